Source: an optimization exercise on an open RTL-to-GDS flow (aim: small area and a short achievable clock period). Production flows keep margins and buffers that such runs may drop. Where RTL was checked, it was by simulation tests only, not by an equivalence proof against the original. The runs stand in the order in which they began. Some may have run side by side, so a run need not build on the results above it, and the first need not be the original design. Some runs may be left out. An edit can pass the tests and still lose a function that they never use. No functional check of the RTL was part of runs 3 to 10. No driver is modelled on the clock port, so clocking that relies on it looks cheaper here than on a real chip.

$ cat flow/constraint.sdc
create_clock -name core_clock -period 12.0 [get_ports {clk}]
set_input_delay 2.4000 -clock core_clock [delete_from_list [all_inputs] [get_ports {clk}]]
set_output_delay 2.4000 -clock core_clock [all_outputs]
set_load 0.01 [all_outputs]
$ cat flow/config.mk
export PLATFORM = sky130hd
export DESIGN_NAME = f007th_core
export DESIGN_NICKNAME = f007th_core
export VERILOG_FILES = /design/flow/design.v
export SDC_FILE = /design/flow/constraint.sdc
export NUM_CORES = 4
export LEC_CHECK = 0
export CAP_MARGIN = 20
export CORE_MARGIN = 2
export CORE_UTILIZATION = 40
export PLACE_DENSITY = 0.6
export SLEW_MARGIN = 20
$ cat flow/run.sh
#!/bin/bash
# synth_recipe.tcl (not shown) runs the flow's synth.tcl, then flattens the netlist and writes it again
# the make line also repeats each setting of config.mk as NAME=value (left out here)
make -C /OpenROAD-flow-scripts/flow DESIGN_CONFIG=/design/flow/config.mk WORK_HOME=/design/flow/orfs CLKGATE_MAP_FILE= SYNTH_SCRIPT=/design/flow/synth_recipe.tcl finish
$ cat flow/design.v
module f007th_core #(
    parameter integer T_BIT    = 16,    
    parameter [0:0]   POLARITY = 1'b0,
    parameter [0:0]   EXP_INIT = 1'b1,
    parameter integer CACHE_AW = 8      
) (
    input  wire        clk,
    input  wire        rst,
    input  wire        rx,
    output reg         o_valid,
    output reg  [2:0]  o_err,
    output reg  [7:0]  o_dev,
    output reg  [3:0]  o_ch,
    output reg         o_batt,
    output reg  [11:0] o_tcode,
    output reg  [7:0]  o_hum
);
    localparam integer T_SHORT = T_BIT / 4;
    localparam integer T_LONG  = T_BIT / 2;
    localparam integer W_TMR   = $clog2(T_LONG + 1);
    localparam integer SLOTS   = 1 << CACHE_AW;
    localparam [1:0] PH_SEARCH = 2'd0;
    localparam [1:0] PH_SHORT  = 2'd1;
    localparam [1:0] PH_LONG   = 2'd2;
    localparam [2:0] ERR_NONE = 3'd0;
    localparam [2:0] ERR_ID   = 3'd1;
    localparam [2:0] ERR_TR   = 3'd2;
    localparam [2:0] ERR_HR   = 3'd3;
    localparam [2:0] ERR_TJ   = 3'd4;
    localparam [2:0] ERR_HJ   = 3'd5;
    reg [1:0]       ph;
    reg [W_TMR-1:0] tmr;
    reg             exp_lvl;
    reg [3:0]       hdr;
    reg             fz;
    reg [7:0]       sr;
    reg [2:0]       nbits;
    reg [2:0]       nbytes;
    reg [7:0]       pkt [0:5];
    reg             c_tset  [0:SLOTS-1];
    reg [11:0]      c_tcode [0:SLOTS-1];
    reg             c_hset  [0:SLOTS-1];
    reg [7:0]       c_hum   [0:SLOTS-1];
    wire match    = (rx == exp_lvl);
    wire tmr_last = (tmr == 1);
    wire hchk     = (ph == PH_LONG) && tmr_last;
    wire exp_new  = exp_lvl ^ match;
    wire bit_val  = exp_new ^ POLARITY;
    wire hdr_ok   = (hdr >= 4'd10);
    wire hdr_hit  = hchk && !fz && bit_val;
    wire hdr_err  = hchk && !fz && !bit_val && !hdr_ok;
    wire emit     = hchk && (fz || (!bit_val && hdr_ok));
    wire [7:0] shifted = {sr[6:0], bit_val};
    wire byte_done = emit && (nbits == 3'd7);
    wire frame     = byte_done && (nbytes == 3'd5);
    wire [7:0]  f_dev   = pkt[1];
    wire        f_batt  = pkt[2][7];
    wire [3:0]  f_ch    = {1'b0, pkt[2][6:4]} + 4'd1;
    wire [11:0] f_tcode = {pkt[2][3:0], pkt[3]};
    wire [7:0]  f_hum   = pkt[4];
    wire [10:0] f_key   = f_dev * f_ch;
    wire [CACHE_AW-1:0] slot = f_key[CACHE_AW-1:0];
    wire        s_tset  = c_tset[slot];
    wire [11:0] s_tcode = c_tcode[slot];
    wire        s_hset  = c_hset[slot];
    wire [7:0]  s_hum   = c_hum[slot];
    wire [11:0] t_diff = (f_tcode >= s_tcode) ? (f_tcode - s_tcode) : (s_tcode - f_tcode);
    wire [7:0]  h_diff = (f_hum >= s_hum) ? (f_hum - s_hum) : (s_hum - f_hum);
    wire chk_id = (f_dev != 8'd0) && (f_ch >= 4'd1) && (f_ch <= 4'd8);
    wire chk_tr = (f_tcode >= 12'd181) && (f_tcode <= 12'd1619);
    wire chk_hr = (f_hum < 8'd100);
    wire chk_tj = !s_tset || (t_diff <= 12'd72);
    wire chk_hj = !s_hset || (h_diff <= 8'd4);
    reg [2:0] verdict;
    always @(*) begin
        if (!chk_id)      verdict = ERR_ID;
        else if (!chk_tr) verdict = ERR_TR;
        else if (!chk_hr) verdict = ERR_HR;
        else if (!chk_tj) verdict = ERR_TJ;
        else if (!chk_hj) verdict = ERR_HJ;
        else              verdict = ERR_NONE;
    end
    wire accept = frame && (verdict == ERR_NONE);
    wire qchk_fail = (ph == PH_SHORT) && tmr_last && !match;
    wire restart   = qchk_fail || hdr_err || frame || (ph == 2'b11);
    always @(posedge clk) begin
        if (rst || restart) begin
            ph      <= PH_SEARCH;
            tmr     <= {W_TMR{1'b0}};
            exp_lvl <= EXP_INIT;
            hdr     <= 4'd0;
            fz      <= 1'b0;
            sr      <= 8'h00;
            nbits   <= 3'd6;
            nbytes  <= 3'd0;
        end else begin
            case (ph)
                PH_SEARCH: begin
                    if (match) begin
                        ph  <= PH_SHORT;
                        tmr <= T_SHORT[W_TMR-1:0];
                    end
                end
                PH_SHORT: begin
                    if (!tmr_last) begin
                        tmr <= tmr - 1'b1;
                    end else begin
                        ph  <= PH_LONG;
                        tmr <= T_LONG[W_TMR-1:0];
                    end
                end
                PH_LONG: begin
                    if (!tmr_last) begin
                        tmr <= tmr - 1'b1;
                    end else begin
                        ph      <= PH_SEARCH;
                        tmr     <= {W_TMR{1'b0}};
                        exp_lvl <= exp_new;
                        if (hdr_hit && !hdr_ok)
                            hdr <= hdr + 4'd1;
                        if (emit && !fz)
                            fz <= 1'b1;
                        if (emit) begin
                            sr <= shifted;
                            if (byte_done) begin
                                nbits  <= 3'd0;
                                nbytes <= nbytes + 3'd1;
                            end else begin
                                nbits  <= nbits + 3'd1;
                            end
                        end
                    end
                end
                default: ;
            endcase
        end
    end
    integer i;
    always @(posedge clk) begin
        if (rst) begin
            for (i = 0; i < 6; i = i + 1)
                pkt[i] <= 8'h00;
        end else if (byte_done) begin
            pkt[nbytes] <= shifted;
        end
    end
    integer k;
    always @(posedge clk) begin
        if (rst) begin
            for (k = 0; k < SLOTS; k = k + 1) begin
                c_tset[k] <= 1'b0;
                c_hset[k] <= 1'b0;
            end
        end else if (accept) begin
            c_tset[slot] <= 1'b1;
            c_hset[slot] <= 1'b1;
        end
    end
    always @(posedge clk) begin
        if (!rst && accept) begin
            c_tcode[slot] <= f_tcode;
            c_hum[slot]   <= f_hum;
        end
    end
    always @(posedge clk) begin
        if (rst) begin
            o_valid <= 1'b0;
            o_err   <= 3'd0;
            o_dev   <= 8'd0;
            o_ch    <= 4'd0;
            o_batt  <= 1'b0;
            o_tcode <= 12'd0;
            o_hum   <= 8'd0;
        end else begin
            o_valid <= frame;
            if (frame)
                o_err <= verdict;
            if (accept) begin
                o_dev   <= f_dev;
                o_ch    <= f_ch;
                o_batt  <= f_batt;
                o_tcode <= f_tcode;
                o_hum   <= f_hum;
            end
        end
    end
endmodule
==> summary.md, run 1 <==
| Metric | Value |
|---|---|
| Slew headroom | 10.1% |
| Ys async rst share | 0% |
| Drt pass-1 iters | 16 |
| Area delta synth->final | 14.4% |
| Mapped Cells | 10306 |
| CTS tree | done |
| Post-route cell area | 256000 um^2 |
| DRC viols | 0 |
| Area share of and/or/nand/nor cells after synthesis | 2.44% |
| Die area | 566000 um^2 |
| IO Pins | 40 |
| Final hold vios | 0 |
| Vias in the first global route | 112666 |
| Final core occ | 46.0% |
| Vias/cell | 6.11 |
| DRT iter0 DRCs | 17583 |
| Pin count of the biggest net entering global routing | 253 |
| Worst path arrival time | 12600 ps |
| H-tree depth | 6 |
| Setup WS post-layout | 403 ps |
| Rows | 274 |
| Worst slew pin tran | 1330 ps |
| Max FO, Critical Path | 187 |
| Clock transition at path regs | 60 ps |
| Hold Path Depth | 2 |
| Core ar. | 557000 um^2 |
| EDFF count, synth | 5152 |
| Worst hold start | c_hset[148]$_DFF_P_ |
| Most common cell after layout, fill and taps aside | edfxtp_1 |
| Fillers | 45719 |
| RSZ-0062 raised after global routing | false |
| Critical path's largest stage delay | 860 ps |
| CP bufs+invs | 9 |
| Largest family of logic cells by synthesized area | multiplexers |
| Via count | 115023 |
| Share of cells above drive strength 1 | 29.9% |
| YS warnings | 1 |
| Setup WS pre-CTS | 325 ps |
| Layout Nets | 10923 |
| Post-synthesis adder-cell area fraction | 0.415% |
| Post-synth cell types | 83 |
| Routability Congestion | 0.951 |
| Register area | 166000 um^2 |
| Main synth FF type | edfxtp_1 |
| Net Count, Synth | 10378 |
| Placed Area | 237000 um^2 |
| Post-synthesis xor/xnor area fraction | 0.0977% |
| I/O Buffers | 39 |
| Worst Path Required | 13010 ps |
| Worst hold path class | reg2reg |
| CTS root buf | clkbuf_16 |
| Max-Cap Viols | 0 |
| Sinks on Clock Net | 5726 |
| Status | complete, no violations |
| # setup viols final | 0 |
| Crit Reg-Reg Endpoint | c_tset[98]$_DFF_P_ |
| Starting Density | 40.2% |
| Post-synthesis compound-gate area fraction | 3.30% |
| Detailed Route WL | 660 mm |
| Top Family by Delay on Critical Path | compound AO/OA/AOI/OAI gates |
| Die Y | 752 um |
| GR Overflow Total | 0 |
| Max Buffers Root-to-Sink | 4 |
| Syn avg cell area | 21.7 um^2 |
| Multi-input logic area | 55100 um^2 |
| Final Max Slew Viols | 0 |
| Post-DP HPWL | 414 mm |
| Mapped Area | 224000 um^2 |
| GRT Overall Usage | 22.7% |
| RR Startpoint | pkt[2][4]$_SDFFCE_PN0P_ |
| Crit. End Element | flip-flop |
| CP Class | reg2reg |
| Mux contribution to synthesized area | 17.9% |
| Fmax | 0.0862 GHz |
| Sequential area share after synthesis | 74.2% |
| Slowest cell on the critical path | fa_4 |
| DR WL/cell | 35.0 um |
| CTS buffer count | 589 |
| Clock Latency Late Sink | 1100 ps |
| Total Neg Setup Slack | 0 ps |
| Die width | 752 um |
| R2R cell count | 31 |
| Number of synthesized register bits | 5726 |
| Initial antenna violation count | 73 |
| CP startpoint kind | flip-flop |
| Hold Crit Endpoint | c_hset[148]$_DFF_P_ |
| Commonest non-fill, non-tap cells in the layout | 5152 x edfxtp_1, 1747 x mux4_2, 606 x clkbuf_16 |
| Max Clock Skew | 90.5 ps |
| Tmin final | 11600 ps |
| R2R Setup Slk | 400 ps |
| Post-DRT Antenna Nets | 0 |
| Final worst-path cycle share | 96.6% |
| First-pass GRT wire length | 912 mm |
state kept, by name (all words and copies together), names as in the netlist, 7 cells and up:
| name | count |
|---|---|
| o_hum | 8 |
| c_tcode | 3072 |
| c_hum | 2048 |
| pkt | 32 |
| c_hset | 256 |
| c_tset | 256 |
| o_dev | 8 |
| o_tcode | 12 |
| sr | 7 |
synthesized netlist by cell type (79+ instances only):
cell	n	area share (%)
edfxtp_1	5152	69
mux4_2	1747	18
dfxtp_1	574	5.1
clkbuf_1	356	0.60
a22o_1	285	1.1
nand2_1	273	0.46
buf_2	240	0.54
nor2_1	230	0.39
o2bb2ai_1	114	0.45
and3_1	113	0.32
a32o_1	111	0.50
inv_1	86	0.14
and4_1	79	0.31
worst reg2reg max path: cells and delay by family, from the launching register on:
family	cells	cell delay, ps
flops	1	560
compound gates	9	3800
mux	2	870
buf+inv	9	2260
simple gates	6	1480
fa+ha+maj	5	2530
area by class of cell:
cell class              instances  share of cell area, %
flip-flops and latches       5726                   64.9
multi-input cells            3765                   21.5
clock buffers                 757                   6.24
well taps                    7452                   3.64
repair buffers                682                   2.39
clock inverters               301                   1.15
inverters                      87                  0.130
diodes                         69                 0.0674
routing by layer:
| layer | global-route usage (%) | share of wire [%] | up-vias |
|---|---|---|---|
| met4 | 8.43 | 4.2 | 14 |
| li1 | - | - | 45112 |
| met1 | 31.6 | 39 | 62044 |
| met3 | 4.96 | 10 | 1131 |
| met2 | 35.5 | 47 | 6722 |
| met5 | 0 | 0.012 | - |
metrics by stage:
stage,hold slack [ps],instances
after floorplan,427,10306
after global placement,439,17702
after detailed placement,444,17705
after CTS,457,18763
after global routing,470,18780
final,455,18839
worst max path at each step:
stage	startpoint	to	cells after the start
CTS	pkt[2][4]$_SDFFCE_PN0P_	c_tcode[198][3]$_DFFE_PP_	30
finish	pkt[2][4]$_SDFFCE_PN0P_	c_tset[98]$_DFF_P_	31
global route	pkt[2][4]$_SDFFCE_PN0P_	c_tcode[8][11]$_DFFE_PP_	31
floorplan	pkt[2][4]$_SDFFCE_PN0P_	c_hum[131][0]$_DFFE_PP_	36
detailed placement	pkt[2][4]$_SDFFCE_PN0P_	c_hum[198][7]$_DFFE_PP_	30
global placement	pkt[2][4]$_SDFFCE_PN0P_	c_tcode[198][1]$_DFFE_PP_	30
logic make-up after synthesis:
family                     Yosys count
muxes                             1824
AOI/OAI and AO/OA                  899
xor gates and xnor gates            25
buffers and inverters              815
DFF                               5726
adders and majority gates           69
and+or+nand+nor                    948
repair_timing:
item,4_1_cts,5_1_grt
hold buffers,0,0
setup endpoints to repair,0,2439
setup buffers,0,4
resized for setup,0,5
Power of run 1 is not shown: the default activity estimate is doubtful for this run.
==> inputs of run 2 (changes only) <==
==> flow/design.v (replaced) <==
module f007th_core (
    input  wire        clk,
    input  wire        rst,
    input  wire        rx,
    output reg         o_valid,
    output wire [2:0]  o_err,
    output wire [7:0]  o_dev,
    output wire [3:0]  o_ch,
    output wire        o_batt,
    output wire [11:0] o_tcode,
    output wire [7:0]  o_hum
);
    localparam [1:0] PH_SEARCH = 2'd0;
    localparam [1:0] PH_SHORT  = 2'd1;
    localparam [1:0] PH_LONG   = 2'd2;
    localparam integer NSLOT = 256;
    localparam integer WW    = 18;
    reg [1:0] ph;
    reg [3:0] tmr;
    reg       exp_lvl;
    reg [3:0] hdr;
    reg       fz;
    reg [2:0] nbits;
    reg [2:0] nbytes;
    wire match    = (rx == exp_lvl);
    wire tmr_last = (tmr == 4'd1);
    wire hchk     = (ph == PH_LONG) && tmr_last;
    wire exp_new  = exp_lvl ^ match;
    wire bit_val  = exp_new;
    wire hdr_ok   = (hdr >= 4'd10);
    wire hdr_hit  = hchk && !fz && bit_val;
    wire hdr_err  = hchk && !fz && !bit_val && !hdr_ok;
    wire emit     = hchk && (fz || (!bit_val && hdr_ok));
    wire byte_done = emit && (nbits == 3'd7);
    wire frame     = byte_done && (nbytes == 3'd5);
    wire qchk_fail = (ph == PH_SHORT) && tmr_last && !match;
    wire restart   = qchk_fail || hdr_err || frame || (ph == 2'b11);
    always @(posedge clk) begin
        if (rst || restart) begin
            ph      <= PH_SEARCH;
            tmr     <= 4'd0;
            exp_lvl <= 1'b1;
            hdr     <= 4'd0;
            fz      <= 1'b0;
            nbits   <= 3'd6;
            nbytes  <= 3'd0;
        end else begin
            case (ph)
                PH_SEARCH: begin
                    if (match) begin
                        ph  <= PH_SHORT;
                        tmr <= 4'd4;
                    end
                end
                PH_SHORT: begin
                    if (!tmr_last) begin
                        tmr <= tmr - 1'b1;
                    end else begin
                        ph  <= PH_LONG;
                        tmr <= 4'd8;
                    end
                end
                PH_LONG: begin
                    if (!tmr_last) begin
                        tmr <= tmr - 1'b1;
                    end else begin
                        ph      <= PH_SEARCH;
                        tmr     <= 4'd0;
                        exp_lvl <= exp_new;
                        if (hdr_hit && !hdr_ok)
                            hdr <= hdr + 4'd1;
                        if (emit)
                            fz <= 1'b1;
                        if (emit) begin
                            if (byte_done) begin
                                nbits  <= 3'd0;
                                nbytes <= nbytes + 3'd1;
                            end else begin
                                nbits  <= nbits + 3'd1;
                            end
                        end
                    end
                end
                default: ;
            endcase
        end
    end
    reg [31:0] d;
    always @(posedge clk)
        if (emit && (nbytes < 3'd5))
            d <= {d[30:0], bit_val};
    wire [7:0]  f_dev   = d[31:24];
    wire        f_batt  = d[23];
    wire [2:0]  f_chraw = d[22:20];
    wire [11:0] f_tcode = d[19:8];
    wire [7:0]  f_hum   = d[7:0];
    reg  [7:0] slot;
    wire [7:0] key = d[15:8] * ({1'b0, d[6:4]} + 4'd1);
    always @(posedge clk)
        if (nbytes == 3'd3 && nbits == 3'd0)
            slot <= key;
    reg [NSLOT*WW-1:0] ring;
    reg [7:0]          ptr;
    reg                clr;
    reg                wbp;       
    reg [WW-1:0]       h;         
    wire          hit  = (ptr == slot);
    wire [WW-1:0] rout = ring[NSLOT*WW-1 -: WW];
    wire [WW-1:0] rin  = clr ? {WW{1'b0}} : ((wbp && hit) ? h : rout);
    always @(posedge clk)
        ring <= {ring[NSLOT*WW-WW-1:0], rin};
    always @(posedge clk) begin
        if (rst) begin
            ptr <= 8'd0;
            clr <= 1'b1;
        end else begin
            ptr <= ptr + 8'd1;
            if (ptr == 8'd255)
                clr <= 1'b0;
        end
    end
    wire [10:0] s_tcode = h[17:7];
    wire [6:0]  s_hum   = h[6:0];
    wire        s_set   = (s_tcode != 11'd0);
    wire [10:0] t_diff = (f_tcode[10:0] >= s_tcode) ? (f_tcode[10:0] - s_tcode)
                                                    : (s_tcode - f_tcode[10:0]);
    wire [6:0]  h_diff = (f_hum[6:0] >= s_hum) ? (f_hum[6:0] - s_hum)
                                               : (s_hum - f_hum[6:0]);
    wire chk_id = (f_dev != 8'd0);
    wire chk_tr = (f_tcode >= 12'd181) && (f_tcode <= 12'd1619);
    wire chk_hr = (f_hum < 8'd100);
    wire chk_tj = !s_set || (t_diff <= 11'd72);
    wire chk_hj = !s_set || (h_diff <= 7'd4);
    reg [2:0] verdict;
    always @(posedge clk) begin
        if (!chk_id)      verdict <= 3'd1;
        else if (!chk_tr) verdict <= 3'd2;
        else if (!chk_hr) verdict <= 3'd3;
        else if (!chk_tj) verdict <= 3'd4;
        else if (!chk_hj) verdict <= 3'd5;
        else              verdict <= 3'd0;
    end
    wire accept = frame && (verdict == 3'd0);
    always @(posedge clk) begin
        if (accept)
            h <= {f_tcode[10:0], f_hum[6:0]};
        else if (hit && !wbp)
            h <= rout;
    end
    always @(posedge clk) begin
        if (rst)
            wbp <= 1'b0;
        else if (accept)
            wbp <= 1'b1;
        else if (hit)
            wbp <= 1'b0;
    end
    reg [3:0] ch_out;
    always @(posedge clk) begin
        o_valid <= !rst && frame;
        ch_out  <= {1'b0, f_chraw} + 4'd1;
    end
    assign o_err   = verdict;
    assign o_dev   = f_dev;
    assign o_ch    = ch_out;
    assign o_batt  = f_batt;
    assign o_tcode = f_tcode;
    assign o_hum   = f_hum;
endmodule
==> summary.md, run 2 <==
| Metric | Value |
|---|---|
| Post-DP HPWL | 51.4 mm (was 414 mm) |
| Clock transition at path regs | 60 ps (about the same) |
| Total Neg Setup Slack | 0 ps (unchanged) |
| Largest Register | ring (was c_tcode) |
| Vias in the first global route | 35698 (was 112666) |
| Max FO, Critical Path | 10 (was 187) |
| Top-count cell post-synth | dfxtp_1 (was edfxtp_1) |
| Area delta synth->final | 18.6% (was 14.4%) |
| Register area | 94700 um^2 (was 166000 um^2) |
| Status | complete, no violations (unchanged) |
| Top Family by Delay on Critical Path | buffers and inverters (was compound AO/OA/AOI/OAI gates) |
| Synth top area share | 94.4% (was 69.1%) |
| Pin count of the biggest net entering global routing | 37 (was 253) |
| Worst path arrival time | 2320 ps (was 12600 ps) |
| Ys async rst share | 0% (unchanged) |
| Routability Congestion | 0.715 (was 0.951) |
| CTS tree | done (unchanged) |
| Largest register FFs | 4608 (was 3072) |
| Critical-path cell list | clkdlybuf4s50_1 |
| Post-synth top area cell | dfxtp_1 (was edfxtp_1) |
| Mapped Area | 98500 um^2 (was 224000 um^2) |
| H-tree depth | 5 (was 6) |
| Mapped Cells | 5251 (was 10306) |
| Worst hold path class | reg2reg (unchanged) |
| Net Count, Synth | 5323 (was 10378) |
| Post-synth top cells | 4644 x dfxtp_1, 92 x nor2_1, 63 x inv_1 (was 5152 x edfxtp_1, 1747 x mux4_2, 574 x dfxtp_1) |
| Fmax | 0.212 GHz (was 0.0862 GHz) |
| CP bufs+invs | 1 (was 9) |
| Setup bufs post-CTS | 0 (unchanged) |
| CTS buffer count | 424 (was 589) |
| RSZ-0062 raised after global routing | false (unchanged) |
| DRT iter0 DRCs | 1449 (was 17583) |
| Rows | 182 (was 274) |
| Slew headroom | 37.9% (was 10.1%) |
| Fillers | 20271 (was 45719) |
| GR Overflow Total | 0 (unchanged) |
| Layout Nets | 5753 (was 10923) |
| GRT Overall Usage | 8.86% (was 22.7%) |
| # setup viols final | 0 (unchanged) |
| Die width | 500 um (was 752 um) |
| Syn avg cell area | 18.8 um^2 (was 21.7 um^2) |
| Max-Cap Viols | 0 (unchanged) |
| Tmin final | 4720 ps (was 11600 ps) |
| Die area | 250000 um^2 (was 566000 um^2) |
| CP Class | reg2out (was reg2reg) |
| Worst Path Required | 9600 ps (was 13010 ps) |
| Clock Latency Late Sink | 950 ps (was 1100 ps) |
| Detailed Route WL | 108 mm (was 660 mm) |
| Most common cell after layout, fill and taps aside | dfxtp_1 (was edfxtp_1) |
| CTS root buf | clkbuf_16 (unchanged) |
| Setup WS pre-CTS | 6540 ps (was 325 ps) |
| DRC viols | 0 (unchanged) |
| Setup WS post-layout | 7280 ps (was 403 ps) |
| Slowest cell on the critical path | clkdlybuf4s50_1 (was fa_4) |
| Sinks on Clock Net | 4702 (was 5726) |
| Final Max Slew Viols | 0 (unchanged) |
| Die Y | 500 um (was 752 um) |
| Worst slew pin tran | 930 ps (was 1330 ps) |
| Top area cells in the synthesized netlist | dfxtp_1 94%, edfxtp_1 1.8%, ha_1 0.76%, nor2_1 0.35%, a21oi_1 0.26% (was edfxtp_1 69%, mux4_2 18%, dfxtp_1 5.1%, a22o_1 1.1%, clkbuf_1 0.60%) |
| Post-cts sizing count | 0 (unchanged) |
| YS warnings | 1 (unchanged) |
| Starting Density | 40.1% (was 40.2%) |
| Post-synth cell types | 63 (was 83) |
| IO Pins | 40 (unchanged) |
| First-pass GRT wire length | 183 mm (was 912 mm) |
| Critical path's largest stage delay | 790 ps (was 860 ps) |
| Final hold vios | 0 (unchanged) |
| Share of cells above drive strength 1 | 11.6% (was 29.9%) |
| CP startpoint kind | flip-flop (unchanged) |
| Max Buffers Root-to-Sink | 4 (unchanged) |
| Initial antenna violation count | 1 (was 73) |
| I/O Buffers | 39 (unchanged) |
| Drt pass-1 iters | 4 (was 16) |
| Commonest non-fill, non-tap cells in the layout | 4643 x dfxtp_1, 430 x clkbuf_16, 101 x clkbuf_8 (was 5152 x edfxtp_1, 1747 x mux4_2, 606 x clkbuf_16) |
| Number of synthesized register bits | 4702 (was 5726) |
| Vias/cell | 3.72 (was 6.11) |
| Core ar. | 245000 um^2 (was 557000 um^2) |
| Max Clock Skew | 57.5 ps (was 90.5 ps) |
| Cts hold-fix bufs | 0 (unchanged) |
| Sequential area share after synthesis | 96.2% (was 74.2%) |
| Multi-input logic area | 3300 um^2 (was 55100 um^2) |
| Crit. End Element | output pin (was flip-flop) |
| DR WL/cell | 11.7 um (was 35.0 um) |
| EDFF count, synth | 58 (was 5152) |
| Via count | 34349 (was 115023) |
| Final worst-path cycle share | 39.4% (was 96.6%) |
| Post-DRT Antenna Nets | 0 (unchanged) |
| Largest regs | ring x4608, d x32, h x18 (was c_tcode x3072, c_hum x2048) |
| Main synth FF type | dfxtp_1 (was edfxtp_1) |
## run 2: cell count changes after synthesis, moves of 70 or more
cell / previous run / this run
and3_1: 113 / 6
and4_1: 79 / 1
nand2_1: 273 / 26
a32o_1: 111 / 0
a22o_1: 285 / 0
o2bb2ai_1: 114 / 2
nor4b_2: 70 / 0
buf_2: 240 / 2
edfxtp_1: 5152 / 58
clkbuf_1: 356 / 8
dfxtp_1: 574 / 4644
nor2_1: 230 / 92
mux4_2: 1747 / 0
## run 2: cell type report
cell class	count	share of cell area (%)
Antenna cell	2	0.00429
Sequential cell	4702	81.1
Tap cell	3220	3.45
Clock buffer	622	10.7
Timing Repair Buffer	42	0.354
Multi-Input combinational cell	448	2.83
Inverter	63	0.203
Clock inverter	129	1.36
## run 2: through the flow
step	hold WS, ps	util [%]	instance area, um^2	cells
global placement	311	41.8	103000	8475
CTS	277	47.6	117000	9226
floorplan	310	-	98500	5251
detailed placement	312	41.8	103000	8475
finish	279	47.6	117000	9228
global route	289	47.6	117000	9227
## run 2: final timing paths
check                           slack, ps  cells after the start                from            endpoint
worst max register to register       8070                     13      d[4]$_DFFE_PP_   slot[7]$_DFFE_PP_
worst max-delay path                 7280                      1     d[11]$_DFFE_PP_          o_tcode[3]
worst min register to register        280                      0  ring[4546]$_DFF_P_  ring[4564]$_DFF_P_
worst min-delay path                  280                      0  ring[4546]$_DFF_P_  ring[4564]$_DFF_P_
## run 2: logic make-up (layout without fill, tap and decap cells)
group	Yosys count	count (layout)	share of synthesized area (%)
flip-flops	4702	4702	96.2
AND/OR/NAND/NOR	189	189	0.918
AO/OA/AOI/OAI	127	127	0.855
buffers and inverters	101	856	0.494
adder cells (fa/ha/maj)	69	69	0.945
XOR/XNOR	36	36	0.320
multiplexers	27	27	0.302
other	0	2	0
## run 2: per-layer routing
layer,global-route usage [%],routed length [um],up-vias,part of all wire (%)
met4,4.35,3420,0,3.2
met5,0,0,-,0
met2,11.7,41100,568,38
met1,13.0,57600,16186,54
met3,2.78,5580,278,5.2
li1,-,-,17317,-
Power of run 2 is not shown: the default activity estimate is doubtful for this run.
==> inputs of run 3 (changes only) <==
--- a/flow/design.v
+++ b/flow/design.v
@@ -5,8 +5,8 @@
     output reg         o_valid,
-    output wire [2:0]  o_err,
-    output wire [7:0]  o_dev,
-    output wire [3:0]  o_ch,
-    output wire        o_batt,
-    output wire [11:0] o_tcode,
-    output wire [7:0]  o_hum
+    output reg  [2:0]  o_err,
+    output reg  [7:0]  o_dev,
+    output reg  [3:0]  o_ch,
+    output reg         o_batt,
+    output reg  [11:0] o_tcode,
+    output reg  [7:0]  o_hum
 );
@@ -34,3 +34,3 @@
     wire byte_done = emit && (nbits == 3'd7);
-    wire frame     = byte_done && (nbytes == 3'd5);
+    wire frame     = hchk && fz && (nbits == 3'd7) && (nbytes == 3'd5);
     wire qchk_fail = (ph == PH_SHORT) && tmr_last && !match;
@@ -106,3 +106,3 @@
     reg [WW-1:0]       h;         
-    wire          hit  = (ptr == slot);
+    reg           hit;       
     wire [WW-1:0] rout = ring[NSLOT*WW-1 -: WW];
@@ -121,2 +121,4 @@
     end
+    always @(posedge clk)
+        hit <= ((rst ? 8'd0 : ptr + 8'd1) == slot);
     wire [10:0] s_tcode = h[17:7];
@@ -157,13 +159,11 @@
     end
-    reg [3:0] ch_out;
     always @(posedge clk) begin
         o_valid <= !rst && frame;
-        ch_out  <= {1'b0, f_chraw} + 4'd1;
+        o_err   <= verdict;
+        o_dev   <= f_dev;
+        o_ch    <= {1'b0, f_chraw} + 4'd1;
+        o_batt  <= f_batt;
+        o_tcode <= f_tcode;
+        o_hum   <= f_hum;
     end
-    assign o_err   = verdict;
-    assign o_dev   = f_dev;
-    assign o_ch    = ch_out;
-    assign o_batt  = f_batt;
-    assign o_tcode = f_tcode;
-    assign o_hum   = f_hum;
 endmodule
--- a/flow/config.mk
+++ b/flow/config.mk
@@ -7,6 +7,7 @@
 export LEC_CHECK = 0
+export ABC_CLOCK_PERIOD_IN_PS = 2500
 export CAP_MARGIN = 20
 export CORE_MARGIN = 2
-export CORE_UTILIZATION = 40
-export PLACE_DENSITY = 0.6
+export CORE_UTILIZATION = 65
+export PLACE_DENSITY = 0.75
 export SLEW_MARGIN = 20
==> summary.md, run 3 <==
| Metric | Value |
|---|---|
| Largest Register | ring (unchanged) |
| YS warnings | 1 (unchanged) |
| Most common cell after layout, fill and taps aside | dfxtp_1 (unchanged) |
| Post-cts sizing count | 0 (unchanged) |
| Net Count, Synth | 5351 (was 5323) |
| Top area cells in the synthesized netlist | dfxtp_1 95%, edfxtp_1 1.8%, ha_1 0.76%, a21oi_1 0.28%, nor2_1 0.25% (was dfxtp_1 94%, edfxtp_1 1.8%, ha_1 0.76%, nor2_1 0.35%, a21oi_1 0.26%) |
| Layout Nets | 5785 (was 5753) |
| Initial antenna violation count | 3 (was 1) |
| IO Pins | 40 (unchanged) |
| Pin count of the biggest net entering global routing | 33 (was 37) |
| GRT Overall Usage | 20.0% (was 8.86%) |
| Post-synth top cells | 4677 x dfxtp_1, 67 x nor2_1, 63 x nand2_1 (was 4644 x dfxtp_1, 92 x nor2_1, 63 x inv_1) |
| Top Family by Delay on Critical Path | buffers and inverters (unchanged) |
| CP bufs+invs | 1 (unchanged) |
| Cts hold-fix bufs | 0 (unchanged) |
| Slowest cell on the critical path | clkdlybuf4s50_1 (unchanged) |
| Worst setup path start | o_tcode[1]$_DFF_P_ (was d[11]$_DFFE_PP_) |
| RSZ-0062 raised after global routing | false (unchanged) |
| Clock transition at path regs | 70 ps (was 60 ps) |
| Post-synth top area cell | dfxtp_1 (unchanged) |
| Die width | 394 um (was 500 um) |
| DRC viols | 0 (unchanged) |
| Setup WS pre-CTS | 7690 ps (was 6540 ps) |
| Top-count cell post-synth | dfxtp_1 (unchanged) |
| First-pass GRT wire length | 242 mm (was 183 mm) |
| I/O Buffers | 39 (unchanged) |
| Die Y | 394 um (was 500 um) |
| Vias in the first global route | 40653 (was 35698) |
| Syn avg cell area | 18.7 um^2 (was 18.8 um^2) |
| Final Max Slew Viols | 0 (unchanged) |
| Detailed Route WL | 150 mm (was 108 mm) |
| Fillers | 7420 (was 20271) |
| Number of synthesized register bits | 4735 (was 4702) |
| DR WL/cell | 18.6 um (was 11.7 um) |
| Critical-path cell list | clkdlybuf4s50_1 (unchanged) |
| CTS buffer count | 404 (was 424) |
| Via count | 35550 (was 34349) |
| Routability Congestion | 0.727 (was 0.715) |
| EDFF count, synth | 58 (unchanged) |
| Ys async rst share | 0% (unchanged) |
| Drt pass-1 iters | 5 (was 4) |
| Main synth FF type | dfxtp_1 (unchanged) |
| Clock Latency Late Sink | 940 ps (was 950 ps) |
| Post-synth cell types | 58 (was 63) |
| GR Overflow Total | 0 (unchanged) |
| Max FO, Critical Path | 1 (was 10) |
| Worst slew pin tran | 1080 ps (was 930 ps) |
| Vias/cell | 4.41 (was 3.72) |
| Critical path's largest stage delay | 570 ps (was 790 ps) |
| Sequential area share after synthesis | 96.4% (was 96.2%) |
| # setup viols final | 0 (unchanged) |
| Die area | 155000 um^2 (was 250000 um^2) |
| Commonest non-fill, non-tap cells in the layout | 4676 x dfxtp_1, 413 x clkbuf_16, 86 x clkbuf_8 (was 4643 x dfxtp_1, 430 x clkbuf_16, 101 x clkbuf_8) |
| RR Startpoint | d[4]$_DFFE_PP_ (unchanged) |
| Starting Density | 65.3% (was 40.1%) |
| Worst Path Required | 9600 ps (about the same) |
| Largest regs | ring x4608, d x32, h x18 (unchanged) |
| Area delta synth->final | 17.0% (was 18.6%) |
| Sinks on Clock Net | 4735 (was 4702) |
| Fmax | 0.234 GHz (was 0.212 GHz) |
| Setup WS post-layout | 7720 ps (was 7280 ps) |
| Mapped Cells | 5279 (was 5251) |
| Crit. End Element | output pin (unchanged) |
| Worst hold start | ring[6]$_SDFF_PP0_ (was ring[4546]$_DFF_P_) |
| Final hold vios | 0 (unchanged) |
| Tmin final | 4280 ps (was 4720 ps) |
| CTS root buf | clkbuf_16 (unchanged) |
| Post-DP HPWL | 51.0 mm (was 51.4 mm) |
| DRT iter0 DRCs | 1770 (was 1449) |
| H-tree depth | 5 (unchanged) |
| Rows | 143 (was 182) |
| Mapped Area | 99000 um^2 (was 98500 um^2) |
| Worst path arrival time | 1880 ps (was 2320 ps) |
| Max Clock Skew | 81.4 ps (was 57.5 ps) |
| Core ar. | 152000 um^2 (was 245000 um^2) |
| Synth top area share | 94.6% (was 94.4%) |
| Status | complete, no violations (unchanged) |
| CP Class | reg2out (unchanged) |
| Share of cells above drive strength 1 | 11.4% (was 11.6%) |
| Max-Cap Viols | 0 (unchanged) |
| Post-DRT Antenna Nets | 0 (unchanged) |
| Slew headroom | 28.2% (was 37.9%) |
| Final worst-path cycle share | 35.6% (was 39.4%) |
| CP startpoint kind | flip-flop (unchanged) |
| CTS tree | done (unchanged) |
| Worst hold path class | reg2reg (unchanged) |
| Setup bufs post-CTS | 0 (unchanged) |
| Total Neg Setup Slack | 0 ps (unchanged) |
| Max Buffers Root-to-Sink | 4 (unchanged) |
| Largest register FFs | 4608 (unchanged) |
[run 3: cell types whose count changed after synthesis, moves of 6 or more]
cell,delta
buf_4,-26
dfxtp_1,+33
nand2_1,+37
nor2_1,-25
o21ai_0,+8
o22ai_1,+6
xnor2_1,+7
xor2_1,-8
[run 3: cell families after synthesis]
group,Yosys count,synth area share (%)
fa+ha+maj,69,0.941
compound gates,127,0.799
xor+xnor,35,0.310
buf+inv,76,0.311
mux,24,0.265
simple gates,213,1.01
flops,4735,96.4
[run 3: stage by stage]
stage | util (%) | hold slack (ps) | instances | instance area [um^2]
after CTS | 76.4 | 268 | 8051 | 116000
after detailed placement | 67.2 | 312 | 7337 | 102000
after floorplan | - | 310 | 5279 | 99000
final | 76.4 | 265 | 8053 | 116000
after global placement | 67.2 | 310 | 7337 | 102000
after global routing | 76.4 | 268 | 8051 | 116000
[run 3: final cells by class]
class                      instances  area [um^2]  area share [%]
tap                             2030         2540            2.19
sequential                      4735        95400            82.3
timing repair buffer              42          413           0.356
multi-input combinational        468         3300            2.85
clock buffer                     563        11800            10.2
antenna                            2         5.00         0.00432
inverter                          62          233           0.201
clock inverter                   151         2200            1.90
[run 3: final timing paths]
kind                                           to  slack [ps]  depth (start not counted)
worst max-delay path                   o_tcode[1]        7720                          1
worst min register to register   ring[24]$_DFF_P_         260                          0
worst max register to register  slot[7]$_DFFE_PP_        8090                         13
worst min-delay path             ring[24]$_DFF_P_         260                          0
[run 3: layer usage]
| metal | vias to the layer above | part of all wire (%) | GRT usage (%) |
|---|---|---|---|
| met5 | - | 0 | 0 |
| met4 | 0 | 1.7 | 5.65 |
| met3 | 231 | 3.3 | 3.97 |
| met2 | 563 | 49 | 33.3 |
| met1 | 17333 | 46 | 26.8 |
| li1 | 17423 | - | - |
Power of run 3 is not shown: the default activity estimate is doubtful for this run.
==> inputs of run 4 (changes only) <==
--- a/flow/config.mk
+++ b/flow/config.mk
@@ -11,2 +11,5 @@
 export CORE_UTILIZATION = 65
+export CTS_BUF_LIST = sky130_fd_sc_hd__clkbuf_8
+export CTS_CLUSTER_DIAMETER = 45
+export CTS_CLUSTER_SIZE = 20
 export PLACE_DENSITY = 0.75
==> summary.md, run 4 <==
| Metric | Value |
|---|---|
| H-tree depth | 5 (unchanged) |
| Final Max Slew Viols | 0 (unchanged) |
| Top-count cell post-synth | dfxtp_1 (unchanged) |
| Largest regs | ring x4608, d x32, h x18 (unchanged) |
| Die area | 155000 um^2 (unchanged) |
| CTS tree | done (unchanged) |
| Max Clock Skew | 64.4 ps (was 81.4 ps) |
| Max Buffers Root-to-Sink | 4 (unchanged) |
| Top area cells in the synthesized netlist | dfxtp_1 95%, edfxtp_1 1.8%, ha_1 0.76%, a21oi_1 0.28%, nor2_1 0.25% (unchanged) |
| CP bufs+invs | 1 (unchanged) |
| Sinks on Clock Net | 4735 (unchanged) |
| Sequential area share after synthesis | 96.4% (unchanged) |
| Worst setup path start | o_tcode[2]$_DFF_P_ (was o_tcode[1]$_DFF_P_) |
| Die width | 394 um (unchanged) |
| Final hold vios | 0 (unchanged) |
| Slowest cell on the critical path | clkdlybuf4s50_1 (unchanged) |
| Post-synth top cells | 4677 x dfxtp_1, 67 x nor2_1, 63 x nand2_1 (unchanged) |
| Die Y | 394 um (unchanged) |
| Hold Path Depth | 0 (unchanged) |
| Initial antenna violation count | 2 (was 3) |
| YS warnings | 1 (unchanged) |
| Area delta synth->final | 8.29% (was 17.0%) |
| Routability Congestion | 0.727 (unchanged) |
| Number of synthesized register bits | 4735 (unchanged) |
| IO Pins | 40 (unchanged) |
| Layout Nets | 5691 (was 5785) |
| DRT iter0 DRCs | 1395 (was 1770) |
| Hold Crit Endpoint | ring[351]$_DFF_P_ (was ring[24]$_DFF_P_) |
| Mapped Cells | 5279 (unchanged) |
| Worst Path Required | 9600 ps (about the same) |
| Share of cells above drive strength 1 | 7.30% (was 11.4%) |
| Post-synth top area cell | dfxtp_1 (unchanged) |
| Total Neg Setup Slack | 0 ps (unchanged) |
| R2R cell count | 13 (unchanged) |
| R2R Setup Slk | 8040 ps (was 8090 ps) |
| Critical-path cell list | clkdlybuf4s50_1 (unchanged) |
| CP Class | reg2out (unchanged) |
| Worst slew pin tran | 1050 ps (was 1080 ps) |
| DR WL/cell | 13.8 um (was 18.6 um) |
| Clock transition at path regs | 110 ps (was 70 ps) |
| Via count | 32980 (was 35550) |
| Setup bufs post-CTS | 0 (unchanged) |
| Most common cell after layout, fill and taps aside | dfxtp_1 (unchanged) |
| Register area | 95400 um^2 (unchanged) |
| Fin Hold WS | 270 ps (was 265 ps) |
| Fillers | 8893 (was 7420) |
| Max FO, Critical Path | 1 (unchanged) |
| Rows | 143 (unchanged) |
| Fmax | 0.232 GHz (was 0.234 GHz) |
| CP startpoint kind | flip-flop (unchanged) |
| RR Startpoint | d[4]$_DFFE_PP_ (unchanged) |
| Mapped Area | 99000 um^2 (unchanged) |
| Net Count, Synth | 5351 (unchanged) |
| Largest Register | ring (unchanged) |
| First-pass GRT wire length | 180 mm (was 242 mm) |
| Slew headroom | 30.2% (was 28.2%) |
| Setup WS post-layout | 7690 ps (was 7720 ps) |
| Post-synthesis adder-cell area fraction | 0.941% (unchanged) |
| Post-synthesis xor/xnor area fraction | 0.310% (unchanged) |
| Clock Latency Late Sink | 970 ps (was 940 ps) |
| CTS root buf | clkbuf_8 (was clkbuf_16) |
| Syn avg cell area | 18.7 um^2 (unchanged) |
| Status | complete, no violations (unchanged) |
| Worst hold path class | reg2reg (unchanged) |
| Ys async rst share | 0% (unchanged) |
| Crit Reg-Reg Endpoint | slot[7]$_DFFE_PP_ (unchanged) |
| GR Overflow Total | 0 (unchanged) |
| Cts hold-fix bufs | 0 (unchanged) |
| # setup viols final | 0 (unchanged) |
| Critical path's largest stage delay | 620 ps (was 570 ps) |
| Multi-input logic area | 3300 um^2 (about the same) |
| Detailed Route WL | 107 mm (was 150 mm) |
| Vias/cell | 4.26 (was 4.41) |
| Final worst-path cycle share | 35.9% (was 35.6%) |
| Post-DP HPWL | 51.0 mm (unchanged) |
| Worst hold start | ring[333]$_DFF_P_ (was ring[6]$_SDFF_PP0_) |
| DRC viols | 0 (unchanged) |
| CTS buffer count | 310 (was 404) |
| Worst path arrival time | 1910 ps (was 1880 ps) |
| GRT Overall Usage | 14.1% (was 20.0%) |
| Main synth FF type | dfxtp_1 (unchanged) |
| Area share of and/or/nand/nor cells after synthesis | 1.01% (unchanged) |
| Core ar. | 152000 um^2 (unchanged) |
| Max-Cap Viols | 0 (unchanged) |
| Top Family by Delay on Critical Path | buffers and inverters (unchanged) |
| Tmin final | 4310 ps (was 4280 ps) |
| Largest family of logic cells by synthesized area | simple AND/OR/NAND/NOR gates (unchanged) |
| Mux contribution to synthesized area | 0.266% (unchanged) |
| Post-cts sizing count | 0 (unchanged) |
| Pin count of the biggest net entering global routing | 33 (unchanged) |
| Post-DRT Antenna Nets | 0 (unchanged) |
| EDFF count, synth | 58 (unchanged) |
| Largest register FFs | 4608 (unchanged) |
| Synth top area share | 94.6% (unchanged) |
| Post-synthesis compound-gate area fraction | 0.799% (unchanged) |
| Starting Density | 65.3% (unchanged) |
| Commonest non-fill, non-tap cells in the layout | 4676 x dfxtp_1, 328 x clkbuf_8, 84 x inv_1 (was 4676 x dfxtp_1, 413 x clkbuf_16, 86 x clkbuf_8) |
| Crit. End Element | output pin (unchanged) |
| Setup WS pre-CTS | 7690 ps (unchanged) |
| RSZ-0062 raised after global routing | false (unchanged) |
| Drt pass-1 iters | 5 (unchanged) |
| I/O Buffers | 39 (unchanged) |
| Post-synth cell types | 58 (unchanged) |
| Vias in the first global route | 34342 (was 40653) |
-- run 4: metal layers --
layer / up-vias / part of all wire, % / GRT usage [%]
met1: 15292 / 53 / 21.8
met4: 0 / 3.2 / 5.80
met5: - / 0 / 0
met2: 439 / 40 / 19.5
li1: 16963 / - / -
met3: 286 / 3.5 / 3.00
-- run 4: cell type report --
class,count,area share [%]
well taps,2030,2.37
inverters,62,0.217
flip-flops and latches,4735,89.0
repair buffers,42,0.385
multi-input cells,468,3.08
clock inverters,74,0.731
diodes,3,0.00701
clock buffers,328,4.21
-- run 4: cells by family after synthesis --
| kind of cell | after synthesis |
|---|---|
| mux | 24 |
| simple gates | 213 |
| compound gates | 127 |
| buf+inv | 76 |
| flops | 4735 |
| xor+xnor | 35 |
| fa+ha+maj | 69 |
-- run 4: how the worst max path moves through the flow --
stage                                 endpoint  slack, ps  depth (start not counted)
final                               o_tcode[2]       7690                          1
after detailed placement  exp_lvl$_SDFFE_PP1P_       7690                          4
after global placement    exp_lvl$_SDFFE_PP1P_       7540                          4
after CTS                           o_tcode[2]       7520                          1
after global routing                o_tcode[2]       7560                          1
after floorplan                 d[0]$_DFFE_PP_       7870                          4
-- run 4: through the flow --
step | instances | area [um^2] | utilization (%)
after CTS | 7739 | 107000 | 70.7
final | 7742 | 107000 | 70.7
after global routing | 7742 | 107000 | 70.7
after global placement | 7337 | 102000 | 67.2
after floorplan | 5279 | 99000 | -
after detailed placement | 7337 | 102000 | 67.2
Power of run 4 is not shown: the default activity estimate is doubtful for this run.
==> inputs of run 5 (changes only) <==
--- a/flow/design.v
+++ b/flow/design.v
@@ -97,3 +97,19 @@
     reg  [7:0] slot;
-    wire [7:0] key = d[15:8] * ({1'b0, d[6:4]} + 4'd1);
+    wire [7:0] k_dev = d[15:8];
+    reg  [7:0] k_a, k_b;
+    reg        k_sub;
+    always @(*) begin
+        k_sub = 1'b0;
+        case (d[6:4])
+            3'd0: begin k_a = k_dev;      k_b = 8'd0;        end   
+            3'd1: begin k_a = k_dev << 1; k_b = 8'd0;        end   
+            3'd2: begin k_a = k_dev << 1; k_b = k_dev;       end   
+            3'd3: begin k_a = k_dev << 2; k_b = 8'd0;        end   
+            3'd4: begin k_a = k_dev << 2; k_b = k_dev;       end   
+            3'd5: begin k_a = k_dev << 2; k_b = k_dev << 1;  end   
+            3'd6: begin k_a = k_dev << 3; k_b = k_dev; k_sub = 1'b1; end   
+            default: begin k_a = k_dev << 3; k_b = 8'd0;     end   
+        endcase
+    end
+    wire [7:0] key = k_sub ? (k_a - k_b) : (k_a + k_b);
     always @(posedge clk)
==> flow/flow/run.sh (new file) <==
#!/bin/bash
set -uo pipefail
bash standard.sh SETUP_SLACK_MARGIN=8.8 finish > standard_flow.log 2>&1
==> flow/standard.sh (new file) <==
#!/bin/bash
# synth_recipe.tcl (not shown) runs the flow's synth.tcl, then flattens the netlist and writes it again
# the make line also repeats each setting of config.mk as NAME=value (left out here)
make -C /OpenROAD-flow-scripts/flow DESIGN_CONFIG=/design/flow/config.mk WORK_HOME=/design/flow/orfs CLKGATE_MAP_FILE= SYNTH_SCRIPT=/design/flow/synth_recipe.tcl "${@:-finish}"
removed: flow/run.sh
==> summary.md, run 5 <==
| Metric | Value |
|---|---|
| Final Max Slew Viols | 0 (unchanged) |
| Worst Path Required | 9600 ps (about the same) |
| Max-Cap Viols | 0 (unchanged) |
| CP startpoint kind | flip-flop (unchanged) |
| Die area | 156000 um^2 (was 155000 um^2) |
| Slew headroom | 29.6% (was 30.2%) |
| Worst path arrival time | 1490 ps (was 1910 ps) |
| Worst hold start | ring[2547]$_DFF_P_ (was ring[333]$_DFF_P_) |
| Main synth FF type | dfxtp_1 (unchanged) |
| H-tree depth | 5 (unchanged) |
| Crit. End Element | output pin (unchanged) |
| Core ar. | 152000 um^2 (about the same) |
| Starting Density | 65.4% (was 65.3%) |
| Share of cells above drive strength 1 | 9.47% (was 7.30%) |
| Final worst-path cycle share | 32.4% (was 35.9%) |
| Area delta synth->final | 8.72% (was 8.29%) |
| Top Family by Delay on Critical Path | flip-flops (was buffers and inverters) |
| RR Startpoint | h[8]$_DFFE_PP_ (was d[4]$_DFFE_PP_) |
| Sinks on Clock Net | 4735 (unchanged) |
| Most common cell after layout, fill and taps aside | dfxtp_1 (unchanged) |
| CTS tree | done (unchanged) |
| Cts hold-fix bufs | 0 (unchanged) |
| Detailed Route WL | 114 mm (was 107 mm) |
| Critical Path Stages | 1 (unchanged) |
| Post-DP HPWL | 54.2 mm (was 51.0 mm) |
| Clock Latency Late Sink | 990 ps (was 970 ps) |
| Vias in the first global route | 35608 (was 34342) |
| R2R Setup Slk | 8920 ps (was 8040 ps) |
| CTS root buf | clkbuf_8 (unchanged) |
| Initial antenna violation count | 3 (was 2) |
| Final core occ | 71.1% (was 70.7%) |
| GRT Overall Usage | 15.0% (was 14.1%) |
| Worst hold path class | reg2reg (unchanged) |
| Post-route cell area | 108000 um^2 (was 107000 um^2) |
| First-pass GRT wire length | 190 mm (was 180 mm) |
| Total Neg Setup Slack | 0 ps (unchanged) |
| Mapped Cells | 5356 (was 5279) |
| Worst setup path start | o_tcode[4]$_DFF_P_ (was o_tcode[2]$_DFF_P_) |
| Number of synthesized register bits | 4735 (unchanged) |
| Crit path capture | o_tcode[4] (was o_tcode[2]) |
| Ys async rst share | 0% (unchanged) |
| CP bufs+invs | 1 (unchanged) |
| Placed Area | 102000 um^2 (about the same) |
| Fmax | 0.257 GHz (was 0.232 GHz) |
| Post-synth top area cell | dfxtp_1 (unchanged) |
| Final hold vios | 0 (unchanged) |
| Drt pass-1 iters | 7 (was 5) |
| Pin count of the biggest net entering global routing | 33 (unchanged) |
| Syn avg cell area | 18.5 um^2 (was 18.7 um^2) |
| R2R cell count | 10 (was 13) |
| Vias/cell | 4.32 (was 4.26) |
| Critical-path cell list | buf_6 (was clkdlybuf4s50_1) |
| Post-synth top cells | 4677 x dfxtp_1, 79 x nand2_1, 68 x a21oi_1 (was 4677 x dfxtp_1, 67 x nor2_1, 63 x nand2_1) |
| Post-DRT Antenna Nets | 0 (unchanged) |
| Tmin final | 3890 ps (was 4310 ps) |
| Max FO, Critical Path | 1 (unchanged) |
| CP Class | reg2out (unchanged) |
| CTS buffer count | 310 (unchanged) |
| Largest Register | ring (unchanged) |
| Post-synth cell types | 66 (was 58) |
| # setup viols final | 0 (unchanged) |
| IO Pins | 40 (unchanged) |
| Largest register FFs | 4608 (unchanged) |
| Commonest non-fill, non-tap cells in the layout | 4657 x dfxtp_1, 324 x clkbuf_8, 78 x nand2_1 (was 4676 x dfxtp_1, 328 x clkbuf_8, 84 x inv_1) |
| DR WL/cell | 14.5 um (was 13.8 um) |
| Synth top area share | 94.3% (was 94.6%) |
| DRC viols | 0 (unchanged) |
| Clock transition at path regs | 110 ps (about the same) |
| Fin Hold WS | 295 ps (was 270 ps) |
| Die Y | 395 um (was 394 um) |
| EDFF count, synth | 58 (unchanged) |
| Largest regs | ring x4608, d x32, h x18 (unchanged) |
| Top-count cell post-synth | dfxtp_1 (unchanged) |
| Top area cells in the synthesized netlist | dfxtp_1 94%, edfxtp_1 1.8%, ha_1 0.72%, a21oi_1 0.34%, nand2_1 0.30% (was dfxtp_1 95%, edfxtp_1 1.8%, ha_1 0.76%, a21oi_1 0.28%, nor2_1 0.25%) |
| Mapped Area | 99300 um^2 (was 99000 um^2) |
| Routability Congestion | 0.761 (was 0.727) |
| Critical path's largest stage delay | 380 ps (was 620 ps) |
| Status | complete, no violations (unchanged) |
| Die width | 395 um (was 394 um) |
| Max Buffers Root-to-Sink | 4 (unchanged) |
| Sequential area share after synthesis | 96.0% (was 96.4%) |
| Worst slew pin tran | 1050 ps (about the same) |
| Net Count, Synth | 5417 (was 5351) |
| I/O Buffers | 39 (unchanged) |
| GR Overflow Total | 0 (unchanged) |
| Slowest cell on the critical path | dfxtp_4 (was clkdlybuf4s50_1) |
| Crit Reg-Reg Endpoint | verdict[0]$_SDFF_PP1_ (was slot[7]$_DFFE_PP_) |
| Rows | 143 (unchanged) |
| DRT iter0 DRCs | 1520 (was 1395) |
| Via count | 33816 (was 32980) |
| RSZ-0062 raised after global routing | true (was false) |
| Max Clock Skew | 81.3 ps (was 64.4 ps) |
| YS warnings | 1 (unchanged) |
| Layout Nets | 5773 (was 5691) |
## run 5: cell count changes in the layout (fill, tap and decap cells not counted), moves of 12 or more
cell	before	now
buf_4	3	26
dfxtp_1	4676	4657
buf_2	0	17
dfxtp_2	1	19
clkdlybuf4s50_1	39	1
nor2_1	66	53
inv_1	84	66
buf_6	0	22
nand2_1	63	78
o21ai_0	21	33
## run 5: metrics by stage
stage / std cells / setup WS [ps]
global route: 7830 / 7990
floorplan: 5356 / 8630
finish: 7830 / 8110
detailed placement: 7403 / 7710
global placement: 7403 / 7750
CTS: 7813 / 7980
## run 5: layout make-up
class / count / area (um^2)
Antenna cell: 1 / 2.50
Clock buffer: 324 / 4460
Clock inverter: 75 / 861
Fill cell: 8661 / 43900
Inverter: 59 / 225
Multi-Input combinational cell: 535 / 3850
Sequential cell: 4735 / 95400
Tap cell: 2030 / 2540
Timing Repair Buffer: 71 / 631
## run 5: cell families after synthesis
logic type	after synthesis	share of synthesized area, %
and+or+nand+nor	231	1.07
DFF	4735	96.0
adders and majority gates	58	0.738
buffers and inverters	87	0.346
AOI/OAI and AO/OA	181	1.17
xor gates and xnor gates	33	0.291
muxes	31	0.355
## run 5: how the worst min path moves through the flow
stage	endpoint	slack [ps]	cells past startpoint
2_1_floorplan	ring[1000]$_DFF_P_	310	0
3_3_place_gp	ring[4554]$_DFF_P_	310	0
3_5_place_dp	ring[1063]$_DFF_P_	310	0
4_1_cts	ring[3370]$_DFF_P_	290	0
5_1_grt	ring[2565]$_DFF_P_	290	0
6_report	ring[2565]$_DFF_P_	300	0
## run 5: per-layer routing
layer / GRT usage, % / share of wire [%] / vias to the layer above
met2: 21.2 / 41 / 480
li1: - / - / 17327
met3: 3.65 / 4.4 / 226
met4: 5.05 / 2.3 / 0
met5: 0 / 0 / -
met1: 23.0 / 52 / 15783
## run 5: repair_timing
item                       4_1_cts  5_1_grt
setup buffers                   11       14
setup endpoints to repair       80       64
pin swaps                        3        7
gates cloned                     0        2
resized for setup              187       48
Power of run 5 is not shown: the default activity estimate is doubtful for this run.
==> inputs of run 6 (changes only) <==
==> flow/run.sh (new file) <==
#!/bin/bash
# synth_recipe.tcl (not shown) runs the flow's synth.tcl, then flattens the netlist and writes it again
# the make line also repeats each setting of config.mk as NAME=value (left out here)
make -C /OpenROAD-flow-scripts/flow DESIGN_CONFIG=/design/flow/config.mk WORK_HOME=/design/flow/orfs CLKGATE_MAP_FILE= SYNTH_SCRIPT=/design/flow/synth_recipe.tcl finish
removed: flow/flow/run.sh
removed: flow/standard.sh
==> summary.md, run 6 <==
| Metric | Value |
|---|---|
| Status | complete, no violations (unchanged) |
| Met2 usage | 19.6% (was 21.2%) |
| CP startpoint kind | flip-flop (unchanged) |
| I/O Buffers | 39 (unchanged) |
| Setup bufs post-CTS | 0 (was 11) |
| Largest register FFs | 4608 (unchanged) |
| Critical path's largest stage delay | 570 ps (was 380 ps) |
| Cts hold-fix bufs | 0 (unchanged) |
| Sinks on Clock Net | 4735 (unchanged) |
| Main synth FF type | dfxtp_1 (unchanged) |
| Die Y | 395 um (unchanged) |
| Worst Path Required | 9600 ps (about the same) |
| Max-Cap Viols | 0 (unchanged) |
| Vias/cell | 4.34 (was 4.32) |
| Post-synth top area cell | dfxtp_1 (unchanged) |
| Initial antenna violation count | 5 (was 3) |
| YS warnings | 1 (unchanged) |
| Final hold vios | 0 (unchanged) |
| GR Overflow Total | 0 (unchanged) |
| Area delta synth->final | 7.99% (was 8.72%) |
| Die area | 156000 um^2 (unchanged) |
| Vias in the first global route | 34539 (was 35608) |
| Tmin final | 4390 ps (was 3890 ps) |
| Core ar. | 152000 um^2 (unchanged) |
| Sequential area share after synthesis | 96.0% (unchanged) |
| Final worst-path cycle share | 36.6% (was 32.4%) |
| Share of cells above drive strength 1 | 7.17% (was 9.47%) |
| CP bufs+invs | 1 (unchanged) |
| Mapped Area | 99300 um^2 (unchanged) |
| Top Family by Delay on Critical Path | buffers and inverters (was flip-flops) |
| Synth top area share | 94.3% (unchanged) |
| Worst hold path class | reg2reg (unchanged) |
| Slew headroom | 28.9% (was 29.6%) |
| Post-synth top cells | 4677 x dfxtp_1, 79 x nand2_1, 68 x a21oi_1 (unchanged) |
| First-pass GRT wire length | 180 mm (was 190 mm) |
| Crit. End Element | output pin (unchanged) |
| Worst path arrival time | 1990 ps (was 1490 ps) |
| Rows | 143 (unchanged) |
| Drt pass-1 iters | 5 (was 7) |
| CTS root buf | clkbuf_8 (unchanged) |
| Die width | 395 um (unchanged) |
| Clock Latency Late Sink | 1010 ps (was 990 ps) |
| Pin count of the biggest net entering global routing | 33 (unchanged) |
| # setup viols final | 0 (unchanged) |
| Largest regs | ring x4608, d x32, h x18 (unchanged) |
| Critical-path cell list | clkdlybuf4s50_1 (was buf_6) |
| Ys async rst share | 0% (unchanged) |
| Final core occ | 70.6% (was 71.1%) |
| CTS buffer count | 304 (was 310) |
| Slowest cell on the critical path | clkdlybuf4s50_1 (was dfxtp_4) |
| Met1 GRT Util | 21.9% (was 23.0%) |
| Detailed Route WL | 109 mm (was 114 mm) |
| Fillers | 8877 (was 8661) |
| CP Class | reg2out (unchanged) |
| Post-DP HPWL | 53.9 mm (was 54.2 mm) |
| Commonest non-fill, non-tap cells in the layout | 4676 x dfxtp_1, 316 x clkbuf_8, 79 x nand2_1 (was 4657 x dfxtp_1, 324 x clkbuf_8, 78 x nand2_1) |
| Number of synthesized register bits | 4735 (unchanged) |
| Post-synth cell types | 66 (unchanged) |
| Starting Density | 65.4% (unchanged) |
| Most Used Layer, Global Route | met1 (unchanged) |
| DRT iter0 DRCs | 1542 (was 1520) |
| Total Neg Setup Slack | 0 ps (unchanged) |
| Max FO, Critical Path | 1 (unchanged) |
| Final Max Slew Viols | 0 (unchanged) |
| GRT Overall Usage | 14.2% (was 15.0%) |
| Multi-input logic area | 3610 um^2 (was 3850 um^2) |
| Post-DRT Antenna Nets | 0 (unchanged) |
| Max Buffers Root-to-Sink | 4 (unchanged) |
| Register area | 95400 um^2 (about the same) |
| Layout Nets | 5743 (was 5773) |
| Max Clock Skew | 68.0 ps (was 81.3 ps) |
| Post-cts sizing count | 0 (was 187) |
| Via count | 33789 (was 33816) |
| H-tree depth | 5 (unchanged) |
| Fmax | 0.228 GHz (was 0.257 GHz) |
| Clock transition at path regs | 120 ps (was 110 ps) |
| Mapped Cells | 5356 (unchanged) |
| Most common cell after layout, fill and taps aside | dfxtp_1 (unchanged) |
| Met3 Usage GRT | 3.73% (was 3.65%) |
| Syn avg cell area | 18.5 um^2 (unchanged) |
| Fin Hold WS | 271 ps (was 295 ps) |
| Top-count cell post-synth | dfxtp_1 (unchanged) |
| EDFF count, synth | 58 (unchanged) |
| Top area cells in the synthesized netlist | dfxtp_1 94%, edfxtp_1 1.8%, ha_1 0.72%, a21oi_1 0.34%, nand2_1 0.30% (unchanged) |
| CTS tree | done (unchanged) |
| DRC viols | 0 (unchanged) |
| IO Pins | 40 (unchanged) |
| DR WL/cell | 14.1 um (was 14.5 um) |
| Worst slew pin tran | 1070 ps (was 1050 ps) |
| Routability Congestion | 0.740 (was 0.761) |
| Net Count, Synth | 5417 (unchanged) |
| RSZ-0062 raised after global routing | false (was true) |
| Largest Register | ring (unchanged) |
run 6: cell types whose count changed in the layout (fill, tap and decap cells not counted), sizes merged:
cell,change
bufinv,-4
clkinvlp,+2
clkdlybuf4s50,+38
clkbuf,-9
and2,-1
clkinv,-5
dlymetal6s2s,-1
buf,-59
run 6: routing by layer:
layer | routed length (um) | vias up
met4 | 2560 | 0
met2 | 43500 | 498
met5 | 0 | -
met3 | 5070 | 241
met1 | 58400 | 15790
li1 | - | 17260
run 6: area by class of cell:
cell class,count,area share (%)
tap,2030,2.37
inverter,59,0.206
antenna,1,0.00233
multi-input combinational,534,3.37
clock inverter,68,0.647
timing repair buffer,48,0.427
clock buffer,316,4.06
sequential,4735,88.9
run 6: path summary, 6_finish.rpt:
check | start | end | slack [ps] | depth (start not counted)
worst min-delay path | ring[257]$_DFF_P_ | ring[275]$_DFF_P_ | 270 | 0
worst max register to register | d[5]$_DFFE_PP_ | slot[7]$_DFFE_PP_ | 7840 | 14
worst min register to register | ring[257]$_DFF_P_ | ring[275]$_DFF_P_ | 270 | 0
worst max-delay path | o_tcode[7]$_DFF_P_ | o_tcode[7] | 7610 | 1
run 6: per-stage QoR:
step | cell area, um^2 | setup slack [ps] | instances
after floorplan | 99300 | 8130 | 5356
after global placement | 102000 | 7540 | 7406
after detailed placement | 102000 | 7440 | 7406
after CTS | 107000 | 7430 | 7790
after global routing | 107000 | 7450 | 7791
final | 107000 | 7610 | 7791
run 6: kinds of logic after synthesis:
logic type | synth area share [%]
simple gates | 1.07
fa+ha+maj | 0.738
flops | 96.0
mux | 0.355
xor+xnor | 0.291
buf+inv | 0.346
compound gates | 1.17
Power of run 6 is not shown: the default activity estimate is doubtful for this run.
==> inputs of run 7 (changes only) <==
==> flow/flow/run.sh (new file) <==
#!/bin/bash
set -uo pipefail
bash standard.sh SETUP_SLACK_MARGIN=8.8 finish > standard_flow.log 2>&1
==> flow/standard.sh (new file) <==
#!/bin/bash
# synth_recipe.tcl (not shown) runs the flow's synth.tcl, then flattens the netlist and writes it again
# the make line also repeats each setting of config.mk as NAME=value (left out here)
make -C /OpenROAD-flow-scripts/flow DESIGN_CONFIG=/design/flow/config.mk WORK_HOME=/design/flow/orfs CLKGATE_MAP_FILE= SYNTH_SCRIPT=/design/flow/synth_recipe.tcl "${@:-finish}"
--- a/flow/config.mk
+++ b/flow/config.mk
@@ -11,5 +11,5 @@
 export CORE_UTILIZATION = 65
-export CTS_BUF_LIST = sky130_fd_sc_hd__clkbuf_8
-export CTS_CLUSTER_DIAMETER = 45
-export CTS_CLUSTER_SIZE = 20
+export CTS_BUF_LIST = sky130_fd_sc_hd__clkbuf_16
+export CTS_CLUSTER_DIAMETER = 50
+export CTS_CLUSTER_SIZE = 25
 export PLACE_DENSITY = 0.75
removed: flow/run.sh
==> summary.md, run 7 <==
| Metric | Value |
|---|---|
| Status | complete, no violations (unchanged) |
| Top-count cell post-synth | dfxtp_1 (unchanged) |
| Post-DRT Antenna Nets | 0 (unchanged) |
| Area delta synth->final | 9.84% (was 7.99%) |
| Multi-input logic area | 3850 um^2 (was 3610 um^2) |
| Post-synth cell types | 66 (unchanged) |
| CP Class | reg2out (unchanged) |
| CTS root buf | clkbuf_16 (was clkbuf_8) |
| EDFF count, synth | 58 (unchanged) |
| Setup WS post-layout | 8250 ps (was 7610 ps) |
| Core ar. | 152000 um^2 (unchanged) |
| Top area cells in the synthesized netlist | dfxtp_1 94%, edfxtp_1 1.8%, ha_1 0.72%, a21oi_1 0.34%, nand2_1 0.30% (unchanged) |
| CP bufs+invs | 1 (unchanged) |
| Ys async rst share | 0% (unchanged) |
| Antenna cells | 0 (was 1) |
| Sinks on Clock Net | 4735 (unchanged) |
| Worst Path Required | 9600 ps (about the same) |
| CP startpoint kind | flip-flop (unchanged) |
| Number of synthesized register bits | 4735 (unchanged) |
| GRT Overall Usage | 17.2% (was 14.2%) |
| Worst slew pin tran | 1090 ps (was 1070 ps) |
| IO Pins | 40 (unchanged) |
| Net Count, Synth | 5417 (unchanged) |
| Final hold vios | 0 (unchanged) |
| Fmax | 0.266 GHz (was 0.228 GHz) |
| H-tree depth | 4 (was 5) |
| Initial antenna violation count | 2 (was 5) |
| R2R Setup Slk | 8850 ps (was 7840 ps) |
| Syn avg cell area | 18.5 um^2 (unchanged) |
| Final worst-path cycle share | 31.3% (was 36.6%) |
| First-pass GRT wire length | 213 mm (was 180 mm) |
| I/O Buffers | 39 (unchanged) |
| Top Family by Delay on Critical Path | flip-flops (was buffers and inverters) |
| Mapped Area | 99300 um^2 (unchanged) |
| Rows | 143 (unchanged) |
| Post-synth top area cell | dfxtp_1 (unchanged) |
| Critical path's largest stage delay | 380 ps (was 570 ps) |
| Sequential area share after synthesis | 96.0% (unchanged) |
| Worst hold path class | reg2reg (unchanged) |
| Max Clock Skew | 37.1 ps (was 68.0 ps) |
| Routability Congestion | 0.761 (was 0.740) |
| Largest Register | ring (unchanged) |
| Fillers | 8439 (was 8877) |
| Slowest cell on the critical path | dfxtp_4 (was clkdlybuf4s50_1) |
| Largest register FFs | 4608 (unchanged) |
| RSZ-0062 raised after global routing | true (was false) |
| Die width | 395 um (unchanged) |
| DR WL/cell | 16.9 um (was 14.1 um) |
| Slew headroom | 27.2% (was 28.9%) |
| Die area | 156000 um^2 (unchanged) |
| CTS tree | done (unchanged) |
| Most common cell after layout, fill and taps aside | dfxtp_1 (unchanged) |
| Total Neg Setup Slack | 0 ps (unchanged) |
| Clock Latency Late Sink | 860 ps (was 1010 ps) |
| # setup viols final | 0 (unchanged) |
| Register area | 95400 um^2 (about the same) |
| Cts hold-fix bufs | 0 (unchanged) |
| CTS buffer count | 222 (was 304) |
| YS warnings | 1 (unchanged) |
| Worst path arrival time | 1350 ps (was 1990 ps) |
| Clock transition at path regs | 100 ps (was 120 ps) |
| Post-DP HPWL | 54.2 mm (was 53.9 mm) |
| Share of cells above drive strength 1 | 7.71% (was 7.17%) |
| Starting Density | 65.4% (unchanged) |
| Final Max Slew Viols | 0 (unchanged) |
| Max-Cap Viols | 0 (unchanged) |
| Tmin final | 3750 ps (was 4390 ps) |
| Via count | 34140 (was 33789) |
| Largest regs | ring x4608, d x32, h x18 (unchanged) |
| Commonest non-fill, non-tap cells in the layout | 4656 x dfxtp_1, 223 x clkbuf_16, 78 x nand2_1 (was 4676 x dfxtp_1, 316 x clkbuf_8, 79 x nand2_1) |
| DRC viols | 0 (unchanged) |
| GR Overflow Total | 0 (unchanged) |
| Post-synth top cells | 4677 x dfxtp_1, 79 x nand2_1, 68 x a21oi_1 (unchanged) |
| Die Y | 395 um (unchanged) |
| Drt pass-1 iters | 5 (unchanged) |
| DRT iter0 DRCs | 1700 (was 1542) |
| Main synth FF type | dfxtp_1 (unchanged) |
| Mapped Cells | 5356 (unchanged) |
| Synth top area share | 94.3% (unchanged) |
| Max Buffers Root-to-Sink | 3 (was 4) |
| Crit. End Element | output pin (unchanged) |
| Post-route cell area | 109000 um^2 (was 107000 um^2) |
| Max FO, Critical Path | 1 (unchanged) |
| Layout Nets | 5689 (was 5743) |
| Pin count of the biggest net entering global routing | 33 (unchanged) |
| Critical-path cell list | buf_6 (was clkdlybuf4s50_1) |
| Setup WS pre-CTS | 7710 ps (was 7440 ps) |
| Detailed Route WL | 131 mm (was 109 mm) |
| Vias/cell | 4.42 (was 4.34) |
| Fin Hold WS | 305 ps (was 271 ps) |
| Vias in the first global route | 37134 (was 34539) |
| Placed Area | 102000 um^2 (about the same) |
[run 7: cell counts after synthesis]
No cell type changed its count.
[run 7: layout make-up]
type | instances | area share (%)
Tap cell | 2030 | 2.33
Inverter | 59 | 0.206
Multi-Input combinational cell | 534 | 3.53
Clock inverter | 66 | 0.798
Timing Repair Buffer | 76 | 0.599
Clock buffer | 222 | 5.09
Sequential cell | 4735 | 87.4
[run 7: worst reg2reg max path, stage by stage, from the launching register on]
cell and delay (ps):
edfxtp_1 360, buf_4 140, clkinvlp_4 100, buf_4 200, ha_1 390, nand4_1 150
o21bai_2 240, nor2_1 110, a22o_1 240, a221oi_1 350, xnor2_1 170, a2111oi_4 440
a311oi_1 140
[run 7: path summary, 6_finish.rpt]
kind,start,end,cells past startpoint
min,ring[4580]$_DFF_P_,ring[4598]$_DFF_P_,0
max reg2reg,d[5]$_DFFE_PP_,verdict[2]$_SDFF_PN0_,12
max,o_tcode[4]$_DFF_P_,o_tcode[4],1
min reg2reg,ring[4580]$_DFF_P_,ring[4598]$_DFF_P_,0
[run 7: timing repair]
action                                  4_1_cts  5_1_grt
pin swaps                                     3        6
endpoints found under the setup margin      117       42
setup buffers                                15       15
cloned                                        0        1
resized for setup                           192       47
[run 7: logic make-up after synthesis]
kind of cell	synth area share (%)
fa+ha+maj	0.738
flops	96.0
xor+xnor	0.291
compound gates	1.17
buf+inv	0.346
simple gates	1.07
mux	0.355
[run 7: per-stage QoR]
| step | util (%) | instances |
|---|---|---|
| 2_1_floorplan | - | 5356 |
| 3_3_place_gp | 67.3 | 7403 |
| 3_5_place_dp | 67.3 | 7403 |
| 4_1_cts | 71.6 | 7706 |
| 5_1_grt | 71.8 | 7722 |
| 6_report | 71.8 | 7722 |
[run 7: routing by layer]
| layer | track usage [%] | part of all wire [%] | up-vias |
|---|---|---|---|
| met3 | 3.01 | 3.1 | 209 |
| met2 | 27.2 | 46 | 408 |
| li1 | - | - | 17161 |
| met1 | 24.9 | 49 | 16362 |
| met4 | 4.81 | 2.0 | 0 |
| met5 | 0 | 0 | - |
Power of run 7 is not shown: the default activity estimate is doubtful for this run.
==> inputs of run 8 (changes only) <==
--- a/flow/config.mk
+++ b/flow/config.mk
@@ -10,7 +10,7 @@
 export CORE_MARGIN = 2
-export CORE_UTILIZATION = 65
-export CTS_BUF_LIST = sky130_fd_sc_hd__clkbuf_16
-export CTS_CLUSTER_DIAMETER = 50
-export CTS_CLUSTER_SIZE = 25
-export PLACE_DENSITY = 0.75
+export CORE_UTILIZATION = 75
+export CTS_BUF_LIST = sky130_fd_sc_hd__clkbuf_8 sky130_fd_sc_hd__clkbuf_16
+export CTS_CLUSTER_DIAMETER = 45
+export CTS_CLUSTER_SIZE = 20
+export PLACE_DENSITY = 0.85
 export SLEW_MARGIN = 20
==> summary.md, run 8 <==
| Metric | Value |
|---|---|
| Status | aborted with a tool error (was complete, no violations) |
| Stop stage | clock tree synthesis |
| First Error | [ERROR DPL-0033] detailed placement checks failed during check placement. |
| Mapped Cells | 5356 (unchanged) |
| Sequential area share after synthesis | 96.0% (unchanged) |
| CTS buffer count | 293 (was 222) |
| Max Buffers Root-to-Sink | 4 (was 3) |
| Die Y | 368 um (was 395 um) |
| IO Pins | 40 (unchanged) |
| Starting Density | 75.5% (was 65.4%) |
| Post-synth cell types | 66 (unchanged) |
| Syn avg cell area | 18.5 um^2 (unchanged) |
| Synth top area share | 94.3% (unchanged) |
| CTS root buf | clkbuf_16 (unchanged) |
| Number of synthesized register bits | 4735 (unchanged) |
| Sinks on Clock Net | 4735 (unchanged) |
| Mapped Area | 99300 um^2 (unchanged) |
| Main synth FF type | dfxtp_1 (unchanged) |
| Routability Congestion | 0.754 (was 0.761) |
| Net Count, Synth | 5417 (unchanged) |
| Post-DP HPWL | 74.9 mm (was 54.2 mm) |
| EDFF count, synth | 58 (unchanged) |
| Post-synth top area cell | dfxtp_1 (unchanged) |
| Cts hold-fix bufs | 0 (unchanged) |
| Ys async rst share | 0% (unchanged) |
| Post-synth top cells | 4677 x dfxtp_1, 79 x nand2_1, 68 x a21oi_1 (unchanged) |
| H-tree depth | 5 (was 4) |
| YS warnings | 1 (unchanged) |
| Setup bufs post-CTS | 58 (was 15) |
| Rows | 133 (was 143) |
| Top area cells in the synthesized netlist | dfxtp_1 94%, edfxtp_1 1.8%, ha_1 0.72%, a21oi_1 0.34%, nand2_1 0.30% (unchanged) |
| Die width | 368 um (was 395 um) |
| Top-count cell post-synth | dfxtp_1 (unchanged) |
| Placed cells | 7127 (was 7403) |
| Post-cts sizing count | 313 (was 192) |
| I/O Buffers | 39 (unchanged) |
run 8: cell counts after synthesis:
Identical to the previous run, type by type.
run 8: stage by stage:
step           util, %  setup slack (ps)  instance area, um^2  hold slack, ps
3_3_place_gp      77.5              7780               102000             310
3_5_place_dp      77.5              7710               102000             312
2_1_floorplan        -              8630                99400             310
run 8: logic make-up after synthesis:
group	Yosys count	synth area share, %
buffers and inverters	87	0.346
adder cells (fa/ha/maj)	58	0.738
AO/OA/AOI/OAI	181	1.17
flip-flops	4735	96.0
XOR/XNOR	33	0.291
AND/OR/NAND/NOR	231	1.07
multiplexers	31	0.355
run 8: worst max path at each step:
stage / end / slack, ps / depth (start not counted)
after floorplan: exp_lvl$_SDFFE_PP1P_ / 8630 / 4
after global placement: exp_lvl$_SDFFE_PP1P_ / 7780 / 5
after detailed placement: exp_lvl$_SDFFE_PP1P_ / 7710 / 5
==> inputs of run 9 (changes only) <==
--- a/flow/design.v
+++ b/flow/design.v
@@ -138,3 +138,3 @@
     always @(posedge clk)
-        hit <= ((rst ? 8'd0 : ptr + 8'd1) == slot);
+        hit <= (ptr + 8'd1 == slot);
     wire [10:0] s_tcode = h[17:7];
==> flow/flow/run.sh (replaced) <==
#!/bin/bash
set -uo pipefail
bash standard.sh SETUP_SLACK_MARGIN=9.0 finish > standard_flow.log 2>&1
--- a/flow/config.mk
+++ b/flow/config.mk
@@ -10,7 +10,7 @@
 export CORE_MARGIN = 2
-export CORE_UTILIZATION = 75
-export CTS_BUF_LIST = sky130_fd_sc_hd__clkbuf_8 sky130_fd_sc_hd__clkbuf_16
-export CTS_CLUSTER_DIAMETER = 45
-export CTS_CLUSTER_SIZE = 20
-export PLACE_DENSITY = 0.85
+export CORE_UTILIZATION = 70
+export CTS_BUF_LIST = sky130_fd_sc_hd__clkbuf_16
+export CTS_CLUSTER_DIAMETER = 50
+export CTS_CLUSTER_SIZE = 25
+export PLACE_DENSITY = 0.8
 export SLEW_MARGIN = 20
==> summary.md, run 9 <==
| Metric | Value |
|---|---|
| Post-DRT Antenna Nets | 0 |
| Worst hold path class | reg2reg |
| Fillers | 6817 |
| Critical-path cell list | buf_6 |
| Status | complete, no violations (was aborted with a tool error) |
| Largest regs | ring x4608, d x32, h x18 |
| Ys async rst share | 0% (unchanged) |
| GRT Overall Usage | 22.4% |
| Area delta synth->final | 10.5% |
| Core ar. | 141000 um^2 |
| CP bufs+invs | 1 |
| Vias/cell | 4.67 |
| Starting Density | 70.4% (was 75.5%) |
| Mapped Area | 99400 um^2 (was 99300 um^2) |
| Top-count cell post-synth | dfxtp_1 (unchanged) |
| EDFF count, synth | 58 (unchanged) |
| Final worst-path cycle share | 30.7% |
| Initial antenna violation count | 4 |
| Detailed Route WL | 158 mm |
| Post-synth top cells | 4677 x dfxtp_1, 77 x nand2_1, 61 x a21oi_1, 61 x nor2_1, 58 x edfxtp_1 (was 4677 x dfxtp_1, 79 x nand2_1, 68 x a21oi_1) |
| Top area cells in the synthesized netlist | dfxtp_1 94%, edfxtp_1 1.8%, ha_1 0.72%, a21oi_1 0.31%, nand2_1 0.29% (was dfxtp_1 94%, edfxtp_1 1.8%, ha_1 0.72%, a21oi_1 0.34%, nand2_1 0.30%) |
| Max Buffers Root-to-Sink | 3 (was 4) |
| Critical Path Stages | 1 |
| Main synth FF type | dfxtp_1 (unchanged) |
| Worst path arrival time | 1280 ps |
| Syn avg cell area | 18.5 um^2 (about the same) |
| I/O Buffers | 39 (unchanged) |
| Net Count, Synth | 5428 (was 5417) |
| Post-synth top area cell | dfxtp_1 (unchanged) |
| Largest register FFs | 4608 |
| Worst Path Required | 9600 ps |
| Mapped Cells | 5367 (was 5356) |
| CTS buffer count | 222 (was 293) |
| Number of synthesized register bits | 4735 (unchanged) |
| IO Pins | 40 (unchanged) |
| Hold Path Depth | 0 |
| H-tree depth | 4 (was 5) |
| Worst slew pin tran | 1160 ps |
| Top Family by Delay on Critical Path | flip-flops |
| GR Overflow Total | 0 |
| Final hold vios | 0 |
| Drt pass-1 iters | 5 |
| Largest Register | ring |
| RSZ-0062 raised after global routing | true |
| Die Y | 381 um (was 368 um) |
| Sinks on Clock Net | 4735 (unchanged) |
| Vias in the first global route | 39536 |
| Cts hold-fix bufs | 0 (unchanged) |
| Synth top area share | 94.2% (was 94.3%) |
| DRT iter0 DRCs | 1838 |
| Post-synth cell types | 68 (was 66) |
| Post-DP HPWL | 67.3 mm (was 74.9 mm) |
| Die width | 381 um (was 368 um) |
| Share of cells above drive strength 1 | 9.17% |
| YS warnings | 1 (unchanged) |
| Crit. End Element | output pin |
| Die area | 145000 um^2 |
| Max-Cap Viols | 0 |
| Clock Latency Late Sink | 860 ps |
| Fmax | 0.272 GHz |
| Most common cell after layout, fill and taps aside | dfxtp_1 |
| Rows | 138 (was 133) |
| DR WL/cell | 20.7 um |
| # setup viols final | 0 |
| Fin Hold WS | 296 ps |
| Max FO, Critical Path | 1 |
| Critical path's largest stage delay | 340 ps |
| Total Neg Setup Slack | 0 ps |
| Sequential area share after synthesis | 95.9% (was 96.0%) |
| Max Clock Skew | 60.2 ps |
| R2R cell count | 9 |
| Slowest cell on the critical path | dfxtp_2 |
| Routability Congestion | 0.749 (was 0.754) |
| Layout Nets | 5747 |
| Commonest non-fill, non-tap cells in the layout | 4661 x dfxtp_1, 226 x clkbuf_16, 72 x nand2_1 |
| CTS root buf | clkbuf_16 (unchanged) |
| Final Max Slew Viols | 0 |
| Clock transition at path regs | 100 ps |
| Pin count of the biggest net entering global routing | 34 |
| CTS tree | done |
| Tmin final | 3680 ps |
| DRC viols | 0 |
| CP startpoint kind | flip-flop |
| Slew headroom | 22.8% |
| CP Class | reg2out |
| First-pass GRT wire length | 247 mm |
| R2R Setup Slk | 9040 ps |
| Via count | 35732 |
-- run 9: changes by cell type after synthesis, moves of 5 or more --
cell / previous run / this run
nor3_1: 22 / 16
a211oi_1: 6 / 11
a21oi_1: 68 / 61
o21a_1: 8 / 1
-- run 9: through the flow --
step / instance area, um^2 / worst slack [ps] / std cells / utilization [%]
finish: 110000 / 8320 / 7648 / 77.8
global route: 110000 / 8260 / 7645 / 77.8
CTS: 109000 / 8250 / 7608 / 77.3
detailed placement: 102000 / 7630 / 7276 / 72.4
global placement: 102000 / 7630 / 7276 / 72.4
floorplan: 99500 / 8700 / 5367 / -
-- run 9: kinds of logic (layout without fill, tap and decap cells) --
group	count (synthesis)	count (layout)	synth area share (%)
AOI/OAI and AO/OA	178	178	1.14
xor gates and xnor gates	34	34	0.299
adders and majority gates	58	58	0.737
buffers and inverters	86	470	0.340
DFF	4735	4735	95.9
muxes	34	34	0.391
other	0	3	0
and+or+nand+nor	242	246	1.18
-- run 9: repair_timing --
item,in CTS,in global routing
resized for setup,223,90
setup endpoints to repair,130,100
pin swaps,14,32
setup buffers,38,32
cloned,1,5
-- run 9: routing by layer --
metal	global-route usage [%]	part of all wire, %	up-vias
met5	0	0	-
met3	3.54	3.3	272
met1	30.2	44	17458
met4	6.35	2.8	0
met2	37.9	50	657
li1	-	-	17345
-- run 9: path summary, 6_finish.rpt --
kind                            from               endpoint
setup / recovery     o_valid$_DFF_P_                o_valid
hold / removal    ring[4559]$_DFF_P_     ring[4577]$_DFF_P_
setup reg to reg      h[9]$_DFFE_PP_  verdict[0]$_SDFF_PP1_
hold reg to reg   ring[4559]$_DFF_P_     ring[4577]$_DFF_P_
-- run 9: final cells by class --
type	instances	area, um^2	area share [%]
Multi-Input combinational cell	550	4350	3.96
Antenna cell	3	7.51	0.00683
Clock buffer	225	5630	5.12
Clock inverter	68	882	0.803
Timing Repair Buffer	119	1020	0.933
Sequential cell	4735	95400	86.8
Tap cell	1890	2360	2.15
Inverter	58	235	0.214
Power of run 9 is not shown: the default activity estimate is doubtful for this run.
==> inputs of run 10 (changes only) <==
--- a/flow/config.mk
+++ b/flow/config.mk
@@ -10,7 +10,7 @@
 export CORE_MARGIN = 2
-export CORE_UTILIZATION = 70
+export CORE_UTILIZATION = 65
 export CTS_BUF_LIST = sky130_fd_sc_hd__clkbuf_16
-export CTS_CLUSTER_DIAMETER = 50
-export CTS_CLUSTER_SIZE = 25
-export PLACE_DENSITY = 0.8
+export CTS_CLUSTER_DIAMETER = 40
+export CTS_CLUSTER_SIZE = 20
+export PLACE_DENSITY = 0.75
 export SLEW_MARGIN = 20
==> summary.md, run 10 <==
| Metric | Value |
|---|---|
| Post-synth top cells | 4677 x dfxtp_1, 77 x nand2_1, 61 x a21oi_1, 61 x nor2_1, 58 x edfxtp_1 (unchanged) |
| Ys async rst share | 0% (unchanged) |
| Total Neg Setup Slack | 0 ps (unchanged) |
| Synth top area share | 94.2% (unchanged) |
| Layout Nets | 5860 (was 5747) |
| Max Clock Skew | 81.2 ps (was 60.2 ps) |
| Via count | 36041 (was 35732) |
| Metal3 WL | 5.49 mm (was 5.26 mm) |
| GRT Overall Usage | 19.7% (was 22.4%) |
| Critical-path cell list | buf_6 (unchanged) |
| Post-synth top area cell | dfxtp_1 (unchanged) |
| Worst path arrival time | 1320 ps (was 1280 ps) |
| Post-synthesis xor/xnor area fraction | 0.299% (unchanged) |
| Top layer in use | met5 (was met4) |
| Initial antenna violation count | 7 (was 4) |
| Worst hold start | ring[19]$_DFF_P_ (was ring[4559]$_DFF_P_) |
| Final worst-path cycle share | 31.0% (was 30.7%) |
| Sinks on Clock Net | 4735 (unchanged) |
| Antenna cells | 0 (was 3) |
| First-pass GRT wire length | 238 mm (was 247 mm) |
| H-tree depth | 5 (was 4) |
| Crit Reg-Reg Endpoint | slot[7]$_DFFE_PP_ (was verdict[0]$_SDFF_PP1_) |
| Fillers | 7599 (was 6817) |
| Largest Register | ring (unchanged) |
| Net Count, Synth | 5428 (unchanged) |
| Worst slew pin tran | 1040 ps (was 1160 ps) |
| Largest regs | ring x4608, d x32, h x18 (unchanged) |
| Commonest non-fill, non-tap cells in the layout | 4660 x dfxtp_1, 362 x clkbuf_16, 72 x nand2_1 (was 4661 x dfxtp_1, 226 x clkbuf_16, 72 x nand2_1) |
| Hold Path Depth | 0 (unchanged) |
| Clock Latency Late Sink | 930 ps (was 860 ps) |
| Fmax | 0.268 GHz (was 0.272 GHz) |
| Largest register FFs | 4608 (unchanged) |
| CTS root buf | clkbuf_16 (unchanged) |
| Die Y | 395 um (was 381 um) |
| Post-synth cell types | 68 (unchanged) |
| Mapped Area | 99400 um^2 (unchanged) |
| DRC viols | 0 (unchanged) |
| Detailed Route WL | 149 mm (was 158 mm) |
| DRT iter0 DRCs | 1854 (was 1838) |
| Top-count cell post-synth | dfxtp_1 (unchanged) |
| Final hold vios | 0 (unchanged) |
| Tmin final | 3720 ps (was 3680 ps) |
| Sequential area share after synthesis | 95.9% (unchanged) |
| Area share of and/or/nand/nor cells after synthesis | 1.18% (unchanged) |
| Final Max Slew Viols | 0 (unchanged) |
| Slew headroom | 30.9% (was 22.8%) |
| Main synth FF type | dfxtp_1 (unchanged) |
| RSZ-0062 raised after global routing | true (unchanged) |
| Rows | 143 (was 138) |
| CTS buffer count | 358 (was 222) |
| IO Pins | 40 (unchanged) |
| Worst hold path class | reg2reg (unchanged) |
| Drt pass-1 iters | 5 (unchanged) |
| Share of cells above drive strength 1 | 12.8% (was 9.17%) |
| Syn avg cell area | 18.5 um^2 (unchanged) |
| DR WL met2 | 72.5 mm (was 78.9 mm) |
| EDFF count, synth | 58 (unchanged) |
| CP startpoint kind | flip-flop (unchanged) |
| Max Buffers Root-to-Sink | 4 (was 3) |
| Post-synthesis compound-gate area fraction | 1.14% (unchanged) |
| Starting Density | 65.5% (was 70.4%) |
| CTS tree | done (unchanged) |
| Mapped Cells | 5367 (unchanged) |
| Hold Crit Endpoint | ring[37]$_DFF_P_ (was ring[4577]$_DFF_P_) |
| Vias in the first global route | 40286 (was 39536) |
| YS warnings | 1 (unchanged) |
| Most common cell after layout, fill and taps aside | dfxtp_1 (unchanged) |
| Critical path's largest stage delay | 320 ps (was 340 ps) |
| Post-DP HPWL | 55.0 mm (was 67.3 mm) |
| Crit. End Element | output pin (unchanged) |
| # setup viols final | 0 (unchanged) |
| Worst Path Required | 9600 ps (about the same) |
| I/O Buffers | 39 (unchanged) |
| RR Startpoint | d[5]$_DFFE_PP_ (was h[9]$_DFFE_PP_) |
| R2R cell count | 12 (was 9) |
| Setup WS post-layout | 8280 ps (was 8320 ps) |
| Mux contribution to synthesized area | 0.391% (unchanged) |
| CP Class | reg2out (unchanged) |
| R2R Setup Slk | 9050 ps (was 9040 ps) |
| Largest family of logic cells by synthesized area | simple AND/OR/NAND/NOR gates (unchanged) |
| DR WL/cell | 18.5 um (was 20.7 um) |
| Core ar. | 152000 um^2 (was 141000 um^2) |
| Area delta synth->final | 15.3% (was 10.5%) |
| Routability Congestion | 0.767 (was 0.749) |
| Clock transition at path regs | 80 ps (was 100 ps) |
| Die width | 395 um (was 381 um) |
| Post-DRT Antenna Nets | 0 (unchanged) |
| Die area | 156000 um^2 (was 145000 um^2) |
| CP bufs+invs | 1 (unchanged) |
| Top area cells in the synthesized netlist | dfxtp_1 94%, edfxtp_1 1.8%, ha_1 0.72%, a21oi_1 0.31%, nand2_1 0.29% (unchanged) |
| GR Overflow Total | 0 (unchanged) |
| Setup WS pre-CTS | 7660 ps (was 7630 ps) |
| Number of synthesized register bits | 4735 (unchanged) |
| Vias/cell | 4.48 (was 4.67) |
| Max FO, Critical Path | 1 (unchanged) |
| Post-synthesis adder-cell area fraction | 0.737% (unchanged) |
| WL met1 | 67.5 mm (was 69.7 mm) |
| Slowest cell on the critical path | dfxtp_2 (unchanged) |
| Top Family by Delay on Critical Path | flip-flops (unchanged) |
| Pin count of the biggest net entering global routing | 30 (was 34) |
| Max-Cap Viols | 0 (unchanged) |
| Status | complete, no violations (unchanged) |
run 10: cell counts after synthesis:
No cell type changed its count.
run 10: cell families (layout without fill, tap and decap cells):
| group | count (synthesis) | in the layout |
|---|---|---|
| and+or+nand+nor | 242 | 243 |
| muxes | 34 | 34 |
| adders and majority gates | 58 | 58 |
| DFF | 4735 | 4735 |
| xor gates and xnor gates | 34 | 34 |
| AOI/OAI and AO/OA | 178 | 179 |
| buffers and inverters | 86 | 736 |
run 10: layout make-up:
| type | count | area (um^2) | area share (%) |
|---|---|---|---|
| Clock buffer | 362 | 9060 | 7.90 |
| Sequential cell | 4735 | 95400 | 83.2 |
| Multi-Input combinational cell | 548 | 4180 | 3.65 |
| Timing Repair Buffer | 98 | 877 | 0.765 |
| Clock inverter | 218 | 2330 | 2.03 |
| Tap cell | 2030 | 2540 | 2.22 |
| Inverter | 58 | 228 | 0.199 |
run 10: repair_timing:
item / in CTS / in global routing
gates resized for setup: 199 / 84
hold buffers: 0 / 0
cloned: 3 / 2
pin swaps: 8 / 30
setup endpoints to repair: 129 / 76
setup buffers: 26 / 23
run 10: how the worst max path moves through the flow:
stage                        from  cells after the start                     to  slack (ps)
2_1_floorplan                  rx                      4   exp_lvl$_SDFFE_PP1P_        8700
3_3_place_gp                  rst                      5  nbits[2]$_SDFFE_PP1P_        7680
3_5_place_dp                   rx                      5   exp_lvl$_SDFFE_PP1P_        7660
4_1_cts           o_ch[2]$_DFF_P_                      1                o_ch[2]        8200
5_1_grt        o_tcode[7]$_DFF_P_                      1             o_tcode[7]        8200
6_report       o_tcode[7]$_DFF_P_                      1             o_tcode[7]        8280
run 10: worst register-to-register path, stage by stage (launching register included):
cell	delay, ps
edfxtp_1	470
buf_12	180
o21ba_4	220
a22oi_2	250
ha_4	210
buf_4	110
and3_4	180
mux2_4	310
o221ai_4	210
ha_4	250
a21oi_2	140
o21ai_2	70
xnor2_1	120
run 10: through the flow:
step,std cells,area (um^2),hold WS [ps],util (%)
2_1_floorplan,5367,99500,310,-
3_3_place_gp,7415,102000,310,67.4
3_5_place_dp,7415,102000,312,67.4
4_1_cts,8024,114000,254,75.1
5_1_grt,8049,115000,248,75.4
6_report,8049,115000,258,75.4
run 10: routing by layer:
metal  vias up  GRT usage, %
met5         -             0
met4         2          6.01
met3       275          4.01
met2       593          32.2
met1     17399          26.7
li1      17772             -
Power of run 10 is not shown: the default activity estimate is doubtful for this run.
==> inputs of run 11 (changes only) <==
--- a/flow/design.v
+++ b/flow/design.v
@@ -142,6 +142,6 @@
     wire        s_set   = (s_tcode != 11'd0);
-    wire [10:0] t_diff = (f_tcode[10:0] >= s_tcode) ? (f_tcode[10:0] - s_tcode)
-                                                    : (s_tcode - f_tcode[10:0]);
-    wire [6:0]  h_diff = (f_hum[6:0] >= s_hum) ? (f_hum[6:0] - s_hum)
-                                               : (s_hum - f_hum[6:0]);
+    wire [11:0] t_d = {1'b0, f_tcode[10:0]} - {1'b0, s_tcode};
+    wire [7:0]  h_d = {1'b0, f_hum[6:0]} - {1'b0, s_hum};
+    wire t_near = t_d[11] ? (t_d[10:0] >= 11'd1976) : (t_d[10:0] <= 11'd72);
+    wire h_near = h_d[7]  ? (h_d[6:0]  >= 7'd124)   : (h_d[6:0]  <= 7'd4);
     wire chk_id = (f_dev != 8'd0);
@@ -149,4 +149,4 @@
     wire chk_hr = (f_hum < 8'd100);
-    wire chk_tj = !s_set || (t_diff <= 11'd72);
-    wire chk_hj = !s_set || (h_diff <= 7'd4);
+    wire chk_tj = !s_set || t_near;
+    wire chk_hj = !s_set || h_near;
     reg [2:0] verdict;
==> flow/flow/run.sh (replaced) <==
#!/bin/bash
set -uo pipefail
bash standard.sh SETUP_SLACK_MARGIN=8.6 finish > standard_flow.log 2>&1
--- a/flow/config.mk
+++ b/flow/config.mk
@@ -10,7 +10,7 @@
 export CORE_MARGIN = 2
-export CORE_UTILIZATION = 65
+export CORE_UTILIZATION = 70
 export CTS_BUF_LIST = sky130_fd_sc_hd__clkbuf_16
-export CTS_CLUSTER_DIAMETER = 40
-export CTS_CLUSTER_SIZE = 20
-export PLACE_DENSITY = 0.75
+export CTS_CLUSTER_DIAMETER = 50
+export CTS_CLUSTER_SIZE = 25
+export PLACE_DENSITY = 0.8
 export SLEW_MARGIN = 20
==> summary.md, run 11 <==
| Metric | Value |
|---|---|
| Status | complete, no violations (unchanged) |
| R2R Setup Slk | 8700 ps (was 9050 ps) |
| Syn avg cell area | 18.7 um^2 (was 18.5 um^2) |
| Core ar. | 141000 um^2 (was 152000 um^2) |
| Critical path's largest stage delay | 350 ps (was 320 ps) |
| Max FO, Critical Path | 1 (unchanged) |
| CTS root buf | clkbuf_16 (unchanged) |
| Number of synthesized register bits | 4735 (unchanged) |
| Clock Latency Late Sink | 850 ps (was 930 ps) |
| Layout Nets | 5611 (was 5860) |
| Die area | 145000 um^2 (was 156000 um^2) |
| Worst setup path start | o_hum[5]$_DFF_P_ (was o_tcode[7]$_DFF_P_) |
| Most common cell after layout, fill and taps aside | dfxtp_1 (unchanged) |
| Worst slew pin tran | 1090 ps (was 1040 ps) |
| Initial antenna violation count | 8 (was 7) |
| Area delta synth->final | 9.32% (was 15.3%) |
| Vias in the first global route | 38457 (was 40286) |
| Top layer in use | met5 (unchanged) |
| Max Clock Skew | 46.2 ps (was 81.2 ps) |
| Vias/cell | 4.61 (was 4.48) |
| Post-synth cell types | 81 (was 68) |
| Fmax | 0.272 GHz (was 0.268 GHz) |
| Total Neg Setup Slack | 0 ps (unchanged) |
| Commonest non-fill, non-tap cells in the layout | 4658 x dfxtp_1, 225 x clkbuf_16, 70 x nand2_1 (was 4660 x dfxtp_1, 362 x clkbuf_16, 72 x nand2_1) |
| Drt pass-1 iters | 5 (unchanged) |
| Worst path arrival time | 1280 ps (was 1320 ps) |
| Largest regs | ring x4608, d x32, h x18 (unchanged) |
| Setup WS pre-CTS | 7360 ps (was 7660 ps) |
| DR WL met2 | 72.2 mm (was 72.5 mm) |
| H-tree depth | 4 (was 5) |
| Share of cells above drive strength 1 | 7.50% (was 12.8%) |
| Die Y | 380 um (was 395 um) |
| Slew headroom | 27.4% (was 30.9%) |
| Post-DP HPWL | 60.7 mm (was 55.0 mm) |
| Sinks on Clock Net | 4735 (unchanged) |
| Top Family by Delay on Critical Path | flip-flops (unchanged) |
| Pin count of the biggest net entering global routing | 35 (was 30) |
| Final Max Slew Viols | 0 (unchanged) |
| Via count | 34671 (was 36041) |
| Fin Hold WS | 306 ps (was 258 ps) |
| Final hold vios | 0 (unchanged) |
| Ys async rst share | 0% (unchanged) |
| Top area cells in the synthesized netlist | dfxtp_1 94%, edfxtp_1 1.8%, ha_1 0.53%, nand2_1 0.27%, mux2_2 0.24% (was dfxtp_1 94%, edfxtp_1 1.8%, ha_1 0.72%, a21oi_1 0.31%, nand2_1 0.29%) |
| RSZ-0062 raised after global routing | true (unchanged) |
| Placed Area | 102000 um^2 (about the same) |
| Post-route cell area | 108000 um^2 (was 115000 um^2) |
| WL met1 | 66.8 mm (was 67.5 mm) |
| DR WL/cell | 19.6 um (was 18.5 um) |
| Worst Path Required | 9600 ps (about the same) |
| Routability Congestion | 0.753 (was 0.767) |
| CP bufs+invs | 1 (unchanged) |
| Post-DRT Antenna Nets | 0 (unchanged) |
| Crit. End Element | output pin (unchanged) |
| Detailed Route WL | 147 mm (was 149 mm) |
| I/O Buffers | 39 (unchanged) |
| Max-Cap Viols | 0 (unchanged) |
| Crit path capture | o_hum[5] (was o_tcode[7]) |
| Largest Register | ring (unchanged) |
| Clock transition at path regs | 120 ps (was 80 ps) |
| Die width | 380 um (was 395 um) |
| DRC viols | 0 (unchanged) |
| Starting Density | 70.3% (was 65.5%) |
| First-pass GRT wire length | 234 mm (was 238 mm) |
| Top-count cell post-synth | dfxtp_1 (unchanged) |
| Crit Reg-Reg Endpoint | verdict[0]$_SDFF_PP1_ (was slot[7]$_DFFE_PP_) |
| Net Count, Synth | 5347 (was 5428) |
| Largest register FFs | 4608 (unchanged) |
| Mapped Cells | 5300 (was 5367) |
| Post-synth top cells | 4677 x dfxtp_1, 70 x nand2_1, 58 x edfxtp_1 (was 4677 x dfxtp_1, 77 x nand2_1, 61 x a21oi_1, 61 x nor2_1, 58 x edfxtp_1) |
| Slowest cell on the critical path | dfxtp_2 (unchanged) |
| Main synth FF type | dfxtp_1 (unchanged) |
| Synth top area share | 94.5% (was 94.2%) |
| CTS buffer count | 220 (was 358) |
| YS warnings | 1 (unchanged) |
| DRT iter0 DRCs | 1876 (was 1854) |
| GRT Overall Usage | 21.0% (was 19.7%) |
| Sequential area share after synthesis | 96.2% (was 95.9%) |
| Worst hold path class | reg2reg (unchanged) |
| IO Pins | 40 (unchanged) |
| Post-synth top area cell | dfxtp_1 (unchanged) |
| CP Class | reg2out (unchanged) |
| Mapped Area | 99100 um^2 (was 99400 um^2) |
| CTS tree | done (unchanged) |
| Rows | 138 (was 143) |
| Tmin final | 3680 ps (was 3720 ps) |
| Critical Path Stages | 1 (unchanged) |
| Max Buffers Root-to-Sink | 3 (was 4) |
| EDFF count, synth | 58 (unchanged) |
| R2R cell count | 8 (was 12) |
| CP startpoint kind | flip-flop (unchanged) |
| Metal3 WL | 4.89 mm (was 5.49 mm) |
| Setup WS post-layout | 8320 ps (was 8280 ps) |
| Fillers | 6899 (was 7599) |
| Critical-path cell list | buf_6 (unchanged) |
| Worst hold start | ring[726]$_DFF_P_ (was ring[19]$_DFF_P_) |
| RR Startpoint | d[12]$_DFFE_PP_ (was d[5]$_DFFE_PP_) |
| GR Overflow Total | 0 (unchanged) |
| # setup viols final | 0 (unchanged) |
| Final worst-path cycle share | 30.7% (was 31.0%) |
run 11: cell type report:
| type | instances | area, um^2 | share of cell area (%) |
|---|---|---|---|
| inverter | 43 | 166 | 0.154 |
| multi-input combinational | 492 | 3580 | 3.31 |
| tap | 1890 | 2360 | 2.18 |
| clock buffer | 224 | 5610 | 5.17 |
| sequential | 4735 | 95400 | 88.0 |
| timing repair buffer | 72 | 603 | 0.557 |
| clock inverter | 58 | 623 | 0.575 |
| antenna | 1 | 2.50 | 0.00231 |
run 11: kinds of logic (layout without fill, tap and decap cells):
group           Yosys count  count (layout)  share of synthesized area [%]
other cells               0               1                              0
fa+ha+maj                45              45                          0.581
flops                  4735            4735                           96.2
simple gates            226             227                           1.11
compound gates          151             151                           1.08
buf+inv                  74             397                          0.294
mux                      34              34                          0.396
xor+xnor                 35              35                          0.309
run 11: how the worst min path moves through the flow:
stage | to | cells after the start | slack (ps)
after CTS | ring[4594]$_DFF_P_ | 0 | 310
final | ring[744]$_DFF_P_ | 0 | 310
after floorplan | ring[1000]$_DFF_P_ | 0 | 310
after detailed placement | ring[1095]$_DFF_P_ | 0 | 310
after global routing | ring[2149]$_DFF_P_ | 0 | 320
after global placement | ring[3203]$_DFF_P_ | 0 | 310
run 11: timing repair:
| action | in CTS | in global routing |
|---|---|---|
| endpoints found under the hold margin | 0 | 0 |
| endpoints found under the setup margin | 80 | 93 |
| resized for setup | 177 | 43 |
| pin swaps | 4 | 8 |
| hold buffers | 0 | 0 |
| cloned | 1 | 1 |
| setup buffers | 8 | 20 |
run 11: metrics by stage:
step | cells | util, %
detailed placement | 7202 | 72.2
floorplan | 5300 | -
global route | 7514 | 76.8
finish | 7515 | 76.8
global placement | 7202 | 72.2
CTS | 7493 | 76.6
run 11: routing by layer:
metal / vias up / GRT usage [%]
li1: 16989 / -
met1: 16797 / 29.1
met2: 616 / 34.7
met3: 265 / 3.49
met4: 4 / 5.94
met5: - / 0
Power of run 11 is not shown: the default activity estimate is doubtful for this run.
==> inputs of run 12 (changes only) <==
--- a/flow/config.mk
+++ b/flow/config.mk
@@ -12,4 +12,4 @@
 export CTS_BUF_LIST = sky130_fd_sc_hd__clkbuf_16
-export CTS_CLUSTER_DIAMETER = 50
-export CTS_CLUSTER_SIZE = 25
+export CTS_CLUSTER_DIAMETER = 45
+export CTS_CLUSTER_SIZE = 32
 export PLACE_DENSITY = 0.8
==> summary.md, run 12 <==
| Metric | Value |
|---|---|
| Max FO, Critical Path | 1 (unchanged) |
| Initial antenna violation count | 7 (was 8) |
| Antenna cells | 0 (was 1) |
| Routability Congestion | 0.753 (unchanged) |
| DRC viols | 0 (unchanged) |
| Ys async rst share | 0% (unchanged) |
| Drt pass-1 iters | 5 (unchanged) |
| Most common cell after layout, fill and taps aside | dfxtp_1 (unchanged) |
| Crit. End Element | output pin (unchanged) |
| Setup WS post-layout | 8310 ps (was 8320 ps) |
| Post-synth top cells | 4677 x dfxtp_1, 70 x nand2_1, 58 x edfxtp_1 (unchanged) |
| H-tree depth | 4 (unchanged) |
| CP Class | reg2out (unchanged) |
| Layout Nets | 5601 (was 5611) |
| Die width | 380 um (unchanged) |
| Rows | 138 (unchanged) |
| Critical-path cell list | buf_6 (unchanged) |
| Max-Cap Viols | 0 (unchanged) |
| CTS buffer count | 218 (was 220) |
| Max Buffers Root-to-Sink | 3 (unchanged) |
| Share of cells above drive strength 1 | 9.25% (was 7.50%) |
| YS warnings | 1 (unchanged) |
| Top Family by Delay on Critical Path | flip-flops (unchanged) |
| Core ar. | 141000 um^2 (unchanged) |
| DR WL/cell | 19.6 um (about the same) |
| Largest Register | ring (unchanged) |
| Clock transition at path regs | 120 ps (about the same) |
| Cts hold-fix bufs | 0 (unchanged) |
| Final hold vios | 0 (unchanged) |
| Fmax | 0.271 GHz (was 0.272 GHz) |
| Vias in the first global route | 38785 (was 38457) |
| Area delta synth->final | 10.8% (was 9.32%) |
| Final worst-path cycle share | 30.7% (about the same) |
| Clock Latency Late Sink | 870 ps (was 850 ps) |
| CTS root buf | clkbuf_16 (unchanged) |
| Worst hold path class | reg2reg (unchanged) |
| Max Clock Skew | 68.9 ps (was 46.2 ps) |
| Commonest non-fill, non-tap cells in the layout | 4657 x dfxtp_1, 223 x clkbuf_16, 70 x nand2_1 (was 4658 x dfxtp_1, 225 x clkbuf_16, 70 x nand2_1) |
| Slew headroom | 22.1% (was 27.4%) |
| DRT iter0 DRCs | 2124 (was 1876) |
| Synth top area share | 94.5% (unchanged) |
| RSZ-0062 raised after global routing | true (unchanged) |
| Worst path arrival time | 1290 ps (was 1280 ps) |
| Detailed Route WL | 149 mm (was 147 mm) |
| GR Overflow Total | 0 (unchanged) |
| CP startpoint kind | flip-flop (unchanged) |
| Mapped Area | 99100 um^2 (unchanged) |
| Fin Hold WS | 263 ps (was 306 ps) |
| Largest register FFs | 4608 (unchanged) |
| Worst Path Required | 9600 ps (about the same) |
| CTS tree | done (unchanged) |
| # setup viols final | 0 (unchanged) |
| R2R Setup Slk | 8690 ps (was 8700 ps) |
| CP bufs+invs | 1 (unchanged) |
| IO Pins | 40 (unchanged) |
| Number of synthesized register bits | 4735 (unchanged) |
| Sequential area share after synthesis | 96.2% (unchanged) |
| Die Y | 380 um (unchanged) |
| Post-DP HPWL | 60.7 mm (unchanged) |
| Setup WS pre-CTS | 7360 ps (unchanged) |
| Post-DRT Antenna Nets | 0 (unchanged) |
| Sinks on Clock Net | 4735 (unchanged) |
| Syn avg cell area | 18.7 um^2 (unchanged) |
| GRT Overall Usage | 21.2% (was 21.0%) |
| Pin count of the biggest net entering global routing | 35 (unchanged) |
| Status | complete, no violations (unchanged) |
| Net Count, Synth | 5347 (unchanged) |
| Final Max Slew Viols | 0 (unchanged) |
| Main synth FF type | dfxtp_1 (unchanged) |
| I/O Buffers | 39 (unchanged) |
| Worst slew pin tran | 1170 ps (was 1090 ps) |
| Top area cells in the synthesized netlist | dfxtp_1 94%, edfxtp_1 1.8%, ha_1 0.53%, nand2_1 0.27%, mux2_2 0.24% (unchanged) |
| Starting Density | 70.3% (unchanged) |
| Post-synth top area cell | dfxtp_1 (unchanged) |
| Mapped Cells | 5300 (unchanged) |
| Vias/cell | 4.62 (was 4.61) |
| Via count | 35188 (was 34671) |
| Post-synth cell types | 81 (unchanged) |
| EDFF count, synth | 58 (unchanged) |
| Critical path's largest stage delay | 340 ps (was 350 ps) |
| Die area | 145000 um^2 (unchanged) |
| Top-count cell post-synth | dfxtp_1 (unchanged) |
| Slowest cell on the critical path | dfxtp_2 (unchanged) |
| Tmin final | 3690 ps (was 3680 ps) |
| Total Neg Setup Slack | 0 ps (unchanged) |
| Largest regs | ring x4608, d x32, h x18 (unchanged) |
| Fillers | 6629 (was 6899) |
| First-pass GRT wire length | 237 mm (was 234 mm) |
run 12: cell count changes in the layout (fill, tap and decap cells not counted), sizes merged:
cell	change
buf	-8
bufinv	+4
clkbuf	-2
clkdlybuf4s50	-1
clkinv	+34
clkinvlp	+9
diode	-1
dlymetal6s2s	+1
inv	+70
run 12: kinds of logic (layout without fill, tap and decap cells):
| logic type | after synthesis | in the layout | synth area share [%] |
|---|---|---|---|
| AOI/OAI and AO/OA | 151 | 151 | 1.08 |
| xor gates and xnor gates | 35 | 35 | 0.309 |
| adders and majority gates | 45 | 45 | 0.581 |
| buffers and inverters | 74 | 504 | 0.294 |
| DFF | 4735 | 4735 | 96.2 |
| muxes | 34 | 34 | 0.396 |
| and+or+nand+nor | 226 | 227 | 1.11 |
run 12: metal layers:
layer | up-vias | global-route usage (%) | routed length [um]
met4 | 6 | 6.57 | 4100
met5 | - | 0 | 60
met3 | 338 | 3.38 | 5340
li1 | 17145 | - | -
met1 | 16962 | 29.5 | 67500
met2 | 737 | 34.7 | 72100
run 12: final timing paths:
check / from / to / cells after the start
worst max register to register: d[9]$_DFFE_PP_ / verdict[0]$_SDFF_PP1_ / 8
worst min-delay path: ring[4581]$_DFF_P_ / ring[4599]$_DFF_P_ / 0
worst max-delay path: o_ch[1]$_DFF_P_ / o_ch[1] / 1
worst min register to register: ring[4581]$_DFF_P_ / ring[4599]$_DFF_P_ / 0
run 12: stage by stage:
stage               instances  area (um^2)  utilization (%)
floorplan                5300        99100                -
CTS                      7608       110000             77.7
detailed placement       7202       102000             72.2
global placement         7202       102000             72.2
global route             7621       110000             77.8
finish                   7621       110000             77.8
run 12: cell type report:
cell class	count	area, um^2	area share, %
clock buffer	222	5560	5.06
clock inverter	175	2210	2.01
inverter	43	164	0.149
multi-input combinational	492	3530	3.21
sequential	4735	95400	86.9
tap	1890	2360	2.15
timing repair buffer	64	558	0.508
run 12: repair_timing:
item                                    CTS  global route
cloned                                    1             1
pin swaps                                 4             3
setup buffers                             8            12
endpoints found under the setup margin   77            77
gates resized for setup                 182            32
Power of run 12 is not shown: the default activity estimate is doubtful for this run.
==> inputs of run 13 (changes only) <==
==> flow/flow/run.sh (replaced) <==
#!/bin/bash
set -uo pipefail
bash standard.sh SETUP_SLACK_MARGIN=8.6 "CTS_ARGS=-sink_clustering_enable -repair_clock_nets -sink_clustering_size 25 -sink_clustering_max_diameter 50 -buf_list sky130_fd_sc_hd__clkbuf_16 -dont_use_dummy_load" finish > standard_flow.log 2>&1
--- a/flow/config.mk
+++ b/flow/config.mk
@@ -12,4 +12,4 @@
 export CTS_BUF_LIST = sky130_fd_sc_hd__clkbuf_16
-export CTS_CLUSTER_DIAMETER = 45
-export CTS_CLUSTER_SIZE = 32
+export CTS_CLUSTER_DIAMETER = 50
+export CTS_CLUSTER_SIZE = 25
 export PLACE_DENSITY = 0.8
==> summary.md, run 13 <==
| Metric | Value |
|---|---|
| Largest Register | ring (unchanged) |
| Layout Nets | 5608 (was 5601) |
| Fmax | 0.276 GHz (was 0.271 GHz) |
| YS warnings | 1 (unchanged) |
| EDFF count, synth | 58 (unchanged) |
| # setup viols final | 0 (unchanged) |
| Top Family by Delay on Critical Path | flip-flops (unchanged) |
| Pin count of the biggest net entering global routing | 35 (unchanged) |
| Total Neg Setup Slack | 0 ps (unchanged) |
| H-tree depth | 4 (unchanged) |
| Clock transition at path regs | 90 ps (was 120 ps) |
| CP bufs+invs | 1 (unchanged) |
| Final Max Slew Viols | 0 (unchanged) |
| Rows | 138 (unchanged) |
| Top area cells in the synthesized netlist | dfxtp_1 94%, edfxtp_1 1.8%, ha_1 0.53%, nand2_1 0.27%, mux2_2 0.24% (unchanged) |
| Vias in the first global route | 38211 (was 38785) |
| Max-Cap Viols | 0 (unchanged) |
| Status | complete, no violations (unchanged) |
| Critical path's largest stage delay | 320 ps (was 340 ps) |
| Initial antenna violation count | 7 (unchanged) |
| Die Y | 380 um (unchanged) |
| Worst slew pin tran | 1050 ps (was 1170 ps) |
| RSZ-0062 raised after global routing | true (unchanged) |
| Post-synth cell types | 81 (unchanged) |
| Core ar. | 141000 um^2 (unchanged) |
| Area delta synth->final | 8.57% (was 10.8%) |
| CTS buffer count | 220 (was 218) |
| Tmin final | 3620 ps (was 3690 ps) |
| I/O Buffers | 39 (unchanged) |
| Slowest cell on the critical path | dfxtp_2 (unchanged) |
| Via count | 34387 (was 35188) |
| Most common cell after layout, fill and taps aside | dfxtp_1 (unchanged) |
| CP Class | reg2out (unchanged) |
| Final worst-path cycle share | 30.2% (was 30.7%) |
| Syn avg cell area | 18.7 um^2 (unchanged) |
| CP startpoint kind | flip-flop (unchanged) |
| Post-DP HPWL | 60.7 mm (unchanged) |
| Synth top area share | 94.5% (unchanged) |
| IO Pins | 40 (unchanged) |
| Post-synth top cells | 4677 x dfxtp_1, 70 x nand2_1, 58 x edfxtp_1 (unchanged) |
| Final hold vios | 0 (unchanged) |
| Max Clock Skew | 99.5 ps (was 68.9 ps) |
| GRT Overall Usage | 20.7% (was 21.2%) |
| DRC viols | 0 (unchanged) |
| CTS tree | done (unchanged) |
| Crit. End Element | output pin (unchanged) |
| Starting Density | 70.3% (unchanged) |
| Number of synthesized register bits | 4735 (unchanged) |
| Worst Path Required | 9600 ps (about the same) |
| Drt pass-1 iters | 5 (unchanged) |
| Net Count, Synth | 5347 (unchanged) |
| DRT iter0 DRCs | 1987 (was 2124) |
| Routability Congestion | 0.753 (unchanged) |
| Share of cells above drive strength 1 | 6.69% (was 9.25%) |
| CTS root buf | clkbuf_16 (unchanged) |
| Die width | 380 um (unchanged) |
| Die area | 145000 um^2 (unchanged) |
| Vias/cell | 4.62 (about the same) |
| First-pass GRT wire length | 231 mm (was 237 mm) |
| Mapped Cells | 5300 (unchanged) |
| Detailed Route WL | 145 mm (was 149 mm) |
| GR Overflow Total | 0 (unchanged) |
| Largest regs | ring x4608, d x32, h x18 (unchanged) |
| Fin Hold WS | 260 ps (was 263 ps) |
| Mapped Area | 99100 um^2 (unchanged) |
| Max FO, Critical Path | 1 (unchanged) |
| Sequential area share after synthesis | 96.2% (unchanged) |
| Worst hold path class | reg2reg (unchanged) |
| Post-DRT Antenna Nets | 0 (unchanged) |
| Largest register FFs | 4608 (unchanged) |
| Ys async rst share | 0% (unchanged) |
| Clock Latency Late Sink | 830 ps (was 870 ps) |
| Worst path arrival time | 1220 ps (was 1290 ps) |
| Critical-path cell list | buf_6 (unchanged) |
| Sinks on Clock Net | 4735 (unchanged) |
| Slew headroom | 30.1% (was 22.1%) |
| DR WL/cell | 19.5 um (was 19.6 um) |
| Final core occ | 76.3% (was 77.8%) |
| Post-synth top area cell | dfxtp_1 (unchanged) |
| Main synth FF type | dfxtp_1 (unchanged) |
| Top-count cell post-synth | dfxtp_1 (unchanged) |
| Placed cells | 7202 (unchanged) |
| Final cell count without fillers | 7450 (was 7621) |
| Commonest non-fill, non-tap cells in the layout | 4657 x dfxtp_1, 221 x clkbuf_16, 70 x nand2_1 (was 4657 x dfxtp_1, 223 x clkbuf_16, 70 x nand2_1) |
| Max Buffers Root-to-Sink | 3 (unchanged) |
## run 13: cell counts after synthesis
No cell type changed its count.
## run 13: worst paths after layout
check	start	to	slack, ps	depth (start not counted)
worst max-delay path	o_ch[1]$_DFF_P_	o_ch[1]	8380	1
worst max register to register	d[12]$_DFFE_PP_	verdict[0]$_SDFF_PP1_	8710	8
worst min-delay path	ring[234]$_DFF_P_	ring[252]$_DFF_P_	260	0
worst min register to register	ring[234]$_DFF_P_	ring[252]$_DFF_P_	260	0
## run 13: layout make-up
type                       instances  area (um^2)
antenna                            1         2.50
clock buffer                     220         5510
fill                            6974        33500
inverter                          43          164
multi-input combinational        492         3540
sequential                      4735        95400
tap                             1890         2360
timing repair buffer              69          627
## run 13: logic make-up (layout without fill, tap and decap cells)
family / after synthesis / after routing / synth area share (%)
flops: 4735 / 4735 / 96.2
simple gates: 226 / 227 / 1.11
compound gates: 151 / 151 / 1.08
buf+inv: 74 / 332 / 0.294
fa+ha+maj: 45 / 45 / 0.581
xor+xnor: 35 / 35 / 0.309
mux: 34 / 34 / 0.396
other cells: 0 / 1 / 0
## run 13: timing repair
action,in CTS,in global routing
endpoints found under the setup margin,83,93
setup buffers,8,16
hold buffers,0,0
cloned,1,1
pin swaps,4,3
gates resized for setup,181,37
## run 13: per-layer routing
metal | share of wire [%] | wire [um] | global-route usage [%]
met1 | 45 | 66200 | 28.6
met2 | 49 | 71100 | 34.3
met3 | 3.4 | 5000 | 3.64
met4 | 2.2 | 3180 | 5.45
met5 | 0.032 | 46 | 0
## run 13: worst reg2reg max path, stage by stage, from the launching register on
cell and delay (ps):
edfxtp_1 800, ha_1 500, a21oi_2 310, nand2_2 80, a311o_1 380, and2_2 200
o32ai_1 450, a2bb2oi_2 290, o311ai_2 140
## run 13: metrics by stage
stage          setup slack, ps  area (um^2)
2_1_floorplan             8560        99100
3_3_place_gp              7390       102000
3_5_place_dp              7360       102000
4_1_cts                   8300       107000
5_1_grt                   8320       108000
6_report                  8380       108000
Power of run 13 is not shown: the default activity estimate is doubtful for this run.
==> inputs of run 14 (changes only) <==
==> flow/flow/run.sh (replaced) <==
#!/bin/bash
set -uo pipefail
bash standard.sh SETUP_SLACK_MARGIN=8.45 "CTS_ARGS=-sink_clustering_enable -repair_clock_nets -sink_clustering_size 25 -sink_clustering_max_diameter 50 -buf_list sky130_fd_sc_hd__clkbuf_16 -dont_use_dummy_load" finish > standard_flow.log 2>&1
--- a/flow/config.mk
+++ b/flow/config.mk
@@ -7,3 +7,3 @@
 export LEC_CHECK = 0
-export ABC_CLOCK_PERIOD_IN_PS = 2500
+export ABC_AREA = 1
 export CAP_MARGIN = 20
@@ -11,5 +11,2 @@
 export CORE_UTILIZATION = 70
-export CTS_BUF_LIST = sky130_fd_sc_hd__clkbuf_16
-export CTS_CLUSTER_DIAMETER = 50
-export CTS_CLUSTER_SIZE = 25
 export PLACE_DENSITY = 0.8
==> summary.md, run 14 <==
| Metric | Value |
|---|---|
| Starting Density | 70.7% (was 70.3%) |
| Mapped Cells | 5355 (was 5300) |
| Placed cells | 7263 (was 7202) |
| CTS root buf | clkbuf_16 (unchanged) |
| Die width | 380 um (about the same) |
| Post-DRT Antenna Nets | 0 (unchanged) |
| DR WL/cell | 20.0 um (was 19.5 um) |
| Largest Register | ring (unchanged) |
| Routability Congestion | 0.775 (was 0.753) |
| Main synth FF type | dfxtp_1 (unchanged) |
| Tmin final | 3730 ps (was 3620 ps) |
| I/O Buffers | 39 (unchanged) |
| Detailed Route WL | 150 mm (was 145 mm) |
| Die area | 144000 um^2 (was 145000 um^2) |
| Layout Nets | 5667 (was 5608) |
| Top-count cell post-synth | dfxtp_1 (unchanged) |
| DRT iter0 DRCs | 1989 (was 1987) |
| H-tree depth | 4 (unchanged) |
| Largest regs | ring x4608, d x32, h x18 (unchanged) |
| Post-synth top area cell | dfxtp_1 (unchanged) |
| Commonest non-fill, non-tap cells in the layout | 4653 x dfxtp_1, 219 x clkbuf_16, 137 x nand2_1 (was 4657 x dfxtp_1, 221 x clkbuf_16, 70 x nand2_1) |
| Fin Hold WS | 250 ps (was 260 ps) |
| Fmax | 0.268 GHz (was 0.276 GHz) |
| Pin count of the biggest net entering global routing | 35 (unchanged) |
| Vias in the first global route | 37916 (was 38211) |
| Worst path arrival time | 1330 ps (was 1220 ps) |
| Syn avg cell area | 18.4 um^2 (was 18.7 um^2) |
| Post-synth cell types | 48 (was 81) |
| Most common cell after layout, fill and taps aside | dfxtp_1 (unchanged) |
| Setup WS pre-CTS | 7250 ps (was 7360 ps) |
| Slew headroom | 38.5% (was 30.1%) |
| Post-synth top cells | 4677 x dfxtp_1, 139 x nand2_1, 104 x inv_1 (was 4677 x dfxtp_1, 70 x nand2_1, 58 x edfxtp_1) |
| Top area cells in the synthesized netlist | dfxtp_1 95%, edfxtp_1 1.8%, ha_1 0.53%, nand2_1 0.53%, inv_1 0.40% (was dfxtp_1 94%, edfxtp_1 1.8%, ha_1 0.53%, nand2_1 0.27%, mux2_2 0.24%) |
| Worst Path Required | 9600 ps (about the same) |
| EDFF count, synth | 58 (unchanged) |
| Sequential area share after synthesis | 96.6% (was 96.2%) |
| Mapped Area | 98800 um^2 (was 99100 um^2) |
| Initial antenna violation count | 10 (was 7) |
| Critical path's largest stage delay | 380 ps (was 320 ps) |
| Clock transition at path regs | 100 ps (was 90 ps) |
| Die Y | 380 um (about the same) |
| Net Count, Synth | 5402 (was 5347) |
| Final hold vios | 0 (unchanged) |
| Sinks on Clock Net | 4735 (unchanged) |
| CP Class | reg2out (unchanged) |
| Clock Latency Late Sink | 840 ps (was 830 ps) |
| Number of synthesized register bits | 4735 (unchanged) |
| Final cell count without fillers | 7502 (was 7450) |
| # setup viols final | 0 (unchanged) |
| CTS buffer count | 219 (was 220) |
| Core ar. | 140000 um^2 (was 141000 um^2) |
| Final worst-path cycle share | 31.0% (was 30.2%) |
| Status | complete, no violations (unchanged) |
| CTS tree | done (unchanged) |
| DRC viols | 0 (unchanged) |
| Largest register FFs | 4608 (unchanged) |
| YS warnings | 1 (unchanged) |
| Drt pass-1 iters | 5 (unchanged) |
| Max Clock Skew | 131 ps (was 99.5 ps) |
| Vias/cell | 4.58 (was 4.62) |
| Share of cells above drive strength 1 | 5.80% (was 6.69%) |
| Total Neg Setup Slack | 0 ps (unchanged) |
| First-pass GRT wire length | 231 mm (about the same) |
| Slowest cell on the critical path | dfxtp_4 (was dfxtp_2) |
| Rows | 137 (was 138) |
| Max FO, Critical Path | 1 (unchanged) |
| Post-DP HPWL | 66.7 mm (was 60.7 mm) |
| Max-Cap Viols | 0 (unchanged) |
| IO Pins | 40 (unchanged) |
| Max Buffers Root-to-Sink | 3 (unchanged) |
| GRT Overall Usage | 21.2% (was 20.7%) |
| Setup WS post-layout | 8270 ps (was 8380 ps) |
| Synth top area share | 94.8% (was 94.5%) |
| Ys async rst share | 0% (unchanged) |
| Via count | 34326 (was 34387) |
| Worst hold path class | reg2reg (unchanged) |
| GR Overflow Total | 0 (unchanged) |
| Crit. End Element | output pin (unchanged) |
| R2R Setup Slk | 8640 ps (was 8710 ps) |
| CP bufs+invs | 1 (unchanged) |
| Final Max Slew Viols | 0 (unchanged) |
| RSZ-0062 raised after global routing | true (unchanged) |
| CP startpoint kind | flip-flop (unchanged) |
| Top Family by Delay on Critical Path | flip-flops (unchanged) |
| Worst slew pin tran | 921 ps (was 1050 ps) |
| Area delta synth->final | 8.49% (was 8.57%) |
| Critical-path cell list | buf_6 (unchanged) |
run 14: cell types whose count changed in the layout (fill, tap and decap cells not counted), sizes merged, moves of 8 or more:
cell	change
nand4	+10
nand2b	-9
buf	-15
o21ai	+19
mux2i	-10
mux2	-17
nand3	+15
nor2	+16
xnor2	-8
nor2b	-15
inv	+72
nand2	+71
run 14: worst paths after layout:
check                                          end  cells after the start                from
worst min-delay path            ring[4511]$_DFF_P_                      0  ring[4493]$_DFF_P_
worst min register to register  ring[4511]$_DFF_P_                      0  ring[4493]$_DFF_P_
worst max-delay path                    o_tcode[5]                      1  o_tcode[5]$_DFF_P_
worst max register to register   slot[7]$_DFFE_PP_                     17      d[5]$_DFFE_PP_
run 14: cell type report:
cell class              count  area [um^2]
clock buffers             219         5480
flip-flops and latches   4735        95400
well taps                1876         2350
diodes                      8         20.0
fillers                  6986        32600
multi-input cells         492         2940
inverters                 119          459
repair buffers             53          498
run 14: kinds of logic (layout without fill, tap and decap cells):
kind of cell	count (synthesis)	in the layout	share of synthesized area (%)
flops	4735	4735	96.6
fa+ha+maj	44	44	0.573
compound gates	123	123	0.765
simple gates	289	290	1.28
mux	5	5	0.0570
xor+xnor	30	30	0.266
buf+inv	129	391	0.493
other cells	0	8	0
run 14: metal layers:
metal  GRT usage, %  share of wire, %  up-vias
met1           27.7                43    16604
met4           6.00               2.5        2
met2           37.0                51      506
li1               -                 -    16945
met3           3.36               3.3      269
met5              0             0.010        -
run 14: per-stage QoR:
step                      util [%]  area [um^2]
after CTS                     76.6       107000
after global routing          76.7       107000
after detailed placement      72.7       102000
final                         76.7       107000
after floorplan                  -        98800
after global placement        72.7       102000
run 14: timing repair:
item	4_1_cts	5_1_grt
endpoints found under the setup margin	69	60
setup buffers	3	8
gates resized for setup	182	18
gates cloned	1	0
hold buffers	0	0
pin swaps	1	2
Power of run 14 is not shown: the default activity estimate is doubtful for this run.
==> inputs of run 15 (changes only) <==
--- a/flow/config.mk
+++ b/flow/config.mk
@@ -7,3 +7,2 @@
 export LEC_CHECK = 0
-export ABC_AREA = 1
 export CAP_MARGIN = 20
==> summary.md, run 15 <==
| Metric | Value |
|---|---|
| Vias/cell | 4.63 (was 4.58) |
| Slew headroom | 23.3% (was 38.5%) |
| Synth top area share | 94.5% (was 94.8%) |
| Most common cell after layout, fill and taps aside | dfxtp_1 (unchanged) |
| Max-Cap Viols | 0 (unchanged) |
| Worst slew pin tran | 1150 ps (was 921 ps) |
| IO Pins | 40 (unchanged) |
| Main synth FF type | dfxtp_1 (unchanged) |
| Post-route cell area | 107000 um^2 (about the same) |
| I/O Buffers | 39 (unchanged) |
| Post-DRT Antenna Nets | 0 (unchanged) |
| Final worst-path cycle share | 30.5% (was 31.0%) |
| Clock Latency Late Sink | 840 ps (about the same) |
| CTS root buf | clkbuf_16 (unchanged) |
| Detailed Route WL | 147 mm (was 150 mm) |
| DRC viols | 0 (unchanged) |
| CTS buffer count | 220 (was 219) |
| GR Overflow Total | 0 (unchanged) |
| Die width | 380 um (about the same) |
| Max Clock Skew | 103 ps (was 131 ps) |
| Sequential area share after synthesis | 96.2% (was 96.6%) |
| Placed cells | 7203 (was 7263) |
| Post-synth top area cell | dfxtp_1 (unchanged) |
| Final hold vios | 0 (unchanged) |
| Via count | 34407 (was 34326) |
| R2R Setup Slk | 8520 ps (was 8640 ps) |
| Top Family by Delay on Critical Path | flip-flops (unchanged) |
| EDFF count, synth | 58 (unchanged) |
| Syn avg cell area | 18.7 um^2 (was 18.4 um^2) |
| CP startpoint kind | flip-flop (unchanged) |
| Post-synth top cells | 4677 x dfxtp_1, 70 x nand2_1, 58 x edfxtp_1 (was 4677 x dfxtp_1, 139 x nand2_1, 104 x inv_1) |
| Net Count, Synth | 5347 (was 5402) |
| GRT Overall Usage | 20.8% (was 21.2%) |
| Fillers | 7012 (was 6986) |
| Worst path arrival time | 1260 ps (was 1330 ps) |
| Die area | 145000 um^2 (was 144000 um^2) |
| Crit. End Element | output pin (unchanged) |
| CP bufs+invs | 1 (unchanged) |
| Worst hold path class | reg2reg (unchanged) |
| YS warnings | 1 (unchanged) |
| Top area cells in the synthesized netlist | dfxtp_1 94%, edfxtp_1 1.8%, ha_1 0.53%, nand2_1 0.27%, mux2_2 0.24% (was dfxtp_1 95%, edfxtp_1 1.8%, ha_1 0.53%, nand2_1 0.53%, inv_1 0.40%) |
| CP Class | reg2out (unchanged) |
| Drt pass-1 iters | 5 (unchanged) |
| Hold Path Depth | 0 (unchanged) |
| Total Neg Setup Slack | 0 ps (unchanged) |
| RSZ-0062 raised after global routing | true (unchanged) |
| Clock transition at path regs | 90 ps (was 100 ps) |
| Critical-path cell list | buf_6 (unchanged) |
| DRT iter0 DRCs | 2011 (was 1989) |
| H-tree depth | 4 (unchanged) |
| Final Max Slew Viols | 0 (unchanged) |
| Commonest non-fill, non-tap cells in the layout | 4656 x dfxtp_1, 220 x clkbuf_16, 70 x nand2_1 (was 4653 x dfxtp_1, 219 x clkbuf_16, 137 x nand2_1) |
| Core ar. | 141000 um^2 (was 140000 um^2) |
| Top-count cell post-synth | dfxtp_1 (unchanged) |
| Pin count of the biggest net entering global routing | 35 (unchanged) |
| Post-DP HPWL | 61.6 mm (was 66.7 mm) |
| Area delta synth->final | 8.31% (was 8.49%) |
| Largest register FFs | 4608 (unchanged) |
| Largest Register | ring (unchanged) |
| R2R cell count | 7 (was 17) |
| Slowest cell on the critical path | dfxtp_2 (was dfxtp_4) |
| Largest regs | ring x4608, d x32, h x18 (unchanged) |
| Number of synthesized register bits | 4735 (unchanged) |
| Placed Area | 102000 um^2 (about the same) |
| Routability Congestion | 0.741 (was 0.775) |
| Post-synth cell types | 81 (was 48) |
| Starting Density | 70.3% (was 70.7%) |
| Tmin final | 3660 ps (was 3730 ps) |
| Rows | 138 (was 137) |
| Sinks on Clock Net | 4735 (unchanged) |
| Die Y | 380 um (about the same) |
| Layout Nets | 5586 (was 5667) |
| First-pass GRT wire length | 231 mm (about the same) |
| Initial antenna violation count | 6 (was 10) |
| Fmax | 0.273 GHz (was 0.268 GHz) |
| CTS tree | done (unchanged) |
| Crit Reg-Reg Endpoint | h[13]$_DFFE_PP_ (was slot[7]$_DFFE_PP_) |
| Vias in the first global route | 37947 (was 37916) |
| Hold Crit Endpoint | ring[36]$_DFF_P_ (was ring[4511]$_DFF_P_) |
| Share of cells above drive strength 1 | 6.19% (was 5.80%) |
| Worst hold start | ring[18]$_DFF_P_ (was ring[4493]$_DFF_P_) |
| Max FO, Critical Path | 1 (unchanged) |
| Antenna cells | 0 (was 8) |
| Max Buffers Root-to-Sink | 3 (unchanged) |
| # setup viols final | 0 (unchanged) |
| DR WL/cell | 19.7 um (was 20.0 um) |
| Status | complete, no violations (unchanged) |
| Mapped Area | 99100 um^2 (was 98800 um^2) |
| Critical path's largest stage delay | 330 ps (was 380 ps) |
| RR Startpoint | tmr[0]$_SDFFE_PP0P_ (was d[5]$_DFFE_PP_) |
| Mapped Cells | 5300 (was 5355) |
| Ys async rst share | 0% (unchanged) |
| Fin Hold WS | 257 ps (was 250 ps) |
| Worst Path Required | 9600 ps (about the same) |
| Final cell count without fillers | 7427 (was 7502) |
==> run 15: cells by family after synthesis <==
| family | Yosys count | synth area share [%] |
|---|---|---|
| AND/OR/NAND/NOR | 226 | 1.11 |
| buffers and inverters | 74 | 0.294 |
| adder cells (fa/ha/maj) | 45 | 0.581 |
| flip-flops | 4735 | 96.2 |
| AO/OA/AOI/OAI | 151 | 1.08 |
| multiplexers | 34 | 0.396 |
| XOR/XNOR | 35 | 0.309 |
==> run 15: worst max path at each step <==
stage | start | end | slack (ps) | depth (start not counted)
floorplan | rx | tmr[2]$_SDFFE_PP0P_ | 8490 | 5
global placement | rx | nbits[1]$_SDFFE_PP1P_ | 7350 | 5
detailed placement | rx | nbits[1]$_SDFFE_PP1P_ | 7370 | 5
CTS | o_hum[5]$_DFF_P_ | o_hum[5] | 8250 | 1
global route | o_hum[2]$_DFF_P_ | o_hum[2] | 8260 | 1
finish | o_hum[5]$_DFF_P_ | o_hum[5] | 8340 | 1
==> run 15: through the flow <==
step                      setup WS, ps  utilization [%]
final                             8340             76.1
after CTS                         8250             76.0
after detailed placement          7370             72.2
after floorplan                   8490                -
after global routing              8260             76.1
after global placement            7350             72.2
==> run 15: area by class of cell <==
class | instances | area, um^2 | share of cell area, %
inverters | 43 | 164 | 0.153
multi-input cells | 492 | 3500 | 3.26
clock buffers | 220 | 5510 | 5.13
well taps | 1890 | 2360 | 2.20
flip-flops and latches | 4735 | 95400 | 88.9
repair buffers | 47 | 404 | 0.377
==> run 15: what timing repair did <==
item	4_1_cts	5_1_grt
setup buffers	0	3
setup endpoints to repair	79	69
pin swaps	0	3
gates cloned	0	1
hold buffers	0	0
endpoints found under the hold margin	0	0
resized for setup	169	34
==> run 15: layer usage <==
metal / vias to the layer above / track usage [%] / routed length [um]
met5: - / 0 / 19
met4: 4 / 6.25 / 3860
met3: 288 / 3.49 / 5100
met2: 644 / 34.2 / 71100
met1: 16602 / 28.6 / 66400
li1: 16869 / - / -
Power of run 15 is not shown: the default activity estimate is doubtful for this run.
==> inputs of run 16 (changes only) <==
--- a/flow/design.v
+++ b/flow/design.v
@@ -127,2 +127,3 @@
         ring <= {ring[NSLOT*WW-WW-1:0], rin};
+    wire [7:0] ptr_nx = {ptr[6:0], ptr[7] ^ ptr[5] ^ ptr[4] ^ ptr[3] ^ (ptr[6:0] == 7'd0)};
     always @(posedge clk) begin
@@ -132,4 +133,4 @@
         end else begin
-            ptr <= ptr + 8'd1;
-            if (ptr == 8'd255)
+            ptr <= ptr_nx;
+            if (ptr == 8'd128)
                 clr <= 1'b0;
@@ -138,3 +139,3 @@
     always @(posedge clk)
-        hit <= (ptr + 8'd1 == slot);
+        hit <= (ptr_nx == slot);
     wire [10:0] s_tcode = h[17:7];
==> flow/flow/run.sh (replaced) <==
#!/bin/bash
set -uo pipefail
bash standard.sh SETUP_SLACK_MARGIN=8.5 "CTS_ARGS=-sink_clustering_enable -repair_clock_nets -sink_clustering_size 30 -sink_clustering_max_diameter 35 -buf_list sky130_fd_sc_hd__clkbuf_16 -dont_use_dummy_load" finish > standard_flow.log 2>&1
==> summary.md, run 16 <==
| Metric | Value |
|---|---|
| Routability Congestion | 0.739 (was 0.741) |
| Post-synth top cells | 4677 x dfxtp_1, 70 x nand2_1, 61 x nor2_1 (was 4677 x dfxtp_1, 70 x nand2_1, 58 x edfxtp_1) |
| Rows | 137 (was 138) |
| Ys async rst share | 0% (unchanged) |
| Net Count, Synth | 5333 (was 5347) |
| Mapped Cells | 5287 (was 5300) |
| Cts hold-fix bufs | 0 (unchanged) |
| Setup bufs post-CTS | 9 (was 0) |
| Stop stage | clock tree synthesis |
| H-tree depth | 5 (was 4) |
| CTS root buf | clkbuf_16 (unchanged) |
| Sinks on Clock Net | 4735 (unchanged) |
| Die width | 380 um (about the same) |
| Number of synthesized register bits | 4735 (unchanged) |
| Syn avg cell area | 18.7 um^2 (about the same) |
| Sequential area share after synthesis | 96.4% (was 96.2%) |
| Post-synth cell types | 72 (was 81) |
| Mapped Area | 98900 um^2 (was 99100 um^2) |
| Post-synth top area cell | dfxtp_1 (unchanged) |
| Top area cells in the synthesized netlist | dfxtp_1 95%, edfxtp_1 1.8%, ha_1 0.52%, a21oi_1 0.28%, nand2_1 0.27% (was dfxtp_1 94%, edfxtp_1 1.8%, ha_1 0.53%, nand2_1 0.27%, mux2_2 0.24%) |
| Top-count cell post-synth | dfxtp_1 (unchanged) |
| Status | aborted with a tool error (was complete, no violations) |
| Main synth FF type | dfxtp_1 (unchanged) |
| Post-cts sizing count | 186 (was 169) |
| IO Pins | 40 (unchanged) |
| YS warnings | 1 (unchanged) |
| Die Y | 380 um (about the same) |
| First Error | [ERROR DPL-0033] detailed placement checks failed during check placement. |
| Synth top area share | 94.7% (was 94.5%) |
| I/O Buffers | 39 (unchanged) |
| EDFF count, synth | 58 (unchanged) |
| Max Buffers Root-to-Sink | 4 (was 3) |
| Post-DP HPWL | 64.0 mm (was 61.6 mm) |
| Starting Density | 70.7% (was 70.3%) |
| CTS buffer count | 422 (was 220) |
run 16: cell families after synthesis:
| group | after synthesis | share of synthesized area, % |
|---|---|---|
| muxes | 35 | 0.387 |
| xor gates and xnor gates | 37 | 0.328 |
| adders and majority gates | 43 | 0.559 |
| buffers and inverters | 76 | 0.304 |
| AOI/OAI and AO/OA | 141 | 0.935 |
| DFF | 4735 | 96.4 |
| and+or+nand+nor | 220 | 1.08 |
run 16: how the worst max path moves through the flow:
stage | start | to | slack, ps | depth (start not counted)
floorplan | rx | tmr[2]$_SDFFE_PP0P_ | 8550 | 5
global placement | rst | nbits[1]$_SDFFE_PP1P_ | 7570 | 4
detailed placement | rst | nbits[1]$_SDFFE_PP1P_ | 7490 | 4
run 16: through the flow:
| step | hold slack (ps) | std cells | instance area, um^2 | setup WS [ps] | utilization [%] |
|---|---|---|---|---|---|
| 2_1_floorplan | 310 | 5287 | 98900 | 8550 | - |
| 3_3_place_gp | 310 | 7177 | 102000 | 7570 | 72.6 |
| 3_5_place_dp | 312 | 7177 | 102000 | 7490 | 72.6 |
==> inputs of run 17 (changes only) <==
--- a/flow/design.v
+++ b/flow/design.v
@@ -5,8 +5,8 @@
     output reg         o_valid,
-    output reg  [2:0]  o_err,
-    output reg  [7:0]  o_dev,
+    output wire [2:0]  o_err,
+    output wire [7:0]  o_dev,
     output reg  [3:0]  o_ch,
-    output reg         o_batt,
-    output reg  [11:0] o_tcode,
-    output reg  [7:0]  o_hum
+    output wire        o_batt,
+    output wire [11:0] o_tcode,
+    output wire [7:0]  o_hum
 );
@@ -178,9 +178,9 @@
         o_valid <= !rst && frame;
-        o_err   <= verdict;
-        o_dev   <= f_dev;
         o_ch    <= {1'b0, f_chraw} + 4'd1;
-        o_batt  <= f_batt;
-        o_tcode <= f_tcode;
-        o_hum   <= f_hum;
     end
+    assign o_err   = verdict;
+    assign o_dev   = f_dev;
+    assign o_batt  = f_batt;
+    assign o_tcode = f_tcode;
+    assign o_hum   = f_hum;
 endmodule
==> flow/flow/run.sh (replaced) <==
#!/bin/bash
set -uo pipefail
bash standard.sh SETUP_SLACK_MARGIN=8.5 \
  "CTS_ARGS=-sink_clustering_enable -repair_clock_nets -sink_clustering_size 25 -sink_clustering_max_diameter 50 -buf_list sky130_fd_sc_hd__clkbuf_16 -dont_use_dummy_load" \
  finish > standard_flow.log 2>&1
==> summary.md, run 17 <==
| Metric | Value |
|---|---|
| Post-synth top area cell | dfxtp_1 (unchanged) |
| CTS buffer count | 219 (was 422) |
| Ys async rst share | 0% (unchanged) |
| Post-synth top cells | 4645 x dfxtp_1, 70 x nand2_1, 58 x edfxtp_1 (was 4677 x dfxtp_1, 70 x nand2_1, 61 x nor2_1) |
| Top area cells in the synthesized netlist | dfxtp_1 94%, edfxtp_1 1.8%, ha_1 0.51%, a21oi_1 0.29%, nand2_1 0.27% (was dfxtp_1 95%, edfxtp_1 1.8%, ha_1 0.52%, a21oi_1 0.28%, nand2_1 0.27%) |
| IO Pins | 40 (unchanged) |
| CTS root buf | clkbuf_16 (unchanged) |
| Number of synthesized register bits | 4703 (was 4735) |
| Mapped Area | 98400 um^2 (was 98900 um^2) |
| Top-count cell post-synth | dfxtp_1 (unchanged) |
| Sequential area share after synthesis | 96.3% (was 96.4%) |
| EDFF count, synth | 58 (unchanged) |
| Die Y | 379 um (was 380 um) |
| Post-cts sizing count | 177 (was 186) |
| Setup WS pre-CTS | 7340 ps (was 7490 ps) |
| Main synth FF type | dfxtp_1 (unchanged) |
| Syn avg cell area | 18.7 um^2 (about the same) |
| Synth top area share | 94.5% (was 94.7%) |
| YS warnings | 1 (unchanged) |
| Max Buffers Root-to-Sink | 3 (was 4) |
| Net Count, Synth | 5317 (was 5333) |
| Sinks on Clock Net | 4703 (was 4735) |
| Post-synth cell types | 69 (was 72) |
| Status | aborted with a tool error (unchanged) |
| I/O Buffers | 39 (unchanged) |
| Post-DP HPWL | 65.6 mm (was 64.0 mm) |
| Mapped Cells | 5272 (was 5287) |
| Stop stage | clock tree synthesis (unchanged) |
| First Error | [ERROR DPL-0033] detailed placement checks failed during check placement. (unchanged) |
| Starting Density | 70.5% (was 70.7%) |
| H-tree depth | 4 (was 5) |
| Die width | 379 um (was 380 um) |
| Rows | 137 (unchanged) |
| Cts hold-fix bufs | 0 (unchanged) |
| Routability Congestion | 0.717 (was 0.739) |
| Setup bufs post-CTS | 34 (was 9) |
-- run 17: cell types whose count changed after synthesis, sizes merged, moves of 5 or more --
cell,change
buf,+29
o21ai,+8
o21a,+5
clkbuf,-6
o211ai,-5
dfxtp,-32
nor2,-13
-- run 17: how the worst max path moves through the flow --
stage / to / slack [ps]
floorplan: d[0]$_DFFE_PP_ / 8520
global placement: d[2]$_DFFE_PP_ / 7370
detailed placement: d[3]$_DFFE_PP_ / 7340
-- run 17: kinds of logic after synthesis --
family,share of synthesized area (%)
DFF,96.3
xor gates and xnor gates,0.303
AOI/OAI and AO/OA,1.02
adders and majority gates,0.549
buffers and inverters,0.501
muxes,0.397
and+or+nand+nor,0.979
-- run 17: stage by stage --
step / area (um^2) / cells / hold WS [ps] / util [%]
after detailed placement: 101000 / 7137 / 312 / 72.3
after global placement: 101000 / 7137 / 310 / 72.3
after floorplan: 98400 / 5272 / 310 / -
==> inputs of run 18 (changes only) <==
--- a/flow/design.v
+++ b/flow/design.v
@@ -5,8 +5,8 @@
     output reg         o_valid,
-    output wire [2:0]  o_err,
-    output wire [7:0]  o_dev,
+    output reg  [2:0]  o_err,
+    output reg  [7:0]  o_dev,
     output reg  [3:0]  o_ch,
-    output wire        o_batt,
-    output wire [11:0] o_tcode,
-    output wire [7:0]  o_hum
+    output reg         o_batt,
+    output reg  [11:0] o_tcode,
+    output reg  [7:0]  o_hum
 );
@@ -178,9 +178,9 @@
         o_valid <= !rst && frame;
+        o_err   <= verdict;
+        o_dev   <= f_dev;
         o_ch    <= {1'b0, f_chraw} + 4'd1;
+        o_batt  <= f_batt;
+        o_tcode <= f_tcode;
+        o_hum   <= f_hum;
     end
-    assign o_err   = verdict;
-    assign o_dev   = f_dev;
-    assign o_batt  = f_batt;
-    assign o_tcode = f_tcode;
-    assign o_hum   = f_hum;
 endmodule
==> flow/flow/run.sh (replaced) <==
#!/bin/bash
# Standard ORFS layout through standard.sh (unchanged synthesis) with
# these changes to how the layout is made:
set -uo pipefail
RES=orfs/results/sky130hd/f007th_core/base
export LIB=$FLOW_HOME/platforms/sky130hd/lib/sky130_fd_sc_hd__tt_025C_1v80.lib
export RES

attempt() {  # n util density cluster_size cluster_diameter
  local n=$1
  rm -f out/final.def
  bash standard.sh SETUP_SLACK_MARGIN=8.5 CORE_UTILIZATION=$2 PLACE_DENSITY=$3 \
    "CTS_ARGS=-sink_clustering_enable -repair_clock_nets -sink_clustering_size $4 -sink_clustering_max_diameter $5 -buf_list sky130_fd_sc_hd__clkbuf_16 -dont_use_dummy_load" \
    finish > standard_flow_$n.log 2>&1 || return 1
  [[ -f out/final.def && -f $RES/6_final.spef ]] || return 1
  openroad -no_init -exit flow/slewcheck.tcl > slewcheck_$n.log 2>&1 || return 1
  local w
  w=$(awk '/^WORST_CLK_SLEW/ {print $2}' slewcheck_$n.log)
  [[ -n "$w" ]] || return 1
  awk -v w="$w" 'BEGIN { exit !(w < 0.118) }'
}

attempt 1 70 0.8 25 50 && exit 0
mv orfs orfs_try1
attempt 2 65 0.75 20 40 && exit 0
mv orfs orfs_try2
attempt 3 60 0.7 16 35 && exit 0
[[ -f out/final.def ]]
==> flow/flow/slewcheck.tcl (new file) <==
# Prints the worst flip-flop clock-pin slew (ns) of the finished layout, using
# the final extracted parasitics that ORFS wrote.
set res $::env(RES)
read_liberty $::env(LIB)
read_db $res/6_final.odb
read_sdc $::env(FLOW_SDC)
set_propagated_clock [all_clocks]
read_spef $res/6_final.spef
set worst 0
foreach pin [get_pins -hierarchical */CLK] {
  set s [get_property $pin slew_max]
  if {$s > $worst} { set worst $s }
}
puts "WORST_CLK_SLEW $worst"
==> summary.md, run 18 <==
| Metric | Value |
|---|---|
| Met2 usage | 29.8% |
| Vias/cell | 4.49 |
| Layout Nets | 5724 |
| Rows | 143 (was 137) |
| Worst hold path class | reg2reg |
| Slowest cell on the critical path | dfxtp_2 |
| CP startpoint kind | flip-flop |
| Top Family by Delay on Critical Path | flip-flops |
| Initial antenna violation count | 5 |
| Commonest non-fill, non-tap cells in the layout | 4659 x dfxtp_1, 368 x clkbuf_16, 70 x nand2_1 |
| Mapped Cells | 5287 (was 5272) |
| CTS buffer count | 368 (was 219) |
| Post-synth cell types | 72 (was 69) |
| Worst path arrival time | 1300 ps |
| Mux contribution to synthesized area | 0.387% (was 0.397%) |
| RSZ-0062 raised after global routing | true |
| Main synth FF type | dfxtp_1 (unchanged) |
| Slew headroom | 35.7% |
| Final hold vios | 0 |
| DRC viols | 0 |
| CTS root buf | clkbuf_16 (unchanged) |
| Hold Path Depth | 0 |
| Total Neg Setup Slack | 0 ps |
| EDFF count, synth | 58 (unchanged) |
| Fmax | 0.271 GHz |
| CP bufs+invs | 1 |
| Largest Register | ring |
| R2R Setup Slk | 8740 ps |
| Post-synth top cells | 4677 x dfxtp_1, 70 x nand2_1, 61 x nor2_1 (was 4645 x dfxtp_1, 70 x nand2_1, 58 x edfxtp_1) |
| Top-count cell post-synth | dfxtp_1 (unchanged) |
| Drt pass-1 iters | 4 |
| Sinks on Clock Net | 4735 (was 4703) |
| Syn avg cell area | 18.7 um^2 (about the same) |
| Post-route cell area | 111000 um^2 |
| Final Max Slew Viols | 0 |
| Ys async rst share | 0% (unchanged) |
| YS warnings | 1 (unchanged) |
| Worst slew pin tran | 956 ps |
| Pin count of the biggest net entering global routing | 33 |
| IO Pins | 40 (unchanged) |
| DRT iter0 DRCs | 1459 |
| Most common cell after layout, fill and taps aside | dfxtp_1 |
| Vias in the first global route | 38803 |
| Area share of and/or/nand/nor cells after synthesis | 1.08% (was 0.979%) |
| # setup viols final | 0 |
| Met3 Usage GRT | 3.46% |
| Max Buffers Root-to-Sink | 4 (was 3) |
| Post-synth top area cell | dfxtp_1 (unchanged) |
| CP Class | reg2out |
| Starting Density | 65.3% (was 70.5%) |
| GR Overflow Total | 0 |
| DR WL/cell | 17.8 um |
| Post-synthesis xor/xnor area fraction | 0.328% (was 0.303%) |
| Largest register FFs | 4608 |
| Final worst-path cycle share | 30.8% |
| Clock Latency Late Sink | 890 ps |
| CTS tree | done |
| Net Count, Synth | 5333 (was 5317) |
| Post-DRT Antenna Nets | 0 |
| Detailed Route WL | 137 mm |
| GRT Overall Usage | 18.3% |
| Mapped Area | 98900 um^2 (was 98400 um^2) |
| Share of cells above drive strength 1 | 8.40% |
| Core ar. | 152000 um^2 |
| Number of synthesized register bits | 4735 (was 4703) |
| Post-synthesis adder-cell area fraction | 0.559% (was 0.549%) |
| Setup WS post-layout | 8300 ps |
| RR Startpoint | d[4]$_DFFE_PP_ |
| Worst Path Required | 9600 ps |
| Fillers | 8139 |
| Via count | 34577 |
| Largest family of logic cells by synthesized area | simple AND/OR/NAND/NOR gates (was compound AO/OA/AOI/OAI gates) |
| Largest regs | ring x4608, d x32, h x18 |
| H-tree depth | 5 (was 4) |
| Status | complete, no violations (was aborted with a tool error) |
| Placed Area | 102000 um^2 (was 101000 um^2) |
| Area delta synth->final | 12.2% |
| Met1 GRT Util | 25.1% |
| Max Clock Skew | 77.0 ps |
| Post-DP HPWL | 50.3 mm (was 65.6 mm) |
| Crit. End Element | output pin |
| Setup WS pre-CTS | 7530 ps (was 7340 ps) |
| Critical path's largest stage delay | 320 ps |
| Die Y | 394 um (was 379 um) |
| First-pass GRT wire length | 224 mm |
| Die area | 155000 um^2 |
| R2R cell count | 14 |
| Critical-path cell list | buf_6 |
| Routability Congestion | 0.723 (was 0.717) |
| Sequential area share after synthesis | 96.4% (was 96.3%) |
| Post-synthesis compound-gate area fraction | 0.935% (was 1.02%) |
| Top area cells in the synthesized netlist | dfxtp_1 95%, edfxtp_1 1.8%, ha_1 0.52%, a21oi_1 0.28%, nand2_1 0.27% (was dfxtp_1 94%, edfxtp_1 1.8%, ha_1 0.51%, a21oi_1 0.29%, nand2_1 0.27%) |
| Cts hold-fix bufs | 0 (unchanged) |
| Worst hold start | ring[4556]$_DFF_P_ |
| Most Used Layer, Global Route | met2 |
| Synth top area share | 94.7% (was 94.5%) |
| Die width | 394 um (was 379 um) |
| Clock transition at path regs | 60 ps |
| I/O Buffers | 39 (unchanged) |
| Max FO, Critical Path | 1 |
| Tmin final | 3700 ps |
| Final core occ | 73.3% |
| Max-Cap Viols | 0 |
| Crit Reg-Reg Endpoint | slot[7]$_DFFE_PP_ |
| Hold Crit Endpoint | ring[4574]$_DFF_P_ |
run 18: final cells by class:
| type | instances | area, um^2 | area share (%) |
|---|---|---|---|
| Clock buffer | 368 | 9210 | 8.30 |
| Tap cell | 2030 | 2540 | 2.29 |
| Sequential cell | 4735 | 95400 | 85.9 |
| Multi-Input combinational cell | 477 | 3290 | 2.96 |
| Inverter | 44 | 165 | 0.149 |
| Timing Repair Buffer | 52 | 419 | 0.378 |
| Antenna cell | 1 | 2.50 | 0.00225 |
run 18: repair_timing:
item	CTS	global route
gates resized for setup	159	31
cloned	0	1
setup endpoints to repair	41	89
setup buffers	5	1
pin swaps	1	1
run 18: stage by stage:
step	hold slack, ps	instances
CTS	261	7704
global placement	310	7331
global route	264	7706
detailed placement	312	7331
finish	266	7707
floorplan	310	5287
run 18: cells by family after synthesis:
kind of cell	Yosys count
AOI/OAI and AO/OA	141
xor gates and xnor gates	37
adders and majority gates	43
buffers and inverters	76
DFF	4735
muxes	35
and+or+nand+nor	220
run 18: worst max path at each step:
| stage | startpoint | end | slack, ps | cells past startpoint |
|---|---|---|---|---|
| floorplan | rx | tmr[2]$_SDFFE_PP0P_ | 8550 | 5 |
| global placement | rst | nbits[1]$_SDFFE_PP1P_ | 7560 | 4 |
| detailed placement | rst | nbytes[2]$_SDFFE_PP0P_ | 7530 | 4 |
| CTS | o_hum[5]$_DFF_P_ | o_hum[5] | 8230 | 1 |
| global route | o_tcode[8]$_DFF_P_ | o_tcode[8] | 8220 | 1 |
| finish | o_tcode[10]$_DFF_P_ | o_tcode[10] | 8300 | 1 |
run 18: layer usage:
| metal | part of all wire [%] | vias to the layer above | wire length [um] |
|---|---|---|---|
| met3 | 3.2 | 295 | 4390 |
| li1 | - | 17107 | - |
| met1 | 46 | 16651 | 63700 |
| met2 | 48 | 520 | 65800 |
| met4 | 2.6 | 4 | 3570 |
| met5 | 0.016 | - | 22 |
Power of run 18 is not shown: the default activity estimate is doubtful for this run.
==> inputs of run 19 (changes only) <==
--- a/flow/design.v
+++ b/flow/design.v
@@ -5,8 +5,8 @@
     output reg         o_valid,
-    output reg  [2:0]  o_err,
-    output reg  [7:0]  o_dev,
+    output wire [2:0]  o_err,
+    output wire [7:0]  o_dev,
     output reg  [3:0]  o_ch,
-    output reg         o_batt,
-    output reg  [11:0] o_tcode,
-    output reg  [7:0]  o_hum
+    output wire        o_batt,
+    output wire [11:0] o_tcode,
+    output wire [7:0]  o_hum
 );
@@ -178,9 +178,9 @@
         o_valid <= !rst && frame;
-        o_err   <= verdict;
-        o_dev   <= f_dev;
         o_ch    <= {1'b0, f_chraw} + 4'd1;
-        o_batt  <= f_batt;
-        o_tcode <= f_tcode;
-        o_hum   <= f_hum;
     end
+    assign o_err   = verdict;
+    assign o_dev   = f_dev;
+    assign o_batt  = f_batt;
+    assign o_tcode = f_tcode;
+    assign o_hum   = f_hum;
 endmodule
==> summary.md, run 19 <==
| Metric | Value |
|---|---|
| Status | complete, no violations (unchanged) |
| Core ar. | 150000 um^2 (was 152000 um^2) |
| DR WL/cell | 18.1 um (was 17.8 um) |
| Worst path arrival time | 1570 ps (was 1300 ps) |
| H-tree depth | 5 (unchanged) |
| Top-count cell post-synth | dfxtp_1 (unchanged) |
| Max-Cap Viols | 0 (unchanged) |
| Met1 GRT Util | 26.0% (was 25.1%) |
| Max FO, Critical Path | 2 (was 1) |
| Post-DP HPWL | 51.5 mm (was 50.3 mm) |
| Fmax | 0.252 GHz (was 0.271 GHz) |
| DRC viols | 0 (unchanged) |
| Pin count of the biggest net entering global routing | 31 (was 33) |
| EDFF count, synth | 58 (unchanged) |
| Worst slew pin tran | 1120 ps (was 956 ps) |
| Synth top area share | 94.5% (was 94.7%) |
| Final Max Slew Viols | 0 (unchanged) |
| Mapped Area | 98400 um^2 (was 98900 um^2) |
| Mapped Cells | 5272 (was 5287) |
| Worst setup path start | d[11]$_DFFE_PP_ (was o_tcode[10]$_DFF_P_) |
| GR Overflow Total | 0 (unchanged) |
| Top Family by Delay on Critical Path | flip-flops (unchanged) |
| Clock transition at path regs | 80 ps (was 60 ps) |
| Commonest non-fill, non-tap cells in the layout | 4641 x dfxtp_1, 357 x clkbuf_16, 70 x nand2_1 (was 4659 x dfxtp_1, 368 x clkbuf_16, 70 x nand2_1) |
| I/O Buffers | 39 (unchanged) |
| Met2 usage | 29.9% (was 29.8%) |
| CTS buffer count | 357 (was 368) |
| Net Count, Synth | 5317 (was 5333) |
| CP bufs+invs | 1 (unchanged) |
| Syn avg cell area | 18.7 um^2 (about the same) |
| Antenna cells | 0 (was 1) |
| RR Startpoint | d[6]$_DFFE_PP_ (was d[4]$_DFFE_PP_) |
| CTS tree | done (unchanged) |
| Met3 Usage GRT | 3.39% (was 3.46%) |
| Largest regs | ring x4608, d x32, h x18 (unchanged) |
| Routability Congestion | 0.733 (was 0.723) |
| Layout Nets | 5712 (was 5724) |
| # setup viols final | 0 (unchanged) |
| YS warnings | 1 (unchanged) |
| Final worst-path cycle share | 33.0% (was 30.8%) |
| Total Neg Setup Slack | 0 ps (unchanged) |
| Rows | 142 (was 143) |
| Largest register FFs | 4608 (unchanged) |
| Starting Density | 65.6% (was 65.3%) |
| Post-synth top cells | 4645 x dfxtp_1, 70 x nand2_1, 58 x edfxtp_1 (was 4677 x dfxtp_1, 70 x nand2_1, 61 x nor2_1) |
| RSZ-0062 raised after global routing | true (unchanged) |
| Most common cell after layout, fill and taps aside | dfxtp_1 (unchanged) |
| Max Buffers Root-to-Sink | 4 (unchanged) |
| Critical path's largest stage delay | 500 ps (was 320 ps) |
| Sequential area share after synthesis | 96.3% (was 96.4%) |
| Vias/cell | 4.49 (about the same) |
| Clock Latency Late Sink | 900 ps (was 890 ps) |
| GRT Overall Usage | 18.7% (was 18.3%) |
| Most Used Layer, Global Route | met2 (unchanged) |
| Slowest cell on the critical path | edfxtp_1 (was dfxtp_2) |
| Top area cells in the synthesized netlist | dfxtp_1 94%, edfxtp_1 1.8%, ha_1 0.51%, a21oi_1 0.29%, nand2_1 0.27% (was dfxtp_1 95%, edfxtp_1 1.8%, ha_1 0.52%, a21oi_1 0.28%, nand2_1 0.27%) |
| Worst hold path class | reg2reg (unchanged) |
| Worst hold start | ring[846]$_DFF_P_ (was ring[4556]$_DFF_P_) |
| DRT iter0 DRCs | 1465 (was 1459) |
| Critical-path cell list | buf_2 (was buf_6) |
| Detailed Route WL | 139 mm (was 137 mm) |
| Post-synth top area cell | dfxtp_1 (unchanged) |
| Final hold vios | 0 (unchanged) |
| Area delta synth->final | 12.2% (about the same) |
| Die area | 155000 um^2 (about the same) |
| Max Clock Skew | 86.0 ps (was 77.0 ps) |
| Post-DRT Antenna Nets | 0 (unchanged) |
| Ys async rst share | 0% (unchanged) |
| Worst Path Required | 9600 ps (about the same) |
| Via count | 34486 (was 34577) |
| Tmin final | 3970 ps (was 3700 ps) |
| IO Pins | 40 (unchanged) |
| Drt pass-1 iters | 4 (unchanged) |
| Largest Register | ring (unchanged) |
| Cts hold-fix bufs | 0 (unchanged) |
| Crit. End Element | output pin (unchanged) |
| First-pass GRT wire length | 222 mm (was 224 mm) |
| Die Y | 393 um (was 394 um) |
| Number of synthesized register bits | 4703 (was 4735) |
| Die width | 393 um (was 394 um) |
| CP startpoint kind | flip-flop (unchanged) |
| CP Class | reg2out (unchanged) |
| Slew headroom | 25.5% (was 35.7%) |
| Post-synth cell types | 69 (was 72) |
| Vias in the first global route | 38156 (was 38803) |
| Sinks on Clock Net | 4703 (was 4735) |
| CTS root buf | clkbuf_16 (unchanged) |
| Initial antenna violation count | 7 (was 5) |
| Share of cells above drive strength 1 | 8.81% (was 8.40%) |
| Main synth FF type | dfxtp_1 (unchanged) |
==> run 19: cell count changes in the layout (fill, tap and decap cells not counted), moves of 9 or more <==
cell       previous run  this run
buf_4                12        45
clkbuf_16           368       357
dfxtp_1            4659      4641
dfxtp_2              18         2
nor2_1               58        47
o21ai_0              23        32
==> run 19: metal layers <==
metal	up-vias	share of wire (%)
met4	2	2.4
met5	-	0.0094
met2	500	47
li1	17056	-
met3	288	3.1
met1	16640	47
==> run 19: what timing repair did <==
| action | 4_1_cts | 5_1_grt |
|---|---|---|
| pin swaps | 2 | 3 |
| endpoints found under the setup margin | 74 | 91 |
| setup buffers | 32 | 10 |
| endpoints found under the hold margin | 0 | 0 |
| cloned | 3 | 0 |
| gates resized for setup | 171 | 19 |
==> run 19: area by class of cell <==
class                      instances  area (um^2)
sequential                      4703        94700
tap                             2016         2520
timing repair buffer              90          743
inverter                          45          169
clock buffer                     357         8930
multi-input combinational        470         3290
fill                            8058        39700
==> run 19: logic make-up (layout without fill, tap and decap cells) <==
logic type | Yosys count | count (layout) | synth area share (%)
flops | 4703 | 4703 | 96.3
simple gates | 200 | 201 | 0.979
compound gates | 158 | 158 | 1.02
buf+inv | 100 | 492 | 0.501
fa+ha+maj | 42 | 42 | 0.549
mux | 35 | 35 | 0.397
xor+xnor | 34 | 34 | 0.303
==> run 19: worst paths after layout <==
| path | end | slack, ps | cells past startpoint |
|---|---|---|---|
| max | o_tcode[3] | 8030 | 1 |
| min reg2reg | ring[864]$_DFF_P_ | 280 | 0 |
| max reg2reg | slot[6]$_DFFE_PP_ | 8720 | 15 |
| min | ring[864]$_DFF_P_ | 280 | 0 |
==> run 19: per-stage QoR <==
| stage | worst slack, ps | utilization (%) | std cells | hold WS (ps) | instance area, um^2 |
|---|---|---|---|---|---|
| finish | 8030 | 73.5 | 7681 | 276 | 110000 |
| floorplan | 8520 | - | 5272 | 310 | 98400 |
| global route | 7950 | 73.5 | 7681 | 271 | 110000 |
| detailed placement | 7390 | 67.3 | 7279 | 312 | 101000 |
| global placement | 7430 | 67.3 | 7278 | 310 | 101000 |
| CTS | 7960 | 73.4 | 7671 | 274 | 110000 |
==> run 19: worst reg2reg max path: stages, from the launching register on <==
cell,delay [ps]
edfxtp_1,440
buf_12,160
buf_4,170
nor2b_2,190
and2_4,200
a22oi_2,120
ha_2,250
mux2_2,340
nor2_1,90
a221o_1,190
ha_4,230
a21oi_2,140
o21bai_2,80
a21o_1,190
a21oi_2,120
xnor2_1,90
Power of run 19 is not shown: the default activity estimate is doubtful for this run.
==> inputs of run 20 (changes only) <==
--- a/flow/design.v
+++ b/flow/design.v
@@ -5,8 +5,8 @@
     output reg         o_valid,
-    output wire [2:0]  o_err,
-    output wire [7:0]  o_dev,
+    output reg  [2:0]  o_err,
+    output reg  [7:0]  o_dev,
     output reg  [3:0]  o_ch,
-    output wire        o_batt,
-    output wire [11:0] o_tcode,
-    output wire [7:0]  o_hum
+    output reg         o_batt,
+    output reg  [11:0] o_tcode,
+    output reg  [7:0]  o_hum
 );
@@ -178,9 +178,9 @@
         o_valid <= !rst && frame;
+        o_err   <= verdict;
+        o_dev   <= f_dev;
         o_ch    <= {1'b0, f_chraw} + 4'd1;
+        o_batt  <= f_batt;
+        o_tcode <= f_tcode;
+        o_hum   <= f_hum;
     end
-    assign o_err   = verdict;
-    assign o_dev   = f_dev;
-    assign o_batt  = f_batt;
-    assign o_tcode = f_tcode;
-    assign o_hum   = f_hum;
 endmodule
--- a/flow/flow/run.sh
+++ b/flow/flow/run.sh
@@ -3,2 +3,4 @@
 # these changes to how the layout is made:
+#  - clock tree synthesis uses clkbuf_16 with sink clusters of a bounded size
+#    and diameter, and adds no dummy loads;
 set -uo pipefail
@@ -13,2 +15,3 @@
     "CTS_ARGS=-sink_clustering_enable -repair_clock_nets -sink_clustering_size $4 -sink_clustering_max_diameter $5 -buf_list sky130_fd_sc_hd__clkbuf_16 -dont_use_dummy_load" \
+    POST_CTS_TCL=$PWD/flow/cts_outliers.tcl \
     finish > standard_flow_$n.log 2>&1 || return 1
@@ -24,5 +27,5 @@
 mv orfs orfs_try1
-attempt 2 65 0.75 20 40 && exit 0
+attempt 2 65 0.75 25 50 && exit 0
 mv orfs orfs_try2
-attempt 3 60 0.7 16 35 && exit 0
+attempt 3 60 0.7 20 40 && exit 0
 [[ -f out/final.def ]]
==> flow/flow/cts_outliers.tcl (new file) <==
# Clock tree repair after CTS: the sink clustering can leave a leaf cluster
# with a few flip-flops far from the rest, and the long wires to them give
# slow clock edges. Each flip-flop farther than OUTLIER_UM (Manhattan) from
# the median point of its leaf cluster is moved to the nearest other leaf
# buffer that drives fewer than MAX_SINKS flip-flops. Leaf buffers all sit
# at the same level of the tree, so this keeps the tree's depth. Detailed
# placement then re-legalises.
set out_um [expr {[info exists ::env(OUTLIER_UM)] ? $::env(OUTLIER_UM) : 45}]
set max_sinks [expr {[info exists ::env(MAX_SINKS)] ? $::env(MAX_SINKS) : 27}]
set block [ord::get_db_block]
set dbu [$block getDbUnitsPerMicron]
set rad [expr {$out_um * $dbu}]

proc iterm_xy {it} {
  set bb [[$it getInst] getBBox]
  return [list [expr {([$bb xMin] + [$bb xMax]) / 2}] [expr {([$bb yMin] + [$bb yMax]) / 2}]]
}

proc median {l} {
  set l [lsort -integer $l]
  return [lindex $l [expr {[llength $l] / 2}]]
}

# leaf nets: driven by a buffer output, every load a flip-flop clock pin
set leaves {}
foreach net [$block getNets] {
  if {[$net getSigType] ne "CLOCK"} continue
  set drv {}; set sinks {}; set ok 1
  foreach it [$net getITerms] {
    if {[$it isOutputSignal]} { set drv $it } elseif {[[$it getMTerm] getName] eq "CLK"} { lappend sinks $it } else { set ok 0 }
  }
  if {!$ok || $drv eq "" || [llength $sinks] < 2} continue
  dict set leaves [$net getName] [list $net $drv $sinks]
}

set moved 0
dict for {name rec} $leaves {
  lassign $rec net drv sinks
  set xs {}; set ys {}
  foreach it $sinks { lassign [iterm_xy $it] x y; lappend xs $x; lappend ys $y }
  set mx [median $xs]; set my [median $ys]
  foreach it $sinks {
    lassign [iterm_xy $it] x y
    if {abs($x - $mx) + abs($y - $my) <= $rad} continue
    # nearest other leaf buffer with room
    set best {}; set bd 0
    dict for {n2 r2} $leaves {
      if {$n2 eq $name} continue
      lassign $r2 net2 drv2 sinks2
      if {[llength [$net2 getITerms]] - 1 >= $max_sinks} continue
      lassign [iterm_xy $drv2] dx dy
      set d [expr {abs($x - $dx) + abs($y - $dy)}]
      if {$best eq "" || $d < $bd} { set best $net2; set bd $d }
    }
    if {$best eq ""} continue
    lassign [iterm_xy $drv] ox oy
    if {$bd >= abs($x - $ox) + abs($y - $oy)} continue
    $it disconnect
    $it connect $best
    incr moved
    puts "moved [[$it getInst] getName] from $name to [$best getName] ([expr {$bd / $dbu}] um)"
  }
}
puts "clock sinks moved: $moved"
==> summary.md, run 20 <==
| Metric | Value |
|---|---|
| Max-Cap Viols | 0 (unchanged) |
| Worst path arrival time | 1280 ps (was 1570 ps) |
| Layout Nets | 5582 (was 5712) |
| Worst slew pin tran | 982 ps (was 1120 ps) |
| Initial antenna violation count | 13 (was 7) |
| First-pass GRT wire length | 253 mm (was 222 mm) |
| Clock transition at path regs | 90 ps (was 80 ps) |
| Hold Path Depth | 0 (unchanged) |
| RSZ-0062 raised after global routing | true (unchanged) |
| Die Y | 380 um (was 393 um) |
| # setup viols final | 0 (unchanged) |
| Vias/cell | 4.65 (was 4.49) |
| CP startpoint kind | flip-flop (unchanged) |
| CP Class | reg2out (unchanged) |
| DR WL/cell | 22.2 um (was 18.1 um) |
| Number of synthesized register bits | 4735 (was 4703) |
| Worst Path Required | 9600 ps (about the same) |
| Area delta synth->final | 8.36% (was 12.2%) |
| Setup WS post-layout | 8320 ps (was 8030 ps) |
| Post-DRT Antenna Nets | 0 (unchanged) |
| Largest Register | ring (unchanged) |
| Main synth FF type | dfxtp_1 (unchanged) |
| Max FO, Critical Path | 1 (was 2) |
| Mapped Cells | 5287 (was 5272) |
| Starting Density | 70.7% (was 65.6%) |
| Syn avg cell area | 18.7 um^2 (about the same) |
| Net Count, Synth | 5333 (was 5317) |
| DRC viols | 0 (unchanged) |
| Rows | 137 (was 142) |
| Max Clock Skew | 96.7 ps (was 86.0 ps) |
| Final hold vios | 0 (unchanged) |
| GR Overflow Total | 0 (unchanged) |
| CP bufs+invs | 1 (unchanged) |
| GRT Overall Usage | 23.5% (was 18.7%) |
| Post-synth top cells | 4677 x dfxtp_1, 70 x nand2_1, 61 x nor2_1 (was 4645 x dfxtp_1, 70 x nand2_1, 58 x edfxtp_1) |
| Sequential area share after synthesis | 96.4% (was 96.3%) |
| Largest register FFs | 4608 (unchanged) |
| Core ar. | 140000 um^2 (was 150000 um^2) |
| Status | complete, no violations (unchanged) |
| DRT iter0 DRCs | 2109 (was 1465) |
| Top-count cell post-synth | dfxtp_1 (unchanged) |
| Slowest cell on the critical path | dfxtp_2 (was edfxtp_1) |
| Hold Crit Endpoint | ring[4340]$_DFF_P_ (was ring[864]$_DFF_P_) |
| RR Startpoint | d[6]$_DFFE_PP_ (unchanged) |
| Die width | 380 um (was 393 um) |
| Vias in the first global route | 39015 (was 38156) |
| Clock Latency Late Sink | 830 ps (was 900 ps) |
| Crit Reg-Reg Endpoint | slot[7]$_DFFE_PP_ (was slot[6]$_DFFE_PP_) |
| Final Max Slew Viols | 0 (unchanged) |
| Mapped Area | 98900 um^2 (was 98400 um^2) |
| Worst hold start | ring[4322]$_DFF_P_ (was ring[846]$_DFF_P_) |
| Antenna cells | 0 (unchanged) |
| Via count | 34491 (was 34486) |
| Critical path's largest stage delay | 340 ps (was 500 ps) |
| Ys async rst share | 0% (unchanged) |
| Critical Path Stages | 1 (unchanged) |
| R2R Setup Slk | 8640 ps (was 8720 ps) |
| Worst hold path class | reg2reg (unchanged) |
| Post-synth cell types | 72 (was 69) |
| Sinks on Clock Net | 4735 (was 4703) |
| Top Family by Delay on Critical Path | flip-flops (unchanged) |
| EDFF count, synth | 58 (unchanged) |
| Crit. End Element | output pin (unchanged) |
| Commonest non-fill, non-tap cells in the layout | 4660 x dfxtp_1, 218 x clkbuf_16, 70 x nand2_1 (was 4641 x dfxtp_1, 357 x clkbuf_16, 70 x nand2_1) |
| Detailed Route WL | 164 mm (was 139 mm) |
| Placed Area | 102000 um^2 (was 101000 um^2) |
| Post-DP HPWL | 64.0 mm (was 51.5 mm) |
| IO Pins | 40 (unchanged) |
| Slew headroom | 34.5% (was 25.5%) |
| Top area cells in the synthesized netlist | dfxtp_1 95%, edfxtp_1 1.8%, ha_1 0.52%, a21oi_1 0.28%, nand2_1 0.27% (was dfxtp_1 94%, edfxtp_1 1.8%, ha_1 0.51%, a21oi_1 0.29%, nand2_1 0.27%) |
| Tmin final | 3680 ps (was 3970 ps) |
| I/O Buffers | 39 (unchanged) |
| Total Neg Setup Slack | 0 ps (unchanged) |
| Most common cell after layout, fill and taps aside | dfxtp_1 (unchanged) |
| Fmax | 0.272 GHz (was 0.252 GHz) |
| YS warnings | 1 (unchanged) |
| Die area | 144000 um^2 (was 155000 um^2) |
| Synth top area share | 94.7% (was 94.5%) |
| Final worst-path cycle share | 30.7% (was 33.0%) |
| R2R cell count | 14 (was 15) |
| Critical-path cell list | buf_6 (was buf_2) |
| Pin count of the biggest net entering global routing | 32 (was 31) |
| Post-synth top area cell | dfxtp_1 (unchanged) |
| Drt pass-1 iters | 5 (was 4) |
| Routability Congestion | 0.739 (was 0.733) |
| Setup WS pre-CTS | 7490 ps (was 7390 ps) |
| Post-route cell area | 107000 um^2 (was 110000 um^2) |
| CTS tree | done (unchanged) |
| Share of cells above drive strength 1 | 6.20% (was 8.81%) |
| Largest regs | ring x4608, d x32, h x18 (unchanged) |
run 20: final cells by class:
type / instances / area [um^2]
inverters: 44 / 169
repair buffers: 60 / 492
fillers: 6845 / 32700
multi-input cells: 477 / 3330
flip-flops and latches: 4735 / 95400
well taps: 1876 / 2350
clock buffers: 218 / 5460
run 20: how the worst max path moves through the flow:
| stage | startpoint | endpoint |
|---|---|---|
| floorplan | rx | tmr[2]$_SDFFE_PP0P_ |
| global placement | rst | nbits[1]$_SDFFE_PP1P_ |
| detailed placement | rst | nbits[1]$_SDFFE_PP1P_ |
| global route | o_tcode[2]$_DFF_P_ | o_tcode[2] |
| finish | o_tcode[3]$_DFF_P_ | o_tcode[3] |
run 20: routing by layer:
metal  up-vias  wire length (um)  GRT usage, %
met3       297              5540          4.05
li1      16806                 -             -
met2       530             85000          41.2
met1     16852             69300          30.1
met5         -                34             0
met4         6              4600          6.72
run 20: logic make-up (layout without fill, tap and decap cells):
| group | after synthesis | after routing | share of synthesized area [%] |
|---|---|---|---|
| flip-flops | 4735 | 4735 | 96.4 |
| AND/OR/NAND/NOR | 220 | 221 | 1.08 |
| AO/OA/AOI/OAI | 141 | 141 | 0.935 |
| buffers and inverters | 76 | 322 | 0.304 |
| adder cells (fa/ha/maj) | 43 | 43 | 0.559 |
| XOR/XNOR | 37 | 37 | 0.328 |
| multiplexers | 35 | 35 | 0.387 |
run 20: through the flow:
step / std cells / hold slack, ps / utilization (%)
final: 7410 / 274 / 76.6
after detailed placement: 7177 / 312 / 72.6
after floorplan: 5287 / 310 / -
after global placement: 7177 / 310 / 72.6
after global routing: 7410 / 284 / 76.6
Power of run 20 is not shown: the default activity estimate is doubtful for this run.
==> inputs of run 21 (changes only) <==
--- a/flow/flow/run.sh
+++ b/flow/flow/run.sh
@@ -15,3 +15,3 @@
     "CTS_ARGS=-sink_clustering_enable -repair_clock_nets -sink_clustering_size $4 -sink_clustering_max_diameter $5 -buf_list sky130_fd_sc_hd__clkbuf_16 -dont_use_dummy_load" \
-    POST_CTS_TCL=$PWD/flow/cts_outliers.tcl \
+    MAX_SINKS=$(( $4 + 2 )) POST_CTS_TCL=$PWD/flow/cts_outliers.tcl \
     finish > standard_flow_$n.log 2>&1 || return 1
@@ -25,3 +25,3 @@
 
-attempt 1 70 0.8 25 50 && exit 0
+attempt 1 70 0.8 30 50 && exit 0
 mv orfs orfs_try1
==> summary.md, run 21 <==
| Metric | Value |
|---|---|
| Post-DRT Antenna Nets | 0 (unchanged) |
| Critical Path Stages | 1 (unchanged) |
| Final cell count without fillers | 7561 (was 7410) |
| Worst Path Required | 9600 ps (about the same) |
| I/O Buffers | 39 (unchanged) |
| RSZ-0062 raised after global routing | true (unchanged) |
| Worst path arrival time | 1280 ps (about the same) |
| CP bufs+invs | 1 (unchanged) |
| Area delta synth->final | 8.55% (was 8.36%) |
| Via count | 33228 (was 34491) |
| Fillers | 8722 (was 6845) |
| Tmin final | 3680 ps (about the same) |
| Initial antenna violation count | 1 (was 13) |
| Antenna cells | 0 (unchanged) |
| Vias/cell | 4.39 (was 4.65) |
| EDFF count, synth | 58 (unchanged) |
| Worst setup path start | o_valid$_DFF_P_ (was o_tcode[3]$_DFF_P_) |
| Placed cells | 7331 (was 7177) |
| Sequential area share after synthesis | 96.4% (unchanged) |
| Worst slew pin tran | 965 ps (was 982 ps) |
| Slew headroom | 35.1% (was 34.5%) |
| Final worst-path cycle share | 30.6% (was 30.7%) |
| Multi-input logic area | 3290 um^2 (was 3330 um^2) |
| Core ar. | 152000 um^2 (was 140000 um^2) |
| Final hold vios | 0 (unchanged) |
| Final core occ | 70.9% (was 76.6%) |
| CP startpoint kind | flip-flop (unchanged) |
| GRT Overall Usage | 16.2% (was 23.5%) |
| Max-Cap Viols | 0 (unchanged) |
| RR Startpoint | d[4]$_DFFE_PP_ (was d[6]$_DFFE_PP_) |
| Die area | 155000 um^2 (was 144000 um^2) |
| Register area | 95400 um^2 (unchanged) |
| CP Class | reg2out (unchanged) |
| Critical-path cell list | buf_6 (unchanged) |
| Top area cells in the synthesized netlist | dfxtp_1 95%, edfxtp_1 1.8%, ha_1 0.52%, a21oi_1 0.28%, nand2_1 0.27% (unchanged) |
| Worst hold path class | reg2reg (unchanged) |
| Post-synth top cells | 4677 x dfxtp_1, 70 x nand2_1, 61 x nor2_1 (unchanged) |
| Commonest non-fill, non-tap cells in the layout | 4660 x dfxtp_1, 223 x clkbuf_16, 70 x nand2_1 (was 4660 x dfxtp_1, 218 x clkbuf_16, 70 x nand2_1) |
| Number of synthesized register bits | 4735 (unchanged) |
| GR Overflow Total | 0 (unchanged) |
| Critical path's largest stage delay | 330 ps (was 340 ps) |
| DRC viols | 0 (unchanged) |
| Setup WS pre-CTS | 7530 ps (was 7490 ps) |
| Largest register FFs | 4608 (unchanged) |
| Most common cell after layout, fill and taps aside | dfxtp_1 (unchanged) |
| Drt pass-1 iters | 4 (was 5) |
| Mapped Cells | 5287 (unchanged) |
| Layout Nets | 5579 (was 5582) |
| Rows | 143 (was 137) |
| Pin count of the biggest net entering global routing | 32 (unchanged) |
| YS warnings | 1 (unchanged) |
| Final Max Slew Viols | 0 (unchanged) |
| Die Y | 394 um (was 380 um) |
| Ys async rst share | 0% (unchanged) |
| Syn avg cell area | 18.7 um^2 (unchanged) |
| Vias in the first global route | 35973 (was 39015) |
| DRT iter0 DRCs | 1344 (was 2109) |
| Crit Reg-Reg Endpoint | slot[7]$_DFFE_PP_ (unchanged) |
| Fmax | 0.272 GHz (about the same) |
| Sinks on Clock Net | 4735 (unchanged) |
| Net Count, Synth | 5333 (unchanged) |
| Routability Congestion | 0.723 (was 0.739) |
| Top Family by Delay on Critical Path | flip-flops (unchanged) |
| Top-count cell post-synth | dfxtp_1 (unchanged) |
| Crit. End Element | output pin (unchanged) |
| Slowest cell on the critical path | dfxtp_2 (unchanged) |
| Max FO, Critical Path | 1 (unchanged) |
| Starting Density | 65.3% (was 70.7%) |
| Status | complete, no violations (unchanged) |
| Detailed Route WL | 121 mm (was 164 mm) |
| Post-synth cell types | 72 (unchanged) |
| Die width | 394 um (was 380 um) |
| Total Neg Setup Slack | 0 ps (unchanged) |
| R2R Setup Slk | 8720 ps (was 8640 ps) |
| Max Clock Skew | 82.2 ps (was 96.7 ps) |
| Main synth FF type | dfxtp_1 (unchanged) |
| Post-DP HPWL | 50.3 mm (was 64.0 mm) |
| Clock transition at path regs | 90 ps (about the same) |
| Crit path capture | o_valid (was o_tcode[3]) |
| Synth top area share | 94.7% (unchanged) |
| CTS tree | done (unchanged) |
| R2R cell count | 14 (unchanged) |
| Clock Latency Late Sink | 830 ps (about the same) |
| Mapped Area | 98900 um^2 (unchanged) |
| Post-synth top area cell | dfxtp_1 (unchanged) |
| Share of cells above drive strength 1 | 5.98% (was 6.20%) |
| Setup WS post-layout | 8320 ps (about the same) |
| Largest regs | ring x4608, d x32, h x18 (unchanged) |
| Largest Register | ring (unchanged) |
| First-pass GRT wire length | 200 mm (was 253 mm) |
| # setup viols final | 0 (unchanged) |
| IO Pins | 40 (unchanged) |
| DR WL/cell | 16.0 um (was 22.2 um) |
## run 21: layout make-up
type | instances | area share, %
Sequential cell | 4735 | 88.8
Clock buffer | 223 | 5.20
Multi-Input combinational cell | 477 | 3.06
Tap cell | 2030 | 2.37
Timing Repair Buffer | 52 | 0.385
Inverter | 44 | 0.154
## run 21: cell families (layout without fill, tap and decap cells)
family	Yosys count	in the layout	synth area share (%)
buf+inv	76	319	0.304
compound gates	141	141	0.935
mux	35	35	0.387
xor+xnor	37	37	0.328
flops	4735	4735	96.4
fa+ha+maj	43	43	0.559
simple gates	220	221	1.08
## run 21: worst min path at each step
| stage | to | slack (ps) | depth (start not counted) | startpoint |
|---|---|---|---|---|
| floorplan | ring[1000]$_DFF_P_ | 310 | 0 | ring[982]$_DFF_P_ |
| global placement | ring[4594]$_DFF_P_ | 310 | 0 | ring[4576]$_DFF_P_ |
| detailed placement | ring[1010]$_DFF_P_ | 310 | 0 | ring[992]$_DFF_P_ |
| global route | ring[18]$_DFF_P_ | 250 | 0 | ring[0]$_SDFF_PP0_ |
| finish | ring[18]$_DFF_P_ | 250 | 0 | ring[0]$_SDFF_PP0_ |
## run 21: metal layers
metal	part of all wire (%)	global-route usage (%)
met1	49	23.3
met2	45	25.1
met3	3.4	3.06
met4	2.3	5.00
met5	0	0
## run 21: metrics by stage
stage | hold slack [ps] | cell area (um^2)
global route | 251 | 107000
detailed placement | 312 | 102000
global placement | 310 | 102000
floorplan | 310 | 98900
finish | 252 | 107000
Power of run 21 is not shown: the default activity estimate is doubtful for this run.
==> inputs of run 22 (changes only) <==
--- a/flow/flow/run.sh
+++ b/flow/flow/run.sh
@@ -25,3 +25,3 @@
 
-attempt 1 70 0.8 30 50 && exit 0
+attempt 1 65 0.75 30 50 && exit 0
 mv orfs orfs_try1
--- a/flow/config.mk
+++ b/flow/config.mk
@@ -9,4 +9,4 @@
 export CORE_MARGIN = 2
-export CORE_UTILIZATION = 70
-export PLACE_DENSITY = 0.8
+export CORE_UTILIZATION = 65
+export PLACE_DENSITY = 0.75
 export SLEW_MARGIN = 20
==> summary.md, run 22 <==
| Metric | Value |
|---|---|
| Max FO, Critical Path | 1 (unchanged) |
| Crit. End Element | output pin (unchanged) |
| First-pass GRT wire length | 195 mm (was 200 mm) |
| Antenna cells | 0 (unchanged) |
| GR Overflow Total | 0 (unchanged) |
| Total Neg Setup Slack | 0 ps (unchanged) |
| R2R cell count | 14 (unchanged) |
| Die Y | 394 um (unchanged) |
| Rows | 143 (unchanged) |
| Area delta synth->final | 8.05% (was 8.55%) |
| Sinks on Clock Net | 4735 (unchanged) |
| CP Class | reg2out (unchanged) |
| Tmin final | 3630 ps (was 3680 ps) |
| I/O Buffers | 39 (unchanged) |
| Slowest cell on the critical path | dfxtp_2 (unchanged) |
| Final core occ | 70.5% (was 70.9%) |
| Top area cells in the synthesized netlist | dfxtp_1 95%, edfxtp_1 1.8%, ha_1 0.52%, a21oi_1 0.28%, nand2_1 0.27% (unchanged) |
| Critical Path Stages | 1 (unchanged) |
| Commonest non-fill, non-tap cells in the layout | 4660 x dfxtp_1, 203 x clkbuf_16, 70 x nand2_1 (was 4660 x dfxtp_1, 223 x clkbuf_16, 70 x nand2_1) |
| Max-Cap Viols | 0 (unchanged) |
| Crit Reg-Reg Endpoint | slot[7]$_DFFE_PP_ (unchanged) |
| Pin count of the biggest net entering global routing | 33 (was 32) |
| Fin Hold WS | 255 ps (was 252 ps) |
| RR Startpoint | d[5]$_DFFE_PP_ (was d[4]$_DFFE_PP_) |
| # setup viols final | 0 (unchanged) |
| Slew headroom | 35.1% (about the same) |
| Vias in the first global route | 35158 (was 35973) |
| Fmax | 0.275 GHz (was 0.272 GHz) |
| Post-DRT Antenna Nets | 0 (unchanged) |
| CTS tree | done (unchanged) |
| Status | complete, no violations (unchanged) |
| Synth top area share | 94.7% (unchanged) |
| Post-DP HPWL | 50.3 mm (unchanged) |
| Die area | 155000 um^2 (unchanged) |
| Crit path capture | o_valid (unchanged) |
| Largest register FFs | 4608 (unchanged) |
| Sequential area share after synthesis | 96.4% (unchanged) |
| DRT iter0 DRCs | 1447 (was 1344) |
| Final hold vios | 0 (unchanged) |
| Critical path's largest stage delay | 320 ps (was 330 ps) |
| Ys async rst share | 0% (unchanged) |
| DR WL/cell | 15.6 um (was 16.0 um) |
| GRT Overall Usage | 15.7% (was 16.2%) |
| Max Clock Skew | 87.6 ps (was 82.2 ps) |
| CP startpoint kind | flip-flop (unchanged) |
| YS warnings | 1 (unchanged) |
| Syn avg cell area | 18.7 um^2 (unchanged) |
| Clock transition at path regs | 80 ps (was 90 ps) |
| Via count | 32836 (was 33228) |
| RSZ-0062 raised after global routing | true (unchanged) |
| EDFF count, synth | 58 (unchanged) |
| Routability Congestion | 0.723 (unchanged) |
| Number of synthesized register bits | 4735 (unchanged) |
| Mapped Area | 98900 um^2 (unchanged) |
| Largest Register | ring (unchanged) |
| Fillers | 8835 (was 8722) |
| Starting Density | 65.3% (unchanged) |
| Worst setup path start | o_valid$_DFF_P_ (unchanged) |
| Share of cells above drive strength 1 | 5.64% (was 5.98%) |
| Post-synth cell types | 72 (unchanged) |
| Top Family by Delay on Critical Path | flip-flops (unchanged) |
| Most common cell after layout, fill and taps aside | dfxtp_1 (unchanged) |
| Core ar. | 152000 um^2 (unchanged) |
| Largest regs | ring x4608, d x32, h x18 (unchanged) |
| Main synth FF type | dfxtp_1 (unchanged) |
| Layout Nets | 5559 (was 5579) |
| Worst slew pin tran | 965 ps (about the same) |
| Vias/cell | 4.35 (was 4.39) |
| Final worst-path cycle share | 30.2% (was 30.6%) |
| Drt pass-1 iters | 4 (unchanged) |
| CP bufs+invs | 1 (unchanged) |
| Mapped Cells | 5287 (unchanged) |
| Initial antenna violation count | 1 (unchanged) |
| R2R Setup Slk | 8700 ps (was 8720 ps) |
| Detailed Route WL | 118 mm (was 121 mm) |
| Post-synth top area cell | dfxtp_1 (unchanged) |
| Critical-path cell list | buf_6 (unchanged) |
| Net Count, Synth | 5333 (unchanged) |
| Top-count cell post-synth | dfxtp_1 (unchanged) |
| Clock Latency Late Sink | 810 ps (was 830 ps) |
| Post-synth top cells | 4677 x dfxtp_1, 70 x nand2_1, 61 x nor2_1 (unchanged) |
| DRC viols | 0 (unchanged) |
| IO Pins | 40 (unchanged) |
| Worst Path Required | 9600 ps (about the same) |
| Die width | 394 um (unchanged) |
| Worst hold path class | reg2reg (unchanged) |
| Worst path arrival time | 1230 ps (was 1280 ps) |
| Final Max Slew Viols | 0 (unchanged) |
[run 22: cell type report]
type	count	area, um^2	share of cell area [%]
Sequential cell	4735	95400	89.3
Clock buffer	203	5080	4.75
Multi-Input combinational cell	477	3290	3.08
Tap cell	2030	2540	2.38
Timing Repair Buffer	52	415	0.389
Inverter	44	165	0.155
[run 22: logic make-up after synthesis]
family | count (synthesis) | share of synthesized area, %
buffers and inverters | 76 | 0.304
AO/OA/AOI/OAI | 141 | 0.935
multiplexers | 35 | 0.387
AND/OR/NAND/NOR | 220 | 1.08
XOR/XNOR | 37 | 0.328
adder cells (fa/ha/maj) | 43 | 0.559
flip-flops | 4735 | 96.4
[run 22: how the worst min path moves through the flow]
stage                             from            endpoint  slack [ps]  cells past startpoint
finish              ring[0]$_SDFF_PP0_    ring[18]$_DFF_P_         260                      0
global route        ring[0]$_SDFF_PP0_    ring[18]$_DFF_P_         250                      0
detailed placement   ring[992]$_DFF_P_  ring[1010]$_DFF_P_         310                      0
global placement    ring[4576]$_DFF_P_  ring[4594]$_DFF_P_         310                      0
floorplan            ring[982]$_DFF_P_  ring[1000]$_DFF_P_         310                      0
[run 22: per-stage QoR]
| step | worst slack [ps] | std cells | instance area, um^2 |
|---|---|---|---|
| detailed placement | 7530 | 7331 | 102000 |
| global placement | 7560 | 7331 | 102000 |
| finish | 8370 | 7541 | 107000 |
| global route | 8280 | 7541 | 107000 |
| floorplan | 8550 | 5287 | 98900 |
[run 22: layer usage]
layer  wire length, um  GRT usage [%]  vias to the layer above
met4              2870           4.95                        0
met2             51700           23.7                      328
li1                  -              -                    16754
met5                 0              0                        -
met1             59400           23.0                    15550
met3              3850           3.02                      204
Power of run 22 is not shown: the default activity estimate is doubtful for this run.
==> inputs of run 23 (changes only) <==
==> flow/design.v (replaced) <==
module f007th_core (
    input  wire        clk,
    input  wire        rst,
    input  wire        rx,
    output reg         o_valid,
    output reg  [2:0]  o_err,
    output reg  [7:0]  o_dev,
    output reg  [3:0]  o_ch,
    output reg         o_batt,
    output reg  [11:0] o_tcode,
    output reg  [7:0]  o_hum
);
    localparam integer NSLOT = 256;
    localparam integer WW    = 18;
    reg [3:0] cnt;       
    reg       exp_lvl;
    reg [3:0] hdr;
    reg       fz;
    reg [2:0] nbits;
    reg [2:0] nbytes;
    wire match    = (rx == exp_lvl);
    wire qchk     = (cnt == 4'd4);      
    wire hchk     = (cnt == 4'd12);     
    wire exp_new  = exp_lvl ^ match;
    wire bit_val  = exp_new;
    wire hdr_ok   = (hdr >= 4'd10);
    wire hdr_hit  = hchk && !fz && bit_val;
    wire hdr_err  = hchk && !fz && !bit_val && !hdr_ok;
    wire emit     = hchk && (fz || (!bit_val && hdr_ok));
    wire byte_done = emit && (nbits == 3'd7);
    wire frame     = hchk && fz && (nbits == 3'd7) && (nbytes == 3'd5);
    wire qchk_fail = qchk && !match;
    wire restart   = qchk_fail || hdr_err || frame;
    always @(posedge clk) begin
        if (rst || restart) begin
            cnt     <= 4'd0;
            exp_lvl <= 1'b1;
            hdr     <= 4'd0;
            fz      <= 1'b0;
            nbits   <= 3'd6;
            nbytes  <= 3'd0;
        end else if (cnt == 4'd0) begin
            if (match)
                cnt <= 4'd1;
        end else if (!hchk) begin
            cnt <= cnt + 4'd1;
        end else begin
            cnt     <= 4'd0;
            exp_lvl <= exp_new;
            if (hdr_hit && !hdr_ok)
                hdr <= hdr + 4'd1;
            if (emit)
                fz <= 1'b1;
            if (emit) begin
                if (byte_done) begin
                    nbits  <= 3'd0;
                    nbytes <= nbytes + 3'd1;
                end else begin
                    nbits  <= nbits + 3'd1;
                end
            end
        end
    end
    reg [15:0] da, db;
    always @(posedge clk) begin
        if (emit && (nbytes < 3'd3))
            da <= {da[14:0], bit_val};
        if (emit && (nbytes == 3'd3 || nbytes == 3'd4))
            db <= {db[14:0], bit_val};
    end
    wire [7:0]  f_dev   = da[15:8];
    wire        f_batt  = da[7];
    wire [2:0]  f_chraw = da[6:4];
    wire [11:0] f_tcode = {da[3:0], db[15:8]};
    wire [7:0]  f_hum   = db[7:0];
    wire       k_win = (nbytes == 3'd3) && (nbits == 3'd0);
    wire [3:0] k_m   = {1'b0, f_chraw} + 4'd1;
    reg  [2:0] k_st;
    reg  [7:0] slot;
    always @(posedge clk) begin
        if (!k_win)
            k_st <= 3'd0;
        else if (!k_st[2])
            k_st <= k_st + 3'd1;
    end
    always @(posedge clk)
        if (k_win && !k_st[2])
            slot <= (k_st[1:0] == 2'd0 ? 8'd0 : {slot[6:0], 1'b0})
                  + (k_m[~k_st[1:0]] ? f_dev : 8'd0);
    reg [NSLOT*WW-1:0] ring;
    reg [7:0]          ptr;
    reg                clr;
    reg                hit;       
    reg                wbp;       
    reg [2:0]          wb_hi;     
    reg [WW-1:0]       h;         
    wire [WW-1:0] wb   = {wb_hi, db[15:8], db[6:0]};
    wire [WW-1:0] rout = ring[NSLOT*WW-1 -: WW];
    wire [WW-1:0] rin  = clr ? {WW{1'b0}} : ((wbp && hit) ? wb : rout);
    always @(posedge clk)
        ring <= {ring[NSLOT*WW-WW-1:0], rin};
    wire [7:0] ptr_nx = {ptr[6:0], ptr[7] ^ ptr[5] ^ ptr[4] ^ ptr[3] ^ (ptr[6:0] == 7'd0)};
    always @(posedge clk) begin
        if (rst) begin
            ptr <= 8'd0;
            clr <= 1'b1;
        end else begin
            ptr <= ptr_nx;
            if (ptr == 8'd128)
                clr <= 1'b0;
        end
    end
    always @(posedge clk)
        hit <= (ptr_nx == slot);
    always @(posedge clk)
        if (hit)
            h <= rout;
    wire [10:0] s_tcode = h[17:7];
    wire [6:0]  s_hum   = h[6:0];
    wire        s_set   = (s_tcode != 11'd0);
    wire [11:0] t_d = {1'b0, f_tcode[10:0]} - {1'b0, s_tcode};
    wire [7:0]  h_d = {1'b0, f_hum[6:0]} - {1'b0, s_hum};
    wire t_near = t_d[11] ? (t_d[10:0] >= 11'd1976) : (t_d[10:0] <= 11'd72);
    wire h_near = h_d[7]  ? (h_d[6:0]  >= 7'd124)   : (h_d[6:0]  <= 7'd4);
    wire chk_id = (f_dev != 8'd0);
    wire chk_tr = (f_tcode >= 12'd181) && (f_tcode <= 12'd1619);
    wire chk_hr = (f_hum < 8'd100);
    wire chk_tj = !s_set || t_near;
    wire chk_hj = !s_set || h_near;
    reg [2:0] verdict;
    always @(posedge clk) begin
        if (!chk_id)      verdict <= 3'd1;
        else if (!chk_tr) verdict <= 3'd2;
        else if (!chk_hr) verdict <= 3'd3;
        else if (!chk_tj) verdict <= 3'd4;
        else if (!chk_hj) verdict <= 3'd5;
        else              verdict <= 3'd0;
    end
    wire accept = frame && (verdict == 3'd0);
    always @(posedge clk) begin
        if (accept)
            wb_hi <= f_tcode[10:8];
        if (rst)
            wbp <= 1'b0;
        else if (accept)
            wbp <= 1'b1;
        else if (hit)
            wbp <= 1'b0;
    end
    always @(posedge clk) begin
        o_valid <= !rst && frame;
        o_err   <= verdict;
        o_dev   <= f_dev;
        o_ch    <= {1'b0, f_chraw} + 4'd1;
        o_batt  <= f_batt;
        o_tcode <= f_tcode;
        o_hum   <= f_hum;
    end
endmodule
==> summary.md, run 23 <==
| Metric | Value |
|---|---|
| Top area cells in the synthesized netlist | dfxtp_1 95%, edfxtp_1 1.9%, ha_1 0.48%, xnor2_1 0.24%, nand2_1 0.22% (was dfxtp_1 95%, edfxtp_1 1.8%, ha_1 0.52%, a21oi_1 0.28%, nand2_1 0.27%) |
| Sinks on Clock Net | 4739 (was 4735) |
| Post-route cell area | 106000 um^2 (was 107000 um^2) |
| Area delta synth->final | 8.03% (was 8.05%) |
| R2R cell count | 13 (was 14) |
| YS warnings | 1 (unchanged) |
| DR WL/cell | 14.0 um (was 15.6 um) |
| Detailed Route WL | 104 mm (was 118 mm) |
| Synth top area share | 95.4% (was 94.7%) |
| Top-count cell post-synth | dfxtp_1 (unchanged) |
| R2R Setup Slk | 8820 ps (was 8700 ps) |
| Number of synthesized register bits | 4739 (was 4735) |
| Core ar. | 150000 um^2 (was 152000 um^2) |
| Tmin final | 3650 ps (was 3630 ps) |
| DRT iter0 DRCs | 1386 (was 1447) |
| Clock Latency Late Sink | 840 ps (was 810 ps) |
| Pin count of the biggest net entering global routing | 32 (was 33) |
| Largest regs | ring x4608, h x18 (was ring x4608, d x32, h x18) |
| Critical path's largest stage delay | 330 ps (was 320 ps) |
| Placed Area | 101000 um^2 (was 102000 um^2) |
| Die width | 393 um (was 394 um) |
| Fin Hold WS | 275 ps (was 255 ps) |
| Vias in the first global route | 32882 (was 35158) |
| Metal3 WL | 3.83 mm (was 3.85 mm) |
| Mapped Cells | 5151 (was 5287) |
| First-pass GRT wire length | 173 mm (was 195 mm) |
| Via count | 31786 (was 32836) |
| Post-DP HPWL | 48.3 mm (was 50.3 mm) |
| Vias/cell | 4.30 (was 4.35) |
| Main synth FF type | dfxtp_1 (unchanged) |
| Final Max Slew Viols | 0 (unchanged) |
| # setup viols final | 0 (unchanged) |
| DR WL met2 | 42.9 mm (was 51.7 mm) |
| CP Class | reg2out (unchanged) |
| Drt pass-1 iters | 5 (was 4) |
| CP startpoint kind | flip-flop (unchanged) |
| Commonest non-fill, non-tap cells in the layout | 4673 x dfxtp_1, 204 x clkbuf_16, 61 x edfxtp_1 (was 4660 x dfxtp_1, 203 x clkbuf_16, 70 x nand2_1) |
| Post-synth top cells | 4678 x dfxtp_1, 61 x edfxtp_1, 57 x nand2_1 (was 4677 x dfxtp_1, 70 x nand2_1, 61 x nor2_1) |
| Sequential area share after synthesis | 97.3% (was 96.4%) |
| Final worst-path cycle share | 30.4% (was 30.2%) |
| Initial antenna violation count | 0 (was 1) |
| Syn avg cell area | 19.1 um^2 (was 18.7 um^2) |
| WL met1 | 54.9 mm (was 59.4 mm) |
| Crit. End Element | output pin (unchanged) |
| Net Count, Synth | 5194 (was 5333) |
| Most common cell after layout, fill and taps aside | dfxtp_1 (unchanged) |
| GRT Overall Usage | 13.9% (was 15.7%) |
| Post-synth top area cell | dfxtp_1 (unchanged) |
| IO Pins | 40 (unchanged) |
| Multi-input logic area | 2480 um^2 (was 3290 um^2) |
| CTS tree | done (unchanged) |
| Ys async rst share | 0% (unchanged) |
| I/O Buffers | 39 (unchanged) |
| Worst Path Required | 9600 ps (about the same) |
| Critical Path Stages | 1 (unchanged) |
| Layout Nets | 5428 (was 5559) |
| Clock transition at path regs | 100 ps (was 80 ps) |
| Critical-path cell list | clkbuf_2 (was buf_6) |
| Post-synth cell types | 55 (was 72) |
| Top Family by Delay on Critical Path | flip-flops (unchanged) |
| Die area | 154000 um^2 (was 155000 um^2) |
| Largest register FFs | 4608 (unchanged) |
| Top layer in use | met4 (unchanged) |
| Placed cells | 7193 (was 7331) |
| Hold Path Depth | 0 (unchanged) |
| Status | complete, no violations (unchanged) |
| Mapped Area | 98100 um^2 (was 98900 um^2) |
| Die Y | 393 um (was 394 um) |
| Fmax | 0.274 GHz (was 0.275 GHz) |
| Rows | 142 (was 143) |
| Worst path arrival time | 1250 ps (was 1230 ps) |
| Max FO, Critical Path | 1 (unchanged) |
| Total Neg Setup Slack | 0 ps (unchanged) |
| Worst hold path class | reg2reg (unchanged) |
| CP bufs+invs | 1 (unchanged) |
| Final hold vios | 0 (unchanged) |
| Share of cells above drive strength 1 | 4.92% (was 5.64%) |
| Routability Congestion | 0.770 (was 0.723) |
| Fillers | 9027 (was 8835) |
| Max Clock Skew | 58.7 ps (was 87.6 ps) |
| Post-DRT Antenna Nets | 0 (unchanged) |
| EDFF count, synth | 61 (was 58) |
| Worst slew pin tran | 923 ps (was 965 ps) |
| GR Overflow Total | 0 (unchanged) |
| RSZ-0062 raised after global routing | true (unchanged) |
| Slowest cell on the critical path | dfxtp_1 (was dfxtp_2) |
| Starting Density | 65.4% (was 65.3%) |
| Max-Cap Viols | 0 (unchanged) |
| Largest Register | ring (unchanged) |
| DRC viols | 0 (unchanged) |
| Slew headroom | 38.4% (was 35.1%) |
| Register area | 95500 um^2 (was 95400 um^2) |
| Final cell count without fillers | 7400 (was 7541) |
[run 23: cells by family (layout without fill, tap and decap cells)]
kind of cell | Yosys count | in the layout | synth area share [%]
other | 0 | 1 | 0
muxes | 6 | 6 | 0.0752
buffers and inverters | 56 | 288 | 0.215
adders and majority gates | 40 | 40 | 0.525
AOI/OAI and AO/OA | 100 | 100 | 0.701
DFF | 4739 | 4739 | 97.3
and+or+nand+nor | 175 | 175 | 0.880
xor gates and xnor gates | 35 | 35 | 0.312
[run 23: cell type report]
type / instances / area share, %
Antenna cell: 1 / 0.00236
Clock buffer: 204 / 4.81
Inverter: 43 / 0.152
Multi-Input combinational cell: 356 / 2.34
Sequential cell: 4739 / 90.1
Tap cell: 2016 / 2.38
Timing Repair Buffer: 41 / 0.249
[run 23: path summary, 6_finish.rpt]
kind                 startpoint                  to
max              o_batt$_DFF_P_              o_batt
max reg2reg     da[4]$_DFFE_PP_   slot[7]$_DFFE_PP_
min reg2reg  ring[2263]$_DFF_P_  ring[2281]$_DFF_P_
min          ring[2263]$_DFF_P_  ring[2281]$_DFF_P_
[run 23: through the flow]
step	util, %	setup slack (ps)
6_report	70.7	8350
3_5_place_dp	67.4	7270
5_1_grt	70.7	8260
3_3_place_gp	67.4	7330
2_1_floorplan	-	8300
[run 23: metal layers]
layer	GRT usage [%]	vias to the layer above
li1	-	16286
met1	21.1	14952
met5	0	-
met2	20.2	363
met4	4.29	0
met3	3.11	185
Power of run 23 is not shown: the default activity estimate is doubtful for this run.
==> inputs of run 24 (changes only) <==
--- a/flow/flow/run.sh
+++ b/flow/flow/run.sh
@@ -14,3 +14,3 @@
   bash standard.sh SETUP_SLACK_MARGIN=8.5 CORE_UTILIZATION=$2 PLACE_DENSITY=$3 \
-    "CTS_ARGS=-sink_clustering_enable -repair_clock_nets -sink_clustering_size $4 -sink_clustering_max_diameter $5 -buf_list sky130_fd_sc_hd__clkbuf_16 -dont_use_dummy_load" \
+    "CTS_ARGS=-sink_clustering_enable -repair_clock_nets -sink_clustering_size $4 -sink_clustering_max_diameter $5 -buf_list sky130_fd_sc_hd__clkbuf_16 -root_buf sky130_fd_sc_hd__clkbuf_16 -sink_clustering_buffer $6 -dont_use_dummy_load" \
     MAX_SINKS=$(( $4 + 2 )) POST_CTS_TCL=$PWD/flow/cts_outliers.tcl \
@@ -25,7 +25,7 @@
 
-attempt 1 65 0.75 30 50 && exit 0
+attempt 1 65 0.75 20 40 sky130_fd_sc_hd__clkbuf_8 && exit 0
 mv orfs orfs_try1
-attempt 2 65 0.75 25 50 && exit 0
+attempt 2 65 0.75 25 50 sky130_fd_sc_hd__clkbuf_16 && exit 0
 mv orfs orfs_try2
-attempt 3 60 0.7 20 40 && exit 0
+attempt 3 60 0.7 20 40 sky130_fd_sc_hd__clkbuf_16 && exit 0
 [[ -f out/final.def ]]
==> summary.md, run 24 <==
| Metric | Value |
|---|---|
| Sinks on Clock Net | 4739 (unchanged) |
| Commonest non-fill, non-tap cells in the layout | 4671 x dfxtp_1, 317 x clkbuf_8, 61 x edfxtp_1 (was 4673 x dfxtp_1, 204 x clkbuf_16, 61 x edfxtp_1) |
| I/O Buffers | 39 (unchanged) |
| Critical Path Stages | 1 (unchanged) |
| Detailed Route WL | 101 mm (was 104 mm) |
| R2R Setup Slk | 8800 ps (was 8820 ps) |
| Worst Path Required | 9600 ps (about the same) |
| Post-synth cell types | 55 (unchanged) |
| Worst path arrival time | 1310 ps (was 1250 ps) |
| Starting Density | 65.4% (unchanged) |
| Slowest cell on the critical path | dfxtp_2 (was dfxtp_1) |
| Worst setup path start | o_ch[1]$_DFF_P_ (was o_batt$_DFF_P_) |
| # setup viols final | 0 (unchanged) |
| Final worst-path cycle share | 30.9% (was 30.4%) |
| Mapped Area | 98100 um^2 (unchanged) |
| Critical-path cell list | buf_6 (was clkbuf_2) |
| Worst slew pin tran | 922 ps (was 923 ps) |
| Largest Register | ring (unchanged) |
| R2R cell count | 13 (unchanged) |
| CP Class | reg2out (unchanged) |
| Post-route cell area | 107000 um^2 (was 106000 um^2) |
| First-pass GRT wire length | 170 mm (was 173 mm) |
| Fmax | 0.270 GHz (was 0.274 GHz) |
| Largest regs | ring x4608, h x18 (unchanged) |
| RSZ-0062 raised after global routing | true (unchanged) |
| Pin count of the biggest net entering global routing | 22 (was 32) |
| Max-Cap Viols | 0 (unchanged) |
| Post-DRT Antenna Nets | 0 (unchanged) |
| Via count | 32496 (was 31786) |
| Largest register FFs | 4608 (unchanged) |
| DR WL/cell | 13.4 um (was 14.0 um) |
| DRC viols | 0 (unchanged) |
| Worst hold path class | reg2reg (unchanged) |
| Top area cells in the synthesized netlist | dfxtp_1 95%, edfxtp_1 1.9%, ha_1 0.48%, xnor2_1 0.24%, nand2_1 0.22% (unchanged) |
| Post-synth top area cell | dfxtp_1 (unchanged) |
| Routability Congestion | 0.770 (unchanged) |
| Vias in the first global route | 33935 (was 32882) |
| GRT Overall Usage | 13.5% (was 13.9%) |
| Status | complete, no violations (unchanged) |
| Die Y | 393 um (unchanged) |
| Final hold vios | 0 (unchanged) |
| Die area | 154000 um^2 (unchanged) |
| Vias/cell | 4.30 (about the same) |
| Layout Nets | 5590 (was 5428) |
| Placed cells | 7193 (unchanged) |
| Area delta synth->final | 8.54% (was 8.03%) |
| Share of cells above drive strength 1 | 7.72% (was 4.92%) |
| Net Count, Synth | 5194 (unchanged) |
| Final Max Slew Viols | 0 (unchanged) |
| Hold Path Depth | 0 (unchanged) |
| CP bufs+invs | 1 (unchanged) |
| Post-DP HPWL | 48.3 mm (unchanged) |
| Drt pass-1 iters | 5 (unchanged) |
| Top-count cell post-synth | dfxtp_1 (unchanged) |
| IO Pins | 40 (unchanged) |
| GR Overflow Total | 0 (unchanged) |
| Clock transition at path regs | 110 ps (was 100 ps) |
| Setup WS post-layout | 8290 ps (was 8350 ps) |
| EDFF count, synth | 61 (unchanged) |
| Placed Area | 101000 um^2 (unchanged) |
| Number of synthesized register bits | 4739 (unchanged) |
| Die width | 393 um (unchanged) |
| Total Neg Setup Slack | 0 ps (unchanged) |
| Main synth FF type | dfxtp_1 (unchanged) |
| Top Family by Delay on Critical Path | flip-flops (unchanged) |
| Tmin final | 3710 ps (was 3650 ps) |
| Crit. End Element | output pin (unchanged) |
| YS warnings | 1 (unchanged) |
| DRT iter0 DRCs | 1262 (was 1386) |
| Synth top area share | 95.4% (unchanged) |
| Ys async rst share | 0% (unchanged) |
| Clock Latency Late Sink | 880 ps (was 840 ps) |
| Slew headroom | 38.4% (about the same) |
| Rows | 142 (unchanged) |
| Mapped Cells | 5151 (unchanged) |
| Post-synth top cells | 4678 x dfxtp_1, 61 x edfxtp_1, 57 x nand2_1 (unchanged) |
| Max Clock Skew | 65.6 ps (was 58.7 ps) |
| Hold Crit Endpoint | ring[4202]$_DFF_P_ (was ring[2281]$_DFF_P_) |
| Final cell count without fillers | 7562 (was 7400) |
| Max FO, Critical Path | 1 (unchanged) |
| Initial antenna violation count | 0 (unchanged) |
| Crit Reg-Reg Endpoint | slot[7]$_DFFE_PP_ (unchanged) |
| Worst hold start | ring[4184]$_DFF_P_ (was ring[2263]$_DFF_P_) |
| Core ar. | 150000 um^2 (unchanged) |
| Syn avg cell area | 19.1 um^2 (unchanged) |
| CP startpoint kind | flip-flop (unchanged) |
| Critical path's largest stage delay | 330 ps (about the same) |
| Setup WS pre-CTS | 7270 ps (unchanged) |
| Sequential area share after synthesis | 97.3% (unchanged) |
| RR Startpoint | da[4]$_DFFE_PP_ (unchanged) |
| CTS tree | done (unchanged) |
| Most common cell after layout, fill and taps aside | dfxtp_1 (unchanged) |
-- run 24: cell counts after synthesis --
Identical to the previous run, type by type.
-- run 24: how the worst max path moves through the flow --
stage | slack (ps) | to
finish | 8290 | o_ch[1]
global route | 8190 | o_hum[3]
detailed placement | 7270 | da[4]$_DFFE_PP_
global placement | 7330 | da[4]$_DFFE_PP_
floorplan | 8300 | da[0]$_DFFE_PP_
-- run 24: logic make-up after synthesis --
| family | count (synthesis) | synth area share (%) |
|---|---|---|
| compound gates | 100 | 0.701 |
| xor+xnor | 35 | 0.312 |
| fa+ha+maj | 40 | 0.525 |
| buf+inv | 56 | 0.215 |
| flops | 4739 | 97.3 |
| mux | 6 | 0.0752 |
| simple gates | 175 | 0.880 |
-- run 24: per-layer routing --
layer | wire, um | track usage [%]
met3 | 4900 | 3.95
met1 | 54300 | 20.7
met5 | 0 | 0
met4 | 2370 | 4.99
met2 | 39400 | 18.3
-- run 24: through the flow --
stage               utilization (%)  hold slack (ps)
floorplan                         -              310
global placement               67.4              310
detailed placement             67.4              312
global route                   71.0              267
finish                         71.0              268
-- run 24: final cells by class --
type                       instances  area [um^2]
antenna                            1         2.50
timing repair buffer              41          277
sequential                      4739        95500
clock buffer                     366         5590
multi-input combinational        356         2480
fill                            8947        43400
inverter                          43          161
tap                             2016         2520
Power of run 24 is not shown: the default activity estimate is doubtful for this run.
==> inputs of run 25 (changes only) <==
--- a/flow/flow/run.sh
+++ b/flow/flow/run.sh
@@ -14,3 +14,3 @@
   bash standard.sh SETUP_SLACK_MARGIN=8.5 CORE_UTILIZATION=$2 PLACE_DENSITY=$3 \
-    "CTS_ARGS=-sink_clustering_enable -repair_clock_nets -sink_clustering_size $4 -sink_clustering_max_diameter $5 -buf_list sky130_fd_sc_hd__clkbuf_16 -root_buf sky130_fd_sc_hd__clkbuf_16 -sink_clustering_buffer $6 -dont_use_dummy_load" \
+    "CTS_ARGS=-sink_clustering_enable -repair_clock_nets -sink_clustering_size $4 -sink_clustering_max_diameter $5 -buf_list sky130_fd_sc_hd__clkbuf_16 -dont_use_dummy_load" \
     MAX_SINKS=$(( $4 + 2 )) POST_CTS_TCL=$PWD/flow/cts_outliers.tcl \
@@ -25,7 +25,7 @@
 
-attempt 1 65 0.75 20 40 sky130_fd_sc_hd__clkbuf_8 && exit 0
+attempt 1 65 0.85 30 50 && exit 0
 mv orfs orfs_try1
-attempt 2 65 0.75 25 50 sky130_fd_sc_hd__clkbuf_16 && exit 0
+attempt 2 65 0.75 25 50 && exit 0
 mv orfs orfs_try2
-attempt 3 60 0.7 20 40 sky130_fd_sc_hd__clkbuf_16 && exit 0
+attempt 3 60 0.7 20 40 && exit 0
 [[ -f out/final.def ]]
==> summary.md, run 25 <==
| Metric | Value |
|---|---|
| Top layer in use | met5 (was met4) |
| YS warnings | 1 (unchanged) |
| GRT Overall Usage | 18.0% (was 13.5%) |
| Share of cells above drive strength 1 | 4.98% (was 7.72%) |
| Post-DP HPWL | 57.2 mm (was 48.3 mm) |
| CP bufs+invs | 1 (unchanged) |
| Via count | 32585 (was 32496) |
| Total Neg Setup Slack | 0 ps (unchanged) |
| Largest register FFs | 4608 (unchanged) |
| Detailed Route WL | 134 mm (was 101 mm) |
| Die Y | 393 um (unchanged) |
| Status | complete, no violations (unchanged) |
| Starting Density | 65.4% (unchanged) |
| Die area | 154000 um^2 (unchanged) |
| First-pass GRT wire length | 213 mm (was 170 mm) |
| Max-Cap Viols | 0 (unchanged) |
| Worst setup path start | o_ch[1]$_DFF_P_ (unchanged) |
| Max FO, Critical Path | 1 (unchanged) |
| Largest Register | ring (unchanged) |
| Worst hold path class | reg2reg (unchanged) |
| Layout Nets | 5425 (was 5590) |
| Post-synth top cells | 4678 x dfxtp_1, 61 x edfxtp_1, 57 x nand2_1 (unchanged) |
| IO Pins | 40 (unchanged) |
| Initial antenna violation count | 7 (was 0) |
| Number of synthesized register bits | 4739 (unchanged) |
| Net Count, Synth | 5194 (unchanged) |
| EDFF count, synth | 61 (unchanged) |
| GR Overflow Total | 0 (unchanged) |
| Area delta synth->final | 7.98% (was 8.54%) |
| Fillers | 8295 (was 8947) |
| Post-route cell area | 106000 um^2 (was 107000 um^2) |
| Mapped Area | 98100 um^2 (unchanged) |
| DR WL/cell | 18.1 um (was 13.4 um) |
| Final worst-path cycle share | 30.8% (was 30.9%) |
| RR Startpoint | da[4]$_DFFE_PP_ (unchanged) |
| # setup viols final | 0 (unchanged) |
| Rows | 142 (unchanged) |
| Slowest cell on the critical path | dfxtp_2 (unchanged) |
| Synth top area share | 95.4% (unchanged) |
| Most common cell after layout, fill and taps aside | dfxtp_1 (unchanged) |
| Fmax | 0.270 GHz (about the same) |
| CTS tree | done (unchanged) |
| Slew headroom | 35.4% (was 38.4%) |
| Syn avg cell area | 19.1 um^2 (unchanged) |
| Mapped Cells | 5151 (unchanged) |
| Vias in the first global route | 35693 (was 33935) |
| Tmin final | 3700 ps (was 3710 ps) |
| RSZ-0062 raised after global routing | true (unchanged) |
| Final hold vios | 0 (unchanged) |
| DR WL met2 | 64.9 mm (was 39.4 mm) |
| Post-DRT Antenna Nets | 0 (unchanged) |
| Commonest non-fill, non-tap cells in the layout | 4667 x dfxtp_1, 199 x clkbuf_16, 61 x edfxtp_1 (was 4671 x dfxtp_1, 317 x clkbuf_8, 61 x edfxtp_1) |
| Final core occ | 70.7% (was 71.0%) |
| Post-synthesis adder-cell area fraction | 0.525% (unchanged) |
| Worst Path Required | 9600 ps (about the same) |
| Ys async rst share | 0% (unchanged) |
| Top area cells in the synthesized netlist | dfxtp_1 95%, edfxtp_1 1.9%, ha_1 0.48%, xnor2_1 0.24%, nand2_1 0.22% (unchanged) |
| Crit. End Element | output pin (unchanged) |
| CP Class | reg2out (unchanged) |
| Post-synthesis compound-gate area fraction | 0.701% (unchanged) |
| Sinks on Clock Net | 4739 (unchanged) |
| Sequential area share after synthesis | 97.3% (unchanged) |
| Placed Area | 101000 um^2 (unchanged) |
| Post-synth cell types | 55 (unchanged) |
| Post-synth top area cell | dfxtp_1 (unchanged) |
| Critical-path cell list | buf_6 (unchanged) |
| CP startpoint kind | flip-flop (unchanged) |
| Largest regs | ring x4608, h x18 (unchanged) |
| Top-count cell post-synth | dfxtp_1 (unchanged) |
| Antenna cells | 0 (was 1) |
| Top Family by Delay on Critical Path | flip-flops (unchanged) |
| Main synth FF type | dfxtp_1 (unchanged) |
| Vias/cell | 4.41 (was 4.30) |
| DRT iter0 DRCs | 1780 (was 1262) |
| Mux contribution to synthesized area | 0.0752% (unchanged) |
| Clock Latency Late Sink | 840 ps (was 880 ps) |
| WL met1 | 62.4 mm (was 54.3 mm) |
| Post-synthesis xor/xnor area fraction | 0.312% (unchanged) |
| I/O Buffers | 39 (unchanged) |
| Area share of and/or/nand/nor cells after synthesis | 0.880% (unchanged) |
| Fin Hold WS | 280 ps (was 268 ps) |
| Routability Congestion | 0.763 (was 0.770) |
| Metal3 WL | 4.12 mm (was 4.90 mm) |
| Final Max Slew Viols | 0 (unchanged) |
| DRC viols | 0 (unchanged) |
| Critical path's largest stage delay | 340 ps (was 330 ps) |
| Worst path arrival time | 1300 ps (was 1310 ps) |
| Worst hold start | ring[3501]$_DFF_P_ (was ring[4184]$_DFF_P_) |
| Die width | 393 um (unchanged) |
| Core ar. | 150000 um^2 (unchanged) |
| Drt pass-1 iters | 5 (unchanged) |
| Worst slew pin tran | 968 ps (was 922 ps) |
| Max Clock Skew | 83.1 ps (was 65.6 ps) |
| Pin count of the biggest net entering global routing | 33 (was 22) |
| Largest family of logic cells by synthesized area | simple AND/OR/NAND/NOR gates (unchanged) |
| Clock transition at path regs | 110 ps (about the same) |
## run 25: cell counts after synthesis
Identical to the previous run, type by type.
## run 25: path summary, 6_finish.rpt
check | to | slack (ps) | depth (start not counted)
setup / recovery | o_ch[1] | 8300 | 1
hold / removal | ring[3519]$_DFF_P_ | 280 | 0
setup reg to reg | slot[7]$_DFFE_PP_ | 8610 | 13
hold reg to reg | ring[3519]$_DFF_P_ | 280 | 0
## run 25: worst register-to-register path: stages, from the launching register on
cell and delay, ps:
edfxtp_1 490, ha_1 270, xor2_1 170, mux4_2 580, and2_1 230, ha_1 220
inv_1 90, fa_1 240, inv_1 80, a21oi_1 180, o21bai_1 120, a21o_1 190
a21oi_1 170, xnor2_1 90
## run 25: area by class of cell
| type | count | area [um^2] | area share (%) |
|---|---|---|---|
| repair buffers | 43 | 332 | 0.313 |
| well taps | 2016 | 2520 | 2.38 |
| clock buffers | 199 | 4980 | 4.70 |
| multi-input cells | 356 | 2480 | 2.34 |
| flip-flops and latches | 4739 | 95500 | 90.1 |
| inverters | 43 | 161 | 0.152 |
## run 25: routing by layer
layer  global-route usage, %  vias up
met2                    29.7      351
met3                    3.18      198
li1                        -    16278
met4                    4.86        2
met1                    24.9    15756
met5                       0        -
## run 25: stage by stage
| stage | setup slack (ps) | instances |
|---|---|---|
| final | 8300 | 7396 |
| after global routing | 8250 | 7396 |
| after detailed placement | 7230 | 7193 |
| after global placement | 7250 | 7193 |
| after floorplan | 8300 | 5151 |
## run 25: cell families (layout without fill, tap and decap cells)
family          Yosys count  count (layout)
buf+inv                  56             285
mux                       6               6
fa+ha+maj                40              40
xor+xnor                 35              35
flops                  4739            4739
compound gates          100             100
simple gates            175             175
Power of run 25 is not shown: the default activity estimate is doubtful for this run.
==> inputs of run 26 (changes only) <==
--- a/flow/flow/run.sh
+++ b/flow/flow/run.sh
@@ -25,3 +25,3 @@
 
-attempt 1 65 0.85 30 50 && exit 0
+attempt 1 68 0.78 30 50 && exit 0
 mv orfs orfs_try1
==> summary.md, run 26 <==
| Metric | Value |
|---|---|
| Status | complete, no violations (unchanged) |
| Drt pass-1 iters | 5 (unchanged) |
| First-pass GRT wire length | 205 mm (was 213 mm) |
| Slew headroom | 42.8% (was 35.4%) |
| Post-DRT Antenna Nets | 0 (unchanged) |
| Sequential area share after synthesis | 97.3% (unchanged) |
| Detailed Route WL | 128 mm (was 134 mm) |
| Top-count cell post-synth | dfxtp_1 (unchanged) |
| Total Neg Setup Slack | 0 ps (unchanged) |
| Worst Path Required | 9600 ps (about the same) |
| GRT Overall Usage | 18.0% (about the same) |
| Core ar. | 143000 um^2 (was 150000 um^2) |
| # setup viols final | 0 (unchanged) |
| Post-synth cell types | 55 (unchanged) |
| RSZ-0062 raised after global routing | true (unchanged) |
| Final hold vios | 0 (unchanged) |
| DR WL met2 | 60.1 mm (was 64.9 mm) |
| Final worst-path cycle share | 30.6% (was 30.8%) |
| Worst hold start | ring[2223]$_DFF_P_ (was ring[3501]$_DFF_P_) |
| Net Count, Synth | 5194 (unchanged) |
| Starting Density | 68.4% (was 65.4%) |
| Share of cells above drive strength 1 | 4.98% (about the same) |
| Top layer in use | met4 (was met5) |
| Max-Cap Viols | 0 (unchanged) |
| Max Clock Skew | 77.2 ps (was 83.1 ps) |
| Initial antenna violation count | 7 (unchanged) |
| Via count | 32309 (was 32585) |
| R2R cell count | 13 (unchanged) |
| Number of synthesized register bits | 4739 (unchanged) |
| Antenna cells | 0 (unchanged) |
| Most common cell after layout, fill and taps aside | dfxtp_1 (unchanged) |
| Synth top area share | 95.4% (unchanged) |
| Top Family by Delay on Critical Path | flip-flops (unchanged) |
| Worst path arrival time | 1270 ps (was 1300 ps) |
| CP Class | reg2out (unchanged) |
| Post-DP HPWL | 53.7 mm (was 57.2 mm) |
| EDFF count, synth | 61 (unchanged) |
| DRC viols | 0 (unchanged) |
| Ys async rst share | 0% (unchanged) |
| Worst slew pin tran | 857 ps (was 968 ps) |
| I/O Buffers | 39 (unchanged) |
| Crit Reg-Reg Endpoint | slot[7]$_DFFE_PP_ (unchanged) |
| Slowest cell on the critical path | dfxtp_2 (unchanged) |
| Hold Crit Endpoint | ring[2241]$_DFF_P_ (was ring[3519]$_DFF_P_) |
| Rows | 139 (was 142) |
| WL met1 | 61.0 mm (was 62.4 mm) |
| IO Pins | 40 (unchanged) |
| Commonest non-fill, non-tap cells in the layout | 4669 x dfxtp_1, 203 x clkbuf_16, 61 x edfxtp_1 (was 4667 x dfxtp_1, 199 x clkbuf_16, 61 x edfxtp_1) |
| Hold Path Depth | 0 (unchanged) |
| DRT iter0 DRCs | 1605 (was 1780) |
| Area delta synth->final | 7.89% (was 7.98%) |
| Max FO, Critical Path | 1 (unchanged) |
| Tmin final | 3670 ps (was 3700 ps) |
| Layout Nets | 5426 (was 5425) |
| Sinks on Clock Net | 4739 (unchanged) |
| Top area cells in the synthesized netlist | dfxtp_1 95%, edfxtp_1 1.9%, ha_1 0.48%, xnor2_1 0.24%, nand2_1 0.22% (unchanged) |
| Post-synth top area cell | dfxtp_1 (unchanged) |
| Vias in the first global route | 35251 (was 35693) |
| CTS tree | done (unchanged) |
| Critical path's largest stage delay | 340 ps (about the same) |
| YS warnings | 1 (unchanged) |
| GR Overflow Total | 0 (unchanged) |
| Syn avg cell area | 19.1 um^2 (unchanged) |
| Pin count of the biggest net entering global routing | 32 (was 33) |
| Critical-path cell list | buf_6 (unchanged) |
| Largest regs | ring x4608, h x18 (unchanged) |
| Clock Latency Late Sink | 820 ps (was 840 ps) |
| Worst hold path class | reg2reg (unchanged) |
| CP bufs+invs | 1 (unchanged) |
| Die width | 384 um (was 393 um) |
| Die area | 147000 um^2 (was 154000 um^2) |
| Largest Register | ring (unchanged) |
| Die Y | 384 um (was 393 um) |
| Mapped Area | 98100 um^2 (unchanged) |
| R2R Setup Slk | 8830 ps (was 8610 ps) |
| Main synth FF type | dfxtp_1 (unchanged) |
| Final Max Slew Viols | 0 (unchanged) |
| CP startpoint kind | flip-flop (unchanged) |
| Largest register FFs | 4608 (unchanged) |
| Fmax | 0.272 GHz (was 0.270 GHz) |
| Clock transition at path regs | 110 ps (about the same) |
| DR WL/cell | 17.5 um (was 18.1 um) |
| Mapped Cells | 5151 (unchanged) |
| Routability Congestion | 0.729 (was 0.763) |
| Metal3 WL | 3.85 mm (was 4.12 mm) |
| Crit. End Element | output pin (unchanged) |
| RR Startpoint | da[4]$_DFFE_PP_ (unchanged) |
| Post-synth top cells | 4678 x dfxtp_1, 61 x edfxtp_1, 57 x nand2_1 (unchanged) |
| Vias/cell | 4.44 (was 4.41) |
run 26: cell types whose count changed in the layout (fill, tap and decap cells not counted), sizes merged:
cell          change
clkbuf            +4
buf               -3
dlygate4sd2       +1
dlymetal6s2s      -1
run 26: cells by family after synthesis:
logic type      Yosys count  share of synthesized area [%]
mux                       6                         0.0752
simple gates            175                          0.880
fa+ha+maj                40                          0.525
flops                  4739                           97.3
buf+inv                  56                          0.215
xor+xnor                 35                          0.312
compound gates          100                          0.701
run 26: per-stage QoR:
step | instance area [um^2] | setup WS [ps] | instances | hold slack, ps | util, %
6_report | 106000 | 8330 | 7284 | 268 | 73.8
5_1_grt | 106000 | 8270 | 7284 | 275 | 73.8
3_5_place_dp | 101000 | 7230 | 7080 | 312 | 70.3
3_3_place_gp | 101000 | 7230 | 7080 | 310 | 70.3
2_1_floorplan | 98200 | 8300 | 5151 | 310 | -
run 26: worst max-delay path by stage:
stage | cells past startpoint | end | slack [ps] | start
2_1_floorplan | 4 | da[0]$_DFFE_PP_ | 8300 | rx
3_3_place_gp | 4 | da[4]$_DFFE_PP_ | 7230 | rx
3_5_place_dp | 4 | da[6]$_DFFE_PP_ | 7230 | rx
5_1_grt | 1 | o_ch[2] | 8270 | o_ch[2]$_DFF_P_
6_report | 1 | o_ch[3] | 8330 | o_ch[3]$_DFF_P_
run 26: cell type report:
type,count,area (um^2)
Inverter,43,161
Sequential cell,4739,95500
Timing Repair Buffer,40,280
Clock buffer,203,5080
Tap cell,1903,2380
Multi-Input combinational cell,356,2490
Fill cell,7535,37600
run 26: per-layer routing:
metal  track usage [%]  vias to the layer above
met4              5.03                        0
li1                  -                    16283
met5                 0                        -
met2              28.9                      323
met3              3.16                      221
met1              25.4                    15482
Power of run 26 is not shown: the default activity estimate is doubtful for this run.
==> inputs of run 27 (changes only) <==
--- a/flow/flow/run.sh
+++ b/flow/flow/run.sh
@@ -25,3 +25,3 @@
 
-attempt 1 68 0.78 30 50 && exit 0
+attempt 1 65 0.75 30 65 && exit 0
 mv orfs orfs_try1
==> summary.md, run 27 <==
| Metric | Value |
|---|---|
| Status | complete, no violations (unchanged) |
| Worst hold path class | reg2reg (unchanged) |
| Total Neg Setup Slack | 0 ps (unchanged) |
| Fillers | 9097 (was 7535) |
| Largest Register | ring (unchanged) |
| Rows | 142 (was 139) |
| Ys async rst share | 0% (unchanged) |
| Slew headroom | 38.2% (was 42.8%) |
| Via count | 31629 (was 32309) |
| Multi-input logic area | 2480 um^2 (was 2490 um^2) |
| Syn avg cell area | 19.1 um^2 (unchanged) |
| Sinks on Clock Net | 4739 (unchanged) |
| Routability Congestion | 0.770 (was 0.729) |
| Top-count cell post-synth | dfxtp_1 (unchanged) |
| Post-DRT Antenna Nets | 0 (unchanged) |
| Crit. End Element | output pin (unchanged) |
| Area delta synth->final | 7.46% (was 7.89%) |
| Critical-path cell list | buf_2 (was buf_6) |
| Top area cells in the synthesized netlist | dfxtp_1 95%, edfxtp_1 1.9%, ha_1 0.48%, xnor2_1 0.24%, nand2_1 0.22% (unchanged) |
| Post-synth top area cell | dfxtp_1 (unchanged) |
| R2R Setup Slk | 8750 ps (was 8830 ps) |
| CP startpoint kind | flip-flop (unchanged) |
| Placed Area | 101000 um^2 (about the same) |
| I/O Buffers | 39 (unchanged) |
| Critical path's largest stage delay | 330 ps (was 340 ps) |
| Final worst-path cycle share | 30.6% (about the same) |
| Metal3 WL | 3.62 mm (was 3.85 mm) |
| Hold Crit Endpoint | ring[2089]$_DFF_P_ (was ring[2241]$_DFF_P_) |
| GR Overflow Total | 0 (unchanged) |
| DR WL/cell | 13.9 um (was 17.5 um) |
| Max-Cap Viols | 0 (unchanged) |
| Crit Reg-Reg Endpoint | slot[7]$_DFFE_PP_ (unchanged) |
| Worst slew pin tran | 925 ps (was 857 ps) |
| Starting Density | 65.4% (was 68.4%) |
| Final Max Slew Viols | 0 (unchanged) |
| Drt pass-1 iters | 5 (unchanged) |
| Top Family by Delay on Critical Path | flip-flops (unchanged) |
| Max FO, Critical Path | 1 (unchanged) |
| Sequential area share after synthesis | 97.3% (unchanged) |
| Initial antenna violation count | 1 (was 7) |
| R2R cell count | 13 (unchanged) |
| Worst Path Required | 9600 ps (about the same) |
| Largest regs | ring x4608, h x18 (unchanged) |
| Hold Path Depth | 0 (unchanged) |
| Vias/cell | 4.29 (was 4.44) |
| Net Count, Synth | 5194 (unchanged) |
| Clock Latency Late Sink | 800 ps (was 820 ps) |
| Layout Nets | 5405 (was 5426) |
| RSZ-0062 raised after global routing | true (unchanged) |
| # setup viols final | 0 (unchanged) |
| Post-synth cell types | 55 (unchanged) |
| Clock transition at path regs | 110 ps (about the same) |
| Mapped Cells | 5151 (unchanged) |
| CTS tree | done (unchanged) |
| Slowest cell on the critical path | dfxtp_1 (was dfxtp_2) |
| Tmin final | 3670 ps (about the same) |
| Register area | 95500 um^2 (about the same) |
| Final hold vios | 0 (unchanged) |
| Pin count of the biggest net entering global routing | 33 (was 32) |
| Largest register FFs | 4608 (unchanged) |
| Post-DP HPWL | 48.3 mm (was 53.7 mm) |
| Most common cell after layout, fill and taps aside | dfxtp_1 (unchanged) |
| Number of synthesized register bits | 4739 (unchanged) |
| Die width | 393 um (was 384 um) |
| Vias in the first global route | 32344 (was 35251) |
| Top layer in use | met4 (unchanged) |
| CP bufs+invs | 1 (unchanged) |
| DRC viols | 0 (unchanged) |
| YS warnings | 1 (unchanged) |
| Fmax | 0.272 GHz (about the same) |
| Detailed Route WL | 103 mm (was 128 mm) |
| CP Class | reg2out (unchanged) |
| WL met1 | 55.0 mm (was 61.0 mm) |
| Mapped Area | 98100 um^2 (unchanged) |
| Die area | 154000 um^2 (was 147000 um^2) |
| DR WL met2 | 41.9 mm (was 60.1 mm) |
| Post-synth top cells | 4678 x dfxtp_1, 61 x edfxtp_1, 57 x nand2_1 (unchanged) |
| Post-route cell area | 105000 um^2 (was 106000 um^2) |
| Commonest non-fill, non-tap cells in the layout | 4672 x dfxtp_1, 181 x clkbuf_16, 61 x edfxtp_1 (was 4669 x dfxtp_1, 203 x clkbuf_16, 61 x edfxtp_1) |
| Core ar. | 150000 um^2 (was 143000 um^2) |
| IO Pins | 40 (unchanged) |
| RR Startpoint | da[4]$_DFFE_PP_ (unchanged) |
| Synth top area share | 95.4% (unchanged) |
| Worst path arrival time | 1270 ps (about the same) |
| GRT Overall Usage | 13.7% (was 18.0%) |
| Share of cells above drive strength 1 | 4.53% (was 4.98%) |
| EDFF count, synth | 61 (unchanged) |
| Max Clock Skew | 61.4 ps (was 77.2 ps) |
| First-pass GRT wire length | 170 mm (was 205 mm) |
| Main synth FF type | dfxtp_1 (unchanged) |
| DRT iter0 DRCs | 1434 (was 1605) |
| Die Y | 393 um (was 384 um) |
| Worst hold start | ring[2071]$_DFF_P_ (was ring[2223]$_DFF_P_) |
run 27: per-layer routing:
layer	up-vias	track usage (%)
li1	16230	-
met1	14862	21.2
met2	346	19.5
met3	191	2.82
met4	0	4.33
met5	-	0
run 27: area by class of cell:
type | instances | area share (%)
Sequential cell | 4739 | 90.5
Clock buffer | 181 | 4.29
Tap cell | 2016 | 2.39
Multi-Input combinational cell | 356 | 2.35
Timing Repair Buffer | 41 | 0.256
Inverter | 43 | 0.153
Antenna cell | 2 | 0.00475
run 27: worst reg2reg max path, delay by kind of cell (launching register included):
kind                     cells  cell delay, ps
buffers and inverters        2             130
XOR/XNOR                     2             260
AND/OR/NAND/NOR              1             190
multiplexers                 1             550
adder cells (fa/ha/maj)      3             630
AO/OA/AOI/OAI                4             740
flip-flops                   1             450
run 27: worst max-delay path by stage:
stage,cells past startpoint,slack (ps),end,from
after detailed placement,4,7270,da[4]$_DFFE_PP_,rx
final,1,8330,o_batt,o_batt$_DFF_P_
after floorplan,4,8300,da[0]$_DFFE_PP_,rx
after global routing,1,8250,o_dev[6],o_dev[6]$_DFF_P_
after global placement,4,7330,da[4]$_DFFE_PP_,rx
run 27: cell families after synthesis:
kind of cell               synth area share [%]
muxes                                    0.0752
xor gates and xnor gates                  0.312
DFF                                        97.3
and+or+nand+nor                           0.880
AOI/OAI and AO/OA                         0.701
buffers and inverters                     0.215
adders and majority gates                 0.525
run 27: through the flow:
step,std cells,utilization (%),hold slack [ps],setup slack (ps)
floorplan,5151,-,310,8300
global placement,7193,67.4,310,7330
detailed placement,7193,67.4,312,7270
global route,7376,70.3,277,8250
finish,7378,70.3,268,8330
Power of run 27 is not shown: the default activity estimate is doubtful for this run.
==> inputs of run 28 (changes only) <==
--- a/flow/flow/run.sh
+++ b/flow/flow/run.sh
@@ -13,3 +13,3 @@
   rm -f out/final.def
-  bash standard.sh SETUP_SLACK_MARGIN=8.5 CORE_UTILIZATION=$2 PLACE_DENSITY=$3 \
+  bash standard.sh SETUP_SLACK_MARGIN=8.4 CORE_UTILIZATION=$2 PLACE_DENSITY=$3 \
     "CTS_ARGS=-sink_clustering_enable -repair_clock_nets -sink_clustering_size $4 -sink_clustering_max_diameter $5 -buf_list sky130_fd_sc_hd__clkbuf_16 -dont_use_dummy_load" \
@@ -25,3 +25,3 @@
 
-attempt 1 65 0.75 30 65 && exit 0
+attempt 1 65 0.75 30 50 && exit 0
 mv orfs orfs_try1
==> summary.md, run 28 <==
| Metric | Value |
|---|---|
| CP startpoint kind | flip-flop (unchanged) |
| CP bufs+invs | 1 (unchanged) |
| Post-synth cell types | 55 (unchanged) |
| Starting Density | 65.4% (unchanged) |
| EDFF count, synth | 61 (unchanged) |
| Slowest cell on the critical path | dfxtp_1 (unchanged) |
| Post-synthesis adder-cell area fraction | 0.525% (unchanged) |
| Worst Path Required | 9600 ps (about the same) |
| Clock Latency Late Sink | 840 ps (was 800 ps) |
| Number of synthesized register bits | 4739 (unchanged) |
| Crit. End Element | output pin (unchanged) |
| Worst hold path class | reg2reg (unchanged) |
| CTS tree | done (unchanged) |
| Post-route cell area | 106000 um^2 (was 105000 um^2) |
| Largest family of logic cells by synthesized area | simple AND/OR/NAND/NOR gates (unchanged) |
| Commonest non-fill, non-tap cells in the layout | 4673 x dfxtp_1, 204 x clkbuf_16, 61 x edfxtp_1 (was 4672 x dfxtp_1, 181 x clkbuf_16, 61 x edfxtp_1) |
| Layout Nets | 5428 (was 5405) |
| Via count | 31815 (was 31629) |
| Area delta synth->final | 8.03% (was 7.46%) |
| Post-DP HPWL | 48.3 mm (unchanged) |
| IO Pins | 40 (unchanged) |
| Detailed Route WL | 104 mm (was 103 mm) |
| GRT Overall Usage | 13.9% (was 13.7%) |
| YS warnings | 1 (unchanged) |
| Synth top area share | 95.4% (unchanged) |
| Area share of and/or/nand/nor cells after synthesis | 0.880% (unchanged) |
| Max Clock Skew | 58.5 ps (was 61.4 ps) |
| Syn avg cell area | 19.1 um^2 (unchanged) |
| Critical path's largest stage delay | 330 ps (about the same) |
| Max FO, Critical Path | 1 (unchanged) |
| First-pass GRT wire length | 173 mm (was 170 mm) |
| Routability Congestion | 0.770 (unchanged) |
| Post-synthesis xor/xnor area fraction | 0.312% (unchanged) |
| GR Overflow Total | 0 (unchanged) |
| Worst path arrival time | 1250 ps (was 1270 ps) |
| DR WL/cell | 14.0 um (was 13.9 um) |
| Post-synth top area cell | dfxtp_1 (unchanged) |
| RSZ-0062 raised after global routing | true (unchanged) |
| Mapped Area | 98100 um^2 (unchanged) |
| Post-synthesis compound-gate area fraction | 0.701% (unchanged) |
| Drt pass-1 iters | 5 (unchanged) |
| Largest register FFs | 4608 (unchanged) |
| Sequential area share after synthesis | 97.3% (unchanged) |
| Status | complete, no violations (unchanged) |
| Post-synth top cells | 4678 x dfxtp_1, 61 x edfxtp_1, 57 x nand2_1 (unchanged) |
| Max-Cap Viols | 0 (unchanged) |
| Top Family by Delay on Critical Path | flip-flops (unchanged) |
| DRT iter0 DRCs | 1438 (was 1434) |
| Final Max Slew Viols | 0 (unchanged) |
| Mux contribution to synthesized area | 0.0752% (unchanged) |
| Largest regs | ring x4608, h x18 (unchanged) |
| Critical-path cell list | clkbuf_2 (was buf_2) |
| Die area | 154000 um^2 (unchanged) |
| Most common cell after layout, fill and taps aside | dfxtp_1 (unchanged) |
| Rows | 142 (unchanged) |
| Mapped Cells | 5151 (unchanged) |
| Die width | 393 um (unchanged) |
| Pin count of the biggest net entering global routing | 32 (was 33) |
| DRC viols | 0 (unchanged) |
| I/O Buffers | 39 (unchanged) |
| Ys async rst share | 0% (unchanged) |
| Top-count cell post-synth | dfxtp_1 (unchanged) |
| Post-DRT Antenna Nets | 0 (unchanged) |
| Fmax | 0.274 GHz (was 0.272 GHz) |
| # setup viols final | 0 (unchanged) |
| CP Class | reg2out (unchanged) |
| Final worst-path cycle share | 30.4% (was 30.6%) |
| Tmin final | 3650 ps (was 3670 ps) |
| Die Y | 393 um (unchanged) |
| Vias/cell | 4.30 (was 4.29) |
| Net Count, Synth | 5194 (unchanged) |
| Worst slew pin tran | 927 ps (was 925 ps) |
| Placed Area | 101000 um^2 (unchanged) |
| Vias in the first global route | 32890 (was 32344) |
| Core ar. | 150000 um^2 (unchanged) |
| Top area cells in the synthesized netlist | dfxtp_1 95%, edfxtp_1 1.9%, ha_1 0.48%, xnor2_1 0.24%, nand2_1 0.22% (unchanged) |
| Final hold vios | 0 (unchanged) |
| Main synth FF type | dfxtp_1 (unchanged) |
| Total Neg Setup Slack | 0 ps (unchanged) |
| Slew headroom | 38.1% (was 38.2%) |
| Share of cells above drive strength 1 | 4.90% (was 4.53%) |
| Largest Register | ring (unchanged) |
| Clock transition at path regs | 100 ps (was 110 ps) |
| Sinks on Clock Net | 4739 (unchanged) |
| Initial antenna violation count | 0 (was 1) |
[run 28: changes by cell type in the layout (fill, tap and decap cells not counted)]
cell	before	now
dfxtp_2	6	5
a211o_2	1	0
diode_2	2	1
a211o_1	2	3
dfxtp_1	4672	4673
clkbuf_2	0	1
clkbuf_16	181	204
buf_6	6	5
[run 28: routing by layer]
layer  global-route usage, %  wire length [um]  vias to the layer above
met1                    21.1             54800                    14966
li1                        -                 -                    16288
met2                    20.2             43000                      373
met3                    3.11              3820                      188
met4                    4.29              2300                        0
met5                       0                 0                        -
[run 28: path summary, 6_finish.rpt]
| kind | startpoint | end | slack [ps] | cells past startpoint |
|---|---|---|---|---|
| hold reg to reg | ring[2263]$_DFF_P_ | ring[2281]$_DFF_P_ | 280 | 0 |
| hold / removal | ring[2263]$_DFF_P_ | ring[2281]$_DFF_P_ | 280 | 0 |
| setup reg to reg | da[4]$_DFFE_PP_ | slot[7]$_DFFE_PP_ | 8820 | 13 |
| setup / recovery | o_batt$_DFF_P_ | o_batt | 8350 | 1 |
[run 28: cell families after synthesis]
group | after synthesis
flip-flops | 4739
AND/OR/NAND/NOR | 175
AO/OA/AOI/OAI | 100
multiplexers | 6
buffers and inverters | 56
XOR/XNOR | 35
adder cells (fa/ha/maj) | 40
[run 28: metrics by stage]
step | setup slack, ps | std cells | utilization [%] | hold slack (ps)
after floorplan | 8300 | 5151 | - | 310
after global placement | 7330 | 7193 | 67.4 | 310
after detailed placement | 7270 | 7193 | 67.4 | 312
after global routing | 8260 | 7399 | 70.7 | 281
final | 8350 | 7400 | 70.7 | 275
[run 28: area by class of cell]
cell class              count  area, um^2
flip-flops and latches   4739       95500
fillers                  9026       43900
clock buffers             204        5100
well taps                2016        2520
multi-input cells         356        2480
repair buffers             41         264
inverters                  43         161
diodes                      1        2.50
Power of run 28 is not shown: the default activity estimate is doubtful for this run.
==> inputs of run 29 (changes only) <==
--- a/flow/flow/run.sh
+++ b/flow/flow/run.sh
@@ -13,3 +13,3 @@
   rm -f out/final.def
-  bash standard.sh SETUP_SLACK_MARGIN=8.4 CORE_UTILIZATION=$2 PLACE_DENSITY=$3 \
+  bash standard.sh SETUP_SLACK_MARGIN=8.5 CORE_UTILIZATION=$2 PLACE_DENSITY=$3 \
     "CTS_ARGS=-sink_clustering_enable -repair_clock_nets -sink_clustering_size $4 -sink_clustering_max_diameter $5 -buf_list sky130_fd_sc_hd__clkbuf_16 -dont_use_dummy_load" \
--- a/flow/config.mk
+++ b/flow/config.mk
@@ -7,2 +7,3 @@
 export LEC_CHECK = 0
+export ABC_AREA = 1
 export CAP_MARGIN = 20
==> summary.md, run 29 <==
| Metric | Value |
|---|---|
| Syn avg cell area | 18.7 um^2 (was 19.1 um^2) |
| Mapped Area | 98300 um^2 (was 98100 um^2) |
| Area delta synth->final | 8.15% (was 8.03%) |
| Top-count cell post-synth | dfxtp_1 (unchanged) |
| GRT Overall Usage | 14.4% (was 13.9%) |
| Post-DP HPWL | 49.0 mm (was 48.3 mm) |
| Synth top area share | 95.3% (was 95.4%) |
| Clock transition at path regs | 100 ps (about the same) |
| Tmin final | 3640 ps (was 3650 ps) |
| DRC viols | 0 (unchanged) |
| Max Clock Skew | 89.9 ps (was 58.5 ps) |
| Multi-input logic area | 2400 um^2 (was 2480 um^2) |
| Critical path's largest stage delay | 330 ps (about the same) |
| Die Y | 393 um (about the same) |
| Number of synthesized register bits | 4739 (unchanged) |
| CP bufs+invs | 1 (unchanged) |
| GR Overflow Total | 0 (unchanged) |
| Critical-path cell list | buf_6 (was clkbuf_2) |
| Status | complete, no violations (unchanged) |
| IO Pins | 40 (unchanged) |
| Max-Cap Viols | 0 (unchanged) |
| Pin count of the biggest net entering global routing | 32 (unchanged) |
| Largest register FFs | 4608 (unchanged) |
| DR WL/cell | 14.3 um (was 14.0 um) |
| Commonest non-fill, non-tap cells in the layout | 4670 x dfxtp_1, 205 x clkbuf_16, 125 x nand2_1 (was 4673 x dfxtp_1, 204 x clkbuf_16, 61 x edfxtp_1) |
| RSZ-0062 raised after global routing | true (unchanged) |
| Final Max Slew Viols | 0 (unchanged) |
| Initial antenna violation count | 0 (unchanged) |
| DRT iter0 DRCs | 1573 (was 1438) |
| Post-DRT Antenna Nets | 0 (unchanged) |
| Post-synth top area cell | dfxtp_1 (unchanged) |
| Fillers | 8860 (was 9026) |
| Post-synth cell types | 35 (was 55) |
| Worst path arrival time | 1240 ps (was 1250 ps) |
| Via count | 32454 (was 31815) |
| Largest regs | ring x4608, h x18 (unchanged) |
| Slowest cell on the critical path | dfxtp_2 (was dfxtp_1) |
| Final core occ | 70.9% (was 70.7%) |
| CP startpoint kind | flip-flop (unchanged) |
| Layout Nets | 5553 (was 5428) |
| Post-synth top cells | 4678 x dfxtp_1, 125 x nand2_1, 108 x inv_1 (was 4678 x dfxtp_1, 61 x edfxtp_1, 57 x nand2_1) |
| Fmax | 0.274 GHz (about the same) |
| Ys async rst share | 0% (unchanged) |
| Drt pass-1 iters | 5 (unchanged) |
| Placed cells | 7313 (was 7193) |
| Met1 GRT Util | 21.8% (was 21.1%) |
| CTS tree | done (unchanged) |
| Largest Register | ring (unchanged) |
| Met3 Usage GRT | 2.83% (was 3.11%) |
| Clock Latency Late Sink | 830 ps (was 840 ps) |
| Worst hold path class | reg2reg (unchanged) |
| Final worst-path cycle share | 30.4% (about the same) |
| Met2 usage | 21.0% (was 20.2%) |
| Routability Congestion | 0.776 (was 0.770) |
| CP Class | reg2out (unchanged) |
| # setup viols final | 0 (unchanged) |
| Final cell count without fillers | 7526 (was 7400) |
| Mapped Cells | 5264 (was 5151) |
| Main synth FF type | dfxtp_1 (unchanged) |
| Vias in the first global route | 33381 (was 32890) |
| Vias/cell | 4.31 (was 4.30) |
| First-pass GRT wire length | 178 mm (was 173 mm) |
| Die width | 393 um (about the same) |
| Max FO, Critical Path | 1 (unchanged) |
| Starting Density | 65.6% (was 65.4%) |
| Top area cells in the synthesized netlist | dfxtp_1 95%, edfxtp_1 1.9%, ha_1 0.48%, nand2_1 0.48%, inv_1 0.41% (was dfxtp_1 95%, edfxtp_1 1.9%, ha_1 0.48%, xnor2_1 0.24%, nand2_1 0.22%) |
| Final hold vios | 0 (unchanged) |
| Worst slew pin tran | 908 ps (was 927 ps) |
| Slew headroom | 39.4% (was 38.1%) |
| Sinks on Clock Net | 4739 (unchanged) |
| Detailed Route WL | 108 mm (was 104 mm) |
| EDFF count, synth | 61 (unchanged) |
| Rows | 142 (unchanged) |
| YS warnings | 1 (unchanged) |
| Sequential area share after synthesis | 97.1% (was 97.3%) |
| Die area | 154000 um^2 (about the same) |
| Share of cells above drive strength 1 | 5.34% (was 4.90%) |
| Core ar. | 150000 um^2 (unchanged) |
| Total Neg Setup Slack | 0 ps (unchanged) |
| Most Used Layer, Global Route | met1 (unchanged) |
| Crit. End Element | output pin (unchanged) |
| Fin Hold WS | 274 ps (was 275 ps) |
| I/O Buffers | 39 (unchanged) |
| Most common cell after layout, fill and taps aside | dfxtp_1 (unchanged) |
| Net Count, Synth | 5307 (was 5194) |
| Register area | 95500 um^2 (about the same) |
| Worst Path Required | 9600 ps (about the same) |
| Top Family by Delay on Critical Path | flip-flops (unchanged) |
## run 29: layout make-up
| cell class | instances | area share (%) |
|---|---|---|
| Timing Repair Buffer | 46 | 0.344 |
| Clock buffer | 204 | 4.80 |
| Sequential cell | 4739 | 89.8 |
| Inverter | 113 | 0.399 |
| Antenna cell | 2 | 0.00471 |
| Tap cell | 2016 | 2.37 |
| Multi-Input combinational cell | 406 | 2.26 |
## run 29: routing by layer
| metal | vias to the layer above | wire, um |
|---|---|---|
| met5 | - | 0 |
| met2 | 387 | 45300 |
| li1 | 16549 | - |
| met3 | 210 | 3570 |
| met1 | 15308 | 56400 |
| met4 | 0 | 2630 |
## run 29: stage by stage
step | instance area [um^2] | setup slack [ps]
final | 106000 | 8360
after global routing | 106000 | 8270
after detailed placement | 101000 | 7130
after global placement | 101000 | 7170
after floorplan | 98300 | 8170
## run 29: worst register-to-register path: cells and delay by family (launching register included)
kind                       cells  cell delay (ps)
buffers and inverters          1               60
adders and majority gates      3              800
and+or+nand+nor                6              640
AOI/OAI and AO/OA              2              380
DFF                            1              440
xor gates and xnor gates       2              390
## run 29: logic make-up (layout without fill, tap and decap cells)
kind of cell	count (synthesis)	after routing	synth area share, %
buf+inv	119	363	0.454
xor+xnor	22	22	0.196
simple gates	272	272	1.26
fa+ha+maj	40	40	0.524
other cells	0	2	0
compound gates	72	72	0.435
flops	4739	4739	97.1
## run 29: worst paths after layout
| check | slack [ps] | endpoint | depth (start not counted) | from |
|---|---|---|---|---|
| worst min register to register | 270 | ring[2116]$_DFF_P_ | 0 | ring[2098]$_DFF_P_ |
| worst min-delay path | 270 | ring[2116]$_DFF_P_ | 0 | ring[2098]$_DFF_P_ |
| worst max-delay path | 8360 | o_batt | 1 | o_batt$_DFF_P_ |
| worst max register to register | 9060 | slot[7]$_DFFE_PP_ | 14 | da[4]$_DFFE_PP_ |
Power of run 29 is not shown: the default activity estimate is doubtful for this run.
==> inputs of run 30 (changes only) <==
--- a/flow/flow/run.sh
+++ b/flow/flow/run.sh
@@ -14,3 +14,3 @@
   bash standard.sh SETUP_SLACK_MARGIN=8.5 CORE_UTILIZATION=$2 PLACE_DENSITY=$3 \
-    "CTS_ARGS=-sink_clustering_enable -repair_clock_nets -sink_clustering_size $4 -sink_clustering_max_diameter $5 -buf_list sky130_fd_sc_hd__clkbuf_16 -dont_use_dummy_load" \
+    "CTS_ARGS=-sink_clustering_enable -repair_clock_nets -sink_clustering_size $4 -sink_clustering_max_diameter $5 -buf_list sky130_fd_sc_hd__buf_16 -dont_use_dummy_load" \
     MAX_SINKS=$(( $4 + 2 )) POST_CTS_TCL=$PWD/flow/cts_outliers.tcl \
--- a/flow/config.mk
+++ b/flow/config.mk
@@ -7,3 +7,2 @@
 export LEC_CHECK = 0
-export ABC_AREA = 1
 export CAP_MARGIN = 20
==> summary.md, run 30 <==
| Metric | Value |
|---|---|
| Core ar. | 150000 um^2 (unchanged) |
| Routability Congestion | 0.770 (was 0.776) |
| Largest regs | ring x4608, h x18 (unchanged) |
| Rows | 142 (unchanged) |
| DRT iter0 DRCs | 1455 (was 1573) |
| Commonest non-fill, non-tap cells in the layout | 4671 x dfxtp_1, 204 x buf_16, 61 x edfxtp_1 (was 4670 x dfxtp_1, 205 x clkbuf_16, 125 x nand2_1) |
| IO Pins | 40 (unchanged) |
| Largest register FFs | 4608 (unchanged) |
| Top area cells in the synthesized netlist | dfxtp_1 95%, edfxtp_1 1.9%, ha_1 0.48%, xnor2_1 0.24%, nand2_1 0.22% (was dfxtp_1 95%, edfxtp_1 1.9%, ha_1 0.48%, nand2_1 0.48%, inv_1 0.41%) |
| Total Neg Setup Slack | 0 ps (unchanged) |
| Net Count, Synth | 5194 (was 5307) |
| Layout Nets | 5428 (was 5553) |
| CP startpoint kind | flip-flop (unchanged) |
| DRC viols | 0 (unchanged) |
| Status | complete, no violations (unchanged) |
| Most common cell after layout, fill and taps aside | dfxtp_1 (unchanged) |
| Via count | 31865 (was 32454) |
| Area delta synth->final | 8.57% (was 8.15%) |
| Slew headroom | 35.9% (was 39.4%) |
| Post-DRT Antenna Nets | 0 (unchanged) |
| Top-count cell post-synth | dfxtp_1 (unchanged) |
| Crit. End Element | output pin (unchanged) |
| Initial antenna violation count | 0 (unchanged) |
| Critical-path cell list | buf_2 (was buf_6) |
| Post-DP HPWL | 48.3 mm (was 49.0 mm) |
| Share of cells above drive strength 1 | 4.96% (was 5.34%) |
| Worst hold path class | reg2reg (unchanged) |
| Largest Register | ring (unchanged) |
| Clock transition at path regs | 100 ps (about the same) |
| Number of synthesized register bits | 4739 (unchanged) |
| CP Class | reg2out (unchanged) |
| # setup viols final | 0 (unchanged) |
| YS warnings | 1 (unchanged) |
| Max FO, Critical Path | 1 (unchanged) |
| Vias in the first global route | 32827 (was 33381) |
| Mapped Cells | 5151 (was 5264) |
| Synth top area share | 95.4% (was 95.3%) |
| Tmin final | 3660 ps (was 3640 ps) |
| Drt pass-1 iters | 5 (unchanged) |
| Starting Density | 65.4% (was 65.6%) |
| R2R Setup Slk | 8790 ps (was 9060 ps) |
| Final Max Slew Viols | 0 (unchanged) |
| EDFF count, synth | 61 (unchanged) |
| GRT Overall Usage | 13.9% (was 14.4%) |
| DR WL/cell | 14.1 um (was 14.3 um) |
| Vias/cell | 4.31 (about the same) |
| Sinks on Clock Net | 4739 (unchanged) |
| Worst path arrival time | 1260 ps (was 1240 ps) |
| Post-synth cell types | 55 (was 35) |
| Detailed Route WL | 104 mm (was 108 mm) |
| Max Clock Skew | 75.9 ps (was 89.9 ps) |
| Mapped Area | 98100 um^2 (was 98300 um^2) |
| Max-Cap Viols | 0 (unchanged) |
| GR Overflow Total | 0 (unchanged) |
| Pin count of the biggest net entering global routing | 33 (was 32) |
| Ys async rst share | 0% (unchanged) |
| Die Y | 393 um (about the same) |
| Final worst-path cycle share | 30.5% (was 30.4%) |
| Die area | 154000 um^2 (about the same) |
| Sequential area share after synthesis | 97.3% (was 97.1%) |
| Final hold vios | 0 (unchanged) |
| Clock Latency Late Sink | 870 ps (was 830 ps) |
| CP bufs+invs | 1 (unchanged) |
| Worst Path Required | 9600 ps (about the same) |
| Post-synth top area cell | dfxtp_1 (unchanged) |
| Syn avg cell area | 19.1 um^2 (was 18.7 um^2) |
| Critical path's largest stage delay | 320 ps (was 330 ps) |
| CTS tree | done (unchanged) |
| Die width | 393 um (about the same) |
| Post-synth top cells | 4678 x dfxtp_1, 61 x edfxtp_1, 57 x nand2_1 (was 4678 x dfxtp_1, 125 x nand2_1, 108 x inv_1) |
| Fmax | 0.273 GHz (was 0.274 GHz) |
| Slowest cell on the critical path | dfxtp_2 (unchanged) |
| RSZ-0062 raised after global routing | true (unchanged) |
| First-pass GRT wire length | 173 mm (was 178 mm) |
| I/O Buffers | 39 (unchanged) |
| Top Family by Delay on Critical Path | flip-flops (unchanged) |
| Worst slew pin tran | 961 ps (was 908 ps) |
| Main synth FF type | dfxtp_1 (unchanged) |
run 30: through the flow:
| stage | hold WS, ps | cell area, um^2 | utilization [%] | instances | setup slack, ps |
|---|---|---|---|---|---|
| after floorplan | 310 | 98200 | - | 5151 | 8300 |
| after global placement | 310 | 101000 | 67.4 | 7193 | 7330 |
| after detailed placement | 312 | 101000 | 67.4 | 7193 | 7270 |
| after global routing | 278 | 107000 | 71.1 | 7399 | 8250 |
| final | 260 | 107000 | 71.1 | 7401 | 8340 |
run 30: cells by family (layout without fill, tap and decap cells):
logic type / Yosys count / after routing / synth area share [%]
muxes: 6 / 6 / 0.0752
xor gates and xnor gates: 35 / 35 / 0.312
and+or+nand+nor: 175 / 175 / 0.880
AOI/OAI and AO/OA: 100 / 100 / 0.701
buffers and inverters: 56 / 288 / 0.215
adders and majority gates: 40 / 40 / 0.525
DFF: 4739 / 4739 / 97.3
other: 0 / 2 / 0
run 30: cell type report:
| class | count | area, um^2 |
|---|---|---|
| well taps | 2016 | 2520 |
| flip-flops and latches | 4739 | 95500 |
| clock buffers | 204 | 5620 |
| multi-input cells | 356 | 2480 |
| fillers | 8930 | 43400 |
| repair buffers | 41 | 270 |
| diodes | 2 | 5.00 |
| inverters | 43 | 161 |
run 30: layer usage:
layer	wire (um)	track usage, %	vias to the layer above
li1	-	-	16318
met1	55100	21.4	14951
met2	42500	19.9	383
met3	3800	2.95	213
met4	2600	4.62	0
met5	0	0	-
run 30: path summary, 6_finish.rpt:
| kind | start | end | cells past startpoint |
|---|---|---|---|
| min | ring[2044]$_DFF_P_ | ring[2062]$_DFF_P_ | 0 |
| max | o_dev[0]$_DFF_P_ | o_dev[0] | 1 |
| min reg2reg | ring[2044]$_DFF_P_ | ring[2062]$_DFF_P_ | 0 |
| max reg2reg | da[4]$_DFFE_PP_ | slot[7]$_DFFE_PP_ | 13 |
Power of run 30 is not shown: the default activity estimate is doubtful for this run.
==> inputs of run 31 (changes only) <==
--- a/flow/flow/run.sh
+++ b/flow/flow/run.sh
@@ -14,3 +14,3 @@
   bash standard.sh SETUP_SLACK_MARGIN=8.5 CORE_UTILIZATION=$2 PLACE_DENSITY=$3 \
-    "CTS_ARGS=-sink_clustering_enable -repair_clock_nets -sink_clustering_size $4 -sink_clustering_max_diameter $5 -buf_list sky130_fd_sc_hd__buf_16 -dont_use_dummy_load" \
+    "CTS_ARGS=-sink_clustering_enable -repair_clock_nets -sink_clustering_size $4 -sink_clustering_max_diameter $5 -buf_list sky130_fd_sc_hd__buf_12 -dont_use_dummy_load" \
     MAX_SINKS=$(( $4 + 2 )) POST_CTS_TCL=$PWD/flow/cts_outliers.tcl \
==> summary.md, run 31 <==
| Metric | Value |
|---|---|
| Initial antenna violation count | 0 (unchanged) |
| Via count | 31707 (was 31865) |
| Largest register FFs | 4608 (unchanged) |
| Detailed Route WL | 103 mm (was 104 mm) |
| Worst hold path class | reg2reg (unchanged) |
| I/O Buffers | 39 (unchanged) |
| Critical Path Stages | 1 (unchanged) |
| Status | complete, no violations (unchanged) |
| Sequential area share after synthesis | 97.3% (unchanged) |
| Top Family by Delay on Critical Path | flip-flops (unchanged) |
| Hold Path Depth | 0 (unchanged) |
| Largest Register | ring (unchanged) |
| Max Clock Skew | 74.0 ps (was 75.9 ps) |
| EDFF count, synth | 61 (unchanged) |
| Total Neg Setup Slack | 0 ps (unchanged) |
| Layout Nets | 5428 (unchanged) |
| Share of cells above drive strength 1 | 4.94% (was 4.96%) |
| CTS tree | done (unchanged) |
| Worst path arrival time | 1210 ps (was 1260 ps) |
| CP bufs+invs | 1 (unchanged) |
| Die width | 393 um (unchanged) |
| Max FO, Critical Path | 1 (unchanged) |
| Final Max Slew Viols | 0 (unchanged) |
| Post-synth top area cell | dfxtp_1 (unchanged) |
| Crit. End Element | output pin (unchanged) |
| Core ar. | 150000 um^2 (unchanged) |
| Routability Congestion | 0.770 (unchanged) |
| YS warnings | 1 (unchanged) |
| Mapped Area | 98100 um^2 (unchanged) |
| Max-Cap Viols | 0 (unchanged) |
| Fmax | 0.277 GHz (was 0.273 GHz) |
| CP startpoint kind | flip-flop (unchanged) |
| Synth top area share | 95.4% (unchanged) |
| Critical path's largest stage delay | 330 ps (was 320 ps) |
| Slowest cell on the critical path | dfxtp_1 (was dfxtp_2) |
| R2R cell count | 13 (unchanged) |
| First-pass GRT wire length | 171 mm (was 173 mm) |
| # setup viols final | 0 (unchanged) |
| CP Class | reg2out (unchanged) |
| Number of synthesized register bits | 4739 (unchanged) |
| Die area | 154000 um^2 (unchanged) |
| Clock transition at path regs | 110 ps (was 100 ps) |
| Ys async rst share | 0% (unchanged) |
| Rows | 142 (unchanged) |
| Area delta synth->final | 7.00% (was 8.57%) |
| Final hold vios | 0 (unchanged) |
| Die Y | 393 um (unchanged) |
| Mapped Cells | 5151 (unchanged) |
| Largest regs | ring x4608, h x18 (unchanged) |
| Starting Density | 65.4% (unchanged) |
| RSZ-0062 raised after global routing | true (unchanged) |
| Post-synth top cells | 4678 x dfxtp_1, 61 x edfxtp_1, 57 x nand2_1 (unchanged) |
| Worst slew pin tran | 923 ps (was 961 ps) |
| Sinks on Clock Net | 4739 (unchanged) |
| Fin Hold WS | 260 ps (about the same) |
| Setup WS pre-CTS | 7270 ps (unchanged) |
| Tmin final | 3610 ps (was 3660 ps) |
| DRC viols | 0 (unchanged) |
| Final worst-path cycle share | 30.1% (was 30.5%) |
| GR Overflow Total | 0 (unchanged) |
| Vias/cell | 4.28 (was 4.31) |
| Net Count, Synth | 5194 (unchanged) |
| Pin count of the biggest net entering global routing | 32 (was 33) |
| Fillers | 9151 (was 8930) |
| Commonest non-fill, non-tap cells in the layout | 4672 x dfxtp_1, 205 x buf_12, 61 x edfxtp_1 (was 4671 x dfxtp_1, 204 x buf_16, 61 x edfxtp_1) |
| Vias in the first global route | 32666 (was 32827) |
| Setup WS post-layout | 8390 ps (was 8340 ps) |
| Post-DP HPWL | 48.3 mm (unchanged) |
| Main synth FF type | dfxtp_1 (unchanged) |
| Top area cells in the synthesized netlist | dfxtp_1 95%, edfxtp_1 1.9%, ha_1 0.48%, xnor2_1 0.24%, nand2_1 0.22% (unchanged) |
| GRT Overall Usage | 13.8% (was 13.9%) |
| Clock Latency Late Sink | 810 ps (was 870 ps) |
| DRT iter0 DRCs | 1312 (was 1455) |
| Syn avg cell area | 19.1 um^2 (unchanged) |
| Worst Path Required | 9600 ps (about the same) |
| Top-count cell post-synth | dfxtp_1 (unchanged) |
| Slew headroom | 38.4% (was 35.9%) |
| Most common cell after layout, fill and taps aside | dfxtp_1 (unchanged) |
| IO Pins | 40 (unchanged) |
| Post-synth cell types | 55 (unchanged) |
| DR WL/cell | 13.9 um (was 14.1 um) |
| Drt pass-1 iters | 5 (unchanged) |
| Critical-path cell list | clkbuf_2 (was buf_2) |
| Post-DRT Antenna Nets | 0 (unchanged) |
[run 31: cell counts after synthesis]
No cell type changed its count.
[run 31: area by class of cell]
cell class	count	area (um^2)	area share, %
sequential	4739	95500	90.9
clock buffer	204	4080	3.89
tap	2016	2520	2.40
multi-input combinational	356	2480	2.36
timing repair buffer	41	273	0.260
inverter	43	161	0.154
antenna	1	2.50	0.00238
[run 31: kinds of logic after synthesis]
logic type,share of synthesized area [%]
simple gates,0.880
buf+inv,0.215
compound gates,0.701
mux,0.0752
xor+xnor,0.312
fa+ha+maj,0.525
flops,97.3
[run 31: layer usage]
layer / global-route usage [%] / part of all wire, % / up-vias
met5: 0 / 0 / -
met4: 4.56 / 2.4 / 0
met3: 2.94 / 3.4 / 197
met2: 19.6 / 41 / 363
met1: 21.1 / 53 / 14861
li1: - / - / 16286
[run 31: stage by stage]
stage | utilization, % | instance area (um^2) | std cells
after floorplan | - | 98200 | 5151
after global placement | 67.4 | 101000 | 7193
after detailed placement | 67.4 | 101000 | 7193
after global routing | 70.0 | 105000 | 7399
final | 70.0 | 105000 | 7400
[run 31: final timing paths]
path                             end          startpoint  slack, ps
setup / recovery              o_batt      o_batt$_DFF_P_       8390
hold / removal    ring[2062]$_DFF_P_  ring[2044]$_DFF_P_        260
setup reg to reg   slot[7]$_DFFE_PP_     da[4]$_DFFE_PP_       8810
hold reg to reg   ring[2062]$_DFF_P_  ring[2044]$_DFF_P_        260
Power of run 31 is not shown: the default activity estimate is doubtful for this run.
==> inputs of run 32 (changes only) <==
--- a/flow/flow/run.sh
+++ b/flow/flow/run.sh
@@ -3,4 +3,5 @@
 # these changes to how the layout is made:
-#  - clock tree synthesis uses clkbuf_16 with sink clusters of a bounded size
-#    and diameter, and adds no dummy loads;
+#  - clock tree synthesis uses buf_12 (smaller than clkbuf_16, and faster at
+#    the loads of this tree) with sink clusters of a bounded size and
+#    diameter, and adds no dummy loads;
 set -uo pipefail
--- a/flow/flow/cts_outliers.tcl
+++ b/flow/flow/cts_outliers.tcl
@@ -5,4 +5,4 @@
 # buffer that drives fewer than MAX_SINKS flip-flops. Leaf buffers all sit
-# at the same level of the tree, so this keeps the tree's depth. Detailed
-# placement then re-legalises.
+# at the same level of the tree, so this keeps the tree's depth. No cell
+# moves, so placement stays legal.
 set out_um [expr {[info exists ::env(OUTLIER_UM)] ? $::env(OUTLIER_UM) : 45}]
==> summary.md, run 32 <==
| Metric | Value |
|---|---|
| Status | complete, no violations (unchanged) |
| Pin count of the biggest net entering global routing | 32 (unchanged) |
| Net Count, Synth | 5194 (unchanged) |
| Post-DRT Antenna Nets | 0 (unchanged) |
| CP Class | reg2out (unchanged) |
| Rows | 142 (unchanged) |
| Largest regs | ring x4608, h x18 (unchanged) |
| Sequential area share after synthesis | 97.3% (unchanged) |
| Detailed Route WL | 103 mm (unchanged) |
| RR Startpoint | da[4]$_DFFE_PP_ (unchanged) |
| Critical-path cell list | clkbuf_2 (unchanged) |
| Post-route cell area | 105000 um^2 (unchanged) |
| Fillers | 9151 (unchanged) |
| CP startpoint kind | flip-flop (unchanged) |
| Clock Latency Late Sink | 810 ps (about the same) |
| Max Clock Skew | 74.0 ps (unchanged) |
| Initial antenna violation count | 0 (unchanged) |
| Vias/cell | 4.28 (unchanged) |
| Final cell count without fillers | 7400 (unchanged) |
| DRT iter0 DRCs | 1312 (unchanged) |
| # setup viols final | 0 (unchanged) |
| Tmin final | 3610 ps (unchanged) |
| Number of synthesized register bits | 4739 (unchanged) |
| Worst path arrival time | 1210 ps (about the same) |
| Worst slew pin tran | 923 ps (unchanged) |
| Main synth FF type | dfxtp_1 (unchanged) |
| Worst Path Required | 9600 ps (about the same) |
| Mapped Area | 98100 um^2 (unchanged) |
| Post-synth top area cell | dfxtp_1 (unchanged) |
| Final hold vios | 0 (unchanged) |
| IO Pins | 40 (unchanged) |
| Total Neg Setup Slack | 0 ps (unchanged) |
| Final Max Slew Viols | 0 (unchanged) |
| Placed cells | 7193 (unchanged) |
| Final worst-path cycle share | 30.1% (unchanged) |
| First-pass GRT wire length | 171 mm (unchanged) |
| Fin Hold WS | 260 ps (unchanged) |
| Crit Reg-Reg Endpoint | slot[7]$_DFFE_PP_ (unchanged) |
| Max-Cap Viols | 0 (unchanged) |
| CTS tree | done (unchanged) |
| EDFF count, synth | 61 (unchanged) |
| Syn avg cell area | 19.1 um^2 (unchanged) |
| Core ar. | 150000 um^2 (unchanged) |
| Synth top area share | 95.4% (unchanged) |
| Die width | 393 um (unchanged) |
| Crit. End Element | output pin (unchanged) |
| Max FO, Critical Path | 1 (unchanged) |
| Slew headroom | 38.4% (unchanged) |
| Commonest non-fill, non-tap cells in the layout | 4672 x dfxtp_1, 205 x buf_12, 61 x edfxtp_1 (unchanged) |
| Via count | 31707 (unchanged) |
| Top-count cell post-synth | dfxtp_1 (unchanged) |
| Die Y | 393 um (unchanged) |
| GR Overflow Total | 0 (unchanged) |
| Most common cell after layout, fill and taps aside | dfxtp_1 (unchanged) |
| Largest Register | ring (unchanged) |
| DRC viols | 0 (unchanged) |
| I/O Buffers | 39 (unchanged) |
| Sinks on Clock Net | 4739 (unchanged) |
| Layout Nets | 5428 (unchanged) |
| Post-DP HPWL | 48.3 mm (unchanged) |
| Post-synth top cells | 4678 x dfxtp_1, 61 x edfxtp_1, 57 x nand2_1 (unchanged) |
| DR WL/cell | 13.9 um (unchanged) |
| RSZ-0062 raised after global routing | true (unchanged) |
| Vias in the first global route | 32666 (unchanged) |
| GRT Overall Usage | 13.8% (unchanged) |
| Post-synth cell types | 55 (unchanged) |
| Top area cells in the synthesized netlist | dfxtp_1 95%, edfxtp_1 1.9%, ha_1 0.48%, xnor2_1 0.24%, nand2_1 0.22% (unchanged) |
| Slowest cell on the critical path | dfxtp_1 (unchanged) |
| Largest register FFs | 4608 (unchanged) |
| Fmax | 0.277 GHz (unchanged) |
| Top Family by Delay on Critical Path | flip-flops (unchanged) |
| Starting Density | 65.4% (unchanged) |
| Hold Crit Endpoint | ring[2062]$_DFF_P_ (unchanged) |
| Routability Congestion | 0.770 (unchanged) |
| Drt pass-1 iters | 5 (unchanged) |
| R2R cell count | 13 (unchanged) |
| Worst hold path class | reg2reg (unchanged) |
| CP bufs+invs | 1 (unchanged) |
| Share of cells above drive strength 1 | 4.94% (unchanged) |
| Ys async rst share | 0% (unchanged) |
| Mapped Cells | 5151 (unchanged) |
| Die area | 154000 um^2 (unchanged) |
| R2R Setup Slk | 8810 ps (about the same) |
| Area delta synth->final | 7.00% (unchanged) |
| Hold Path Depth | 0 (unchanged) |
| Placed Area | 101000 um^2 (unchanged) |
| Critical path's largest stage delay | 330 ps (about the same) |
| YS warnings | 1 (unchanged) |
| Clock transition at path regs | 110 ps (about the same) |
| Worst hold start | ring[2044]$_DFF_P_ (unchanged) |
-- run 32: cell counts after synthesis --
No cell type changed its count.
-- run 32: how the worst max path moves through the flow --
stage | startpoint | to | slack, ps | cells past startpoint
floorplan | rx | da[0]$_DFFE_PP_ | 8300 | 4
global route | o_hum[3]$_DFF_P_ | o_hum[3] | 8310 | 1
finish | o_batt$_DFF_P_ | o_batt | 8390 | 1
detailed placement | rx | da[4]$_DFFE_PP_ | 7270 | 4
global placement | rx | da[4]$_DFFE_PP_ | 7330 | 4
-- run 32: stage by stage --
stage | setup slack (ps) | utilization [%]
global placement | 7330 | 67.4
detailed placement | 7270 | 67.4
finish | 8390 | 70.0
global route | 8310 | 70.0
floorplan | 8300 | -
-- run 32: final cells by class --
class | count | area (um^2) | share of cell area, %
timing repair buffer | 41 | 273 | 0.260
multi-input combinational | 356 | 2480 | 2.36
inverter | 43 | 161 | 0.154
clock buffer | 204 | 4080 | 3.89
sequential | 4739 | 95500 | 90.9
antenna | 1 | 2.50 | 0.00238
tap | 2016 | 2520 | 2.40
-- run 32: cells by family after synthesis --
kind of cell,Yosys count,share of synthesized area [%]
mux,6,0.0752
simple gates,175,0.880
flops,4739,97.3
buf+inv,56,0.215
compound gates,100,0.701
fa+ha+maj,40,0.525
xor+xnor,35,0.312
-- run 32: routing by layer --
metal / track usage [%] / part of all wire [%]
met2: 19.6 / 41
met4: 4.56 / 2.4
met5: 0 / 0
met3: 2.94 / 3.4
met1: 21.1 / 53
-- run 32: worst reg2reg max path: cells and delay by family (launching register included) --
kind	cells	cell delay [ps]
compound gates	4	760
fa+ha+maj	3	630
mux	1	550
flops	1	440
xor+xnor	2	260
simple gates	1	190
buf+inv	2	130
Power of run 32 is not shown: the default activity estimate is doubtful for this run.
==> inputs of run 33 (changes only) <==
--- a/flow/flow/run.sh
+++ b/flow/flow/run.sh
@@ -15,3 +15,3 @@
   bash standard.sh SETUP_SLACK_MARGIN=8.5 CORE_UTILIZATION=$2 PLACE_DENSITY=$3 \
-    "CTS_ARGS=-sink_clustering_enable -repair_clock_nets -sink_clustering_size $4 -sink_clustering_max_diameter $5 -buf_list sky130_fd_sc_hd__buf_12 -dont_use_dummy_load" \
+    "CTS_ARGS=-sink_clustering_enable -repair_clock_nets -sink_clustering_size $4 -sink_clustering_max_diameter $5 -buf_list sky130_fd_sc_hd__buf_12 -root_buf sky130_fd_sc_hd__buf_16 -tree_buf sky130_fd_sc_hd__buf_16 -sink_clustering_buffer sky130_fd_sc_hd__buf_12 -dont_use_dummy_load" \
     MAX_SINKS=$(( $4 + 2 )) POST_CTS_TCL=$PWD/flow/cts_outliers.tcl \
==> summary.md, run 33 <==
| Metric | Value |
|---|---|
| Status | complete, no violations (unchanged) |
| Most common cell after layout, fill and taps aside | dfxtp_1 (unchanged) |
| Tmin final | 3620 ps (was 3610 ps) |
| I/O Buffers | 39 (unchanged) |
| CP bufs+invs | 1 (unchanged) |
| Placed Area | 101000 um^2 (unchanged) |
| Share of cells above drive strength 1 | 4.94% (unchanged) |
| CP startpoint kind | flip-flop (unchanged) |
| Worst path arrival time | 1220 ps (was 1210 ps) |
| EDFF count, synth | 61 (unchanged) |
| CP Class | reg2out (unchanged) |
| Routability Congestion | 0.770 (unchanged) |
| Worst hold start | ring[2263]$_DFF_P_ (was ring[2044]$_DFF_P_) |
| DRC viols | 0 (unchanged) |
| Final Max Slew Viols | 0 (unchanged) |
| Die width | 393 um (unchanged) |
| CTS tree | done (unchanged) |
| Post-synth cell types | 55 (unchanged) |
| Main synth FF type | dfxtp_1 (unchanged) |
| Vias/cell | 4.28 (about the same) |
| Fmax | 0.276 GHz (was 0.277 GHz) |
| Mapped Area | 98100 um^2 (unchanged) |
| IO Pins | 40 (unchanged) |
| Final hold vios | 0 (unchanged) |
| Slowest cell on the critical path | dfxtp_1 (unchanged) |
| Rows | 142 (unchanged) |
| R2R Setup Slk | 8810 ps (about the same) |
| Initial antenna violation count | 0 (unchanged) |
| Die Y | 393 um (unchanged) |
| Final core occ | 70.1% (was 70.0%) |
| Top Family by Delay on Critical Path | flip-flops (unchanged) |
| Crit. End Element | output pin (unchanged) |
| Clock Latency Late Sink | 820 ps (was 810 ps) |
| RR Startpoint | da[4]$_DFFE_PP_ (unchanged) |
| Via count | 31642 (was 31707) |
| Slew headroom | 38.0% (was 38.4%) |
| Pin count of the biggest net entering global routing | 33 (was 32) |
| Max Clock Skew | 68.1 ps (was 74.0 ps) |
| Layout Nets | 5428 (unchanged) |
| Post-DRT Antenna Nets | 0 (unchanged) |
| Largest regs | ring x4608, h x18 (unchanged) |
| Top area cells in the synthesized netlist | dfxtp_1 95%, edfxtp_1 1.9%, ha_1 0.48%, xnor2_1 0.24%, nand2_1 0.22% (unchanged) |
| Core ar. | 150000 um^2 (unchanged) |
| Post-DP HPWL | 48.3 mm (unchanged) |
| Syn avg cell area | 19.1 um^2 (unchanged) |
| Die area | 154000 um^2 (unchanged) |
| Sinks on Clock Net | 4739 (unchanged) |
| Sequential area share after synthesis | 97.3% (unchanged) |
| Area delta synth->final | 7.13% (was 7.00%) |
| Worst setup path start | o_batt$_DFF_P_ (unchanged) |
| Drt pass-1 iters | 5 (unchanged) |
| Ys async rst share | 0% (unchanged) |
| Commonest non-fill, non-tap cells in the layout | 4672 x dfxtp_1, 188 x buf_12, 61 x edfxtp_1 (was 4672 x dfxtp_1, 205 x buf_12, 61 x edfxtp_1) |
| Max-Cap Viols | 0 (unchanged) |
| Critical path's largest stage delay | 320 ps (was 330 ps) |
| Max FO, Critical Path | 1 (unchanged) |
| Critical-path cell list | buf_2 (was clkbuf_2) |
| Number of synthesized register bits | 4739 (unchanged) |
| Worst slew pin tran | 929 ps (was 923 ps) |
| DR WL/cell | 14.0 um (was 13.9 um) |
| Vias in the first global route | 32541 (was 32666) |
| GRT Overall Usage | 13.8% (about the same) |
| # setup viols final | 0 (unchanged) |
| Synth top area share | 95.4% (unchanged) |
| YS warnings | 1 (unchanged) |
| Detailed Route WL | 103 mm (about the same) |
| Net Count, Synth | 5194 (unchanged) |
| Largest Register | ring (unchanged) |
| Worst hold path class | reg2reg (unchanged) |
| Clock transition at path regs | 100 ps (was 110 ps) |
| GR Overflow Total | 0 (unchanged) |
| Post-synth top area cell | dfxtp_1 (unchanged) |
| Final worst-path cycle share | 30.2% (was 30.1%) |
| Top-count cell post-synth | dfxtp_1 (unchanged) |
| First-pass GRT wire length | 171 mm (about the same) |
| Starting Density | 65.4% (unchanged) |
| Worst Path Required | 9600 ps (about the same) |
| DRT iter0 DRCs | 1367 (was 1312) |
| Total Neg Setup Slack | 0 ps (unchanged) |
| RSZ-0062 raised after global routing | true (unchanged) |
| Post-route cell area | 105000 um^2 (about the same) |
| Post-synth top cells | 4678 x dfxtp_1, 61 x edfxtp_1, 57 x nand2_1 (unchanged) |
| Mapped Cells | 5151 (unchanged) |
| Largest register FFs | 4608 (unchanged) |
| Fillers | 9129 (was 9151) |
[run 33: cell counts after synthesis]
No cell type changed its count.
[run 33: final timing paths]
kind,end,cells past startpoint
min reg2reg,ring[2281]$_DFF_P_,0
max,o_batt,1
max reg2reg,slot[7]$_DFFE_PP_,13
min,ring[2281]$_DFF_P_,0
[run 33: final cells by class]
cell class                 count  area (um^2)  share of cell area (%)
antenna                        1         2.50                 0.00238
clock buffer                 204         4210                    4.01
inverter                      43          161                   0.154
multi-input combinational    356         2480                    2.36
sequential                  4739        95500                    90.8
tap                         2016         2520                    2.40
timing repair buffer          41          273                   0.259
[run 33: logic make-up (layout without fill, tap and decap cells)]
kind of cell             count (synthesis)  count (layout)  synth area share, %
flip-flops                            4739            4739                 97.3
AND/OR/NAND/NOR                        175             175                0.880
AO/OA/AOI/OAI                          100             100                0.701
buffers and inverters                   56             288                0.215
adder cells (fa/ha/maj)                 40              40                0.525
XOR/XNOR                                35              35                0.312
multiplexers                             6               6               0.0752
other                                    0               1                    0
[run 33: through the flow]
step | worst slack, ps | hold WS (ps) | instances
finish | 8380 | 268 | 7400
detailed placement | 7270 | 312 | 7193
global route | 8290 | 277 | 7399
global placement | 7330 | 310 | 7193
floorplan | 8300 | 310 | 5151
[run 33: layer usage]
layer / part of all wire [%] / routed length (um) / up-vias / global-route usage, %
met1: 53 / 55000 / 14759 / 21.1
met5: 0 / 0 / - / 0
met2: 41 / 42400 / 367 / 19.9
li1: - / - / 16310 / -
met4: 2.2 / 2320 / 0 / 4.21
met3: 3.6 / 3690 / 206 / 3.08
Power of run 33 is not shown: the default activity estimate is doubtful for this run.
==> inputs of run 34 (changes only) <==
--- a/flow/flow/run.sh
+++ b/flow/flow/run.sh
@@ -15,3 +15,3 @@
   bash standard.sh SETUP_SLACK_MARGIN=8.5 CORE_UTILIZATION=$2 PLACE_DENSITY=$3 \
-    "CTS_ARGS=-sink_clustering_enable -repair_clock_nets -sink_clustering_size $4 -sink_clustering_max_diameter $5 -buf_list sky130_fd_sc_hd__buf_12 -root_buf sky130_fd_sc_hd__buf_16 -tree_buf sky130_fd_sc_hd__buf_16 -sink_clustering_buffer sky130_fd_sc_hd__buf_12 -dont_use_dummy_load" \
+    "CTS_ARGS=-sink_clustering_enable -repair_clock_nets -sink_clustering_size $4 -sink_clustering_max_diameter $5 -buf_list sky130_fd_sc_hd__buf_12 -distance_between_buffers 80 -dont_use_dummy_load" \
     MAX_SINKS=$(( $4 + 2 )) POST_CTS_TCL=$PWD/flow/cts_outliers.tcl \
==> summary.md, run 34 <==
| Metric | Value |
|---|---|
| Multi-input logic area | 2480 um^2 (unchanged) |
| IO Pins | 40 (unchanged) |
| Final hold vios | 0 (unchanged) |
| Post-DRT Antenna Nets | 0 (unchanged) |
| Status | complete, no violations (unchanged) |
| EDFF count, synth | 61 (unchanged) |
| CP Class | reg2out (unchanged) |
| Crit path capture | o_batt (unchanged) |
| Total Neg Setup Slack | 0 ps (unchanged) |
| RR Startpoint | da[4]$_DFFE_PP_ (unchanged) |
| Crit. End Element | output pin (unchanged) |
| YS warnings | 1 (unchanged) |
| Slew headroom | 37.4% (was 38.0%) |
| Crit Reg-Reg Endpoint | slot[7]$_DFFE_PP_ (unchanged) |
| Largest register FFs | 4608 (unchanged) |
| Max-Cap Viols | 0 (unchanged) |
| Core ar. | 150000 um^2 (unchanged) |
| Fmax | 0.273 GHz (was 0.276 GHz) |
| Sinks on Clock Net | 4739 (unchanged) |
| Critical path's largest stage delay | 320 ps (about the same) |
| DRT iter0 DRCs | 1329 (was 1367) |
| Final core occ | 70.2% (was 70.1%) |
| Detailed Route WL | 104 mm (was 103 mm) |
| Worst setup path start | o_batt$_DFF_P_ (unchanged) |
| Synth top area share | 95.4% (unchanged) |
| R2R cell count | 13 (unchanged) |
| CTS tree | done (unchanged) |
| Via count | 31816 (was 31642) |
| DRC viols | 0 (unchanged) |
| Worst hold path class | reg2reg (unchanged) |
| Critical-path cell list | buf_2 (unchanged) |
| Starting Density | 65.4% (unchanged) |
| First-pass GRT wire length | 173 mm (was 171 mm) |
| Vias/cell | 4.29 (was 4.28) |
| Commonest non-fill, non-tap cells in the layout | 4672 x dfxtp_1, 219 x buf_12, 61 x edfxtp_1 (was 4672 x dfxtp_1, 188 x buf_12, 61 x edfxtp_1) |
| Worst path arrival time | 1260 ps (was 1220 ps) |
| GR Overflow Total | 0 (unchanged) |
| Rows | 142 (unchanged) |
| Final Max Slew Viols | 0 (unchanged) |
| Vias in the first global route | 32870 (was 32541) |
| Most common cell after layout, fill and taps aside | dfxtp_1 (unchanged) |
| Mapped Area | 98100 um^2 (unchanged) |
| Max Clock Skew | 60.8 ps (was 68.1 ps) |
| Fillers | 9103 (was 9129) |
| Post-synth top area cell | dfxtp_1 (unchanged) |
| Die Y | 393 um (unchanged) |
| Clock Latency Late Sink | 830 ps (was 820 ps) |
| Share of cells above drive strength 1 | 5.19% (was 4.94%) |
| Main synth FF type | dfxtp_1 (unchanged) |
| Largest Register | ring (unchanged) |
| Syn avg cell area | 19.1 um^2 (unchanged) |
| Final worst-path cycle share | 30.5% (was 30.2%) |
| Initial antenna violation count | 0 (unchanged) |
| Worst Path Required | 9600 ps (about the same) |
| Sequential area share after synthesis | 97.3% (unchanged) |
| Top area cells in the synthesized netlist | dfxtp_1 95%, edfxtp_1 1.9%, ha_1 0.48%, xnor2_1 0.24%, nand2_1 0.22% (unchanged) |
| Register area | 95500 um^2 (unchanged) |
| CP bufs+invs | 1 (unchanged) |
| Max FO, Critical Path | 1 (unchanged) |
| R2R Setup Slk | 8810 ps (about the same) |
| Pin count of the biggest net entering global routing | 32 (was 33) |
| Post-DP HPWL | 48.3 mm (unchanged) |
| Critical Path Stages | 1 (unchanged) |
| CP startpoint kind | flip-flop (unchanged) |
| Layout Nets | 5442 (was 5428) |
| RSZ-0062 raised after global routing | true (unchanged) |
| Routability Congestion | 0.770 (unchanged) |
| Net Count, Synth | 5194 (unchanged) |
| Mapped Cells | 5151 (unchanged) |
| Number of synthesized register bits | 4739 (unchanged) |
| Drt pass-1 iters | 5 (unchanged) |
| Post-synth top cells | 4678 x dfxtp_1, 61 x edfxtp_1, 57 x nand2_1 (unchanged) |
| Die area | 154000 um^2 (unchanged) |
| Top Family by Delay on Critical Path | flip-flops (unchanged) |
| I/O Buffers | 39 (unchanged) |
| # setup viols final | 0 (unchanged) |
| Slowest cell on the critical path | dfxtp_1 (unchanged) |
| Area delta synth->final | 7.29% (was 7.13%) |
| Largest regs | ring x4608, h x18 (unchanged) |
| Clock transition at path regs | 100 ps (about the same) |
| Tmin final | 3660 ps (was 3620 ps) |
| Ys async rst share | 0% (unchanged) |
| Worst slew pin tran | 938 ps (was 929 ps) |
| DR WL/cell | 14.0 um (about the same) |
| Top-count cell post-synth | dfxtp_1 (unchanged) |
| Post-synth cell types | 55 (unchanged) |
| GRT Overall Usage | 13.7% (was 13.8%) |
| Die width | 393 um (unchanged) |
==> run 34: cell counts after synthesis <==
Identical to the previous run, type by type.
==> run 34: final cells by class <==
class	count	share of cell area, %
Multi-Input combinational cell	356	2.36
Inverter	43	0.153
Clock buffer	218	4.14
Sequential cell	4739	90.7
Tap cell	2016	2.40
Timing Repair Buffer	41	0.257
Antenna cell	2	0.00475
==> run 34: cells by family after synthesis <==
| group | share of synthesized area (%) |
|---|---|
| flip-flops | 97.3 |
| AND/OR/NAND/NOR | 0.880 |
| AO/OA/AOI/OAI | 0.701 |
| buffers and inverters | 0.215 |
| adder cells (fa/ha/maj) | 0.525 |
| XOR/XNOR | 0.312 |
| multiplexers | 0.0752 |
==> run 34: worst min-delay path by stage <==
stage,start,endpoint,slack (ps),depth (start not counted)
6_report,ring[2263]$_DFF_P_,ring[2281]$_DFF_P_,270,0
3_5_place_dp,ring[999]$_DFF_P_,ring[1017]$_DFF_P_,310,0
2_1_floorplan,ring[982]$_DFF_P_,ring[1000]$_DFF_P_,310,0
5_1_grt,ring[2263]$_DFF_P_,ring[2281]$_DFF_P_,280,0
3_3_place_gp,ring[3637]$_DFF_P_,ring[3655]$_DFF_P_,310,0
==> run 34: worst reg2reg max path, stage by stage, from the launching register on <==
cell	delay (ps)
edfxtp_1	440
ha_1	230
xor2_1	150
mux4_2	550
and2_1	190
ha_1	190
inv_1	80
fa_1	210
inv_1	50
a21oi_1	180
o21bai_1	140
a21o_1	210
a21oi_1	230
xnor2_1	110
==> run 34: metrics by stage <==
| step | instance area (um^2) | hold WS [ps] | std cells | setup slack (ps) |
|---|---|---|---|---|
| floorplan | 98200 | 310 | 5151 | 8300 |
| global placement | 101000 | 310 | 7193 | 7330 |
| global route | 105000 | 276 | 7413 | 8260 |
| detailed placement | 101000 | 312 | 7193 | 7270 |
| finish | 105000 | 271 | 7415 | 8340 |
==> run 34: layer usage <==
metal	GRT usage [%]	vias up	wire length, um
li1	-	16325	-
met1	21.2	14865	55000
met2	19.7	388	42300
met3	2.86	238	4170
met4	3.88	0	2630
met5	0	-	0
Power of run 34 is not shown: the default activity estimate is doubtful for this run.
==> inputs of run 35 (changes only) <==
--- a/flow/flow/run.sh
+++ b/flow/flow/run.sh
@@ -15,3 +15,3 @@
   bash standard.sh SETUP_SLACK_MARGIN=8.5 CORE_UTILIZATION=$2 PLACE_DENSITY=$3 \
-    "CTS_ARGS=-sink_clustering_enable -repair_clock_nets -sink_clustering_size $4 -sink_clustering_max_diameter $5 -buf_list sky130_fd_sc_hd__buf_12 -distance_between_buffers 80 -dont_use_dummy_load" \
+    "CTS_ARGS=-sink_clustering_enable -repair_clock_nets -sink_clustering_size $4 -sink_clustering_max_diameter $5 -buf_list sky130_fd_sc_hd__buf_12 -dont_use_dummy_load" \
     MAX_SINKS=$(( $4 + 2 )) POST_CTS_TCL=$PWD/flow/cts_outliers.tcl \
@@ -26,3 +26,3 @@
 
-attempt 1 65 0.75 30 50 && exit 0
+attempt 1 65 0.75 25 45 && exit 0
 mv orfs orfs_try1
==> summary.md, run 35 <==
| Metric | Value |
|---|---|
| Worst Path Required | 9600 ps (about the same) |
| Post-synth cell types | 55 (unchanged) |
| CP startpoint kind | flip-flop (unchanged) |
| Pin count of the biggest net entering global routing | 27 (was 32) |
| IO Pins | 40 (unchanged) |
| Mapped Area | 98100 um^2 (unchanged) |
| Post-DRT Antenna Nets | 0 (unchanged) |
| Worst hold path class | reg2reg (unchanged) |
| DRC viols | 0 (unchanged) |
| Post-DP HPWL | 48.3 mm (unchanged) |
| I/O Buffers | 39 (unchanged) |
| Post-synth top area cell | dfxtp_1 (unchanged) |
| CP bufs+invs | 1 (unchanged) |
| R2R Setup Slk | 8790 ps (was 8810 ps) |
| Top-count cell post-synth | dfxtp_1 (unchanged) |
| Die width | 393 um (unchanged) |
| Die area | 154000 um^2 (unchanged) |
| Multi-input logic area | 2480 um^2 (unchanged) |
| Clock transition at path regs | 90 ps (was 100 ps) |
| Worst slew pin tran | 918 ps (was 938 ps) |
| Final worst-path cycle share | 30.2% (was 30.5%) |
| Mapped Cells | 5151 (unchanged) |
| Total Neg Setup Slack | 0 ps (unchanged) |
| Register area | 95500 um^2 (unchanged) |
| Starting Density | 65.4% (unchanged) |
| Sequential area share after synthesis | 97.3% (unchanged) |
| Slew headroom | 38.7% (was 37.4%) |
| Top area cells in the synthesized netlist | dfxtp_1 95%, edfxtp_1 1.9%, ha_1 0.48%, xnor2_1 0.24%, nand2_1 0.22% (unchanged) |
| Critical path's largest stage delay | 330 ps (was 320 ps) |
| Vias in the first global route | 33466 (was 32870) |
| Status | complete, no violations (unchanged) |
| Die Y | 393 um (unchanged) |
| Largest Register | ring (unchanged) |
| Rows | 142 (unchanged) |
| Tmin final | 3620 ps (was 3660 ps) |
| Critical-path cell list | buf_6 (was buf_2) |
| Most common cell after layout, fill and taps aside | dfxtp_1 (unchanged) |
| RSZ-0062 raised after global routing | true (unchanged) |
| Number of synthesized register bits | 4739 (unchanged) |
| Drt pass-1 iters | 5 (unchanged) |
| Routability Congestion | 0.770 (unchanged) |
| Final hold vios | 0 (unchanged) |
| EDFF count, synth | 61 (unchanged) |
| Clock Latency Late Sink | 800 ps (was 830 ps) |
| Net Count, Synth | 5194 (unchanged) |
| Initial antenna violation count | 0 (unchanged) |
| Max FO, Critical Path | 1 (unchanged) |
| Max-Cap Viols | 0 (unchanged) |
| Crit. End Element | output pin (unchanged) |
| Detailed Route WL | 106 mm (was 104 mm) |
| Final Max Slew Viols | 0 (unchanged) |
| GRT Overall Usage | 14.3% (was 13.7%) |
| Core ar. | 150000 um^2 (unchanged) |
| Synth top area share | 95.4% (unchanged) |
| Share of cells above drive strength 1 | 5.56% (was 5.19%) |
| # setup viols final | 0 (unchanged) |
| Worst path arrival time | 1220 ps (was 1260 ps) |
| DR WL/cell | 14.3 um (was 14.0 um) |
| Slowest cell on the critical path | dfxtp_2 (was dfxtp_1) |
| Largest regs | ring x4608, h x18 (unchanged) |
| Post-synth top cells | 4678 x dfxtp_1, 61 x edfxtp_1, 57 x nand2_1 (unchanged) |
| Main synth FF type | dfxtp_1 (unchanged) |
| Largest register FFs | 4608 (unchanged) |
| Vias/cell | 4.32 (was 4.29) |
| Sinks on Clock Net | 4739 (unchanged) |
| GR Overflow Total | 0 (unchanged) |
| Ys async rst share | 0% (unchanged) |
| Max Clock Skew | 61.4 ps (was 60.8 ps) |
| Fmax | 0.276 GHz (was 0.273 GHz) |
| Fillers | 8982 (was 9103) |
| CTS tree | done (unchanged) |
| YS warnings | 1 (unchanged) |
| First-pass GRT wire length | 177 mm (was 173 mm) |
| Commonest non-fill, non-tap cells in the layout | 4672 x dfxtp_1, 240 x buf_12, 61 x edfxtp_1 (was 4672 x dfxtp_1, 219 x buf_12, 61 x edfxtp_1) |
| DRT iter0 DRCs | 1318 (was 1329) |
| Layout Nets | 5463 (was 5442) |
| Top Family by Delay on Critical Path | flip-flops (unchanged) |
| CP Class | reg2out (unchanged) |
| Via count | 32083 (was 31816) |
| Area delta synth->final | 7.72% (was 7.29%) |
| Syn avg cell area | 19.1 um^2 (unchanged) |
-- run 35: area by class of cell --
cell class / count / area share (%)
Tap cell: 2016 / 2.39
Sequential cell: 4739 / 90.3
Antenna cell: 1 / 0.00237
Clock buffer: 239 / 4.53
Timing Repair Buffer: 41 / 0.256
Multi-Input combinational cell: 356 / 2.35
Inverter: 43 / 0.153
-- run 35: logic make-up (layout without fill, tap and decap cells) --
logic type               after synthesis  in the layout  share of synthesized area, %
flip-flops                          4739           4739                          97.3
buffers and inverters                 56            323                         0.215
other                                  0              1                             0
AO/OA/AOI/OAI                        100            100                         0.701
multiplexers                           6              6                        0.0752
XOR/XNOR                              35             35                         0.312
adder cells (fa/ha/maj)               40             40                         0.525
AND/OR/NAND/NOR                      175            175                         0.880
-- run 35: per-stage QoR --
step / hold slack (ps) / std cells / utilization [%] / instance area [um^2] / worst slack [ps]
after floorplan: 310 / 5151 / - / 98200 / 8300
after global placement: 310 / 7193 / 67.4 / 101000 / 7330
after detailed placement: 312 / 7193 / 67.4 / 101000 / 7270
after global routing: 277 / 7434 / 70.5 / 106000 / 8280
final: 272 / 7435 / 70.5 / 106000 / 8380
-- run 35: layer usage --
metal,track usage [%],vias up,part of all wire [%]
met5,0,-,0
met3,3.26,235,3.8
met2,20.9,399,42
met4,4.58,0,2.4
li1,-,16380,-
met1,21.5,15069,52
-- run 35: worst reg2reg max path, delay by kind of cell, from the launching register on --
kind,cells,cell delay (ps)
adder cells (fa/ha/maj),3,630
XOR/XNOR,2,260
AO/OA/AOI/OAI,4,760
multiplexers,1,550
AND/OR/NAND/NOR,1,190
buffers and inverters,2,130
flip-flops,1,440
-- run 35: path summary, 6_finish.rpt --
check                     start            endpoint  cells after the start
max             o_ch[2]$_DFF_P_             o_ch[2]                      1
min          ring[2091]$_DFF_P_  ring[2109]$_DFF_P_                      0
max reg2reg     da[4]$_DFFE_PP_   slot[7]$_DFFE_PP_                     13
min reg2reg  ring[2091]$_DFF_P_  ring[2109]$_DFF_P_                      0
Power of run 35 is not shown: the default activity estimate is doubtful for this run.
==> inputs of run 36 (changes only) <==
--- a/flow/flow/run.sh
+++ b/flow/flow/run.sh
@@ -26,3 +26,3 @@
 
-attempt 1 65 0.75 25 45 && exit 0
+attempt 1 60 0.7 30 50 && exit 0
 mv orfs orfs_try1
==> summary.md, run 36 <==
| Metric | Value |
|---|---|
| First-pass GRT wire length | 160 mm (was 177 mm) |
| Largest Register | ring (unchanged) |
| Top Family by Delay on Critical Path | flip-flops (unchanged) |
| Clock Latency Late Sink | 790 ps (was 800 ps) |
| Total Neg Setup Slack | 0 ps (unchanged) |
| Worst slew pin tran | 989 ps (was 918 ps) |
| Critical path's largest stage delay | 330 ps (about the same) |
| Final cell count without fillers | 7563 (was 7435) |
| Pin count of the biggest net entering global routing | 31 (was 27) |
| R2R cell count | 13 (unchanged) |
| DRT iter0 DRCs | 1637 (was 1318) |
| Detailed Route WL | 94.6 mm (was 106 mm) |
| Slew headroom | 34.0% (was 38.7%) |
| Syn avg cell area | 19.1 um^2 (unchanged) |
| Worst Path Required | 9600 ps (about the same) |
| Die area | 167000 um^2 (was 154000 um^2) |
| YS warnings | 1 (unchanged) |
| Fmax | 0.276 GHz (about the same) |
| # setup viols final | 0 (unchanged) |
| Post-DP HPWL | 46.4 mm (was 48.3 mm) |
| Post-synth cell types | 55 (unchanged) |
| Final Max Slew Viols | 0 (unchanged) |
| Max-Cap Viols | 0 (unchanged) |
| DR WL/cell | 12.5 um (was 14.3 um) |
| Sinks on Clock Net | 4739 (unchanged) |
| Post-synth top area cell | dfxtp_1 (unchanged) |
| Crit. End Element | output pin (unchanged) |
| Fillers | 11136 (was 8982) |
| Max Clock Skew | 67.8 ps (was 61.4 ps) |
| GR Overflow Total | 0 (unchanged) |
| Main synth FF type | dfxtp_1 (unchanged) |
| Largest family of logic cells by synthesized area | simple AND/OR/NAND/NOR gates (unchanged) |
| Rows | 148 (was 142) |
| Net Count, Synth | 5194 (unchanged) |
| Via count | 31615 (was 32083) |
| Share of cells above drive strength 1 | 5.23% (was 5.56%) |
| Layout Nets | 5433 (was 5463) |
| GRT Overall Usage | 11.6% (was 14.3%) |
| Top-count cell post-synth | dfxtp_1 (unchanged) |
| Area share of and/or/nand/nor cells after synthesis | 0.880% (unchanged) |
| Final hold vios | 0 (unchanged) |
| Critical-path cell list | buf_6 (unchanged) |
| Routability Congestion | 0.767 (was 0.770) |
| Antenna cells | 0 (was 1) |
| CTS tree | done (unchanged) |
| Vias/cell | 4.18 (was 4.32) |
| CP bufs+invs | 1 (unchanged) |
| Hold Path Depth | 0 (unchanged) |
| Largest regs | ring x4608, h x18 (unchanged) |
| CP startpoint kind | flip-flop (unchanged) |
| Tmin final | 3620 ps (about the same) |
| Mapped Cells | 5151 (unchanged) |
| Post-synthesis compound-gate area fraction | 0.701% (unchanged) |
| Worst path arrival time | 1220 ps (about the same) |
| Die width | 408 um (was 393 um) |
| Commonest non-fill, non-tap cells in the layout | 4661 x dfxtp_1, 210 x buf_12, 61 x edfxtp_1 (was 4672 x dfxtp_1, 240 x buf_12, 61 x edfxtp_1) |
| Post-DRT Antenna Nets | 0 (unchanged) |
| Vias in the first global route | 31453 (was 33466) |
| Initial antenna violation count | 0 (unchanged) |
| Largest register FFs | 4608 (unchanged) |
| Number of synthesized register bits | 4739 (unchanged) |
| Post-synthesis xor/xnor area fraction | 0.312% (unchanged) |
| IO Pins | 40 (unchanged) |
| Critical Path Stages | 1 (unchanged) |
| Mux contribution to synthesized area | 0.0752% (unchanged) |
| Final worst-path cycle share | 30.2% (about the same) |
| Status | complete, no violations (unchanged) |
| Post-synth top cells | 4678 x dfxtp_1, 61 x edfxtp_1, 57 x nand2_1 (unchanged) |
| CP Class | reg2out (unchanged) |
| RSZ-0062 raised after global routing | true (unchanged) |
| Drt pass-1 iters | 5 (unchanged) |
| Slowest cell on the critical path | dfxtp_2 (unchanged) |
| Placed cells | 7352 (was 7193) |
| Starting Density | 60.4% (was 65.4%) |
| I/O Buffers | 39 (unchanged) |
| Max FO, Critical Path | 1 (unchanged) |
| Synth top area share | 95.4% (unchanged) |
| Mapped Area | 98100 um^2 (unchanged) |
| Die Y | 408 um (was 393 um) |
| DRC viols | 0 (unchanged) |
| Post-synthesis adder-cell area fraction | 0.525% (unchanged) |
| Ys async rst share | 0% (unchanged) |
| Sequential area share after synthesis | 97.3% (unchanged) |
| Top area cells in the synthesized netlist | dfxtp_1 95%, edfxtp_1 1.9%, ha_1 0.48%, xnor2_1 0.24%, nand2_1 0.22% (unchanged) |
| Most common cell after layout, fill and taps aside | dfxtp_1 (unchanged) |
| Worst hold path class | reg2reg (unchanged) |
| Core ar. | 163000 um^2 (was 150000 um^2) |
| Clock transition at path regs | 100 ps (was 90 ps) |
| Area delta synth->final | 7.39% (was 7.72%) |
| EDFF count, synth | 61 (unchanged) |
-- run 36: cell counts after synthesis --
No cell type changed its count.
-- run 36: area by class of cell --
cell class | count | area, um^2 | share of cell area [%]
repair buffers | 41 | 339 | 0.322
inverters | 43 | 161 | 0.153
flip-flops and latches | 4739 | 95500 | 90.6
multi-input cells | 356 | 2480 | 2.36
clock buffers | 209 | 4180 | 3.97
well taps | 2175 | 2720 | 2.58
-- run 36: worst paths after layout --
kind | startpoint | slack [ps] | endpoint
setup / recovery | o_ch[3]$_DFF_P_ | 8380 | o_ch[3]
hold / removal | ring[2143]$_DFF_P_ | 270 | ring[2161]$_DFF_P_
setup reg to reg | da[4]$_DFFE_PP_ | 8820 | slot[7]$_DFFE_PP_
hold reg to reg | ring[2143]$_DFF_P_ | 270 | ring[2161]$_DFF_P_
-- run 36: metrics by stage --
stage	worst slack (ps)	utilization [%]	cell area [um^2]	hold WS, ps
global placement	7310	62.3	101000	310
finish	8380	64.8	105000	270
global route	8290	64.8	105000	265
detailed placement	7250	62.3	101000	312
floorplan	8300	-	98200	310
-- run 36: logic make-up after synthesis --
family,after synthesis
fa+ha+maj,40
simple gates,175
buf+inv,56
compound gates,100
flops,4739
mux,6
xor+xnor,35
-- run 36: per-layer routing --
metal	wire length, um	track usage, %
met5	0	0
met1	53300	18.6
met4	2540	4.21
met2	34500	14.9
met3	4290	3.03
Power of run 36 is not shown: the default activity estimate is doubtful for this run.

-- afterwards: timing with drivers on the ports --
How much do the figures lean on ideal ports? The routed layouts below were timed once more, with nothing changed but the port constraints. Step 1: set_driving_cell puts a clkbuf_16 on clk and a buf_2 on each other input, an assumption about the parent block. Step 2 moves the port delays by t, midway between the first and last clock arrival at a register: inputs arrive t later, outputs are due t later. That takes back most of the time a late clock gives input paths. Three values: ideal ports, drivers, drivers and shift; two values: the first two.
run	t, ns	slack for setup (ns)	clock arrival spread, ns	pins driven straight from the clock port
run 1	1.187	0.403 / 0.403 / 0.403	0.090 / 0.090	1
run 2	1.004	7.277 / 7.194 / 6.643	0.065 / 0.066	1
run 3	0.984	7.722 / 7.642 / 7.640	0.094 / 0.093	1
run 4	1.015	7.687 / 7.617 / 7.647	0.091 / 0.090	1
run 5	1.032	8.107 / 8.039 / 7.898	0.110 / 0.109	1
run 6	1.049	7.606 / 7.534 / 7.439	0.076 / 0.076	1
run 7	0.917	8.247 / 8.166 / 7.982	0.054 / 0.053	1
run 9	0.918	8.319 / 8.241 / 8.086	0.094 / 0.095	1
run 10	0.974	8.275 / 8.199 / 8.116	0.105 / 0.106	1
run 11	0.901	8.318 / 8.246 / 7.726	0.051 / 0.051	1
run 12	0.908	8.313 / 8.239 / 7.889	0.075 / 0.076	1
run 13	0.857	8.377 / 8.307 / 8.119	0.108 / 0.108	1
run 14	0.868	8.275 / 8.198 / 7.798	0.157 / 0.156	1
run 15	0.877	8.336 / 8.266 / 7.683	0.131 / 0.131	1
run 18	0.932	8.304 / 8.232 / 7.612	0.125 / 0.126	1
run 19	0.940	8.034 / 7.961 / 7.596	0.107 / 0.108	1
run 20	0.858	8.321 / 8.243 / 7.690	0.112 / 0.112	1
run 21	0.867	8.323 / 8.251 / 7.709	0.100 / 0.101	1
run 22	0.853	8.370 / 8.298 / 7.713	0.114 / 0.114	1
run 23	0.871	8.353 / 8.280 / 7.735	0.083 / 0.083	1
run 24	0.928	8.291 / 8.210 / 7.684	0.076 / 0.077	1
run 25	0.873	8.299 / 8.226 / 7.835	0.093 / 0.093	1
run 26	0.863	8.330 / 8.258 / 7.772	0.102 / 0.103	1
run 27	0.852	8.330 / 8.257 / 7.762	0.074 / 0.074	1
run 28	0.871	8.353 / 8.280 / 7.681	0.083 / 0.083	1
run 29	0.852	8.357 / 8.286 / 7.850	0.110 / 0.109	1
run 30	0.901	8.339 / 8.260 / 7.716	0.102 / 0.101	1
run 31	0.839	8.388 / 8.311 / 7.814	0.103 / 0.104	1
run 32	0.839	8.388 / 8.311 / 7.814	0.103 / 0.104	1
run 33	0.849	8.378 / 8.301 / 7.798	0.102 / 0.102	1
run 34	0.893	8.335 / 8.263 / 7.727	0.097 / 0.097	1
run 35	0.857	8.376 / 8.297 / 7.719	0.079 / 0.079	1
run 36	0.830	8.381 / 8.308 / 7.701	0.088 / 0.087	1
After both steps every run listed still meets setup and hold. For run 18, which loses most, drivers alone change the setup slack by -0.072 ns; drivers and shift together by -0.692 ns.
